Context: an optimization exercise on an open-source flow, tuned for a short achievable clock period and few clock cycles. The choices shown serve that exercise and are no tape-out recipe. Function was checked by simulation only, so behaviour that the tests miss may differ from the original. Order is by start time. A run may have started before the one above it ended, and the first run may already hold edits. Not every run is shown, and edits may drop behaviour that the tests do not exercise.

## flow/run.sh

```bash
#!/bin/bash
# synth_recipe.tcl (not shown) runs the flow's synth.tcl, then flattens the netlist and writes it again
# the make line also repeats each setting of config.mk as NAME=value (left out here)
make -C /OpenROAD-flow-scripts/flow DESIGN_CONFIG=/design/flow/config.mk WORK_HOME=/design/flow/orfs CLKGATE_MAP_FILE= SYNTH_SCRIPT=/design/flow/synth_recipe.tcl finish
```

## flow/config.mk

```make
export PLATFORM = sky130hd
export DESIGN_NAME = dpt_rx_engine
export DESIGN_NICKNAME = dpt_rx_engine
export VERILOG_FILES = /design/flow/design.v
export SDC_FILE = /design/flow/constraint.sdc
export NUM_CORES = 4
export LEC_CHECK = 0
export CAP_MARGIN = 20
export CORE_MARGIN = 2
export CORE_UTILIZATION = 40
export PLACE_DENSITY = 0.6
export SLEW_MARGIN = 20
```

## flow/constraint.sdc

```tcl
create_clock -name core_clock -period 8.0 [get_ports {clk}]
set_input_delay 1.6000 -clock core_clock [delete_from_list [all_inputs] [get_ports {clk}]]
set_output_delay 1.6000 -clock core_clock [all_outputs]
set_load 0.01 [all_outputs]
```

## flow/design.v

```verilog
module dpt_rx_engine (
    input  wire        clk,
    input  wire        rst,
    input  wire        in_valid,
    output wire        in_ready,
    input  wire [1:0]  in_op,
    input  wire [31:0] in_data,
    output wire        ram_we,
    output wire [9:0]  ram_waddr,
    output wire [7:0]  ram_wdata,
    output reg  [9:0]  ram_raddr,
    input  wire [7:0]  ram_rdata,
    output wire        mem_we,
    output wire [31:0] mem_addr,
    output wire [7:0]  mem_wdata,
    output wire        resp_valid,
    output wire [31:0] resp_value,
    output wire [9:0]  rxq_size,
    output wire [7:0]  idle_count,
    output reg  [31:0] cnt_rx,
    output reg  [31:0] cnt_overrun,
    output reg  [31:0] cnt_buserr
);
    localparam [7:0] TERM = 8'h16;
    localparam [1:0] OP_BYTE = 2'd0, OP_ERR = 2'd1, OP_IDLE = 2'd2, OP_RECV = 2'd3;
    localparam [3:0] S_IDLE  = 4'd0,    
                     S_WAIT  = 4'd1,    
                     S_SCAN  = 4'd2,    
                     S_CLS   = 4'd3,    
                     S_LEN   = 4'd4,    
                     S_SIZE  = 4'd5,    
                     S_CHK   = 4'd6,    
                     S_CHKW  = 4'd7,    
                     S_COPY  = 4'd8,    
                     S_COPYW = 4'd9,    
                     S_DISC  = 4'd10,   
                     S_DISCW = 4'd11;   
    reg [9:0]  head, tail;
    reg [7:0]  idle_cnt;
    reg        sem;
    reg [31:0] rx_addr;
    reg [3:0]  st;
    reg [7:0]  lead;
    reg [8:0]  total;
    reg [1:0]  chk_i;
    reg [8:0]  idx;
    reg        misuse_r;
    wire [9:0] size = head - tail;
    wire       full = (size == 10'd1023);
    assign in_ready = (st == S_IDLE) || (st == S_WAIT && !sem);
    wire acc     = in_valid && in_ready;
    wire is_byte = acc && (in_op == OP_BYTE);
    wire is_err  = acc && (in_op == OP_ERR);
    wire is_idle = acc && (in_op == OP_IDLE);
    wire is_recv = acc && (in_op == OP_RECV);
    wire [7:0] idle_next = (idle_cnt == 8'd255) ? 8'd255 : idle_cnt + 8'd1;
    wire       inject    = is_idle && (idle_next == 8'd1);
    wire       push      = is_byte || inject;
    assign ram_we    = push && !full;
    assign ram_waddr = head;
    assign ram_wdata = is_byte ? in_data[7:0] : TERM;
    wire lead_ok = (ram_rdata == 8'h10) || (ram_rdata == 8'h68) || (ram_rdata == 8'hA2) ||
                   (ram_rdata == 8'hDC) || (ram_rdata == 8'hE5);
    reg [8:0] fixed_total;
    always @(*) begin
        case (ram_rdata)
            8'h10:   fixed_total = 9'd6;
            8'hA2:   fixed_total = 9'd14;
            8'hDC:   fixed_total = 9'd3;
            default: fixed_total = 9'd1;     
        endcase
    end
    wire [1:0] n_chk = (lead == 8'h68) ? 2'd3 :
                       (lead == 8'hDC || lead == 8'hE5) ? 2'd1 : 2'd2;
    reg [8:0] chk_off;
    always @(*) begin
        case (chk_i)
            2'd0:    chk_off = (lead == 8'hE5) ? total : total - 9'd1;
            2'd1:    chk_off = total - 9'd2;
            default: chk_off = 9'd3;
        endcase
    end
    wire [7:0] chk_exp  = (chk_i == 2'd2) ? 8'h68 : TERM;
    wire       chk_last = (chk_i == n_chk - 2'd1);
    always @(*) begin
        case (st)
            S_CLS:   ram_raddr = tail + 10'd1;
            S_CHK:   ram_raddr = tail + {1'b0, chk_off};
            S_COPY:  ram_raddr = tail + {1'b0, idx};
            default: ram_raddr = tail;
        endcase
    end
    wire copy_last = (idx == total - 9'd1);
    assign mem_we    = (st == S_COPYW);
    assign mem_addr  = rx_addr + {23'd0, idx};
    assign mem_wdata = ram_rdata;
    assign resp_valid = (st == S_COPYW && copy_last) || misuse_r;
    assign resp_value = misuse_r ? 32'hFFFF_FFFF : {23'd0, total};
    assign rxq_size   = size;
    assign idle_count = idle_cnt;
    always @(posedge clk) begin
        if (rst) begin
            head        <= 10'd0;
            idle_cnt    <= 8'd0;
            cnt_rx      <= 32'd0;
            cnt_overrun <= 32'd0;
            cnt_buserr  <= 32'd0;
            misuse_r    <= 1'b0;
        end else begin
            misuse_r <= is_recv && (in_data == 32'd0);
            if (push) begin
                if (full) cnt_overrun <= cnt_overrun + 32'd1;
                else      head <= head + 10'd1;
            end
            if (is_byte) begin
                idle_cnt <= 8'd0;
                cnt_rx   <= cnt_rx + 32'd1;
            end
            if (is_err) begin
                idle_cnt   <= 8'd0;
                cnt_buserr <= cnt_buserr + 32'd1;
            end
            if (is_idle)
                idle_cnt <= idle_next;
        end
    end
    always @(posedge clk) begin
        if (rst) begin
            st      <= S_IDLE;
            sem     <= 1'b0;
            tail    <= 10'd0;
            rx_addr <= 32'd0;
            lead    <= 8'd0;
            total   <= 9'd0;
            chk_i   <= 2'd0;
            idx     <= 9'd0;
        end else begin
            if (is_err || inject)
                sem <= 1'b1;
            if (is_recv && in_data != 32'd0 && st == S_IDLE) begin
                rx_addr <= in_data;
                st      <= S_WAIT;
            end
            case (st)
                S_WAIT: if (sem) begin
                    sem <= 1'b0;
                    st  <= S_SCAN;
                end
                S_SCAN: begin
                    if (size == 10'd0) st <= S_WAIT;
                    else               st <= S_CLS;
                end
                S_CLS: begin
                    lead <= ram_rdata;
                    if (!lead_ok) begin
                        tail <= tail + 10'd1;           
                        st   <= S_SCAN;
                    end else if (ram_rdata == 8'h68) begin
                        if (size < 10'd2) st <= S_WAIT;
                        else              st <= S_LEN;
                    end else begin
                        total <= fixed_total;
                        st    <= S_SIZE;
                    end
                end
                S_LEN: begin
                    total <= 9'd6 + {1'b0, ram_rdata};
                    st    <= S_SIZE;
                end
                S_SIZE: begin
                    chk_i <= 2'd0;
                    if ({1'b0, size} < {1'b0, total} + 10'd1) st <= S_WAIT;   
                    else if (total > 9'd260)                  st <= S_DISC;   
                    else                                      st <= S_CHK;
                end
                S_CHK: st <= S_CHKW;
                S_CHKW: begin
                    if (ram_rdata != chk_exp) st <= S_DISC;
                    else if (chk_last) begin
                        idx <= 9'd0;
                        st  <= S_COPY;
                    end else begin
                        chk_i <= chk_i + 2'd1;
                        st    <= S_CHK;
                    end
                end
                S_COPY: st <= S_COPYW;
                S_COPYW: begin
                    if (copy_last) begin
                        tail    <= tail + {1'b0, total} + 10'd1;
                        rx_addr <= 32'd0;
                        st      <= S_IDLE;
                    end else begin
                        idx <= idx + 9'd1;
                        st  <= S_COPY;
                    end
                end
                S_DISC: st <= S_DISCW;
                S_DISCW: begin
                    tail <= tail + 10'd1;
                    if (ram_rdata == TERM || size == 10'd1) st <= S_SCAN;
                    else                                   st <= S_DISC;
                end
                default: ;
            endcase
        end
    end
endmodule
```

==> results of run 1 <==
[critical path, cell delays in order]
cell             delay (ns)
clkdlybuf4s50_1        0.63
nand4b_1               0.41
nor2_1                 0.66
nor2_2                 0.08
buf_4                  0.25
nor2_1                 0.19
clkdlybuf4s50_1        0.56
[registers in the layout, indices dropped and copies added, names as in the netlist, 2 cells and up]
name,count
lead,8
rx_addr,32
total,9
st,4
tail,10
cnt_overrun,32
idle_cnt,8
head,10
cnt_buserr,32
idx,9
cnt_rx,32
chk_i,2
[metal layers]
layer / vias to the layer above / wire length [um] / track usage
li1: 6125 / - / -
met1: 5767 / 18300 / 0.301
met2: 286 / 18000 / 0.364
met3: 32 / 2120 / 0.0523
met4: 0 / 568 / 0.0550
met5: - / 0 / 0
[cells in the mapped netlist (5+ instances only)]
master / count / share of area
a211oi_1: 8 / 0.0047
a21o_1: 13 / 0.0076
a21oi_1: 88 / 0.034
a221oi_1: 7 / 0.0047
a22oi_1: 6 / 0.0035
a31o_2: 5 / 0.0034
a31oi_1: 7 / 0.0034
and2_1: 16 / 0.0078
and3_1: 45 / 0.022
and4_1: 14 / 0.0095
buf_1: 6 / 0.0017
buf_2: 6 / 0.0023
buf_4: 32 / 0.019
clkbuf_1: 67 / 0.019
dfxtp_1: 190 / 0.29
ha_1: 63 / 0.061
inv_1: 52 / 0.015
mux2i_1: 37 / 0.029
nand2_1: 132 / 0.038
nand2b_1: 10 / 0.0048
nand3_1: 69 / 0.027
nand4_1: 35 / 0.017
nand4b_1: 8 / 0.0054
nor2_1: 200 / 0.058
nor2b_1: 22 / 0.011
nor3_1: 31 / 0.012
nor3b_1: 10 / 0.0058
nor4_1: 18 / 0.0087
o211ai_1: 9 / 0.0052
o21a_1: 8 / 0.0047
o21ai_0: 76 / 0.029
o221ai_1: 6 / 0.0041
o311ai_0: 9 / 0.0061
o31ai_1: 17 / 0.0099
o41ai_1: 12 / 0.0081
or2_2: 23 / 0.011
or3_1: 16 / 0.0078
or4_1: 18 / 0.010
xnor2_1: 76 / 0.052
xor2_1: 68 / 0.046
[through the flow]
| step | area [um2] | utilization | std cells |
|---|---|---|---|
| 3_3_place_gp | 15500 | 0.490 | 2180 |
| 2_1_floorplan | 12900 | - | 1625 |
| 6_report | 16100 | 0.509 | 2214 |
| 4_1_cts | 16100 | 0.508 | 2212 |
| 3_5_place_dp | 15500 | 0.490 | 2180 |
| 5_1_grt | 16100 | 0.509 | 2213 |
[how the worst max path moves through the flow]
stage | from | to | slack, ns | cells past startpoint
after floorplan | in_valid | ram_we | 3.23 | 7
final | in_op[1] | ram_we | 1.99 | 7
after CTS | in_op[1] | ram_we | 1.92 | 7
after detailed placement | in_op[1] | ram_we | 1.93 | 7
after global routing | lead[7] | ram_raddr[9] | 1.69 | 16
after global placement | in_op[1] | ram_we | 2.06 | 7
[kinds of logic (layout without fill, tap and decap cells)]
kind of cell | Yosys count | count (layout)
simple gates | 696 | 696
mux | 44 | 44
buf+inv | 170 | 356
flops | 190 | 190
xor+xnor | 145 | 145
other cells | 0 | 1
compound gates | 312 | 312
fa+ha+maj | 68 | 68
[area by class of cell]
cell class | count | area share
well taps | 402 | 0.0313
multi-input cells | 1265 | 0.517
clock buffers | 18 | 0.0267
inverters | 55 | 0.0128
repair buffers | 269 | 0.167
clock inverters | 14 | 0.00925
diodes | 1 | 0.000155
flip-flops and latches | 190 | 0.236
==> results by group, run 1 <==
Routing
  – Drt via density: ~5.5
  – DR WL/cell: between 15 and 20 um
  – 1st-iter DRT viols: roughly 760
  – Vias post-DR: between 10k and 15k
  – ANT nets after route: 0
  – WL final: 38,900 um
  – Pre-antenna DRT Iters: 5
  – DRC: 0

Run
  – MaxCap Viol Count: 0

Place
  – Routability congestion estimate: approximately 0.86
  – Number of port buffers: approximately 260
  – Setup WS pre-CTS: 1.93 ns
  – HPWL Detailed: approximately 28,000 um

Timing
  – Post-route clock period utilization: 0.751
  – Hold WS: about 0.47 ns
  – Slew @ Worst Pin: 1.06 ns
  – Min cycle time layout: ~6.0 ns
  – Final hold vios: 0
  – Slew margin rel.: 0.284
  – Setup TNS: 0 ns
  – Skew final: roughly 0.018 ns
  – FMAX: about 170 MHz
  – Unrepaired setup endpoints after global routing: false
  – Worst setup slack after layout: 1.99 ns
  – Final Max Slew Viols: 0
  – Count of final setup violators: 0

Floorplan
  – Die X: about 180 um
  – Die area: about 0.034 mm2
  – Die height: around 180 um
  – Rows: 65
  – Initial core utilization: 0.408
  – Ports: approximately 260
  – Core area: 0.0316 mm2

Yosys
  – Ys Warns: 1
  – Main combinational cell family by area after synthesis: simple AND/OR/NAND/NOR gates
  – Post-Syn Nets: 1,737
  – Synth async-reset ratio: 0
  – Synth Cell Area: ~0.013 mm2
  – Post-synthesis register bit count: 190
  – Top_reg_cell synth: dfxtp_1
  – Simple-gate share of the synthesized area: 0.281
  – Multiplexer share of the synthesized area: 0.0348
  – Sequential area share after synthesis: 0.295
  – Cells after Synth: around 1.6k
  – Synth unique cells: 90
  – Adder-Cell Fraction of Synth Area: 0.0680
  – Number of flops mapped to enable cells by yosys: 0
  – Xor and xnor area share after synthesis: 0.0998
  – Compound-Gate Fraction of Synth Area: 0.160
  – Avg Synthesized Cell Area: between 7 and 8 um2

Min path
  – Hold_sp: lead[3]
  – Hold Crit Depth: 2
  – Worst hold path type: register to register
  – Sink of the worst hold path: lead[3]

Cells and area
  – Syn-to-layout area delta: 24.7%
  – Final net count: between 1.5k and 2k
  – Multi-input logic area: 0.00832 mm2
  – Commonest non-fill, non-tap cell in the layout: clkdlybuf4s50_1
  – Most frequent cells in the layout: clkdlybuf4s50_1, nor2_1, dfxtp_1
  – Ratio of cells with drive above 1 in the final layout: 0.0525
  – Layout fillers: ~3.1k
  – FF+latch area: between 0.003 and 0.004 mm2

Setup path
  – Worst R2R Path Depth: 14
  – Worst-path fanout max: 30
  – FF-to-FF End: st[3]
  – Worst EP arrival: 4.41 ns
  – FF-to-FF Start: tail[1]
  – CP Capture Type: primary output
  – Worst EP required: 6.40 ns
  – Reg2reg setup slack: approximately 3.7 ns
  – CP Launch Type: primary input
  – Crit path kind: primary input to primary output

Global routing
  – Total gr overflow: 0
  – Initial antenna violation count: 1
  – Pin count of the biggest net entering global routing: 85
  – Total GRT Usage: 0.224
  – Vias in the first global route: 11.3k
  – Global-route wire length before repair: 60,900 um

Clock tree
  – Clk slew on worst S/H paths: ~0.08 ns
  – Number of buffers created by CTS: 17
  – CTS Buffer Depth: 2
  – Buffer count from post-CTS setup fixing: 0
  – CTS Root Buffer Type: clkbuf_16
  – Clock Latency Late Sink: between 0.4 and 0.5 ns
  – H-tree levels: 4
  – Quantity of gates resized following cts: 0
  – # hold bufs at CTS: 0
  – CTS tree: built
  – Clk sinks: 190

Status
  – Outcome: timing/DRC/antenna clean
Testbench counts, summed over its fixed seeds: cycles 198,208.
Power of run 1 is not shown: the default activity estimate is doubtful for this run.
==> run 2: changes to the inputs <==
==> flow/design.v (replaced) <==
module dpt_rx_scan_step (
    input  wire       have,
    input  wire [7:0] b,
    input  wire [1:0] mode,
    input  wire [9:0] sp, cp, ep, f16p,
    input  wire [7:0] lead,
    input  wire       t68, tdc, te5,
    input  wire [8:0] total, rem,
    input  wire       rem_unk,
    input  wire [2:0] kidx,
    input  wire       bad, f16v,
    output reg  [1:0] mode_n,
    output reg  [9:0] sp_n, cp_n, ep_n, f16p_n,
    output reg  [7:0] lead_n,
    output reg        t68_n, tdc_n, te5_n,
    output reg  [8:0] total_n, rem_n,
    output reg        rem_unk_n,
    output reg  [2:0] kidx_n,
    output reg        bad_n, f16v_n,
    output reg        found,         
    output reg        fail,          
    output reg        back,          
    output reg        spawn          
);
    localparam [7:0] TERM = 8'h16;
    localparam [1:0] M_SEEK = 2'd0, M_CAND = 2'd1, M_DISC = 2'd2;
    wire b16  = (b == TERM);
    wire b68  = (b == 8'h68);
    wire b10  = (b == 8'h10);
    wire ba2  = (b == 8'hA2);
    wire bdc  = (b == 8'hDC);
    wire be5  = (b == 8'hE5);
    wire blead = b10 || b68 || ba2 || bdc || be5;
    wire [8:0] rem_cur = rem_unk ? (9'd5 + {1'b0, b}) : rem;
    wire rc0 = (rem_cur == 9'd0);
    wire rc1 = (rem_cur == 9'd1);
    wire rc2 = (rem_cur == 9'd2);
    wire chk16  = te5 ? rc0 : tdc ? rc1 : (rc1 || rc2);
    wire bad_now = bad || (chk16 && !b16) || (t68 && kidx == 3'd3 && !b68) ||
                   (rem_unk && b == 8'hFF);
    wire       f16v_now = f16v || b16;
    wire [9:0] f16p_now = f16v ? f16p : sp;
    always @(*) begin
        mode_n = mode; sp_n = sp; cp_n = cp; ep_n = ep; f16p_n = f16p;
        lead_n = lead; t68_n = t68; tdc_n = tdc; te5_n = te5;
        rem_unk_n = rem_unk; bad_n = bad; f16v_n = f16v;
        total_n = total; rem_n = rem; kidx_n = kidx;
        found = 1'b0; fail = 1'b0; back = 1'b0; spawn = 1'b0;
        if (have) begin
            case (mode)
                M_SEEK: begin
                    sp_n = sp + 10'd1;
                    if (blead) begin
                        mode_n = M_CAND;
                        cp_n = sp;
                        lead_n = b;
                        t68_n = b68; tdc_n = bdc; te5_n = be5;
                        rem_unk_n = b68;
                        kidx_n = 3'd1;
                        bad_n = 1'b0;
                        f16v_n = 1'b0;
                        total_n = b10 ? 9'd6 : ba2 ? 9'd14 : bdc ? 9'd3 : 9'd1;
                        rem_n   = b10 ? 9'd5 : ba2 ? 9'd13 : bdc ? 9'd2 : 9'd0;
                        ep_n    = sp + (b10 ? 10'd7 : ba2 ? 10'd15 : bdc ? 10'd4 : 10'd2);
                    end
                end
                M_CAND: begin
                    if (rc0) begin
                        if (!bad_now) begin
                            found  = 1'b1;
                            mode_n = M_SEEK;
                            sp_n   = sp + 10'd1;
                        end else begin
                            fail = 1'b1;
                            if (f16v_now) begin
                                mode_n = M_SEEK;
                                sp_n   = f16p_now + 10'd1;
                                back   = f16v;
                            end else begin
                                mode_n = M_DISC;
                                sp_n   = sp + 10'd1;
                            end
                        end
                    end else begin
                        spawn = b16 && !f16v;
                        sp_n = sp + 10'd1;
                        rem_n = rem_cur - 9'd1;
                        rem_unk_n = 1'b0;
                        kidx_n = (kidx == 3'd4) ? 3'd4 : kidx + 3'd1;
                        bad_n = bad_now;
                        f16v_n = f16v_now;
                        f16p_n = f16p_now;
                        if (rem_unk) begin
                            total_n = 9'd6 + {1'b0, b};
                            ep_n    = sp + 10'd6 + {2'b0, b};
                        end
                    end
                end
                default: begin   
                    sp_n = sp + 10'd1;
                    if (b16) mode_n = M_SEEK;
                end
            endcase
        end
    end
endmodule
module dpt_rx_engine (
    input  wire        clk,
    input  wire        rst,
    input  wire        in_valid,
    output wire        in_ready,
    input  wire [1:0]  in_op,
    input  wire [31:0] in_data,
    output wire        ram_we,
    output wire [9:0]  ram_waddr,
    output wire [7:0]  ram_wdata,
    output wire [9:0]  ram_raddr,
    input  wire [7:0]  ram_rdata,
    output wire        mem_we,
    output wire [31:0] mem_addr,
    output wire [7:0]  mem_wdata,
    output wire        resp_valid,
    output wire [31:0] resp_value,
    output wire [9:0]  rxq_size,
    output wire [7:0]  idle_count,
    output reg  [31:0] cnt_rx,
    output reg  [31:0] cnt_overrun,
    output reg  [31:0] cnt_buserr
);
    localparam [7:0] TERM = 8'h16;
    localparam [1:0] M_SEEK = 2'd0,    
                     M_CAND = 2'd1,    
                     M_DISC = 2'd2;    
    localparam QW = 4;                 
    reg        rdy;
    reg [9:0]  head, tail, size;
    reg [7:0]  idle_cnt;
    reg        sem, busy, pend;
    reg [31:0] rx_addr;
    reg        pb_v;
    reg [9:0]  pb_pos;
    reg [7:0]  pb_d;
    reg [9:0]  raddr;
    reg        r_v;                  
    reg        d_v;                  
    reg [9:0]  d_pos;
    reg        q_v;                  
    reg [9:0]  q_pos;
    reg [7:0]  q_d;
    reg [1:0]  mode;
    reg [9:0]  sp;                   
    reg [9:0]  cp;                   
    reg [9:0]  ep;                   
    reg [7:0]  lead;
    reg        t68, tdc, te5;        
    reg [8:0]  total;
    reg [8:0]  rem;                  
    reg        rem_unk;              
    reg [2:0]  kidx;                 
    reg        bad;
    reg        f16v;                 
    reg [9:0]  f16p;                 
    reg        s_v;
    reg [1:0]  s_mode;
    reg [9:0]  s_cp, s_ep, s_f16p;
    reg [7:0]  s_lead;
    reg        s_t68, s_tdc, s_te5;
    reg [8:0]  s_total, s_rem;
    reg        s_rem_unk;
    reg [2:0]  s_kidx;
    reg        s_bad, s_f16v;
    reg [9:0]  fq_cp   [0:(1<<QW)-1];
    reg [9:0]  fq_ep   [0:(1<<QW)-1];
    reg [7:0]  fq_lead [0:(1<<QW)-1];
    reg [8:0]  fq_tot  [0:(1<<QW)-1];
    reg [QW:0] q_rd, q_uc, q_wr;
    reg        copying;
    reg        c_r;                  
    reg        c_d;                  
    reg [9:0]  c_ptr, c_end;
    reg [8:0]  w_left;
    reg        mem_we_r;
    reg [31:0] mem_addr_r;
    reg [7:0]  mem_wdata_r;
    reg        resp_v;
    reg [31:0] resp_val;
    assign in_ready   = rdy;
    assign ram_we     = pb_v;
    assign ram_waddr  = pb_pos;
    assign ram_wdata  = pb_d;
    assign ram_raddr  = raddr;
    assign mem_we     = mem_we_r;
    assign mem_addr   = mem_addr_r;
    assign mem_wdata  = mem_wdata_r;
    assign resp_valid = resp_v;
    assign resp_value = resp_val;
    assign rxq_size   = size;
    assign idle_count = idle_cnt;
    wire       use_pb = pb_v && (pb_pos == sp);
    wire       use_q  = q_v && (q_pos == sp);
    wire       have   = use_pb || use_q;
    wire [7:0] b      = use_pb ? pb_d : q_d;
    wire [1:0] m_mode;
    wire [9:0] m_sp, m_cp, m_ep, m_f16p;
    wire [7:0] m_lead;
    wire       m_t68, m_tdc, m_te5, m_rem_unk, m_bad, m_f16v;
    wire [8:0] m_total, m_rem;
    wire [2:0] m_kidx;
    wire       m_found, m_fail, m_back, m_spawn;
    dpt_rx_scan_step u_main (
        .have(have), .b(b),
        .mode(mode), .sp(sp), .cp(cp), .ep(ep), .f16p(f16p), .lead(lead),
        .t68(t68), .tdc(tdc), .te5(te5), .total(total), .rem(rem),
        .rem_unk(rem_unk), .kidx(kidx), .bad(bad), .f16v(f16v),
        .mode_n(m_mode), .sp_n(m_sp), .cp_n(m_cp), .ep_n(m_ep), .f16p_n(m_f16p),
        .lead_n(m_lead), .t68_n(m_t68), .tdc_n(m_tdc), .te5_n(m_te5),
        .total_n(m_total), .rem_n(m_rem), .rem_unk_n(m_rem_unk), .kidx_n(m_kidx),
        .bad_n(m_bad), .f16v_n(m_f16v),
        .found(m_found), .fail(m_fail), .back(m_back), .spawn(m_spawn)
    );
    wire [1:0] n_mode;
    wire [9:0] n_sp, n_cp, n_ep, n_f16p;
    wire [7:0] n_lead;
    wire       n_t68, n_tdc, n_te5, n_rem_unk, n_bad, n_f16v;
    wire [8:0] n_total, n_rem;
    wire [2:0] n_kidx;
    wire       n_found, n_fail, n_back, n_spawn;
    dpt_rx_scan_step u_spec (
        .have(have && s_v), .b(b),
        .mode(s_mode), .sp(sp), .cp(s_cp), .ep(s_ep), .f16p(s_f16p), .lead(s_lead),
        .t68(s_t68), .tdc(s_tdc), .te5(s_te5), .total(s_total), .rem(s_rem),
        .rem_unk(s_rem_unk), .kidx(s_kidx), .bad(s_bad), .f16v(s_f16v),
        .mode_n(n_mode), .sp_n(n_sp), .cp_n(n_cp), .ep_n(n_ep), .f16p_n(n_f16p),
        .lead_n(n_lead), .t68_n(n_t68), .tdc_n(n_tdc), .te5_n(n_te5),
        .total_n(n_total), .rem_n(n_rem), .rem_unk_n(n_rem_unk), .kidx_n(n_kidx),
        .bad_n(n_bad), .f16v_n(n_f16v),
        .found(n_found), .fail(n_fail), .back(n_back), .spawn(n_spawn)
    );
    wire [QW:0] q_all  = q_wr - q_rd;
    wire        q_full = (q_all == (1 << QW));
    wire        qu     = (q_uc != q_rd);          
    wire s_found = s_v && n_found && !m_found;    
    wire [QW:0] q_ucn = q_uc - q_rd;
    wire q_full_u = (q_ucn == (1 << QW));
    wire s_drop  = s_found && q_full;
    wire step    = have && !(m_found && q_full_u);
    wire take    = step && m_fail && s_v && !(n_fail && n_back);
    wire acc   = in_valid && rdy;
    wire op_b  = (in_op == 2'd0);
    wire op_e  = (in_op == 2'd1);
    wire op_i  = (in_op == 2'd2);
    wire op_r  = (in_op == 2'd3);
    wire idle_zero = (idle_cnt == 8'd0);
    wire full  = (size == 10'd1023);
    wire addr_nz = |in_data;
    wire push   = acc && (op_b || (op_i && idle_zero));
    wire inj    = acc && op_i && idle_zero;
    wire pushed = push && !full;
    wire trig   = acc && (((op_e || (op_i && idle_zero)) && busy) ||
                          (op_r && addr_nz && !busy && sem));
    wire e2a = (mode == M_SEEK) && use_pb && (pb_d == 8'hE5);
    wire e2b = (mode == M_CAND) && use_pb && !rem_unk && (rem == 9'd1) && !bad && (pb_d == TERM);
    wire e2c = (mode == M_CAND) && (sp == head) && !rem_unk && (rem == 9'd0) && !bad;
    wire e2  = !qu && (e2a || e2b || e2c);
    wire eager_f = trig && qu;
    wire eager_2 = trig && inj && !full && e2;
    wire lazy    = trig && !eager_f && !eager_2;
    wire [QW-1:0] qh = q_rd[QW-1:0];
    wire [9:0] s_cp_d  = qu ? fq_cp[qh]   : e2a ? pb_pos : cp;
    wire [9:0] s_ep_d  = qu ? fq_ep[qh]   : e2a ? pb_pos + 10'd2 : ep;
    wire [7:0] s_lead_d= qu ? fq_lead[qh] : e2a ? 8'hE5 : lead;
    wire [8:0] s_tot_d = qu ? fq_tot[qh]  : e2a ? 9'd1 : total;
    wire settled   = (sp == head);
    wire pend_f    = pend && qu;
    wire pend_wait = pend && !qu && settled;
    wire deliver   = eager_f || eager_2 || pend_f;
    wire [31:0] d_addr = (acc && op_r) ? in_data : rx_addr;
    wire [9:0] hs   = head - s_ep_d;
    wire [9:0] hs1  = hs + 10'd1;
    wire [9:0] wt   = (mode == M_CAND) ? cp : head;     
    wire       hit    = (raddr == s_cp_d + 10'd1);
    wire [9:0] first  = s_cp_d + (hit ? 10'd2 : 10'd1);
    wire [9:0] s_end  = s_ep_d - 10'd1;
    wire [9:0] sp_n = !step ? sp : take ? n_sp : m_sp;
    wire [9:0] cp_n = !step ? cp : take ? n_cp : m_cp;
    wire [9:0] nf = (d_v && d_pos == sp_n) ? (r_v ? raddr + 10'd1 : d_pos + 10'd1) :
                    (r_v && raddr == sp_n) ? raddr + 10'd1 : sp_n;
    wire       s_fetch = (nf - sp_n) < (head - sp_n);
    wire       copy_rd = copying && (c_ptr != c_end);
    wire [QW-1:0] qh1 = qh + 1'b1;
    wire [9:0] pf_cp = (deliver && (q_ucn > 1)) ? fq_cp[qh1] :
                       (!deliver && qu) ? fq_cp[qh] : cp_n;
    integer i;
    always @(posedge clk) begin
        if (rst) begin
            rdy <= 1'b1;
            head <= 10'd0; tail <= 10'd0; size <= 10'd0;
            idle_cnt <= 8'd0;
            sem <= 1'b0; busy <= 1'b0; pend <= 1'b0;
            rx_addr <= 32'd0;
            cnt_rx <= 32'd0; cnt_overrun <= 32'd0; cnt_buserr <= 32'd0;
            pb_v <= 1'b0; pb_pos <= 10'd0; pb_d <= 8'd0;
            raddr <= 10'd0; r_v <= 1'b0; d_v <= 1'b0; d_pos <= 10'd0;
            q_v <= 1'b0; q_pos <= 10'd0; q_d <= 8'd0;
            mode <= M_SEEK; sp <= 10'd0; cp <= 10'd0; ep <= 10'd0; lead <= 8'd0;
            t68 <= 1'b0; tdc <= 1'b0; te5 <= 1'b0; total <= 9'd0; rem <= 9'd0;
            rem_unk <= 1'b0; kidx <= 3'd0; bad <= 1'b0; f16v <= 1'b0; f16p <= 10'd0;
            s_v <= 1'b0; s_mode <= M_SEEK; s_cp <= 10'd0; s_ep <= 10'd0; s_lead <= 8'd0;
            s_t68 <= 1'b0; s_tdc <= 1'b0; s_te5 <= 1'b0; s_total <= 9'd0; s_rem <= 9'd0;
            s_rem_unk <= 1'b0; s_kidx <= 3'd0; s_bad <= 1'b0; s_f16v <= 1'b0; s_f16p <= 10'd0;
            q_rd <= 0; q_uc <= 0; q_wr <= 0;
            for (i = 0; i < (1 << QW); i = i + 1) begin
                fq_cp[i] <= 10'd0; fq_ep[i] <= 10'd0; fq_lead[i] <= 8'd0; fq_tot[i] <= 9'd0;
            end
            copying <= 1'b0; c_r <= 1'b0; c_d <= 1'b0; c_ptr <= 10'd0; c_end <= 10'd0;
            w_left <= 9'd0;
            mem_we_r <= 1'b0; mem_addr_r <= 32'd0; mem_wdata_r <= 8'd0;
            resp_v <= 1'b0; resp_val <= 32'd0;
        end else begin
            if (acc && op_b) cnt_rx <= cnt_rx + 32'd1;
            if (acc && op_e) cnt_buserr <= cnt_buserr + 32'd1;
            if (push && full) cnt_overrun <= cnt_overrun + 32'd1;
            if (acc && (op_b || op_e)) idle_cnt <= 8'd0;
            else if (acc && op_i && idle_cnt != 8'd255) idle_cnt <= idle_cnt + 8'd1;
            pb_v   <= pushed;
            pb_pos <= head;
            pb_d   <= op_b ? in_data[7:0] : TERM;
            if (pushed) head <= head + 10'd1;
            if (trig) sem <= 1'b0;
            else if (acc && (op_e || (op_i && idle_zero))) sem <= 1'b1;
            if (acc && op_r && addr_nz && !busy) begin
                busy    <= 1'b1;
                rx_addr <= in_data;
            end
            if (step) begin
                if (take) begin
                    mode <= n_mode; sp <= n_sp; cp <= n_cp; ep <= n_ep; lead <= n_lead;
                    t68 <= n_t68; tdc <= n_tdc; te5 <= n_te5; total <= n_total; rem <= n_rem;
                    rem_unk <= n_rem_unk; kidx <= n_kidx; bad <= n_bad; f16v <= n_f16v;
                    f16p <= n_f16p;
                end else begin
                    mode <= m_mode; sp <= m_sp; cp <= m_cp; ep <= m_ep; lead <= m_lead;
                    t68 <= m_t68; tdc <= m_tdc; te5 <= m_te5; total <= m_total; rem <= m_rem;
                    rem_unk <= m_rem_unk; kidx <= m_kidx; bad <= m_bad; f16v <= m_f16v;
                    f16p <= m_f16p;
                end
                if (m_spawn) begin
                    s_v <= 1'b1;
                    s_mode <= M_SEEK;
                end else if (m_found || m_fail || (n_fail && n_back) || s_drop) begin
                    s_v <= 1'b0;
                end else begin
                    s_mode <= n_mode; s_cp <= n_cp; s_ep <= n_ep; s_lead <= n_lead;
                    s_t68 <= n_t68; s_tdc <= n_tdc; s_te5 <= n_te5; s_total <= n_total;
                    s_rem <= n_rem; s_rem_unk <= n_rem_unk; s_kidx <= n_kidx; s_bad <= n_bad;
                    s_f16v <= n_f16v; s_f16p <= n_f16p;
                end
            end
            begin : queue_update
                reg [QW:0] rd_n, uc_n, wr_n;
                rd_n = q_rd; uc_n = q_uc; wr_n = q_wr;
                if (deliver && qu) rd_n = q_rd + 1'b1;
                if (eager_2) wr_n = q_uc;
                if (step && m_found) begin
                    fq_cp[q_uc[QW-1:0]] <= cp; fq_ep[q_uc[QW-1:0]] <= ep;
                    fq_lead[q_uc[QW-1:0]] <= lead; fq_tot[q_uc[QW-1:0]] <= total;
                    uc_n = q_uc + 1'b1;
                    wr_n = q_uc + 1'b1;
                end else if (step && s_found && !s_drop) begin
                    fq_cp[q_wr[QW-1:0]] <= s_cp; fq_ep[q_wr[QW-1:0]] <= s_ep;
                    fq_lead[q_wr[QW-1:0]] <= s_lead; fq_tot[q_wr[QW-1:0]] <= s_total;
                    wr_n = q_wr + 1'b1;
                    if (take) uc_n = q_wr + 1'b1;
                end else if (take) begin
                    uc_n = q_wr;
                end else if (step && (m_fail || s_drop)) begin
                    wr_n = q_uc;
                end
                if (eager_2) wr_n = uc_n;
                q_rd <= rd_n; q_uc <= uc_n; q_wr <= wr_n;
            end
            if (lazy) begin
                pend <= 1'b1;
                rdy  <= 1'b0;
            end
            if (pend_wait) begin
                pend <= 1'b0;
                rdy  <= 1'b1;
                tail <= wt;
                size <= head - wt;
                if (mode == M_DISC) mode <= M_SEEK;
            end else if (deliver) begin
                tail <= s_ep_d;
                size <= pushed ? hs1 : hs;
            end else begin
                size <= pushed ? size + 10'd1 : size;
            end
            if (eager_2) begin
                mode <= M_SEEK;
                sp   <= head + 10'd1;
                s_v  <= 1'b0;
            end
            d_v   <= r_v;
            d_pos <= raddr;
            q_v   <= d_v;
            q_pos <= d_pos;
            q_d   <= ram_rdata;
            c_d   <= c_r;
            mem_we_r <= 1'b0;
            resp_v   <= 1'b0;
            if (deliver) begin
                busy     <= 1'b0;
                pend     <= 1'b0;
                rdy      <= 1'b0;
                copying  <= (s_tot_d != 9'd1);
                mem_we_r <= 1'b1;
                mem_addr_r  <= d_addr;
                mem_wdata_r <= s_lead_d;
                resp_v   <= (s_tot_d == 9'd1);
                resp_val <= {23'd0, s_tot_d};
                w_left   <= s_tot_d - 9'd1;
                c_d      <= hit && (s_tot_d != 9'd1);
                c_end    <= s_end;
                r_v      <= 1'b0;
                if (first != s_end && s_tot_d != 9'd1) begin
                    raddr <= first;
                    c_r   <= 1'b1;
                    c_ptr <= first + 10'd1;
                end else begin
                    c_r   <= 1'b0;
                    c_ptr <= first;
                end
            end else begin
                if (c_d) begin
                    mem_we_r    <= 1'b1;
                    mem_addr_r  <= mem_addr_r + 32'd1;
                    mem_wdata_r <= ram_rdata;
                    w_left      <= w_left - 9'd1;
                    if (w_left == 9'd1) begin
                        resp_v  <= 1'b1;
                        copying <= 1'b0;
                    end
                end
                if (copy_rd) begin
                    raddr <= c_ptr;
                    c_ptr <= c_ptr + 10'd1;
                    c_r   <= 1'b1;
                    r_v   <= 1'b0;
                end else if (!copying && s_fetch) begin
                    raddr <= nf;
                    c_r   <= 1'b0;
                    r_v   <= 1'b1;
                end else begin
                    raddr <= pf_cp + 10'd1;
                    c_r   <= 1'b0;
                    r_v   <= 1'b0;
                end
                if (acc && op_r && !addr_nz) begin
                    resp_v   <= 1'b1;
                    resp_val <= 32'hFFFF_FFFF;
                end
            end
            if (resp_v && !rdy && !pend) rdy <= 1'b1;
        end
    end
endmodule
==> run 2 against run 1 <==
  * The layout now fails its checks (setup timing)
  * Synthesized area grew to 4.5 times the previous value
  * Setup slack lost 2.8 ns
  * Design area rose to 4.3 times the previous value
  * Register-to-register slack lost 4.6 ns
  * Synthesized cell count rose to 3.5 times the previous value
  * Critical path depth rose by 35
  * Non-clock buffer count grew 455
  * Flip-flop and latch count grew 870
  * Sequential share of layout area rose by 16 points
==> results by group, run 2 <==
Status
  – Outcome: complete, but fails checks
  – Violated checks: setup timing

Routing
  – Vias post-DR: 48.7k (+300%)
  – WL final: 220,000 um (+460%)
  – ANT nets after route: 0 (unchanged)
  – 1st-iter DRT viols: 5,530 (+630%)
  – Pre-antenna DRT Iters: 25 (+20)
  – Drt via density: 5.95 (+7.8%)
  – DRC: 0 (unchanged)
  – DR WL/cell: 26.8 um (+53%)

Yosys
  – Post-synthesis register bit count: 1,060 (+460%)
  – Synth area leaders: edfxtp_1, dfxtp_1, mux4_2
  – Simple-gate share of the synthesized area: 0.184 (-0.0972)
  – Cells after Synth: 5,764 (+250%)
  – Main combinational cell family by area after synthesis: simple AND/OR/NAND/NOR gates
  – Commonest cells post-synth: nor2_1, edfxtp_1, dfxtp_1, nand2_1, clkbuf_1
  – Area share of the largest cell type after synthesis: 0.307 (+0.0122)
  – Synth unique cells: 104 (+16%)
  – Synth async-reset ratio: 0 (unchanged)
  – Xor and xnor area share after synthesis: 0.0639 (-0.0360)
  – Synth Cell Area: 0.0579 mm2 (+350%)
  – Multiplexer share of the synthesized area: 0.122 (+0.0875)
  – Ys Warns: 2 (+1)
  – Avg Synthesized Cell Area: 10.1 um2 (+27%)
  – Compound-Gate Fraction of Synth Area: 0.0957 (-0.0644)
  – Number of flops mapped to enable cells by yosys: 592 (+592)
  – Synth area leader: edfxtp_1
  – Adder-Cell Fraction of Synth Area: 0.0280 (-0.0400)
  – Top_reg_cell synth: edfxtp_1
  – Sequential area share after synthesis: 0.469 (+0.174)
  – Post-Syn Nets: 5,934 (+240%)
  – Cell with the most instances after synthesis: nor2_1

Clock tree
  – CTS Root Buffer Type: clkbuf_16
  – Clk slew on worst S/H paths: 0.06 ns (-0.02 ns)
  – H-tree levels: 3 (-1)
  – Number of buffers created by CTS: 113 (+96)
  – # hold bufs at CTS: 0 (unchanged)
  – Clock Latency Late Sink: 0.74 ns (+0.28 ns)
  – CTS Buffer Depth: 3 (+1)
  – CTS tree: built
  – Clk sinks: 1,060 (+460%)

Timing
  – Worst setup slack after layout: -0.841 ns (-2.83 ns)
  – Slew @ Worst Pin: 1.14 ns (+0.0771 ns)
  – Final Max Slew Viols: 0 (unchanged)
  – Final hold vios: 0 (unchanged)
  – Skew final: 0.0210 ns (+0.00302 ns)
  – Min cycle time layout: 8.84 ns (+2.83 ns)
  – Hold WS: 0.449 ns (-0.0251 ns)
  – Slew margin rel.: 0.230 (-0.0545)
  – FMAX: 113 MHz (-32%)
  – Post-route clock period utilization: 1.11 (+0.354)
  – Unrepaired setup endpoints after global routing: true
  – Count of final setup violators: 11 (+11)

Floorplan
  – Die height: 385 um (+110%)
  – Ports: 263 (unchanged)
  – Die X: 385 um (+110%)
  – Core area: 0.144 mm2 (+350%)
  – Rows: 139 (+110%)
  – Initial core utilization: 0.403 (-0.00472)
  – Die area: 0.148 mm2 (+340%)

Cells and area
  – Most frequent cells in the layout: nor2_1, edfxtp_1, dfxtp_1
  – Multi-input logic area: 0.0291 mm2 (+250%)
  – Commonest non-fill, non-tap cell in the layout: nor2_1
  – Final net count: 6,344 (+230%)
  – Fin util: 0.483 (-0.0261)
  – Layout fillers: 13.3k (+330%)
  – FF+latch area: 0.0272 mm2 (+610%)
  – Ratio of cells with drive above 1 in the final layout: 0.165 (+0.113)
  – Post-route insts no fill: 8,182 (+270%)
  – Syn-to-layout area delta: 19.7%

Global routing
  – Vias in the first global route: 46.5k (+310%)
  – Global-route wire length before repair: 318,000 um (+420%)
  – Total GRT Usage: 0.291 (+0.0662)
  – Pin count of the biggest net entering global routing: 96 (+13%)
  – Initial antenna violation count: 13 (+12)
  – Total gr overflow: 0 (unchanged)

Setup path
  – Crit path kind: register to register
  – Worst-path fanout max: 6 (-80%)
  – CP Buf/Inv Count: 7 (+4)
  – CP Capture Type: register
  – CP most frequent cell: a21o_1
  – CP Launch Type: register
  – Crit-path max cell delay: 0.45 ns (-0.21 ns)
  – Family with the most delay on the worst path: compound AO/OA/AOI/OAI gates
  – Worst EP arrival: 9.52 ns (+5.11 ns)
  – Worst EP required: 8.68 ns (+2.28 ns)
  – Max stage delay cell, worst path: or4_4

Place
  – Number of port buffers: 262 (unchanged)
  – Placed Instances: 7,936 (+260%)
  – HPWL Detailed: 153,000 um (+440%)
  – Routability congestion estimate: 1.01 (+18%)
  – Setup WS pre-CTS: -1.25 ns (-3.18 ns)

Run
  – MaxCap Viol Count: 0 (unchanged)

Min path
  – Worst hold path type: register to register
## run 2: worst paths after layout
path	startpoint	endpoint	slack, ns	depth (start not counted)
max	pb_pos[8]	raddr[4]	-0.84	42
min	c_r	c_d	0.45	2
max reg2reg	pb_pos[8]	raddr[4]	-0.84	42
min reg2reg	c_r	c_d	0.45	2
## run 2: metal layers
metal / share of wire / up-vias / wire (um) / GRT usage
li1: - / 21500 / - / -
met1: 0.41 / 24100 / 89700 / 0.399
met2: 0.45 / 2542 / 99300 / 0.452
met3: 0.091 / 522 / 20000 / 0.0473
met4: 0.048 / 4 / 10600 / 0.129
met5: 0.00012 / - / 27 / 0
## run 2: through the flow
step,cell area [um2],TNS [ns]
after floorplan,58100,-8.94
after global placement,65000,-11.44
after detailed placement,65100,-12.53
after CTS,69100,-9.10
after global routing,69300,-12.99
final,69300,-8.64
## run 2: final cells by class
type	instances	area share
clock inverter	48	0.00848
sequential	1060	0.392
antenna	10	0.000361
tap	1903	0.0343
timing repair buffer	724	0.0928
clock buffer	162	0.0461
inverter	115	0.00626
multi-input combinational	4160	0.420
## run 2: tightest hold or removal path, stage by stage (launching register included)
cell and delay (ns):
dfxtp_1 0.30, nand2_1 0.05, a21oi_1 0.06
## run 2: logic make-up after synthesis
group | after synthesis
xor+xnor | 419
flops | 1060
buf+inv | 544
mux | 413
fa+ha+maj | 125
compound gates | 828
simple gates | 2375
## run 2: timing repair
action	CTS	global route
setup buffers	15	11
resized for setup	29	22
setup endpoints to repair	11	16
pin swaps	31	31
Testbench counts for the RTL of run 2, summed over its fixed seeds: cycles 112,877.
Power of run 2 is not shown: the default activity estimate is doubtful for this run.
==> run 3: changes to the inputs <==
--- a/flow/config.mk
+++ b/flow/config.mk
@@ -5,8 +5,10 @@
 export SDC_FILE = /design/flow/constraint.sdc
 export NUM_CORES = 4
 export LEC_CHECK = 0
+export ABC_CLOCK_PERIOD_IN_PS = 3000
 export CAP_MARGIN = 20
 export CORE_MARGIN = 2
 export CORE_UTILIZATION = 40
 export PLACE_DENSITY = 0.6
+export SETUP_SLACK_MARGIN = 4.5
 export SLEW_MARGIN = 20
==> run 3 against run 2 <==
  * Synthesized area unchanged
  * Die area unchanged
  * Count of clock-buffer cells in the layout up 2
  * First-iteration DRC count down 0.74%
  * The layout still fails its checks (setup timing)
  * Highest routed layer unchanged
  * Critical path type unchanged
  * Hold slack better by 0.0017 ns
  * Register-to-register slack worse by 0.22 ns
  * Critical path depth unchanged
  * Setup slack worse by 0.22 ns
==> results by group, run 3 <==
Floorplan
  – Initial core utilization: 0.403 (unchanged)
  – Core area: 0.144 mm2 (unchanged)
  – Rows: 139 (unchanged)
  – Die height: 385 um (unchanged)
  – Die area: 0.148 mm2 (unchanged)
  – Ports: 263 (unchanged)
  – Die X: 385 um (unchanged)

Yosys
  – Synth area leader: edfxtp_1
  – Synth Cell Area: 0.0579 mm2 (unchanged)
  – Ys Warns: 2 (unchanged)
  – Cell with the most instances after synthesis: nor2_1
  – Top_reg_cell synth: edfxtp_1
  – Multiplexer share of the synthesized area: 0.122 (unchanged)
  – Compound-Gate Fraction of Synth Area: 0.0957 (unchanged)
  – Avg Synthesized Cell Area: 10.1 um2 (unchanged)
  – Area share of the largest cell type after synthesis: 0.307 (unchanged)
  – Synth async-reset ratio: 0 (unchanged)
  – Sequential area share after synthesis: 0.469 (unchanged)
  – Synth unique cells: 104 (unchanged)
  – Post-Syn Nets: 5,934 (unchanged)
  – Adder-Cell Fraction of Synth Area: 0.0280 (unchanged)
  – Number of flops mapped to enable cells by yosys: 592 (unchanged)
  – Synth area leaders: edfxtp_1, dfxtp_1, mux4_2
  – Post-synthesis register bit count: 1,060 (unchanged)
  – Cells after Synth: 5,764 (unchanged)
  – Simple-gate share of the synthesized area: 0.184 (unchanged)
  – Commonest cells post-synth: nor2_1, edfxtp_1, dfxtp_1, nand2_1, clkbuf_1
  – Main combinational cell family by area after synthesis: simple AND/OR/NAND/NOR gates
  – Xor and xnor area share after synthesis: 0.0639 (unchanged)

Timing
  – Post-route clock period utilization: 1.13 (+0.0280)
  – Slew @ Worst Pin: 1.17 ns (+0.0289 ns)
  – Worst setup slack after layout: -1.07 ns (-0.224 ns)
  – Slew margin rel.: 0.212 (-0.0178)
  – Hold WS: 0.451 ns (+0.00173 ns)
  – FMAX: 110 MHz (-2.5%)
  – Skew final: 0.0495 ns (+0.0284 ns)
  – Count of final setup violators: 17 (+6)
  – Min cycle time layout: 9.07 ns (+0.224 ns)
  – Final hold vios: 0 (unchanged)
  – Unrepaired setup endpoints after global routing: true
  – Final Max Slew Viols: 0 (unchanged)

Setup path
  – Worst-path fanout max: 6 (unchanged)
  – Crit path kind: register to register
  – Max stage delay cell, worst path: or4_4
  – Worst EP arrival: 9.67 ns (+0.15 ns)
  – CP Launch Type: register
  – Worst R2R Path Depth: 42 (unchanged)
  – Worst EP required: 8.60 ns (-0.08 ns)
  – Crit-path max cell delay: 0.51 ns (+0.06 ns)
  – CP Capture Type: register

Cells and area
  – Ratio of cells with drive above 1 in the final layout: 0.192 (+0.0272)
  – Commonest non-fill, non-tap cell in the layout: nor2_1
  – Layout fillers: 13.2k (-0.80%)
  – Most frequent cells in the layout: nor2_1, edfxtp_1, buf_4
  – Final net count: 6,452 (+1.7%)
  – Syn-to-layout area delta: 23.1%
  – Post-route insts no fill: 8,286 (+1.3%)

Global routing
  – Global-route wire length before repair: 325,000 um (+2.3%)
  – Total gr overflow: 0 (unchanged)
  – Pin count of the biggest net entering global routing: 156 (+63%)
  – Initial antenna violation count: 6 (-7)
  – Vias in the first global route: 47.0k (+1.0%)
  – Total GRT Usage: 0.298 (+0.00692)

Place
  – Setup WS pre-CTS: -1.27 ns (-0.0198 ns)
  – Placed Instances: 7,945 (+0.11%)
  – Routability congestion estimate: 1.00 (-0.74%)
  – HPWL Detailed: 155,000 um (+0.97%)
  – Number of port buffers: 262 (unchanged)

Routing
  – Vias post-DR: 49.0k (+0.62%)
  – DR WL/cell: 27.2 um (+1.4%)
  – WL final: 226,000 um (+2.7%)
  – DRC: 0 (unchanged)
  – Drt via density: 5.91 (-0.64%)
  – 1st-iter DRT viols: 5,489 (-0.74%)
  – Pre-antenna DRT Iters: 19 (-24%)
  – ANT nets after route: 0 (unchanged)

Status
  – Violated checks: setup timing
  – Outcome: complete, but fails checks

Clock tree
  – Number of buffers created by CTS: 117 (+3.5%)
  – CTS Buffer Depth: 3 (unchanged)
  – Clk slew on worst S/H paths: 0.06 ns (about the same)
  – Clock Latency Late Sink: 0.76 ns (+0.02 ns)
  – CTS tree: built
  – CTS Root Buffer Type: clkbuf_16
  – Clk sinks: 1,060 (unchanged)
  – H-tree levels: 3 (unchanged)

Min path
  – Worst hold path type: register to register
  – Hold Crit Depth: 2 (unchanged)

Run
  – MaxCap Viol Count: 0 (unchanged)
[run 3: worst max-delay path, delay by kind of cell, from the launching register on]
kind            cells  cell delay (ns)
compound gates     17             3.21
flops               1             0.34
mux                 2             0.54
simple gates        7             2.02
fa+ha+maj           3             0.73
buf+inv             9             1.27
xor+xnor            4             0.78
[run 3: routing by layer]
metal	global-route usage	part of all wire	vias to the layer above	routed length, um
met5	0	0.000084	-	19
met4	0.121	0.048	2	10900
met3	0.0576	0.091	574	20500
met2	0.468	0.46	2449	103000
met1	0.403	0.41	24200	91500
li1	-	-	21700	-
[run 3: area by class of cell]
cell class              instances  area [um2]  share of cell area
inverters                     115         434             0.00609
clock inverters                49         599             0.00840
diodes                          7        17.5            0.000246
clock buffers                 164        3290              0.0461
well taps                    1903        2380              0.0334
repair buffers                828        7630               0.107
flip-flops and latches       1060       27200               0.381
multi-input cells            4160       29800               0.418
[run 3: per-stage QoR]
stage	cell area, um2	util	setup TNS, ns
6_report	71300	0.496	-13.29
5_1_grt	71300	0.496	-17.75
4_1_cts	70500	0.491	-12.40
3_5_place_dp	65300	0.455	-12.77
3_3_place_gp	65300	0.455	-11.94
2_1_floorplan	58400	-	-8.94
[run 3: final timing paths]
kind | startpoint | endpoint | slack, ns
hold / removal | c_r | c_d | 0.45
setup reg to reg | sp[4] | raddr[0] | -1.07
hold reg to reg | c_r | c_d | 0.45
setup / recovery | sp[4] | raddr[0] | -1.07
[run 3: cells by family (layout without fill, tap and decap cells)]
logic type | after synthesis | after routing
AOI/OAI and AO/OA | 828 | 828
DFF | 1060 | 1060
buffers and inverters | 544 | 1156
adders and majority gates | 125 | 125
and+or+nand+nor | 2375 | 2375
muxes | 413 | 413
other | 0 | 7
xor gates and xnor gates | 419 | 419
[run 3: timing repair]
item / in CTS / in global routing
endpoints found under the setup margin: 1606 / 1589
setup buffers: 90 / 30
pin swaps: 74 / 46
hold buffers: 0 / 0
gates resized for setup: 130 / 114
Power of run 3 is not shown: the default activity estimate is doubtful for this run.
==> run 4: changes to the inputs <==
==> flow/design.v (replaced) <==
module dpt_rx_scan_step (
    input  wire       have,
    input  wire [7:0] b,
    input  wire       f16, f68, f10, fa2, fdc, fe5, fff, flead,
    input  wire [1:0] mode,
    input  wire [9:0] sp, cp, ep, f16p,
    input  wire [7:0] lead, b1,
    input  wire       t68, tdc, te5,
    input  wire [8:0] total, rem,
    input  wire       r0, r1, r2,         
    input  wire       rem_unk,
    input  wire       k1, k2, k3,         
    input  wire       bad, f16v,
    output reg  [1:0] mode_n,
    output reg  [9:0] cp_n, ep_n, f16p_n,
    output reg  [7:0] lead_n, b1_n,
    output reg        t68_n, tdc_n, te5_n,
    output reg  [8:0] total_n, rem_n,
    output reg        r0_n, r1_n, r2_n,
    output reg        rem_unk_n,
    output reg        k1_n, k2_n, k3_n,
    output reg        bad_n, f16v_n,
    output reg        found,         
    output reg        fail,          
    output reg        back,          
    output reg        spawn          
);
    localparam [1:0] M_SEEK = 2'd0, M_CAND = 2'd1, M_DISC = 2'd2;
    wire rc0 = !rem_unk && r0;
    wire rc1 = !rem_unk && r1;
    wire rc2 = !rem_unk && r2;
    wire chk16   = te5 ? rc0 : tdc ? rc1 : (rc1 || rc2);
    wire bad_now = bad || (chk16 && !f16) || (t68 && k3 && !f68) || (rem_unk && fff);
    wire rem3    = (rem == 9'd3);
    always @(*) begin
        mode_n = mode; cp_n = cp; ep_n = ep; f16p_n = f16p;
        lead_n = lead; b1_n = b1; t68_n = t68; tdc_n = tdc; te5_n = te5;
        total_n = total; rem_n = rem; r0_n = r0; r1_n = r1; r2_n = r2;
        rem_unk_n = rem_unk; k1_n = k1; k2_n = k2; k3_n = k3;
        bad_n = bad; f16v_n = f16v;
        found = 1'b0; fail = 1'b0; back = 1'b0; spawn = 1'b0;
        if (have) begin
            case (mode)
                M_SEEK: begin
                    if (flead) begin
                        mode_n = M_CAND;
                        cp_n = sp;
                        lead_n = b;
                        t68_n = f68; tdc_n = fdc; te5_n = fe5;
                        rem_unk_n = f68;
                        k1_n = 1'b1; k2_n = 1'b0; k3_n = 1'b0;
                        bad_n = 1'b0;
                        f16v_n = 1'b0;
                        total_n = f10 ? 9'd6 : fa2 ? 9'd14 : fdc ? 9'd3 : 9'd1;
                        rem_n   = f10 ? 9'd5 : fa2 ? 9'd13 : fdc ? 9'd2 : 9'd0;
                        r0_n = fe5; r1_n = 1'b0; r2_n = fdc;
                        ep_n    = sp + (f10 ? 10'd7 : fa2 ? 10'd15 : fdc ? 10'd4 : 10'd2);
                    end
                end
                M_CAND: begin
                    if (rc0) begin
                        mode_n = M_SEEK;
                        if (!bad_now) begin
                            found = 1'b1;
                        end else begin
                            fail = 1'b1;
                            if (f16v) begin
                                back = 1'b1;
                            end else if (!f16) begin
                                mode_n = M_DISC;
                            end
                        end
                    end else begin
                        spawn = f16 && !f16v;
                        if (k1) b1_n = b;
                        k1_n = 1'b0; k2_n = k1; k3_n = k2;
                        bad_n = bad_now;
                        f16v_n = f16v || f16;
                        if (!f16v) f16p_n = sp;
                        rem_unk_n = 1'b0;
                        if (rem_unk) begin
                            rem_n = {1'b0, b} + 9'd4;
                            r0_n = 1'b0; r1_n = 1'b0; r2_n = 1'b0;
                            total_n = 9'd6 + {1'b0, b};
                            ep_n    = sp + 10'd6 + {2'b0, b};
                        end else begin
                            rem_n = rem - 9'd1;
                            r0_n = r1; r1_n = r2; r2_n = rem3;
                        end
                    end
                end
                default: begin   
                    if (f16) mode_n = M_SEEK;
                end
            endcase
        end
    end
endmodule
module dpt_rx_engine (
    input  wire        clk,
    input  wire        rst,
    input  wire        in_valid,
    output wire        in_ready,
    input  wire [1:0]  in_op,
    input  wire [31:0] in_data,
    output wire        ram_we,
    output wire [9:0]  ram_waddr,
    output wire [7:0]  ram_wdata,
    output wire [9:0]  ram_raddr,
    input  wire [7:0]  ram_rdata,
    output wire        mem_we,
    output wire [31:0] mem_addr,
    output wire [7:0]  mem_wdata,
    output wire        resp_valid,
    output wire [31:0] resp_value,
    output wire [9:0]  rxq_size,
    output wire [7:0]  idle_count,
    output reg  [31:0] cnt_rx,
    output reg  [31:0] cnt_overrun,
    output reg  [31:0] cnt_buserr
);
    localparam [7:0] TERM = 8'h16;
    localparam [1:0] M_SEEK = 2'd0,    
                     M_CAND = 2'd1,    
                     M_DISC = 2'd2;    
    localparam QW = 4;                 
    reg        rdy;
    reg [9:0]  head, tail, size;
    reg [7:0]  idle_cnt;
    reg        sem, busy, pend;
    reg [31:0] rx_addr;
    reg        pb_v;
    reg [9:0]  pb_pos;
    reg [7:0]  pb_d;
    reg        pb_16, pb_68, pb_10, pb_a2, pb_dc, pb_e5, pb_ff, pb_lead;
    reg [9:0]  raddr;
    reg [9:0]  fp;                   
    reg        rf1;                  
    reg        rf2;                  
    reg        lost;                 
    reg        q_v;                  
    reg [7:0]  q_d;
    reg        q_16, q_68, q_10, q_a2, q_dc, q_e5, q_ff, q_lead;
    reg        live;                 
    reg [9:0]  sp;                   
    reg        mb;                   
    reg        a_v;
    reg [1:0]  a_mode;
    reg [9:0]  a_cp, a_ep, a_f16p;
    reg [7:0]  a_lead, a_b1;
    reg        a_t68, a_tdc, a_te5;
    reg [8:0]  a_total, a_rem;
    reg        a_r0, a_r1, a_r2, a_rem_unk, a_k1, a_k2, a_k3, a_bad, a_f16v;
    reg        b_v;
    reg [1:0]  b_mode;
    reg [9:0]  b_cp, b_ep, b_f16p;
    reg [7:0]  b_lead, b_b1;
    reg        b_t68, b_tdc, b_te5;
    reg [8:0]  b_total, b_rem;
    reg        b_r0, b_r1, b_r2, b_rem_unk, b_k1, b_k2, b_k3, b_bad, b_f16v;
    reg [9:0]  fq_p2   [0:(1<<QW)-1];
    reg [9:0]  fq_p3   [0:(1<<QW)-1];
    reg [9:0]  fq_ep   [0:(1<<QW)-1];
    reg [9:0]  fq_em1  [0:(1<<QW)-1];
    reg [7:0]  fq_lead [0:(1<<QW)-1];
    reg [7:0]  fq_b1   [0:(1<<QW)-1];
    reg [8:0]  fq_tot  [0:(1<<QW)-1];
    reg [8:0]  fq_tm1  [0:(1<<QW)-1];
    reg [QW:0] q_rd, q_uc, q_wr;
    reg        q_stall;              
    reg        q_tight;              
    reg        ev_mf;                
    reg        ev_sf;                
    reg        ev_take;              
    reg        ev_drop;              
    reg [9:0]  sn_p2, sn_p3, sn_ep, sn_em1, ss_p2, ss_p3, ss_ep, ss_em1;
    reg [7:0]  sn_lead, sn_b1, ss_lead, ss_b1;
    reg [8:0]  sn_tot, sn_tm1, ss_tot, ss_tm1;
    reg        dl;                   
    reg [9:0]  d_ep;                 
    reg        copying;
    reg        c_r;                  
    reg        c_d;                  
    reg        c_b1v;                
    reg [7:0]  c_b1;
    reg [9:0]  c_ptr, c_end;
    reg [8:0]  w_left;
    reg        mem_we_r;
    reg [31:0] mem_addr_r;
    reg [7:0]  mem_wdata_r;
    reg        resp_v;
    reg [31:0] resp_val;
    assign in_ready   = rdy;
    assign ram_we     = pb_v;
    assign ram_waddr  = pb_pos;
    assign ram_wdata  = pb_d;
    assign ram_raddr  = raddr;
    assign mem_we     = mem_we_r;
    assign mem_addr   = mem_addr_r;
    assign mem_wdata  = mem_wdata_r;
    assign resp_valid = resp_v;
    assign resp_value = resp_val;
    assign rxq_size   = size;
    assign idle_count = idle_cnt;
    wire       have = live ? pb_v : q_v;
    wire [7:0] b    = live ? pb_d : q_d;
    wire f16  = live ? pb_16  : q_16;
    wire f68  = live ? pb_68  : q_68;
    wire f10  = live ? pb_10  : q_10;
    wire fa2  = live ? pb_a2  : q_a2;
    wire fdc  = live ? pb_dc  : q_dc;
    wire fe5  = live ? pb_e5  : q_e5;
    wire fff  = live ? pb_ff  : q_ff;
    wire flead = live ? pb_lead : q_lead;
    wire        q_nfull   = q_tight;
    wire        q_nfull_u = q_stall;
    wire        qu        = (q_uc != q_rd);       
    wire        qpend     = ev_mf || ev_sf || ev_take || ev_drop;
    wire step = have && !q_nfull_u;
    wire [1:0] an_mode;
    wire [9:0] an_cp, an_ep, an_f16p;
    wire [7:0] an_lead, an_b1;
    wire       an_t68, an_tdc, an_te5, an_r0, an_r1, an_r2, an_rem_unk, an_k1, an_k2, an_k3;
    wire       an_bad, an_f16v;
    wire [8:0] an_total, an_rem;
    wire       a_found, a_fail, a_back, a_spawn;
    dpt_rx_scan_step u_a (
        .have(step && (a_v || !mb)), .b(b),
        .f16(f16), .f68(f68), .f10(f10), .fa2(fa2), .fdc(fdc), .fe5(fe5), .fff(fff), .flead(flead),
        .mode(a_mode), .sp(sp), .cp(a_cp), .ep(a_ep), .f16p(a_f16p), .lead(a_lead), .b1(a_b1),
        .t68(a_t68), .tdc(a_tdc), .te5(a_te5), .total(a_total), .rem(a_rem),
        .r0(a_r0), .r1(a_r1), .r2(a_r2), .rem_unk(a_rem_unk), .k1(a_k1), .k2(a_k2), .k3(a_k3),
        .bad(a_bad), .f16v(a_f16v),
        .mode_n(an_mode), .cp_n(an_cp), .ep_n(an_ep), .f16p_n(an_f16p),
        .lead_n(an_lead), .b1_n(an_b1), .t68_n(an_t68), .tdc_n(an_tdc), .te5_n(an_te5),
        .total_n(an_total), .rem_n(an_rem), .r0_n(an_r0), .r1_n(an_r1), .r2_n(an_r2),
        .rem_unk_n(an_rem_unk), .k1_n(an_k1), .k2_n(an_k2), .k3_n(an_k3),
        .bad_n(an_bad), .f16v_n(an_f16v),
        .found(a_found), .fail(a_fail), .back(a_back), .spawn(a_spawn)
    );
    wire [1:0] bn_mode;
    wire [9:0] bn_cp, bn_ep, bn_f16p;
    wire [7:0] bn_lead, bn_b1;
    wire       bn_t68, bn_tdc, bn_te5, bn_r0, bn_r1, bn_r2, bn_rem_unk, bn_k1, bn_k2, bn_k3;
    wire       bn_bad, bn_f16v;
    wire [8:0] bn_total, bn_rem;
    wire       b_found, b_fail, b_back, b_spawn;
    dpt_rx_scan_step u_b (
        .have(step && (b_v || mb)), .b(b),
        .f16(f16), .f68(f68), .f10(f10), .fa2(fa2), .fdc(fdc), .fe5(fe5), .fff(fff), .flead(flead),
        .mode(b_mode), .sp(sp), .cp(b_cp), .ep(b_ep), .f16p(b_f16p), .lead(b_lead), .b1(b_b1),
        .t68(b_t68), .tdc(b_tdc), .te5(b_te5), .total(b_total), .rem(b_rem),
        .r0(b_r0), .r1(b_r1), .r2(b_r2), .rem_unk(b_rem_unk), .k1(b_k1), .k2(b_k2), .k3(b_k3),
        .bad(b_bad), .f16v(b_f16v),
        .mode_n(bn_mode), .cp_n(bn_cp), .ep_n(bn_ep), .f16p_n(bn_f16p),
        .lead_n(bn_lead), .b1_n(bn_b1), .t68_n(bn_t68), .tdc_n(bn_tdc), .te5_n(bn_te5),
        .total_n(bn_total), .rem_n(bn_rem), .r0_n(bn_r0), .r1_n(bn_r1), .r2_n(bn_r2),
        .rem_unk_n(bn_rem_unk), .k1_n(bn_k1), .k2_n(bn_k2), .k3_n(bn_k3),
        .bad_n(bn_bad), .f16v_n(bn_f16v),
        .found(b_found), .fail(b_fail), .back(b_back), .spawn(b_spawn)
    );
    wire       s_v     = mb ? a_v : b_v;              
    wire       m_found = mb ? b_found : a_found;
    wire       m_fail  = mb ? b_fail  : a_fail;
    wire       m_back  = mb ? b_back  : a_back;
    wire       m_spawn = mb ? b_spawn : a_spawn;
    wire       n_found = mb ? a_found : b_found;
    wire       n_fail  = mb ? a_fail  : b_fail;
    wire       n_back  = mb ? a_back  : b_back;
    wire [1:0] m_mode  = mb ? b_mode  : a_mode;
    wire [9:0] m_cp    = mb ? b_cp    : a_cp;
    wire [9:0] m_ep    = mb ? b_ep    : a_ep;
    wire [9:0] m_f16p  = mb ? b_f16p  : a_f16p;
    wire [7:0] m_lead  = mb ? b_lead  : a_lead;
    wire [7:0] m_b1    = mb ? b_b1    : a_b1;
    wire [8:0] m_total = mb ? b_total : a_total;
    wire       m_r0    = mb ? b_r0    : a_r0;
    wire       m_r1    = mb ? b_r1    : a_r1;
    wire       m_rem_unk = mb ? b_rem_unk : a_rem_unk;
    wire       m_bad   = mb ? b_bad   : a_bad;
    wire s_found = s_v && n_found && !m_found;    
    wire s_drop  = s_found && q_nfull;
    wire take    = step && m_fail && s_v && !n_back && !s_drop;
    wire redirect = step && m_fail && m_back && !take;
    wire s_kill  = step && (m_found || (m_fail && !take) || (n_fail && n_back) || s_drop);
    wire acc   = in_valid && rdy;
    wire op_b  = (in_op == 2'd0);
    wire op_e  = (in_op == 2'd1);
    wire op_i  = (in_op == 2'd2);
    wire op_r  = (in_op == 2'd3);
    wire idle_zero = (idle_cnt == 8'd0);
    wire full  = (size == 10'd1023);
    wire addr_nz = |in_data;
    wire push   = acc && (op_b || (op_i && idle_zero));
    wire inj    = acc && op_i && idle_zero;
    wire pushed = push && !full;
    wire trig_w = acc && (op_e || (op_i && idle_zero)) && busy;
    wire trig_r = acc && op_r && !busy && sem;
    wire e2a = (m_mode == M_SEEK) && live && pb_v && pb_e5;
    wire e2b = (m_mode == M_CAND) && live && pb_v && !m_rem_unk && m_r1 && !m_bad && pb_16;
    wire e2c = (m_mode == M_CAND) && live && !pb_v && !m_rem_unk && m_r0 && !m_bad;
    wire e2  = !qu && !qpend && (e2a || e2b || e2c);
    wire eager_f = trig_w && qu;
    wire eager_2 = trig_w && op_i && !full && e2;
    wire lazy    = (trig_w && !eager_f && !eager_2) || trig_r;
    wire [QW-1:0] qh = q_rd[QW-1:0];
    wire [9:0] s_p2_d  = qu ? fq_p2[qh]   : m_cp + 10'd2;
    wire [9:0] s_p3_d  = qu ? fq_p3[qh]   : m_cp + 10'd3;
    wire [9:0] s_ep_d  = qu ? fq_ep[qh]   : e2a ? pb_pos + 10'd2 : m_ep;
    wire [9:0] s_em1_d = qu ? fq_em1[qh]  : m_ep - 10'd1;
    wire [7:0] s_lead_d= qu ? fq_lead[qh] : e2a ? 8'hE5 : m_lead;
    wire [7:0] s_b1_d  = qu ? fq_b1[qh]   : m_b1;
    wire [8:0] s_tot_d = qu ? fq_tot[qh]  : e2a ? 9'd1 : m_total;
    wire [8:0] s_tm1_d = qu ? fq_tm1[qh]  : e2a ? 9'd0 : m_total - 9'd1;
    wire settled   = live && !pb_v && !qpend;       
    wire pend_x    = pend && !busy;                 
    wire pend_f    = pend && busy && qu;
    wire pend_wait = pend && busy && !qu && settled;
    wire deliver   = eager_f || eager_2 || pend_f;
    wire [9:0] wt   = (m_mode == M_CAND) ? m_cp : head;     
    wire [9:0] first  = s_p2_d;
    wire [9:0] s_end  = s_em1_d;
    wire       copy_rd = copying && (c_ptr != c_end);
    wire [9:0] sp_inc  = sp + 10'd1;
    wire [9:0] sp_inc2 = sp + 10'd2;
    wire [9:0] rd_pos  = m_f16p + 10'd1;
    wire [9:0] rd_pos1 = m_f16p + 10'd2;
    wire [9:0] fp_inc  = fp + 10'd1;
    wire       at_head  = (sp == head);
    wire       at_head1 = (sp_inc == head);
    wire       rd_head  = (rd_pos == head);
    wire       fp_head  = (fp == head);
    wire [9:0] sp_s    = step ? sp_inc : sp;
    wire [9:0] sp_s1   = step ? sp_inc2 : sp_inc;
    wire       sp_s_hd = step ? at_head1 : at_head;
    wire [9:0] sp_n    = redirect ? rd_pos : sp_s;
    wire [9:0] sp_n1   = redirect ? rd_pos1 : sp_s1;     
    wire       sp_n_hd = redirect ? rd_head : sp_s_hd;   
    wire live_n = !redirect && (live ? (step || !pb_v) : ((step && at_head1) || at_head));
    wire restart = (live && !live_n) || redirect || (!live && have && !step) || lost;
    wire s_issue = !live_n && !copying && (restart ? !sp_n_hd : !fp_head);
    wire [9:0] s_addr  = restart ? sp_n : fp;
    wire [9:0] fp_next = restart ? (s_issue ? sp_n1 : sp_n) : (s_issue ? fp_inc : fp);
    always @(posedge clk) begin
        pb_pos  <= head;
        pb_d    <= op_b ? in_data[7:0] : TERM;
        pb_16   <= op_b ? (in_data[7:0] == TERM) : 1'b1;
        pb_68   <= op_b && (in_data[7:0] == 8'h68);
        pb_10   <= op_b && (in_data[7:0] == 8'h10);
        pb_a2   <= op_b && (in_data[7:0] == 8'hA2);
        pb_dc   <= op_b && (in_data[7:0] == 8'hDC);
        pb_e5   <= op_b && (in_data[7:0] == 8'hE5);
        pb_ff   <= op_b && (in_data[7:0] == 8'hFF);
        pb_lead <= op_b && ((in_data[7:0] == 8'h10) || (in_data[7:0] == 8'h68) ||
                            (in_data[7:0] == 8'hA2) || (in_data[7:0] == 8'hDC) ||
                            (in_data[7:0] == 8'hE5));
        q_d  <= ram_rdata;
        q_16 <= (ram_rdata == TERM);
        q_68 <= (ram_rdata == 8'h68);
        q_10 <= (ram_rdata == 8'h10);
        q_a2 <= (ram_rdata == 8'hA2);
        q_dc <= (ram_rdata == 8'hDC);
        q_e5 <= (ram_rdata == 8'hE5);
        q_ff <= (ram_rdata == 8'hFF);
        q_lead <= (ram_rdata == 8'h10) || (ram_rdata == 8'h68) || (ram_rdata == 8'hA2) ||
                  (ram_rdata == 8'hDC) || (ram_rdata == 8'hE5);
        if (acc && op_r && !busy) rx_addr <= in_data;
        if (step) begin
            a_cp <= an_cp; a_ep <= an_ep; a_lead <= an_lead; a_b1 <= an_b1;
            a_t68 <= an_t68; a_tdc <= an_tdc; a_te5 <= an_te5; a_total <= an_total;
            a_rem <= an_rem; a_r0 <= an_r0; a_r1 <= an_r1; a_r2 <= an_r2;
            a_rem_unk <= an_rem_unk; a_k1 <= an_k1; a_k2 <= an_k2; a_k3 <= an_k3;
            a_bad <= an_bad; a_f16v <= an_f16v; a_f16p <= an_f16p;
            b_cp <= bn_cp; b_ep <= bn_ep; b_lead <= bn_lead; b_b1 <= bn_b1;
            b_t68 <= bn_t68; b_tdc <= bn_tdc; b_te5 <= bn_te5; b_total <= bn_total;
            b_rem <= bn_rem; b_r0 <= bn_r0; b_r1 <= bn_r1; b_r2 <= bn_r2;
            b_rem_unk <= bn_rem_unk; b_k1 <= bn_k1; b_k2 <= bn_k2; b_k3 <= bn_k3;
            b_bad <= bn_bad; b_f16v <= bn_f16v; b_f16p <= bn_f16p;
        end
        sn_p2 <= m_cp + 10'd2; sn_p3 <= m_cp + 10'd3;
        sn_ep <= m_ep; sn_em1 <= m_ep - 10'd1;
        sn_lead <= m_lead; sn_b1 <= m_b1; sn_tot <= m_total; sn_tm1 <= m_total - 9'd1;
        ss_p2 <= (mb ? a_cp : b_cp) + 10'd2;  ss_p3 <= (mb ? a_cp : b_cp) + 10'd3;
        ss_ep <= mb ? a_ep : b_ep;  ss_em1 <= (mb ? a_ep : b_ep) - 10'd1;
        ss_lead <= mb ? a_lead : b_lead; ss_b1 <= mb ? a_b1 : b_b1;
        ss_tot <= mb ? a_total : b_total; ss_tm1 <= (mb ? a_total : b_total) - 9'd1;
        if (ev_mf) begin
            fq_p2[q_uc[QW-1:0]] <= sn_p2; fq_p3[q_uc[QW-1:0]] <= sn_p3;
            fq_ep[q_uc[QW-1:0]] <= sn_ep; fq_em1[q_uc[QW-1:0]] <= sn_em1;
            fq_lead[q_uc[QW-1:0]] <= sn_lead; fq_b1[q_uc[QW-1:0]] <= sn_b1;
            fq_tot[q_uc[QW-1:0]] <= sn_tot; fq_tm1[q_uc[QW-1:0]] <= sn_tm1;
        end else if (ev_sf) begin
            fq_p2[q_wr[QW-1:0]] <= ss_p2; fq_p3[q_wr[QW-1:0]] <= ss_p3;
            fq_ep[q_wr[QW-1:0]] <= ss_ep; fq_em1[q_wr[QW-1:0]] <= ss_em1;
            fq_lead[q_wr[QW-1:0]] <= ss_lead; fq_b1[q_wr[QW-1:0]] <= ss_b1;
            fq_tot[q_wr[QW-1:0]] <= ss_tot; fq_tm1[q_wr[QW-1:0]] <= ss_tm1;
        end
        d_ep <= s_ep_d;
        if (!copying) begin
            mem_addr_r  <= rx_addr;
            mem_wdata_r <= s_lead_d;
            resp_val    <= (acc && op_r && !addr_nz) ? 32'hFFFF_FFFF : {23'd0, s_tot_d};
            w_left      <= s_tm1_d;
            c_b1        <= s_b1_d;
            c_end       <= s_end;
            c_ptr       <= s_p3_d;
        end else begin
            if (c_b1v || c_d) begin
                mem_addr_r  <= mem_addr_r + 32'd1;
                mem_wdata_r <= c_b1v ? c_b1 : ram_rdata;
                w_left      <= w_left - 9'd1;
            end
            if (copy_rd) c_ptr <= c_ptr + 10'd1;
        end
        if (deliver)       raddr <= first;
        else if (copy_rd)  raddr <= c_ptr;
        else if (s_issue)  raddr <= s_addr;
        fp <= fp_next;
    end
    always @(posedge clk) begin
        if (rst) begin
            rdy <= 1'b1;
            head <= 10'd0; tail <= 10'd0; size <= 10'd0;
            idle_cnt <= 8'd0;
            sem <= 1'b0; busy <= 1'b0; pend <= 1'b0; dl <= 1'b0;
            cnt_rx <= 32'd0; cnt_overrun <= 32'd0; cnt_buserr <= 32'd0;
            pb_v <= 1'b0;
            rf1 <= 1'b0; rf2 <= 1'b0; q_v <= 1'b0; lost <= 1'b0;
            live <= 1'b1; sp <= 10'd0; mb <= 1'b0;
            a_v <= 1'b0; a_mode <= M_SEEK; b_v <= 1'b0; b_mode <= M_SEEK;
            q_rd <= 0; q_uc <= 0; q_wr <= 0; q_stall <= 1'b0; q_tight <= 1'b0;
            ev_mf <= 1'b0; ev_sf <= 1'b0; ev_take <= 1'b0; ev_drop <= 1'b0;
            copying <= 1'b0; c_r <= 1'b0; c_d <= 1'b0; c_b1v <= 1'b0;
            mem_we_r <= 1'b0; resp_v <= 1'b0;
        end else begin
            if (acc && op_b) cnt_rx <= cnt_rx + 32'd1;
            if (acc && op_e) cnt_buserr <= cnt_buserr + 32'd1;
            if (push && full) cnt_overrun <= cnt_overrun + 32'd1;
            if (acc && (op_b || op_e)) idle_cnt <= 8'd0;
            else if (acc && op_i && idle_cnt != 8'd255) idle_cnt <= idle_cnt + 8'd1;
            pb_v <= pushed;
            if (pushed) head <= head + 10'd1;
            if (trig_w) sem <= 1'b0;
            else if (acc && (op_e || (op_i && idle_zero))) sem <= 1'b1;
            if (acc && op_r && addr_nz && !busy) busy <= 1'b1;
            live <= live_n;
            sp   <= sp_n;
            if (step) begin
                a_mode <= an_mode;
                b_mode <= bn_mode;
                if (mb) begin
                    if (take)          a_v <= 1'b1;
                    else if (m_spawn) begin a_v <= 1'b1; a_mode <= M_SEEK; end
                    else if (s_kill)   a_v <= 1'b0;
                    if (take)          b_v <= 1'b0;
                end else begin
                    if (take)          b_v <= 1'b1;
                    else if (m_spawn) begin b_v <= 1'b1; b_mode <= M_SEEK; end
                    else if (s_kill)   b_v <= 1'b0;
                    if (take)          a_v <= 1'b0;
                end
                if (take) mb <= !mb;
            end
            ev_mf   <= step && m_found;
            ev_sf   <= step && s_found && !s_drop && !eager_2;
            ev_take <= take;
            ev_drop <= step && ((m_fail && !take) || s_drop || (n_fail && n_back));
            begin : queue_update
                reg [QW:0] rd_n, uc_n, wr_n, n_u, n_a;
                rd_n = q_rd; uc_n = q_uc; wr_n = q_wr;
                if (deliver && qu) rd_n = q_rd + 1'b1;
                if (ev_mf) begin
                    uc_n = q_uc + 1'b1;
                    wr_n = q_uc + 1'b1;
                end else if (ev_sf) begin
                    wr_n = q_wr + 1'b1;
                    if (ev_take) uc_n = q_wr + 1'b1;
                end else if (ev_take) begin
                    uc_n = q_wr;
                end else if (ev_drop) begin
                    wr_n = q_uc;
                end
                if (eager_2) wr_n = uc_n;
                q_rd <= rd_n; q_uc <= uc_n; q_wr <= wr_n;
                n_u = uc_n - q_rd;
                n_a = wr_n - q_rd;
                q_stall <= (n_u >= (1 << QW) - 1);
                q_tight <= (n_a >= (1 << QW) - 2);
            end
            if (lazy) begin
                pend <= 1'b1;
                rdy  <= 1'b0;
            end
            dl <= deliver;
            if (pend_x) begin
                pend <= 1'b0;
                rdy  <= 1'b1;
            end
            if (pend_wait) begin
                pend <= 1'b0;
                rdy  <= 1'b1;
                sem  <= 1'b0;
                tail <= wt;
                size <= head - wt;
                if (m_mode == M_DISC) begin
                    if (mb) b_mode <= M_SEEK; else a_mode <= M_SEEK;
                end
            end else if (dl) begin
                tail <= d_ep;
                size <= head - d_ep;
            end else begin
                size <= pushed ? size + 10'd1 : size;
            end
            if (eager_2) begin
                if (mb) begin b_mode <= M_SEEK; a_v <= 1'b0; end
                else    begin a_mode <= M_SEEK; b_v <= 1'b0; end
                sp   <= head;
                live <= 1'b1;
            end
            rf1  <= s_issue && !deliver && !copy_rd;
            lost <= s_issue && (deliver || copy_rd);
            rf2  <= rf1 && !restart;
            q_v  <= rf2 && !restart && !live_n;
            c_d  <= c_r;
            mem_we_r <= 1'b0;
            resp_v   <= 1'b0;
            if (deliver) begin
                busy     <= 1'b0;
                pend     <= 1'b0;
                sem      <= 1'b0;
                rdy      <= 1'b0;
                copying  <= (s_tot_d != 9'd1);
                mem_we_r <= 1'b1;
                resp_v   <= (s_tot_d == 9'd1);
                c_b1v    <= (s_tot_d != 9'd1);
                c_r      <= (s_tot_d > 9'd2);
            end else begin
                c_b1v <= 1'b0;
                c_r   <= copy_rd;
                if (c_b1v || c_d) begin
                    mem_we_r <= 1'b1;
                    if (w_left == 9'd1) begin
                        resp_v  <= 1'b1;
                        copying <= 1'b0;
                    end
                end
                if (acc && op_r && !addr_nz) resp_v <= 1'b1;
            end
            if (resp_v && !rdy && !pend) rdy <= 1'b1;
        end
    end
endmodule
==> flow/flow/run.sh (new file) <==
#!/bin/bash
# Standard ORFS flow (standard.sh), with the resizer free to change a
# cell's footprint while it repairs timing.
set -o pipefail
bash standard.sh MATCH_CELL_FOOTPRINT=0 finish > standard.log 2>&1
==> flow/standard.sh (new file) <==
#!/bin/bash
# synth_recipe.tcl (not shown) runs the flow's synth.tcl, then flattens the netlist and writes it again
# the make line also repeats each setting of config.mk as NAME=value (left out here)
make -C /OpenROAD-flow-scripts/flow DESIGN_CONFIG=/design/flow/config.mk WORK_HOME=/design/flow/orfs CLKGATE_MAP_FILE= SYNTH_SCRIPT=/design/flow/synth_recipe.tcl "${@:-finish}"
--- a/flow/config.mk
+++ b/flow/config.mk
@@ -5,10 +5,10 @@
 export SDC_FILE = /design/flow/constraint.sdc
 export NUM_CORES = 4
 export LEC_CHECK = 0
-export ABC_CLOCK_PERIOD_IN_PS = 3000
+export ABC_CLOCK_PERIOD_IN_PS = 2500
 export CAP_MARGIN = 20
 export CORE_MARGIN = 2
 export CORE_UTILIZATION = 40
 export PLACE_DENSITY = 0.6
-export SETUP_SLACK_MARGIN = 4.5
+export SETUP_SLACK_MARGIN = 5.0
 export SLEW_MARGIN = 20
removed: flow/run.sh
==> run 4 against run 3 <==
  * Now clean on timing, DRC and antenna
  * Largest cell class is now registers
  * Critical path depth down 25
  * Setup slack improved by 5.7 ns
  * Synthesized area is 34% higher
  * First-iteration DRC count shrank 9.3%
==> results by group, run 4 <==
Yosys
  – Cells after Synth: 4,957 (-14%)
  – Synth async-reset ratio: 0 (unchanged)
  – Synth unique cells: 90 (-13%)
  – Number of flops mapped to enable cells by yosys: 1,475 (+150%)
  – Cell with the most instances after synthesis: edfxtp_1
  – Synth area leaders: edfxtp_1, mux4_2, dfxtp_1
  – Post-Syn Nets: 5,091 (-14%)
  – Area share of the largest cell type after synthesis: 0.569 (+0.262)
  – Top_reg_cell synth: edfxtp_1
  – Synth area leader: edfxtp_1
  – Post-synthesis register bit count: 1,858 (+75%)
  – Sequential area share after synthesis: 0.667 (+0.199)
  – Ys Warns: 2 (unchanged)
  – Avg Synthesized Cell Area: 15.7 um2 (+56%)
  – Commonest cells post-synth: edfxtp_1, dfxtp_1, mux4_2, nor2_1, nand2_1
  – Synth Cell Area: 0.0779 mm2 (+34%)

Cells and area
  – Fin util: 0.496 (-0.000822)
  – Most frequent cells in the layout: edfxtp_1, mux4_2, buf_4
  – Ratio of cells with drive above 1 in the final layout: 0.338 (+0.146)
  – Syn-to-layout area delta: 22.8%
  – Post-route insts no fill: 8,309 (+0.28%)
  – Layout fillers: 16.1k (+22%)
  – Final net count: 5,747 (-11%)
  – Commonest non-fill, non-tap cell in the layout: edfxtp_1

Setup path
  – Worst EP required: 8.69 ns (+0.09 ns)
  – FF-to-FF End: q_tight
  – Worst R2R Path Depth: 20 (-52%)
  – Crit-path max cell delay: 0.37 ns (-0.14 ns)
  – Crit path kind: primary input to register
  – CP Launch Type: primary input
  – Worst EP arrival: 4.08 ns (-5.59 ns)
  – Max stage delay cell, worst path: fa_2
  – CP cell instances: buf_12 > nand2b_4 > o21a_1 > nor2_4 > nand4b_1 > buf_12 > mux2_4 > nor2_4 > a21oi_4 > fa_2 > and2_4 > nor3b_4 > nor2_1 > nor2_1 > a21oi_1 > or2_4 > a21oi_2
  – Worst-path fanout max: 6 (unchanged)
  – CP Capture Type: register
  – FF-to-FF Start: a_mode[0]
  – Setup crit start: in_op[0]
  – Critical path capture point: q_tight
  – Reg2reg setup slack: 4.66 ns (+5.73 ns)

Timing
  – Post-route clock period utilization: 0.424 (-0.709)
  – Skew final: 0.0449 ns (-0.00454 ns)
  – Unrepaired setup endpoints after global routing: true
  – Slew @ Worst Pin: 1.08 ns (-0.0881 ns)
  – Slew margin rel.: 0.276 (+0.0636)
  – Min cycle time layout: 3.39 ns (-5.67 ns)
  – Count of final setup violators: 0 (-17)
  – Setup TNS: 0 ns (+13.29 ns)
  – Worst setup slack after layout: 4.61 ns (+5.67 ns)
  – Final Max Slew Viols: 0 (unchanged)
  – Final hold vios: 0 (unchanged)
  – FMAX: 295 MHz (+170%)

Floorplan
  – Rows: 161 (+16%)
  – Die area: 0.198 mm2 (+34%)
  – Die X: 445 um (+16%)
  – Ports: 263 (unchanged)
  – Core area: 0.193 mm2 (+34%)
  – Die height: 445 um (+16%)
  – Initial core utilization: 0.403 (about the same)

Place
  – Setup WS pre-CTS: 2.82 ns (+4.09 ns)
  – Placed Instances: 7,562 (-4.8%)
  – Number of port buffers: 262 (unchanged)
  – HPWL Detailed: 131,000 um (-15%)
  – Routability congestion estimate: 0.881 (-12%)

Run
  – MaxCap Viol Count: 0 (unchanged)

Routing
  – WL final: 231,000 um (+2.5%)
  – Drt via density: 5.71 (-3.3%)
  – Vias post-DR: 47.5k (-3.1%)
  – Pre-antenna DRT Iters: 6 (-13)
  – DR WL/cell: 27.8 um (+2.3%)
  – ANT nets after route: 0 (unchanged)
  – DRC: 0 (unchanged)
  – 1st-iter DRT viols: 4,981 (-9.3%)

Global routing
  – Total GRT Usage: 0.228 (-0.0696)
  – Initial antenna violation count: 9 (+3)
  – Vias in the first global route: 45.9k (-2.4%)
  – Global-route wire length before repair: 328,000 um (+0.89%)
  – Pin count of the biggest net entering global routing: 86 (-45%)
  – Total gr overflow: 0 (unchanged)

Clock tree
  – Number of buffers created by CTS: 191 (+63%)
  – Clk slew on worst S/H paths: 0.07 ns (about the same)
  – Clock Latency Late Sink: 0.86 ns (+0.10 ns)
  – Clk sinks: 1,858 (+75%)
  – H-tree levels: 4 (+1)
  – CTS Root Buffer Type: clkbuf_16
  – CTS Buffer Depth: 3 (unchanged)
  – CTS tree: built

Status
  – Outcome: timing/DRC/antenna clean

Min path
  – Worst hold path type: register to register
-- run 4: final cells by class --
type                            instances  area, um2  share of cell area
Sequential cell                      1858      52400               0.548
Multi-Input combinational cell       2728      26300               0.275
Timing Repair Buffer                  720       7120              0.0744
Clock buffer                          256       5280              0.0552
Tap cell                             2526       3160              0.0330
Clock inverter                        103        992              0.0104
Inverter                              114        447             0.00467
Antenna cell                            4       10.0            0.000105
-- run 4: stage by stage --
step	hold slack, ns	cell area (um2)
finish	0.467	95600
global route	0.485	95600
CTS	0.465	93900
detailed placement	0.452	83800
global placement	0.444	83800
floorplan	0.332	78700
-- run 4: critical path, delay by kind of cell --
family	cells	cell delay (ns)
AND/OR/NAND/NOR	9	1.08
AO/OA/AOI/OAI	4	0.42
adder cells (fa/ha/maj)	1	0.37
buffers and inverters	2	0.29
multiplexers	1	0.30
-- run 4: metal layers --
layer  track usage  vias to the layer above  wire length (um)
li1              -                    20400                 -
met1         0.325                    24600             98700
met2         0.357                     2111            107000
met3        0.0396                      382             18700
met4        0.0695                        2              7290
met5             0                        -                20
-- run 4: worst min-delay path by stage --
stage | start | depth (start not counted) | end | slack [ns]
CTS | rf1 | 1 | rf2 | 0.47
floorplan | head[9] | 0 | pb_pos[9] | 0.33
detailed placement | c_r | 1 | c_d | 0.45
finish | c_r | 1 | c_d | 0.47
global route | rf1 | 1 | rf2 | 0.49
global placement | c_r | 1 | c_d | 0.44
-- run 4: logic make-up (layout without fill, tap and decap cells) --
kind of cell	count (synthesis)	count (layout)	synth area share
compound gates	447	447	0.0362
xor+xnor	388	388	0.0440
fa+ha+maj	89	89	0.0149
buf+inv	381	1193	0.0223
flops	1858	1858	0.667
mux	632	633	0.144
other cells	0	4	0
simple gates	1162	1171	0.0716
-- run 4: timing repair --
action	4_1_cts	5_1_grt
cloned	32	6
hold buffers	0	0
setup buffers	267	78
setup endpoints to repair	2307	540
resized for setup	1205	205
pin swaps	69	70
Testbench counts for the RTL of run 4, summed over its fixed seeds: cycles 113,075.
Power of run 4 is not shown: the default activity estimate is doubtful for this run.
==> run 5: changes to the inputs <==
--- a/flow/design.v
+++ b/flow/design.v
@@ -313,9 +313,11 @@
     wire [8:0] s_tot_d = qu ? fq_tot[qh]  : e2a ? 9'd1 : m_total;
     wire [8:0] s_tm1_d = qu ? fq_tm1[qh]  : e2a ? 9'd0 : m_total - 9'd1;
     wire settled   = live && !pb_v && !qpend;       
+    reg  settled_q;                                 
+    reg  [9:0] wt_size;                             
     wire pend_x    = pend && !busy;                 
     wire pend_f    = pend && busy && qu;
-    wire pend_wait = pend && busy && !qu && settled;
+    wire pend_wait = pend && busy && !qu && settled && settled_q;
     wire deliver   = eager_f || eager_2 || pend_f;
     wire [9:0] wt   = (m_mode == M_CAND) ? m_cp : head;     
     wire [9:0] first  = s_p2_d;
@@ -340,7 +342,8 @@
     wire restart = (live && !live_n) || redirect || (!live && have && !step) || lost;
     wire s_issue = !live_n && !copying && (restart ? !sp_n_hd : !fp_head);
     wire [9:0] s_addr  = restart ? sp_n : fp;
-    wire [9:0] fp_next = restart ? (s_issue ? sp_n1 : sp_n) : (s_issue ? fp_inc : fp);
+    wire [9:0] fp_next = restart ? ((copying || sp_n_hd) ? sp_n : sp_n1) :
+                                   ((copying || fp_head) ? fp : fp_inc);
     always @(posedge clk) begin
         pb_pos  <= head;
         pb_d    <= op_b ? in_data[7:0] : TERM;
@@ -396,6 +399,7 @@
             fq_tot[q_wr[QW-1:0]] <= ss_tot; fq_tm1[q_wr[QW-1:0]] <= ss_tm1;
         end
         d_ep <= s_ep_d;
+        wt_size <= head - wt;
         if (!copying) begin
             mem_addr_r  <= rx_addr;
             mem_wdata_r <= s_lead_d;
@@ -414,7 +418,7 @@
         end
         if (deliver)       raddr <= first;
         else if (copy_rd)  raddr <= c_ptr;
-        else if (s_issue)  raddr <= s_addr;
+        else               raddr <= s_addr;
         fp <= fp_next;
     end
     always @(posedge clk) begin
@@ -430,6 +434,7 @@
             a_v <= 1'b0; a_mode <= M_SEEK; b_v <= 1'b0; b_mode <= M_SEEK;
             q_rd <= 0; q_uc <= 0; q_wr <= 0; q_stall <= 1'b0; q_tight <= 1'b0;
             ev_mf <= 1'b0; ev_sf <= 1'b0; ev_take <= 1'b0; ev_drop <= 1'b0;
+            settled_q <= 1'b0;
             copying <= 1'b0; c_r <= 1'b0; c_d <= 1'b0; c_b1v <= 1'b0;
             mem_we_r <= 1'b0; resp_v <= 1'b0;
         end else begin
@@ -480,10 +485,10 @@
                 end else if (ev_drop) begin
                     wr_n = q_uc;
                 end
-                if (eager_2) wr_n = uc_n;
-                q_rd <= rd_n; q_uc <= uc_n; q_wr <= wr_n;
                 n_u = uc_n - q_rd;
                 n_a = wr_n - q_rd;
+                if (eager_2) wr_n = uc_n;
+                q_rd <= rd_n; q_uc <= uc_n; q_wr <= wr_n;
                 q_stall <= (n_u >= (1 << QW) - 1);
                 q_tight <= (n_a >= (1 << QW) - 2);
             end
@@ -492,6 +497,7 @@
                 rdy  <= 1'b0;
             end
             dl <= deliver;
+            settled_q <= settled;
             if (pend_x) begin
                 pend <= 1'b0;
                 rdy  <= 1'b1;
@@ -501,7 +507,7 @@
                 rdy  <= 1'b1;
                 sem  <= 1'b0;
                 tail <= wt;
-                size <= head - wt;
+                size <= wt_size;
                 if (m_mode == M_DISC) begin
                     if (mb) b_mode <= M_SEEK; else a_mode <= M_SEEK;
                 end
==> run 5 against run 4 <==
  * Synthesized cell count increased by 0.81%
  * Highest routed layer is now met4
  * Design area shrank 1.0%
  * Count of clock-buffer cells in the layout rose by 2
  * Non-clock buffer count fell by 59
  * Clock skew grew 0.021 ns
  * Setup slack lost 0.042 ns
  * Largest cell class unchanged
  * Via count is 1.1% lower
  * Critical path depth is 13 lower
  * Still clean on timing, DRC and antenna
  * Cell count shrank 0.30%
  * First-iteration DRC count decreased by 17%
  * Register-to-register slack got worse by 0.03 ns
  * Utilization fell by 0.51 points
==> results by group, run 5 <==
Yosys
  – Ys Warns: 2 (unchanged)
  – Synth area leaders: edfxtp_1, mux4_2, dfxtp_1
  – Synth Cell Area: 0.0779 mm2 (about the same)
  – Top_reg_cell synth: edfxtp_1
  – Avg Synthesized Cell Area: 15.6 um2 (-0.73%)
  – Post-Syn Nets: 5,131 (+0.79%)
  – Synth area leader: edfxtp_1
  – Number of flops mapped to enable cells by yosys: 1,465 (-0.68%)
  – Sequential area share after synthesis: 0.668 (+0.00108)
  – Synth unique cells: 98 (+8.9%)
  – Area share of the largest cell type after synthesis: 0.565 (-0.00425)
  – Cell with the most instances after synthesis: edfxtp_1
  – Cells after Synth: 4,997 (+0.81%)
  – Commonest cells post-synth: edfxtp_1, dfxtp_1, mux4_2, nor2_1, nand2_1
  – Post-synthesis register bit count: 1,869 (+0.59%)
  – Synth async-reset ratio: 0 (unchanged)

Timing
  – Skew final: 0.0664 ns (+0.0214 ns)
  – Final hold vios: 0 (unchanged)
  – Post-route clock period utilization: 0.429 (+0.00521)
  – Slew margin rel.: 0.296 (+0.0202)
  – Min cycle time layout: 3.43 ns (+0.0416 ns)
  – Final Max Slew Viols: 0 (unchanged)
  – Setup TNS: 0 ns (unchanged)
  – FMAX: 291 MHz (-1.2%)
  – Slew @ Worst Pin: 1.05 ns (-0.0302 ns)
  – Unrepaired setup endpoints after global routing: true
  – Count of final setup violators: 0 (unchanged)

Status
  – Outcome: timing/DRC/antenna clean

Routing
  – Drt via density: 5.67 (-0.84%)
  – WL final: 227,000 um (-1.7%)
  – 1st-iter DRT viols: 4,140 (-17%)
  – ANT nets after route: 0 (unchanged)
  – Pre-antenna DRT Iters: 6 (unchanged)
  – DRC: 0 (unchanged)
  – Vias post-DR: 46.9k (-1.1%)
  – DR WL/cell: 27.4 um (-1.4%)

Cells and area
  – Ratio of cells with drive above 1 in the final layout: 0.324 (-0.0143)
  – Most frequent cells in the layout: edfxtp_1, mux4_2, nor2_1
  – Final net count: 5,725 (-0.38%)
  – Commonest non-fill, non-tap cell in the layout: edfxtp_1
  – Syn-to-layout area delta: 21.5%

Global routing
  – Initial antenna violation count: 7 (-2)
  – Vias in the first global route: 45.6k (-0.60%)
  – Pin count of the biggest net entering global routing: 105 (+22%)
  – Total gr overflow: 0 (unchanged)
  – Global-route wire length before repair: 323,000 um (-1.6%)
  – Total GRT Usage: 0.223 (-0.00487)

Floorplan
  – Initial core utilization: 0.404 (about the same)
  – Die area: 0.198 mm2 (about the same)
  – Ports: 263 (unchanged)
  – Die X: 445 um (about the same)
  – Rows: 161 (unchanged)
  – Die height: 445 um (about the same)
  – Core area: 0.193 mm2 (unchanged)

Place
  – Number of port buffers: 262 (unchanged)
  – Routability congestion estimate: 0.898 (+2.0%)
  – HPWL Detailed: 130,000 um (-1.1%)

Clock tree
  – # hold bufs at CTS: 0 (unchanged)
  – CTS Buffer Depth: 3 (unchanged)
  – CTS tree: built
  – Clock Latency Late Sink: 0.87 ns (about the same)
  – Clk slew on worst S/H paths: 0.06 ns (about the same)
  – CTS Root Buffer Type: clkbuf_16
  – Number of buffers created by CTS: 188 (-1.6%)
  – H-tree levels: 4 (unchanged)
  – Clk sinks: 1,869 (+0.59%)

Setup path
  – CP Launch Type: register
  – CP cell instances: buf_6 > buf_6 > clkbuf_16 > buf_6
  – CP most frequent cell: buf_6
  – Worst EP required: 6.40 ns (-2.29 ns)
  – Worst-path fanout max: 6 (unchanged)
  – Setup crit start: resp_val[30]
  – Crit-path max cell delay: 0.42 ns (+0.05 ns)
  – Max stage delay cell, worst path: edfxtp_1
  – CP Capture Type: primary output
  – Crit path kind: register to primary output
  – Worst EP arrival: 1.83 ns (-2.25 ns)
  – FF-to-FF Start: mb

Min path
  – Worst hold path type: register to register
  – Hold_sp: rf2

Run
  – MaxCap Viol Count: 0 (unchanged)
==> run 5: cell count changes in the layout (fill, tap and decap cells not counted), sizes merged, moves of 11 or more <==
cell / delta
a21oi: +18
buf: -69
clkbuf: +12
dfxtp: +21
nand2b: -11
nor3: +15
nor3b: -11
o211ai: -13
o21ai: +31
xnor2: +17
xor2: -40
==> run 5: logic make-up after synthesis <==
logic type / share of synthesized area
and+or+nand+nor: 0.0701
buffers and inverters: 0.0219
AOI/OAI and AO/OA: 0.0392
adders and majority gates: 0.0149
muxes: 0.144
xor gates and xnor gates: 0.0417
DFF: 0.668
==> run 5: path summary, 6_finish.rpt <==
| path | endpoint | slack, ns | depth (start not counted) |
|---|---|---|---|
| setup / recovery | resp_value[24] | 4.57 | 4 |
| hold / removal | q_v | 0.42 | 2 |
| setup reg to reg | fp[4] | 4.63 | 15 |
| hold reg to reg | q_v | 0.42 | 2 |
==> run 5: cell type report <==
type                            instances  area, um2
Antenna cell                            4       10.0
Clock buffer                          258       5230
Clock inverter                         95       1020
Fill cell                           16100      98300
Inverter                              132        529
Multi-Input combinational cell       2739      25900
Sequential cell                      1869      52500
Tap cell                             2526       3160
Timing Repair Buffer                  661       6320
==> run 5: routing by layer <==
metal  global-route usage  vias to the layer above  wire length [um]
met5                    0                        -                 0
met2                0.360                     1888            107000
li1                     -                    20300                 -
met1                0.305                    24400             95200
met3               0.0326                      352             15400
met4               0.0885                        0              9390
==> run 5: metrics by stage <==
step / util / setup slack (ns) / std cells / hold slack [ns] / instance area (um2)
4_1_cts: 0.483 / 4.51 / 8202 / 0.427 / 93100
5_1_grt: 0.491 / 4.50 / 8281 / 0.467 / 94700
6_report: 0.491 / 4.57 / 8284 / 0.425 / 94700
2_1_floorplan: - / 4.22 / 4997 / 0.329 / 78600
3_3_place_gp: 0.435 / 2.99 / 7607 / 0.418 / 84000
3_5_place_dp: 0.435 / 2.90 / 7607 / 0.419 / 84000
==> run 5: critical path, delay by kind of cell (launching register included) <==
family                 cells  cell delay, ns
buffers and inverters      4            0.54
flip-flops                 1            0.42
==> run 5: timing repair <==
action                                  4_1_cts  5_1_grt
endpoints found under the setup margin     2738     1219
setup buffers                               221       67
gates resized for setup                    1091      186
pin swaps                                    44       61
gates cloned                                 21       11
Testbench counts for the RTL of run 5, summed over its fixed seeds: cycles 113,248.
Power of run 5 is not shown: the default activity estimate is doubtful for this run.
==> run 6: changes to the inputs <==
--- a/flow/design.v
+++ b/flow/design.v
@@ -185,6 +185,7 @@
     reg [7:0]  c_b1;
     reg [9:0]  c_ptr, c_end;
     reg [8:0]  w_left;
+    reg [8:0]  c_tot;
     reg        mem_we_r;
     reg [31:0] mem_addr_r;
     reg [7:0]  mem_wdata_r;
@@ -400,20 +401,18 @@
         end
         d_ep <= s_ep_d;
         wt_size <= head - wt;
+        mem_addr_r  <= copying ? mem_addr_r + 32'd1 : rx_addr;
+        mem_wdata_r <= !copying ? s_lead_d : c_b1v ? c_b1 : ram_rdata;
+        resp_val    <= (acc && op_r && !addr_nz) ? 32'hFFFF_FFFF :
+                       {23'd0, copying ? c_tot : s_tot_d};
         if (!copying) begin
-            mem_addr_r  <= rx_addr;
-            mem_wdata_r <= s_lead_d;
-            resp_val    <= (acc && op_r && !addr_nz) ? 32'hFFFF_FFFF : {23'd0, s_tot_d};
+            c_tot       <= s_tot_d;
             w_left      <= s_tm1_d;
             c_b1        <= s_b1_d;
             c_end       <= s_end;
             c_ptr       <= s_p3_d;
         end else begin
-            if (c_b1v || c_d) begin
-                mem_addr_r  <= mem_addr_r + 32'd1;
-                mem_wdata_r <= c_b1v ? c_b1 : ram_rdata;
-                w_left      <= w_left - 9'd1;
-            end
+            if (c_b1v || c_d) w_left <= w_left - 9'd1;
             if (copy_rd) c_ptr <= c_ptr + 10'd1;
         end
         if (deliver)       raddr <= first;
==> flow/flow/run.sh (replaced) <==
#!/bin/bash
# Standard ORFS flow (standard.sh), with the resizer free to change a
# cell's footprint while it repairs timing, and aiming for more setup slack.
set -o pipefail
bash standard.sh MATCH_CELL_FOOTPRINT=0 SETUP_SLACK_MARGIN=5.3 finish > standard.log 2>&1
==> run 6 against run 5 <==
  * Still clean
  * Synthesized cell count down 0.10%
  * Design area grew 5.4%
  * Setup slack gained 0.13 ns
  * First-iteration DRC count grew 16%
  * Utilization is 2.7 points higher
  * Register-to-register slack gained 0.06 ns
  * Cell count grew 3.4%
  * Synthesized area decreased by 0.39%
  * Critical endpoint is now fp[2]
  * Highest routed layer is now met5
==> results by group, run 6 <==
Status
  – Outcome: timing/DRC/antenna clean

Min path
  – Sink of the worst hold path: pb_pos[0]
  – Worst hold path type: register to register
  – Hold_sp: head[0]
  – Hold Crit Depth: 0 (-2)

Place
  – Number of port buffers: 262 (unchanged)
  – Routability congestion estimate: 0.862 (-4.0%)
  – HPWL Detailed: 125,000 um (-3.1%)

Routing
  – 1st-iter DRT viols: 4,810 (+16%)
  – DRC: 0 (unchanged)
  – WL final: 229,000 um (+0.80%)
  – ANT nets after route: 0 (unchanged)
  – Drt via density: 5.61 (-1.0%)
  – Pre-antenna DRT Iters: 5 (-1)
  – Vias post-DR: 48.0k (+2.4%)
  – DR WL/cell: 26.7 um (-2.5%)

Clock tree
  – CTS tree: built
  – Clk sinks: 1,878 (+0.48%)
  – CTS Buffer Depth: 3 (unchanged)
  – Clk slew on worst S/H paths: 0.06 ns (about the same)
  – # hold bufs at CTS: 0 (unchanged)
  – Clock Latency Late Sink: 0.87 ns (about the same)
  – CTS Root Buffer Type: clkbuf_16
  – H-tree levels: 4 (unchanged)
  – Number of buffers created by CTS: 191 (+1.6%)

Floorplan
  – Die area: 0.198 mm2 (-0.38%)
  – Die height: 445 um (-0.19%)
  – Ports: 263 (unchanged)
  – Core area: 0.193 mm2 (-0.21%)
  – Die X: 445 um (-0.19%)
  – Initial core utilization: 0.403 (-0.000715)
  – Rows: 161 (unchanged)

Yosys
  – Area share of the largest cell type after synthesis: 0.547 (-0.0172)
  – Avg Synthesized Cell Area: 15.5 um2 (-0.29%)
  – Number of flops mapped to enable cells by yosys: 1,415 (-3.4%)
  – Cell with the most instances after synthesis: edfxtp_1
  – Synth unique cells: 89 (-9.2%)
  – Synth area leader: edfxtp_1
  – Post-synthesis register bit count: 1,878 (+0.48%)
  – Top_reg_cell synth: edfxtp_1
  – Synth async-reset ratio: 0 (unchanged)
  – Commonest cells post-synth: edfxtp_1, dfxtp_1, nor2_1, mux4_2, nand2_1
  – Synth area leaders: edfxtp_1, dfxtp_1, mux4_2
  – Cells after Synth: 4,992 (-0.10%)
  – Post-Syn Nets: 5,126 (-0.097%)
  – Ys Warns: 2 (unchanged)
  – Sequential area share after synthesis: 0.667 (-0.00154)
  – Synth Cell Area: 0.0776 mm2 (-0.39%)

Setup path
  – Crit-path max cell delay: 0.37 ns (-0.05 ns)
  – FF-to-FF Start: mb
  – Worst EP arrival: 3.88 ns (+2.05 ns)
  – CP most frequent cell: nand4b_1
  – CP Launch Type: register
  – CP Buf/Inv Count: 3 (-1)
  – FF-to-FF End: fp[2]
  – Family with the most delay on the worst path: simple AND/OR/NAND/NOR gates
  – Max stage delay cell, worst path: dfxtp_4
  – CP Capture Type: register
  – Reg2reg setup slack: 4.69 ns (+0.06 ns)
  – Crit path kind: register to register
  – Worst-path fanout max: 4 (-2)
  – Worst R2R Path Depth: 14 (-1)
  – Worst EP required: 8.58 ns (+2.18 ns)
  – CP cell instances: buf_16 > mux2i_4 > inv_2 > ha_2 > nand4b_1 > a22oi_1 > xor2_2 > xor2_1 > nand4b_1 > nor4_4 > a211o_4 > buf_12 > mux2i_1 > a21oi_1

Global routing
  – Vias in the first global route: 46.9k (+2.9%)
  – Total GRT Usage: 0.224 (+0.000940)
  – Pin count of the biggest net entering global routing: 76 (-28%)
  – Initial antenna violation count: 6 (-1)
  – Total gr overflow: 0 (unchanged)
  – Global-route wire length before repair: 324,000 um (+0.40%)

Cells and area
  – Syn-to-layout area delta: 28.5%
  – Most frequent cells in the layout: edfxtp_1, buf_4, mux4_2
  – Layout fillers: 15.5k (-3.6%)
  – Commonest non-fill, non-tap cell in the layout: edfxtp_1
  – Final net count: 6,014 (+5.0%)
  – Ratio of cells with drive above 1 in the final layout: 0.396 (+0.0716)

Run
  – MaxCap Viol Count: 0 (unchanged)

Timing
  – Count of final setup violators: 0 (unchanged)
  – FMAX: 303 MHz (+3.9%)
  – Slew @ Worst Pin: 1.26 ns (+0.208 ns)
  – Skew final: 0.0688 ns (+0.00248 ns)
  – Slew margin rel.: 0.160 (-0.136)
  – Final Max Slew Viols: 0 (unchanged)
  – Min cycle time layout: 3.31 ns (-0.130 ns)
  – Post-route clock period utilization: 0.413 (-0.0162)
  – Final hold vios: 0 (unchanged)
  – Setup TNS: 0 ns (unchanged)
  – Unrepaired setup endpoints after global routing: true
## run 6: repair_timing
item	in CTS	in global routing
setup endpoints to repair	2283	617
pin swaps	76	138
gates resized for setup	1594	346
cloned	33	17
setup buffers	374	189
## run 6: per-stage QoR
stage	util	cell area, um2	std cells	hold WS (ns)	setup WS, ns
2_1_floorplan	-	79200	4992	0.329	4.46
3_3_place_gp	0.436	84000	7600	0.431	3.30
3_5_place_dp	0.436	84000	7600	0.434	3.20
4_1_cts	0.501	96500	8359	0.452	4.74
5_1_grt	0.518	99700	8566	0.426	4.55
6_report	0.518	99700	8568	0.423	4.69
## run 6: worst max-delay path by stage
stage,startpoint,end,cells after the start
after detailed placement,in_op[0],raddr[3],9
final,mb,fp[2],14
after global placement,in_op[0],raddr[3],9
after CTS,mb,fp[6],14
after floorplan,in_op[0],cnt_overrun[29],11
after global routing,mb,fp[1],14
## run 6: final cells by class
class	count	area (um2)	share of cell area
sequential	1878	52300	0.524
multi-input combinational	2724	27200	0.272
timing repair buffer	948	10000	0.100
clock buffer	244	5250	0.0526
tap	2526	3160	0.0317
clock inverter	108	1240	0.0124
inverter	136	604	0.00606
timing repair inverter	1	11.3	0.000113
antenna	3	7.51	0.0000753
## run 6: worst register-to-register path, cell delays in order, from the launching register on
cell	delay (ns)
dfxtp_4	0.37
buf_16	0.15
mux2i_4	0.19
inv_2	0.13
ha_2	0.22
nand4b_1	0.13
a22oi_1	0.29
xor2_2	0.24
xor2_1	0.20
nand4b_1	0.17
nor4_4	0.37
a211o_4	0.18
buf_12	0.11
mux2i_1	0.18
a21oi_1	0.09
## run 6: logic make-up after synthesis
kind of cell             synth area share
AO/OA/AOI/OAI                      0.0391
buffers and inverters              0.0215
XOR/XNOR                           0.0410
adder cells (fa/ha/maj)            0.0149
multiplexers                        0.147
flip-flops                          0.667
AND/OR/NAND/NOR                    0.0696
## run 6: metal layers
metal | vias up | global-route usage | share of wire
li1 | 20900 | - | -
met1 | 25000 | 0.310 | 0.42
met2 | 1793 | 0.357 | 0.47
met3 | 366 | 0.0413 | 0.069
met4 | 2 | 0.0742 | 0.034
met5 | - | 0 | 0.000057
Testbench counts for the RTL of run 6, summed over its fixed seeds: cycles 113,248.
Power of run 6 is not shown: the default activity estimate is doubtful for this run.
==> run 7: changes to the inputs <==
--- a/flow/design.v
+++ b/flow/design.v
@@ -76,7 +76,7 @@
                         k1_n = 1'b0; k2_n = k1; k3_n = k2;
                         bad_n = bad_now;
                         f16v_n = f16v || f16;
-                        if (!f16v) f16p_n = sp;
+                        if (!f16v) f16p_n = sp + 10'd1;    
                         rem_unk_n = 1'b0;
                         if (rem_unk) begin
                             rem_n = {1'b0, b} + 9'd4;
@@ -144,6 +144,8 @@
     reg        live;                 
     reg [9:0]  sp;                   
     reg        mb;                   
+    reg        s_park;               
+    reg [9:0]  s_rp;                 
     reg        a_v;
     reg [1:0]  a_mode;
     reg [9:0]  a_cp, a_ep, a_f16p;
@@ -226,7 +228,7 @@
     wire [8:0] an_total, an_rem;
     wire       a_found, a_fail, a_back, a_spawn;
     dpt_rx_scan_step u_a (
-        .have(step && (a_v || !mb)), .b(b),
+        .have(step && (!mb || (a_v && !s_park))), .b(b),
         .f16(f16), .f68(f68), .f10(f10), .fa2(fa2), .fdc(fdc), .fe5(fe5), .fff(fff), .flead(flead),
         .mode(a_mode), .sp(sp), .cp(a_cp), .ep(a_ep), .f16p(a_f16p), .lead(a_lead), .b1(a_b1),
         .t68(a_t68), .tdc(a_tdc), .te5(a_te5), .total(a_total), .rem(a_rem),
@@ -247,7 +249,7 @@
     wire [8:0] bn_total, bn_rem;
     wire       b_found, b_fail, b_back, b_spawn;
     dpt_rx_scan_step u_b (
-        .have(step && (b_v || mb)), .b(b),
+        .have(step && (mb || (b_v && !s_park))), .b(b),
         .f16(f16), .f68(f68), .f10(f10), .fa2(fa2), .fdc(fdc), .fe5(fe5), .fff(fff), .flead(flead),
         .mode(b_mode), .sp(sp), .cp(b_cp), .ep(b_ep), .f16p(b_f16p), .lead(b_lead), .b1(b_b1),
         .t68(b_t68), .tdc(b_tdc), .te5(b_te5), .total(b_total), .rem(b_rem),
@@ -279,11 +281,18 @@
     wire       m_r1    = mb ? b_r1    : a_r1;
     wire       m_rem_unk = mb ? b_rem_unk : a_rem_unk;
     wire       m_bad   = mb ? b_bad   : a_bad;
-    wire s_found = s_v && n_found && !m_found;    
+    wire s_act   = s_v && !s_park;
+    wire s_found = s_act && n_found && !m_found;   
     wire s_drop  = s_found && q_nfull;
-    wire take    = step && m_fail && s_v && !n_back && !s_drop;
+    wire n_bk    = s_act && n_fail && n_back;
+    wire park    = step && n_bk && !m_found && !m_fail;
+    wire [9:0] s_f16p = mb ? a_f16p : b_f16p;
+    wire [9:0] pk_pos  = s_park ? s_rp : s_f16p;
+    wire use_park = s_v && (s_park || n_bk);
+    wire take    = step && m_fail && s_act && !n_back && !s_drop;
+    wire conv    = step && m_fail && use_park;
     wire redirect = step && m_fail && m_back && !take;
-    wire s_kill  = step && (m_found || (m_fail && !take) || (n_fail && n_back) || s_drop);
+    wire s_kill  = step && (m_found || (m_fail && !take) || s_drop);
     wire acc   = in_valid && rdy;
     wire op_b  = (in_op == 2'd0);
     wire op_e  = (in_op == 2'd1);
@@ -325,26 +334,16 @@
     wire [9:0] s_end  = s_em1_d;
     wire       copy_rd = copying && (c_ptr != c_end);
     wire [9:0] sp_inc  = sp + 10'd1;
-    wire [9:0] sp_inc2 = sp + 10'd2;
-    wire [9:0] rd_pos  = m_f16p + 10'd1;
-    wire [9:0] rd_pos1 = m_f16p + 10'd2;
+    wire [9:0] rd_pos  = use_park ? pk_pos  : m_f16p;
     wire [9:0] fp_inc  = fp + 10'd1;
     wire       at_head  = (sp == head);
     wire       at_head1 = (sp_inc == head);
-    wire       rd_head  = (rd_pos == head);
     wire       fp_head  = (fp == head);
-    wire [9:0] sp_s    = step ? sp_inc : sp;
-    wire [9:0] sp_s1   = step ? sp_inc2 : sp_inc;
-    wire       sp_s_hd = step ? at_head1 : at_head;
-    wire [9:0] sp_n    = redirect ? rd_pos : sp_s;
-    wire [9:0] sp_n1   = redirect ? rd_pos1 : sp_s1;     
-    wire       sp_n_hd = redirect ? rd_head : sp_s_hd;   
+    wire [9:0] sp_n    = redirect ? rd_pos : step ? sp_inc : sp;
     wire live_n = !redirect && (live ? (step || !pb_v) : ((step && at_head1) || at_head));
     wire restart = (live && !live_n) || redirect || (!live && have && !step) || lost;
-    wire s_issue = !live_n && !copying && (restart ? !sp_n_hd : !fp_head);
-    wire [9:0] s_addr  = restart ? sp_n : fp;
-    wire [9:0] fp_next = restart ? ((copying || sp_n_hd) ? sp_n : sp_n1) :
-                                   ((copying || fp_head) ? fp : fp_inc);
+    wire s_issue = !live_n && !copying && !restart && !fp_head;
+    wire [9:0] fp_next = restart ? sp_n : ((copying || fp_head) ? fp : fp_inc);
     always @(posedge clk) begin
         pb_pos  <= head;
         pb_d    <= op_b ? in_data[7:0] : TERM;
@@ -369,6 +368,7 @@
         q_lead <= (ram_rdata == 8'h10) || (ram_rdata == 8'h68) || (ram_rdata == 8'hA2) ||
                   (ram_rdata == 8'hDC) || (ram_rdata == 8'hE5);
         if (acc && op_r && !busy) rx_addr <= in_data;
+        if (park) s_rp <= s_f16p;
         if (step) begin
             a_cp <= an_cp; a_ep <= an_ep; a_lead <= an_lead; a_b1 <= an_b1;
             a_t68 <= an_t68; a_tdc <= an_tdc; a_te5 <= an_te5; a_total <= an_total;
@@ -400,7 +400,7 @@
             fq_tot[q_wr[QW-1:0]] <= ss_tot; fq_tm1[q_wr[QW-1:0]] <= ss_tm1;
         end
         d_ep <= s_ep_d;
-        wt_size <= head - wt;
+        wt_size <= (m_mode != M_CAND) ? 10'd0 : mb ? head - b_cp : head - a_cp;
         mem_addr_r  <= copying ? mem_addr_r + 32'd1 : rx_addr;
         mem_wdata_r <= !copying ? s_lead_d : c_b1v ? c_b1 : ram_rdata;
         resp_val    <= (acc && op_r && !addr_nz) ? 32'hFFFF_FFFF :
@@ -417,7 +417,7 @@
         end
         if (deliver)       raddr <= first;
         else if (copy_rd)  raddr <= c_ptr;
-        else               raddr <= s_addr;
+        else               raddr <= fp;
         fp <= fp_next;
     end
     always @(posedge clk) begin
@@ -429,7 +429,7 @@
             cnt_rx <= 32'd0; cnt_overrun <= 32'd0; cnt_buserr <= 32'd0;
             pb_v <= 1'b0;
             rf1 <= 1'b0; rf2 <= 1'b0; q_v <= 1'b0; lost <= 1'b0;
-            live <= 1'b1; sp <= 10'd0; mb <= 1'b0;
+            live <= 1'b1; sp <= 10'd0; mb <= 1'b0; s_park <= 1'b0;
             a_v <= 1'b0; a_mode <= M_SEEK; b_v <= 1'b0; b_mode <= M_SEEK;
             q_rd <= 0; q_uc <= 0; q_wr <= 0; q_stall <= 1'b0; q_tight <= 1'b0;
             ev_mf <= 1'b0; ev_sf <= 1'b0; ev_take <= 1'b0; ev_drop <= 1'b0;
@@ -464,11 +464,13 @@
                     if (take)          a_v <= 1'b0;
                 end
                 if (take) mb <= !mb;
+                if (take || m_spawn || s_kill) s_park <= 1'b0;
+                else if (park) s_park <= 1'b1;
             end
             ev_mf   <= step && m_found;
             ev_sf   <= step && s_found && !s_drop && !eager_2;
-            ev_take <= take;
-            ev_drop <= step && ((m_fail && !take) || s_drop || (n_fail && n_back));
+            ev_take <= take || conv;
+            ev_drop <= step && ((m_fail && !take && !use_park) || s_drop);
             begin : queue_update
                 reg [QW:0] rd_n, uc_n, wr_n, n_u, n_a;
                 rd_n = q_rd; uc_n = q_uc; wr_n = q_wr;
==> run 7 against run 6 <==
  * Still clean on timing, DRC and antenna
  * Synthesized area shrank 0.15%
  * Cell count shrank 1.5%
  * Setup slack gained 0.15 ns
  * Critical path depth shrank 2
  * Critical path type unchanged
  * Highest routed layer is now met4
==> results by group, run 7 <==
Yosys
  – Number of flops mapped to enable cells by yosys: 1,425 (+0.71%)
  – Synth async-reset ratio: 0 (unchanged)
  – Post-synthesis register bit count: 1,889 (+0.59%)
  – Compound-Gate Fraction of Synth Area: 0.0394 (+0.000271)
  – Simple-gate share of the synthesized area: 0.0686 (-0.000990)
  – Cells after Synth: 4,942 (-1.0%)
  – Ys Warns: 2 (unchanged)
  – Synth area leader: edfxtp_1
  – Multiplexer share of the synthesized area: 0.145 (-0.00165)
  – Sequential area share after synthesis: 0.672 (+0.00517)
  – Cell with the most instances after synthesis: edfxtp_1
  – Main combinational cell family by area after synthesis: multiplexers
  – Synth Cell Area: 0.0775 mm2 (-0.15%)
  – Top_reg_cell synth: edfxtp_1
  – Avg Synthesized Cell Area: 15.7 um2 (+0.86%)
  – Adder-Cell Fraction of Synth Area: 0.0145 (-0.000461)
  – Xor and xnor area share after synthesis: 0.0392 (-0.00181)
  – Commonest cells post-synth: edfxtp_1, dfxtp_1, nor2_1, mux4_2, nand2_1
  – Post-Syn Nets: 5,073 (-1.0%)
  – Synth unique cells: 86 (-3.4%)
  – Synth area leaders: edfxtp_1, dfxtp_1, mux4_2
  – Area share of the largest cell type after synthesis: 0.552 (+0.00472)

Timing
  – Count of final setup violators: 0 (unchanged)
  – Post-route clock period utilization: 0.395 (-0.0183)
  – Unrepaired setup endpoints after global routing: true
  – Setup TNS: 0 ns (unchanged)
  – Slew @ Worst Pin: 1.03 ns (-0.228 ns)
  – Slew margin rel.: 0.312 (+0.151)
  – FMAX: 317 MHz (+4.6%)
  – Min cycle time layout: 3.16 ns (-0.146 ns)
  – Final hold vios: 0 (unchanged)
  – Final Max Slew Viols: 0 (unchanged)
  – Skew final: 0.0612 ns (-0.00763 ns)

Clock tree
  – CTS Root Buffer Type: clkbuf_16
  – Clk slew on worst S/H paths: 0.06 ns (about the same)
  – Clock Latency Late Sink: 0.88 ns (about the same)
  – Number of buffers created by CTS: 194 (+1.6%)
  – CTS tree: built
  – H-tree levels: 4 (unchanged)
  – CTS Buffer Depth: 3 (unchanged)
  – Clk sinks: 1,889 (+0.59%)

Cells and area
  – Fin util: 0.514 (-0.00415)
  – Commonest non-fill, non-tap cell in the layout: edfxtp_1
  – Design Area, Final: 0.0989 mm2 (-0.80%)
  – Layout fillers: 15.6k (+0.79%)
  – Final net count: 5,872 (-2.4%)
  – Most frequent cells in the layout: edfxtp_1, buf_4, mux4_2
  – Ratio of cells with drive above 1 in the final layout: 0.385 (-0.0105)
  – FF+latch area: 0.0526 mm2 (+0.68%)
  – Multi-input logic area: 0.0265 mm2 (-2.3%)
  – Syn-to-layout area delta: 27.7%

Place
  – Routability congestion estimate: 0.840 (-2.6%)
  – Number of port buffers: 262 (unchanged)
  – HPWL Detailed: 128,000 um (+1.7%)
  – DP Area: 0.0836 mm2 (-0.48%)

Global routing
  – Vias in the first global route: 46.6k (-0.76%)
  – Initial antenna violation count: 6 (unchanged)
  – Global-route wire length before repair: 333,000 um (+2.7%)
  – Pin count of the biggest net entering global routing: 101 (+33%)
  – Total gr overflow: 0 (unchanged)
  – Total GRT Usage: 0.233 (+0.00864)

Floorplan
  – Die X: 444 um (about the same)
  – Die area: 0.197 mm2 (-0.15%)
  – Rows: 161 (unchanged)
  – Core area: 0.193 mm2 (unchanged)
  – Die height: 444 um (about the same)
  – Initial core utilization: 0.402 (-0.000624)
  – Ports: 263 (unchanged)

Routing
  – WL final: 236,000 um (+3.1%)
  – Pre-antenna DRT Iters: 8 (+3)
  – DR WL/cell: 28.0 um (+4.7%)
  – ANT nets after route: 0 (unchanged)
  – Vias post-DR: 47.8k (-0.52%)
  – DRC: 0 (unchanged)
  – 1st-iter DRT viols: 4,968 (+3.3%)
  – Drt via density: 5.66 (+0.96%)

Setup path
  – Worst EP arrival: 3.93 ns (+0.05 ns)
  – Worst-path fanout max: 6 (+2)
  – CP Launch Type: register
  – CP most frequent cell: buf_12
  – Worst EP required: 8.77 ns (+0.19 ns)
  – CP Capture Type: register
  – Crit-path max cell delay: 0.39 ns (+0.02 ns)
  – Max stage delay cell, worst path: a2111o_1
  – Crit path kind: register to register
  – CP cell instances: buf_12 > mux2_4 > a2111o_1 > and2_4 > o32a_4 > buf_12 > o31ai_4 > buf_6 > o2bb2a_4 > clkbuf_16 > nor4b_4 > a311o_1

Status
  – Outcome: timing/DRC/antenna clean

Min path
  – Worst hold path type: register to register

Run
  – MaxCap Viol Count: 0 (unchanged)
[run 7: logic make-up after synthesis]
logic type / Yosys count
adder cells (fa/ha/maj): 86
AND/OR/NAND/NOR: 1106
flip-flops: 1889
buffers and inverters: 386
XOR/XNOR: 347
multiplexers: 639
AO/OA/AOI/OAI: 489
[run 7: critical path: cells and delay by family, from the launching register on]
kind | cells | cell delay, ns
and+or+nand+nor | 2 | 0.43
buffers and inverters | 4 | 0.61
muxes | 1 | 0.34
DFF | 1 | 0.38
AOI/OAI and AO/OA | 5 | 1.29
[run 7: what timing repair did]
action / CTS / global route
cloned: 64 / 10
endpoints found under the setup margin: 2553 / 604
hold buffers: 0 / 0
resized for setup: 1627 / 308
setup buffers: 334 / 125
pin swaps: 82 / 125
[run 7: through the flow]
step                      hold WS (ns)  cells  setup WS (ns)
final                            0.435   8442           4.84
after global routing             0.460   8440           4.74
after CTS                        0.437   8304           4.82
after detailed placement         0.420   7538           2.52
after global placement           0.422   7537           2.63
after floorplan                  0.329   4942           4.54
[run 7: path summary, 6_finish.rpt]
kind         start  endpoint  slack [ns]  depth (start not counted)
max reg2reg   live     sp[3]        4.84                         12
max           live     sp[3]        4.84                         12
min            rf2       q_v        0.44                          2
min reg2reg    rf2       q_v        0.44                          2
[run 7: layout make-up]
class / instances / area share
Antenna cell: 3 / 0.0000759
Timing Repair Buffer: 851 / 0.0969
Sequential cell: 1889 / 0.532
Inverter: 127 / 0.00513
Tap cell: 2526 / 0.0319
Clock buffer: 265 / 0.0549
Clock inverter: 103 / 0.0108
Multi-Input combinational cell: 2678 / 0.268
[run 7: routing by layer]
metal | part of all wire | track usage
met5 | 0 | 0
met4 | 0.038 | 0.0810
met1 | 0.42 | 0.317
met2 | 0.48 | 0.381
met3 | 0.064 | 0.0360
Testbench counts for the RTL of run 7, summed over its fixed seeds: cycles 110,992.
Power of run 7 is not shown: the default activity estimate is doubtful for this run.
==> run 8: changes to the inputs <==
--- a/flow/design.v
+++ b/flow/design.v
@@ -403,7 +403,7 @@
         wt_size <= (m_mode != M_CAND) ? 10'd0 : mb ? head - b_cp : head - a_cp;
         mem_addr_r  <= copying ? mem_addr_r + 32'd1 : rx_addr;
         mem_wdata_r <= !copying ? s_lead_d : c_b1v ? c_b1 : ram_rdata;
-        resp_val    <= (acc && op_r && !addr_nz) ? 32'hFFFF_FFFF :
+        resp_val    <= (acc && op_r && !addr_nz) ? ~in_data :
                        {23'd0, copying ? c_tot : s_tot_d};
         if (!copying) begin
             c_tot       <= s_tot_d;
==> run 8 against run 7 <==
  * Clock skew up 0.0026 ns
  * Fmax up 1.5%
  * Register-to-register slack better by 0.05 ns
  * Setup slack better by 0.047 ns
  * Still clean
  * Die area up 0.77%
  * Synthesized area up 0.78%
  * Largest cell class unchanged
  * Global-route usage down 0.46 points
  * Sequential share of layout area up 0.35 points
  * Non-clock buffer count down 12
  * First-iteration DRC count down 8.3%
  * Hold slack better by 0.0076 ns
==> results by group, run 8 <==
Min path
  – Hold_sp: wt_size[0]
  – Worst hold path type: register to register

Cells and area
  – Most frequent cells in the layout: edfxtp_1, buf_4, mux4_2
  – Syn-to-layout area delta: 26.8%
  – Commonest non-fill, non-tap cell in the layout: edfxtp_1
  – Fin util: 0.510 (-0.00409)
  – Final net count: 5,978 (+1.8%)
  – Ratio of cells with drive above 1 in the final layout: 0.376 (-0.00953)
  – Layout fillers: 15.9k (+1.5%)

Timing
  – Skew final: 0.0638 ns (+0.00255 ns)
  – Final hold vios: 0 (unchanged)
  – Slew @ Worst Pin: 1.06 ns (+0.0276 ns)
  – Min cycle time layout: 3.11 ns (-0.0475 ns)
  – FMAX: 321 MHz (+1.5%)
  – Unrepaired setup endpoints after global routing: true
  – Final Max Slew Viols: 0 (unchanged)
  – Count of final setup violators: 0 (unchanged)
  – Setup TNS: 0 ns (unchanged)
  – Slew margin rel.: 0.293 (-0.0182)
  – Post-route clock period utilization: 0.389 (-0.00593)

Routing
  – 1st-iter DRT viols: 4,554 (-8.3%)
  – DR WL/cell: 27.3 um (-2.5%)
  – Vias post-DR: 48.5k (+1.6%)
  – Drt via density: 5.67 (+0.20%)
  – Pre-antenna DRT Iters: 6 (-2)
  – WL final: 234,000 um (-1.1%)
  – DRC: 0 (unchanged)
  – ANT nets after route: 0 (unchanged)

Global routing
  – Global-route wire length before repair: 331,000 um (-0.68%)
  – Total gr overflow: 0 (unchanged)
  – Vias in the first global route: 47.1k (+1.1%)
  – Total GRT Usage: 0.228 (-0.00460)
  – Pin count of the biggest net entering global routing: 79 (-22%)
  – Initial antenna violation count: 10 (+4)

Yosys
  – Area share of the largest cell type after synthesis: 0.548 (-0.00428)
  – Commonest cells post-synth: edfxtp_1, dfxtp_1, nor2_1, mux4_2, nand2_1
  – Synth Cell Area: 0.0781 mm2 (+0.78%)
  – Top_reg_cell synth: edfxtp_1
  – Synth area leaders: edfxtp_1, dfxtp_1, mux4_2
  – Cell with the most instances after synthesis: edfxtp_1
  – Synth async-reset ratio: 0 (unchanged)
  – Synth area leader: edfxtp_1
  – Multiplexer share of the synthesized area: 0.142 (-0.00292)
  – Sequential area share after synthesis: 0.672 (about the same)
  – Simple-gate share of the synthesized area: 0.0739 (+0.00523)
  – Avg Synthesized Cell Area: 15.5 um2 (-1.4%)
  – Xor and xnor area share after synthesis: 0.0391 (-0.0000798)
  – Number of flops mapped to enable cells by yosys: 1,425 (unchanged)
  – Cells after Synth: 5,049 (+2.2%)
  – Ys Warns: 2 (unchanged)
  – Post-Syn Nets: 5,180 (+2.1%)
  – Adder-Cell Fraction of Synth Area: 0.0144 (-0.000112)
  – Post-synthesis register bit count: 1,911 (+1.2%)
  – Main combinational cell family by area after synthesis: multiplexers
  – Compound-Gate Fraction of Synth Area: 0.0371 (-0.00234)
  – Synth unique cells: 85 (-1.2%)

Setup path
  – Worst-path fanout max: 5 (-1)
  – Worst EP required: 8.75 ns (-0.02 ns)
  – Family with the most delay on the worst path: compound AO/OA/AOI/OAI gates
  – Crit path kind: register to register
  – Crit-path max cell delay: 0.50 ns (+0.11 ns)
  – CP Buf/Inv Count: 3 (-1)
  – CP Launch Type: register
  – Worst EP arrival: 3.86 ns (-0.07 ns)
  – Max stage delay cell, worst path: mux4_2
  – CP Capture Type: register
  – CP cell instances: buf_4 > buf_12 > buf_16 > mux4_2 > nor2b_1 > a211o_1 > o32a_1 > a2111oi_4 > and4b_1 > nor3_2 > a31o_1

Clock tree
  – CTS Root Buffer Type: clkbuf_16
  – Number of buffers created by CTS: 192 (-1.0%)
  – H-tree levels: 4 (unchanged)
  – Clk slew on worst S/H paths: 0.06 ns (about the same)
  – Clock Latency Late Sink: 0.87 ns (about the same)
  – Clk sinks: 1,911 (+1.2%)
  – CTS Buffer Depth: 3 (unchanged)
  – CTS tree: built
  – # hold bufs at CTS: 0 (unchanged)

Floorplan
  – Die height: 446 um (+0.39%)
  – Core area: 0.194 mm2 (+0.94%)
  – Initial core utilization: 0.402 (-0.000620)
  – Ports: 263 (unchanged)
  – Die area: 0.199 mm2 (+0.77%)
  – Die X: 446 um (+0.39%)
  – Rows: 162 (+0.62%)

Status
  – Outcome: timing/DRC/antenna clean

Place
  – Number of port buffers: 262 (unchanged)
  – Routability congestion estimate: 0.863 (+2.7%)
  – HPWL Detailed: 128,000 um (+0.47%)

Run
  – MaxCap Viol Count: 0 (unchanged)
[run 8: changes by cell type in the layout (fill, tap and decap cells not counted), sizes merged, moves of 11 or more]
cell,change
nand2,+46
xnor2,+12
nor3,+40
inv,+32
clkbuf,-24
nand3,+15
a311o,-11
dfxtp,+22
[run 8: through the flow]
step | hold WS [ns] | instance area, um2 | setup WS (ns) | cells
after floorplan | 0.329 | 79300 | 4.64 | 5049
after global placement | 0.426 | 84400 | 2.63 | 7684
after detailed placement | 0.440 | 84400 | 2.56 | 7684
after CTS | 0.439 | 96600 | 4.93 | 8416
after global routing | 0.461 | 99100 | 4.82 | 8557
final | 0.443 | 99100 | 4.89 | 8559
[run 8: final timing paths]
kind / endpoint / slack, ns / cells after the start
setup / recovery: copying / 4.89 / 11
hold / removal: size[0] / 0.44 / 2
setup reg to reg: copying / 4.89 / 11
hold reg to reg: size[0] / 0.44 / 2
[run 8: cell type report]
type                    count  area (um2)  share of cell area
inverters                 150         592             0.00597
clock inverters           119        1260              0.0127
multi-input cells        2753       26400               0.267
well taps                2542        3180              0.0321
clock buffers             243        5270              0.0532
flip-flops and latches   1911       53100               0.536
diodes                      2        5.00           0.0000505
repair buffers            839        9270              0.0936
[run 8: kinds of logic (layout without fill, tap and decap cells)]
group | Yosys count | in the layout
AO/OA/AOI/OAI | 470 | 470
XOR/XNOR | 349 | 349
adder cells (fa/ha/maj) | 86 | 86
buffers and inverters | 399 | 1351
flip-flops | 1911 | 1911
multiplexers | 628 | 628
other | 0 | 2
AND/OR/NAND/NOR | 1206 | 1220
[run 8: tightest hold or removal path, delay by kind of cell, from the launching register on]
kind | cells | cell delay [ns]
compound gates | 1 | 0.06
simple gates | 1 | 0.05
flops | 1 | 0.29
[run 8: layer usage]
layer  wire length, um  vias to the layer above  track usage
met5                27                        -            0
met1             97600                    25200        0.317
met4              7830                        4       0.0679
li1                  -                    20900            -
met2            111000                     2043        0.371
met3             16900                      392       0.0343
[run 8: repair_timing]
action,CTS,global route
hold endpoints to repair,0,0
pin swaps,70,88
endpoints found under the setup margin,2465,759
resized for setup,1608,272
cloned,44,16
setup buffers,326,125
Testbench counts for the RTL of run 8, summed over its fixed seeds: cycles 110,992.
Power of run 8 is not shown: the default activity estimate is doubtful for this run.
==> run 9: changes to the inputs <==
--- a/flow/design.v
+++ b/flow/design.v
@@ -73,6 +73,7 @@
                     end else begin
                         spawn = f16 && !f16v;
                         if (k1) b1_n = b;
+                        if (k2 && t68) ep_n = cp + {1'b0, total} + 10'd1;
                         k1_n = 1'b0; k2_n = k1; k3_n = k2;
                         bad_n = bad_now;
                         f16v_n = f16v || f16;
@@ -82,7 +83,6 @@
                             rem_n = {1'b0, b} + 9'd4;
                             r0_n = 1'b0; r1_n = 1'b0; r2_n = 1'b0;
                             total_n = 9'd6 + {1'b0, b};
-                            ep_n    = sp + 10'd6 + {2'b0, b};
                         end else begin
                             rem_n = rem - 9'd1;
                             r0_n = r1; r1_n = r2; r2_n = rem3;
@@ -132,6 +132,7 @@
     reg        pb_v;
     reg [9:0]  pb_pos;
     reg [7:0]  pb_d;
+    reg        pl_v;
     reg        pb_16, pb_68, pb_10, pb_a2, pb_dc, pb_e5, pb_ff, pb_lead;
     reg [9:0]  raddr;
     reg [9:0]  fp;                   
@@ -161,13 +162,11 @@
     reg [8:0]  b_total, b_rem;
     reg        b_r0, b_r1, b_r2, b_rem_unk, b_k1, b_k2, b_k3, b_bad, b_f16v;
     reg [9:0]  fq_p2   [0:(1<<QW)-1];
-    reg [9:0]  fq_p3   [0:(1<<QW)-1];
     reg [9:0]  fq_ep   [0:(1<<QW)-1];
-    reg [9:0]  fq_em1  [0:(1<<QW)-1];
     reg [7:0]  fq_lead [0:(1<<QW)-1];
     reg [7:0]  fq_b1   [0:(1<<QW)-1];
     reg [8:0]  fq_tot  [0:(1<<QW)-1];
-    reg [8:0]  fq_tm1  [0:(1<<QW)-1];
+    reg        fq_t1   [0:(1<<QW)-1];
     reg [QW:0] q_rd, q_uc, q_wr;
     reg        q_stall;              
     reg        q_tight;              
@@ -175,9 +174,10 @@
     reg        ev_sf;                
     reg        ev_take;              
     reg        ev_drop;              
-    reg [9:0]  sn_p2, sn_p3, sn_ep, sn_em1, ss_p2, ss_p3, ss_ep, ss_em1;
+    reg [9:0]  sn_p2, sn_ep, ss_p2, ss_ep;
     reg [7:0]  sn_lead, sn_b1, ss_lead, ss_b1;
-    reg [8:0]  sn_tot, sn_tm1, ss_tot, ss_tm1;
+    reg [8:0]  sn_tot, ss_tot;
+    reg        sn_t1, ss_t1;
     reg        dl;                   
     reg [9:0]  d_ep;                 
     reg        copying;
@@ -205,16 +205,16 @@
     assign resp_value = resp_val;
     assign rxq_size   = size;
     assign idle_count = idle_cnt;
-    wire       have = live ? pb_v : q_v;
-    wire [7:0] b    = live ? pb_d : q_d;
-    wire f16  = live ? pb_16  : q_16;
-    wire f68  = live ? pb_68  : q_68;
-    wire f10  = live ? pb_10  : q_10;
-    wire fa2  = live ? pb_a2  : q_a2;
-    wire fdc  = live ? pb_dc  : q_dc;
-    wire fe5  = live ? pb_e5  : q_e5;
-    wire fff  = live ? pb_ff  : q_ff;
-    wire flead = live ? pb_lead : q_lead;
+    wire       have = pl_v || q_v;
+    wire [7:0] b    = pl_v ? pb_d : q_d;
+    wire f16  = pb_16  || q_16;
+    wire f68  = pb_68  || q_68;
+    wire f10  = pb_10  || q_10;
+    wire fa2  = pb_a2  || q_a2;
+    wire fdc  = pb_dc  || q_dc;
+    wire fe5  = pb_e5  || q_e5;
+    wire fff  = pb_ff  || q_ff;
+    wire flead = pb_lead || q_lead;
     wire        q_nfull   = q_tight;
     wire        q_nfull_u = q_stall;
     wire        qu        = (q_uc != q_rd);       
@@ -278,6 +278,7 @@
     wire [7:0] m_b1    = mb ? b_b1    : a_b1;
     wire [8:0] m_total = mb ? b_total : a_total;
     wire       m_r0    = mb ? b_r0    : a_r0;
+    wire       m_te5   = mb ? b_te5   : a_te5;
     wire       m_r1    = mb ? b_r1    : a_r1;
     wire       m_rem_unk = mb ? b_rem_unk : a_rem_unk;
     wire       m_bad   = mb ? b_bad   : a_bad;
@@ -306,8 +307,8 @@
     wire pushed = push && !full;
     wire trig_w = acc && (op_e || (op_i && idle_zero)) && busy;
     wire trig_r = acc && op_r && !busy && sem;
-    wire e2a = (m_mode == M_SEEK) && live && pb_v && pb_e5;
-    wire e2b = (m_mode == M_CAND) && live && pb_v && !m_rem_unk && m_r1 && !m_bad && pb_16;
+    wire e2a = (m_mode == M_SEEK) && pl_v && pb_e5;
+    wire e2b = (m_mode == M_CAND) && pl_v && !m_rem_unk && m_r1 && !m_bad && pb_16;
     wire e2c = (m_mode == M_CAND) && live && !pb_v && !m_rem_unk && m_r0 && !m_bad;
     wire e2  = !qu && !qpend && (e2a || e2b || e2c);
     wire eager_f = trig_w && qu;
@@ -315,13 +316,11 @@
     wire lazy    = (trig_w && !eager_f && !eager_2) || trig_r;
     wire [QW-1:0] qh = q_rd[QW-1:0];
     wire [9:0] s_p2_d  = qu ? fq_p2[qh]   : m_cp + 10'd2;
-    wire [9:0] s_p3_d  = qu ? fq_p3[qh]   : m_cp + 10'd3;
     wire [9:0] s_ep_d  = qu ? fq_ep[qh]   : e2a ? pb_pos + 10'd2 : m_ep;
-    wire [9:0] s_em1_d = qu ? fq_em1[qh]  : m_ep - 10'd1;
     wire [7:0] s_lead_d= qu ? fq_lead[qh] : e2a ? 8'hE5 : m_lead;
     wire [7:0] s_b1_d  = qu ? fq_b1[qh]   : m_b1;
     wire [8:0] s_tot_d = qu ? fq_tot[qh]  : e2a ? 9'd1 : m_total;
-    wire [8:0] s_tm1_d = qu ? fq_tm1[qh]  : e2a ? 9'd0 : m_total - 9'd1;
+    wire       s_t1_d  = qu ? fq_t1[qh]   : e2a || m_te5;    
     wire settled   = live && !pb_v && !qpend;       
     reg  settled_q;                                 
     reg  [9:0] wt_size;                             
@@ -331,8 +330,9 @@
     wire deliver   = eager_f || eager_2 || pend_f;
     wire [9:0] wt   = (m_mode == M_CAND) ? m_cp : head;     
     wire [9:0] first  = s_p2_d;
-    wire [9:0] s_end  = s_em1_d;
-    wire       copy_rd = copying && (c_ptr != c_end);
+    wire [9:0] c_nx    = c_ptr + 10'd1;
+    wire [9:0] c_nx2   = c_ptr + 10'd2;
+    wire       copy_rd = copying && (c_nx2 != c_end);
     wire [9:0] sp_inc  = sp + 10'd1;
     wire [9:0] rd_pos  = use_park ? pk_pos  : m_f16p;
     wire [9:0] fp_inc  = fp + 10'd1;
@@ -343,30 +343,13 @@
     wire live_n = !redirect && (live ? (step || !pb_v) : ((step && at_head1) || at_head));
     wire restart = (live && !live_n) || redirect || (!live && have && !step) || lost;
     wire s_issue = !live_n && !copying && !restart && !fp_head;
+    wire qg = rf2 && !restart && !live_n;
+    wire pg = pushed && (live_n || eager_2);
     wire [9:0] fp_next = restart ? sp_n : ((copying || fp_head) ? fp : fp_inc);
     always @(posedge clk) begin
         pb_pos  <= head;
         pb_d    <= op_b ? in_data[7:0] : TERM;
-        pb_16   <= op_b ? (in_data[7:0] == TERM) : 1'b1;
-        pb_68   <= op_b && (in_data[7:0] == 8'h68);
-        pb_10   <= op_b && (in_data[7:0] == 8'h10);
-        pb_a2   <= op_b && (in_data[7:0] == 8'hA2);
-        pb_dc   <= op_b && (in_data[7:0] == 8'hDC);
-        pb_e5   <= op_b && (in_data[7:0] == 8'hE5);
-        pb_ff   <= op_b && (in_data[7:0] == 8'hFF);
-        pb_lead <= op_b && ((in_data[7:0] == 8'h10) || (in_data[7:0] == 8'h68) ||
-                            (in_data[7:0] == 8'hA2) || (in_data[7:0] == 8'hDC) ||
-                            (in_data[7:0] == 8'hE5));
         q_d  <= ram_rdata;
-        q_16 <= (ram_rdata == TERM);
-        q_68 <= (ram_rdata == 8'h68);
-        q_10 <= (ram_rdata == 8'h10);
-        q_a2 <= (ram_rdata == 8'hA2);
-        q_dc <= (ram_rdata == 8'hDC);
-        q_e5 <= (ram_rdata == 8'hE5);
-        q_ff <= (ram_rdata == 8'hFF);
-        q_lead <= (ram_rdata == 8'h10) || (ram_rdata == 8'h68) || (ram_rdata == 8'hA2) ||
-                  (ram_rdata == 8'hDC) || (ram_rdata == 8'hE5);
         if (acc && op_r && !busy) rx_addr <= in_data;
         if (park) s_rp <= s_f16p;
         if (step) begin
@@ -381,23 +364,19 @@
             b_rem_unk <= bn_rem_unk; b_k1 <= bn_k1; b_k2 <= bn_k2; b_k3 <= bn_k3;
             b_bad <= bn_bad; b_f16v <= bn_f16v; b_f16p <= bn_f16p;
         end
-        sn_p2 <= m_cp + 10'd2; sn_p3 <= m_cp + 10'd3;
-        sn_ep <= m_ep; sn_em1 <= m_ep - 10'd1;
-        sn_lead <= m_lead; sn_b1 <= m_b1; sn_tot <= m_total; sn_tm1 <= m_total - 9'd1;
-        ss_p2 <= (mb ? a_cp : b_cp) + 10'd2;  ss_p3 <= (mb ? a_cp : b_cp) + 10'd3;
-        ss_ep <= mb ? a_ep : b_ep;  ss_em1 <= (mb ? a_ep : b_ep) - 10'd1;
+        sn_p2 <= m_cp + 10'd2; sn_ep <= m_ep;
+        sn_lead <= m_lead; sn_b1 <= m_b1; sn_tot <= m_total; sn_t1 <= m_te5;
+        ss_p2 <= (mb ? a_cp : b_cp) + 10'd2; ss_ep <= mb ? a_ep : b_ep;
         ss_lead <= mb ? a_lead : b_lead; ss_b1 <= mb ? a_b1 : b_b1;
-        ss_tot <= mb ? a_total : b_total; ss_tm1 <= (mb ? a_total : b_total) - 9'd1;
+        ss_tot <= mb ? a_total : b_total; ss_t1 <= mb ? a_te5 : b_te5;
         if (ev_mf) begin
-            fq_p2[q_uc[QW-1:0]] <= sn_p2; fq_p3[q_uc[QW-1:0]] <= sn_p3;
-            fq_ep[q_uc[QW-1:0]] <= sn_ep; fq_em1[q_uc[QW-1:0]] <= sn_em1;
+            fq_p2[q_uc[QW-1:0]] <= sn_p2; fq_ep[q_uc[QW-1:0]] <= sn_ep;
             fq_lead[q_uc[QW-1:0]] <= sn_lead; fq_b1[q_uc[QW-1:0]] <= sn_b1;
-            fq_tot[q_uc[QW-1:0]] <= sn_tot; fq_tm1[q_uc[QW-1:0]] <= sn_tm1;
+            fq_tot[q_uc[QW-1:0]] <= sn_tot; fq_t1[q_uc[QW-1:0]] <= sn_t1;
         end else if (ev_sf) begin
-            fq_p2[q_wr[QW-1:0]] <= ss_p2; fq_p3[q_wr[QW-1:0]] <= ss_p3;
-            fq_ep[q_wr[QW-1:0]] <= ss_ep; fq_em1[q_wr[QW-1:0]] <= ss_em1;
+            fq_p2[q_wr[QW-1:0]] <= ss_p2; fq_ep[q_wr[QW-1:0]] <= ss_ep;
             fq_lead[q_wr[QW-1:0]] <= ss_lead; fq_b1[q_wr[QW-1:0]] <= ss_b1;
-            fq_tot[q_wr[QW-1:0]] <= ss_tot; fq_tm1[q_wr[QW-1:0]] <= ss_tm1;
+            fq_tot[q_wr[QW-1:0]] <= ss_tot; fq_t1[q_wr[QW-1:0]] <= ss_t1;
         end
         d_ep <= s_ep_d;
         wt_size <= (m_mode != M_CAND) ? 10'd0 : mb ? head - b_cp : head - a_cp;
@@ -407,16 +386,16 @@
                        {23'd0, copying ? c_tot : s_tot_d};
         if (!copying) begin
             c_tot       <= s_tot_d;
-            w_left      <= s_tm1_d;
+            w_left      <= s_tot_d;
             c_b1        <= s_b1_d;
-            c_end       <= s_end;
-            c_ptr       <= s_p3_d;
+            c_end       <= s_ep_d;
+            c_ptr       <= s_p2_d;
         end else begin
             if (c_b1v || c_d) w_left <= w_left - 9'd1;
-            if (copy_rd) c_ptr <= c_ptr + 10'd1;
+            if (copy_rd) c_ptr <= c_nx;
         end
         if (deliver)       raddr <= first;
-        else if (copy_rd)  raddr <= c_ptr;
+        else if (copy_rd)  raddr <= c_nx;
         else               raddr <= fp;
         fp <= fp_next;
     end
@@ -428,7 +407,9 @@
             sem <= 1'b0; busy <= 1'b0; pend <= 1'b0; dl <= 1'b0;
             cnt_rx <= 32'd0; cnt_overrun <= 32'd0; cnt_buserr <= 32'd0;
             pb_v <= 1'b0;
-            rf1 <= 1'b0; rf2 <= 1'b0; q_v <= 1'b0; lost <= 1'b0;
+            rf1 <= 1'b0; rf2 <= 1'b0; q_v <= 1'b0; lost <= 1'b0; pl_v <= 1'b0;
+            {pb_16, pb_68, pb_10, pb_a2, pb_dc, pb_e5, pb_ff, pb_lead} <= 8'd0;
+            {q_16, q_68, q_10, q_a2, q_dc, q_e5, q_ff, q_lead} <= 8'd0;
             live <= 1'b1; sp <= 10'd0; mb <= 1'b0; s_park <= 1'b0;
             a_v <= 1'b0; a_mode <= M_SEEK; b_v <= 1'b0; b_mode <= M_SEEK;
             q_rd <= 0; q_uc <= 0; q_wr <= 0; q_stall <= 1'b0; q_tight <= 1'b0;
@@ -527,7 +508,27 @@
             rf1  <= s_issue && !deliver && !copy_rd;
             lost <= s_issue && (deliver || copy_rd);
             rf2  <= rf1 && !restart;
-            q_v  <= rf2 && !restart && !live_n;
+            q_v  <= qg;
+            q_16 <= qg && (ram_rdata == TERM);
+            q_68 <= qg && (ram_rdata == 8'h68);
+            q_10 <= qg && (ram_rdata == 8'h10);
+            q_a2 <= qg && (ram_rdata == 8'hA2);
+            q_dc <= qg && (ram_rdata == 8'hDC);
+            q_e5 <= qg && (ram_rdata == 8'hE5);
+            q_ff <= qg && (ram_rdata == 8'hFF);
+            q_lead <= qg && ((ram_rdata == 8'h10) || (ram_rdata == 8'h68) || (ram_rdata == 8'hA2) ||
+                             (ram_rdata == 8'hDC) || (ram_rdata == 8'hE5));
+            pl_v    <= pg;
+            pb_16   <= pg && (op_b ? (in_data[7:0] == TERM) : 1'b1);
+            pb_68   <= pg && op_b && (in_data[7:0] == 8'h68);
+            pb_10   <= pg && op_b && (in_data[7:0] == 8'h10);
+            pb_a2   <= pg && op_b && (in_data[7:0] == 8'hA2);
+            pb_dc   <= pg && op_b && (in_data[7:0] == 8'hDC);
+            pb_e5   <= pg && op_b && (in_data[7:0] == 8'hE5);
+            pb_ff   <= pg && op_b && (in_data[7:0] == 8'hFF);
+            pb_lead <= pg && op_b && ((in_data[7:0] == 8'h10) || (in_data[7:0] == 8'h68) ||
+                                      (in_data[7:0] == 8'hA2) || (in_data[7:0] == 8'hDC) ||
+                                      (in_data[7:0] == 8'hE5));
             c_d  <= c_r;
             mem_we_r <= 1'b0;
             resp_v   <= 1'b0;
@@ -536,17 +537,17 @@
                 pend     <= 1'b0;
                 sem      <= 1'b0;
                 rdy      <= 1'b0;
-                copying  <= (s_tot_d != 9'd1);
+                copying  <= !s_t1_d;
                 mem_we_r <= 1'b1;
-                resp_v   <= (s_tot_d == 9'd1);
-                c_b1v    <= (s_tot_d != 9'd1);
-                c_r      <= (s_tot_d > 9'd2);
+                resp_v   <= s_t1_d;
+                c_b1v    <= !s_t1_d;
+                c_r      <= !s_t1_d;
             end else begin
                 c_b1v <= 1'b0;
                 c_r   <= copy_rd;
                 if (c_b1v || c_d) begin
                     mem_we_r <= 1'b1;
-                    if (w_left == 9'd1) begin
+                    if (w_left == 9'd2) begin
                         resp_v  <= 1'b1;
                         copying <= 1'b0;
                     end
==> flow/flow/run.sh (replaced) <==
#!/bin/bash
# Standard ORFS flow (standard.sh), with the resizer free to change a
# cell's footprint while it repairs timing, and aiming for more setup slack.
set -o pipefail
bash standard.sh MATCH_CELL_FOOTPRINT=0 SETUP_SLACK_MARGIN=5.5 finish > standard.log 2>&1
==> run 9 against run 8 <==
  * First-iteration DRC count down 11%
  * Utilization up 3.1 points
  * Non-clock buffer count up 52
  * Sequential share of layout area down 4.7 points
  * Setup slack better by 0.18 ns
  * Die area down 24%
  * Cell count down 18%
  * Via count down 17%
  * Critical path depth down 10
  * Clock skew down 0.021 ns
  * Design area down 20%
  * Critical endpoint is now ram_wdata[4]
==> results by group, run 9 <==
Status
  – Outcome: timing/DRC/antenna clean

Setup path
  – CP cell instances: buf_6
  – Worst R2R Path Depth: 9 (-2)
  – FF-to-FF Start: b_rem_unk
  – WP depth: 1 (-10)
  – Reg2reg setup slack: 5.09 ns (+0.20 ns)
  – Worst EP required: 6.40 ns (-2.35 ns)
  – CP Launch Type: register
  – CP Capture Type: primary output
  – Critical path capture point: ram_wdata[4]
  – CP Buf/Inv Count: 1 (-2)
  – Max stage delay cell, worst path: dfxtp_4
  – Worst-path fanout max: 2 (-3)
  – Setup crit start: pb_d[4]
  – Crit path kind: register to primary output
  – Family with the most delay on the worst path: flip-flops
  – Worst EP arrival: 1.33 ns (-2.53 ns)
  – Crit-path max cell delay: 0.40 ns (-0.10 ns)
  – FF-to-FF End: sp[6]

Routing
  – ANT nets after route: 0 (unchanged)
  – WL final: 192,000 um (-18%)
  – Drt via density: 5.71 (+0.69%)
  – DR WL/cell: 27.4 um (+0.25%)
  – DRC: 0 (unchanged)
  – 1st-iter DRT viols: 4,055 (-11%)
  – Pre-antenna DRT Iters: 5 (-1)
  – Vias post-DR: 40.2k (-17%)

Cells and area
  – Layout fillers: 11.6k (-27%)
  – Ratio of cells with drive above 1 in the final layout: 0.430 (+0.0546)
  – Post-route insts no fill: 7,035 (-18%)
  – Most frequent cells in the layout: edfxtp_1, buf_4, nor2_1
  – Final net count: 5,118 (-14%)
  – Design Area, Final: 0.0789 mm2 (-20%)
  – Syn-to-layout area delta: 33.9%
  – Commonest non-fill, non-tap cell in the layout: edfxtp_1

Timing
  – Slew margin rel.: 0.335 (+0.0415)
  – Setup TNS: 0 ns (unchanged)
  – Min cycle time layout: 2.93 ns (-0.181 ns)
  – Slew @ Worst Pin: 0.996 ns (-0.0625 ns)
  – Post-route clock period utilization: 0.366 (-0.0226)
  – Skew final: 0.0432 ns (-0.0205 ns)
  – Final hold vios: 0 (unchanged)
  – Unrepaired setup endpoints after global routing: true
  – Final Max Slew Viols: 0 (unchanged)
  – Count of final setup violators: 0 (unchanged)
  – FMAX: 341 MHz (+6.2%)

Floorplan
  – Core area: 0.146 mm2 (-25%)
  – Die height: 388 um (-13%)
  – Rows: 140 (-14%)
  – Die X: 388 um (-13%)
  – Initial core utilization: 0.404 (+0.00195)
  – Ports: 263 (unchanged)
  – Die area: 0.150 mm2 (-24%)

Yosys
  – Synth unique cells: 94 (+11%)
  – Post-synthesis register bit count: 1,408 (-26%)
  – Area share of the largest cell type after synthesis: 0.498 (-0.0499)
  – Cells after Synth: 4,140 (-18%)
  – Synth Cell Area: 0.0589 mm2 (-25%)
  – Synth async-reset ratio: 0 (unchanged)
  – Cell with the most instances after synthesis: edfxtp_1
  – Commonest cells post-synth: edfxtp_1, dfxtp_1, nor2_1, nand2_1, mux4_2
  – Avg Synthesized Cell Area: 14.2 um2 (-8.0%)
  – Top_reg_cell synth: edfxtp_1
  – Post-Syn Nets: 4,267 (-18%)
  – Ys Warns: 2 (unchanged)
  – Sequential area share after synthesis: 0.644 (-0.0280)
  – Synth area leaders: edfxtp_1, dfxtp_1, mux4_2
  – Synth area leader: edfxtp_1
  – Number of flops mapped to enable cells by yosys: 977 (-31%)

Global routing
  – Vias in the first global route: 39.1k (-17%)
  – Initial antenna violation count: 6 (-4)
  – Pin count of the biggest net entering global routing: 97 (+23%)
  – Total gr overflow: 0 (unchanged)
  – Global-route wire length before repair: 273,000 um (-17%)
  – Total GRT Usage: 0.249 (+0.0209)

Place
  – Placed Instances: 6,184 (-20%)
  – Routability congestion estimate: 0.869 (+0.63%)
  – Number of port buffers: 262 (unchanged)
  – DP Area: 0.0643 mm2 (-24%)
  – HPWL Detailed: 108,000 um (-16%)

Min path
  – Worst hold path type: register to register

Clock tree
  – CTS tree: built
  – Clk slew on worst S/H paths: 0.06 ns (about the same)
  – Clock Latency Late Sink: 0.81 ns (-0.06 ns)
  – CTS Buffer Depth: 3 (unchanged)
  – Number of buffers created by CTS: 149 (-22%)
  – Clk sinks: 1,408 (-26%)
  – H-tree levels: 4 (unchanged)
  – CTS Root Buffer Type: clkbuf_16

Run
  – MaxCap Viol Count: 0 (unchanged)
==> run 9: cell count changes after synthesis, moves of 32 or more <==
cell / change
dfxtp_1: -55
edfxtp_1: -448
inv_1: -40
mux2_2: -32
mux4_2: -138
nand2_1: -50
nor2_1: -39
==> run 9: repair_timing <==
item	in CTS	in global routing
hold buffers	0	0
pin swaps	152	158
gates resized for setup	1864	322
gates cloned	44	8
setup buffers	401	120
endpoints found under the setup margin	2270	1088
==> run 9: worst register-to-register path: stages (launching register included) <==
cell	delay, ns
edfxtp_1	0.47
and4bb_2	0.39
o211ai_1	0.24
nand3b_1	0.36
nor3_4	0.31
o21ai_4	0.12
a21bo_4	0.27
buf_6	0.13
or3_4	0.36
a211oi_2	0.18
==> run 9: worst min-delay path by stage <==
stage                     from  depth (start not counted)   endpoint
global route        wt_size[8]                          2    size[8]
floorplan              head[9]                          0  pb_pos[9]
finish              wt_size[8]                          2    size[8]
CTS                 wt_size[8]                          2    size[8]
detailed placement         c_r                          1        c_d
global placement      c_tot[0]                          2   c_tot[0]
==> run 9: area by class of cell <==
cell class                 count  area [um2]  share of cell area
antenna                        3        7.51           0.0000952
tap                         1917        2400              0.0304
clock inverter                62         781             0.00990
timing repair buffer         891        9700               0.123
timing repair inverter         2        17.5            0.000222
sequential                  1408       38500               0.489
multi-input combinational   2430       22800               0.289
clock buffer                 213        4190              0.0532
inverter                     109         459             0.00582
==> run 9: layer usage <==
| metal | vias to the layer above | wire length (um) | GRT usage | part of all wire |
|---|---|---|---|---|
| met2 | 1890 | 87400 | 0.383 | 0.45 |
| met5 | - | 8 | 0 | 0.000042 |
| met4 | 2 | 8430 | 0.101 | 0.044 |
| met1 | 20600 | 79100 | 0.342 | 0.41 |
| li1 | 17400 | - | - | - |
| met3 | 349 | 17500 | 0.0562 | 0.091 |
==> run 9: cells by family (layout without fill, tap and decap cells) <==
family	Yosys count	in the layout	synth area share
adder cells (fa/ha/maj)	82	82	0.0183
other	0	3	0
AND/OR/NAND/NOR	1086	1095	0.0894
XOR/XNOR	304	304	0.0452
AO/OA/AOI/OAI	509	511	0.0548
flip-flops	1408	1408	0.644
multiplexers	438	438	0.127
buffers and inverters	313	1277	0.0213
==> run 9: stage by stage <==
step                      utilization  setup WS [ns]  hold slack (ns)
after floorplan                     -           4.45            0.329
after global placement          0.440           3.11            0.435
after detailed placement        0.440           3.14            0.430
after CTS                       0.523           5.01            0.417
after global routing            0.540           4.99            0.428
final                           0.540           5.07            0.419
Testbench counts for the RTL of run 9, summed over its fixed seeds: cycles 110,992.
Power of run 9 is not shown: the default activity estimate is doubtful for this run.
==> run 10: changes to the inputs <==
==> flow/flow/run.sh (replaced) <==
#!/bin/bash
# Standard ORFS flow (standard.sh), with the resizer free to change a
# cell's footprint while it repairs timing, and aiming for more setup slack.
set -o pipefail
bash standard.sh MATCH_CELL_FOOTPRINT=0 SETUP_SLACK_MARGIN=5.8 finish > standard.log 2>&1
--- a/flow/config.mk
+++ b/flow/config.mk
@@ -8,7 +8,7 @@
 export ABC_CLOCK_PERIOD_IN_PS = 2500
 export CAP_MARGIN = 20
 export CORE_MARGIN = 2
-export CORE_UTILIZATION = 40
-export PLACE_DENSITY = 0.6
+export CORE_UTILIZATION = 55
+export PLACE_DENSITY = 0.68
 export SETUP_SLACK_MARGIN = 5.0
 export SLEW_MARGIN = 20
==> run 10 against run 9 <==
  * Design area up 4.1%
  * Wire length rose by 12%
  * Critical path depth grew 9
  * Count of clock-buffer cells in the layout down 17
  * Via count is 7.5% higher
  * Synthesized area is the same
  * Fmax down 4.8%
  * Critical path type is now register to register
  * Critical endpoint is now sem
==> results by group, run 10 <==
Floorplan
  – Initial core utilization: 0.553 (+0.149)
  – Rows: 120 (-14%)
  – Die X: 331 um (-15%)
  – Die area: 0.110 mm2 (-27%)
  – Ports: 263 (unchanged)
  – Core area: 0.107 mm2 (-27%)
  – Die height: 331 um (-15%)

Cells and area
  – FF+latch area: 0.0386 mm2 (about the same)
  – Syn-to-layout area delta: 39.3%
  – Multi-input logic area: 0.0238 mm2 (+4.5%)
  – Ratio of cells with drive above 1 in the final layout: 0.469 (+0.0384)
  – Final net count: 5,243 (+2.4%)
  – Layout fillers: 5,779 (-50%)
  – Most frequent cells in the layout: edfxtp_1, buf_4, buf_6
  – Commonest non-fill, non-tap cell in the layout: edfxtp_1

Global routing
  – Initial antenna violation count: 7 (+1)
  – Total GRT Usage: 0.339 (+0.0899)
  – Pin count of the biggest net entering global routing: 66 (-32%)
  – Total gr overflow: 0 (unchanged)
  – Vias in the first global route: 40.1k (+2.7%)
  – Global-route wire length before repair: 271,000 um (-0.67%)

Min path
  – Worst hold path type: register to register
  – Sink of the worst hold path: pb_pos[0]
  – Hold_sp: head[0]
  – Hold Crit Depth: 0 (-2)

Yosys
  – Post-synthesis register bit count: 1,408 (unchanged)
  – Post-Syn Nets: 4,267 (unchanged)
  – Synth unique cells: 94 (unchanged)
  – Area share of the largest cell type after synthesis: 0.498 (unchanged)
  – Synth area leader: edfxtp_1
  – Commonest cells post-synth: edfxtp_1, dfxtp_1, nor2_1, nand2_1, mux4_2
  – Top_reg_cell synth: edfxtp_1
  – Number of flops mapped to enable cells by yosys: 977 (unchanged)
  – Avg Synthesized Cell Area: 14.2 um2 (unchanged)
  – Synth Cell Area: 0.0589 mm2 (unchanged)
  – Synth area leaders: edfxtp_1, dfxtp_1, mux4_2
  – Sequential area share after synthesis: 0.644 (unchanged)
  – Synth async-reset ratio: 0 (unchanged)
  – Ys Warns: 2 (unchanged)
  – Cells after Synth: 4,140 (unchanged)
  – Cell with the most instances after synthesis: edfxtp_1

Routing
  – DRC: 0 (unchanged)
  – Pre-antenna DRT Iters: 6 (+1)
  – 1st-iter DRT viols: 5,638 (+39%)
  – ANT nets after route: 0 (unchanged)
  – Drt via density: 6.50 (+14%)
  – DR WL/cell: 32.6 um (+19%)
  – WL final: 216,000 um (+12%)
  – Vias post-DR: 43.2k (+7.5%)

Timing
  – FMAX: 325 MHz (-4.8%)
  – Post-route clock period utilization: 0.385 (+0.0186)
  – Min cycle time layout: 3.08 ns (+0.149 ns)
  – Slew margin rel.: 0.286 (-0.0484)
  – Setup TNS: 0 ns (unchanged)
  – Final hold vios: 0 (unchanged)
  – Count of final setup violators: 0 (unchanged)
  – Unrepaired setup endpoints after global routing: true
  – Final Max Slew Viols: 0 (unchanged)
  – Skew final: 0.0286 ns (-0.0146 ns)
  – Slew @ Worst Pin: 1.07 ns (+0.0725 ns)

Clock tree
  – H-tree levels: 4 (unchanged)
  – Clk sinks: 1,408 (unchanged)
  – Number of buffers created by CTS: 146 (-2.0%)
  – CTS Buffer Depth: 3 (unchanged)
  – Clock Latency Late Sink: 0.78 ns (-0.03 ns)
  – # hold bufs at CTS: 0 (unchanged)
  – CTS Root Buffer Type: clkbuf_16
  – CTS tree: built
  – Clk slew on worst S/H paths: 0.07 ns (about the same)

Setup path
  – Crit path kind: register to register
  – CP Capture Type: register
  – Worst EP required: 8.68 ns (+2.28 ns)
  – FF-to-FF End: sem
  – Reg2reg setup slack: 4.92 ns (-0.17 ns)
  – Worst-path fanout max: 8 (+6)
  – FF-to-FF Start: size[7]
  – Worst R2R Path Depth: 10 (+1)
  – Worst EP arrival: 3.76 ns (+2.43 ns)
  – CP Launch Type: register

Place
  – HPWL Detailed: 99,200 um (-8.1%)
  – Number of port buffers: 262 (unchanged)
  – Routability congestion estimate: 0.935 (+7.7%)

Status
  – Outcome: timing/DRC/antenna clean

Run
  – MaxCap Viol Count: 0 (unchanged)
==> run 10: cell types whose count changed in the layout (fill, tap and decap cells not counted), sizes merged, moves of 2 or more <==
cell,before,now
a21bo,4,7
buf,826,911
bufinv,10,12
clkbuf,246,276
clkdlybuf4s50,14,12
clkinv,43,51
clkinvlp,9,6
dlymetal6s2s,18,15
inv,111,116
==> run 10: routing by layer <==
metal	global-route usage	wire length, um	up-vias	part of all wire
met2	0.530	98500	3122	0.46
li1	-	-	17600	-
met4	0.175	16900	2	0.078
met3	0.0717	26100	822	0.12
met5	0	17	-	0.000079
met1	0.451	74900	21600	0.35
==> run 10: area by class of cell <==
class	instances	area share
multi-input cells	2433	0.290
well taps	1403	0.0214
clock buffers	196	0.0504
clock inverters	76	0.00936
diodes	3	0.0000915
repair buffers	1018	0.154
inverters	109	0.00529
flip-flops and latches	1408	0.470
==> run 10: stage by stage <==
stage	util	std cells	worst slack [ns]	hold WS (ns)	area (um2)
2_1_floorplan	-	4140	4.45	0.329	60300
3_3_place_gp	0.598	5661	2.96	0.428	63800
3_5_place_dp	0.600	5667	2.88	0.436	63900
4_1_cts	0.725	6441	5.08	0.433	77300
5_1_grt	0.770	6643	4.95	0.459	82100
6_report	0.770	6646	4.92	0.456	82100
==> run 10: cells by family (layout without fill, tap and decap cells) <==
kind of cell	Yosys count	in the layout	share of synthesized area
compound gates	509	514	0.0548
xor+xnor	304	304	0.0452
fa+ha+maj	82	82	0.0183
buf+inv	313	1399	0.0213
flops	1408	1408	0.644
mux	438	438	0.127
other cells	0	3	0
simple gates	1086	1095	0.0894
==> run 10: repair_timing <==
action / 4_1_cts / 5_1_grt
setup endpoints to repair: 2318 / 1467
resized for setup: 1932 / 536
pin swaps: 211 / 186
gates cloned: 72 / 56
setup buffers: 430 / 146
==> run 10: how the worst max path moves through the flow <==
stage,from,end,slack [ns]
2_1_floorplan,in_op[1],cnt_rx[29],4.45
3_3_place_gp,in_data[5],resp_v,2.96
3_5_place_dp,in_data[3],resp_v,2.88
4_1_cts,pb_pos[1],ram_waddr[1],5.08
5_1_grt,size[7],sem,4.95
6_report,size[7],sem,4.92
==> run 10: worst max-delay path, stage by stage (launching register included) <==
cell,delay (ns)
dfxtp_4,0.42
buf_4,0.18
nand4_1,0.35
nor3_4,0.61
or4b_4,0.26
nor3b_4,0.06
and3_4,0.22
buf_12,0.14
buf_12,0.13
or3_4,0.39
a2111oi_4,0.20
Power of run 10 is not shown: the default activity estimate is doubtful for this run.
==> run 11: changes to the inputs <==
--- a/flow/design.v
+++ b/flow/design.v
@@ -11,6 +11,7 @@
     input  wire       rem_unk,
     input  wire       k1, k2, k3,         
     input  wire       bad, f16v,
+    input  wire       c0, n16, n68, nff,
     output reg  [1:0] mode_n,
     output reg  [9:0] cp_n, ep_n, f16p_n,
     output reg  [7:0] lead_n, b1_n,
@@ -20,17 +21,14 @@
     output reg        rem_unk_n,
     output reg        k1_n, k2_n, k3_n,
     output reg        bad_n, f16v_n,
+    output reg        c0_n, n16_n, n68_n, nff_n,
     output reg        found,         
     output reg        fail,          
     output reg        back,          
     output reg        spawn          
 );
     localparam [1:0] M_SEEK = 2'd0, M_CAND = 2'd1, M_DISC = 2'd2;
-    wire rc0 = !rem_unk && r0;
-    wire rc1 = !rem_unk && r1;
-    wire rc2 = !rem_unk && r2;
-    wire chk16   = te5 ? rc0 : tdc ? rc1 : (rc1 || rc2);
-    wire bad_now = bad || (chk16 && !f16) || (t68 && k3 && !f68) || (rem_unk && fff);
+    wire bad_now = bad || (n16 && !f16) || (n68 && !f68) || (nff && fff);
     wire rem3    = (rem == 9'd3);
     always @(*) begin
         mode_n = mode; cp_n = cp; ep_n = ep; f16p_n = f16p;
@@ -38,6 +36,7 @@
         total_n = total; rem_n = rem; r0_n = r0; r1_n = r1; r2_n = r2;
         rem_unk_n = rem_unk; k1_n = k1; k2_n = k2; k3_n = k3;
         bad_n = bad; f16v_n = f16v;
+        c0_n = c0; n16_n = n16; n68_n = n68; nff_n = nff;
         found = 1'b0; fail = 1'b0; back = 1'b0; spawn = 1'b0;
         if (have) begin
             case (mode)
@@ -54,12 +53,14 @@
                         total_n = f10 ? 9'd6 : fa2 ? 9'd14 : fdc ? 9'd3 : 9'd1;
                         rem_n   = f10 ? 9'd5 : fa2 ? 9'd13 : fdc ? 9'd2 : 9'd0;
                         r0_n = fe5; r1_n = 1'b0; r2_n = fdc;
+                        c0_n = fe5; n16_n = fe5; n68_n = 1'b0; nff_n = f68;
                         ep_n    = sp + (f10 ? 10'd7 : fa2 ? 10'd15 : fdc ? 10'd4 : 10'd2);
                     end
                 end
                 M_CAND: begin
-                    if (rc0) begin
+                    if (c0) begin
                         mode_n = M_SEEK;
+                        c0_n = 1'b0; n16_n = 1'b0; n68_n = 1'b0; nff_n = 1'b0;
                         if (!bad_now) begin
                             found = 1'b1;
                         end else begin
@@ -75,6 +76,10 @@
                         if (k1) b1_n = b;
                         if (k2 && t68) ep_n = cp + {1'b0, total} + 10'd1;
                         k1_n = 1'b0; k2_n = k1; k3_n = k2;
+                        c0_n  = !rem_unk && r1;
+                        n16_n = !rem_unk && (tdc ? r2 : (r2 || rem3));
+                        n68_n = t68 && k2;
+                        nff_n = 1'b0;
                         bad_n = bad_now;
                         f16v_n = f16v || f16;
                         if (!f16v) f16p_n = sp + 10'd1;    
@@ -154,6 +159,7 @@
     reg        a_t68, a_tdc, a_te5;
     reg [8:0]  a_total, a_rem;
     reg        a_r0, a_r1, a_r2, a_rem_unk, a_k1, a_k2, a_k3, a_bad, a_f16v;
+    reg        a_c0, a_n16, a_n68, a_nff;
     reg        b_v;
     reg [1:0]  b_mode;
     reg [9:0]  b_cp, b_ep, b_f16p;
@@ -161,6 +167,7 @@
     reg        b_t68, b_tdc, b_te5;
     reg [8:0]  b_total, b_rem;
     reg        b_r0, b_r1, b_r2, b_rem_unk, b_k1, b_k2, b_k3, b_bad, b_f16v;
+    reg        b_c0, b_n16, b_n68, b_nff;
     reg [9:0]  fq_p2   [0:(1<<QW)-1];
     reg [9:0]  fq_ep   [0:(1<<QW)-1];
     reg [7:0]  fq_lead [0:(1<<QW)-1];
@@ -225,6 +232,7 @@
     wire [7:0] an_lead, an_b1;
     wire       an_t68, an_tdc, an_te5, an_r0, an_r1, an_r2, an_rem_unk, an_k1, an_k2, an_k3;
     wire       an_bad, an_f16v;
+    wire       an_c0, an_n16, an_n68, an_nff;
     wire [8:0] an_total, an_rem;
     wire       a_found, a_fail, a_back, a_spawn;
     dpt_rx_scan_step u_a (
@@ -234,11 +242,13 @@
         .t68(a_t68), .tdc(a_tdc), .te5(a_te5), .total(a_total), .rem(a_rem),
         .r0(a_r0), .r1(a_r1), .r2(a_r2), .rem_unk(a_rem_unk), .k1(a_k1), .k2(a_k2), .k3(a_k3),
         .bad(a_bad), .f16v(a_f16v),
+        .c0(a_c0), .n16(a_n16), .n68(a_n68), .nff(a_nff),
         .mode_n(an_mode), .cp_n(an_cp), .ep_n(an_ep), .f16p_n(an_f16p),
         .lead_n(an_lead), .b1_n(an_b1), .t68_n(an_t68), .tdc_n(an_tdc), .te5_n(an_te5),
         .total_n(an_total), .rem_n(an_rem), .r0_n(an_r0), .r1_n(an_r1), .r2_n(an_r2),
         .rem_unk_n(an_rem_unk), .k1_n(an_k1), .k2_n(an_k2), .k3_n(an_k3),
         .bad_n(an_bad), .f16v_n(an_f16v),
+        .c0_n(an_c0), .n16_n(an_n16), .n68_n(an_n68), .nff_n(an_nff),
         .found(a_found), .fail(a_fail), .back(a_back), .spawn(a_spawn)
     );
     wire [1:0] bn_mode;
@@ -246,6 +256,7 @@
     wire [7:0] bn_lead, bn_b1;
     wire       bn_t68, bn_tdc, bn_te5, bn_r0, bn_r1, bn_r2, bn_rem_unk, bn_k1, bn_k2, bn_k3;
     wire       bn_bad, bn_f16v;
+    wire       bn_c0, bn_n16, bn_n68, bn_nff;
     wire [8:0] bn_total, bn_rem;
     wire       b_found, b_fail, b_back, b_spawn;
     dpt_rx_scan_step u_b (
@@ -255,11 +266,13 @@
         .t68(b_t68), .tdc(b_tdc), .te5(b_te5), .total(b_total), .rem(b_rem),
         .r0(b_r0), .r1(b_r1), .r2(b_r2), .rem_unk(b_rem_unk), .k1(b_k1), .k2(b_k2), .k3(b_k3),
         .bad(b_bad), .f16v(b_f16v),
+        .c0(b_c0), .n16(b_n16), .n68(b_n68), .nff(b_nff),
         .mode_n(bn_mode), .cp_n(bn_cp), .ep_n(bn_ep), .f16p_n(bn_f16p),
         .lead_n(bn_lead), .b1_n(bn_b1), .t68_n(bn_t68), .tdc_n(bn_tdc), .te5_n(bn_te5),
         .total_n(bn_total), .rem_n(bn_rem), .r0_n(bn_r0), .r1_n(bn_r1), .r2_n(bn_r2),
         .rem_unk_n(bn_rem_unk), .k1_n(bn_k1), .k2_n(bn_k2), .k3_n(bn_k3),
         .bad_n(bn_bad), .f16v_n(bn_f16v),
+        .c0_n(bn_c0), .n16_n(bn_n16), .n68_n(bn_n68), .nff_n(bn_nff),
         .found(b_found), .fail(b_fail), .back(b_back), .spawn(b_spawn)
     );
     wire       s_v     = mb ? a_v : b_v;              
@@ -322,11 +335,10 @@
     wire [8:0] s_tot_d = qu ? fq_tot[qh]  : e2a ? 9'd1 : m_total;
     wire       s_t1_d  = qu ? fq_t1[qh]   : e2a || m_te5;    
     wire settled   = live && !pb_v && !qpend;       
-    reg  settled_q;                                 
-    reg  [9:0] wt_size;                             
+    wire [9:0] wt_size = (m_mode != M_CAND) ? 10'd0 : mb ? head - b_cp : head - a_cp;
     wire pend_x    = pend && !busy;                 
     wire pend_f    = pend && busy && qu;
-    wire pend_wait = pend && busy && !qu && settled && settled_q;
+    wire pend_wait = pend && busy && !qu && settled;
     wire deliver   = eager_f || eager_2 || pend_f;
     wire [9:0] wt   = (m_mode == M_CAND) ? m_cp : head;     
     wire [9:0] first  = s_p2_d;
@@ -379,7 +391,6 @@
             fq_tot[q_wr[QW-1:0]] <= ss_tot; fq_t1[q_wr[QW-1:0]] <= ss_t1;
         end
         d_ep <= s_ep_d;
-        wt_size <= (m_mode != M_CAND) ? 10'd0 : mb ? head - b_cp : head - a_cp;
         mem_addr_r  <= copying ? mem_addr_r + 32'd1 : rx_addr;
         mem_wdata_r <= !copying ? s_lead_d : c_b1v ? c_b1 : ram_rdata;
         resp_val    <= (acc && op_r && !addr_nz) ? ~in_data :
@@ -412,9 +423,9 @@
             {q_16, q_68, q_10, q_a2, q_dc, q_e5, q_ff, q_lead} <= 8'd0;
             live <= 1'b1; sp <= 10'd0; mb <= 1'b0; s_park <= 1'b0;
             a_v <= 1'b0; a_mode <= M_SEEK; b_v <= 1'b0; b_mode <= M_SEEK;
+            {a_c0, a_n16, a_n68, a_nff} <= 4'd0; {b_c0, b_n16, b_n68, b_nff} <= 4'd0;
             q_rd <= 0; q_uc <= 0; q_wr <= 0; q_stall <= 1'b0; q_tight <= 1'b0;
             ev_mf <= 1'b0; ev_sf <= 1'b0; ev_take <= 1'b0; ev_drop <= 1'b0;
-            settled_q <= 1'b0;
             copying <= 1'b0; c_r <= 1'b0; c_d <= 1'b0; c_b1v <= 1'b0;
             mem_we_r <= 1'b0; resp_v <= 1'b0;
         end else begin
@@ -433,14 +444,20 @@
             if (step) begin
                 a_mode <= an_mode;
                 b_mode <= bn_mode;
+                {a_c0, a_n16, a_n68, a_nff} <= {an_c0, an_n16, an_n68, an_nff};
+                {b_c0, b_n16, b_n68, b_nff} <= {bn_c0, bn_n16, bn_n68, bn_nff};
                 if (mb) begin
                     if (take)          a_v <= 1'b1;
-                    else if (m_spawn) begin a_v <= 1'b1; a_mode <= M_SEEK; end
+                    else if (m_spawn) begin
+                        a_v <= 1'b1; a_mode <= M_SEEK; {a_c0, a_n16, a_n68, a_nff} <= 4'd0;
+                    end
                     else if (s_kill)   a_v <= 1'b0;
                     if (take)          b_v <= 1'b0;
                 end else begin
                     if (take)          b_v <= 1'b1;
-                    else if (m_spawn) begin b_v <= 1'b1; b_mode <= M_SEEK; end
+                    else if (m_spawn) begin
+                        b_v <= 1'b1; b_mode <= M_SEEK; {b_c0, b_n16, b_n68, b_nff} <= 4'd0;
+                    end
                     else if (s_kill)   b_v <= 1'b0;
                     if (take)          a_v <= 1'b0;
                 end
@@ -479,7 +496,6 @@
                 rdy  <= 1'b0;
             end
             dl <= deliver;
-            settled_q <= settled;
             if (pend_x) begin
                 pend <= 1'b0;
                 rdy  <= 1'b1;
@@ -500,8 +516,11 @@
                 size <= pushed ? size + 10'd1 : size;
             end
             if (eager_2) begin
-                if (mb) begin b_mode <= M_SEEK; a_v <= 1'b0; end
-                else    begin a_mode <= M_SEEK; b_v <= 1'b0; end
+                if (mb) begin
+                    b_mode <= M_SEEK; a_v <= 1'b0; {b_c0, b_n16, b_n68, b_nff} <= 4'd0;
+                end else begin
+                    a_mode <= M_SEEK; b_v <= 1'b0; {a_c0, a_n16, a_n68, a_nff} <= 4'd0;
+                end
                 sp   <= head;
                 live <= 1'b1;
             end
==> flow/flow/run.sh (replaced) <==
#!/bin/bash
# Standard ORFS flow (standard.sh), with the resizer free to change a
# cell's footprint while it repairs timing, and aiming for more setup slack.
set -o pipefail
bash standard.sh MATCH_CELL_FOOTPRINT=0 SETUP_SLACK_MARGIN=5.5 finish > standard.log 2>&1
--- a/flow/config.mk
+++ b/flow/config.mk
@@ -8,7 +8,7 @@
 export ABC_CLOCK_PERIOD_IN_PS = 2500
 export CAP_MARGIN = 20
 export CORE_MARGIN = 2
-export CORE_UTILIZATION = 55
-export PLACE_DENSITY = 0.68
+export CORE_UTILIZATION = 40
+export PLACE_DENSITY = 0.6
 export SETUP_SLACK_MARGIN = 5.0
 export SLEW_MARGIN = 20
==> run 11 against run 10 <==
  * Synthesized cell count grew 2.1%
  * Non-clock buffer count shrank 157
  * Setup slack gained 0.089 ns
  * Cell count grew 6.8%
  * Still clean on timing, DRC and antenna
  * Register-to-register slack gained 0.18 ns
  * Fmax grew 3.0%
==> results by group, run 11 <==
Min path
  – Hold_sp: rx_addr[0]
  – Sink of the worst hold path: mem_addr_r[0]
  – Hold Crit Depth: 2 (+2)
  – Worst hold path type: register to register

Global routing
  – Vias in the first global route: 38.3k (-4.4%)
  – Initial antenna violation count: 3 (-4)
  – Pin count of the biggest net entering global routing: 72 (+9.1%)
  – Global-route wire length before repair: 262,000 um (-3.4%)
  – Total gr overflow: 0 (unchanged)
  – Total GRT Usage: 0.236 (-0.103)

Setup path
  – Reg2reg setup slack: 5.10 ns (+0.18 ns)
  – CP Launch Type: primary input
  – Worst EP arrival: 3.64 ns (-0.12 ns)
  – CP Capture Type: register
  – Worst EP required: 8.65 ns (-0.03 ns)
  – FF-to-FF Start: mb
  – Crit path kind: primary input to register
  – Setup crit start: in_op[0]
  – Worst-path fanout max: 5 (-3)
  – Worst R2R Path Depth: 11 (+1)

Yosys
  – Post-synthesis register bit count: 1,403 (-0.36%)
  – Synth area leaders: edfxtp_1, dfxtp_1, mux4_2
  – Top_reg_cell synth: edfxtp_1
  – Cell with the most instances after synthesis: edfxtp_1
  – Commonest cells post-synth: edfxtp_1, dfxtp_1, nor2_1, nand2_1, mux4_2
  – Cells after Synth: 4,228 (+2.1%)
  – Synth unique cells: 89 (-5.3%)
  – Sequential area share after synthesis: 0.638 (-0.00638)
  – Post-Syn Nets: 4,355 (+2.1%)
  – Number of flops mapped to enable cells by yosys: 975 (-0.20%)
  – Ys Warns: 2 (unchanged)
  – Synth async-reset ratio: 0 (unchanged)
  – Avg Synthesized Cell Area: 14.0 um2 (-1.4%)
  – Synth area leader: edfxtp_1
  – Synth Cell Area: 0.0593 mm2 (+0.68%)
  – Area share of the largest cell type after synthesis: 0.494 (-0.00437)

Clock tree
  – H-tree levels: 4 (unchanged)
  – CTS Root Buffer Type: clkbuf_16
  – Clk slew on worst S/H paths: 0.06 ns (about the same)
  – Clock Latency Late Sink: 0.80 ns (+0.02 ns)
  – Number of buffers created by CTS: 149 (+2.1%)
  – CTS tree: built
  – Clk sinks: 1,403 (-0.36%)
  – CTS Buffer Depth: 3 (unchanged)

Cells and area
  – Final net count: 5,170 (-1.4%)
  – Commonest non-fill, non-tap cell in the layout: edfxtp_1
  – Most frequent cells in the layout: edfxtp_1, buf_4, nor2_1
  – Ratio of cells with drive above 1 in the final layout: 0.416 (-0.0525)
  – Syn-to-layout area delta: 32.8%

Place
  – Routability congestion estimate: 0.916 (-2.0%)
  – Number of port buffers: 262 (unchanged)
  – HPWL Detailed: 106,000 um (+6.3%)

Routing
  – ANT nets after route: 0 (unchanged)
  – DR WL/cell: 26.0 um (-20%)
  – Vias post-DR: 39.8k (-7.8%)
  – Pre-antenna DRT Iters: 6 (unchanged)
  – Drt via density: 5.61 (-14%)
  – WL final: 185,000 um (-15%)
  – 1st-iter DRT viols: 4,076 (-28%)
  – DRC: 0 (unchanged)

Timing
  – Slew @ Worst Pin: 1.07 ns (-0.000285 ns)
  – Post-route clock period utilization: 0.374 (-0.0111)
  – Final Max Slew Viols: 0 (unchanged)
  – FMAX: 334 MHz (+3.0%)
  – Count of final setup violators: 0 (unchanged)
  – Slew margin rel.: 0.285 (-0.00147)
  – Unrepaired setup endpoints after global routing: true
  – Final hold vios: 0 (unchanged)
  – Skew final: 0.0197 ns (-0.00891 ns)
  – Min cycle time layout: 2.99 ns (-0.0892 ns)
  – Setup TNS: 0 ns (unchanged)

Floorplan
  – Rows: 141 (+18%)
  – Core area: 0.147 mm2 (+38%)
  – Die X: 389 um (+17%)
  – Initial core utilization: 0.402 (-0.150)
  – Die height: 389 um (+17%)
  – Die area: 0.151 mm2 (+38%)
  – Ports: 263 (unchanged)

Status
  – Outcome: timing/DRC/antenna clean

Run
  – MaxCap Viol Count: 0 (unchanged)
==> run 11: how the worst max path moves through the flow <==
stage | slack [ns] | cells after the start | end
2_1_floorplan | 4.53 | 9 | cnt_overrun[24]
3_3_place_gp | 3.12 | 8 | size[2]
3_5_place_dp | 3.10 | 8 | size[2]
4_1_cts | 5.02 | 1 | ram_waddr[0]
5_1_grt | 5.00 | 10 | register
6_report | 5.01 | 10 | register
==> run 11: metal layers <==
metal  global-route usage  up-vias  wire length, um
met5                    0        -               13
met4               0.0789        2             5570
met3               0.0417      277            13700
met2                0.382     1570            88300
met1                0.321    20300            77300
li1                     -    17600                -
==> run 11: what timing repair did <==
item	4_1_cts	5_1_grt
setup endpoints to repair	2183	950
cloned	43	8
gates resized for setup	1725	397
setup buffers	345	159
hold buffers	0	0
pin swaps	122	162
==> run 11: kinds of logic after synthesis <==
logic type | Yosys count | share of synthesized area
multiplexers | 463 | 0.130
adder cells (fa/ha/maj) | 82 | 0.0182
buffers and inverters | 301 | 0.0200
flip-flops | 1403 | 0.638
XOR/XNOR | 306 | 0.0452
AND/OR/NAND/NOR | 1142 | 0.0932
AO/OA/AOI/OAI | 531 | 0.0554
==> run 11: final cells by class <==
| class | instances | area (um2) |
|---|---|---|
| fill | 11900 | 68700 |
| sequential | 1403 | 38400 |
| multi-input combinational | 2539 | 23400 |
| timing repair buffer | 861 | 9280 |
| clock buffer | 205 | 4170 |
| tap | 1930 | 2410 |
| clock inverter | 71 | 733 |
| inverter | 89 | 353 |
| antenna | 2 | 5.00 |
==> run 11: worst max-delay path: stages <==
cell and delay, ns:
buf_6 0.10, buf_12 0.13, and4b_2 0.37, a31oi_4 0.16
nor3_2 0.28, buf_6 0.19, buf_4 0.14, o21ai_4 0.11
o21ai_0 0.45, a21oi_4 0.10
==> run 11: through the flow <==
| step | utilization | setup slack [ns] | cell area [um2] | hold WS (ns) | cells |
|---|---|---|---|---|---|
| final | 0.534 | 5.01 | 78800 | 0.445 | 7100 |
| after global routing | 0.534 | 5.00 | 78800 | 0.449 | 7099 |
| after CTS | 0.513 | 5.02 | 75600 | 0.448 | 6931 |
| after detailed placement | 0.438 | 3.10 | 64600 | 0.437 | 6267 |
| after global placement | 0.438 | 3.12 | 64600 | 0.435 | 6267 |
| after floorplan | - | 4.53 | 60100 | 0.329 | 4228 |
Testbench counts for the RTL of run 11, summed over its fixed seeds: cycles 110,819.
Power of run 11 is not shown: the default activity estimate is doubtful for this run.
==> run 12: changes to the inputs <==
--- a/flow/design.v
+++ b/flow/design.v
@@ -181,6 +181,7 @@
     reg        ev_sf;                
     reg        ev_take;              
     reg        ev_drop;              
+    reg        e2_skip;              
     reg [9:0]  sn_p2, sn_ep, ss_p2, ss_ep;
     reg [7:0]  sn_lead, sn_b1, ss_lead, ss_b1;
     reg [8:0]  sn_tot, ss_tot;
@@ -323,7 +324,7 @@
     wire e2a = (m_mode == M_SEEK) && pl_v && pb_e5;
     wire e2b = (m_mode == M_CAND) && pl_v && !m_rem_unk && m_r1 && !m_bad && pb_16;
     wire e2c = (m_mode == M_CAND) && live && !pb_v && !m_rem_unk && m_r0 && !m_bad;
-    wire e2  = !qu && !qpend && (e2a || e2b || e2c);
+    wire e2  = !qu && !qpend && !e2_skip && (e2a || e2b || e2c);
     wire eager_f = trig_w && qu;
     wire eager_2 = trig_w && op_i && !full && e2;
     wire lazy    = (trig_w && !eager_f && !eager_2) || trig_r;
@@ -334,7 +335,7 @@
     wire [7:0] s_b1_d  = qu ? fq_b1[qh]   : m_b1;
     wire [8:0] s_tot_d = qu ? fq_tot[qh]  : e2a ? 9'd1 : m_total;
     wire       s_t1_d  = qu ? fq_t1[qh]   : e2a || m_te5;    
-    wire settled   = live && !pb_v && !qpend;       
+    wire settled   = live && !pb_v && !qpend && !e2_skip;   
     wire [9:0] wt_size = (m_mode != M_CAND) ? 10'd0 : mb ? head - b_cp : head - a_cp;
     wire pend_x    = pend && !busy;                 
     wire pend_f    = pend && busy && qu;
@@ -356,7 +357,7 @@
     wire restart = (live && !live_n) || redirect || (!live && have && !step) || lost;
     wire s_issue = !live_n && !copying && !restart && !fp_head;
     wire qg = rf2 && !restart && !live_n;
-    wire pg = pushed && (live_n || eager_2);
+    wire pg = pushed && live_n;
     wire [9:0] fp_next = restart ? sp_n : ((copying || fp_head) ? fp : fp_inc);
     always @(posedge clk) begin
         pb_pos  <= head;
@@ -426,6 +427,7 @@
             {a_c0, a_n16, a_n68, a_nff} <= 4'd0; {b_c0, b_n16, b_n68, b_nff} <= 4'd0;
             q_rd <= 0; q_uc <= 0; q_wr <= 0; q_stall <= 1'b0; q_tight <= 1'b0;
             ev_mf <= 1'b0; ev_sf <= 1'b0; ev_take <= 1'b0; ev_drop <= 1'b0;
+            e2_skip <= 1'b0;
             copying <= 1'b0; c_r <= 1'b0; c_d <= 1'b0; c_b1v <= 1'b0;
             mem_we_r <= 1'b0; resp_v <= 1'b0;
         end else begin
@@ -465,10 +467,11 @@
                 if (take || m_spawn || s_kill) s_park <= 1'b0;
                 else if (park) s_park <= 1'b1;
             end
-            ev_mf   <= step && m_found;
-            ev_sf   <= step && s_found && !s_drop && !eager_2;
+            ev_mf   <= step && m_found && !e2_skip;
+            ev_sf   <= step && s_found && !s_drop;
             ev_take <= take || conv;
-            ev_drop <= step && ((m_fail && !take && !use_park) || s_drop);
+            ev_drop <= step && ((m_fail && !take && !use_park) || s_drop ||
+                                (m_found && e2_skip));
             begin : queue_update
                 reg [QW:0] rd_n, uc_n, wr_n, n_u, n_a;
                 rd_n = q_rd; uc_n = q_uc; wr_n = q_wr;
@@ -486,7 +489,6 @@
                 end
                 n_u = uc_n - q_rd;
                 n_a = wr_n - q_rd;
-                if (eager_2) wr_n = uc_n;
                 q_rd <= rd_n; q_uc <= uc_n; q_wr <= wr_n;
                 q_stall <= (n_u >= (1 << QW) - 1);
                 q_tight <= (n_a >= (1 << QW) - 2);
@@ -515,15 +517,8 @@
             end else begin
                 size <= pushed ? size + 10'd1 : size;
             end
-            if (eager_2) begin
-                if (mb) begin
-                    b_mode <= M_SEEK; a_v <= 1'b0; {b_c0, b_n16, b_n68, b_nff} <= 4'd0;
-                end else begin
-                    a_mode <= M_SEEK; b_v <= 1'b0; {a_c0, a_n16, a_n68, a_nff} <= 4'd0;
-                end
-                sp   <= head;
-                live <= 1'b1;
-            end
+            if (eager_2) e2_skip <= 1'b1;
+            else if (step && m_found) e2_skip <= 1'b0;
             rf1  <= s_issue && !deliver && !copy_rd;
             lost <= s_issue && (deliver || copy_rd);
             rf2  <= rf1 && !restart;
==> run 12 against run 11 <==
  * Flip-flop and latch count up 1
  * Setup slack better by 0.062 ns
  * Register-to-register slack better by 0.15 ns
  * Fmax up 2.1%
  * Via count up 0.12%
  * Non-clock buffer count down 55
  * Synthesized cell count down 0.19%
  * Still clean on timing, DRC and antenna
  * Hold slack better by 0.0020 ns
  * Wire length down 0.70%
==> results by group, run 12 <==
Yosys
  – Post-Syn Nets: 4,347 (-0.18%)
  – Synth unique cells: 88 (-1.1%)
  – Compound-Gate Fraction of Synth Area: 0.0590 (+0.00358)
  – Commonest cells post-synth: edfxtp_1, dfxtp_1, nor2_1, nand2_1, mux4_2
  – Adder-Cell Fraction of Synth Area: 0.0183 (+0.0000832)
  – Ys Warns: 2 (unchanged)
  – Multiplexer share of the synthesized area: 0.123 (-0.00744)
  – Simple-gate share of the synthesized area: 0.0939 (+0.000702)
  – Area share of the largest cell type after synthesis: 0.496 (+0.00226)
  – Avg Synthesized Cell Area: 14.0 um2 (-0.27%)
  – Synth async-reset ratio: 0 (unchanged)
  – Synth area leaders: edfxtp_1, dfxtp_1, mux4_2
  – Main combinational cell family by area after synthesis: multiplexers
  – Top_reg_cell synth: edfxtp_1
  – Post-synthesis register bit count: 1,404 (+0.071%)
  – Cells after Synth: 4,220 (-0.19%)
  – Number of flops mapped to enable cells by yosys: 975 (unchanged)
  – Synth Cell Area: 0.0590 mm2 (-0.46%)
  – Synth area leader: edfxtp_1
  – Xor and xnor area share after synthesis: 0.0444 (-0.000832)
  – Sequential area share after synthesis: 0.641 (+0.00326)
  – Cell with the most instances after synthesis: edfxtp_1

Timing
  – Final Max Slew Viols: 0 (unchanged)
  – Slew margin rel.: 0.241 (-0.0442)
  – Final hold vios: 0 (unchanged)
  – FMAX: 341 MHz (+2.1%)
  – Setup TNS: 0 ns (unchanged)
  – Post-route clock period utilization: 0.366 (-0.00770)
  – Min cycle time layout: 2.93 ns (-0.0616 ns)
  – Unrepaired setup endpoints after global routing: true
  – Skew final: 0.0246 ns (+0.00487 ns)
  – Slew @ Worst Pin: 1.14 ns (+0.0687 ns)
  – Count of final setup violators: 0 (unchanged)

Cells and area
  – Most frequent cells in the layout: edfxtp_1, buf_4, nor2_1
  – Ratio of cells with drive above 1 in the final layout: 0.397 (-0.0190)
  – Diode count: 0 (-2)
  – Syn-to-layout area delta: 31.0%
  – Final net count: 5,110 (-1.2%)
  – Layout fillers: 11.9k (-0.16%)
  – Commonest non-fill, non-tap cell in the layout: edfxtp_1

Floorplan
  – Die height: 388 um (-0.23%)
  – Initial core utilization: 0.404 (+0.00199)
  – Ports: 263 (unchanged)
  – Core area: 0.146 mm2 (-0.95%)
  – Die X: 388 um (-0.23%)
  – Die area: 0.151 mm2 (-0.45%)
  – Rows: 140 (-0.71%)

Clock tree
  – Clk sinks: 1,404 (+0.071%)
  – Clock Latency Late Sink: 0.78 ns (-0.02 ns)
  – Clk slew on worst S/H paths: 0.06 ns (about the same)
  – H-tree levels: 4 (unchanged)
  – CTS tree: built
  – Number of buffers created by CTS: 151 (+1.3%)
  – CTS Buffer Depth: 3 (unchanged)
  – CTS Root Buffer Type: clkbuf_16

Routing
  – WL final: 184,000 um (-0.70%)
  – DRC: 0 (unchanged)
  – Pre-antenna DRT Iters: 6 (unchanged)
  – DR WL/cell: 26.1 um (+0.40%)
  – Drt via density: 5.68 (+1.2%)
  – Vias post-DR: 39.9k (+0.12%)
  – ANT nets after route: 0 (unchanged)
  – 1st-iter DRT viols: 3,819 (-6.3%)

Place
  – Routability congestion estimate: 0.900 (-1.8%)
  – Number of port buffers: 262 (unchanged)
  – HPWL Detailed: 107,000 um (+1.5%)

Setup path
  – CP Launch Type: register
  – Family with the most delay on the worst path: flip-flops
  – Worst EP required: 6.40 ns (-2.25 ns)
  – Worst-path fanout max: 2 (-3)
  – CP Buf/Inv Count: 1 (-3)
  – CP Capture Type: primary output
  – Crit path kind: register to primary output
  – Crit-path max cell delay: 0.42 ns (-0.03 ns)
  – Max stage delay cell, worst path: dfxtp_4
  – CP cell instances: buf_6
  – Worst EP arrival: 1.33 ns (-2.31 ns)

Global routing
  – Global-route wire length before repair: 264,000 um (+0.52%)
  – Initial antenna violation count: 5 (+2)
  – Vias in the first global route: 38.3k (-0.12%)
  – Total GRT Usage: 0.237 (+0.00113)
  – Total gr overflow: 0 (unchanged)
  – Pin count of the biggest net entering global routing: 93 (+29%)

Min path
  – Worst hold path type: register to register

Run
  – MaxCap Viol Count: 0 (unchanged)

Status
  – Outcome: timing/DRC/antenna clean
[run 12: cell types whose count changed after synthesis, sizes merged, moves of 11 or more]
cell / before / now
nand2: 256 / 229
nor4: 58 / 31
nor2: 375 / 397
mux2: 156 / 137
xor2: 173 / 155
inv: 87 / 104
nand4: 47 / 61
xnor2: 133 / 144
[run 12: per-stage QoR]
stage                     setup slack [ns]  hold slack, ns  area (um2)  utilization  cells
after detailed placement              2.84           0.442       64300        0.440   6259
after floorplan                       4.49           0.329       59700            -   4220
after global placement                2.88           0.434       64200        0.440   6256
after global routing                  5.04           0.473       77300        0.529   7022
after CTS                             5.01           0.445       75000        0.513   6902
final                                 5.07           0.447       77300        0.529   7022
[run 12: kinds of logic (layout without fill, tap and decap cells)]
group,Yosys count,count (layout)
AOI/OAI and AO/OA,559,561
xor gates and xnor gates,299,299
adders and majority gates,82,82
buffers and inverters,309,1186
DFF,1404,1404
muxes,428,428
and+or+nand+nor,1139,1145
[run 12: timing repair]
item	4_1_cts	5_1_grt
endpoints found under the hold margin	0	0
gates resized for setup	1703	326
endpoints found under the setup margin	1960	902
setup buffers	335	112
hold buffers	0	0
gates cloned	33	8
pin swaps	121	146
[run 12: area by class of cell]
cell class | instances | area [um2] | share of cell area
Sequential cell | 1404 | 38500 | 0.497
Multi-Input combinational cell | 2515 | 22700 | 0.293
Timing Repair Buffer | 806 | 8380 | 0.108
Clock buffer | 190 | 4100 | 0.0530
Tap cell | 1917 | 2400 | 0.0310
Clock inverter | 85 | 897 | 0.0116
Inverter | 105 | 414 | 0.00535
[run 12: layer usage]
metal / part of all wire / track usage / up-vias / wire length, um
li1: - / - / 17500 / -
met1: 0.41 / 0.321 / 20400 / 76000
met2: 0.47 / 0.383 / 1627 / 86400
met3: 0.074 / 0.0376 / 336 / 13500
met4: 0.042 / 0.0935 / 0 / 7690
met5: 0 / 0 / - / 0
[run 12: final timing paths]
path         startpoint               to  slack [ns]  cells after the start
min reg2reg    c_tot[8]         c_tot[8]        0.45                      2
max reg2reg     size[3]  cnt_overrun[29]        5.25                      8
min            c_tot[8]         c_tot[8]        0.45                      2
max             pb_d[1]     ram_wdata[1]        5.07                      1
Testbench counts for the RTL of run 12, summed over its fixed seeds: cycles 110,819.
Power of run 12 is not shown: the default activity estimate is doubtful for this run.
==> run 13: changes to the inputs <==
--- a/flow/design.v
+++ b/flow/design.v
@@ -138,6 +138,7 @@
     reg [9:0]  pb_pos;
     reg [7:0]  pb_d;
     reg        pl_v;
+    reg [7:0]  pl_d;                 
     reg        pb_16, pb_68, pb_10, pb_a2, pb_dc, pb_e5, pb_ff, pb_lead;
     reg [9:0]  raddr;
     reg [9:0]  fp;                   
@@ -214,7 +215,7 @@
     assign rxq_size   = size;
     assign idle_count = idle_cnt;
     wire       have = pl_v || q_v;
-    wire [7:0] b    = pl_v ? pb_d : q_d;
+    wire [7:0] b    = pl_d | q_d;
     wire f16  = pb_16  || q_16;
     wire f68  = pb_68  || q_68;
     wire f10  = pb_10  || q_10;
@@ -330,7 +331,7 @@
     wire lazy    = (trig_w && !eager_f && !eager_2) || trig_r;
     wire [QW-1:0] qh = q_rd[QW-1:0];
     wire [9:0] s_p2_d  = qu ? fq_p2[qh]   : m_cp + 10'd2;
-    wire [9:0] s_ep_d  = qu ? fq_ep[qh]   : e2a ? pb_pos + 10'd2 : m_ep;
+    wire [9:0] s_ep_d  = qu ? fq_ep[qh]   : e2a ? head + 10'd1 : m_ep;
     wire [7:0] s_lead_d= qu ? fq_lead[qh] : e2a ? 8'hE5 : m_lead;
     wire [7:0] s_b1_d  = qu ? fq_b1[qh]   : m_b1;
     wire [8:0] s_tot_d = qu ? fq_tot[qh]  : e2a ? 9'd1 : m_total;
@@ -362,7 +363,6 @@
     always @(posedge clk) begin
         pb_pos  <= head;
         pb_d    <= op_b ? in_data[7:0] : TERM;
-        q_d  <= ram_rdata;
         if (acc && op_r && !busy) rx_addr <= in_data;
         if (park) s_rp <= s_f16p;
         if (step) begin
@@ -420,6 +420,7 @@
             cnt_rx <= 32'd0; cnt_overrun <= 32'd0; cnt_buserr <= 32'd0;
             pb_v <= 1'b0;
             rf1 <= 1'b0; rf2 <= 1'b0; q_v <= 1'b0; lost <= 1'b0; pl_v <= 1'b0;
+            pl_d <= 8'd0; q_d <= 8'd0;
             {pb_16, pb_68, pb_10, pb_a2, pb_dc, pb_e5, pb_ff, pb_lead} <= 8'd0;
             {q_16, q_68, q_10, q_a2, q_dc, q_e5, q_ff, q_lead} <= 8'd0;
             live <= 1'b1; sp <= 10'd0; mb <= 1'b0; s_park <= 1'b0;
@@ -523,6 +524,7 @@
             lost <= s_issue && (deliver || copy_rd);
             rf2  <= rf1 && !restart;
             q_v  <= qg;
+            q_d  <= qg ? ram_rdata : 8'd0;
             q_16 <= qg && (ram_rdata == TERM);
             q_68 <= qg && (ram_rdata == 8'h68);
             q_10 <= qg && (ram_rdata == 8'h10);
@@ -533,6 +535,7 @@
             q_lead <= qg && ((ram_rdata == 8'h10) || (ram_rdata == 8'h68) || (ram_rdata == 8'hA2) ||
                              (ram_rdata == 8'hDC) || (ram_rdata == 8'hE5));
             pl_v    <= pg;
+            pl_d    <= !pg ? 8'd0 : op_b ? in_data[7:0] : TERM;
             pb_16   <= pg && (op_b ? (in_data[7:0] == TERM) : 1'b1);
             pb_68   <= pg && op_b && (in_data[7:0] == 8'h68);
             pb_10   <= pg && op_b && (in_data[7:0] == 8'h10);
==> run 13 against run 12 <==
  * Setup slack improved by 0.011 ns
  * Cell count up 1.0%
  * Synthesized cell count is 1.2% higher
  * Sequential share of layout area decreased by 0.34 points
  * Wire length down 1.7%
  * Die area increased by 0.47%
  * Flip-flop and latch count grew 8
  * Hold slack better by 0.0057 ns
  * First-iteration DRC count decreased by 10%
  * Largest cell class unchanged
  * Design area rose by 1.1%
==> results by group, run 13 <==
Yosys
  – Synth area leaders: edfxtp_1, dfxtp_1, mux4_2
  – Area share of the largest cell type after synthesis: 0.494 (-0.00233)
  – Synth area leader: edfxtp_1
  – Synth async-reset ratio: 0 (unchanged)
  – Avg Synthesized Cell Area: 13.9 um2 (-0.75%)
  – Post-synthesis register bit count: 1,412 (+0.57%)
  – Synth Cell Area: 0.0593 mm2 (+0.47%)
  – Cell with the most instances after synthesis: edfxtp_1
  – Cells after Synth: 4,272 (+1.2%)
  – Synth unique cells: 83 (-5.7%)
  – Number of flops mapped to enable cells by yosys: 975 (unchanged)
  – Sequential area share after synthesis: 0.641 (about the same)
  – Ys Warns: 2 (unchanged)
  – Top_reg_cell synth: edfxtp_1
  – Commonest cells post-synth: edfxtp_1, dfxtp_1, nor2_1, nand2_1, mux4_2
  – Post-Syn Nets: 4,398 (+1.2%)

Floorplan
  – Die X: 389 um (+0.23%)
  – Ports: 263 (unchanged)
  – Die area: 0.151 mm2 (+0.47%)
  – Rows: 141 (+0.71%)
  – Core area: 0.147 mm2 (+0.96%)
  – Initial core utilization: 0.402 (-0.00193)
  – Die height: 389 um (+0.23%)

Global routing
  – Initial antenna violation count: 1 (-4)
  – Total GRT Usage: 0.230 (-0.00697)
  – Global-route wire length before repair: 259,000 um (-1.9%)
  – Total gr overflow: 0 (unchanged)
  – Vias in the first global route: 38.3k (-0.037%)
  – Pin count of the biggest net entering global routing: 84 (-9.7%)

Timing
  – Final Max Slew Viols: 0 (unchanged)
  – FMAX: 343 MHz (+0.36%)
  – Min cycle time layout: 2.92 ns (-0.0105 ns)
  – Slew margin rel.: 0.246 (+0.00514)
  – Setup TNS: 0 ns (unchanged)
  – Slew @ Worst Pin: 1.13 ns (-0.0114 ns)
  – Count of final setup violators: 0 (unchanged)
  – Post-route clock period utilization: 0.365 (-0.00131)
  – Skew final: 0.0540 ns (+0.0295 ns)
  – Unrepaired setup endpoints after global routing: true
  – Final hold vios: 0 (unchanged)

Cells and area
  – Final net count: 5,164 (+1.1%)
  – Commonest non-fill, non-tap cell in the layout: edfxtp_1
  – Syn-to-layout area delta: 31.9%
  – Diode count: 0 (unchanged)
  – Design Area, Final: 0.0782 mm2 (+1.1%)
  – Fin util: 0.530 (+0.000883)
  – Ratio of cells with drive above 1 in the final layout: 0.407 (+0.00960)
  – Most frequent cells in the layout: edfxtp_1, buf_4, nor2_1

Routing
  – Met2 wire len: 86,100 um (-0.41%)
  – Drt via density: 5.60 (-1.4%)
  – ANT nets after route: 0 (unchanged)
  – WL final: 181,000 um (-1.7%)
  – DR WL/cell: 25.5 um (-2.7%)
  – 1st-iter DRT viols: 3,434 (-10%)
  – Pre-antenna DRT Iters: 6 (unchanged)
  – Top Layer Used: met4
  – Routed met3 length: 12,600 um (-6.8%)
  – Vias post-DR: 39.7k (-0.34%)
  – DRC: 0 (unchanged)
  – Wl on met1: 75,900 um (-0.16%)

Clock tree
  – CTS Buffer Depth: 3 (unchanged)
  – Clk slew on worst S/H paths: 0.06 ns (about the same)
  – H-tree levels: 4 (unchanged)
  – Number of buffers created by CTS: 149 (-1.3%)
  – CTS Root Buffer Type: clkbuf_16
  – CTS tree: built
  – Clock Latency Late Sink: 0.80 ns (+0.02 ns)
  – # hold bufs at CTS: 0 (unchanged)
  – Clk sinks: 1,412 (+0.57%)

Place
  – Routability congestion estimate: 0.898 (-0.28%)
  – Number of port buffers: 262 (unchanged)
  – DP Area: 0.0645 mm2 (+0.40%)
  – HPWL Detailed: 105,000 um (-1.8%)

Setup path
  – Crit-path max cell delay: 0.40 ns (-0.02 ns)
  – CP Capture Type: primary output
  – CP cell instances: buf_6
  – CP Buf/Inv Count: 1 (unchanged)
  – Worst-path fanout max: 1 (-1)
  – Max stage delay cell, worst path: dfxtp_4
  – Family with the most delay on the worst path: flip-flops
  – Worst EP required: 6.40 ns (about the same)
  – Worst EP arrival: 1.32 ns (about the same)
  – CP Launch Type: register
  – Crit path kind: register to primary output

Min path
  – Worst hold path type: register to register

Status
  – Outcome: timing/DRC/antenna clean

Run
  – MaxCap Viol Count: 0 (unchanged)
==> run 13: changes by cell type after synthesis, sizes merged, moves of 7 or more <==
cell / change
nor4: +37
clkbuf: +23
nand4: -18
a211oi: +10
o21ai: -10
a21oi: +9
and2: +9
nor2b: -9
dfxtp: +8
nor2: -7
==> run 13: repair_timing <==
action / CTS / global route
cloned: 25 / 11
hold endpoints to repair: 0 / 0
gates resized for setup: 1750 / 369
pin swaps: 107 / 186
setup buffers: 333 / 149
setup endpoints to repair: 2014 / 1460
==> run 13: per-layer routing <==
metal | GRT usage | up-vias
met3 | 0.0376 | 304
met2 | 0.369 | 1548
met1 | 0.317 | 20200
met4 | 0.0818 | 0
li1 | - | 17700
met5 | 0 | -
==> run 13: cells by family (layout without fill, tap and decap cells) <==
kind of cell	after synthesis	in the layout	share of synthesized area
XOR/XNOR	296	296	0.0437
buffers and inverters	336	1219	0.0219
adder cells (fa/ha/maj)	81	81	0.0180
flip-flops	1412	1412	0.641
AO/OA/AOI/OAI	552	553	0.0567
multiplexers	434	434	0.123
AND/OR/NAND/NOR	1161	1169	0.0957
==> run 13: per-stage QoR <==
step | hold slack [ns] | std cells | setup slack, ns
after floorplan | 0.329 | 4272 | 4.49
after global placement | 0.427 | 6299 | 3.01
after detailed placement | 0.438 | 6299 | 2.91
after CTS | 0.445 | 6934 | 5.05
after global routing | 0.477 | 7094 | 5.04
final | 0.452 | 7094 | 5.08
==> run 13: worst paths after layout <==
kind | endpoint | from | slack [ns] | cells past startpoint
hold / removal | mem_addr_r[0] | rx_addr[0] | 0.45 | 2
hold reg to reg | mem_addr_r[0] | rx_addr[0] | 0.45 | 2
setup / recovery | ram_raddr[4] | raddr[4] | 5.08 | 1
setup reg to reg | pl_d[4] | sp[0] | 5.19 | 10
==> run 13: final cells by class <==
| cell class | instances | area (um2) |
|---|---|---|
| clock buffers | 211 | 4250 |
| repair buffers | 831 | 8720 |
| well taps | 1930 | 2410 |
| fillers | 12000 | 69300 |
| multi-input cells | 2533 | 23000 |
| repair inverters | 1 | 6.26 |
| clock inverters | 66 | 726 |
| inverters | 110 | 458 |
| flip-flops and latches | 1412 | 38600 |
Testbench counts for the RTL of run 13, summed over its fixed seeds: cycles 110,819.
Power of run 13 is not shown: the default activity estimate is doubtful for this run.
==> run 14: changes to the inputs <==
--- a/flow/design.v
+++ b/flow/design.v
@@ -188,6 +188,7 @@
     reg [8:0]  sn_tot, ss_tot;
     reg        sn_t1, ss_t1;
     reg        dl;                   
+    reg        ew;                   
     reg [9:0]  d_ep;                 
     reg        copying;
     reg        c_r;                  
@@ -293,6 +294,7 @@
     wire [7:0] m_b1    = mb ? b_b1    : a_b1;
     wire [8:0] m_total = mb ? b_total : a_total;
     wire       m_r0    = mb ? b_r0    : a_r0;
+    wire       m_c0    = mb ? b_c0    : a_c0;
     wire       m_te5   = mb ? b_te5   : a_te5;
     wire       m_r1    = mb ? b_r1    : a_r1;
     wire       m_rem_unk = mb ? b_rem_unk : a_rem_unk;
@@ -328,7 +330,12 @@
     wire e2  = !qu && !qpend && !e2_skip && (e2a || e2b || e2c);
     wire eager_f = trig_w && qu;
     wire eager_2 = trig_w && op_i && !full && e2;
-    wire lazy    = (trig_w && !eager_f && !eager_2) || trig_r;
+    wire wait_ok = (m_mode == M_CAND) && live && !qu && !e2_skip &&
+                   !ev_mf && !ev_take &&
+                   !(pl_v && m_c0) &&
+                   !(op_i && (pl_v ? (!m_rem_unk && m_r1) : m_c0));
+    wire eager_w = trig_w && wait_ok;
+    wire lazy    = (trig_w && !eager_f && !eager_2 && !eager_w) || trig_r;
     wire [QW-1:0] qh = q_rd[QW-1:0];
     wire [9:0] s_p2_d  = qu ? fq_p2[qh]   : m_cp + 10'd2;
     wire [9:0] s_ep_d  = qu ? fq_ep[qh]   : e2a ? head + 10'd1 : m_ep;
@@ -336,7 +343,7 @@
     wire [7:0] s_b1_d  = qu ? fq_b1[qh]   : m_b1;
     wire [8:0] s_tot_d = qu ? fq_tot[qh]  : e2a ? 9'd1 : m_total;
     wire       s_t1_d  = qu ? fq_t1[qh]   : e2a || m_te5;    
-    wire settled   = live && !pb_v && !qpend && !e2_skip;   
+    wire settled   = live && !pb_v && !ev_mf && !ev_take && !e2_skip;
     wire [9:0] wt_size = (m_mode != M_CAND) ? 10'd0 : mb ? head - b_cp : head - a_cp;
     wire pend_x    = pend && !busy;                 
     wire pend_f    = pend && busy && qu;
@@ -416,7 +423,7 @@
             rdy <= 1'b1;
             head <= 10'd0; tail <= 10'd0; size <= 10'd0;
             idle_cnt <= 8'd0;
-            sem <= 1'b0; busy <= 1'b0; pend <= 1'b0; dl <= 1'b0;
+            sem <= 1'b0; busy <= 1'b0; pend <= 1'b0; dl <= 1'b0; ew <= 1'b0;
             cnt_rx <= 32'd0; cnt_overrun <= 32'd0; cnt_buserr <= 32'd0;
             pb_v <= 1'b0;
             rf1 <= 1'b0; rf2 <= 1'b0; q_v <= 1'b0; lost <= 1'b0; pl_v <= 1'b0;
@@ -499,6 +506,7 @@
                 rdy  <= 1'b0;
             end
             dl <= deliver;
+            ew <= eager_w;
             if (pend_x) begin
                 pend <= 1'b0;
                 rdy  <= 1'b1;
@@ -515,6 +523,12 @@
             end else if (dl) begin
                 tail <= d_ep;
                 size <= head - d_ep;
+            end else if (ew) begin
+                size <= head - tail;
+                rdy  <= 1'b1;
+            end else if (eager_w) begin
+                tail <= m_cp;
+                rdy  <= 1'b0;
             end else begin
                 size <= pushed ? size + 10'd1 : size;
             end
==> run 14 against run 13 <==
  * Synthesized area is 1.5% higher
  * Die area is 1.5% higher
  * Wire length is 1.3% higher
==> results by group, run 14 <==
Status
  – Outcome: timing/DRC/antenna clean

Timing
  – Post-route clock period utilization: 0.369 (+0.00429)
  – Slew @ Worst Pin: 1.07 ns (-0.0525 ns)
  – Count of final setup violators: 0 (unchanged)
  – FMAX: 339 MHz (-1.2%)
  – Final hold vios: 0 (unchanged)
  – Slew margin rel.: 0.283 (+0.0375)
  – Final Max Slew Viols: 0 (unchanged)
  – Hold WS: 0.452 ns (-0.000346 ns)
  – Min cycle time layout: 2.95 ns (+0.0343 ns)
  – Skew final: 0.0363 ns (-0.0178 ns)
  – Unrepaired setup endpoints after global routing: true
  – Setup TNS: 0 ns (unchanged)

Setup path
  – Worst EP arrival: 1.35 ns (+0.03 ns)
  – Crit-path max cell delay: 0.43 ns (+0.03 ns)
  – Max stage delay cell, worst path: dfxtp_4
  – Worst-path fanout max: 1 (unchanged)
  – Family with the most delay on the worst path: flip-flops
  – Setup crit start: resp_val[8]
  – CP Launch Type: register
  – CP Capture Type: primary output
  – Worst EP required: 6.40 ns (about the same)
  – CP Buf/Inv Count: 1 (unchanged)
  – Crit path kind: register to primary output
  – CP cell instances: buf_6
  – FF-to-FF Start: a_cp[0]

Floorplan
  – Initial core utilization: 0.402 (about the same)
  – Die X: 392 um (+0.73%)
  – Core area: 0.150 mm2 (+1.4%)
  – Ports: 263 (unchanged)
  – Rows: 142 (+0.71%)
  – Die area: 0.154 mm2 (+1.5%)
  – Die height: 392 um (+0.73%)

Clock tree
  – Clk sinks: 1,423 (+0.78%)
  – Clk slew on worst S/H paths: 0.06 ns (about the same)
  – Clock Latency Late Sink: 0.81 ns (about the same)
  – H-tree levels: 4 (unchanged)
  – CTS tree: built
  – Number of buffers created by CTS: 147 (-1.3%)
  – CTS Buffer Depth: 3 (unchanged)
  – CTS Root Buffer Type: clkbuf_16
  – # hold bufs at CTS: 0 (unchanged)

Yosys
  – Xor and xnor area share after synthesis: 0.0457 (+0.00198)
  – Simple-gate share of the synthesized area: 0.0959 (+0.000219)
  – Avg Synthesized Cell Area: 14.0 um2 (+0.92%)
  – Top_reg_cell synth: edfxtp_1
  – Number of flops mapped to enable cells by yosys: 975 (unchanged)
  – Post-synthesis register bit count: 1,423 (+0.78%)
  – Synth area leaders: edfxtp_1, dfxtp_1, mux4_2
  – Cells after Synth: 4,296 (+0.56%)
  – Synth area leader: edfxtp_1
  – Post-Syn Nets: 4,432 (+0.77%)
  – Multiplexer share of the synthesized area: 0.124 (+0.000671)
  – Area share of the largest cell type after synthesis: 0.486 (-0.00723)
  – Sequential area share after synthesis: 0.635 (-0.00573)
  – Compound-Gate Fraction of Synth Area: 0.0576 (+0.000852)
  – Cell with the most instances after synthesis: edfxtp_1
  – Commonest cells post-synth: edfxtp_1, dfxtp_1, nor2_1, nand2_1, mux4_2
  – Adder-Cell Fraction of Synth Area: 0.0199 (+0.00194)
  – Ys Warns: 2 (unchanged)
  – Synth async-reset ratio: 0 (unchanged)
  – Main combinational cell family by area after synthesis: multiplexers
  – Synth unique cells: 105 (+27%)
  – Synth Cell Area: 0.0602 mm2 (+1.5%)

Place
  – Placed Instances: 6,413 (+1.8%)
  – Routability congestion estimate: 0.873 (-2.7%)
  – DP Area: 0.0655 mm2 (+1.5%)
  – HPWL Detailed: 103,000 um (-1.7%)
  – Number of port buffers: 262 (unchanged)

Min path
  – Hold_sp: c_r
  – Worst hold path type: register to register

Routing
  – Drt via density: 5.60 (-0.11%)
  – Vias post-DR: 40.6k (+2.2%)
  – Pre-antenna DRT Iters: 7 (+1)
  – WL final: 183,000 um (+1.3%)
  – 1st-iter DRT viols: 3,624 (+5.5%)
  – ANT nets after route: 0 (unchanged)
  – DR WL/cell: 25.2 um (-1.0%)
  – DRC: 0 (unchanged)

Cells and area
  – Ratio of cells with drive above 1 in the final layout: 0.418 (+0.0113)
  – Design Area, Final: 0.0801 mm2 (+2.4%)
  – Final net count: 5,254 (+1.7%)
  – Layout fillers: 12.1k (+0.95%)
  – Most frequent cells in the layout: edfxtp_1, buf_4, nor2_1
  – Commonest non-fill, non-tap cell in the layout: edfxtp_1
  – Syn-to-layout area delta: 33.0%
  – Post-route insts no fill: 7,261 (+2.4%)

Global routing
  – Vias in the first global route: 39.0k (+2.0%)
  – Pin count of the biggest net entering global routing: 103 (+23%)
  – Total gr overflow: 0 (unchanged)
  – Initial antenna violation count: 3 (+2)
  – Global-route wire length before repair: 262,000 um (+1.3%)
  – Total GRT Usage: 0.231 (+0.000940)

Run
  – MaxCap Viol Count: 0 (unchanged)
## run 14: worst paths after layout
check / endpoint / slack (ns) / depth (start not counted)
worst min-delay path: c_d / 0.45 / 1
worst max-delay path: resp_value[8] / 5.05 / 1
worst min register to register: c_d / 0.45 / 1
worst max register to register: a_ep[8] / 5.13 / 12
## run 14: layout make-up
| class | count | area (um2) | share of cell area |
|---|---|---|---|
| Multi-Input combinational cell | 2564 | 23900 | 0.299 |
| Timing Repair Buffer | 873 | 9370 | 0.117 |
| Tap cell | 2016 | 2520 | 0.0315 |
| Clock buffer | 201 | 4080 | 0.0510 |
| Sequential cell | 1423 | 38800 | 0.485 |
| Clock inverter | 72 | 898 | 0.0112 |
| Antenna cell | 3 | 7.51 | 0.0000937 |
| Inverter | 109 | 430 | 0.00537 |
## run 14: per-layer routing
metal | track usage | share of wire
met1 | 0.307 | 0.41
met2 | 0.384 | 0.48
met3 | 0.0377 | 0.069
met4 | 0.0797 | 0.039
met5 | 0 | 0.000077
## run 14: kinds of logic after synthesis
family	after synthesis
and+or+nand+nor	1164
muxes	438
AOI/OAI and AO/OA	541
DFF	1423
buffers and inverters	325
xor gates and xnor gates	314
adders and majority gates	91
## run 14: timing repair
item / in CTS / in global routing
setup buffers: 376 / 143
endpoints found under the setup margin: 1906 / 707
cloned: 45 / 8
gates resized for setup: 1822 / 319
pin swaps: 157 / 163
## run 14: metrics by stage
stage / utilization / worst slack (ns)
after floorplan: - / 4.55
after global placement: 0.438 / 2.60
after detailed placement: 0.438 / 2.60
after CTS: 0.517 / 4.99
after global routing: 0.535 / 4.96
final: 0.535 / 5.05
Testbench counts for the RTL of run 14, summed over its fixed seeds: cycles 110,586.
Power of run 14 is not shown: the default activity estimate is doubtful for this run.
==> run 15: changes to the inputs <==
--- a/flow/design.v
+++ b/flow/design.v
@@ -74,7 +74,6 @@
                     end else begin
                         spawn = f16 && !f16v;
                         if (k1) b1_n = b;
-                        if (k2 && t68) ep_n = cp + {1'b0, total} + 10'd1;
                         k1_n = 1'b0; k2_n = k1; k3_n = k2;
                         c0_n  = !rem_unk && r1;
                         n16_n = !rem_unk && (tdc ? r2 : (r2 || rem3));
@@ -156,6 +155,7 @@
     reg        a_v;
     reg [1:0]  a_mode;
     reg [9:0]  a_cp, a_ep, a_f16p;
+    reg [9:0]  a_ep68;               
     reg [7:0]  a_lead, a_b1;
     reg        a_t68, a_tdc, a_te5;
     reg [8:0]  a_total, a_rem;
@@ -164,6 +164,7 @@
     reg        b_v;
     reg [1:0]  b_mode;
     reg [9:0]  b_cp, b_ep, b_f16p;
+    reg [9:0]  b_ep68;
     reg [7:0]  b_lead, b_b1;
     reg        b_t68, b_tdc, b_te5;
     reg [8:0]  b_total, b_rem;
@@ -288,7 +289,9 @@
     wire       n_back  = mb ? a_back  : b_back;
     wire [1:0] m_mode  = mb ? b_mode  : a_mode;
     wire [9:0] m_cp    = mb ? b_cp    : a_cp;
-    wire [9:0] m_ep    = mb ? b_ep    : a_ep;
+    wire [9:0] a_epx   = a_t68 ? a_ep68 : a_ep;
+    wire [9:0] b_epx   = b_t68 ? b_ep68 : b_ep;
+    wire [9:0] m_ep    = mb ? b_epx   : a_epx;
     wire [9:0] m_f16p  = mb ? b_f16p  : a_f16p;
     wire [7:0] m_lead  = mb ? b_lead  : a_lead;
     wire [7:0] m_b1    = mb ? b_b1    : a_b1;
@@ -385,8 +388,10 @@
             b_bad <= bn_bad; b_f16v <= bn_f16v; b_f16p <= bn_f16p;
         end
         sn_p2 <= m_cp + 10'd2; sn_ep <= m_ep;
+        a_ep68 <= a_cp + {1'b0, a_total} + 10'd1;
+        b_ep68 <= b_cp + {1'b0, b_total} + 10'd1;
         sn_lead <= m_lead; sn_b1 <= m_b1; sn_tot <= m_total; sn_t1 <= m_te5;
-        ss_p2 <= (mb ? a_cp : b_cp) + 10'd2; ss_ep <= mb ? a_ep : b_ep;
+        ss_p2 <= (mb ? a_cp : b_cp) + 10'd2; ss_ep <= mb ? a_epx : b_epx;
         ss_lead <= mb ? a_lead : b_lead; ss_b1 <= mb ? a_b1 : b_b1;
         ss_tot <= mb ? a_total : b_total; ss_t1 <= mb ? a_te5 : b_te5;
         if (ev_mf) begin
--- a/flow/config.mk
+++ b/flow/config.mk
@@ -9,6 +9,8 @@
 export CAP_MARGIN = 20
 export CORE_MARGIN = 2
 export CORE_UTILIZATION = 40
+export CTS_CLUSTER_DIAMETER = 80
+export CTS_CLUSTER_SIZE = 20
 export PLACE_DENSITY = 0.6
 export SETUP_SLACK_MARGIN = 5.0
 export SLEW_MARGIN = 20
==> run 15 against run 14 <==
  * Non-clock buffer count is 11 lower
  * Hold slack better by 0.0020 ns
  * Critical path depth stayed put
  * Cell count is 0.29% lower
  * First-iteration DRC count is 12% higher
  * Synthesized area is 1.2% higher
  * Count of clock-buffer cells in the layout is 60 lower
  * Clock skew is 0.013 ns higher
  * Sequential share of layout area is 1.9 points higher
  * Setup slack better by 0.083 ns
  * Fmax is 2.9% higher
  * Critical endpoint is now ram_we
==> results by group, run 15 <==
Status
  – Outcome: timing/DRC/antenna clean

Clock tree
  – Clk slew on worst S/H paths: 0.09 ns (+0.03 ns)
  – Clk sinks: 1,443 (+1.4%)
  – # hold bufs at CTS: 0 (unchanged)
  – Clock Latency Late Sink: 0.75 ns (-0.06 ns)
  – CTS Buffer Depth: 3 (unchanged)
  – CTS tree: built
  – H-tree levels: 3 (-1)
  – Number of buffers created by CTS: 85 (-42%)
  – CTS Root Buffer Type: clkbuf_16

Cells and area
  – Most frequent cells in the layout: edfxtp_1, buf_4, nor2_1
  – Final net count: 5,271 (+0.32%)
  – Ratio of cells with drive above 1 in the final layout: 0.382 (-0.0362)
  – Layout fillers: 12.7k (+4.8%)
  – Commonest non-fill, non-tap cell in the layout: edfxtp_1
  – Syn-to-layout area delta: 27.7%

Timing
  – FMAX: 348 MHz (+2.9%)
  – Post-route clock period utilization: 0.359 (-0.0103)
  – Count of final setup violators: 0 (unchanged)
  – Slew @ Worst Pin: 1.28 ns (+0.210 ns)
  – Final hold vios: 0 (unchanged)
  – Slew margin rel.: 0.135 (-0.148)
  – Min cycle time layout: 2.87 ns (-0.0828 ns)
  – Unrepaired setup endpoints after global routing: true
  – Setup TNS: 0 ns (unchanged)
  – Skew final: 0.0496 ns (+0.0133 ns)
  – Final Max Slew Viols: 0 (unchanged)

Yosys
  – Synth Cell Area: 0.0609 mm2 (+1.2%)
  – Synth area leaders: edfxtp_1, dfxtp_1, mux4_2
  – Synth area leader: edfxtp_1
  – Synth async-reset ratio: 0 (unchanged)
  – Number of flops mapped to enable cells by yosys: 975 (unchanged)
  – Commonest cells post-synth: edfxtp_1, dfxtp_1, nor2_1, nand2_1, mux4_2
  – Area share of the largest cell type after synthesis: 0.481 (-0.00575)
  – Synth unique cells: 84 (-20%)
  – Post-Syn Nets: 4,538 (+2.4%)
  – Top_reg_cell synth: edfxtp_1
  – Cells after Synth: 4,402 (+2.5%)
  – Post-synthesis register bit count: 1,443 (+1.4%)
  – Ys Warns: 2 (unchanged)
  – Sequential area share after synthesis: 0.634 (-0.000943)
  – Cell with the most instances after synthesis: edfxtp_1
  – Avg Synthesized Cell Area: 13.8 um2 (-1.2%)

Floorplan
  – Die X: 394 um (+0.59%)
  – Ports: 263 (unchanged)
  – Core area: 0.152 mm2 (+1.3%)
  – Die area: 0.155 mm2 (+1.2%)
  – Rows: 143 (+0.70%)
  – Die height: 394 um (+0.59%)
  – Initial core utilization: 0.402 (-0.000418)

Setup path
  – CP Capture Type: primary output
  – CP Buf/Inv Count: 1 (unchanged)
  – Crit-path max cell delay: 0.40 ns (-0.03 ns)
  – Family with the most delay on the worst path: flip-flops
  – Crit path kind: register to primary output
  – Worst-path fanout max: 2 (+1)
  – Setup crit start: pb_v
  – FF-to-FF Start: mb
  – Worst EP required: 6.40 ns (about the same)
  – CP Launch Type: register
  – Worst EP arrival: 1.27 ns (-0.08 ns)
  – Max stage delay cell, worst path: dfxtp_4
  – CP cell instances: buf_6

Global routing
  – Initial antenna violation count: 7 (+4)
  – Pin count of the biggest net entering global routing: 79 (-23%)
  – Global-route wire length before repair: 267,000 um (+2.1%)
  – Total GRT Usage: 0.232 (+0.000597)
  – Total gr overflow: 0 (unchanged)
  – Vias in the first global route: 38.9k (-0.23%)

Run
  – MaxCap Viol Count: 0 (unchanged)

Min path
  – Hold_sp: c_tot[4]
  – Worst hold path type: register to register

Routing
  – WL final: 187,000 um (+2.3%)
  – Drt via density: 5.59 (-0.16%)
  – ANT nets after route: 0 (unchanged)
  – DRC: 0 (unchanged)
  – Vias post-DR: 40.4k (-0.45%)
  – Pre-antenna DRT Iters: 5 (-2)
  – DR WL/cell: 25.8 um (+2.6%)
  – 1st-iter DRT viols: 4,073 (+12%)

Place
  – Number of port buffers: 262 (unchanged)
  – HPWL Detailed: 109,000 um (+5.5%)
  – Routability congestion estimate: 0.920 (+5.3%)
run 15: cell types whose count changed after synthesis, sizes merged, moves of 12 or more:
cell,previous run,this run
nor2,389,448
dfxtp,448,468
and3,56,37
nor4,61,43
and2,19,36
mux2,148,132
mux2i,60,76
nand2,234,249
clkbuf,127,140
nand4,42,55
o22ai,14,1
xnor2,148,160
run 15: logic make-up after synthesis:
| group | after synthesis | share of synthesized area |
|---|---|---|
| AOI/OAI and AO/OA | 522 | 0.0546 |
| xor gates and xnor gates | 321 | 0.0463 |
| adders and majority gates | 91 | 0.0197 |
| buffers and inverters | 344 | 0.0232 |
| DFF | 1443 | 0.634 |
| muxes | 438 | 0.122 |
| and+or+nand+nor | 1243 | 0.0999 |
run 15: cell type report:
cell class	instances	area, um2	share of cell area
clock inverters	16	194	0.00249
repair buffers	862	9260	0.119
well taps	2030	2540	0.0326
inverters	119	475	0.00611
multi-input cells	2622	23700	0.305
repair inverters	2	13.8	0.000177
clock buffers	141	2390	0.0307
flip-flops and latches	1443	39200	0.504
diodes	5	12.5	0.000161
run 15: timing repair:
| item | in CTS | in global routing |
|---|---|---|
| setup buffers | 351 | 146 |
| setup endpoints to repair | 2268 | 905 |
| cloned | 41 | 8 |
| hold endpoints to repair | 0 | 0 |
| pin swaps | 162 | 137 |
| resized for setup | 1776 | 332 |
run 15: routing by layer:
metal	vias to the layer above	track usage	routed length, um
li1	17900	-	-
met1	20800	0.316	78500
met2	1450	0.380	89500
met3	297	0.0299	11600
met4	0	0.0848	7410
met5	-	0	0
run 15: stage by stage:
| stage | instance area (um2) | utilization | setup slack, ns | hold slack (ns) | std cells |
|---|---|---|---|---|---|
| after floorplan | 61700 | - | 4.53 | 0.329 | 4402 |
| after global placement | 66200 | 0.437 | 2.82 | 0.439 | 6531 |
| after detailed placement | 66200 | 0.437 | 3.04 | 0.434 | 6532 |
| after CTS | 75000 | 0.495 | 5.10 | 0.456 | 7081 |
| after global routing | 77800 | 0.513 | 5.04 | 0.467 | 7236 |
| final | 77800 | 0.514 | 5.13 | 0.454 | 7240 |
run 15: worst paths after layout:
path                            slack (ns)  cells after the start  endpoint
worst min-delay path                  0.45                      2  c_tot[4]
worst max register to register        5.14                     14   size[8]
worst min register to register        0.45                      2  c_tot[4]
worst max-delay path                  5.13                      1    ram_we
run 15: worst reg2reg max path, stage by stage, from the launching register on:
cell and delay (ns):
dfxtp_4 0.40, buf_6 0.14, buf_12 0.13, buf_6 0.11, buf_6 0.11, mux2_4 0.35, buf_6 0.14, fa_2 0.35
nor2b_2 0.14, o21ai_2 0.07, a21oi_2 0.22, o41ai_2 0.13, xnor2_1 0.24, a2bb2oi_1 0.11, a31oi_1 0.16
Testbench counts for the RTL of run 15, summed over its fixed seeds: cycles 110,586.
Power of run 15 is not shown: the default activity estimate is doubtful for this run.
==> run 16: changes to the inputs <==
--- a/flow/config.mk
+++ b/flow/config.mk
@@ -9,8 +9,6 @@
 export CAP_MARGIN = 20
 export CORE_MARGIN = 2
 export CORE_UTILIZATION = 40
-export CTS_CLUSTER_DIAMETER = 80
-export CTS_CLUSTER_SIZE = 20
 export PLACE_DENSITY = 0.6
 export SETUP_SLACK_MARGIN = 5.0
 export SLEW_MARGIN = 20
==> run 16 against run 15 <==
  * Still clean on timing, DRC and antenna
  * Fmax is 2.1% lower
  * Register-to-register slack lost 0.06 ns
  * Design area grew 2.6%
  * Global-route usage is 0.27 points higher
  * Critical path depth unchanged
  * Cell count grew 1.3%
  * Synthesized cell count is the same
  * Setup slack got worse by 0.060 ns
  * Die area unchanged
  * Non-clock buffer count down 30
  * Via count up 0.99%
  * Critical path type unchanged
==> results by group, run 16 <==
Cells and area
  – Syn-to-layout area delta: 31.0%
  – Most frequent cells in the layout: edfxtp_1, buf_4, nor2_1
  – Commonest non-fill, non-tap cell in the layout: edfxtp_1
  – Ratio of cells with drive above 1 in the final layout: 0.392 (+0.00983)
  – Final net count: 5,307 (+0.68%)

Timing
  – Unrepaired setup endpoints after global routing: true
  – Final Max Slew Viols: 0 (unchanged)
  – Skew final: 0.0466 ns (-0.00298 ns)
  – Slew margin rel.: 0.135 (+0.000229)
  – Final hold vios: 0 (unchanged)
  – Min cycle time layout: 2.93 ns (+0.0601 ns)
  – FMAX: 341 MHz (-2.1%)
  – Post-route clock period utilization: 0.366 (+0.00751)
  – Count of final setup violators: 0 (unchanged)
  – Hold WS: 0.443 ns (-0.0109 ns)
  – Setup TNS: 0 ns (unchanged)
  – Slew @ Worst Pin: 1.28 ns (-0.000340 ns)

Setup path
  – Reg2reg setup slack: 5.08 ns (-0.06 ns)
  – Worst EP arrival: 1.33 ns (+0.06 ns)
  – Critical path capture point: ram_raddr[2]
  – Crit path kind: register to primary output
  – CP cell instances: buf_6
  – FF-to-FF Start: mb
  – CP Buf/Inv Count: 1 (unchanged)
  – FF-to-FF End: pb_dc
  – Setup crit start: raddr[2]
  – Worst R2R Path Depth: 11 (-3)
  – Worst-path fanout max: 1 (-1)
  – Max stage delay cell, worst path: dfxtp_4
  – Worst EP required: 6.40 ns (about the same)
  – Family with the most delay on the worst path: flip-flops
  – CP Capture Type: primary output
  – CP Launch Type: register
  – Crit-path max cell delay: 0.41 ns (about the same)
  – WP depth: 1 (unchanged)

Yosys
  – Synth async-reset ratio: 0 (unchanged)
  – Cells after Synth: 4,402 (unchanged)
  – Synth unique cells: 84 (unchanged)
  – Ys Warns: 2 (unchanged)
  – Synth area leader: edfxtp_1
  – Post-synthesis register bit count: 1,443 (unchanged)
  – Synth Cell Area: 0.0609 mm2 (unchanged)
  – Commonest cells post-synth: edfxtp_1, dfxtp_1, nor2_1, nand2_1, mux4_2
  – Post-Syn Nets: 4,538 (unchanged)
  – Synth area leaders: edfxtp_1, dfxtp_1, mux4_2
  – Area share of the largest cell type after synthesis: 0.481 (unchanged)
  – Sequential area share after synthesis: 0.634 (unchanged)
  – Number of flops mapped to enable cells by yosys: 975 (unchanged)
  – Top_reg_cell synth: edfxtp_1
  – Cell with the most instances after synthesis: edfxtp_1
  – Avg Synthesized Cell Area: 13.8 um2 (unchanged)

Routing
  – DR WL/cell: 25.7 um (-0.58%)
  – 1st-iter DRT viols: 4,211 (+3.4%)
  – ANT nets after route: 0 (unchanged)
  – Pre-antenna DRT Iters: 5 (unchanged)
  – WL final: 188,000 um (+0.68%)
  – DRC: 0 (unchanged)
  – Drt via density: 5.57 (-0.27%)
  – Vias post-DR: 40.8k (+0.99%)

Min path
  – Worst hold path type: register to register

Place
  – Routability congestion estimate: 0.920 (unchanged)
  – Number of port buffers: 262 (unchanged)
  – HPWL Detailed: 109,000 um (unchanged)

Floorplan
  – Die X: 394 um (unchanged)
  – Initial core utilization: 0.402 (unchanged)
  – Die height: 394 um (unchanged)
  – Die area: 0.155 mm2 (unchanged)
  – Core area: 0.152 mm2 (unchanged)
  – Rows: 143 (unchanged)
  – Ports: 263 (unchanged)

Clock tree
  – CTS Buffer Depth: 3 (unchanged)
  – CTS tree: built
  – Clock Latency Late Sink: 0.81 ns (+0.06 ns)
  – Clk slew on worst S/H paths: 0.06 ns (-0.03 ns)
  – CTS Root Buffer Type: clkbuf_16
  – Number of buffers created by CTS: 151 (+78%)
  – Clk sinks: 1,443 (unchanged)
  – H-tree levels: 4 (+1)

Global routing
  – Pin count of the biggest net entering global routing: 79 (unchanged)
  – Total GRT Usage: 0.234 (+0.00268)
  – Global-route wire length before repair: 270,000 um (+0.96%)
  – Initial antenna violation count: 6 (-1)
  – Total gr overflow: 0 (unchanged)
  – Vias in the first global route: 39.5k (+1.4%)

Status
  – Outcome: timing/DRC/antenna clean

Run
  – MaxCap Viol Count: 0 (unchanged)
run 16: cell counts after synthesis:
No cell type changed its count.
run 16: area by class of cell:
type	count	area, um2
timing repair inverter	2	12.5
clock inverter	68	778
sequential	1443	39200
tap	2030	2540
clock buffer	213	4250
antenna	3	7.51
multi-input combinational	2622	23700
timing repair buffer	832	8860
inverter	119	474
fill	12400	71700
run 16: worst min path at each step:
stage,from,endpoint,slack [ns],cells past startpoint
3_3_place_gp,c_tot[0],c_tot[0],0.44,2
5_1_grt,c_r,c_d,0.43,1
6_report,c_r,c_d,0.44,1
3_5_place_dp,c_r,c_d,0.43,1
4_1_cts,c_r,c_d,0.44,1
2_1_floorplan,head[9],pb_pos[9],0.33,0
run 16: metal layers:
| metal | wire length [um] | part of all wire | up-vias | global-route usage |
|---|---|---|---|---|
| met5 | 7 | 0.000037 | - | 0 |
| met4 | 7880 | 0.042 | 2 | 0.0930 |
| met3 | 13200 | 0.070 | 311 | 0.0392 |
| met2 | 89600 | 0.48 | 1596 | 0.378 |
| met1 | 77700 | 0.41 | 20900 | 0.316 |
| li1 | - | - | 18000 | - |
run 16: metrics by stage:
step,util,instance area (um2),setup WS (ns),cells
floorplan,-,61700,4.53,4402
global route,0.527,79800,5.02,7330
finish,0.527,79800,5.07,7332
global placement,0.437,66200,2.82,6531
detailed placement,0.437,66200,3.04,6532
CTS,0.509,77200,5.05,7184
run 16: cell families (layout without fill, tap and decap cells):
group	Yosys count	count (layout)	share of synthesized area
AOI/OAI and AO/OA	522	524	0.0546
xor gates and xnor gates	321	321	0.0463
adders and majority gates	91	91	0.0197
buffers and inverters	344	1234	0.0232
DFF	1443	1443	0.634
muxes	438	438	0.122
other	0	3	0
and+or+nand+nor	1243	1248	0.0999
run 16: timing repair:
action	4_1_cts	5_1_grt
setup buffers	331	136
hold buffers	0	0
cloned	40	9
gates resized for setup	1757	327
pin swaps	125	134
endpoints found under the setup margin	2263	640
Power of run 16 is not shown: the default activity estimate is doubtful for this run.
==> run 17: changes to the inputs <==
--- a/flow/design.v
+++ b/flow/design.v
@@ -150,6 +150,8 @@
     reg        live;                 
     reg [9:0]  sp;                   
     reg        mb;                   
+    reg        rd_pend;              
+    reg [9:0]  rd_sv;
     reg        s_park;               
     reg [9:0]  s_rp;                 
     reg        a_v;
@@ -230,7 +232,7 @@
     wire        q_nfull_u = q_stall;
     wire        qu        = (q_uc != q_rd);       
     wire        qpend     = ev_mf || ev_sf || ev_take || ev_drop;
-    wire step = have && !q_nfull_u;
+    wire step = have && !q_nfull_u && !rd_pend;
     wire [1:0] an_mode;
     wire [9:0] an_cp, an_ep, an_f16p;
     wire [7:0] an_lead, an_b1;
@@ -330,10 +332,10 @@
     wire e2a = (m_mode == M_SEEK) && pl_v && pb_e5;
     wire e2b = (m_mode == M_CAND) && pl_v && !m_rem_unk && m_r1 && !m_bad && pb_16;
     wire e2c = (m_mode == M_CAND) && live && !pb_v && !m_rem_unk && m_r0 && !m_bad;
-    wire e2  = !qu && !qpend && !e2_skip && (e2a || e2b || e2c);
+    wire e2  = !qu && !qpend && !e2_skip && !rd_pend && (e2a || e2b || e2c);
     wire eager_f = trig_w && qu;
     wire eager_2 = trig_w && op_i && !full && e2;
-    wire wait_ok = (m_mode == M_CAND) && live && !qu && !e2_skip &&
+    wire wait_ok = (m_mode == M_CAND) && live && !qu && !e2_skip && !rd_pend &&
                    !ev_mf && !ev_take &&
                    !(pl_v && m_c0) &&
                    !(op_i && (pl_v ? (!m_rem_unk && m_r1) : m_c0));
@@ -346,7 +348,7 @@
     wire [7:0] s_b1_d  = qu ? fq_b1[qh]   : m_b1;
     wire [8:0] s_tot_d = qu ? fq_tot[qh]  : e2a ? 9'd1 : m_total;
     wire       s_t1_d  = qu ? fq_t1[qh]   : e2a || m_te5;    
-    wire settled   = live && !pb_v && !ev_mf && !ev_take && !e2_skip;
+    wire settled   = live && !pb_v && !ev_mf && !ev_take && !e2_skip && !rd_pend;
     wire [9:0] wt_size = (m_mode != M_CAND) ? 10'd0 : mb ? head - b_cp : head - a_cp;
     wire pend_x    = pend && !busy;                 
     wire pend_f    = pend && busy && qu;
@@ -363,9 +365,9 @@
     wire       at_head  = (sp == head);
     wire       at_head1 = (sp_inc == head);
     wire       fp_head  = (fp == head);
-    wire [9:0] sp_n    = redirect ? rd_pos : step ? sp_inc : sp;
-    wire live_n = !redirect && (live ? (step || !pb_v) : ((step && at_head1) || at_head));
-    wire restart = (live && !live_n) || redirect || (!live && have && !step) || lost;
+    wire [9:0] sp_n    = rd_pend ? rd_sv : step ? sp_inc : sp;
+    wire live_n = !rd_pend && (live ? (step || !pb_v) : ((step && at_head1) || at_head));
+    wire restart = (live && !live_n) || rd_pend || (!live && have && !step) || lost;
     wire s_issue = !live_n && !copying && !restart && !fp_head;
     wire qg = rf2 && !restart && !live_n;
     wire pg = pushed && live_n;
@@ -374,6 +376,7 @@
         pb_pos  <= head;
         pb_d    <= op_b ? in_data[7:0] : TERM;
         if (acc && op_r && !busy) rx_addr <= in_data;
+        rd_sv <= rd_pos;
         if (park) s_rp <= s_f16p;
         if (step) begin
             a_cp <= an_cp; a_ep <= an_ep; a_lead <= an_lead; a_b1 <= an_b1;
@@ -435,7 +438,7 @@
             pl_d <= 8'd0; q_d <= 8'd0;
             {pb_16, pb_68, pb_10, pb_a2, pb_dc, pb_e5, pb_ff, pb_lead} <= 8'd0;
             {q_16, q_68, q_10, q_a2, q_dc, q_e5, q_ff, q_lead} <= 8'd0;
-            live <= 1'b1; sp <= 10'd0; mb <= 1'b0; s_park <= 1'b0;
+            live <= 1'b1; sp <= 10'd0; mb <= 1'b0; s_park <= 1'b0; rd_pend <= 1'b0;
             a_v <= 1'b0; a_mode <= M_SEEK; b_v <= 1'b0; b_mode <= M_SEEK;
             {a_c0, a_n16, a_n68, a_nff} <= 4'd0; {b_c0, b_n16, b_n68, b_nff} <= 4'd0;
             q_rd <= 0; q_uc <= 0; q_wr <= 0; q_stall <= 1'b0; q_tight <= 1'b0;
@@ -456,6 +459,7 @@
             if (acc && op_r && addr_nz && !busy) busy <= 1'b1;
             live <= live_n;
             sp   <= sp_n;
+            rd_pend <= redirect;
             if (step) begin
                 a_mode <= an_mode;
                 b_mode <= bn_mode;
--- a/flow/config.mk
+++ b/flow/config.mk
@@ -9,6 +9,8 @@
 export CAP_MARGIN = 20
 export CORE_MARGIN = 2
 export CORE_UTILIZATION = 40
+export CTS_CLUSTER_DIAMETER = 80
+export CTS_CLUSTER_SIZE = 20
 export PLACE_DENSITY = 0.6
 export SETUP_SLACK_MARGIN = 5.0
 export SLEW_MARGIN = 20
==> run 17 against run 16 <==
  * Still clean
  * Cell count is 2.9% lower
  * Critical path depth is 7 higher
  * Register-to-register slack better by 0.19 ns
  * Count of clock-buffer cells in the layout is 72 lower
==> results by group, run 17 <==
Status
  – Outcome: timing/DRC/antenna clean

Routing
  – Pre-antenna DRT Iters: 6 (+1)
  – Wl on met1: 77,700 um (about the same)
  – Met2 wire len: 88,800 um (-0.89%)
  – ANT nets after route: 0 (unchanged)
  – Top Layer Used: met5
  – DRC: 0 (unchanged)
  – DR WL/cell: 25.9 um (+0.93%)
  – 1st-iter DRT viols: 3,444 (-18%)
  – Vias post-DR: 39.6k (-3.0%)
  – WL final: 185,000 um (-2.0%)
  – Routed met3 length: 11,800 um (-10%)
  – Drt via density: 5.56 (-0.12%)

Timing
  – Setup TNS: 0 ns (unchanged)
  – Unrepaired setup endpoints after global routing: true
  – FMAX: 347 MHz (+1.7%)
  – Skew final: 0.0316 ns (-0.0150 ns)
  – Count of final setup violators: 0 (unchanged)
  – Post-route clock period utilization: 0.360 (-0.00598)
  – Final hold vios: 0 (unchanged)
  – Final Max Slew Viols: 0 (unchanged)
  – Slew margin rel.: 0.211 (+0.0757)
  – Slew @ Worst Pin: 1.18 ns (-0.101 ns)
  – Min cycle time layout: 2.88 ns (-0.0478 ns)

Cells and area
  – FF+latch area: 0.0394 mm2 (+0.55%)
  – Syn-to-layout area delta: 25.8%
  – Layout fillers: 12.7k (+2.7%)
  – Commonest non-fill, non-tap cell in the layout: edfxtp_1
  – Final net count: 5,150 (-3.0%)
  – Multi-input logic area: 0.0230 mm2 (-2.8%)
  – Most frequent cells in the layout: edfxtp_1, nor2_1, buf_4
  – Ratio of cells with drive above 1 in the final layout: 0.363 (-0.0284)

Setup path
  – CP Launch Type: primary input
  – Reg2reg setup slack: 5.27 ns (+0.19 ns)
  – Crit path kind: primary input to register
  – Worst EP required: 8.65 ns (+2.25 ns)
  – FF-to-FF End: c_r
  – Worst EP arrival: 3.54 ns (+2.21 ns)
  – Worst-path fanout max: 6 (+5)
  – CP Capture Type: register
  – Worst R2R Path Depth: 7 (-4)

Global routing
  – Pin count of the biggest net entering global routing: 88 (+11%)
  – Global-route wire length before repair: 266,000 um (-1.5%)
  – Initial antenna violation count: 9 (+3)
  – Total GRT Usage: 0.230 (-0.00423)
  – Vias in the first global route: 39.0k (-1.2%)
  – Total gr overflow: 0 (unchanged)

Yosys
  – Commonest cells post-synth: edfxtp_1, dfxtp_1, nor2_1, mux4_2, nand2_1
  – Post-Syn Nets: 4,505 (-0.73%)
  – Synth unique cells: 87 (+3.6%)
  – Synth Cell Area: 0.0609 mm2 (about the same)
  – Ys Warns: 2 (unchanged)
  – Cells after Synth: 4,369 (-0.75%)
  – Synth async-reset ratio: 0 (unchanged)
  – Avg Synthesized Cell Area: 13.9 um2 (+0.76%)
  – Top_reg_cell synth: edfxtp_1
  – Cell with the most instances after synthesis: edfxtp_1
  – Sequential area share after synthesis: 0.638 (+0.00358)
  – Synth area leader: edfxtp_1
  – Post-synthesis register bit count: 1,454 (+0.76%)
  – Number of flops mapped to enable cells by yosys: 975 (unchanged)
  – Area share of the largest cell type after synthesis: 0.481 (about the same)
  – Synth area leaders: edfxtp_1, dfxtp_1, mux4_2

Place
  – Number of port buffers: 262 (unchanged)
  – HPWL Detailed: 112,000 um (+2.3%)
  – Routability congestion estimate: 0.888 (-3.4%)

Clock tree
  – H-tree levels: 3 (-1)
  – CTS Root Buffer Type: clkbuf_16
  – Clock Latency Late Sink: 0.73 ns (-0.08 ns)
  – Number of buffers created by CTS: 91 (-40%)
  – Clk slew on worst S/H paths: 0.08 ns (+0.02 ns)
  – CTS Buffer Depth: 3 (unchanged)
  – Clk sinks: 1,454 (+0.76%)
  – # hold bufs at CTS: 0 (unchanged)
  – CTS tree: built

Floorplan
  – Die area: 0.155 mm2 (about the same)
  – Ports: 263 (unchanged)
  – Initial core utilization: 0.402 (about the same)
  – Die X: 394 um (about the same)
  – Core area: 0.152 mm2 (unchanged)
  – Rows: 143 (unchanged)
  – Die height: 394 um (about the same)

Min path
  – Hold Crit Depth: 1 (unchanged)
  – Worst hold path type: register to register
  – Hold_sp: rf1
  – Sink of the worst hold path: rf2

Run
  – MaxCap Viol Count: 0 (unchanged)
## run 17: cell types whose count changed after synthesis, sizes merged, moves of 18 or more
| cell | change |
|---|---|
| nor4 | +27 |
| a21oi | +18 |
| nor3 | -18 |
| nand2 | -27 |
| mux2 | +20 |
| nor2 | -55 |
## run 17: layout make-up
class                   count  area share
flip-flops and latches   1454       0.514
multi-input cells        2574       0.301
repair buffers            771       0.108
well taps                2030      0.0331
clock buffers             141      0.0324
inverters                 121     0.00619
clock inverters            27     0.00446
repair inverters            1    0.000114
diodes                      2   0.0000653
## run 17: worst max-delay path, cell delays in order
cell and delay [ns]:
buf_12 0.11, and4b_2 0.31, buf_6 0.11, a31oi_4 0.09, or4_4 0.53, or2_4 0.29, or3_4 0.38, a21oi_2 0.12
## run 17: how the worst max path moves through the flow
stage	startpoint	end	slack [ns]	cells past startpoint
global route	in_op[0]	cnt_overrun[22]	5.11	10
detailed placement	in_op[0]	cnt_overrun[31]	3.16	8
finish	in_op[0]	cnt_overrun[24]	5.12	8
floorplan	in_op[0]	cnt_overrun[24]	4.45	9
global placement	in_op[0]	cnt_overrun[31]	3.16	8
CTS	resp_v	resp_valid	5.12	1
## run 17: per-layer routing
layer  GRT usage  vias to the layer above
met5           0                        -
met4      0.0674                       12
met1       0.315                    20400
li1            -                    17600
met3      0.0301                      273
met2       0.383                     1321
## run 17: kinds of logic (layout without fill, tap and decap cells)
group,after synthesis,in the layout,share of synthesized area
DFF,1454,1454,0.638
and+or+nand+nor,1187,1190,0.0969
AOI/OAI and AO/OA,531,532,0.0541
muxes,448,448,0.124
buffers and inverters,345,1061,0.0225
xor gates and xnor gates,313,313,0.0450
adders and majority gates,91,91,0.0197
other,0,2,0
## run 17: repair_timing
action | CTS | global route
setup buffers | 304 | 88
cloned | 32 | 7
gates resized for setup | 1610 | 287
endpoints found under the setup margin | 2198 | 1249
pin swaps | 82 | 99
## run 17: stage by stage
| step | cell area [um2] | hold slack (ns) | setup slack (ns) | instances | util |
|---|---|---|---|---|---|
| after detailed placement | 66700 | 0.428 | 3.16 | 6520 | 0.440 |
| after global placement | 66500 | 0.418 | 3.16 | 6512 | 0.439 |
| after floorplan | 61900 | 0.326 | 4.45 | 4369 | - |
| after global routing | 76600 | 0.455 | 5.11 | 7119 | 0.506 |
| after CTS | 74700 | 0.442 | 5.12 | 7024 | 0.493 |
| final | 76600 | 0.439 | 5.12 | 7121 | 0.506 |
Testbench counts for the RTL of run 17, summed over its fixed seeds: cycles 110,598.
Power of run 17 is not shown: the default activity estimate is doubtful for this run.
==> run 18: changes to the inputs <==
--- a/flow/design.v
+++ b/flow/design.v
@@ -151,6 +151,7 @@
     reg [9:0]  sp;                   
     reg        mb;                   
     reg        rd_pend;              
+    reg        cp_pend;              
     reg [9:0]  rd_sv;
     reg        s_park;               
     reg [9:0]  s_rp;                 
@@ -172,19 +173,36 @@
     reg [8:0]  b_total, b_rem;
     reg        b_r0, b_r1, b_r2, b_rem_unk, b_k1, b_k2, b_k3, b_bad, b_f16v;
     reg        b_c0, b_n16, b_n68, b_nff;
+    reg        z_v, z_park;
+    reg [9:0]  z_rp;
+    reg [1:0]  z_mode;
+    reg [9:0]  z_cp, z_ep, z_f16p, z_ep68;
+    reg [7:0]  z_lead, z_b1;
+    reg        z_t68, z_tdc, z_te5;
+    reg [8:0]  z_total, z_rem;
+    reg        z_r0, z_r1, z_r2, z_rem_unk, z_k1, z_k2, z_k3, z_bad, z_f16v;
+    reg        z_c0, z_n16, z_n68, z_nff;
     reg [9:0]  fq_p2   [0:(1<<QW)-1];
     reg [9:0]  fq_ep   [0:(1<<QW)-1];
     reg [7:0]  fq_lead [0:(1<<QW)-1];
     reg [7:0]  fq_b1   [0:(1<<QW)-1];
     reg [8:0]  fq_tot  [0:(1<<QW)-1];
     reg        fq_t1   [0:(1<<QW)-1];
-    reg [QW:0] q_rd, q_uc, q_wr;
+    reg [QW:0] q_rd, q_uc, q_e1, q_wr;
     reg        q_stall;              
     reg        q_tight;              
     reg        ev_mf;                
     reg        ev_sf;                
     reg        ev_take;              
     reg        ev_drop;              
+    reg        ev_conv;              
+    reg        ev_zf;                
+    reg        ev_t12;               
+    reg        ev_drop2;             
+    reg [9:0]  sz_p2, sz_ep;
+    reg [7:0]  sz_lead, sz_b1;
+    reg [8:0]  sz_tot;
+    reg        sz_t1;
     reg        e2_skip;              
     reg [9:0]  sn_p2, sn_ep, ss_p2, ss_ep;
     reg [7:0]  sn_lead, sn_b1, ss_lead, ss_b1;
@@ -231,8 +249,9 @@
     wire        q_nfull   = q_tight;
     wire        q_nfull_u = q_stall;
     wire        qu        = (q_uc != q_rd);       
-    wire        qpend     = ev_mf || ev_sf || ev_take || ev_drop;
-    wire step = have && !q_nfull_u && !rd_pend;
+    wire        qpend     = ev_mf || ev_sf || ev_take || ev_drop || ev_zf || ev_t12 ||
+                            ev_drop2 || ev_conv;
+    wire step = have && !q_nfull_u && !rd_pend && !cp_pend;
     wire [1:0] an_mode;
     wire [9:0] an_cp, an_ep, an_f16p;
     wire [7:0] an_lead, an_b1;
@@ -281,6 +300,30 @@
         .c0_n(bn_c0), .n16_n(bn_n16), .n68_n(bn_n68), .nff_n(bn_nff),
         .found(b_found), .fail(b_fail), .back(b_back), .spawn(b_spawn)
     );
+    wire [1:0] zn_mode;
+    wire [9:0] zn_cp, zn_ep, zn_f16p;
+    wire [7:0] zn_lead, zn_b1;
+    wire       zn_t68, zn_tdc, zn_te5, zn_r0, zn_r1, zn_r2, zn_rem_unk, zn_k1, zn_k2, zn_k3;
+    wire       zn_bad, zn_f16v;
+    wire       zn_c0, zn_n16, zn_n68, zn_nff;
+    wire [8:0] zn_total, zn_rem;
+    wire       z_found, z_fail, z_back, z_spawn;
+    dpt_rx_scan_step u_z (
+        .have(step && z_v && !z_park), .b(b),
+        .f16(f16), .f68(f68), .f10(f10), .fa2(fa2), .fdc(fdc), .fe5(fe5), .fff(fff), .flead(flead),
+        .mode(z_mode), .sp(sp), .cp(z_cp), .ep(z_ep), .f16p(z_f16p), .lead(z_lead), .b1(z_b1),
+        .t68(z_t68), .tdc(z_tdc), .te5(z_te5), .total(z_total), .rem(z_rem),
+        .r0(z_r0), .r1(z_r1), .r2(z_r2), .rem_unk(z_rem_unk), .k1(z_k1), .k2(z_k2), .k3(z_k3),
+        .bad(z_bad), .f16v(z_f16v),
+        .c0(z_c0), .n16(z_n16), .n68(z_n68), .nff(z_nff),
+        .mode_n(zn_mode), .cp_n(zn_cp), .ep_n(zn_ep), .f16p_n(zn_f16p),
+        .lead_n(zn_lead), .b1_n(zn_b1), .t68_n(zn_t68), .tdc_n(zn_tdc), .te5_n(zn_te5),
+        .total_n(zn_total), .rem_n(zn_rem), .r0_n(zn_r0), .r1_n(zn_r1), .r2_n(zn_r2),
+        .rem_unk_n(zn_rem_unk), .k1_n(zn_k1), .k2_n(zn_k2), .k3_n(zn_k3),
+        .bad_n(zn_bad), .f16v_n(zn_f16v),
+        .c0_n(zn_c0), .n16_n(zn_n16), .n68_n(zn_n68), .nff_n(zn_nff),
+        .found(z_found), .fail(z_fail), .back(z_back), .spawn(z_spawn)
+    );
     wire       s_v     = mb ? a_v : b_v;              
     wire       m_found = mb ? b_found : a_found;
     wire       m_fail  = mb ? b_fail  : a_fail;
@@ -289,6 +332,7 @@
     wire       n_found = mb ? a_found : b_found;
     wire       n_fail  = mb ? a_fail  : b_fail;
     wire       n_back  = mb ? a_back  : b_back;
+    wire       n_spawn = mb ? a_spawn : b_spawn;
     wire [1:0] m_mode  = mb ? b_mode  : a_mode;
     wire [9:0] m_cp    = mb ? b_cp    : a_cp;
     wire [9:0] a_epx   = a_t68 ? a_ep68 : a_ep;
@@ -308,7 +352,6 @@
     wire s_found = s_act && n_found && !m_found;   
     wire s_drop  = s_found && q_nfull;
     wire n_bk    = s_act && n_fail && n_back;
-    wire park    = step && n_bk && !m_found && !m_fail;
     wire [9:0] s_f16p = mb ? a_f16p : b_f16p;
     wire [9:0] pk_pos  = s_park ? s_rp : s_f16p;
     wire use_park = s_v && (s_park || n_bk);
@@ -316,6 +359,19 @@
     wire conv    = step && m_fail && use_park;
     wire redirect = step && m_fail && m_back && !take;
     wire s_kill  = step && (m_found || (m_fail && !take) || s_drop);
+    wire z_act   = z_v && !z_park;
+    wire z_fnd   = z_act && z_found;
+    wire z_drop  = z_fnd && q_nfull;                  
+    wire z_bk    = z_act && z_fail && z_back;
+    wire [9:0] z_pk = z_park ? z_rp : z_f16p;
+    wire z_pd    = z_v && !z_drop && (z_park || z_bk);    
+    wire n_fl    = step && s_act && n_fail && !m_found && !m_fail;
+    wire p12     = n_fl && z_pd;
+    wire z_up    = z_v && !z_drop && !n_found;
+    wire z_kill  = step && (m_found || m_fail || s_found || s_drop || z_drop ||
+                            (s_act && n_fail));
+    wire z_mv  = take && z_up && !n_spawn;
+    wire park    = step && n_bk && !m_found && !m_fail && !p12;
     wire acc   = in_valid && rdy;
     wire op_b  = (in_op == 2'd0);
     wire op_e  = (in_op == 2'd1);
@@ -332,11 +388,11 @@
     wire e2a = (m_mode == M_SEEK) && pl_v && pb_e5;
     wire e2b = (m_mode == M_CAND) && pl_v && !m_rem_unk && m_r1 && !m_bad && pb_16;
     wire e2c = (m_mode == M_CAND) && live && !pb_v && !m_rem_unk && m_r0 && !m_bad;
-    wire e2  = !qu && !qpend && !e2_skip && !rd_pend && (e2a || e2b || e2c);
+    wire e2  = !qu && !qpend && !e2_skip && !rd_pend && !cp_pend && (e2a || e2b || e2c);
     wire eager_f = trig_w && qu;
     wire eager_2 = trig_w && op_i && !full && e2;
-    wire wait_ok = (m_mode == M_CAND) && live && !qu && !e2_skip && !rd_pend &&
-                   !ev_mf && !ev_take &&
+    wire wait_ok = (m_mode == M_CAND) && live && !qu && !e2_skip && !rd_pend && !cp_pend &&
+                   !ev_mf && !ev_take && !ev_conv &&
                    !(pl_v && m_c0) &&
                    !(op_i && (pl_v ? (!m_rem_unk && m_r1) : m_c0));
     wire eager_w = trig_w && wait_ok;
@@ -348,7 +404,8 @@
     wire [7:0] s_b1_d  = qu ? fq_b1[qh]   : m_b1;
     wire [8:0] s_tot_d = qu ? fq_tot[qh]  : e2a ? 9'd1 : m_total;
     wire       s_t1_d  = qu ? fq_t1[qh]   : e2a || m_te5;    
-    wire settled   = live && !pb_v && !ev_mf && !ev_take && !e2_skip && !rd_pend;
+    wire settled   = live && !pb_v && !ev_mf && !ev_take && !ev_conv && !e2_skip && !rd_pend &&
+                     !cp_pend;
     wire [9:0] wt_size = (m_mode != M_CAND) ? 10'd0 : mb ? head - b_cp : head - a_cp;
     wire pend_x    = pend && !busy;                 
     wire pend_f    = pend && busy && qu;
@@ -377,7 +434,9 @@
         pb_d    <= op_b ? in_data[7:0] : TERM;
         if (acc && op_r && !busy) rx_addr <= in_data;
         rd_sv <= rd_pos;
-        if (park) s_rp <= s_f16p;
+        if (take || p12) s_rp <= z_pk;
+        else if (park)   s_rp <= s_f16p;
+        if (z_bk) z_rp <= z_f16p;
         if (step) begin
             a_cp <= an_cp; a_ep <= an_ep; a_lead <= an_lead; a_b1 <= an_b1;
             a_t68 <= an_t68; a_tdc <= an_tdc; a_te5 <= an_te5; a_total <= an_total;
@@ -389,22 +448,49 @@
             b_rem <= bn_rem; b_r0 <= bn_r0; b_r1 <= bn_r1; b_r2 <= bn_r2;
             b_rem_unk <= bn_rem_unk; b_k1 <= bn_k1; b_k2 <= bn_k2; b_k3 <= bn_k3;
             b_bad <= bn_bad; b_f16v <= bn_f16v; b_f16p <= bn_f16p;
+            z_cp <= zn_cp; z_ep <= zn_ep; z_lead <= zn_lead; z_b1 <= zn_b1;
+            z_t68 <= zn_t68; z_tdc <= zn_tdc; z_te5 <= zn_te5; z_total <= zn_total;
+            z_rem <= zn_rem; z_r0 <= zn_r0; z_r1 <= zn_r1; z_r2 <= zn_r2;
+            z_rem_unk <= zn_rem_unk; z_k1 <= zn_k1; z_k2 <= zn_k2; z_k3 <= zn_k3;
+            z_bad <= zn_bad; z_f16v <= zn_f16v; z_f16p <= zn_f16p;
+        end
+        if (cp_pend) begin
+            if (mb) begin
+                a_cp <= z_cp; a_ep <= z_ep; a_lead <= z_lead; a_b1 <= z_b1;
+                a_t68 <= z_t68; a_tdc <= z_tdc; a_te5 <= z_te5; a_total <= z_total;
+                a_rem <= z_rem; a_r0 <= z_r0; a_r1 <= z_r1; a_r2 <= z_r2;
+                a_rem_unk <= z_rem_unk; a_k1 <= z_k1; a_k2 <= z_k2; a_k3 <= z_k3;
+                a_bad <= z_bad; a_f16v <= z_f16v; a_f16p <= z_f16p;
+            end else begin
+                b_cp <= z_cp; b_ep <= z_ep; b_lead <= z_lead; b_b1 <= z_b1;
+                b_t68 <= z_t68; b_tdc <= z_tdc; b_te5 <= z_te5; b_total <= z_total;
+                b_rem <= z_rem; b_r0 <= z_r0; b_r1 <= z_r1; b_r2 <= z_r2;
+                b_rem_unk <= z_rem_unk; b_k1 <= z_k1; b_k2 <= z_k2; b_k3 <= z_k3;
+                b_bad <= z_bad; b_f16v <= z_f16v; b_f16p <= z_f16p;
+            end
         end
         sn_p2 <= m_cp + 10'd2; sn_ep <= m_ep;
-        a_ep68 <= a_cp + {1'b0, a_total} + 10'd1;
-        b_ep68 <= b_cp + {1'b0, b_total} + 10'd1;
+        z_ep68 <= z_cp + {1'b0, z_total} + 10'd1;
+        a_ep68 <= (cp_pend && mb)  ? z_ep68 : a_cp + {1'b0, a_total} + 10'd1;
+        b_ep68 <= (cp_pend && !mb) ? z_ep68 : b_cp + {1'b0, b_total} + 10'd1;
         sn_lead <= m_lead; sn_b1 <= m_b1; sn_tot <= m_total; sn_t1 <= m_te5;
         ss_p2 <= (mb ? a_cp : b_cp) + 10'd2; ss_ep <= mb ? a_epx : b_epx;
         ss_lead <= mb ? a_lead : b_lead; ss_b1 <= mb ? a_b1 : b_b1;
         ss_tot <= mb ? a_total : b_total; ss_t1 <= mb ? a_te5 : b_te5;
+        sz_p2 <= z_cp + 10'd2; sz_ep <= z_t68 ? z_ep68 : z_ep; sz_lead <= z_lead; sz_b1 <= z_b1;
+        sz_tot <= z_total; sz_t1 <= z_te5;
         if (ev_mf) begin
             fq_p2[q_uc[QW-1:0]] <= sn_p2; fq_ep[q_uc[QW-1:0]] <= sn_ep;
             fq_lead[q_uc[QW-1:0]] <= sn_lead; fq_b1[q_uc[QW-1:0]] <= sn_b1;
             fq_tot[q_uc[QW-1:0]] <= sn_tot; fq_t1[q_uc[QW-1:0]] <= sn_t1;
         end else if (ev_sf) begin
-            fq_p2[q_wr[QW-1:0]] <= ss_p2; fq_ep[q_wr[QW-1:0]] <= ss_ep;
-            fq_lead[q_wr[QW-1:0]] <= ss_lead; fq_b1[q_wr[QW-1:0]] <= ss_b1;
-            fq_tot[q_wr[QW-1:0]] <= ss_tot; fq_t1[q_wr[QW-1:0]] <= ss_t1;
+            fq_p2[q_e1[QW-1:0]] <= ss_p2; fq_ep[q_e1[QW-1:0]] <= ss_ep;
+            fq_lead[q_e1[QW-1:0]] <= ss_lead; fq_b1[q_e1[QW-1:0]] <= ss_b1;
+            fq_tot[q_e1[QW-1:0]] <= ss_tot; fq_t1[q_e1[QW-1:0]] <= ss_t1;
+        end else if (ev_zf) begin
+            fq_p2[q_wr[QW-1:0]] <= sz_p2; fq_ep[q_wr[QW-1:0]] <= sz_ep;
+            fq_lead[q_wr[QW-1:0]] <= sz_lead; fq_b1[q_wr[QW-1:0]] <= sz_b1;
+            fq_tot[q_wr[QW-1:0]] <= sz_tot; fq_t1[q_wr[QW-1:0]] <= sz_t1;
         end
         d_ep <= s_ep_d;
         mem_addr_r  <= copying ? mem_addr_r + 32'd1 : rx_addr;
@@ -439,9 +525,12 @@
             {pb_16, pb_68, pb_10, pb_a2, pb_dc, pb_e5, pb_ff, pb_lead} <= 8'd0;
             {q_16, q_68, q_10, q_a2, q_dc, q_e5, q_ff, q_lead} <= 8'd0;
             live <= 1'b1; sp <= 10'd0; mb <= 1'b0; s_park <= 1'b0; rd_pend <= 1'b0;
+            cp_pend <= 1'b0;
+            z_v <= 1'b0; z_park <= 1'b0; z_mode <= M_SEEK; {z_c0, z_n16, z_n68, z_nff} <= 4'd0;
             a_v <= 1'b0; a_mode <= M_SEEK; b_v <= 1'b0; b_mode <= M_SEEK;
             {a_c0, a_n16, a_n68, a_nff} <= 4'd0; {b_c0, b_n16, b_n68, b_nff} <= 4'd0;
-            q_rd <= 0; q_uc <= 0; q_wr <= 0; q_stall <= 1'b0; q_tight <= 1'b0;
+            q_rd <= 0; q_uc <= 0; q_e1 <= 0; q_wr <= 0; q_stall <= 1'b0; q_tight <= 1'b0;
+            ev_zf <= 1'b0; ev_t12 <= 1'b0; ev_drop2 <= 1'b0; ev_conv <= 1'b0;
             ev_mf <= 1'b0; ev_sf <= 1'b0; ev_take <= 1'b0; ev_drop <= 1'b0;
             e2_skip <= 1'b0;
             copying <= 1'b0; c_r <= 1'b0; c_d <= 1'b0; c_b1v <= 1'b0;
@@ -460,53 +549,87 @@
             live <= live_n;
             sp   <= sp_n;
             rd_pend <= redirect;
+            cp_pend <= step && z_mv;
+            if (cp_pend) begin
+                if (mb) begin
+                    a_mode <= z_mode; {a_c0, a_n16, a_n68, a_nff} <= {z_c0, z_n16, z_n68, z_nff};
+                end else begin
+                    b_mode <= z_mode; {b_c0, b_n16, b_n68, b_nff} <= {z_c0, z_n16, z_n68, z_nff};
+                end
+                z_v <= 1'b0; z_park <= 1'b0;
+            end
             if (step) begin
                 a_mode <= an_mode;
                 b_mode <= bn_mode;
+                z_mode <= zn_mode;
                 {a_c0, a_n16, a_n68, a_nff} <= {an_c0, an_n16, an_n68, an_nff};
                 {b_c0, b_n16, b_n68, b_nff} <= {bn_c0, bn_n16, bn_n68, bn_nff};
+                {z_c0, z_n16, z_n68, z_nff} <= {zn_c0, zn_n16, zn_n68, zn_nff};
                 if (mb) begin
                     if (take)          a_v <= 1'b1;
                     else if (m_spawn) begin
                         a_v <= 1'b1; a_mode <= M_SEEK; {a_c0, a_n16, a_n68, a_nff} <= 4'd0;
                     end
                     else if (s_kill)   a_v <= 1'b0;
-                    if (take)          b_v <= 1'b0;
+                    if (take) begin
+                        b_v <= z_up || n_spawn;
+                        b_mode <= M_SEEK; {b_c0, b_n16, b_n68, b_nff} <= 4'd0;
+                    end
                 end else begin
                     if (take)          b_v <= 1'b1;
                     else if (m_spawn) begin
                         b_v <= 1'b1; b_mode <= M_SEEK; {b_c0, b_n16, b_n68, b_nff} <= 4'd0;
                     end
                     else if (s_kill)   b_v <= 1'b0;
-                    if (take)          a_v <= 1'b0;
+                    if (take) begin
+                        a_v <= z_up || n_spawn;
+                        a_mode <= M_SEEK; {a_c0, a_n16, a_n68, a_nff} <= 4'd0;
+                    end
                 end
                 if (take) mb <= !mb;
-                if (take || m_spawn || s_kill) s_park <= 1'b0;
-                else if (park) s_park <= 1'b1;
+                if (take)          s_park <= !n_spawn && z_up && (z_park || z_bk);
+                else if (p12 || park) s_park <= 1'b1;
+                else if (m_spawn || s_kill) s_park <= 1'b0;
+                if (z_mv) begin
+                    if (z_bk) z_park <= 1'b1;           
+                end else if (take || p12 || z_kill) begin
+                    z_v <= 1'b0; z_park <= 1'b0;
+                end else if (n_spawn && s_act) begin
+                    z_v <= 1'b1; z_park <= 1'b0;
+                    z_mode <= M_SEEK; {z_c0, z_n16, z_n68, z_nff} <= 4'd0;
+                end else if (z_bk) begin
+                    z_park <= 1'b1;
+                end
             end
-            ev_mf   <= step && m_found && !e2_skip;
-            ev_sf   <= step && s_found && !s_drop;
-            ev_take <= take || conv;
-            ev_drop <= step && ((m_fail && !take && !use_park) || s_drop ||
-                                (m_found && e2_skip));
+            ev_mf    <= step && m_found && !e2_skip;
+            ev_sf    <= step && s_found && !s_drop;
+            ev_zf    <= step && z_fnd && !z_drop && !m_found && !s_found;
+            ev_take  <= take;
+            ev_conv  <= conv;
+            ev_t12   <= p12;
+            ev_drop2 <= step && (z_drop || park);
+            ev_drop  <= step && ((m_fail && !take && !use_park) || s_drop ||
+                                 (m_found && e2_skip));
             begin : queue_update
-                reg [QW:0] rd_n, uc_n, wr_n, n_u, n_a;
-                rd_n = q_rd; uc_n = q_uc; wr_n = q_wr;
-                if (deliver && qu) rd_n = q_rd + 1'b1;
-                if (ev_mf) begin
-                    uc_n = q_uc + 1'b1;
-                    wr_n = q_uc + 1'b1;
-                end else if (ev_sf) begin
-                    wr_n = q_wr + 1'b1;
-                    if (ev_take) uc_n = q_wr + 1'b1;
-                end else if (ev_take) begin
-                    uc_n = q_wr;
-                end else if (ev_drop) begin
-                    wr_n = q_uc;
-                end
-                n_u = uc_n - q_rd;
-                n_a = wr_n - q_rd;
-                q_rd <= rd_n; q_uc <= uc_n; q_wr <= wr_n;
+                reg [QW:0] rd_n, uc_n, e1_n, wr_n, n_u, n_a;
+                reg [QW:0] w0, e1a, wa;
+                reg [QW:0] c_uc, c_uc1, c_e1, c_e11, c_wr, c_wr1, cw0, ce1a, cwa;
+                rd_n = (deliver && qu) ? q_rd + 1'b1 : q_rd;
+                w0   = ev_zf ? q_wr + 1'b1 : ev_drop2 ? q_e1 : q_wr;
+                e1a  = ev_sf ? q_e1 + 1'b1 : ev_t12 ? w0 : q_e1;
+                wa   = ev_sf ? q_e1 + 1'b1 : w0;
+                uc_n = ev_mf ? q_uc + 1'b1 : (ev_take || ev_conv) ? e1a : q_uc;
+                e1_n = ev_mf ? q_uc + 1'b1 : ev_take ? wa : ev_conv ? e1a : ev_drop ? q_uc : e1a;
+                wr_n = ev_mf ? q_uc + 1'b1 : ev_take ? wa : ev_conv ? e1a : ev_drop ? q_uc : wa;
+                c_uc = q_uc - q_rd;  c_uc1 = c_uc + 1'b1;
+                c_e1 = q_e1 - q_rd;  c_e11 = c_e1 + 1'b1;
+                c_wr = q_wr - q_rd;  c_wr1 = c_wr + 1'b1;
+                cw0  = ev_zf ? c_wr1 : ev_drop2 ? c_e1 : c_wr;
+                ce1a = ev_sf ? c_e11 : ev_t12 ? cw0 : c_e1;
+                cwa  = ev_sf ? c_e11 : cw0;
+                n_u  = ev_mf ? c_uc1 : (ev_take || ev_conv) ? ce1a : c_uc;
+                n_a  = ev_mf ? c_uc1 : ev_take ? cwa : ev_conv ? ce1a : ev_drop ? c_uc : cwa;
+                q_rd <= rd_n; q_uc <= uc_n; q_e1 <= e1_n; q_wr <= wr_n;
                 q_stall <= (n_u >= (1 << QW) - 1);
                 q_tight <= (n_a >= (1 << QW) - 2);
             end
==> run 18 against run 17 <==
  * Synthesized area up 14%
  * Via count up 38%
  * Wire length up 47%
==> results by group, run 18 <==
Floorplan
  – Rows: 153 (+7.0%)
  – Die height: 422 um (+6.9%)
  – Die X: 422 um (+6.9%)
  – Ports: 263 (unchanged)
  – Die area: 0.178 mm2 (+14%)
  – Initial core utilization: 0.402 (about the same)
  – Core area: 0.174 mm2 (+15%)

Place
  – Number of port buffers: 262 (unchanged)
  – HPWL Detailed: 141,000 um (+26%)
  – Routability congestion estimate: 0.928 (+4.5%)

Yosys
  – Commonest cells post-synth: edfxtp_1, dfxtp_1, nor2_1, nand2_1, a21oi_1
  – Area share of the largest cell type after synthesis: 0.392 (-0.0888)
  – Synth area leaders: edfxtp_1, dfxtp_1, mux4_2
  – Synth Cell Area: 0.0698 mm2 (+14%)
  – Cell with the most instances after synthesis: edfxtp_1
  – Synth area leader: edfxtp_1
  – Number of flops mapped to enable cells by yosys: 910 (-6.7%)
  – Cells after Synth: 5,774 (+32%)
  – Synth async-reset ratio: 0 (unchanged)
  – Post-Syn Nets: 5,932 (+32%)
  – Avg Synthesized Cell Area: 12.1 um2 (-13%)
  – Ys Warns: 2 (unchanged)
  – Post-synthesis register bit count: 1,613 (+11%)
  – Synth unique cells: 93 (+6.9%)
  – Top_reg_cell synth: edfxtp_1
  – Sequential area share after synthesis: 0.593 (-0.0444)

Min path
  – Sink of the worst hold path: sz_b1[5]
  – Hold Crit Depth: 0 (-1)
  – Hold_sp: z_b1[5]
  – Worst hold path type: register to register

Clock tree
  – CTS Buffer Depth: 3 (unchanged)
  – CTS Root Buffer Type: clkbuf_16
  – H-tree levels: 3 (unchanged)
  – Number of buffers created by CTS: 94 (+3.3%)
  – # hold bufs at CTS: 0 (unchanged)
  – Clock Latency Late Sink: 0.79 ns (+0.06 ns)
  – Clk slew on worst S/H paths: 0.09 ns (about the same)
  – Clk sinks: 1,613 (+11%)
  – CTS tree: built

Global routing
  – Initial antenna violation count: 17 (+8)
  – Met3 Use GR: 0.0729 (+0.0428)
  – Total gr overflow: 0 (unchanged)
  – Total GRT Usage: 0.278 (+0.0477)
  – Vias in the first global route: 50.6k (+30%)
  – Global-route wire length before repair: 363,000 um (+36%)
  – Pin count of the biggest net entering global routing: 76 (-14%)
  – Met2 usage: 0.439 (+0.0567)
  – GR peak layer: met2
  – Grt met1 use: 0.359 (+0.0432)

Cells and area
  – Ratio of cells with drive above 1 in the final layout: 0.370 (+0.00619)
  – Fin util: 0.541 (+0.0349)
  – Commonest non-fill, non-tap cell in the layout: edfxtp_1
  – Final net count: 6,898 (+34%)
  – Most frequent cells in the layout: edfxtp_1, nor2_1, buf_4
  – Syn-to-layout area delta: 34.5%

Timing
  – Min cycle time layout: 2.87 ns (-0.00748 ns)
  – Count of final setup violators: 0 (unchanged)
  – Final Max Slew Viols: 0 (unchanged)
  – Final hold vios: 0 (unchanged)
  – Post-route clock period utilization: 0.359 (-0.000935)
  – Setup TNS: 0 ns (unchanged)
  – Slew @ Worst Pin: 1.16 ns (-0.0234 ns)
  – Unrepaired setup endpoints after global routing: true
  – Slew margin rel.: 0.206 (-0.00541)
  – Hold WS: 0.408 ns (-0.0312 ns)
  – Skew final: 0.0645 ns (+0.0330 ns)
  – FMAX: 348 MHz (+0.26%)

Setup path
  – Reg2reg setup slack: 5.17 ns (-0.10 ns)
  – Worst R2R Path Depth: 10 (+3)
  – FF-to-FF End: resp_val[5]
  – Worst EP arrival: 3.55 ns (about the same)
  – Setup crit start: in_op[1]
  – Worst-path fanout max: 5 (-1)
  – Crit path kind: primary input to register
  – Worst EP required: 8.68 ns (+0.03 ns)
  – CP Launch Type: primary input
  – CP Capture Type: register

Routing
  – DR WL/cell: 29.8 um (+15%)
  – ANT nets after route: 0 (unchanged)
  – DRC: 0 (unchanged)
  – Vias post-DR: 54.7k (+38%)
  – WL final: 272,000 um (+47%)
  – Drt via density: 5.99 (+7.7%)
  – 1st-iter DRT viols: 6,902 (+100%)
  – Pre-antenna DRT Iters: 6 (unchanged)

Status
  – Outcome: timing/DRC/antenna clean

Run
  – MaxCap Viol Count: 0 (unchanged)
[run 18: cell count changes after synthesis, sizes merged, moves of 32 or more]
cell    previous run  this run
o22ai              3        51
a21oi            208       333
nor2             393       613
nand3             87       119
clkbuf           147       233
o21ai            116       290
mux2i             66       167
edfxtp           975       910
mux2             152        83
nand2            222       537
dfxtp            479       703
[run 18: layout make-up]
class | count | area, um2
fillers | 14100 | 79800
flip-flops and latches | 1613 | 42000
multi-input cells | 3722 | 31200
repair buffers | 1164 | 14200
well taps | 2325 | 2910
clock buffers | 144 | 2580
inverters | 141 | 588
clock inverters | 18 | 265
repair inverters | 4 | 40.0
diodes | 4 | 10.0
[run 18: per-layer routing]
layer / vias up / wire (um)
li1: 23200 / -
met1: 27300 / 99300
met2: 3410 / 122000
met3: 826 / 31600
met4: 10 / 18800
met5: - / 62
[run 18: per-stage QoR]
| step | instance area, um2 | cells | setup slack, ns |
|---|---|---|---|
| 5_1_grt | 93800 | 9132 | 5.03 |
| 4_1_cts | 88500 | 8891 | 5.10 |
| 3_5_place_dp | 75600 | 8144 | 3.18 |
| 3_3_place_gp | 75600 | 8144 | 3.21 |
| 2_1_floorplan | 70700 | 5774 | 4.56 |
| 6_report | 93900 | 9135 | 5.13 |
[run 18: how the worst max path moves through the flow]
stage / endpoint / slack [ns] / cells past startpoint
2_1_floorplan: cnt_buserr[31] / 4.56 / 8
3_3_place_gp: cnt_buserr[31] / 3.21 / 8
3_5_place_dp: cnt_buserr[31] / 3.18 / 8
4_1_cts: cnt_overrun[7] / 5.10 / 1
5_1_grt: cnt_rx[31] / 5.03 / 11
6_report: cnt_rx[31] / 5.13 / 11
[run 18: cell families after synthesis]
kind of cell | count (synthesis) | synth area share
AND/OR/NAND/NOR | 1766 | 0.117
flip-flops | 1613 | 0.593
AO/OA/AOI/OAI | 1017 | 0.0899
multiplexers | 480 | 0.112
buffers and inverters | 454 | 0.0254
XOR/XNOR | 331 | 0.0416
adder cells (fa/ha/maj) | 113 | 0.0213
[run 18: what timing repair did]
action                     in CTS  in global routing
resized for setup            2135                595
gates cloned                  106                 55
setup endpoints to repair    2422               1846
pin swaps                     187                223
hold endpoints to repair        0                  0
setup buffers                 479                184
[run 18: critical path: stages]
cell and delay, ns:
buf_12 0.11, buf_12 0.11, nor4bb_4 0.30, buf_4 0.18, and4_4 0.22, nand2_4 0.06
nor2_4 0.13, and4_4 0.25, nand3_4 0.11, or3_1 0.35, a21oi_2 0.13
Testbench counts for the RTL of run 18, summed over its fixed seeds: cycles 109,971.
Power of run 18 is not shown: the default activity estimate is doubtful for this run.
==> run 19: changes to the inputs <==
--- a/flow/design.v
+++ b/flow/design.v
@@ -131,6 +131,7 @@
     reg        rdy;
     reg [9:0]  head, tail, size;
     reg [7:0]  idle_cnt;
+    reg [31:0] rx_p1, ovr_p1, err_p1;    
     reg        sem, busy, pend;
     reg [31:0] rx_addr;
     reg        pb_v;
@@ -519,6 +520,7 @@
             idle_cnt <= 8'd0;
             sem <= 1'b0; busy <= 1'b0; pend <= 1'b0; dl <= 1'b0; ew <= 1'b0;
             cnt_rx <= 32'd0; cnt_overrun <= 32'd0; cnt_buserr <= 32'd0;
+            rx_p1 <= 32'd1; ovr_p1 <= 32'd1; err_p1 <= 32'd1;
             pb_v <= 1'b0;
             rf1 <= 1'b0; rf2 <= 1'b0; q_v <= 1'b0; lost <= 1'b0; pl_v <= 1'b0;
             pl_d <= 8'd0; q_d <= 8'd0;
@@ -536,9 +538,18 @@
             copying <= 1'b0; c_r <= 1'b0; c_d <= 1'b0; c_b1v <= 1'b0;
             mem_we_r <= 1'b0; resp_v <= 1'b0;
         end else begin
-            if (acc && op_b) cnt_rx <= cnt_rx + 32'd1;
-            if (acc && op_e) cnt_buserr <= cnt_buserr + 32'd1;
-            if (push && full) cnt_overrun <= cnt_overrun + 32'd1;
+            if (acc && op_b) begin
+                cnt_rx <= rx_p1;
+                rx_p1  <= rx_p1 + 32'd1;
+            end
+            if (acc && op_e) begin
+                cnt_buserr <= err_p1;
+                err_p1     <= err_p1 + 32'd1;
+            end
+            if (push && full) begin
+                cnt_overrun <= ovr_p1;
+                ovr_p1      <= ovr_p1 + 32'd1;
+            end
             if (acc && (op_b || op_e)) idle_cnt <= 8'd0;
             else if (acc && op_i && idle_cnt != 8'd255) idle_cnt <= idle_cnt + 8'd1;
             pb_v <= pushed;
==> run 19 against run 18 <==
  * Critical endpoint is now ram_raddr[9]
  * Still clean on timing, DRC and antenna
  * Fmax decreased by 2.4%
  * First-iteration DRC count shrank 6.0%
  * Synthesized cell count is 6.2% higher
  * Largest cell class unchanged
  * Cell count rose by 2.3%
  * Count of clock-buffer cells in the layout up 21
==> results by group, run 19 <==
Timing
  – Unrepaired setup endpoints after global routing: true
  – Post-route clock period utilization: 0.368 (+0.00884)
  – Count of final setup violators: 0 (unchanged)
  – Skew final: 0.0632 ns (-0.00136 ns)
  – FMAX: 340 MHz (-2.4%)
  – Final hold vios: 0 (unchanged)
  – Min cycle time layout: 2.95 ns (+0.0708 ns)
  – Slew @ Worst Pin: 1.14 ns (-0.0199 ns)
  – Setup TNS: 0 ns (unchanged)
  – Final Max Slew Viols: 0 (unchanged)
  – Slew margin rel.: 0.238 (+0.0325)

Yosys
  – Main combinational cell family by area after synthesis: simple AND/OR/NAND/NOR gates
  – Simple-gate share of the synthesized area: 0.116 (-0.000362)
  – Cells after Synth: 6,134 (+6.2%)
  – Commonest cells post-synth: edfxtp_1, dfxtp_1, nand2_1, nor2_1, a21oi_1
  – Synth area leader: edfxtp_1
  – Area share of the largest cell type after synthesis: 0.375 (-0.0170)
  – Adder-Cell Fraction of Synth Area: 0.0204 (-0.000926)
  – Synth Cell Area: 0.0729 mm2 (+4.5%)
  – Synth area leaders: edfxtp_1, dfxtp_1, mux4_2
  – Xor and xnor area share after synthesis: 0.0410 (-0.000517)
  – Post-synthesis register bit count: 1,709 (+6.0%)
  – Multiplexer share of the synthesized area: 0.111 (-0.000983)
  – Synth unique cells: 95 (+2.2%)
  – Top_reg_cell synth: edfxtp_1
  – Number of flops mapped to enable cells by yosys: 910 (unchanged)
  – Cell with the most instances after synthesis: edfxtp_1
  – Synth async-reset ratio: 0 (unchanged)
  – Ys Warns: 2 (unchanged)
  – Post-Syn Nets: 6,292 (+6.1%)
  – Avg Synthesized Cell Area: 11.9 um2 (-1.6%)
  – Compound-Gate Fraction of Synth Area: 0.0901 (+0.000182)
  – Sequential area share after synthesis: 0.594 (+0.000602)

Cells and area
  – Syn-to-layout area delta: 28.6%
  – Layout fillers: 15.2k (+8.3%)
  – Final net count: 7,044 (+2.1%)
  – Commonest non-fill, non-tap cell in the layout: edfxtp_1
  – Ratio of cells with drive above 1 in the final layout: 0.337 (-0.0326)
  – Most frequent cells in the layout: edfxtp_1, nand2_1, nor2_1

Place
  – Routability congestion estimate: 0.932 (+0.40%)
  – HPWL Detailed: 149,000 um (+5.8%)
  – Number of port buffers: 262 (unchanged)

Routing
  – WL final: 253,000 um (-7.0%)
  – DR WL/cell: 27.1 um (-9.0%)
  – DRC: 0 (unchanged)
  – 1st-iter DRT viols: 6,485 (-6.0%)
  – ANT nets after route: 0 (unchanged)
  – Drt via density: 5.83 (-2.7%)
  – Vias post-DR: 54.4k (-0.52%)
  – Pre-antenna DRT Iters: 6 (unchanged)

Clock tree
  – Clk slew on worst S/H paths: 0.09 ns (about the same)
  – CTS tree: built
  – Number of buffers created by CTS: 103 (+9.6%)
  – H-tree levels: 3 (unchanged)
  – Clock Latency Late Sink: 0.81 ns (+0.02 ns)
  – CTS Buffer Depth: 3 (unchanged)
  – Clk sinks: 1,709 (+6.0%)
  – CTS Root Buffer Type: clkbuf_16

Global routing
  – Pin count of the biggest net entering global routing: 98 (+29%)
  – Total gr overflow: 0 (unchanged)
  – Vias in the first global route: 51.1k (+1.0%)
  – Total GRT Usage: 0.258 (-0.0193)
  – Global-route wire length before repair: 355,000 um (-2.2%)
  – Initial antenna violation count: 6 (-11)

Setup path
  – Worst EP required: 6.40 ns (-2.28 ns)
  – Max stage delay cell, worst path: dfxtp_4
  – Crit-path max cell delay: 0.44 ns (+0.09 ns)
  – CP Capture Type: primary output
  – WP depth: 1 (-10)
  – Crit path kind: register to primary output
  – CP Buf/Inv Count: 1 (-2)
  – Worst R2R Path Depth: 11 (+1)
  – Worst-path fanout max: 1 (-4)
  – Worst EP arrival: 1.35 ns (-2.20 ns)
  – Family with the most delay on the worst path: flip-flops
  – CP cell instances: buf_6
  – CP Launch Type: register

Floorplan
  – Initial core utilization: 0.403 (+0.00126)
  – Die area: 0.186 mm2 (+4.5%)
  – Core area: 0.181 mm2 (+4.2%)
  – Die height: 431 um (+2.2%)
  – Die X: 431 um (+2.2%)
  – Ports: 263 (unchanged)
  – Rows: 156 (+2.0%)

Min path
  – Worst hold path type: register to register
  – Hold Crit Depth: 0 (unchanged)

Status
  – Outcome: timing/DRC/antenna clean

Run
  – MaxCap Viol Count: 0 (unchanged)
run 19: path summary, 6_finish.rpt:
path | from | to | slack (ns)
setup / recovery | raddr[9] | ram_raddr[9] | 5.05
hold reg to reg | z_b1[5] | sz_b1[5] | 0.42
hold / removal | z_b1[5] | sz_b1[5] | 0.42
setup reg to reg | idle_cnt[1] | raddr[3] | 5.22
run 19: final cells by class:
type,count,area [um2],area share
Timing Repair inverter,1,7.51,0.0000801
Clock buffer,165,2920,0.0311
Antenna cell,2,5.00,0.0000534
Tap cell,2370,2970,0.0316
Clock inverter,23,332,0.00354
Sequential cell,1709,43800,0.468
Multi-Input combinational cell,3930,32000,0.341
Inverter,174,706,0.00753
Timing Repair Buffer,967,11000,0.118
run 19: per-layer routing:
layer  vias up  track usage  wire (um)
met4         2        0.117      13400
met2      2608        0.404     115000
met5         -            0         13
li1      23900            -          -
met1     27400        0.349     101000
met3       527       0.0484      23400
run 19: timing repair:
item,in CTS,in global routing
gates resized for setup,1954,471
setup buffers,338,189
endpoints found under the setup margin,2413,1311
cloned,64,19
hold buffers,0,0
pin swaps,148,209
run 19: per-stage QoR:
stage / util / cell area, um2 / hold slack, ns / std cells / setup WS [ns]
floorplan: - / 73900 / 0.329 / 6134 / 4.61
global placement: 0.436 / 78900 / 0.373 / 8540 / 3.21
detailed placement: 0.436 / 78900 / 0.369 / 8541 / 3.12
CTS: 0.497 / 89800 / 0.398 / 9131 / 5.01
global route: 0.518 / 93800 / 0.425 / 9340 / 5.04
finish: 0.518 / 93800 / 0.417 / 9341 / 5.05
run 19: cells by family after synthesis:
group | after synthesis
AND/OR/NAND/NOR | 1875
adder cells (fa/ha/maj) | 113
buffers and inverters | 517
multiplexers | 506
XOR/XNOR | 337
flip-flops | 1709
AO/OA/AOI/OAI | 1077
Testbench counts for the RTL of run 19, summed over its fixed seeds: cycles 109,971.
Power of run 19 is not shown: the default activity estimate is doubtful for this run.
==> run 20: changes to the inputs <==
--- a/flow/design.v
+++ b/flow/design.v
@@ -152,7 +152,6 @@
     reg [9:0]  sp;                   
     reg        mb;                   
     reg        rd_pend;              
-    reg        cp_pend;              
     reg [9:0]  rd_sv;
     reg        s_park;               
     reg [9:0]  s_rp;                 
@@ -174,36 +173,19 @@
     reg [8:0]  b_total, b_rem;
     reg        b_r0, b_r1, b_r2, b_rem_unk, b_k1, b_k2, b_k3, b_bad, b_f16v;
     reg        b_c0, b_n16, b_n68, b_nff;
-    reg        z_v, z_park;
-    reg [9:0]  z_rp;
-    reg [1:0]  z_mode;
-    reg [9:0]  z_cp, z_ep, z_f16p, z_ep68;
-    reg [7:0]  z_lead, z_b1;
-    reg        z_t68, z_tdc, z_te5;
-    reg [8:0]  z_total, z_rem;
-    reg        z_r0, z_r1, z_r2, z_rem_unk, z_k1, z_k2, z_k3, z_bad, z_f16v;
-    reg        z_c0, z_n16, z_n68, z_nff;
     reg [9:0]  fq_p2   [0:(1<<QW)-1];
     reg [9:0]  fq_ep   [0:(1<<QW)-1];
     reg [7:0]  fq_lead [0:(1<<QW)-1];
     reg [7:0]  fq_b1   [0:(1<<QW)-1];
     reg [8:0]  fq_tot  [0:(1<<QW)-1];
     reg        fq_t1   [0:(1<<QW)-1];
-    reg [QW:0] q_rd, q_uc, q_e1, q_wr;
+    reg [QW:0] q_rd, q_uc, q_wr;
     reg        q_stall;              
     reg        q_tight;              
     reg        ev_mf;                
     reg        ev_sf;                
     reg        ev_take;              
     reg        ev_drop;              
-    reg        ev_conv;              
-    reg        ev_zf;                
-    reg        ev_t12;               
-    reg        ev_drop2;             
-    reg [9:0]  sz_p2, sz_ep;
-    reg [7:0]  sz_lead, sz_b1;
-    reg [8:0]  sz_tot;
-    reg        sz_t1;
     reg        e2_skip;              
     reg [9:0]  sn_p2, sn_ep, ss_p2, ss_ep;
     reg [7:0]  sn_lead, sn_b1, ss_lead, ss_b1;
@@ -250,9 +232,8 @@
     wire        q_nfull   = q_tight;
     wire        q_nfull_u = q_stall;
     wire        qu        = (q_uc != q_rd);       
-    wire        qpend     = ev_mf || ev_sf || ev_take || ev_drop || ev_zf || ev_t12 ||
-                            ev_drop2 || ev_conv;
-    wire step = have && !q_nfull_u && !rd_pend && !cp_pend;
+    wire        qpend     = ev_mf || ev_sf || ev_take || ev_drop;
+    wire step = have && !q_nfull_u && !rd_pend;
     wire [1:0] an_mode;
     wire [9:0] an_cp, an_ep, an_f16p;
     wire [7:0] an_lead, an_b1;
@@ -301,30 +282,6 @@
         .c0_n(bn_c0), .n16_n(bn_n16), .n68_n(bn_n68), .nff_n(bn_nff),
         .found(b_found), .fail(b_fail), .back(b_back), .spawn(b_spawn)
     );
-    wire [1:0] zn_mode;
-    wire [9:0] zn_cp, zn_ep, zn_f16p;
-    wire [7:0] zn_lead, zn_b1;
-    wire       zn_t68, zn_tdc, zn_te5, zn_r0, zn_r1, zn_r2, zn_rem_unk, zn_k1, zn_k2, zn_k3;
-    wire       zn_bad, zn_f16v;
-    wire       zn_c0, zn_n16, zn_n68, zn_nff;
-    wire [8:0] zn_total, zn_rem;
-    wire       z_found, z_fail, z_back, z_spawn;
-    dpt_rx_scan_step u_z (
-        .have(step && z_v && !z_park), .b(b),
-        .f16(f16), .f68(f68), .f10(f10), .fa2(fa2), .fdc(fdc), .fe5(fe5), .fff(fff), .flead(flead),
-        .mode(z_mode), .sp(sp), .cp(z_cp), .ep(z_ep), .f16p(z_f16p), .lead(z_lead), .b1(z_b1),
-        .t68(z_t68), .tdc(z_tdc), .te5(z_te5), .total(z_total), .rem(z_rem),
-        .r0(z_r0), .r1(z_r1), .r2(z_r2), .rem_unk(z_rem_unk), .k1(z_k1), .k2(z_k2), .k3(z_k3),
-        .bad(z_bad), .f16v(z_f16v),
-        .c0(z_c0), .n16(z_n16), .n68(z_n68), .nff(z_nff),
-        .mode_n(zn_mode), .cp_n(zn_cp), .ep_n(zn_ep), .f16p_n(zn_f16p),
-        .lead_n(zn_lead), .b1_n(zn_b1), .t68_n(zn_t68), .tdc_n(zn_tdc), .te5_n(zn_te5),
-        .total_n(zn_total), .rem_n(zn_rem), .r0_n(zn_r0), .r1_n(zn_r1), .r2_n(zn_r2),
-        .rem_unk_n(zn_rem_unk), .k1_n(zn_k1), .k2_n(zn_k2), .k3_n(zn_k3),
-        .bad_n(zn_bad), .f16v_n(zn_f16v),
-        .c0_n(zn_c0), .n16_n(zn_n16), .n68_n(zn_n68), .nff_n(zn_nff),
-        .found(z_found), .fail(z_fail), .back(z_back), .spawn(z_spawn)
-    );
     wire       s_v     = mb ? a_v : b_v;              
     wire       m_found = mb ? b_found : a_found;
     wire       m_fail  = mb ? b_fail  : a_fail;
@@ -333,7 +290,6 @@
     wire       n_found = mb ? a_found : b_found;
     wire       n_fail  = mb ? a_fail  : b_fail;
     wire       n_back  = mb ? a_back  : b_back;
-    wire       n_spawn = mb ? a_spawn : b_spawn;
     wire [1:0] m_mode  = mb ? b_mode  : a_mode;
     wire [9:0] m_cp    = mb ? b_cp    : a_cp;
     wire [9:0] a_epx   = a_t68 ? a_ep68 : a_ep;
@@ -353,6 +309,7 @@
     wire s_found = s_act && n_found && !m_found;   
     wire s_drop  = s_found && q_nfull;
     wire n_bk    = s_act && n_fail && n_back;
+    wire park    = step && n_bk && !m_found && !m_fail;
     wire [9:0] s_f16p = mb ? a_f16p : b_f16p;
     wire [9:0] pk_pos  = s_park ? s_rp : s_f16p;
     wire use_park = s_v && (s_park || n_bk);
@@ -360,19 +317,6 @@
     wire conv    = step && m_fail && use_park;
     wire redirect = step && m_fail && m_back && !take;
     wire s_kill  = step && (m_found || (m_fail && !take) || s_drop);
-    wire z_act   = z_v && !z_park;
-    wire z_fnd   = z_act && z_found;
-    wire z_drop  = z_fnd && q_nfull;                  
-    wire z_bk    = z_act && z_fail && z_back;
-    wire [9:0] z_pk = z_park ? z_rp : z_f16p;
-    wire z_pd    = z_v && !z_drop && (z_park || z_bk);    
-    wire n_fl    = step && s_act && n_fail && !m_found && !m_fail;
-    wire p12     = n_fl && z_pd;
-    wire z_up    = z_v && !z_drop && !n_found;
-    wire z_kill  = step && (m_found || m_fail || s_found || s_drop || z_drop ||
-                            (s_act && n_fail));
-    wire z_mv  = take && z_up && !n_spawn;
-    wire park    = step && n_bk && !m_found && !m_fail && !p12;
     wire acc   = in_valid && rdy;
     wire op_b  = (in_op == 2'd0);
     wire op_e  = (in_op == 2'd1);
@@ -389,11 +333,11 @@
     wire e2a = (m_mode == M_SEEK) && pl_v && pb_e5;
     wire e2b = (m_mode == M_CAND) && pl_v && !m_rem_unk && m_r1 && !m_bad && pb_16;
     wire e2c = (m_mode == M_CAND) && live && !pb_v && !m_rem_unk && m_r0 && !m_bad;
-    wire e2  = !qu && !qpend && !e2_skip && !rd_pend && !cp_pend && (e2a || e2b || e2c);
+    wire e2  = !qu && !qpend && !e2_skip && !rd_pend && (e2a || e2b || e2c);
     wire eager_f = trig_w && qu;
     wire eager_2 = trig_w && op_i && !full && e2;
-    wire wait_ok = (m_mode == M_CAND) && live && !qu && !e2_skip && !rd_pend && !cp_pend &&
-                   !ev_mf && !ev_take && !ev_conv &&
+    wire wait_ok = (m_mode == M_CAND) && live && !qu && !e2_skip && !rd_pend &&
+                   !ev_mf && !ev_take &&
                    !(pl_v && m_c0) &&
                    !(op_i && (pl_v ? (!m_rem_unk && m_r1) : m_c0));
     wire eager_w = trig_w && wait_ok;
@@ -405,8 +349,7 @@
     wire [7:0] s_b1_d  = qu ? fq_b1[qh]   : m_b1;
     wire [8:0] s_tot_d = qu ? fq_tot[qh]  : e2a ? 9'd1 : m_total;
     wire       s_t1_d  = qu ? fq_t1[qh]   : e2a || m_te5;    
-    wire settled   = live && !pb_v && !ev_mf && !ev_take && !ev_conv && !e2_skip && !rd_pend &&
-                     !cp_pend;
+    wire settled   = live && !pb_v && !ev_mf && !ev_take && !e2_skip && !rd_pend;
     wire [9:0] wt_size = (m_mode != M_CAND) ? 10'd0 : mb ? head - b_cp : head - a_cp;
     wire pend_x    = pend && !busy;                 
     wire pend_f    = pend && busy && qu;
@@ -435,9 +378,7 @@
         pb_d    <= op_b ? in_data[7:0] : TERM;
         if (acc && op_r && !busy) rx_addr <= in_data;
         rd_sv <= rd_pos;
-        if (take || p12) s_rp <= z_pk;
-        else if (park)   s_rp <= s_f16p;
-        if (z_bk) z_rp <= z_f16p;
+        if (park) s_rp <= s_f16p;
         if (step) begin
             a_cp <= an_cp; a_ep <= an_ep; a_lead <= an_lead; a_b1 <= an_b1;
             a_t68 <= an_t68; a_tdc <= an_tdc; a_te5 <= an_te5; a_total <= an_total;
@@ -449,49 +390,22 @@
             b_rem <= bn_rem; b_r0 <= bn_r0; b_r1 <= bn_r1; b_r2 <= bn_r2;
             b_rem_unk <= bn_rem_unk; b_k1 <= bn_k1; b_k2 <= bn_k2; b_k3 <= bn_k3;
             b_bad <= bn_bad; b_f16v <= bn_f16v; b_f16p <= bn_f16p;
-            z_cp <= zn_cp; z_ep <= zn_ep; z_lead <= zn_lead; z_b1 <= zn_b1;
-            z_t68 <= zn_t68; z_tdc <= zn_tdc; z_te5 <= zn_te5; z_total <= zn_total;
-            z_rem <= zn_rem; z_r0 <= zn_r0; z_r1 <= zn_r1; z_r2 <= zn_r2;
-            z_rem_unk <= zn_rem_unk; z_k1 <= zn_k1; z_k2 <= zn_k2; z_k3 <= zn_k3;
-            z_bad <= zn_bad; z_f16v <= zn_f16v; z_f16p <= zn_f16p;
-        end
-        if (cp_pend) begin
-            if (mb) begin
-                a_cp <= z_cp; a_ep <= z_ep; a_lead <= z_lead; a_b1 <= z_b1;
-                a_t68 <= z_t68; a_tdc <= z_tdc; a_te5 <= z_te5; a_total <= z_total;
-                a_rem <= z_rem; a_r0 <= z_r0; a_r1 <= z_r1; a_r2 <= z_r2;
-                a_rem_unk <= z_rem_unk; a_k1 <= z_k1; a_k2 <= z_k2; a_k3 <= z_k3;
-                a_bad <= z_bad; a_f16v <= z_f16v; a_f16p <= z_f16p;
-            end else begin
-                b_cp <= z_cp; b_ep <= z_ep; b_lead <= z_lead; b_b1 <= z_b1;
-                b_t68 <= z_t68; b_tdc <= z_tdc; b_te5 <= z_te5; b_total <= z_total;
-                b_rem <= z_rem; b_r0 <= z_r0; b_r1 <= z_r1; b_r2 <= z_r2;
-                b_rem_unk <= z_rem_unk; b_k1 <= z_k1; b_k2 <= z_k2; b_k3 <= z_k3;
-                b_bad <= z_bad; b_f16v <= z_f16v; b_f16p <= z_f16p;
-            end
         end
         sn_p2 <= m_cp + 10'd2; sn_ep <= m_ep;
-        z_ep68 <= z_cp + {1'b0, z_total} + 10'd1;
-        a_ep68 <= (cp_pend && mb)  ? z_ep68 : a_cp + {1'b0, a_total} + 10'd1;
-        b_ep68 <= (cp_pend && !mb) ? z_ep68 : b_cp + {1'b0, b_total} + 10'd1;
+        a_ep68 <= a_cp + {1'b0, a_total} + 10'd1;
+        b_ep68 <= b_cp + {1'b0, b_total} + 10'd1;
         sn_lead <= m_lead; sn_b1 <= m_b1; sn_tot <= m_total; sn_t1 <= m_te5;
         ss_p2 <= (mb ? a_cp : b_cp) + 10'd2; ss_ep <= mb ? a_epx : b_epx;
         ss_lead <= mb ? a_lead : b_lead; ss_b1 <= mb ? a_b1 : b_b1;
         ss_tot <= mb ? a_total : b_total; ss_t1 <= mb ? a_te5 : b_te5;
-        sz_p2 <= z_cp + 10'd2; sz_ep <= z_t68 ? z_ep68 : z_ep; sz_lead <= z_lead; sz_b1 <= z_b1;
-        sz_tot <= z_total; sz_t1 <= z_te5;
         if (ev_mf) begin
             fq_p2[q_uc[QW-1:0]] <= sn_p2; fq_ep[q_uc[QW-1:0]] <= sn_ep;
             fq_lead[q_uc[QW-1:0]] <= sn_lead; fq_b1[q_uc[QW-1:0]] <= sn_b1;
             fq_tot[q_uc[QW-1:0]] <= sn_tot; fq_t1[q_uc[QW-1:0]] <= sn_t1;
         end else if (ev_sf) begin
-            fq_p2[q_e1[QW-1:0]] <= ss_p2; fq_ep[q_e1[QW-1:0]] <= ss_ep;
-            fq_lead[q_e1[QW-1:0]] <= ss_lead; fq_b1[q_e1[QW-1:0]] <= ss_b1;
-            fq_tot[q_e1[QW-1:0]] <= ss_tot; fq_t1[q_e1[QW-1:0]] <= ss_t1;
-        end else if (ev_zf) begin
-            fq_p2[q_wr[QW-1:0]] <= sz_p2; fq_ep[q_wr[QW-1:0]] <= sz_ep;
-            fq_lead[q_wr[QW-1:0]] <= sz_lead; fq_b1[q_wr[QW-1:0]] <= sz_b1;
-            fq_tot[q_wr[QW-1:0]] <= sz_tot; fq_t1[q_wr[QW-1:0]] <= sz_t1;
+            fq_p2[q_wr[QW-1:0]] <= ss_p2; fq_ep[q_wr[QW-1:0]] <= ss_ep;
+            fq_lead[q_wr[QW-1:0]] <= ss_lead; fq_b1[q_wr[QW-1:0]] <= ss_b1;
+            fq_tot[q_wr[QW-1:0]] <= ss_tot; fq_t1[q_wr[QW-1:0]] <= ss_t1;
         end
         d_ep <= s_ep_d;
         mem_addr_r  <= copying ? mem_addr_r + 32'd1 : rx_addr;
@@ -527,12 +441,9 @@
             {pb_16, pb_68, pb_10, pb_a2, pb_dc, pb_e5, pb_ff, pb_lead} <= 8'd0;
             {q_16, q_68, q_10, q_a2, q_dc, q_e5, q_ff, q_lead} <= 8'd0;
             live <= 1'b1; sp <= 10'd0; mb <= 1'b0; s_park <= 1'b0; rd_pend <= 1'b0;
-            cp_pend <= 1'b0;
-            z_v <= 1'b0; z_park <= 1'b0; z_mode <= M_SEEK; {z_c0, z_n16, z_n68, z_nff} <= 4'd0;
             a_v <= 1'b0; a_mode <= M_SEEK; b_v <= 1'b0; b_mode <= M_SEEK;
             {a_c0, a_n16, a_n68, a_nff} <= 4'd0; {b_c0, b_n16, b_n68, b_nff} <= 4'd0;
-            q_rd <= 0; q_uc <= 0; q_e1 <= 0; q_wr <= 0; q_stall <= 1'b0; q_tight <= 1'b0;
-            ev_zf <= 1'b0; ev_t12 <= 1'b0; ev_drop2 <= 1'b0; ev_conv <= 1'b0;
+            q_rd <= 0; q_uc <= 0; q_wr <= 0; q_stall <= 1'b0; q_tight <= 1'b0;
             ev_mf <= 1'b0; ev_sf <= 1'b0; ev_take <= 1'b0; ev_drop <= 1'b0;
             e2_skip <= 1'b0;
             copying <= 1'b0; c_r <= 1'b0; c_d <= 1'b0; c_b1v <= 1'b0;
@@ -560,87 +471,53 @@
             live <= live_n;
             sp   <= sp_n;
             rd_pend <= redirect;
-            cp_pend <= step && z_mv;
-            if (cp_pend) begin
-                if (mb) begin
-                    a_mode <= z_mode; {a_c0, a_n16, a_n68, a_nff} <= {z_c0, z_n16, z_n68, z_nff};
-                end else begin
-                    b_mode <= z_mode; {b_c0, b_n16, b_n68, b_nff} <= {z_c0, z_n16, z_n68, z_nff};
-                end
-                z_v <= 1'b0; z_park <= 1'b0;
-            end
             if (step) begin
                 a_mode <= an_mode;
                 b_mode <= bn_mode;
-                z_mode <= zn_mode;
                 {a_c0, a_n16, a_n68, a_nff} <= {an_c0, an_n16, an_n68, an_nff};
                 {b_c0, b_n16, b_n68, b_nff} <= {bn_c0, bn_n16, bn_n68, bn_nff};
-                {z_c0, z_n16, z_n68, z_nff} <= {zn_c0, zn_n16, zn_n68, zn_nff};
                 if (mb) begin
                     if (take)          a_v <= 1'b1;
                     else if (m_spawn) begin
                         a_v <= 1'b1; a_mode <= M_SEEK; {a_c0, a_n16, a_n68, a_nff} <= 4'd0;
                     end
                     else if (s_kill)   a_v <= 1'b0;
-                    if (take) begin
-                        b_v <= z_up || n_spawn;
-                        b_mode <= M_SEEK; {b_c0, b_n16, b_n68, b_nff} <= 4'd0;
-                    end
+                    if (take)          b_v <= 1'b0;
                 end else begin
                     if (take)          b_v <= 1'b1;
                     else if (m_spawn) begin
                         b_v <= 1'b1; b_mode <= M_SEEK; {b_c0, b_n16, b_n68, b_nff} <= 4'd0;
                     end
                     else if (s_kill)   b_v <= 1'b0;
-                    if (take) begin
-                        a_v <= z_up || n_spawn;
-                        a_mode <= M_SEEK; {a_c0, a_n16, a_n68, a_nff} <= 4'd0;
-                    end
+                    if (take)          a_v <= 1'b0;
                 end
                 if (take) mb <= !mb;
-                if (take)          s_park <= !n_spawn && z_up && (z_park || z_bk);
-                else if (p12 || park) s_park <= 1'b1;
-                else if (m_spawn || s_kill) s_park <= 1'b0;
-                if (z_mv) begin
-                    if (z_bk) z_park <= 1'b1;           
-                end else if (take || p12 || z_kill) begin
-                    z_v <= 1'b0; z_park <= 1'b0;
-                end else if (n_spawn && s_act) begin
-                    z_v <= 1'b1; z_park <= 1'b0;
-                    z_mode <= M_SEEK; {z_c0, z_n16, z_n68, z_nff} <= 4'd0;
-                end else if (z_bk) begin
-                    z_park <= 1'b1;
-                end
+                if (take || m_spawn || s_kill) s_park <= 1'b0;
+                else if (park) s_park <= 1'b1;
             end
-            ev_mf    <= step && m_found && !e2_skip;
-            ev_sf    <= step && s_found && !s_drop;
-            ev_zf    <= step && z_fnd && !z_drop && !m_found && !s_found;
-            ev_take  <= take;
-            ev_conv  <= conv;
-            ev_t12   <= p12;
-            ev_drop2 <= step && (z_drop || park);
-            ev_drop  <= step && ((m_fail && !take && !use_park) || s_drop ||
-                                 (m_found && e2_skip));
+            ev_mf   <= step && m_found && !e2_skip;
+            ev_sf   <= step && s_found && !s_drop;
+            ev_take <= take || conv;
+            ev_drop <= step && ((m_fail && !take && !use_park) || s_drop ||
+                                (m_found && e2_skip));
             begin : queue_update
-                reg [QW:0] rd_n, uc_n, e1_n, wr_n, n_u, n_a;
-                reg [QW:0] w0, e1a, wa;
-                reg [QW:0] c_uc, c_uc1, c_e1, c_e11, c_wr, c_wr1, cw0, ce1a, cwa;
-                rd_n = (deliver && qu) ? q_rd + 1'b1 : q_rd;
-                w0   = ev_zf ? q_wr + 1'b1 : ev_drop2 ? q_e1 : q_wr;
-                e1a  = ev_sf ? q_e1 + 1'b1 : ev_t12 ? w0 : q_e1;
-                wa   = ev_sf ? q_e1 + 1'b1 : w0;
-                uc_n = ev_mf ? q_uc + 1'b1 : (ev_take || ev_conv) ? e1a : q_uc;
-                e1_n = ev_mf ? q_uc + 1'b1 : ev_take ? wa : ev_conv ? e1a : ev_drop ? q_uc : e1a;
-                wr_n = ev_mf ? q_uc + 1'b1 : ev_take ? wa : ev_conv ? e1a : ev_drop ? q_uc : wa;
-                c_uc = q_uc - q_rd;  c_uc1 = c_uc + 1'b1;
-                c_e1 = q_e1 - q_rd;  c_e11 = c_e1 + 1'b1;
-                c_wr = q_wr - q_rd;  c_wr1 = c_wr + 1'b1;
-                cw0  = ev_zf ? c_wr1 : ev_drop2 ? c_e1 : c_wr;
-                ce1a = ev_sf ? c_e11 : ev_t12 ? cw0 : c_e1;
-                cwa  = ev_sf ? c_e11 : cw0;
-                n_u  = ev_mf ? c_uc1 : (ev_take || ev_conv) ? ce1a : c_uc;
-                n_a  = ev_mf ? c_uc1 : ev_take ? cwa : ev_conv ? ce1a : ev_drop ? c_uc : cwa;
-                q_rd <= rd_n; q_uc <= uc_n; q_e1 <= e1_n; q_wr <= wr_n;
+                reg [QW:0] rd_n, uc_n, wr_n, n_u, n_a;
+                rd_n = q_rd; uc_n = q_uc; wr_n = q_wr;
+                if (deliver && qu) rd_n = q_rd + 1'b1;
+                if (ev_mf) begin
+                    uc_n = q_uc + 1'b1;
+                    wr_n = q_uc + 1'b1;
+                end else if (ev_sf) begin
+                    wr_n = q_wr + 1'b1;
+                    if (ev_take) uc_n = q_wr + 1'b1;
+                end else if (ev_take) begin
+                    uc_n = q_wr;
+                end else if (ev_drop) begin
+                    wr_n = q_uc;
+                end
+                n_u = uc_n - q_rd;
+                n_a = wr_n - q_rd;
+                q_rd <= rd_n; q_uc <= uc_n; q_wr <= wr_n;
                 q_stall <= (n_u >= (1 << QW) - 1);
                 q_tight <= (n_a >= (1 << QW) - 2);
             end
==> run 20 against run 19 <==
  * Still clean
  * Synthesized area fell by 12%
  * Synthesized cell count fell by 21%
  * Flip-flop and latch count fell by 159
  * Critical endpoint is now ram_raddr[3]
  * Largest cell class unchanged
==> results by group, run 20 <==
Status
  – Outcome: timing/DRC/antenna clean

Routing
  – Pre-antenna DRT Iters: 8 (+2)
  – Drt via density: 5.60 (-3.9%)
  – 1st-iter DRT viols: 4,612 (-29%)
  – DR WL/cell: 25.6 um (-5.3%)
  – Vias post-DR: 42.9k (-21%)
  – DRC: 0 (unchanged)
  – WL final: 196,000 um (-22%)
  – ANT nets after route: 0 (unchanged)

Timing
  – FMAX: 345 MHz (+1.7%)
  – Min cycle time layout: 2.90 ns (-0.0492 ns)
  – Final hold vios: 0 (unchanged)
  – Skew final: 0.0618 ns (-0.00137 ns)
  – Unrepaired setup endpoints after global routing: true
  – Slew @ Worst Pin: 1.06 ns (-0.0772 ns)
  – Slew margin rel.: 0.289 (+0.0510)
  – Post-route clock period utilization: 0.362 (-0.00615)
  – Setup TNS: 0 ns (unchanged)
  – Final Max Slew Viols: 0 (unchanged)
  – Count of final setup violators: 0 (unchanged)

Clock tree
  – CTS Root Buffer Type: clkbuf_16
  – Number of buffers created by CTS: 92 (-11%)
  – Clock Latency Late Sink: 0.75 ns (-0.06 ns)
  – Clk slew on worst S/H paths: 0.09 ns (about the same)
  – Clk sinks: 1,550 (-9.3%)
  – CTS tree: built
  – H-tree levels: 3 (unchanged)
  – CTS Buffer Depth: 3 (unchanged)

Setup path
  – FF-to-FF End: size[8]
  – Family with the most delay on the worst path: flip-flops
  – Crit-path max cell delay: 0.42 ns (-0.02 ns)
  – CP Buf/Inv Count: 1 (unchanged)
  – CP cell instances: buf_6
  – Crit path kind: register to primary output
  – Worst-path fanout max: 1 (unchanged)
  – CP Launch Type: register
  – CP Capture Type: primary output
  – Max stage delay cell, worst path: dfxtp_4
  – Worst EP arrival: 1.30 ns (-0.05 ns)
  – FF-to-FF Start: mb
  – Reg2reg setup slack: 5.18 ns (-0.04 ns)
  – Worst R2R Path Depth: 12 (+1)
  – Worst EP required: 6.40 ns (about the same)

Cells and area
  – Layout fillers: 13.6k (-11%)
  – Commonest non-fill, non-tap cell in the layout: edfxtp_1
  – Most frequent cells in the layout: edfxtp_1, nand2_1, dfxtp_1
  – Final net count: 5,558 (-21%)
  – Ratio of cells with drive above 1 in the final layout: 0.339 (+0.00206)
  – Syn-to-layout area delta: 24.8%

Min path
  – Sink of the worst hold path: c_d
  – Hold_sp: c_r
  – Worst hold path type: register to register
  – Hold Crit Depth: 1 (+1)

Floorplan
  – Die X: 405 um (-6.0%)
  – Die area: 0.164 mm2 (-12%)
  – Rows: 147 (-5.8%)
  – Core area: 0.160 mm2 (-11%)
  – Die height: 405 um (-6.0%)
  – Ports: 263 (unchanged)
  – Initial core utilization: 0.402 (-0.00116)

Place
  – Number of port buffers: 262 (unchanged)
  – HPWL Detailed: 113,000 um (-24%)
  – Routability congestion estimate: 0.902 (-3.2%)

Yosys
  – Synth async-reset ratio: 0 (unchanged)
  – Synth unique cells: 100 (+5.3%)
  – Avg Synthesized Cell Area: 13.4 um2 (+12%)
  – Post-Syn Nets: 4,955 (-21%)
  – Synth area leaders: edfxtp_1, dfxtp_1, mux4_2
  – Cell with the most instances after synthesis: edfxtp_1
  – Top_reg_cell synth: edfxtp_1
  – Cells after Synth: 4,819 (-21%)
  – Post-synthesis register bit count: 1,550 (-9.3%)
  – Number of flops mapped to enable cells by yosys: 975 (+7.1%)
  – Commonest cells post-synth: edfxtp_1, dfxtp_1, nand2_1, nor2_1, a21oi_1
  – Area share of the largest cell type after synthesis: 0.455 (+0.0801)
  – Ys Warns: 2 (unchanged)
  – Synth Cell Area: 0.0644 mm2 (-12%)
  – Sequential area share after synthesis: 0.634 (+0.0395)
  – Synth area leader: edfxtp_1

Global routing
  – Global-route wire length before repair: 279,000 um (-21%)
  – Initial antenna violation count: 2 (-4)
  – Pin count of the biggest net entering global routing: 99 (+1.0%)
  – Vias in the first global route: 40.8k (-20%)
  – Total GRT Usage: 0.230 (-0.0282)
  – Total gr overflow: 0 (unchanged)

Run
  – MaxCap Viol Count: 0 (unchanged)
## run 20: cell count changes after synthesis, sizes merged, moves of 65 or more
cell,previous run,this run
o22ai,78,4
clkbuf,255,150
dfxtp,799,575
nand2,650,438
mux2i,176,73
o21ai,286,118
nor2,611,395
edfxtp,910,975
## run 20: area by class of cell
cell class	instances	area [um2]	area share
sequential	1550	41300	0.514
multi-input combinational	2910	25000	0.311
timing repair buffer	738	8060	0.100
tap	2160	2700	0.0336
clock buffer	145	2530	0.0315
inverter	130	523	0.00651
clock inverter	20	250	0.00311
antenna	4	10.0	0.000125
## run 20: kinds of logic after synthesis
kind of cell | synth area share
flops | 0.634
simple gates | 0.103
compound gates | 0.0620
mux | 0.116
buf+inv | 0.0244
xor+xnor | 0.0419
fa+ha+maj | 0.0186
## run 20: timing repair
| item | in CTS | in global routing |
|---|---|---|
| hold endpoints to repair | 0 | 0 |
| endpoints found under the setup margin | 1975 | 725 |
| setup buffers | 251 | 122 |
| gates cloned | 45 | 9 |
| gates resized for setup | 1614 | 315 |
| pin swaps | 119 | 122 |
| hold buffers | 0 | 0 |
## run 20: how the worst max path moves through the flow
stage / start / endpoint / depth (start not counted)
after global placement: in_op[1] / ovr_p1[18] / 8
after CTS: resp_v / resp_valid / 1
after detailed placement: in_op[1] / rdy / 6
after global routing: raddr[1] / ram_raddr[1] / 1
after floorplan: in_op[0] / size[3] / 9
final: raddr[3] / ram_raddr[3] / 1
## run 20: per-layer routing
layer	GRT usage	part of all wire	vias to the layer above
li1	-	-	19100
met1	0.318	0.42	21900
met3	0.0304	0.070	294
met5	0	0.000056	-
met2	0.373	0.47	1660
met4	0.0822	0.035	2
## run 20: stage by stage
step / hold WS, ns / instance area, um2 / util / std cells / worst slack [ns]
after detailed placement: 0.434 / 70000 / 0.437 / 7061 / 2.89
after global placement: 0.429 / 70000 / 0.437 / 7059 / 2.96
final: 0.453 / 80400 / 0.502 / 7657 / 5.10
after CTS: 0.454 / 77900 / 0.486 / 7522 / 5.06
after global routing: 0.471 / 80400 / 0.502 / 7654 / 5.09
after floorplan: 0.326 / 65400 / - / 4819 / 4.72
Testbench counts for the RTL of run 20, summed over its fixed seeds: cycles 110,598.
Power of run 20 is not shown: the default activity estimate is doubtful for this run.
==> run 21: changes to the inputs <==
==> flow/design.v: back to that of run 19 <==
--- a/flow/config.mk
+++ b/flow/config.mk
@@ -8,9 +8,9 @@
 export ABC_CLOCK_PERIOD_IN_PS = 2500
 export CAP_MARGIN = 20
 export CORE_MARGIN = 2
-export CORE_UTILIZATION = 40
+export CORE_UTILIZATION = 50
 export CTS_CLUSTER_DIAMETER = 80
 export CTS_CLUSTER_SIZE = 20
-export PLACE_DENSITY = 0.6
+export PLACE_DENSITY = 0.65
 export SETUP_SLACK_MARGIN = 5.0
 export SLEW_MARGIN = 20
==> run 21 against run 20 <==
  * Via count is 27% higher
  * Synthesized area is 13% higher
  * Fmax is 0.48% higher
  * Flip-flop and latch count is 159 higher
  * Setup slack better by 0.014 ns
  * Register-to-register slack hardly changed
  * Sequential share of layout area is 3.8 points lower
  * Critical path type unchanged
  * Clock skew is 0.020 ns lower
  * Count of clock-buffer cells in the layout is 16 higher
  * Cell count is 15% higher
  * Global-route usage is 8.0 points higher
  * Critical path depth stayed put
==> results by group, run 21 <==
Status
  – Outcome: timing/DRC/antenna clean

Yosys
  – Number of flops mapped to enable cells by yosys: 910 (-6.7%)
  – Ys Warns: 2 (unchanged)
  – Synth async-reset ratio: 0 (unchanged)
  – Sequential area share after synthesis: 0.594 (-0.0395)
  – Synth area leader: edfxtp_1
  – Synth unique cells: 95 (-5.0%)
  – Avg Synthesized Cell Area: 11.9 um2 (-11%)
  – Area share of the largest cell type after synthesis: 0.375 (-0.0801)
  – Post-synthesis register bit count: 1,709 (+10%)
  – Synth Cell Area: 0.0729 mm2 (+13%)
  – Cell with the most instances after synthesis: edfxtp_1
  – Post-Syn Nets: 6,292 (+27%)
  – Synth area leaders: edfxtp_1, dfxtp_1, mux4_2
  – Top_reg_cell synth: edfxtp_1
  – Cells after Synth: 6,134 (+27%)
  – Commonest cells post-synth: edfxtp_1, dfxtp_1, nand2_1, nor2_1, a21oi_1

Cells and area
  – Syn-to-layout area delta: 26.3%
  – Layout fillers: 10.9k (-20%)
  – Fin util: 0.634 (+0.133)
  – Post-route insts no fill: 8,830 (+15%)
  – Most frequent cells in the layout: edfxtp_1, nand2_1, nor2_1
  – Ratio of cells with drive above 1 in the final layout: 0.321 (-0.0184)
  – Commonest non-fill, non-tap cell in the layout: edfxtp_1
  – Final net count: 6,979 (+26%)

Routing
  – DR WL/cell: 27.3 um (+6.7%)
  – Drt via density: 6.16 (+9.9%)
  – 1st-iter DRT viols: 6,214 (+35%)
  – DRC: 0 (unchanged)
  – Pre-antenna DRT Iters: 6 (-2)
  – ANT nets after route: 0 (unchanged)
  – WL final: 241,000 um (+23%)
  – Vias post-DR: 54.4k (+27%)

Floorplan
  – Initial core utilization: 0.502 (+0.100)
  – Die area: 0.149 mm2 (-9.3%)
  – Ports: 263 (unchanged)
  – Rows: 140 (-4.8%)
  – Die X: 386 um (-4.8%)
  – Die height: 386 um (-4.8%)
  – Core area: 0.145 mm2 (-9.4%)

Clock tree
  – Clock Latency Late Sink: 0.77 ns (+0.02 ns)
  – Number of buffers created by CTS: 105 (+14%)
  – CTS tree: built
  – CTS Root Buffer Type: clkbuf_16
  – CTS Buffer Depth: 3 (unchanged)
  – Clk slew on worst S/H paths: 0.09 ns (about the same)
  – Clk sinks: 1,709 (+10%)
  – # hold bufs at CTS: 0 (unchanged)
  – H-tree levels: 3 (unchanged)

Timing
  – Skew final: 0.0422 ns (-0.0196 ns)
  – Slew @ Worst Pin: 1.10 ns (+0.0376 ns)
  – Final hold vios: 0 (unchanged)
  – Final Max Slew Viols: 0 (unchanged)
  – Slew margin rel.: 0.266 (-0.0228)
  – Unrepaired setup endpoints after global routing: true
  – Min cycle time layout: 2.88 ns (-0.0138 ns)
  – Setup TNS: 0 ns (unchanged)
  – FMAX: 347 MHz (+0.48%)
  – Post-route clock period utilization: 0.360 (-0.00172)
  – Count of final setup violators: 0 (unchanged)

Setup path
  – Worst EP arrival: 1.28 ns (-0.02 ns)
  – Max stage delay cell, worst path: dfxtp_4
  – CP Launch Type: register
  – Worst-path fanout max: 2 (+1)
  – Family with the most delay on the worst path: flip-flops
  – Crit-path max cell delay: 0.41 ns (about the same)
  – CP Buf/Inv Count: 1 (unchanged)
  – CP cell instances: buf_6
  – Crit path kind: register to primary output
  – CP Capture Type: primary output
  – Worst EP required: 6.40 ns (about the same)

Global routing
  – Total gr overflow: 0 (unchanged)
  – Pin count of the biggest net entering global routing: 190 (+92%)
  – Initial antenna violation count: 9 (+7)
  – Vias in the first global route: 50.5k (+24%)
  – Total GRT Usage: 0.310 (+0.0796)
  – Global-route wire length before repair: 340,000 um (+22%)

Place
  – Placed Instances: 8,072 (+14%)
  – HPWL Detailed: 139,000 um (+22%)
  – Number of port buffers: 262 (unchanged)
  – Routability congestion estimate: 0.954 (+5.8%)

Run
  – MaxCap Viol Count: 0 (unchanged)

Min path
  – Worst hold path type: register to register
## run 21: changes by cell type after synthesis, sizes merged, moves of 65 or more
cell,change
nand2,+212
o21ai,+168
nor2,+216
edfxtp,-65
clkbuf,+105
dfxtp,+224
mux2i,+103
o22ai,+74
## run 21: worst paths after layout
| kind | from | end | slack [ns] | cells after the start |
|---|---|---|---|---|
| max | rdy | in_ready | 5.12 | 1 |
| min | z_total[0] | sz_tot[0] | 0.38 | 0 |
| max reg2reg | mb | size[9] | 5.19 | 13 |
| min reg2reg | z_total[0] | sz_tot[0] | 0.38 | 0 |
## run 21: routing by layer
metal | vias up | share of wire | GRT usage
met3 | 552 | 0.095 | 0.0528
li1 | 23800 | - | -
met4 | 6 | 0.045 | 0.121
met2 | 2844 | 0.46 | 0.486
met5 | - | 0.00017 | 0
met1 | 27100 | 0.40 | 0.431
## run 21: what timing repair did
item	in CTS	in global routing
pin swaps	148	161
endpoints found under the hold margin	0	0
setup buffers	335	146
gates resized for setup	1907	364
gates cloned	62	16
endpoints found under the setup margin	2439	1370
## run 21: layout make-up
class,instances,area [um2],share of cell area
sequential,1709,43800,0.476
multi-input combinational,3927,31600,0.343
timing repair buffer,903,10300,0.111
clock buffer,161,2920,0.0316
tap,1917,2400,0.0260
inverter,174,716,0.00777
clock inverter,31,437,0.00474
antenna,7,17.5,0.000190
timing repair inverter,1,7.51,0.0000815
## run 21: logic make-up (layout without fill, tap and decap cells)
family	Yosys count	after routing	share of synthesized area
xor gates and xnor gates	337	337	0.0410
buffers and inverters	517	1270	0.0274
muxes	506	506	0.111
AOI/OAI and AO/OA	1077	1082	0.0901
other	0	7	0
and+or+nand+nor	1875	1889	0.116
DFF	1709	1709	0.594
adders and majority gates	113	113	0.0204
## run 21: stage by stage
step	cell area [um2]	setup slack, ns	hold slack (ns)
after floorplan	73900	4.61	0.329
after global placement	78200	2.93	0.363
after detailed placement	78200	2.87	0.365
after CTS	89100	5.10	0.384
after global routing	92100	5.10	0.407
final	92100	5.12	0.384
Testbench counts for the RTL of run 21, summed over its fixed seeds: cycles 109,971.
Power of run 21 is not shown: the default activity estimate is doubtful for this run.
==> run 22: changes to the inputs <==
--- a/flow/config.mk
+++ b/flow/config.mk
@@ -8,9 +8,9 @@
 export ABC_CLOCK_PERIOD_IN_PS = 2500
 export CAP_MARGIN = 20
 export CORE_MARGIN = 2
-export CORE_UTILIZATION = 50
-export CTS_CLUSTER_DIAMETER = 80
-export CTS_CLUSTER_SIZE = 20
-export PLACE_DENSITY = 0.65
+export CORE_UTILIZATION = 40
+export CTS_CLUSTER_DIAMETER = 100
+export CTS_CLUSTER_SIZE = 25
+export PLACE_DENSITY = 0.6
 export SETUP_SLACK_MARGIN = 5.0
 export SLEW_MARGIN = 20
==> run 22 against run 21 <==
  * Hold slack improved by 0.030 ns
  * Register-to-register slack got worse by 0.04 ns
  * Die area increased by 25%
  * Setup slack got worse by 0.039 ns
  * Via count increased by 0.14%
  * Synthesized area unchanged
  * Flip-flop and latch count unchanged
  * First-iteration DRC count increased by 11%
  * Synthesized cell count unchanged
  * Global-route usage decreased by 5.1 points
  * Critical endpoint is now ram_raddr[7]
==> results by group, run 22 <==
Floorplan
  – Die area: 0.186 mm2 (+25%)
  – Die height: 431 um (+12%)
  – Die X: 431 um (+12%)
  – Ports: 263 (unchanged)
  – Core area: 0.181 mm2 (+25%)
  – Rows: 156 (+11%)
  – Initial core utilization: 0.403 (-0.0991)

Timing
  – Count of final setup violators: 0 (unchanged)
  – Hold WS: 0.414 ns (+0.0302 ns)
  – Final Max Slew Viols: 0 (unchanged)
  – Min cycle time layout: 2.92 ns (+0.0386 ns)
  – Unrepaired setup endpoints after global routing: true
  – Setup TNS: 0 ns (unchanged)
  – Final hold vios: 0 (unchanged)
  – Post-route clock period utilization: 0.365 (+0.00483)
  – Skew final: 0.0510 ns (+0.00883 ns)
  – FMAX: 342 MHz (-1.3%)
  – Slew margin rel.: 0.239 (-0.0272)
  – Slew @ Worst Pin: 1.14 ns (+0.0381 ns)

Setup path
  – Worst EP arrival: 1.32 ns (+0.04 ns)
  – Crit-path max cell delay: 0.44 ns (+0.03 ns)
  – CP Launch Type: register
  – Max stage delay cell, worst path: dfxtp_4
  – Reg2reg setup slack: 5.15 ns (-0.04 ns)
  – Crit path kind: register to primary output
  – CP Buf/Inv Count: 1 (unchanged)
  – Family with the most delay on the worst path: flip-flops
  – FF-to-FF Start: mb
  – FF-to-FF End: size[7]
  – Worst-path fanout max: 1 (-1)
  – CP cell instances: buf_6
  – CP Capture Type: primary output
  – Worst EP required: 6.40 ns (about the same)
  – Worst R2R Path Depth: 13 (unchanged)

Yosys
  – Simple-gate share of the synthesized area: 0.116 (unchanged)
  – Synth Cell Area: 0.0729 mm2 (unchanged)
  – Synth async-reset ratio: 0 (unchanged)
  – Top_reg_cell synth: edfxtp_1
  – Sequential area share after synthesis: 0.594 (unchanged)
  – Main combinational cell family by area after synthesis: simple AND/OR/NAND/NOR gates
  – Compound-Gate Fraction of Synth Area: 0.0901 (unchanged)
  – Adder-Cell Fraction of Synth Area: 0.0204 (unchanged)
  – Avg Synthesized Cell Area: 11.9 um2 (unchanged)
  – Commonest cells post-synth: edfxtp_1, dfxtp_1, nand2_1, nor2_1, a21oi_1
  – Area share of the largest cell type after synthesis: 0.375 (unchanged)
  – Multiplexer share of the synthesized area: 0.111 (unchanged)
  – Number of flops mapped to enable cells by yosys: 910 (unchanged)
  – Post-Syn Nets: 6,292 (unchanged)
  – Cell with the most instances after synthesis: edfxtp_1
  – Synth unique cells: 95 (unchanged)
  – Xor and xnor area share after synthesis: 0.0410 (unchanged)
  – Synth area leader: edfxtp_1
  – Cells after Synth: 6,134 (unchanged)
  – Post-synthesis register bit count: 1,709 (unchanged)
  – Synth area leaders: edfxtp_1, dfxtp_1, mux4_2
  – Ys Warns: 2 (unchanged)

Place
  – Routability congestion estimate: 0.932 (-2.3%)
  – Placed Instances: 8,541 (+5.8%)
  – Number of port buffers: 262 (unchanged)
  – HPWL Detailed: 149,000 um (+7.6%)

Global routing
  – Total GRT Usage: 0.258 (-0.0514)
  – Global-route wire length before repair: 355,000 um (+4.4%)
  – Vias in the first global route: 50.8k (+0.57%)
  – Grt met1 use: 0.351 (-0.0803)
  – GR peak layer: met2
  – Initial antenna violation count: 6 (-3)
  – Met2 usage: 0.405 (-0.0808)
  – Met3 Use GR: 0.0492 (-0.00363)
  – Pin count of the biggest net entering global routing: 98 (-48%)
  – Total gr overflow: 0 (unchanged)

Routing
  – ANT nets after route: 0 (unchanged)
  – Drt via density: 5.86 (-4.9%)
  – 1st-iter DRT viols: 6,892 (+11%)
  – DRC: 0 (unchanged)
  – Pre-antenna DRT Iters: 6 (unchanged)
  – DR WL/cell: 27.1 um (-0.83%)
  – Vias post-DR: 54.4k (+0.14%)
  – WL final: 252,000 um (+4.4%)

Clock tree
  – Clock Latency Late Sink: 0.77 ns (about the same)
  – CTS Buffer Depth: 3 (unchanged)
  – Number of buffers created by CTS: 79 (-25%)
  – Clk sinks: 1,709 (unchanged)
  – # hold bufs at CTS: 0 (unchanged)
  – H-tree levels: 3 (unchanged)
  – CTS tree: built
  – CTS Root Buffer Type: clkbuf_16
  – Clk slew on worst S/H paths: 0.11 ns (+0.02 ns)

Run
  – MaxCap Viol Count: 0 (unchanged)

Status
  – Outcome: timing/DRC/antenna clean

Cells and area
  – Fin util: 0.512 (-0.122)
  – Ratio of cells with drive above 1 in the final layout: 0.331 (+0.0100)
  – Final net count: 7,021 (+0.60%)
  – Syn-to-layout area delta: 27.1%
  – Most frequent cells in the layout: edfxtp_1, nand2_1, nor2_1
  – Commonest non-fill, non-tap cell in the layout: edfxtp_1
  – Post-route insts no fill: 9,297 (+5.3%)

Min path
  – Hold Crit Depth: 0 (unchanged)
  – Sink of the worst hold path: sz_b1[5]
  – Hold_sp: z_b1[5]
  – Worst hold path type: register to register
## run 22: cell counts after synthesis
No cell type changed its count.
## run 22: timing repair
| item | in CTS | in global routing |
|---|---|---|
| gates resized for setup | 2001 | 427 |
| setup buffers | 356 | 175 |
| setup endpoints to repair | 2433 | 1316 |
| cloned | 64 | 16 |
| endpoints found under the hold margin | 0 | 0 |
| pin swaps | 181 | 177 |
## run 22: worst max-delay path by stage
stage / start / end / slack, ns / cells after the start
6_report: raddr[7] / ram_raddr[7] / 5.08 / 1
2_1_floorplan: in_op[1] / rdy / 4.61 / 7
3_5_place_dp: in_op[1] / raddr[3] / 3.12 / 7
4_1_cts: raddr[7] / ram_raddr[7] / 5.03 / 1
5_1_grt: q_rd[1] / tail[7] / 5.01 / 16
3_3_place_gp: in_op[1] / raddr[3] / 3.21 / 7
## run 22: logic make-up (layout without fill, tap and decap cells)
logic type / after synthesis / after routing
compound gates: 1077 / 1083
buf+inv: 517 / 1285
simple gates: 1875 / 1891
flops: 1709 / 1709
xor+xnor: 337 / 337
other cells: 0 / 3
fa+ha+maj: 113 / 113
mux: 506 / 506
## run 22: stage by stage
stage / worst slack, ns / cell area (um2)
6_report: 5.08 / 92700
5_1_grt: 5.01 / 92700
4_1_cts: 5.03 / 89200
3_5_place_dp: 3.12 / 78900
3_3_place_gp: 3.21 / 78900
2_1_floorplan: 4.61 / 73900
## run 22: layout make-up
type	count	area, um2
clock inverter	8	119
sequential	1709	43800
timing repair inverter	1	7.51
inverter	174	697
multi-input combinational	3930	31800
timing repair buffer	968	11000
antenna	3	7.51
clock buffer	134	2280
tap	2370	2970
fill	15300	88200
## run 22: routing by layer
metal	part of all wire	vias to the layer above
met4	0.053	6
met3	0.094	540
met2	0.45	2729
met5	0.00016	-
li1	-	23800
met1	0.40	27300
Power of run 22 is not shown: the default activity estimate is doubtful for this run.
==> run 23: changes to the inputs <==
--- a/flow/config.mk
+++ b/flow/config.mk
@@ -8,9 +8,9 @@
 export ABC_CLOCK_PERIOD_IN_PS = 2500
 export CAP_MARGIN = 20
 export CORE_MARGIN = 2
-export CORE_UTILIZATION = 40
-export CTS_CLUSTER_DIAMETER = 100
-export CTS_CLUSTER_SIZE = 25
-export PLACE_DENSITY = 0.6
+export CORE_UTILIZATION = 60
+export CTS_CLUSTER_DIAMETER = 80
+export CTS_CLUSTER_SIZE = 20
+export PLACE_DENSITY = 0.72
 export SETUP_SLACK_MARGIN = 5.0
 export SLEW_MARGIN = 20
==> run 23 against run 22 <==
  * Via count rose by 3.6%
  * First-iteration DRC count rose by 26%
  * Sequential share of layout area rose by 0.59 points
  * Hold slack got worse by 0.0084 ns
  * Critical path depth rose by 9
  * Setup slack improved by 0.022 ns
  * Design area fell by 1.2%
  * Global-route usage rose by 13 points
  * Critical endpoint is now rdy
==> results by group, run 23 <==
Floorplan
  – Die X: 353 um (-18%)
  – Initial core utilization: 0.606 (+0.203)
  – Core area: 0.120 mm2 (-34%)
  – Rows: 127 (-19%)
  – Die area: 0.124 mm2 (-33%)
  – Die height: 353 um (-18%)
  – Ports: 263 (unchanged)

Yosys
  – Top_reg_cell synth: edfxtp_1
  – Synth Cell Area: 0.0729 mm2 (unchanged)
  – Sequential area share after synthesis: 0.594 (unchanged)
  – Compound-Gate Fraction of Synth Area: 0.0901 (unchanged)
  – Ys Warns: 2 (unchanged)
  – Simple-gate share of the synthesized area: 0.116 (unchanged)
  – Post-synthesis register bit count: 1,709 (unchanged)
  – Main combinational cell family by area after synthesis: simple AND/OR/NAND/NOR gates
  – Synth async-reset ratio: 0 (unchanged)
  – Area share of the largest cell type after synthesis: 0.375 (unchanged)
  – Cell with the most instances after synthesis: edfxtp_1
  – Multiplexer share of the synthesized area: 0.111 (unchanged)
  – Cells after Synth: 6,134 (unchanged)
  – Post-Syn Nets: 6,292 (unchanged)
  – Adder-Cell Fraction of Synth Area: 0.0204 (unchanged)
  – Synth unique cells: 95 (unchanged)
  – Synth area leaders: edfxtp_1, dfxtp_1, mux4_2
  – Commonest cells post-synth: edfxtp_1, dfxtp_1, nand2_1, nor2_1, a21oi_1
  – Number of flops mapped to enable cells by yosys: 910 (unchanged)
  – Avg Synthesized Cell Area: 11.9 um2 (unchanged)
  – Xor and xnor area share after synthesis: 0.0410 (unchanged)
  – Synth area leader: edfxtp_1

Global routing
  – Initial antenna violation count: 5 (-1)
  – Global-route wire length before repair: 353,000 um (-0.35%)
  – Vias in the first global route: 52.7k (+3.8%)
  – Pin count of the biggest net entering global routing: 97 (-1.0%)
  – Total gr overflow: 0 (unchanged)
  – Total GRT Usage: 0.384 (+0.125)

Routing
  – 1st-iter DRT viols: 8,656 (+26%)
  – DRC: 0 (unchanged)
  – Pre-antenna DRT Iters: 7 (+1)
  – ANT nets after route: 0 (unchanged)
  – WL final: 257,000 um (+2.1%)
  – Vias post-DR: 56.4k (+3.6%)
  – Drt via density: 6.61 (+13%)
  – DR WL/cell: 30.2 um (+11%)

Setup path
  – Worst EP required: 8.67 ns (+2.27 ns)
  – Crit path kind: primary input to register
  – Worst-path fanout max: 6 (+5)
  – Worst EP arrival: 3.57 ns (+2.25 ns)
  – CP Capture Type: register
  – CP Launch Type: primary input

Min path
  – Worst hold path type: register to register

Timing
  – Final hold vios: 0 (unchanged)
  – Skew final: 0.0585 ns (+0.00751 ns)
  – Slew @ Worst Pin: 1.22 ns (+0.0869 ns)
  – Slew margin rel.: 0.181 (-0.0581)
  – Min cycle time layout: 2.90 ns (-0.0217 ns)
  – Setup TNS: 0 ns (unchanged)
  – Unrepaired setup endpoints after global routing: true
  – Post-route clock period utilization: 0.362 (-0.00271)
  – FMAX: 345 MHz (+0.75%)
  – Final Max Slew Viols: 0 (unchanged)
  – Count of final setup violators: 0 (unchanged)

Cells and area
  – Commonest non-fill, non-tap cell in the layout: edfxtp_1
  – Syn-to-layout area delta: 25.6%
  – Fin util: 0.761 (+0.249)
  – Final net count: 7,000 (-0.30%)
  – Ratio of cells with drive above 1 in the final layout: 0.329 (-0.00193)
  – Most frequent cells in the layout: edfxtp_1, nand2_1, nor2_1

Clock tree
  – # hold bufs at CTS: 0 (unchanged)
  – CTS Buffer Depth: 3 (unchanged)
  – CTS tree: built
  – H-tree levels: 3 (unchanged)
  – Clock Latency Late Sink: 0.75 ns (-0.02 ns)
  – Clk slew on worst S/H paths: 0.09 ns (-0.02 ns)
  – CTS Root Buffer Type: clkbuf_16
  – Clk sinks: 1,709 (unchanged)
  – Number of buffers created by CTS: 97 (+23%)

Place
  – Routability congestion estimate: 1.01 (+8.0%)
  – HPWL Detailed: 141,000 um (-5.7%)
  – Number of port buffers: 262 (unchanged)

Run
  – MaxCap Viol Count: 0 (unchanged)

Status
  – Outcome: timing/DRC/antenna clean
run 23: cell types whose count changed in the layout (fill, tap and decap cells not counted), sizes merged:
| cell | previous run | this run |
|---|---|---|
| buf | 889 | 841 |
| clkbuf | 175 | 213 |
| and4bb | 1 | 3 |
| clkinvlp | 10 | 12 |
| dlymetal6s2s | 28 | 30 |
| inv | 168 | 170 |
| diode | 3 | 4 |
| nand2 | 654 | 653 |
| nand3 | 122 | 121 |
| nand4 | 51 | 52 |
| nor2 | 613 | 612 |
| nor2b | 50 | 49 |
run 23: stage by stage:
step / hold WS, ns / instance area, um2 / cells / worst slack [ns]
after detailed placement: 0.357 / 77800 / 7767 / 2.97
after CTS: 0.384 / 87900 / 8339 / 5.11
after global routing: 0.418 / 91600 / 8531 / 5.07
final: 0.406 / 91600 / 8535 / 5.10
after global placement: 0.361 / 77800 / 7765 / 3.09
after floorplan: 0.329 / 73900 / 6134 / 4.61
run 23: cell type report:
type	instances	area, um2
antenna	4	10.0
clock buffer	164	2730
clock inverter	12	175
fill	7342	28700
inverter	174	704
multi-input combinational	3929	31600
sequential	1709	43800
tap	1612	2020
timing repair buffer	930	10500
timing repair inverter	1	7.51
run 23: cell families (layout without fill, tap and decap cells):
group,Yosys count,count (layout)
AOI/OAI and AO/OA,1077,1083
xor gates and xnor gates,337,337
adders and majority gates,113,113
buffers and inverters,517,1281
DFF,1709,1709
muxes,506,506
other,0,4
and+or+nand+nor,1875,1890
run 23: what timing repair did:
item | in CTS | in global routing
resized for setup | 1920 | 440
cloned | 60 | 22
setup buffers | 336 | 170
endpoints found under the setup margin | 2513 | 1605
pin swaps | 202 | 167
endpoints found under the hold margin | 0 | 0
run 23: routing by layer:
| layer | routed length [um] | GRT usage |
|---|---|---|
| met2 | 118000 | 0.602 |
| met1 | 91800 | 0.508 |
| met4 | 17200 | 0.191 |
| met3 | 30500 | 0.0840 |
| met5 | 34 | 0 |
run 23: worst paths after layout:
path | startpoint | to | slack [ns] | cells past startpoint
setup / recovery | in_op[1] | rdy | 5.10 | 10
hold / removal | z_b1[0] | sz_b1[0] | 0.41 | 0
setup reg to reg | mb | size[9] | 5.12 | 10
hold reg to reg | z_b1[0] | sz_b1[0] | 0.41 | 0
run 23: worst max-delay path, stage by stage:
cell	delay, ns
buf_12	0.10
buf_12	0.10
nand4b_1	0.17
o31ai_4	0.42
and2_4	0.27
o2111ai_4	0.20
a22oi_2	0.24
o211ai_1	0.13
o2111ai_1	0.15
a221o_1	0.19
Power of run 23 is not shown: the default activity estimate is doubtful for this run.
==> run 24: changes to the inputs <==
--- a/flow/config.mk
+++ b/flow/config.mk
@@ -8,9 +8,9 @@
 export ABC_CLOCK_PERIOD_IN_PS = 2500
 export CAP_MARGIN = 20
 export CORE_MARGIN = 2
-export CORE_UTILIZATION = 60
-export CTS_CLUSTER_DIAMETER = 80
-export CTS_CLUSTER_SIZE = 20
-export PLACE_DENSITY = 0.72
+export CORE_UTILIZATION = 50
+export CTS_CLUSTER_DIAMETER = 100
+export CTS_CLUSTER_SIZE = 25
+export PLACE_DENSITY = 0.65
 export SETUP_SLACK_MARGIN = 5.0
 export SLEW_MARGIN = 20
==> run 24 against run 23 <==
  * Still clean on timing, DRC and antenna
  * First-iteration DRC count is 30% lower
  * Hold slack got worse by 0.016 ns
  * Design area fell by 0.24%
  * Flip-flop and latch count unchanged
  * Sequential share of layout area grew 0.082 points
  * Setup slack better by 0.014 ns
  * Synthesized area unchanged
  * Critical path type is now register to primary output
==> results by group, run 24 <==
Yosys
  – Synth async-reset ratio: 0 (unchanged)
  – Sequential area share after synthesis: 0.594 (unchanged)
  – Number of flops mapped to enable cells by yosys: 910 (unchanged)
  – Post-synthesis register bit count: 1,709 (unchanged)
  – Synth area leader: edfxtp_1
  – Post-Syn Nets: 6,292 (unchanged)
  – Area share of the largest cell type after synthesis: 0.375 (unchanged)
  – Top_reg_cell synth: edfxtp_1
  – Synth Cell Area: 0.0729 mm2 (unchanged)
  – Cell with the most instances after synthesis: edfxtp_1
  – Ys Warns: 2 (unchanged)
  – Avg Synthesized Cell Area: 11.9 um2 (unchanged)
  – Synth area leaders: edfxtp_1, dfxtp_1, mux4_2
  – Cells after Synth: 6,134 (unchanged)
  – Commonest cells post-synth: edfxtp_1, dfxtp_1, nand2_1, nor2_1, a21oi_1
  – Synth unique cells: 95 (unchanged)

Timing
  – Final Max Slew Viols: 0 (unchanged)
  – Skew final: 0.0561 ns (-0.00242 ns)
  – Setup TNS: 0 ns (unchanged)
  – Post-route clock period utilization: 0.361 (-0.00170)
  – Count of final setup violators: 0 (unchanged)
  – FMAX: 347 MHz (+0.47%)
  – Unrepaired setup endpoints after global routing: true
  – Slew @ Worst Pin: 1.16 ns (-0.0686 ns)
  – Final hold vios: 0 (unchanged)
  – Slew margin rel.: 0.229 (+0.0477)
  – Min cycle time layout: 2.89 ns (-0.0136 ns)

Global routing
  – Pin count of the biggest net entering global routing: 190 (+96%)
  – Vias in the first global route: 50.1k (-4.9%)
  – Total GRT Usage: 0.307 (-0.0769)
  – Total gr overflow: 0 (unchanged)
  – Initial antenna violation count: 14 (+9)
  – Global-route wire length before repair: 337,000 um (-4.6%)

Min path
  – Hold_sp: z_total[0]
  – Sink of the worst hold path: sz_tot[0]
  – Worst hold path type: register to register
  – Hold Crit Depth: 0 (unchanged)

Clock tree
  – Number of buffers created by CTS: 80 (-18%)
  – Clk slew on worst S/H paths: 0.12 ns (+0.03 ns)
  – CTS Root Buffer Type: clkbuf_16
  – Clock Latency Late Sink: 0.76 ns (about the same)
  – CTS tree: built
  – # hold bufs at CTS: 0 (unchanged)
  – Clk sinks: 1,709 (unchanged)
  – CTS Buffer Depth: 3 (unchanged)
  – H-tree levels: 3 (unchanged)

Setup path
  – CP cell instances: buf_6
  – FF-to-FF End: size[8]
  – Worst R2R Path Depth: 13 (+3)
  – Crit-path max cell delay: 0.41 ns (about the same)
  – Family with the most delay on the worst path: flip-flops
  – Worst-path fanout max: 2 (-4)
  – Reg2reg setup slack: 5.21 ns (+0.09 ns)
  – CP Capture Type: primary output
  – Setup crit start: rdy
  – Worst EP required: 6.40 ns (-2.27 ns)
  – Worst EP arrival: 1.29 ns (-2.28 ns)
  – CP Buf/Inv Count: 1 (-1)
  – FF-to-FF Start: mb
  – Max stage delay cell, worst path: dfxtp_4
  – CP Launch Type: register
  – Crit path kind: register to primary output

Floorplan
  – Initial core utilization: 0.502 (-0.104)
  – Rows: 140 (+10%)
  – Die height: 386 um (+9.4%)
  – Die X: 386 um (+9.4%)
  – Core area: 0.145 mm2 (+21%)
  – Ports: 263 (unchanged)
  – Die area: 0.149 mm2 (+20%)

Status
  – Outcome: timing/DRC/antenna clean

Cells and area
  – Final net count: 6,968 (-0.46%)
  – Commonest non-fill, non-tap cell in the layout: edfxtp_1
  – Most frequent cells in the layout: edfxtp_1, nand2_1, nor2_1
  – Syn-to-layout area delta: 25.3%
  – Design Area, Final: 0.0914 mm2 (-0.24%)
  – Ratio of cells with drive above 1 in the final layout: 0.318 (-0.0104)

Routing
  – Pre-antenna DRT Iters: 7 (unchanged)
  – Drt via density: 6.16 (-6.8%)
  – Vias post-DR: 54.2k (-3.9%)
  – WL final: 242,000 um (-6.2%)
  – DRC: 0 (unchanged)
  – DR WL/cell: 27.5 um (-8.9%)
  – 1st-iter DRT viols: 6,083 (-30%)
  – ANT nets after route: 0 (unchanged)

Place
  – HPWL Detailed: 139,000 um (-1.5%)
  – Routability congestion estimate: 0.954 (-5.2%)
  – DP Area: 0.0782 mm2 (+0.51%)
  – Number of port buffers: 262 (unchanged)

Run
  – MaxCap Viol Count: 0 (unchanged)
## run 24: cells by family (layout without fill, tap and decap cells)
logic type / Yosys count / count (layout) / synth area share
compound gates: 1077 / 1083 / 0.0901
other cells: 0 / 6 / 0
xor+xnor: 337 / 337 / 0.0410
mux: 506 / 506 / 0.111
buf+inv: 517 / 1235 / 0.0274
fa+ha+maj: 113 / 113 / 0.0204
simple gates: 1875 / 1889 / 0.116
flops: 1709 / 1709 / 0.594
## run 24: area by class of cell
cell class | instances | area, um2
multi-input combinational | 3928 | 31600
antenna | 6 | 15.0
inverter | 174 | 713
clock inverter | 11 | 206
clock buffer | 133 | 2220
timing repair buffer | 916 | 10400
timing repair inverter | 1 | 7.51
tap | 1917 | 2400
sequential | 1709 | 43800
fill | 11000 | 53800
## run 24: through the flow
stage          hold slack, ns  setup slack (ns)   util  std cells
5_1_grt                 0.412              5.08  0.629       8792
4_1_cts                 0.389              5.09  0.606       8628
3_5_place_dp            0.365              2.87  0.539       8072
3_3_place_gp            0.363              2.93  0.538       8071
2_1_floorplan           0.329              4.61      -       6134
6_report                0.390              5.11  0.629       8795
## run 24: repair_timing
| action | in CTS | in global routing |
|---|---|---|
| gates resized for setup | 1913 | 381 |
| pin swaps | 144 | 154 |
| setup endpoints to repair | 2452 | 1411 |
| gates cloned | 59 | 25 |
| setup buffers | 353 | 136 |
## run 24: layer usage
layer	part of all wire	global-route usage	wire length [um]
met1	0.40	0.430	95700
met5	0.00019	0	46
met4	0.047	0.111	11400
met3	0.094	0.0495	22700
met2	0.46	0.484	112000
## run 24: how the worst max path moves through the flow
stage / to / slack (ns) / depth (start not counted)
final: in_ready / 5.11 / 1
after global routing: in_ready / 5.08 / 1
after CTS: ram_we / 5.09 / 1
after detailed placement: rx_p1[27] / 2.87 / 8
after global placement: rx_p1[27] / 2.93 / 8
after floorplan: rdy / 4.61 / 7
Power of run 24 is not shown: the default activity estimate is doubtful for this run.

-- afterwards: timing with drivers on the ports --
How much do the figures lean on ideal ports? The routed layouts below were timed once more, with nothing changed but the port constraints.
Step 1, drivers: a clkbuf_16 drives clk and a buf_2 each remaining input, both assumed.
Step 2 adds t to the input delays and takes it off the output delays; t is the mean of the earliest and latest rising clock arrival at the registers after step 1. Input paths then give back, and output paths get back, about the clock's delay inside the block.
a / b / c = ideal ports / drivers / drivers and shift; a / b = the first two.
| run | t (ns) | slack for setup (ns) | latest minus earliest clock arrival (ns) | worst register clock-pin slew, ns | worst slew at a driven data input, ns |
|---|---|---|---|---|---|
| run 1 | 0.495 | 1.989 / 1.967 / 1.967 | 0.018 / 0.018 | 0.08 / 0.08 | 0.06 |
| run 2 | 0.806 | -0.841 / -0.841 / -0.841 | 0.026 / 0.025 | 0.07 / 0.07 | 0.15 |
| run 3 | 0.819 | -1.066 / -1.066 / -1.066 | 0.050 / 0.049 | 0.07 / 0.07 | 0.10 |
| run 4 | 0.926 | 4.607 / 4.584 / 3.696 | 0.045 / 0.045 | 0.07 / 0.07 | 0.13 |
| run 5 | 0.922 | 4.565 / 4.478 / 4.198 | 0.070 / 0.070 | 0.07 / 0.07 | 0.13 |
| run 6 | 0.918 | 4.695 / 4.695 / 4.266 | 0.074 / 0.075 | 0.07 / 0.07 | 0.10 |
| run 7 | 0.930 | 4.841 / 4.814 / 4.165 | 0.062 / 0.061 | 0.07 / 0.07 | 0.10 |
| run 8 | 0.935 | 4.888 / 4.888 / 4.306 | 0.066 / 0.066 | 0.07 / 0.07 | 0.10 |
| run 9 | 0.869 | 5.069 / 4.992 / 4.245 | 0.045 / 0.045 | 0.07 / 0.07 | 0.18 |
| run 10 | 0.837 | 4.921 / 4.921 / 4.219 | 0.030 / 0.029 | 0.08 / 0.08 | 0.13 |
| run 11 | 0.873 | 5.010 / 4.976 / 4.153 | 0.024 / 0.024 | 0.07 / 0.07 | 0.09 |
| run 12 | 0.850 | 5.072 / 4.993 / 4.369 | 0.028 / 0.028 | 0.07 / 0.07 | 0.13 |
| run 13 | 0.861 | 5.082 / 4.999 / 4.277 | 0.060 / 0.059 | 0.07 / 0.07 | 0.12 |
| run 14 | 0.871 | 5.048 / 4.964 / 4.351 | 0.037 / 0.037 | 0.07 / 0.07 | 0.12 |
| run 15 | 0.808 | 5.131 / 5.049 / 4.396 | 0.050 / 0.049 | 0.09 / 0.09 | 0.13 |
| run 16 | 0.867 | 5.070 / 4.993 / 4.313 | 0.058 / 0.058 | 0.07 / 0.07 | 0.15 |
| run 17 | 0.788 | 5.118 / 5.093 / 4.310 | 0.037 / 0.036 | 0.09 / 0.09 | 0.20 |
| run 18 | 0.836 | 5.126 / 5.044 / 4.312 | 0.073 / 0.073 | 0.10 / 0.10 | 0.14 |
| run 19 | 0.865 | 5.055 / 4.968 / 4.357 | 0.068 / 0.067 | 0.10 / 0.10 | 0.08 |
| run 20 | 0.804 | 5.104 / 5.021 / 4.354 | 0.063 / 0.062 | 0.10 / 0.10 | 0.13 |
| run 21 | 0.836 | 5.118 / 5.033 / 4.418 | 0.049 / 0.050 | 0.09 / 0.09 | 0.13 |
| run 22 | 0.827 | 5.079 / 5.002 / 4.374 | 0.053 / 0.052 | 0.11 / 0.11 | 0.08 |
| run 23 | 0.810 | 5.101 / 5.024 / 4.303 | 0.060 / 0.059 | 0.10 / 0.10 | 0.11 |
| run 24 | 0.812 | 5.115 / 5.037 / 4.443 | 0.058 / 0.058 | 0.12 / 0.12 | 0.16 |
The setup slack of run 4, which loses most, moves by -0.023 ns with the drivers and by -0.911 ns with both steps.
